Context: an optimization exercise on an open-source flow, tuned for small area, a short achievable clock period and few clock cycles. The choices shown serve that exercise and are no tape-out recipe. At most, simulation tests tie the RTL to the original design; equivalence was not proved. The runs stand in the order in which they began. Some may have run side by side, so a run need not build on the results above it, and the first need not be the original design. The series may have gaps, and a smaller design here may also do less where the tests do not look. Only the layout flow was run in runs 3, 4, 6 to 13, 15 to 19, 24, 25, 31 to 34 and 48; the RTL was not checked for function there. Power and IR drop assume default switching activity.

## flow/design.v

```verilog
module swath_engine (
    input  wire        clk,
    input  wire        rst,
    input  wire        in_valid,
    output wire        in_ready,
    input  wire [5:0]  in_swath,
    input  wire        in_mirror,
    input  wire [63:0] in_sh_l,
    input  wire [63:0] in_sh_r,
    input  wire [63:0] in_lv_l,
    input  wire [63:0] in_lv_r,
    output wire        ev_valid,
    input  wire        ev_ready,
    output reg  [15:0] ev_data,
    output wire        res_valid,
    output wire [6:0]  res_k
);
    localparam [3:0] S_IDLE   = 4'd0,
                     S_START  = 4'd1,
                     S_CMD    = 4'd2,
                     S_SELCOL = 4'd3,
                     S_SCAN   = 4'd4,
                     S_RCMD   = 4'd5,
                     S_RSEL   = 4'd6,
                     S_DPH    = 4'd7,
                     S_WR     = 4'd8,
                     S_END    = 4'd9,
                     S_DONE   = 4'd10;
    localparam [3:0] K_CMD = 4'd1, K_DATA = 4'd2, K_SELCOL = 4'd3,
                     K_SELROW = 4'd4, K_WRITE = 4'd5, K_END = 4'd6;
    reg [3:0]  state;
    reg [5:0]  swath;
    reg [5:0]  row;
    reg [6:0]  k;
    reg [63:0] el, wl, er, wr;
    wire [63:0] d_l  = in_sh_l ^ in_lv_l;
    wire [63:0] d_r  = in_sh_r ^ in_lv_r;
    wire [63:0] el_n = in_lv_l & d_l;
    wire [63:0] wl_n = in_sh_l & d_l;
    wire [63:0] er_n = in_lv_r & d_r;
    wire [63:0] wr_n = in_sh_r & d_r;
    wire [63:0] wl_m = in_mirror ? (wl_n | er_n | wr_n) : wl_n;
    wire [63:0] wr_m = in_mirror ? (wr_n | el_n | wl_n) : wr_n;
    wire [63:0] row_any = el | wl | er | wr;
    wire        blank   = ~|row_any;
    wire [7:0]  row_byte = {{4{wr[row]}}, {4{wl[row]}}};
    assign in_ready  = (state == S_IDLE);
    assign res_valid = (state == S_DONE);
    assign res_k     = k;
    assign ev_valid = (state == S_CMD)  || (state == S_SELCOL) ||
                      (state == S_RCMD) || (state == S_RSEL)   ||
                      (state == S_DPH)  || (state == S_WR)     ||
                      (state == S_END);
    always @(*) begin
        case (state)
            S_CMD:    ev_data = {K_CMD, 12'd0};
            S_SELCOL: ev_data = {K_SELCOL, swath, swath};
            S_RCMD:   ev_data = {K_CMD, 12'd0};
            S_RSEL:   ev_data = {K_SELROW, row, row};
            S_DPH:    ev_data = {K_DATA, 12'd0};
            S_WR:     ev_data = {K_WRITE, 4'd0, row_byte};
            S_END:    ev_data = {K_END, 12'd0};
            default:  ev_data = 16'd0;
        endcase
    end
    always @(posedge clk) begin
        if (rst) begin
            state <= S_IDLE;
            row   <= 6'd0;
            k     <= 7'd0;
        end else begin
            case (state)
                S_IDLE: begin
                    if (in_valid) begin
                        swath <= in_swath;
                        el    <= el_n;
                        wl    <= wl_m;
                        er    <= er_n;
                        wr    <= wr_m;
                        row   <= 6'd0;
                        k     <= 7'd0;
                        state <= S_START;
                    end
                end
                S_START:  state <= blank ? S_DONE : S_CMD;
                S_CMD:    if (ev_ready) state <= S_SELCOL;
                S_SELCOL: if (ev_ready) state <= S_SCAN;
                S_SCAN: begin
                    if (row_any[row])
                        state <= S_RCMD;
                    else if (row == 6'd63)
                        state <= S_END;
                    else
                        row <= row + 6'd1;
                end
                S_RCMD:   if (ev_ready) state <= S_RSEL;
                S_RSEL:   if (ev_ready) state <= S_DPH;
                S_DPH:    if (ev_ready) state <= S_WR;
                S_WR: begin
                    if (ev_ready) begin
                        k <= k + 7'd1;
                        if (row == 6'd63) begin
                            state <= S_END;
                        end else begin
                            row   <= row + 6'd1;
                            state <= S_SCAN;
                        end
                    end
                end
                S_END:    if (ev_ready) state <= S_DONE;
                S_DONE:   state <= S_IDLE;
                default:  state <= S_IDLE;
            endcase
        end
    end
endmodule
```

## flow/run.sh

```bash
#!/bin/bash
# synth_recipe.tcl (not shown) runs the flow's synth.tcl, then flattens the netlist and writes it again
# the make line also repeats each setting of config.mk as NAME=value (left out here)
make -C /OpenROAD-flow-scripts/flow DESIGN_CONFIG=/design/flow/config.mk WORK_HOME=/design/flow/orfs CLKGATE_MAP_FILE= SYNTH_SCRIPT=/design/flow/synth_recipe.tcl finish
```

## flow/config.mk

```make
export PLATFORM = sky130hd
export DESIGN_NAME = swath_engine
export DESIGN_NICKNAME = swath_engine
export VERILOG_FILES = /design/flow/design.v
export SDC_FILE = /design/flow/constraint.sdc
export NUM_CORES = 4
export LEC_CHECK = 0
export CAP_MARGIN = 20
export CORE_MARGIN = 2
export CORE_UTILIZATION = 40
export SLEW_MARGIN = 20
```

## flow/constraint.sdc

```tcl
create_clock -name core_clock -period 10.0 [get_ports {clk}]
set_input_delay 2.0000 -clock core_clock [delete_from_list [all_inputs] [get_ports {clk}]]
set_output_delay 2.0000 -clock core_clock [all_outputs]
set_load 0.01 [all_outputs]
```

==> results of run 1 <==
-- layout by cell type (no fill, tap or decap), types with 3 or more instances in the layout --
cell type / netlist / final
nand4_1: 18 / 18
a21oi_1: 15 / 15
a22oi_1: 4 / 4
nand3b_1: 4 / 4
o22ai_1: 4 / 4
xnor2_1: 4 / 4
o21ai_0: 129 / 129
nand2b_1: 3 / 3
clkinv_1: 0 / 8
a21o_1: 64 / 64
xor2_1: 67 / 67
a211oi_1: 4 / 4
nor2b_1: 195 / 195
o21ai_1: 4 / 4
nor2_1: 31 / 30
clkinv_2: 0 / 6
mux4_2: 51 / 51
nor3_1: 9 / 9
nor4_1: 69 / 69
nand2_1: 20 / 20
mux2i_1: 5 / 5
clkdlybuf4s50_1: 0 / 290
clkbuf_16: 0 / 29
dfxtp_1: 17 / 15
diode_2: 0 / 3
buf_4: 3 / 8
clkinvlp_4: 0 / 3
o31ai_1: 4 / 4
edfxtp_1: 262 / 262
nand3_1: 14 / 14
a22o_1: 3 / 3
or4_1: 3 / 3
inv_1: 73 / 73
clkbuf_1: 27 / 3
-- routing by layer --
layer,global-route usage (%),wire length [µm],vias up
li1,-,-,4927
met1,26.6,16300,4889
met2,32.5,18300,335
met3,3.19,2190,43
met4,4.61,656,0
met5,0,0,-
-- per-stage QoR --
step	hold slack (ps)	util, %	worst slack, ps	area [µm²]
4_1_cts	512	52.2	4120	18500
6_report	511	52.2	4140	18500
3_5_place_dp	504	49.9	4700	17700
3_3_place_gp	500	49.9	4760	17700
2_1_floorplan	512	-	485	14400
5_1_grt	542	52.2	3980	18500
-- worst max-delay path, cell delays in order, from the launching register on --
cell and delay (ps):
dfxtp_2 720, buf_4 430, mux4_2 360, mux4_2 530
mux4_2 510, nand2_1 150, o21ai_1 80, clkdlybuf4s50_1 490
-- final timing paths --
path / cells after the start / endpoint / start / slack [ps]
worst max-delay path: 7 / ev_data[2] / row[1]$_SDFFE_PP0P_ / 4140
worst min-delay path: 2 / k[1]$_SDFFE_PP0P_ / k[1]$_SDFFE_PP0P_ / 510
worst max register to register: 5 / er[25]$_DFFE_PP_ / state[0]$_SDFFE_PP0P_ / 5820
worst min register to register: 2 / k[1]$_SDFFE_PP0P_ / k[1]$_SDFFE_PP0P_ / 510
-- state kept, by name, indices dropped and copies added (netlist names) --
name and cells:
el 64, er 64, k 7, row 6
state 4, swath 6, wl 64, wr 64
-- logic make-up (layout without fill, tap and decap cells) --
kind of cell,after synthesis,in the layout,share of synthesized area (%)
adder cells (fa/ha/maj),2,2,0.174
AO/OA/AOI/OAI,252,252,11.0
flip-flops,279,279,57.1
buffers and inverters,118,422,3.46
multiplexers,58,58,8.50
AND/OR/NAND/NOR,374,374,15.3
XOR/XNOR,71,71,4.33
other,1,4,0.0261
-- power by group through the flow --
stage	clock network [W]	registers, W	logic [W]
after global routing	0.00101	0.00169	0.000798
after floorplan	0	0.00167	0.000468
after detailed placement	0	0.00169	0.000734
after CTS	0.000961	0.00167	0.000737
final	0.000942	0.00167	0.000735
after global placement	0	0.00169	0.000723
-- area by class of cell --
type	count	area [µm²]
Fill cell	3074	17000
Clock inverter	18	91.3
Multi-Input combinational cell	758	5670
Tap cell	461	577
Inverter	74	278
Clock buffer	32	737
Sequential cell	279	8210
Timing Repair Buffer	298	2960
Antenna cell	3	7.51
==> notes.md, run 1 <==
* Status: timing/DRC/antenna clean
* Power per cell area at about 180 mW/mm²
* Path category of the worst min-delay check: register to register
* Total track usage at between 15 and 20%
* Post-synth EDFFs at between 200 and 300
* Cell area after synthesis at between 0.01 and 0.015 mm²
* Share of layout cells above drive strength 1 at ~7.5%
* Insertion delay to the later sink of the worst-skew pair at ~540 ps
* Unrepaired setup endpoints after global routing: false
* Vias per cell at 5.30
* Worst-case clock buffer depth at 3
* Routed wire per std cell at 19.4 µm
* Top cells by count, synth: 262 x edfxtp_1, 195 x nor2b_1, 129 x o21ai_0
* Die width at just under 200 µm
* Final TNS setup at 0 ps
* Final global-route overflow total at 0
* Final Setup Violations at 0
* Worst-Margin Slew at 1040 ps
* CP required at about 8000 ps
* Post-layout nets at 1708
* Root buf cell: clkbuf_16
* Slew headroom at approximately 30%
* WP data arrival at approximately 3900 ps
* Die Ht at between 150 and 200 µm
* Crit-path max FO at 25
* Final period util at 58.6%
* Reg clk slew, reported paths at roughly 60 ps
* Wirelength, routed at 37400 µm
* Post-synth ARST share at 0%
* Placed Cells at between 1500 and 2000
* Clock sink count at 279
* Final max-slew violation count at 0
* FP Rows at roughly 70
* H-tree Lvls at 1
* Sequential fraction of the synthesis area at a little under three fifths
* CP endpoint kind: output pin
* Number of I/O pins at approximately 290
* Post-route total power at around 0.0033 W
* Routed vias at between 10000 and 15000
* Synth warn at 1
* Max-Cap Viols at 0
* Most common cell in the netlist: edfxtp_1
* Syn_area_per_cell at 12.4 µm²
* Post-synth cell types at 60
* Synth top area share at between 50% and 60%
* Post-CTS Setup Inserts at 0
* Final hold viol count at 0
* Crit Path Class: register to output pin
* Largest area contributor in the netlist: edfxtp_1
* Highest clock rate at between 0.15 and 0.2 GHz
* Clock skew at about 13 ps
* Synthesized instance count at 1155
* Die area at between 0.03 and 0.04 mm²
* Post-DP HPWL at 29200 µm
* GPL Wtd Cong at around 0.8
* CP startpoint kind: register
* Switching share of power at between 20% and 30%
* TritonCTS clock tree: built
* Initial DRC Count at 693
* P_sw at 0.000937 W
* Initial antenna violation count at 3
* First-pass GRT wire length at 57000 µm
* Synth area leaders: edfxtp_1 55%, nor2b_1 8.5%, mux4_2 8.0%
* Resized Gates After CTS at 0
* Peak supply drop at ~160 µV
* Starting Density at around two fifths
* Post-route minimum period at roughly 6000 ps
* P_int at roughly 0.0024 W
* Reg power frac at 49.9%
* Logic pwr share at between 20 and 25%
* Yosys reg bits at roughly 280
* Synthesis-to-finish area growth at 29.0%
* ANT nets after route at 0
* Finished Layout Cells at approximately 1900
* Clock power share at between 20% and 30%
* Core area at about 0.035 mm²
* Vias in the first global route at between 10000 and 15000
* Static leakage at 6.50 nW
* Hold buffers post-CTS at 0
* Main synth FF type: edfxtp_1
* PortBufs at just under 300
* Syn Nets at ~1400
* Num CTS Buffers at 28
* First-pass DRT Iterations at 5
* Drt drc at 0
* Pin count of the biggest net entering global routing at between 70 and 80
Testbench counts, summed over its fixed seeds: cycles 117,363.
==> inputs of run 2 (changes only) <==
==> flow/design.v (replaced) <==
module swath_engine (
    input  wire        clk,
    input  wire        rst,
    input  wire        in_valid,
    output wire        in_ready,
    input  wire [5:0]  in_swath,
    input  wire        in_mirror,
    input  wire [63:0] in_sh_l,
    input  wire [63:0] in_sh_r,
    input  wire [63:0] in_lv_l,
    input  wire [63:0] in_lv_r,
    output wire        ev_valid,
    input  wire        ev_ready,
    output wire [15:0] ev_data,
    output wire        res_valid,
    output wire [6:0]  res_k
);
    localparam [2:0] G_IDLE   = 3'd0,    
                     G_SELCOL = 3'd1,
                     G_RCMD   = 3'd2,
                     G_RSEL   = 3'd3,
                     G_DATA   = 3'd4,
                     G_WR     = 3'd5,
                     G_END    = 3'd6;
    localparam [3:0] K_CMD = 4'd1, K_DATA = 4'd2, K_SELCOL = 4'd3,
                     K_SELROW = 4'd4, K_WRITE = 4'd5, K_END = 4'd6;
    wire [63:0] d_l  = in_sh_l ^ in_lv_l;
    wire [63:0] d_r  = in_sh_r ^ in_lv_r;
    wire [63:0] wl_n = in_sh_l & ~in_lv_l;
    wire [63:0] wr_n = in_sh_r & ~in_lv_r;
    wire [63:0] wl_m = in_mirror ? (wl_n | d_r) : wl_n;
    wire [63:0] wr_m = in_mirror ? (wr_n | d_l) : wr_n;
    wire [63:0] any_n   = d_l | d_r;
    wire        blank_n = ~|any_n;
    reg [63:0] any, wl, wr;      
    reg [5:0]  sw;
    reg        full;             
    reg [2:0]  gs;               
    reg        last;             
    reg        bl, br;           
    reg [6:0]  k;                
    reg        gbusy;            
    reg        evv;
    reg [15:0] evd;
    reg        resv;
    reg [6:0]  resk;
    reg [2:0]  cnt;              
    reg        hold;             
    reg [63:0] pre;              
    integer i;
    always @(*) begin
        pre[0] = 1'b0;
        for (i = 1; i < 64; i = i + 1) pre[i] = pre[i-1] | any[i-1];
    end
    wire [63:0] lo = any & ~pre;
    reg  [5:0]  lo_idx;
    integer j;
    always @(*) begin
        lo_idx = 6'd0;
        for (j = 0; j < 64; j = j + 1) lo_idx = lo_idx | ({6{lo[j]}} & j[5:0]);
    end
    wire lo_l = |(lo & wl);
    wire lo_r = |(lo & wr);
    wire adv    = ~evv | ev_ready;
    wire ev_end = evv & ev_ready & (evd[14:12] == 3'd6);    
    assign in_ready  = ~full & (cnt != 3'd6) & ~(gbusy & ~hold & (cnt != 3'd0));
    wire   take      = in_valid & in_ready;
    wire   take_b    = take & blank_n;
    wire   take_nb   = take & ~blank_n;
    assign ev_valid  = evv;
    assign ev_data   = evd;
    assign res_valid = resv;
    assign res_k     = resk;
    wire start = adv & (gs == G_IDLE) & full;
    always @(posedge clk) begin
        if (take) begin
            any <= any_n;
            wl  <= wl_m;
            wr  <= wr_m;
            sw  <= in_swath;
        end else if (adv && gs == G_RSEL) begin
            any <= any & pre;
        end
    end
    always @(posedge clk) begin
        if (adv && gs == G_RSEL) begin
            bl <= lo_l;
            br <= lo_r;
        end
        if (adv && gs == G_DATA) last <= ~|any;
        if (start) k <= 7'd0;
        else if (adv && gs == G_RSEL) k <= k + 7'd1;
        if (adv) begin
            case (gs)
                G_IDLE:   evd <= {K_CMD, 12'd0};
                G_SELCOL: evd <= {K_SELCOL, sw, sw};
                G_RCMD:   evd <= {K_CMD, 12'd0};
                G_RSEL:   evd <= {K_SELROW, lo_idx, lo_idx};
                G_DATA:   evd <= {K_DATA, 12'd0};
                G_WR:     evd <= {K_WRITE, 4'd0, {4{br}}, {4{bl}}};
                default:  evd <= {K_END, 12'd0};
            endcase
        end
        if (ev_end) resk <= k;
        else        resk <= 7'd0;
    end
    always @(posedge clk) begin
        if (rst) begin
            full  <= 1'b0;
            gs    <= G_IDLE;
            evv   <= 1'b0;
            gbusy <= 1'b0;
            resv  <= 1'b0;
            cnt   <= 3'd0;
            hold  <= 1'b0;
        end else begin
            if (adv) begin
                case (gs)
                    G_IDLE: begin
                        evv <= full;
                        if (full) gs <= G_SELCOL;
                    end
                    G_SELCOL: begin evv <= 1'b1; gs <= G_RCMD; end
                    G_RCMD:   begin evv <= 1'b1; gs <= G_RSEL; end
                    G_RSEL:   begin evv <= 1'b1; gs <= G_DATA; end
                    G_DATA:   begin evv <= 1'b1; gs <= G_WR;   end
                    G_WR:     begin evv <= 1'b1; gs <= last ? G_END : G_RCMD; end
                    default:  begin evv <= 1'b1; gs <= G_IDLE; end
                endcase
            end
            if (take_nb)
                full <= 1'b1;
            else if (adv && gs == G_DATA && ~|any)
                full <= 1'b0;
            if (start)
                gbusy <= 1'b1;
            else if (ev_end)
                gbusy <= 1'b0;
            resv <= ev_end | ((cnt != 3'd0) & ~hold);
            cnt  <= cnt + {2'd0, take_b}
                        - {2'd0, ~ev_end & (cnt != 3'd0) & ~hold};
            if (take_b && (gbusy && !ev_end))
                hold <= 1'b1;
            else if (ev_end)
                hold <= 1'b0;
        end
    end
endmodule
==> notes.md, run 2 <==
* CP Buf/Inv Count at 4 (+2)
* Synth area leaders: edfxtp_1 43%, ha_1 11%, inv_1 6.9%
* Resized Gates After CTS at 0 (unchanged)
* Critical Path Max Stage Delay at 790 ps (+70 ps)
* Main synth FF type: edfxtp_1
* Stages on worst setup path at 17 (+10)
* Post-CTS Setup Inserts at 0 (unchanged)
* Post-synth EDFFs at 216 (-18%)
* Peak supply drop at 124 µV (-21%)
* Unrepaired setup endpoints after global routing: false
* Hold buffers post-CTS at 0 (unchanged)
* H-tree Lvls at 1 (unchanged)
* Post-DP HPWL at 36100 µm (+24%)
* Wirelength, routed at 47400 µm (+27%)
* Post-synth ARST share at 0% (unchanged)
* FP Rows at 71 (+2.9%)
* Final hold viol count at 0 (unchanged)
* Routed vias at 12638 (+24%)
* Max-Cap Viols at 0 (unchanged)
* Die area at 0.0396 mm² (+5.8%)
* CP endpoint kind: register
* Fillers at 3455 (+12%)
* CP required at 10410 ps (+2410 ps)
* Register area at 0.00699 mm² (-15%)
* Routed wire per std cell at 20.3 µm (+4.2%)
* Insertion delay to the later sink of the worst-skew pair at 550 ps (about the same)
* Commonest non-fill, non-tap cells in the layout: 290 x clkdlybuf4s50_1, 279 x inv_1, 216 x edfxtp_1, 131 x ha_1, 128 x a21o_1
* CP max stage cell: nor4_1
* Clock skew at 15.1 ps (+2.48 ps)
* Final max-slew violation count at 0 (unchanged)
* Slew headroom at 31.5% (+1.6 points)
* First-pass GRT wire length at 70900 µm (+25%)
* Cell area after synthesis at 0.0152 mm² (+5.9%)
* Path category of the worst min-delay check: register to register
* Crit-path cells: clkdlybuf4s50_1, inv_1, ha_1, and2_1, nand3_1, nor4_1, nand4_1, nor2_1, nand2_1, ha_1, inv_1, ha_1, inv_1, fa_1, xnor2_1, xnor2_1, nor2_1
* Crit-path max FO at 2 (-92%)
* Vias in the first global route at 12217 (+20%)
* Yosys reg bits at 241 (-14%)
* R2r worst-path depth at 7 (+2)
* Sequential fraction of the synthesis area at 45.9% (-11 points)
* ANT nets after route at 0 (unchanged)
* Core area at 0.0376 mm² (+5.9%)
* Highest clock rate at 0.177 GHz (+4.0%)
* Hold Path Cell Cnt at 1 (-1)
* Synth top area share at 42.6% (-12 points)
* Final period util at 56.4% (-2.2 points)
* Worst-case clock buffer depth at 3 (unchanged)
* Initial DRC Count at 1046 (+51%)
* Post-layout nets at 2207 (+29%)
* Post-route total power at 0.00337 W (+0.64%)
* Top cells by count, synth: 280 x inv_1, 216 x edfxtp_1, 131 x ha_1
* Pin count of the biggest net entering global routing at 79 (unchanged)
* Die width at 199 µm (+2.9%)
* GPL Wtd Cong at 0.894 (+12%)
* Clock sink count at 241 (-14%)
* Post-route minimum period at 5640 ps (-223 ps)
* Die Ht at 199 µm (+2.9%)
* PortBufs at 291 (unchanged)
* Syn_area_per_cell at 9.82 µm² (-21%)
* Synth warn at 1 (unchanged)
* Most common cell in the netlist: inv_1
* CP top delay family: simple AND/OR/NAND/NOR gates
* Root buf cell: clkbuf_16
* WP data arrival at 6050 ps (+2190 ps)
* Crit Path Class: input pin to register
* Status: timing/DRC/antenna clean
* Power per cell area at 173 mW/mm² (-4.1%)
* Num CTS Buffers at 27 (-3.6%)
* TritonCTS clock tree: built
* Area of the multi-input gates at 0.00690 mm² (+22%)
* Commonest non-fill, non-tap cell in the layout: clkdlybuf4s50_1
* Total track usage at 23.5% (+4.0 points)
* Worst-Margin Slew at 1030 ps (-14.5 ps)
* Post-synth cell types at 83 (+38%)
* Initial antenna violation count at 1 (-2)
* Starting Density at 40.5% (about the same)
* Syn Nets at 1948 (+37%)
* Final TNS setup at 0 ps (unchanged)
* Final Setup Violations at 0 (unchanged)
* Vias per cell at 5.41 (+2.0%)
* Number of I/O pins at 293 (unchanged)
* Reg clk slew, reported paths at 60 ps (about the same)
* Final global-route overflow total at 0 (unchanged)
* Drt drc at 0 (unchanged)
* Synthesized instance count at 1549 (+34%)
* Share of layout cells above drive strength 1 at 6.41% (-1.1 points)
* Static leakage at 8.52 nW (+31%)
* Largest regs: any: 64 flops, wl: 64 flops, wr: 64 flops
* Synthesis-to-finish area growth at 27.8%
* CP startpoint kind: input pin
* Largest area contributor in the netlist: edfxtp_1
* First-pass DRT Iterations at 5 (unchanged)
run 2: cell count changes in the layout (fill, tap and decap cells not counted), moves of 46 or more:
cell and change:
a21o_1 +64, a21oi_1 +52, edfxtp_1 -46, ha_1 +129, inv_1 +206, mux4_2 -51, nand2_1 +71, nor2b_1 -181
nor4_1 -48, o21ai_0 -69, xor2_1 -64
run 2: logic make-up (layout without fill, tap and decap cells):
kind of cell / after synthesis / count (layout) / synth area share, %
mux: 2 / 2 / 0.132
compound gates: 413 / 413 / 19.2
flops: 241 / 241 / 45.9
buf+inv: 352 / 629 / 8.89
fa+ha+maj: 132 / 132 / 10.9
simple gates: 401 / 401 / 14.5
other cells: 1 / 2 / 0.0246
xor+xnor: 7 / 7 / 0.403
run 2: per-layer routing:
metal,part of all wire (%),vias up,global-route usage [%]
li1,-,6124,-
met4,2.2,0,5.42
met5,0,-,0
met3,6.9,55,3.90
met2,44,469,35.8
met1,47,5990,34.7
run 2: worst paths after layout:
| path | slack (ps) | end | startpoint |
|---|---|---|---|
| hold reg to reg | 500 | resk[6]$_SDFF_PN0_ | k[6]$_SDFFE_PP0P_ |
| setup / recovery | 4360 | cnt[2]$_SDFF_PP0_ | in_lv_r[63] |
| setup reg to reg | 6140 | evd[6]$_DFFE_PN_ | any[24]$_DFFE_PP_ |
| hold / removal | 500 | resk[6]$_SDFF_PN0_ | k[6]$_SDFFE_PP0P_ |
run 2: worst register-to-register path, stage by stage, from the launching register on:
cell and delay (ps):
edfxtp_1 550, nor4_4 610, nand4_1 410, or4_1 770, nor3b_1 620, nor4b_1 170
a311oi_2 440, o21a_1 170
run 2: layout make-up:
class | instances | share of cell area (%)
Antenna cell | 1 | 0.0129
Clock buffer | 33 | 3.59
Clock inverter | 14 | 0.894
Inverter | 280 | 5.42
Multi-Input combinational cell | 956 | 35.5
Sequential cell | 241 | 35.9
Tap cell | 511 | 3.29
Timing Repair Buffer | 302 | 15.4
run 2: report_power, final:
group          internal, W  switching [W]
logic             0.000375       0.000453
registers          0.00135       0.000187
clock network     0.000596       0.000407
total              0.00232        0.00105
run 2: through the flow:
stage | std cells | utilization [%] | hold WS, ps | setup slack (ps) | area [µm²]
2_1_floorplan | 1549 | - | 450 | 2330 | 15200
3_5_place_dp | 2290 | 49.4 | 480 | 3830 | 18600
6_report | 2338 | 51.8 | 496 | 4360 | 19400
5_1_grt | 2338 | 51.8 | 518 | 4040 | 19400
4_1_cts | 2337 | 51.7 | 496 | 4390 | 19400
3_3_place_gp | 2290 | 49.4 | 472 | 3800 | 18600
Testbench counts for the RTL of run 2, summed over its fixed seeds: cycles 19,839.
==> inputs of run 3 (changes only) <==
--- a/flow/design.v
+++ b/flow/design.v
@@ -35,12 +35,14 @@
     reg [63:0] any, wl, wr;      
     reg [5:0]  sw;
     reg        full;             
+    reg        sb;               
+    reg        clr;              
     reg [2:0]  gs;               
     reg        last;             
     reg        bl, br;           
     reg [6:0]  k;                
     reg        gbusy;            
-    reg        evv;
+    reg        evv, evend;
     reg [15:0] evd;
     reg        resv;
     reg [6:0]  resk;
@@ -59,37 +61,40 @@
         lo_idx = 6'd0;
         for (j = 0; j < 64; j = j + 1) lo_idx = lo_idx | ({6{lo[j]}} & j[5:0]);
     end
-    wire lo_l = |(lo & wl);
-    wire lo_r = |(lo & wr);
-    wire adv    = ~evv | ev_ready;
-    wire ev_end = evv & ev_ready & (evd[14:12] == 3'd6);    
-    assign in_ready  = ~full & (cnt != 3'd6) & ~(gbusy & ~hold & (cnt != 3'd0));
-    wire   take      = in_valid & in_ready;
-    wire   take_b    = take & blank_n;
-    wire   take_nb   = take & ~blank_n;
+    wire lo_l  = |(lo & wl);
+    wire lo_r  = |(lo & wr);
+    wire multi = |(any & pre);   
+    wire adv      = ~evv | ev_ready;
+    wire ev_end   = evv & ev_ready & evend;      
+    wire gen_rsel = adv & (gs == G_RSEL);
+    wire take     = in_valid & in_ready;
+    wire retire   = full & sb;                   
+    wire start    = adv & (gs == G_IDLE) & full & ~sb;
+    wire drain    = ~ev_end & (cnt != 3'd0) & ~hold;
+    assign in_ready  = (~full | sb) & (cnt <= 3'd4) & ~(gbusy & ~hold & (cnt != 3'd0));
     assign ev_valid  = evv;
     assign ev_data   = evd;
     assign res_valid = resv;
     assign res_k     = resk;
-    wire start = adv & (gs == G_IDLE) & full;
     always @(posedge clk) begin
         if (take) begin
             any <= any_n;
             wl  <= wl_m;
             wr  <= wr_m;
             sw  <= in_swath;
-        end else if (adv && gs == G_RSEL) begin
+            sb  <= blank_n;
+        end else if (clr) begin
             any <= any & pre;
         end
     end
     always @(posedge clk) begin
-        if (adv && gs == G_RSEL) begin
-            bl <= lo_l;
-            br <= lo_r;
+        if (gen_rsel) begin
+            bl   <= lo_l;
+            br   <= lo_r;
+            last <= ~multi;
         end
-        if (adv && gs == G_DATA) last <= ~|any;
         if (start) k <= 7'd0;
-        else if (adv && gs == G_RSEL) k <= k + 7'd1;
+        else if (gen_rsel) k <= k + 7'd1;
         if (adv) begin
             case (gs)
                 G_IDLE:   evd <= {K_CMD, 12'd0};
@@ -100,13 +105,14 @@
                 G_WR:     evd <= {K_WRITE, 4'd0, {4{br}}, {4{bl}}};
                 default:  evd <= {K_END, 12'd0};
             endcase
+            evend <= (gs == G_END);
         end
-        if (ev_end) resk <= k;
-        else        resk <= 7'd0;
+        resk <= ev_end ? k : 7'd0;
     end
     always @(posedge clk) begin
         if (rst) begin
             full  <= 1'b0;
+            clr   <= 1'b0;
             gs    <= G_IDLE;
             evv   <= 1'b0;
             gbusy <= 1'b0;
@@ -114,11 +120,12 @@
             cnt   <= 3'd0;
             hold  <= 1'b0;
         end else begin
+            clr <= gen_rsel;
             if (adv) begin
                 case (gs)
                     G_IDLE: begin
-                        evv <= full;
-                        if (full) gs <= G_SELCOL;
+                        evv <= full & ~sb;
+                        if (full & ~sb) gs <= G_SELCOL;
                     end
                     G_SELCOL: begin evv <= 1'b1; gs <= G_RCMD; end
                     G_RCMD:   begin evv <= 1'b1; gs <= G_RSEL; end
@@ -128,18 +135,17 @@
                     default:  begin evv <= 1'b1; gs <= G_IDLE; end
                 endcase
             end
-            if (take_nb)
+            if (take)
                 full <= 1'b1;
-            else if (adv && gs == G_DATA && ~|any)
+            else if (retire || (gen_rsel && !multi))
                 full <= 1'b0;
             if (start)
                 gbusy <= 1'b1;
             else if (ev_end)
                 gbusy <= 1'b0;
-            resv <= ev_end | ((cnt != 3'd0) & ~hold);
-            cnt  <= cnt + {2'd0, take_b}
-                        - {2'd0, ~ev_end & (cnt != 3'd0) & ~hold};
-            if (take_b && (gbusy && !ev_end))
+            resv <= ev_end | drain;
+            cnt  <= cnt + {2'd0, retire} - {2'd0, drain};
+            if (retire && gbusy && !ev_end)
                 hold <= 1'b1;
             else if (ev_end)
                 hold <= 1'b0;
==> notes.md, run 3 <==
* Syn_area_per_cell at 9.58 µm² (-2.5%)
* Final period util at 42.9% (-14 points)
* Power per cell area at 181 mW/mm² (+4.4%)
* Final hold viol count at 0 (unchanged)
* Clock power share at 25.5% (-4.3 points)
* Die width at 202 µm (+1.4%)
* Unrepaired setup endpoints after global routing: false
* Reg power frac at 47.6% (+2.0 points)
* Vias per cell at 5.55 (+2.6%)
* P_int at 0.00234 W (+0.86%)
* Post-synth ARST share at 0% (unchanged)
* CP top delay family: buffers and inverters
* Sequential fraction of the synthesis area at 45.2% (-0.74 points)
* Critical Path Max Stage Delay at 740 ps (-50 ps)
* Syn Nets at 2032 (+4.3%)
* Post-route minimum period at 4290 ps (-1350 ps)
* Static leakage at 8.69 nW (+2.0%)
* Pin count of the biggest net entering global routing at 105 (+33%)
* Final global-route overflow total at 0 (unchanged)
* Final hold slack at 494 ps (-2.10 ps)
* Commonest non-fill, non-tap cells in the layout: 290 x clkdlybuf4s50_1, 279 x inv_1, 218 x edfxtp_1, 137 x a21o_1, 131 x ha_1
* CP max stage cell: inv_6
* Synth top area share at 41.8% (-0.78 points)
* First-pass DRT Iterations at 6 (+1)
* Initial DRC Count at 990 (-5.4%)
* Synthesized instance count at 1633 (+5.4%)
* Most common cell in the netlist: inv_1
* Cell area after synthesis at 0.0156 mm² (+2.8%)
* Slew headroom at 23.8% (-7.7 points)
* WP data arrival at 4540 ps (-1510 ps)
* Synthesis-to-finish area growth at 26.1%
* Ant diodes at 0 (-1)
* Path category of the worst min-delay check: register to register
* Reg clk slew, reported paths at 60 ps (about the same)
* CP Buf/Inv Count at 3 (-1)
* Largest regs: any: 64 flops, wl: 64 flops, wr: 64 flops
* Crit Path Class: input pin to register
* Max-Cap Viols at 0 (unchanged)
* CP endpoint kind: register
* Main synth FF type: edfxtp_1
* Synth warn at 1 (unchanged)
* CP required at 10260 ps (-150 ps)
* Peak supply drop at 113 µV (-8.6%)
* Worst-case clock buffer depth at 3 (unchanged)
* Top cells by count, synth: 280 x inv_1, 218 x edfxtp_1, 137 x a21o_1
* Largest area contributor in the netlist: edfxtp_1
* Wirelength, routed at 49700 µm (+4.9%)
* FP Rows at 72 (+1.4%)
* Starting Density at 40.5% (about the same)
* PortBufs at 291 (unchanged)
* Post-route total power at 0.00356 W (+5.9%)
* Commonest non-fill, non-tap cell in the layout: clkdlybuf4s50_1
* Clock sink count at 244 (+1.2%)
* Final max-slew violation count at 0 (unchanged)
* Share of layout cells above drive strength 1 at 5.33% (-1.1 points)
* Hold buffers post-CTS at 0 (unchanged)
* P_sw at 0.00122 W (+17%)
* Status: timing/DRC/antenna clean
* H-tree Lvls at 1 (unchanged)
* Worst-Margin Slew at 1130 ps (+105 ps)
* Core area at 0.0386 mm² (+2.8%)
* Drt drc at 0 (unchanged)
* Num CTS Buffers at 27 (unchanged)
* Logic pwr share at 27.0% (+2.4 points)
* Resized Gates After CTS at 0 (unchanged)
* Crit-path max FO at 104 (+102)
* Routed vias at 13382 (+5.9%)
* Highest clock rate at 0.233 GHz (+32%)
* Synth area leaders: edfxtp_1 42%, ha_1 10%, inv_1 6.7%
* TritonCTS clock tree: built
* Switching share of power at 34.4% (+3.3 points)
* CP startpoint kind: input pin
* Final Setup Violations at 0 (unchanged)
* Post-layout nets at 2274 (+3.0%)
* Vias in the first global route at 12972 (+6.2%)
* Yosys reg bits at 244 (+1.2%)
* Number of I/O pins at 293 (unchanged)
* GPL Wtd Cong at 0.912 (+2.0%)
* Insertion delay to the later sink of the worst-skew pair at 540 ps (about the same)
* Crit-path cells: clkdlybuf4s50_1, nand2_4, inv_6, buf_4, o21ai_0
* Post-DP HPWL at 38500 µm (+6.6%)
* Clock skew at 10.7 ps (-4.32 ps)
* Routed wire per std cell at 20.6 µm (+1.6%)
* Post-synth cell types at 76 (-8.4%)
* Root buf cell: clkbuf_16
* First-pass GRT wire length at 75800 µm (+6.9%)
* Post-synth EDFFs at 218 (+0.93%)
* Initial antenna violation count at 0 (-1)
* Total track usage at 23.8% (+0.38 points)
* Die Ht at 202 µm (+1.4%)
* Final TNS setup at 0 ps (unchanged)
* Die area at 0.0407 mm² (+2.8%)
* ANT nets after route at 0 (unchanged)
* Post-CTS Setup Inserts at 0 (unchanged)
==> run 3: cell count changes after synthesis, sizes merged, moves of 8 or more <==
| cell | before | now |
|---|---|---|
| a21o | 128 | 137 |
| a22oi | 12 | 20 |
| and2 | 31 | 11 |
| and3 | 6 | 14 |
| clkbuf | 60 | 78 |
| nand2 | 93 | 69 |
| nor2 | 64 | 105 |
| nor3 | 27 | 36 |
| nor4 | 30 | 39 |
| o211ai | 22 | 8 |
==> run 3: path summary, 6_finish.rpt <==
kind | start | end | slack (ps) | depth (start not counted)
setup / recovery | in_valid | any[15]$_DFFE_PP_ | 5710 | 5
hold reg to reg | k[6]$_SDFFE_PP0P_ | resk[6]$_SDFF_PN0_ | 490 | 1
setup reg to reg | any[0]$_SDFFCE_PN0P_ | br$_DFFE_PP_ | 5750 | 8
hold / removal | k[6]$_SDFFE_PP0P_ | resk[6]$_SDFF_PN0_ | 490 | 1
==> run 3: power groups by stage <==
stage	registers (W)	clock network (W)	logic, W
floorplan	0.00154	0	0.000696
global placement	0.00170	0	0.000942
detailed placement	0.00170	0	0.000956
CTS	0.00169	0.000923	0.000964
global route	0.00172	0.000963	0.00106
finish	0.00170	0.000907	0.000961
==> run 3: per-stage QoR <==
| stage | area, µm² | worst slack, ps | util, % | std cells |
|---|---|---|---|---|
| after floorplan | 15600 | 2940 | - | 1633 |
| after global placement | 18900 | 5110 | 49.0 | 2364 |
| after detailed placement | 18900 | 5030 | 49.0 | 2364 |
| after CTS | 19700 | 5600 | 51.1 | 2413 |
| after global routing | 19700 | 5420 | 51.1 | 2413 |
| final | 19700 | 5710 | 51.1 | 2413 |
==> run 3: final cells by class <==
type                       instances  area (µm²)
timing repair buffer             301        2990
sequential                       244        7070
inverter                         280        1060
multi-input combinational       1021        7190
fill                            3591       18900
tap                              518         648
clock buffer                      37         713
clock inverter                    12        71.3
==> run 3: cell families (layout without fill, tap and decap cells) <==
logic type               Yosys count  count (layout)  share of synthesized area [%]
AO/OA/AOI/OAI                    444             444                           20.1
XOR/XNOR                           8               8                          0.448
adder cells (fa/ha/maj)          136             136                           10.9
buffers and inverters            368             630                           8.95
flip-flops                       244             244                           45.2
multiplexers                       1               1                         0.0640
other                              1               1                         0.0240
AND/OR/NAND/NOR                  431             431                           14.4
==> run 3: worst register-to-register path: stages, from the launching register on <==
cell       delay, ps
edfxtp_1         700
nor4_4           150
and4_1           330
and3_1           270
or4_1            630
a2111oi_0        750
nand4b_1         370
nor4_1           450
nand4_1          260
==> run 3: layer usage <==
layer	track usage, %	share of wire (%)
met3	3.79	7.0
met4	5.12	2.1
met5	0	0
met1	34.8	46
met2	37.3	45
==> inputs of run 4 (changes only) <==
--- a/flow/config.mk
+++ b/flow/config.mk
@@ -5,7 +5,9 @@
 export SDC_FILE = /design/flow/constraint.sdc
 export NUM_CORES = 4
 export LEC_CHECK = 0
+export ABC_CLOCK_PERIOD_IN_PS = 2500
 export CAP_MARGIN = 20
 export CORE_MARGIN = 2
 export CORE_UTILIZATION = 40
+export SETUP_SLACK_MARGIN = 5
 export SLEW_MARGIN = 20
==> notes.md, run 4 <==
* Pin count of the biggest net entering global routing at 106 (+0.95%)
* CP required at 10290 ps (+30 ps)
* First-pass DRT Iterations at 5 (-1)
* CP top delay family: buffers and inverters
* Met3 Wirelength at 3680 µm (+6.0%)
* CP Buf/Inv Count at 3 (unchanged)
* Drt drc at 0 (unchanged)
* Final max-slew violation count at 0 (unchanged)
* Post-synthesis adder-cell area fraction at 10.9% (unchanged)
* Main synth FF type: edfxtp_1
* Post-route minimum period at 4450 ps (+160 ps)
* CP startpoint kind: input pin
* Final Core Density at 51.0% (about the same)
* Critical Path Max Stage Delay at 790 ps (+50 ps)
* Static leakage at 8.68 nW (-0.13%)
* Design area at 0.0197 mm² (about the same)
* Syn_area_per_cell at 9.58 µm² (unchanged)
* Die Ht at 202 µm (unchanged)
* CP max stage cell: inv_6
* FP Rows at 72 (unchanged)
* Post-synthesis simple-gate area fraction at 14.4% (unchanged)
* Max-Cap Viols at 0 (unchanged)
* Die width at 202 µm (unchanged)
* Crit Path Class: input pin to register
* Post-CTS Setup Inserts at 0 (unchanged)
* Insertion delay to the later sink of the worst-skew pair at 550 ps (about the same)
* Final Setup Violations at 0 (unchanged)
* Die area at 0.0407 mm² (unchanged)
* GPL Wtd Cong at 0.928 (+1.8%)
* Largest area contributor in the netlist: edfxtp_1
* Top sig layer: met4
* H-tree Lvls at 1 (unchanged)
* Syn Nets at 2032 (unchanged)
* Initial DRC Count at 1123 (+13%)
* Largest regs: any: 64 flops, wl: 64 flops, wr: 64 flops
* Starting Density at 40.5% (unchanged)
* Highest clock rate at 0.225 GHz (-3.6%)
* Crit-path cells: clkdlybuf4s50_1, nand2_4, inv_6, buf_4, nor2_1, a21o_1
* Post-layout nets at 2273 (-0.044%)
* Sequential fraction of the synthesis area at 45.2% (unchanged)
* Peak supply drop at 97.4 µV (-14%)
* Synth top area share at 41.8% (unchanged)
* ANT nets after route at 0 (unchanged)
* Post-DP HPWL at 38500 µm (about the same)
* Routed vias at 13411 (+0.22%)
* Routed wire per std cell at 20.6 µm (about the same)
* Commonest non-fill, non-tap cell in the layout: clkdlybuf4s50_1
* Clock sink count at 244 (unchanged)
* Final global-route overflow total at 0 (unchanged)
* Synthesized instance count at 1633 (unchanged)
* Number of I/O pins at 293 (unchanged)
* Post-route total power at 0.00355 W (-0.41%)
* Final hold slack at 508 ps (+14.2 ps)
* Final period util at 44.5% (+1.6 points)
* Largest family of logic cells by synthesized area: compound AO/OA/AOI/OAI gates
* Vias per cell at 5.56 (+0.26%)
* Synth area leaders: edfxtp_1 42%, ha_1 10%, inv_1 6.7%
* Commonest non-fill, non-tap cells in the layout: 290 x clkdlybuf4s50_1, 279 x inv_1, 218 x edfxtp_1, 137 x a21o_1, 131 x ha_1
* Mux cell area share after synthesis at 0.0640% (unchanged)
* Slew headroom at 29.5% (+5.6 points)
* Synthesis-to-finish area growth at 26.0% (about the same)
* CP endpoint kind: register
* Post-synth cell types at 76 (unchanged)
* Area after DPL at 0.0189 mm² (about the same)
* Clock skew at 17.5 ps (+6.79 ps)
* Yosys reg bits at 244 (unchanged)
* Path category of the worst min-delay check: register to register
* PortBufs at 291 (unchanged)
* Post-synth ARST share at 0% (unchanged)
* Num CTS Buffers at 27 (unchanged)
* Cell area after synthesis at 0.0156 mm² (unchanged)
* Synth warn at 1 (unchanged)
* Worst-case clock buffer depth at 3 (unchanged)
* First-pass GRT wire length at 75400 µm (-0.50%)
* Most common cell in the netlist: inv_1
* Post-synth EDFFs at 218 (unchanged)
* WP data arrival at 4740 ps (+200 ps)
* Compound-Gate Fraction of Synth Area at 20.1% (unchanged)
* Reg clk slew, reported paths at 60 ps (about the same)
* Unrepaired setup endpoints after global routing: false
* Vias in the first global route at 13020 (+0.37%)
* Final TNS setup at 0 ps (unchanged)
* Status: timing/DRC/antenna clean
* XOR/XNOR Fraction of Synth Area at 0.448% (unchanged)
* Root buf cell: clkbuf_16
* Resized Gates After CTS at 0 (unchanged)
* Hold buffers post-CTS at 0 (unchanged)
* Share of layout cells above drive strength 1 at 5.07% (-0.26 points)
* Met2 Routed Length at 21400 µm (-4.1%)
* Wirelength, routed at 49700 µm (about the same)
* Top cells by count, synth: 280 x inv_1, 218 x edfxtp_1, 137 x a21o_1
* Ant diodes at 0 (unchanged)
* Total track usage at 23.9% (about the same)
* Worst-Margin Slew at 1050 ps (-83.6 ps)
* M1 wire length at 22900 µm (about the same)
* TritonCTS clock tree: built
* Initial antenna violation count at 0 (unchanged)
* Final hold viol count at 0 (unchanged)
* Crit-path max FO at 105 (+0.96%)
* Core area at 0.0386 mm² (unchanged)
* Power per cell area at 180 mW/mm² (-0.31%)
-- run 4: power breakdown --
group	switching, W	internal [W]
logic	0.000537	0.000421
clock network	0.000402	0.000498
registers	0.000274	0.00142
total	0.00121	0.00234
-- run 4: cell families (layout without fill, tap and decap cells) --
group,after synthesis,in the layout
AOI/OAI and AO/OA,444,444
xor gates and xnor gates,8,8
adders and majority gates,136,136
buffers and inverters,368,629
DFF,244,244
muxes,1,1
other,1,1
and+or+nand+nor,431,431
-- run 4: worst paths after layout --
kind         slack, ps         startpoint                  to  cells after the start
min reg2reg        510  k[6]$_SDFFE_PP0P_  resk[6]$_SDFF_PN0_                      1
min                510  k[6]$_SDFFE_PP0P_  resk[6]$_SDFF_PN0_                      1
max               5550           in_valid   any[27]$_DFFE_PP_                      6
max reg2reg       5870   any[6]$_DFFE_PP_        br$_DFFE_PP_                      8
-- run 4: per-layer routing --
layer	track usage, %	up-vias
met2	35.8	527
li1	-	6423
met3	3.73	87
met4	7.88	0
met1	35.0	6374
met5	0	-
-- run 4: stage by stage --
stage	setup WS [ps]	instances
final	5550	2412
after floorplan	5160	1633
after detailed placement	4940	2363
after CTS	5510	2412
after global placement	4990	2363
after global routing	5330	2412
-- run 4: cell type report --
type,instances,area [µm²]
fillers,3586,18900
multi-input cells,1021,7190
flip-flops and latches,244,7070
repair buffers,300,2980
inverters,280,1060
clock buffers,39,721
well taps,518,648
clock inverters,10,51.3
==> inputs of run 5 (changes only) <==
--- a/flow/design.v
+++ b/flow/design.v
@@ -77,15 +77,15 @@
     assign res_valid = resv;
     assign res_k     = resk;
     always @(posedge clk) begin
-        if (take) begin
+        if (in_ready) begin
             any <= any_n;
             wl  <= wl_m;
             wr  <= wr_m;
             sw  <= in_swath;
-            sb  <= blank_n;
         end else if (clr) begin
             any <= any & pre;
         end
+        if (take) sb <= blank_n;
     end
     always @(posedge clk) begin
         if (gen_rsel) begin
--- a/flow/config.mk
+++ b/flow/config.mk
@@ -5,9 +5,7 @@
 export SDC_FILE = /design/flow/constraint.sdc
 export NUM_CORES = 4
 export LEC_CHECK = 0
-export ABC_CLOCK_PERIOD_IN_PS = 2500
 export CAP_MARGIN = 20
 export CORE_MARGIN = 2
 export CORE_UTILIZATION = 40
-export SETUP_SLACK_MARGIN = 5
 export SLEW_MARGIN = 20
==> notes.md, run 5 <==
* Status: timing/DRC/antenna clean
* Die Ht at 203 µm (+0.53%)
* Initial DRC Count at 1022 (-9.0%)
* Syn Nets at 2057 (+1.2%)
* P_int at 0.00267 W (+14%)
* WP data arrival at 2840 ps (-1900 ps)
* Post-synth ARST share at 0% (unchanged)
* Post-synthesis simple-gate area fraction at 15.5% (+1.2 points)
* Num CTS Buffers at 27 (unchanged)
* Commonest non-fill, non-tap cells in the layout: 290 x clkdlybuf4s50_1, 285 x inv_1, 218 x edfxtp_1, 131 x ha_1, 130 x a21o_1
* Worst-case clock buffer depth at 3 (unchanged)
* Mux cell area share after synthesis at 0.0633% (-0.00069 points)
* Reg power frac at 48.0% (+0.4 points)
* Die width at 203 µm (+0.53%)
* Final worst slack at 5160 ps (-391 ps)
* Crit Path Class: register to output pin
* Worst-Margin Slew at 1010 ps (-35.3 ps)
* Top cells by count, synth: 286 x inv_1, 218 x edfxtp_1, 131 x ha_1
* CP endpoint kind: output pin
* Vias per cell at 5.50 (-1.1%)
* GPL Wtd Cong at 0.921 (-0.75%)
* Die area at 0.0411 mm² (+1.1%)
* Peak supply drop at 114 µV (+17%)
* ANT nets after route at 0 (unchanged)
* First-pass GRT wire length at 76400 µm (+1.3%)
* Share of layout cells above drive strength 1 at 5.51% (+0.44 points)
* Post-synth cell types at 88 (+16%)
* Largest area contributor in the netlist: edfxtp_1
* Drt drc at 0 (unchanged)
* FF-to-FF End: last$_DFFE_PP_
* Insertion delay to the later sink of the worst-skew pair at 540 ps (about the same)
* CP required at 8000 ps (-2290 ps)
* Worst Hold End: k[1]$_SDFFE_PP0P_
* Post-CTS Setup Inserts at 0 (unchanged)
* Wirelength, routed at 50100 µm (+0.89%)
* Routed vias at 13437 (+0.19%)
* Clock power share at 22.2% (-3.1 points)
* Most common cell in the netlist: inv_1
* Main synth FF type: edfxtp_1
* Synth warn at 1 (unchanged)
* FP Rows at 72 (unchanged)
* Synthesis-to-finish area growth at 26.2%
* Syn_area_per_cell at 9.54 µm² (-0.44%)
* Initial antenna violation count at 2 (+2)
* Finished Layout Cells at 2443 (+1.3%)
* Static leakage at 8.85 nW (+1.9%)
* Hold Path Cell Cnt at 2 (+1)
* Crit-path max FO at 43 (-59%)
* Core area at 0.0388 mm² (+0.47%)
* Final hold viol count at 0 (unchanged)
* Clock sink count at 244 (unchanged)
* R2r worst-path depth at 8 (unchanged)
* P_sw at 0.00158 W (+30%)
* Pin count of the biggest net entering global routing at 74 (-30%)
* Final global-route overflow total at 0 (unchanged)
* Post-synthesis adder-cell area fraction at 10.7% (-0.12 points)
* Reg clk slew, reported paths at 60 ps (about the same)
* Sequential fraction of the synthesis area at 44.7% (-0.49 points)
* Clock skew at 10.7 ps (-6.85 ps)
* Compound-Gate Fraction of Synth Area at 19.5% (-0.59 points)
* Final period util at 48.4% (+3.9 points)
* Resized Gates After CTS at 0 (unchanged)
* Unrepaired setup endpoints after global routing: false
* Post-DP HPWL at 39000 µm (+1.2%)
* H-tree Lvls at 1 (unchanged)
* Placed Cells at 2391 (+1.2%)
* Switching share of power at 37.2% (+3.0 points)
* Flop-to-flop setup slack at 5660 ps (-210 ps)
* Post-synth EDFFs at 218 (unchanged)
* Number of I/O pins at 293 (unchanged)
* Worst slack, placed at 5370 ps (+434 ps)
* First-pass DRT Iterations at 6 (+1)
* Yosys reg bits at 244 (unchanged)
* Routed wire per std cell at 20.5 µm (-0.39%)
* Largest regs: any: 64 flops, wl: 64 flops, wr: 64 flops
* CP startpoint kind: register
* Path category of the worst min-delay check: register to register
* Slew headroom at 32.5% (+3.0 points)
* Commonest non-fill, non-tap cell in the layout: clkdlybuf4s50_1
* XOR/XNOR Fraction of Synth Area at 0.443% (-0.0048 points)
* Total track usage at 23.8% (about the same)
* TritonCTS clock tree: built
* Root buf cell: clkbuf_16
* Power per cell area at 213 mW/mm² (+18%)
* PortBufs at 291 (unchanged)
* Largest family of logic cells by synthesized area: compound AO/OA/AOI/OAI gates
* Final TNS setup at 0 ps (unchanged)
* Highest clock rate at 0.207 GHz (-8.1%)
* Final max-slew violation count at 0 (unchanged)
* Logic pwr share at 29.8% (+2.8 points)
* Synthesized instance count at 1658 (+1.5%)
* Synth top area share at 41.4% (-0.45 points)
* Max-Cap Viols at 0 (unchanged)
* Vias in the first global route at 13258 (+1.8%)
* Synth area leaders: edfxtp_1 41%, ha_1 10%, inv_1 6.8%
* Starting Density at 40.7% (+0.25 points)
* Post-route minimum period at 4840 ps (+391 ps)
* Hold buffers post-CTS at 0 (unchanged)
* Final Core Density at 51.4% (+0.38 points)
* Cell area after synthesis at 0.0158 mm² (+1.1%)
* Min-delay src: k[1]$_SDFFE_PP0P_
* Final Setup Violations at 0 (unchanged)
* Critical R2R Launch: any[8]$_DFFE_PP_
* Post-layout nets at 2301 (+1.2%)
[run 5: cell count changes in the layout (fill, tap and decap cells not counted), sizes merged, moves of 6 or more]
cell     previous run  this run
nand2              69        87
nand3b              2        13
a2111oi             6        15
a22oi              20        11
a21oi              71        79
and3               14         6
nor2              105        97
a21o              137       130
inv               281       287
nor4               39        33
[run 5: area by class of cell]
type	count	area (µm²)
clock buffers	39	752
well taps	518	648
inverters	286	1080
fillers	3586	18900
clock inverters	11	82.6
multi-input cells	1043	7340
flip-flops and latches	244	7070
repair buffers	300	2980
diodes	2	5.00
[run 5: how the worst max path moves through the flow]
stage / from / endpoint / slack, ps / cells past startpoint
after floorplan: cnt[1]$_SDFF_PP0_ / in_ready / 3160 / 4
after global placement: ev_ready / k[5]$_SDFFE_PP0P_ / 5430 / 8
after detailed placement: ev_ready / k[5]$_SDFFE_PP0P_ / 5370 / 8
after CTS: cnt[1]$_SDFF_PP0_ / in_ready / 5090 / 5
after global routing: cnt[1]$_SDFF_PP0_ / in_ready / 4980 / 5
final: cnt[1]$_SDFF_PP0_ / in_ready / 5160 / 5
[run 5: layer usage]
| layer | vias to the layer above | track usage [%] | part of all wire, % |
|---|---|---|---|
| met5 | - | 0 | 0.026 |
| met4 | 2 | 8.60 | 3.7 |
| met3 | 85 | 4.24 | 7.6 |
| met2 | 496 | 37.1 | 44 |
| met1 | 6351 | 33.3 | 45 |
| li1 | 6503 | - | - |
[run 5: critical path: stages (launching register included)]
cell and delay (ps):
dfxtp_1 350, nor3_1 470, o21ai_4 60, buf_4 330
inv_6 380, clkdlybuf4s50_1 640
[run 5: cell families after synthesis]
logic type	count (synthesis)
AOI/OAI and AO/OA	441
xor gates and xnor gates	8
adders and majority gates	136
buffers and inverters	371
DFF	244
muxes	1
other	1
and+or+nand+nor	456
[run 5: stage by stage]
step | total power [W] | hold WS (ps) | cell area, µm²
global placement | 0.00330 | 476 | 19100
floorplan | 0.00277 | 450 | 15800
finish | 0.00426 | 487 | 20000
global route | 0.00450 | 508 | 19900
detailed placement | 0.00331 | 485 | 19100
CTS | 0.00427 | 494 | 19900
[run 5: power by group through the flow]
stage          Clock [W]  Combinational (W)  Sequential [W]
4_1_cts         0.000968            0.00127         0.00203
3_5_place_dp           0            0.00127         0.00204
3_3_place_gp           0            0.00126         0.00204
6_report        0.000944            0.00127         0.00204
5_1_grt          0.00100            0.00140         0.00210
2_1_floorplan          0           0.000974         0.00179
Testbench counts for the RTL of run 5, summed over its fixed seeds: cycles 19,708.
==> inputs of run 6 (changes only) <==
--- a/flow/design.v
+++ b/flow/design.v
@@ -48,6 +48,7 @@
     reg [6:0]  resk;
     reg [2:0]  cnt;              
     reg        hold;             
+    reg        rdy;              
     reg [63:0] pre;              
     integer i;
     always @(*) begin
@@ -71,7 +72,7 @@
     wire retire   = full & sb;                   
     wire start    = adv & (gs == G_IDLE) & full & ~sb;
     wire drain    = ~ev_end & (cnt != 3'd0) & ~hold;
-    assign in_ready  = (~full | sb) & (cnt <= 3'd4) & ~(gbusy & ~hold & (cnt != 3'd0));
+    assign in_ready  = rdy;
     assign ev_valid  = evv;
     assign ev_data   = evd;
     assign res_valid = resv;
@@ -85,7 +86,7 @@
         end else if (clr) begin
             any <= any & pre;
         end
-        if (take) sb <= blank_n;
+        sb <= sb_n;
     end
     always @(posedge clk) begin
         if (gen_rsel) begin
@@ -109,6 +110,13 @@
         end
         resk <= ev_end ? k : 7'd0;
     end
+    wire       full_n  = take | (full & ~retire & ~(gen_rsel & ~multi));
+    wire       sb_n    = take ? blank_n : sb;
+    wire       gbusy_n = start | (gbusy & ~ev_end);
+    wire       hold_n  = (retire & gbusy & ~ev_end) | (hold & ~ev_end);
+    wire [2:0] cnt_n   = cnt + {2'd0, retire} - {2'd0, drain};
+    wire       rdy_n   = (~full_n | sb_n) & (cnt_n <= 3'd4) &
+                         ~(gbusy_n & ~hold_n & (cnt_n != 3'd0));
     always @(posedge clk) begin
         if (rst) begin
             full  <= 1'b0;
@@ -119,6 +127,7 @@
             resv  <= 1'b0;
             cnt   <= 3'd0;
             hold  <= 1'b0;
+            rdy   <= 1'b1;
         end else begin
             clr <= gen_rsel;
             if (adv) begin
@@ -135,20 +144,12 @@
                     default:  begin evv <= 1'b1; gs <= G_IDLE; end
                 endcase
             end
-            if (take)
-                full <= 1'b1;
-            else if (retire || (gen_rsel && !multi))
-                full <= 1'b0;
-            if (start)
-                gbusy <= 1'b1;
-            else if (ev_end)
-                gbusy <= 1'b0;
-            resv <= ev_end | drain;
-            cnt  <= cnt + {2'd0, retire} - {2'd0, drain};
-            if (retire && gbusy && !ev_end)
-                hold <= 1'b1;
-            else if (ev_end)
-                hold <= 1'b0;
+            full  <= full_n;
+            gbusy <= gbusy_n;
+            resv  <= ev_end | drain;
+            cnt   <= cnt_n;
+            hold  <= hold_n;
+            rdy   <= rdy_n;
         end
     end
 endmodule
==> flow/flow/run.sh (new file) <==
#!/bin/bash
# Layout flow: the standard ORFS flow (standard synthesis, unchanged),
# with small port buffers and the timing repair aimed at extra setup slack.
set -euo pipefail
export BUFFER_PORTS_ARGS="-buffer_cell sky130_fd_sc_hd__buf_1"
export SETUP_SLACK_MARGIN=7.5
bash standard.sh > orfs_make.log 2>&1
==> flow/standard.sh (new file) <==
#!/bin/bash
# synth_recipe.tcl (not shown) runs the flow's synth.tcl, then flattens the netlist and writes it again
# the make line also repeats each setting of config.mk as NAME=value (left out here)
make -C /OpenROAD-flow-scripts/flow DESIGN_CONFIG=/design/flow/config.mk WORK_HOME=/design/flow/orfs CLKGATE_MAP_FILE= SYNTH_SCRIPT=/design/flow/synth_recipe.tcl "${@:-finish}"
removed: flow/run.sh
==> notes.md, run 6 <==
* Status: timing/DRC/antenna clean
* Final worst slack at 6350 ps (+1180 ps)
* Post-synth EDFFs at 217 (-0.46%)
* Vias per cell at 5.50 (about the same)
* Final TNS setup at 0 ps (unchanged)
* Unrepaired setup endpoints after global routing: true
* PortBufs at 291 (unchanged)
* Drt drc at 0 (unchanged)
* Crit Path Class: input pin to register
* Reg clk slew, reported paths at 60 ps (about the same)
* Starting Density at 40.6% (-0.080 points)
* Largest regs: any: 64 flops, wl: 64 flops, wr: 64 flops
* Die width at 202 µm (-0.21%)
* Final max-slew violation count at 0 (unchanged)
* Number of I/O pins at 293 (unchanged)
* Max-Cap Viols at 0 (unchanged)
* Total track usage at 26.6% (+2.8 points)
* Final hold viol count at 0 (unchanged)
* Core area at 0.0387 mm² (-0.23%)
* Worst-case clock buffer depth at 3 (unchanged)
* Setup crit start: ev_ready
* Slew headroom at 31.2% (-1.3 points)
* Num CTS Buffers at 28 (+3.7%)
* GPL Wtd Cong at 0.950 (+3.1%)
* First-pass GRT wire length at 83800 µm (+9.6%)
* FP Rows at 72 (unchanged)
* Insertion delay to the later sink of the worst-skew pair at 570 ps (+30 ps)
* CP top delay family: adder cells
* Commonest non-fill, non-tap cell in the layout: edfxtp_1
* Cell area after synthesis at 0.0157 mm² (-0.43%)
* TritonCTS clock tree: built
* CP required at 10450 ps (+2450 ps)
* Post-DP HPWL at 40400 µm (+3.6%)
* Crit-path cells: buf_8, and3_4, nor3_4, ha_1, inv_2, ha_4, inv_2, fa_2, xor2_1, xnor2_1, maj3_2, a21oi_2, a21oi_1
* CP startpoint kind: input pin
* Peak supply drop at 86.0 µV (-24%)
* Highest clock rate at 0.274 GHz (+32%)
* Routed vias at 14461 (+7.6%)
* Initial antenna violation count at 1 (-1)
* Clock skew at 12.9 ps (+2.25 ps)
* CP endpoint kind: register
* Syn Nets at 2071 (+0.68%)
* Die Ht at 202 µm (-0.21%)
* Final period util at 36.5% (-12 points)
* Share of layout cells above drive strength 1 at 46.7% (+41 points)
* Min-delay src: k[6]$_SDFFE_PP0P_
* Commonest non-fill, non-tap cells in the layout: 217 x edfxtp_1, 158 x buf_1, 130 x inv_2, 129 x ha_4, 128 x a21o_1
* Worst-Margin Slew at 1030 ps (+15.5 ps)
* Yosys reg bits at 245 (+0.41%)
* Critical R2R Launch: any[3]$_DFFE_PP_
* Final global-route overflow total at 0 (unchanged)
* CP max stage cell: maj3_2
* Top cells by count, synth: 273 x inv_1, 217 x edfxtp_1, 192 x nand2_1
* Path category of the worst min-delay check: register to register
* Main synth FF type: edfxtp_1
* Final Setup Violations at 0 (unchanged)
* Largest area contributor in the netlist: edfxtp_1
* Power per cell area at 138 mW/mm² (-35%)
* Die area at 0.0410 mm² (-0.42%)
* Routed wire per std cell at 21.1 µm (+2.9%)
* CP Buf/Inv Count at 3 (unchanged)
* First-pass DRT Iterations at 6 (unchanged)
* Critical path's most frequent cell: inv_2
* WP data arrival at 4100 ps (+1260 ps)
* Most common cell in the netlist: inv_1
* Crit-path max FO at 2 (-95%)
* H-tree Lvls at 1 (unchanged)
* Pin count of the biggest net entering global routing at 95 (+28%)
* Post-synth ARST share at 0% (unchanged)
* Root buf cell: clkbuf_16
* Synthesized instance count at 1672 (+0.84%)
* ANT nets after route at 0 (unchanged)
* Synth area leaders: edfxtp_1 41%, ha_1 10%, inv_1 6.5%
* Post-route minimum period at 3650 ps (-1180 ps)
* Wirelength, routed at 55500 µm (+11%)
* Initial DRC Count at 1156 (+13%)
* Post-synth cell types at 82 (-6.8%)
* Synth top area share at 41.4% (about the same)
* Final hold slack at 504 ps (+16.8 ps)
* Sequential fraction of the synthesis area at 44.9% (+0.26 points)
* Worst slack, placed at 5580 ps (+212 ps)
* Synthesis-to-finish area growth at 55.1%
* Post-layout nets at 2489 (+8.2%)
* Static leakage at 10.3 nW (+17%)
* Vias in the first global route at 14056 (+6.0%)
* Syn_area_per_cell at 9.42 µm² (-1.3%)
* Critical Path Max Stage Delay at 370 ps (-270 ps)
* Clock sink count at 245 (+0.41%)
* Synth warn at 1 (unchanged)
run 6: cell types whose count changed after synthesis, sizes merged, moves of 22 or more:
cell   change
nor2      -28
nand2    +105
a21oi     -39
a31o      -34
nand4     -22
o21ai     +24
run 6: path summary, 6_finish.rpt:
path              cells past startpoint                 end  slack (ps)
hold / removal                        1  resk[6]$_SDFF_PN0_         500
hold reg to reg                       1  resk[6]$_SDFF_PN0_         500
setup reg to reg                      8     full$_SDFF_PP0_        6870
setup / recovery                     13      rdy$_SDFF_PP1_        6350
run 6: metrics by stage:
step,cells,util [%],cell area [µm²],total power [W]
finish,2630,63.0,24400,0.00337
detailed placement,2404,53.1,20600,0.00223
global route,2630,63.0,24400,0.00352
CTS,2583,60.6,23500,0.00330
floorplan,1672,-,19400,0.00195
global placement,2404,53.1,20600,0.00221
run 6: cell families (layout without fill, tap and decap cells):
| logic type | count (synthesis) | after routing | synth area share, % |
|---|---|---|---|
| simple gates | 527 | 531 | 17.2 |
| compound gates | 390 | 390 | 17.1 |
| buf+inv | 354 | 789 | 8.81 |
| flops | 245 | 245 | 44.9 |
| fa+ha+maj | 141 | 141 | 11.1 |
| xor+xnor | 8 | 8 | 0.445 |
| mux | 6 | 6 | 0.405 |
| other cells | 1 | 2 | 0.0238 |
run 6: power by group:
part | total, W | internal (W) | switching, W | leakage [nW]
clock network | 0.000954 | 0.000525 | 0.000429 | 0.401
registers | 0.00142 | 0.00130 | 0.000116 | 2.44
logic | 0.00100 | 0.000429 | 0.000572 | 7.51
total | 0.00337 | 0.00225 | 0.00112 | 10.3
run 6: worst register-to-register path, delay by kind of cell, from the launching register on:
kind	cells	cell delay, ps
fa+ha+maj	1	390
simple gates	5	1780
compound gates	2	360
flops	1	460
run 6: metal layers:
metal / up-vias / share of wire (%) / GRT usage (%)
met5: - / 0 / 0
met3: 120 / 8.3 / 4.72
met2: 670 / 43 / 40.0
met4: 0 / 4.1 / 9.93
li1: 6819 / - / -
met1: 6852 / 44 / 38.2
run 6: cell type report:
type	instances	area (µm²)
diodes	1	2.50
clock buffers	31	733
clock inverters	20	108
fillers	3252	14300
inverters	273	2340
multi-input cells	1077	10400
flip-flops and latches	245	7090
well taps	518	648
repair buffers	463	3060
repair inverters	2	15.0
run 6: timing repair:
action | CTS | global route
cloned | 7 | 0
resized for setup | 307 | 156
hold buffers | 0 | 0
setup endpoints to repair | 312 | 141
setup buffers | 121 | 46
pin swaps | 77 | 85
==> inputs of run 7 (changes only) <==
==> flow/flow/run.sh (replaced) <==
#!/bin/bash
# Layout flow: the standard ORFS flow (standard synthesis, unchanged),
# with small port buffers and the timing repair aimed at extra setup slack.
set -euo pipefail
export BUFFER_PORTS_ARGS="-buffer_cell sky130_fd_sc_hd__buf_1"
export SETUP_SLACK_MARGIN=6.5
bash standard.sh > orfs_make.log 2>&1
==> notes.md, run 7 <==
* Status: timing/DRC/antenna clean
* Sequential fraction of the synthesis area at 44.9% (unchanged)
* Area of the multi-input gates at 0.00752 mm² (-28%)
* Synth top area share at 41.4% (unchanged)
* Routed wire per std cell at 20.3 µm (-3.7%)
* Post-route minimum period at 3580 ps (-74.3 ps)
* Fillers at 3741 (+15%)
* Routed vias at 13591 (-6.0%)
* Share of layout cells above drive strength 1 at 8.18% (-39 points)
* Main synth FF type: edfxtp_1
* Pin count of the biggest net entering global routing at 92 (-3.2%)
* Die width at 202 µm (unchanged)
* Vias in the first global route at 12994 (-7.6%)
* H-tree Lvls at 1 (unchanged)
* Commonest non-fill, non-tap cell in the layout: buf_1
* R2r worst-path depth at 9 (+1)
* Path category of the worst min-delay check: register to register
* Worst-case clock buffer depth at 3 (unchanged)
* Hold buffers post-CTS at 0 (unchanged)
* Top cells by count, synth: 273 x inv_1, 217 x edfxtp_1, 192 x nand2_1
* Vias per cell at 5.41 (-1.5%)
* GPL Wtd Cong at 0.959 (+1.0%)
* Placed Cells at 2409 (+0.21%)
* CP max stage cell: fa_2
* Static leakage at 8.85 nW (-15%)
* Highest clock rate at 0.280 GHz (+2.1%)
* Initial DRC Count at 1155 (-0.087%)
* Critical R2R Launch: any[1]$_DFFE_PP_
* Clock skew at 35.1 ps (+22.1 ps)
* Core area at 0.0387 mm² (unchanged)
* Final hold viol count at 0 (unchanged)
* First-pass DRT Iterations at 7 (+1)
* PortBufs at 291 (unchanged)
* Final max-slew violation count at 0 (unchanged)
* Clock sink count at 245 (unchanged)
* Register area at 0.00708 mm² (-0.14%)
* Synthesized instance count at 1672 (unchanged)
* CP endpoint kind: register
* CP startpoint kind: input pin
* Logic pwr share at 19.5% (-10 points)
* Crit Path Class: input pin to register
* Peak supply drop at 93.8 µV (+9.1%)
* Commonest non-fill, non-tap cells in the layout: 289 x buf_1, 272 x inv_1, 217 x edfxtp_1, 191 x nand2_1, 131 x ha_1
* Num CTS Buffers at 28 (unchanged)
* Unrepaired setup endpoints after global routing: true
* Post-synth ARST share at 0% (unchanged)
* Stages on worst setup path at 13 (unchanged)
* Setup crit start: ev_ready
* CP top delay family: adder cells
* Synth area leaders: edfxtp_1 41%, ha_1 10%, inv_1 6.5%
* Syn Nets at 2071 (unchanged)
* Final hold slack at 477 ps (-27.1 ps)
* Largest area contributor in the netlist: edfxtp_1
* Syn_area_per_cell at 9.42 µm² (unchanged)
* Most common cell in the netlist: inv_1
* Cell area after synthesis at 0.0157 mm² (unchanged)
* Synth warn at 1 (unchanged)
* Reg power frac at 46.4% (+4.4 points)
* Post-layout nets at 2369 (-4.8%)
* Final Setup Violations at 0 (unchanged)
* Final TNS setup at 0 ps (unchanged)
* Yosys reg bits at 245 (unchanged)
* Post-DP HPWL at 39000 µm (-3.3%)
* Crit-path max FO at 3 (+1)
* CP Capture Point: rdy$_SDFF_PP1_
* Root buf cell: clkbuf_16
* Final global-route overflow total at 0 (unchanged)
* Synthesis-to-finish area growth at 19.4%
* Clock power share at 34.1% (+5.8 points)
* Crit-path cells: clkbuf_2, and3_4, nor3_4, ha_1, inv_1, ha_1, inv_1, fa_2, xor2_1, xnor2_1, maj3_2, a21oi_2, a21oi_1
* Finished Layout Cells at 2510 (-4.6%)
* Largest regs: any: 64 flops, wl: 64 flops, wr: 64 flops
* Worst-Margin Slew at 998 ps (-30.5 ps)
* Die area at 0.0410 mm² (unchanged)
* Flop-to-flop setup slack at 6590 ps (-280 ps)
* Worst slack, placed at 5120 ps (-464 ps)
* FP Rows at 72 (unchanged)
* First-pass GRT wire length at 76300 µm (-8.9%)
* Ant diodes at 0 (-1)
* Die Ht at 202 µm (unchanged)
* Number of I/O pins at 293 (unchanged)
* Slew headroom at 33.5% (+2.3 points)
* P_sw at 0.000946 W (-15%)
* P_int at 0.00219 W (-3.0%)
* Post-synth cell types at 82 (unchanged)
* Wirelength, routed at 51000 µm (-8.1%)
* ANT nets after route at 0 (unchanged)
* Insertion delay to the later sink of the worst-skew pair at 580 ps (about the same)
* Power per cell area at 167 mW/mm² (+21%)
* Post-synth EDFFs at 217 (unchanged)
* WP data arrival at 4030 ps (-70 ps)
* Switching share of power at 30.2% (-2.9 points)
* Starting Density at 40.6% (unchanged)
* CP Buf/Inv Count at 3 (unchanged)
* Drt drc at 0 (unchanged)
* Critical Path Max Stage Delay at 330 ps (-40 ps)
* Initial antenna violation count at 0 (-1)
* TritonCTS clock tree: built
* Final Core Density at 48.5% (-14 points)
* CP required at 10450 ps (about the same)
* Total track usage at 24.3% (-2.3 points)
* FF-to-FF End: bl$_DFFE_PP_
* Final worst slack at 6420 ps (+74.3 ps)
* Final period util at 35.8% (-0.74 points)
* Max-Cap Viols at 0 (unchanged)
* Reg clk slew, reported paths at 60 ps (about the same)
run 7: cell counts after synthesis:
Identical to the previous run, type by type.
run 7: power groups by stage:
stage	clock, W	combinational, W	sequential, W
floorplan	0	0.000396	0.00139
global placement	0	0.000532	0.00149
detailed placement	0	0.000541	0.00149
CTS	0.00108	0.000576	0.00146
global route	0.00113	0.000686	0.00147
finish	0.00107	0.000612	0.00145
run 7: how the worst min path moves through the flow:
stage | start | end | slack (ps) | cells past startpoint
3_5_place_dp | k[6]$_SDFFE_PP0P_ | resk[6]$_SDFF_PN0_ | 470 | 1
3_3_place_gp | k[6]$_SDFFE_PP0P_ | resk[6]$_SDFF_PN0_ | 470 | 1
5_1_grt | k[6]$_SDFFE_PP0P_ | resk[6]$_SDFF_PN0_ | 500 | 1
6_report | k[6]$_SDFFE_PP0P_ | resk[6]$_SDFF_PN0_ | 480 | 1
2_1_floorplan | k[6]$_SDFFE_PP0P_ | resk[6]$_SDFF_PN0_ | 450 | 1
4_1_cts | k[6]$_SDFFE_PP0P_ | resk[6]$_SDFF_PN0_ | 480 | 1
run 7: metrics by stage:
stage          cell area [µm²]  power (W)
4_1_cts                  18500    0.00312
3_5_place_dp             17200    0.00203
6_report                 18800    0.00313
2_1_floorplan            15800    0.00179
5_1_grt                  18800    0.00328
3_3_place_gp             17200    0.00202
run 7: cells by family (layout without fill, tap and decap cells):
group	after synthesis	after routing	synth area share, %
DFF	245	245	44.9
muxes	6	6	0.405
adders and majority gates	141	141	11.1
and+or+nand+nor	527	528	17.2
AOI/OAI and AO/OA	390	390	17.1
xor gates and xnor gates	8	8	0.445
other	1	1	0.0238
buffers and inverters	354	673	8.81
run 7: layout make-up:
cell class                      instances  area share [%]
Multi-Input combinational cell       1074            40.0
Sequential cell                       245            37.7
Timing Repair Buffer                  347            8.29
Inverter                              273            5.47
Clock buffer                           40            4.13
Tap cell                              518            3.45
Clock inverter                         12           0.932
Timing Repair inverter                  1          0.0266
run 7: metal layers:
| metal | vias to the layer above | GRT usage [%] | part of all wire [%] |
|---|---|---|---|
| met3 | 86 | 3.76 | 8.0 |
| met1 | 6386 | 34.9 | 45 |
| met2 | 578 | 37.7 | 44 |
| li1 | 6541 | - | - |
| met4 | 0 | 7.19 | 3.1 |
| met5 | - | 0 | 0 |
run 7: worst register-to-register path: cells and delay by family (launching register included):
kind                   cells  cell delay (ps)
flip-flops                 1              490
AO/OA/AOI/OAI              2              650
AND/OR/NAND/NOR            6             1840
buffers and inverters      1              170
run 7: what timing repair did:
item,in CTS,in global routing
cloned,2,0
endpoints found under the setup margin,26,17
resized for setup,25,22
pin swaps,9,4
setup buffers,20,27
==> inputs of run 8 (changes only) <==
--- a/flow/design.v
+++ b/flow/design.v
@@ -34,21 +34,24 @@
     wire        blank_n = ~|any_n;
     reg [63:0] any, wl, wr;      
     reg [5:0]  sw;
+    reg        rdy;              
     reg        full;             
     reg        sb;               
+    reg        fresh;            
     reg        clr;              
     reg [2:0]  gs;               
+    reg        first;            
     reg        last;             
     reg        bl, br;           
     reg [6:0]  k;                
-    reg        gbusy;            
     reg        evv, evend;
     reg [15:0] evd;
+    reg        endr;             
     reg        resv;
     reg [6:0]  resk;
+    reg [1:0]  nbp;              
     reg [2:0]  cnt;              
     reg        hold;             
-    reg        rdy;              
     reg [63:0] pre;              
     integer i;
     always @(*) begin
@@ -66,19 +69,26 @@
     wire lo_r  = |(lo & wr);
     wire multi = |(any & pre);   
     wire adv      = ~evv | ev_ready;
-    wire ev_end   = evv & ev_ready & evend;      
     wire gen_rsel = adv & (gs == G_RSEL);
-    wire take     = in_valid & in_ready;
+    wire start    = adv & (gs == G_IDLE) & full & ~sb;
+    wire take     = in_valid & rdy;
     wire retire   = full & sb;                   
-    wire start    = adv & (gs == G_IDLE) & full & ~sb;
-    wire drain    = ~ev_end & (cnt != 3'd0) & ~hold;
+    wire nb_new   = fresh & full & ~sb;          
+    wire drain    = ~endr & (cnt != 3'd0) & ~hold;
     assign in_ready  = rdy;
     assign ev_valid  = evv;
     assign ev_data   = evd;
     assign res_valid = resv;
     assign res_k     = resk;
+    wire       full_n = take | (full & ~retire & ~(gen_rsel & ~multi));
+    wire       sb_n   = take ? blank_n : sb;
+    wire [1:0] nbp_n  = nbp + {1'b0, nb_new} - {1'b0, endr};
+    wire       hold_n = (retire & (nbp != 2'd0) | hold) & ~endr;
+    wire [2:0] cnt_n  = cnt + {2'd0, retire} - {2'd0, drain};
+    wire       rdy_n  = (~full_n | sb_n) & (cnt_n <= 3'd4) &
+                        ~((nbp_n != 2'd0) & ~hold_n & (cnt_n != 3'd0));
     always @(posedge clk) begin
-        if (in_ready) begin
+        if (rdy) begin
             any <= any_n;
             wl  <= wl_m;
             wr  <= wr_m;
@@ -93,9 +103,8 @@
             bl   <= lo_l;
             br   <= lo_r;
             last <= ~multi;
+            k    <= first ? 7'd1 : k + 7'd1;
         end
-        if (start) k <= 7'd0;
-        else if (gen_rsel) k <= k + 7'd1;
         if (adv) begin
             case (gs)
                 G_IDLE:   evd <= {K_CMD, 12'd0};
@@ -108,26 +117,22 @@
             endcase
             evend <= (gs == G_END);
         end
-        resk <= ev_end ? k : 7'd0;
+        resk <= endr ? k : 7'd0;
     end
-    wire       full_n  = take | (full & ~retire & ~(gen_rsel & ~multi));
-    wire       sb_n    = take ? blank_n : sb;
-    wire       gbusy_n = start | (gbusy & ~ev_end);
-    wire       hold_n  = (retire & gbusy & ~ev_end) | (hold & ~ev_end);
-    wire [2:0] cnt_n   = cnt + {2'd0, retire} - {2'd0, drain};
-    wire       rdy_n   = (~full_n | sb_n) & (cnt_n <= 3'd4) &
-                         ~(gbusy_n & ~hold_n & (cnt_n != 3'd0));
     always @(posedge clk) begin
         if (rst) begin
+            rdy   <= 1'b1;
             full  <= 1'b0;
+            fresh <= 1'b0;
             clr   <= 1'b0;
             gs    <= G_IDLE;
+            first <= 1'b0;
             evv   <= 1'b0;
-            gbusy <= 1'b0;
+            endr  <= 1'b0;
             resv  <= 1'b0;
+            nbp   <= 2'd0;
             cnt   <= 3'd0;
             hold  <= 1'b0;
-            rdy   <= 1'b1;
         end else begin
             clr <= gen_rsel;
             if (adv) begin
@@ -144,12 +149,16 @@
                     default:  begin evv <= 1'b1; gs <= G_IDLE; end
                 endcase
             end
+            if (start)         first <= 1'b1;
+            else if (gen_rsel) first <= 1'b0;
+            endr  <= evv & ev_ready & evend;
+            rdy   <= rdy_n;
             full  <= full_n;
-            gbusy <= gbusy_n;
-            resv  <= ev_end | drain;
+            fresh <= take;
+            resv  <= endr | drain;
+            nbp   <= nbp_n;
             cnt   <= cnt_n;
             hold  <= hold_n;
-            rdy   <= rdy_n;
         end
     end
 endmodule
==> notes.md, run 8 <==
* Starting Density at 40.6% (about the same)
* Max-Cap Viols at 0 (unchanged)
* Clock skew at 8.96 ps (-26.1 ps)
* CP endpoint kind: register
* Post-synth ARST share at 0% (unchanged)
* Unrepaired setup endpoints after global routing: true
* Status: timing/DRC/antenna clean
* Core area at 0.0388 mm² (+0.23%)
* P_sw at 0.00176 W (+86%)
* Number of I/O pins at 293 (unchanged)
* Crit-path max FO at 2 (-1)
* Largest area contributor in the netlist: edfxtp_1
* Hold Path Cell Cnt at 1 (unchanged)
* Gr busiest metal: met2
* WP data arrival at 4140 ps (+110 ps)
* CP startpoint kind: input pin
* Static leakage at 8.73 nW (-1.3%)
* Stages on worst setup path at 8 (-5)
* CP top delay family: simple AND/OR/NAND/NOR gates
* Top cells by count, synth: 281 x inv_1, 224 x edfxtp_1, 217 x nand2_1
* Slew headroom at 34.1% (+0.66 points)
* Final Setup Violations at 0 (unchanged)
* ANT nets after route at 0 (unchanged)
* Global Route met2 Usage at 39.3% (+1.6 points)
* Hold buffers post-CTS at 0 (unchanged)
* Root buf cell: clkbuf_16
* Sequential fraction of the synthesis area at 45.8% (+0.88 points)
* Min-delay src: k[6]$_SDFFCE_PP0P_
* Crit-path cells: buf_1, inv_1, ha_1, nand2_1, nor4_1, nand4_1, o31ai_2, o22a_1
* Met1 usage at 36.0% (+1.0 points)
* Num CTS Buffers at 27 (-3.6%)
* First-pass GRT wire length at 77700 µm (+1.9%)
* Share of layout cells above drive strength 1 at 8.80% (+0.62 points)
* Pin count of the biggest net entering global routing at 88 (-4.3%)
* Critical Path Max Stage Delay at 540 ps (+210 ps)
* Final global-route overflow total at 0 (unchanged)
* Power per cell area at 238 mW/mm² (+43%)
* FP Rows at 72 (unchanged)
* Wirelength, routed at 52100 µm (+2.2%)
* Routed wire per std cell at 20.6 µm (+1.4%)
* Critical R2R Launch: any[4]$_DFFE_PP_
* Drt drc at 0 (unchanged)
* Highest clock rate at 0.274 GHz (-2.0%)
* Flop-to-flop setup slack at 6520 ps (-70 ps)
* Synth area leaders: edfxtp_1 43%, ha_1 11%, inv_1 6.7%
* Synth warn at 1 (unchanged)
* Final period util at 36.5% (+0.73 points)
* Post-synth cell types at 76 (-7.3%)
* Crit Path Class: input pin to register
* Final hold viol count at 0 (unchanged)
* Vias per cell at 5.35 (-1.3%)
* Fillers at 3662 (-2.1%)
* H-tree Lvls at 1 (unchanged)
* Clock power share at 22.9% (-11 points)
* Post-route total power at 0.00453 W (+45%)
* Commonest non-fill, non-tap cells in the layout: 290 x buf_1, 280 x inv_1, 224 x edfxtp_1, 216 x nand2_1, 133 x ha_1
* Post-route minimum period at 3650 ps (+72.7 ps)
* Initial DRC Count at 1095 (-5.2%)
* Commonest non-fill, non-tap cell in the layout: buf_1
* TritonCTS clock tree: built
* Post-DP HPWL at 39800 µm (+1.9%)
* PortBufs at 291 (unchanged)
* Routing usage on met3 at 3.24% (-0.51 points)
* Synthesized instance count at 1684 (+0.72%)
* Clock sink count at 249 (+1.6%)
* Synthesis-to-finish area growth at 20.8%
* CP max stage cell: nor4_1
* Die Ht at 203 µm (about the same)
* Peak supply drop at 106 µV (+13%)
* P_int at 0.00278 W (+27%)
* Worst Hold End: resk[6]$_SDFF_PN0_
* Final TNS setup at 0 ps (unchanged)
* CP required at 10490 ps (+40 ps)
* Final max-slew violation count at 0 (unchanged)
* Logic pwr share at 30.8% (+11 points)
* Worst-Margin Slew at 988 ps (-9.83 ps)
* Main synth FF type: edfxtp_1
* Yosys reg bits at 249 (+1.6%)
* Insertion delay to the later sink of the worst-skew pair at 550 ps (-30 ps)
* GPL Wtd Cong at 0.968 (+0.90%)
* Post-synth EDFFs at 224 (+3.2%)
* Most common cell in the netlist: inv_1
* Post-layout nets at 2392 (+0.97%)
* Synth top area share at 42.6% (+1.3 points)
* Syn Nets at 2085 (+0.68%)
* Die area at 0.0410 mm² (+0.16%)
* Total track usage at 24.9% (+0.63 points)
* Path category of the worst min-delay check: register to register
* Setup crit start: in_lv_r[9]
* Reg clk slew, reported paths at 70 ps (about the same)
* Vias in the first global route at 13102 (+0.83%)
* Cell area after synthesis at 0.0158 mm² (+0.17%)
* Die width at 203 µm (about the same)
* CP Buf/Inv Count at 2 (-1)
* Largest regs: any: 64 flops, wl: 64 flops, wr: 64 flops
* Reg power frac at 46.3% (about the same)
* First-pass DRT Iterations at 5 (-2)
* Routed vias at 13520 (-0.52%)
* Worst-case clock buffer depth at 3 (unchanged)
* Initial antenna violation count at 1 (+1)
* R2r worst-path depth at 11 (+2)
* FF-to-FF End: evd[0]$_DFFE_PN_
* Syn_area_per_cell at 9.37 µm² (-0.55%)
* Ant diodes at 0 (unchanged)
* Switching share of power at 38.7% (+8.6 points)
-- run 8: changes by cell type in the layout (fill, tap and decap cells not counted), sizes merged, moves of 6 or more --
cell	before	now
a22oi	9	18
nand3	35	28
a32oi	17	9
edfxtp	217	224
and3	22	11
clkbuf	42	32
nor3	45	39
inv	272	284
nand2	192	217
nor4	31	45
nor2	69	79
or3	17	6
-- run 8: worst max path at each step --
stage | to | slack (ps)
5_1_grt | rdy$_SDFF_PP1_ | 6350
4_1_cts | rdy$_SDFF_PP1_ | 6400
3_3_place_gp | rdy$_SDFF_PP1_ | 5480
2_1_floorplan | rdy$_SDFF_PP1_ | 6360
3_5_place_dp | rdy$_SDFF_PP1_ | 5390
6_report | rdy$_SDFF_PP1_ | 6350
-- run 8: logic make-up (layout without fill, tap and decap cells) --
group	after synthesis	after routing	synth area share (%)
AND/OR/NAND/NOR	534	535	16.7
AO/OA/AOI/OAI	391	391	17.0
buffers and inverters	355	681	8.56
flip-flops	249	249	45.8
adder cells (fa/ha/maj)	142	142	11.2
XOR/XNOR	10	10	0.555
multiplexers	2	2	0.135
other	1	1	0.0238
-- run 8: per-layer routing --
metal	vias to the layer above	wire [µm]
li1	6598	-
met2	493	23400
met3	75	3580
met4	0	1340
met1	6354	23800
met5	-	0
-- run 8: power groups by stage --
stage	combinational (W)	clock (W)	sequential (W)
finish	0.00139	0.00104	0.00210
global route	0.00155	0.00109	0.00214
CTS	0.00134	0.00105	0.00208
detailed placement	0.00117	0	0.00212
global placement	0.00116	0	0.00213
floorplan	0.000878	0	0.00190
-- run 8: layout make-up --
type | count | area [µm²] | area share (%)
Clock inverter | 18 | 215 | 1.13
Timing Repair Buffer | 350 | 1550 | 8.12
Multi-Input combinational cell | 1081 | 7660 | 40.2
Clock buffer | 31 | 691 | 3.63
Timing Repair inverter | 1 | 5.00 | 0.0263
Tap cell | 518 | 648 | 3.40
Sequential cell | 249 | 7230 | 38.0
Inverter | 281 | 1060 | 5.56
-- run 8: stage by stage --
stage / cells / setup slack, ps / instance area, µm² / util [%] / hold slack [ps]
after CTS: 2521 / 6400 / 18800 / 48.5 / 513
after global placement: 2432 / 5480 / 17300 / 44.6 / 491
after detailed placement: 2432 / 5390 / 17300 / 44.6 / 496
final: 2529 / 6350 / 19100 / 49.1 / 509
after global routing: 2529 / 6350 / 19100 / 49.1 / 529
after floorplan: 1684 / 6360 / 15800 / - / 473
-- run 8: repair_timing --
| action | 4_1_cts | 5_1_grt |
|---|---|---|
| setup buffers | 38 | 8 |
| resized for setup | 47 | 28 |
| pin swaps | 7 | 6 |
| setup endpoints to repair | 37 | 17 |
| gates cloned | 2 | 0 |
==> inputs of run 9 (changes only) <==
--- a/flow/flow/run.sh
+++ b/flow/flow/run.sh
@@ -4,4 +4,5 @@
 set -euo pipefail
 export BUFFER_PORTS_ARGS="-buffer_cell sky130_fd_sc_hd__buf_1"
 export SETUP_SLACK_MARGIN=6.5
+export ABC_AREA=1
 bash standard.sh > orfs_make.log 2>&1
==> notes.md, run 9 <==
* Status: timing/DRC/antenna clean
* Final Core Density at 48.3% (-0.77 points)
* Design area at 0.0181 mm² (-5.2%)
* Cell area after synthesis at 0.0151 mm² (-4.1%)
* Initial DRC Count at 801 (-27%)
* Highest clock rate at 0.202 GHz (-26%)
* Crit Path Class: register to register
* Vias in the first global route at 11658 (-11%)
* Slew headroom at 25.9% (-8.2 points)
* Static leakage at 8.14 nW (-6.8%)
* Worst-Margin Slew at 1110 ps (+119 ps)
* H-tree Lvls at 1 (unchanged)
* Path category of the worst min-delay check: register to register
* Routed vias at 12126 (-10%)
* Peak supply drop at 115 µV (+8.9%)
* CP endpoint kind: register
* Synthesis-to-finish area growth at 19.5%
* Num CTS Buffers at 28 (+3.7%)
* Setup crit start: any[0]$_SDFFCE_PN0P_
* Post-synth cell types at 43 (-43%)
* Die area at 0.0394 mm² (-4.1%)
* Initial antenna violation count at 0 (-1)
* Flop-to-flop setup slack at 5040 ps (-1480 ps)
* Share of layout cells above drive strength 1 at 7.62% (-1.2 points)
* Pin count of the biggest net entering global routing at 93 (+5.7%)
* WP data arrival at 5360 ps (+1220 ps)
* First-pass GRT wire length at 58700 µm (-25%)
* Final max-slew violation count at 0 (unchanged)
* GPL Wtd Cong at 0.849 (-12%)
* Clock skew at 14.6 ps (+5.69 ps)
* Critical path's most frequent cell: nor2_4
* CP Capture Point: evd[5]$_DFFE_PN_
* Fillers at 3546 (-3.2%)
* Post-synth EDFFs at 224 (unchanged)
* Post-synth ARST share at 0% (unchanged)
* Drt drc at 0 (unchanged)
* Final hold viol count at 0 (unchanged)
* Final global-route overflow total at 0 (unchanged)
* Yosys reg bits at 249 (unchanged)
* Crit-path max FO at 4 (+2)
* Main synth FF type: edfxtp_1
* Critical R2R Launch: any[0]$_SDFFCE_PN0P_
* Synthesized instance count at 1643 (-2.4%)
* CP startpoint kind: register
* Final period util at 49.6% (+13 points)
* Finished Layout Cells at 2505 (-0.95%)
* Ant diodes at 0 (unchanged)
* Vias per cell at 4.84 (-9.5%)
* FF-to-FF End: evd[5]$_DFFE_PN_
* Post-DP HPWL at 29400 µm (-26%)
* Placed Cells at 2417 (-0.62%)
* Synth warn at 1 (unchanged)
* Area after DPL at 0.0168 mm² (-3.2%)
* Critical Path Max Stage Delay at 430 ps (-110 ps)
* TritonCTS clock tree: built
* CP max stage cell: edfxtp_1
* Core area at 0.0374 mm² (-3.7%)
* R2r worst-path depth at 37 (+26)
* Number of I/O pins at 293 (unchanged)
* Final hold slack at 466 ps (-43.1 ps)
* Die width at 198 µm (-2.1%)
* Wirelength, routed at 37800 µm (-28%)
* Total track usage at 18.8% (-6.1 points)
* Post-route minimum period at 4960 ps (+1310 ps)
* Starting Density at 40.4% (-0.20 points)
* Largest area contributor in the netlist: edfxtp_1
* FP Rows at 71 (-1.4%)
* Root buf cell: clkbuf_16
* Worst-case clock buffer depth at 3 (unchanged)
* Largest regs: any: 64 flops, wl: 64 flops, wr: 64 flops
* Sequential fraction of the synthesis area at 47.8% (+2.0 points)
* Synth top area share at 44.5% (+1.8 points)
* Syn_area_per_cell at 9.20 µm² (-1.8%)
* Max-Cap Viols at 0 (unchanged)
* PortBufs at 291 (unchanged)
* Insertion delay to the later sink of the worst-skew pair at 550 ps (about the same)
* Unrepaired setup endpoints after global routing: true
* Power per cell area at 229 mW/mm² (-3.8%)
* Synth area leaders: edfxtp_1 44%, ha_1 11%, nand2_1 8.0%
* Post-layout nets at 2374 (-0.75%)
* Top cells by count, synth: 323 x nand2_1, 293 x inv_1, 224 x edfxtp_1
* CP required at 10400 ps (-90 ps)
* Syn Nets at 2044 (-2.0%)
* Commonest non-fill, non-tap cells in the layout: 313 x nand2_1, 291 x buf_1, 290 x inv_1, 224 x edfxtp_1, 152 x nor2_1
* Routed wire per std cell at 15.1 µm (-27%)
* Clock sink count at 249 (unchanged)
* Die Ht at 198 µm (-2.1%)
* Most common cell in the netlist: nand2_1
* Final Setup Violations at 0 (unchanged)
* Commonest non-fill, non-tap cell in the layout: nand2_1
* ANT nets after route at 0 (unchanged)
* Reg clk slew, reported paths at 60 ps (about the same)
* First-pass DRT Iterations at 5 (unchanged)
* Final TNS setup at 0 ps (unchanged)
run 9: worst max-delay path: cells and delay by family (launching register included):
kind,cells,cell delay (ps)
flops,1,430
simple gates,37,4350
run 9: metrics by stage:
stage	setup WS (ps)	total power, W
2_1_floorplan	4890	0.00269
3_3_place_gp	4460	0.00305
3_5_place_dp	4290	0.00308
4_1_cts	4700	0.00415
5_1_grt	4620	0.00440
6_report	5040	0.00413
run 9: logic make-up after synthesis:
group / after synthesis / share of synthesized area (%)
simple gates: 685 / 21.9
buf+inv: 328 / 8.17
flops: 249 / 47.8
compound gates: 242 / 10.7
fa+ha+maj: 134 / 11.1
xor+xnor: 4 / 0.232
other cells: 1 / 0.0248
run 9: metal layers:
| metal | wire [µm] | up-vias | track usage (%) | share of wire (%) |
|---|---|---|---|---|
| met1 | 17400 | 5524 | 25.4 | 46 |
| li1 | - | 6235 | - | - |
| met3 | 1710 | 54 | 2.05 | 4.5 |
| met5 | 0 | - | 0 | 0 |
| met4 | 970 | 0 | 5.07 | 2.6 |
| met2 | 17700 | 313 | 32.2 | 47 |
run 9: area by class of cell:
| cell class | instances | area (µm²) | share of cell area [%] |
|---|---|---|---|
| tap | 511 | 639 | 3.54 |
| inverter | 296 | 1110 | 6.17 |
| multi-input combinational | 1066 | 6740 | 37.3 |
| timing repair buffer | 332 | 1400 | 7.77 |
| clock buffer | 42 | 836 | 4.63 |
| clock inverter | 9 | 97.6 | 0.540 |
| sequential | 249 | 7230 | 40.0 |
run 9: how the worst min path moves through the flow:
stage,slack [ps],from,endpoint,cells after the start
after floorplan,430,k[3]$_SDFFCE_PP0P_,resk[3]$_SDFF_PN0_,2
after global placement,440,k[3]$_SDFFCE_PP0P_,resk[3]$_SDFF_PN0_,2
after detailed placement,460,evv$_SDFFE_PP0N_,endr$_SDFF_PP0_,2
after CTS,470,evv$_SDFFE_PP0N_,endr$_SDFF_PP0_,2
after global routing,500,evv$_SDFFE_PP0N_,endr$_SDFF_PP0_,2
final,470,k[3]$_SDFFCE_PP0P_,resk[3]$_SDFF_PN0_,2
run 9: report_power, final:
group          total (W)  internal (W)  switching [W]
Sequential       0.00189       0.00168       0.000206
Clock            0.00104      0.000625       0.000410
Combinational    0.00121      0.000368       0.000840
run 9: timing repair:
action,4_1_cts,5_1_grt
setup endpoints to repair,46,46
setup buffers,27,10
hold buffers,0,0
resized for setup,12,14
pin swaps,25,20
hold endpoints to repair,0,0
==> inputs of run 10 (changes only) <==
--- a/flow/design.v
+++ b/flow/design.v
@@ -36,9 +36,14 @@
     reg [5:0]  sw;
     reg        rdy;              
     reg        full;             
-    reg        sb;               
     reg        fresh;            
-    reg        clr;              
+    reg        blank_q;          
+    reg        bq_ok;            
+    reg        sel;              
+    reg        xv;               
+    reg [5:0]  ridx;             
+    reg        rbl, rbr;         
+    reg        rlast;            
     reg [2:0]  gs;               
     reg        first;            
     reg        last;             
@@ -68,6 +73,8 @@
     wire lo_l  = |(lo & wl);
     wire lo_r  = |(lo & wr);
     wire multi = |(any & pre);   
+    wire sb       = ~|any;                       
+    wire ext      = full & ~sb & sel & ~xv;      
     wire adv      = ~evv | ev_ready;
     wire gen_rsel = adv & (gs == G_RSEL);
     wire start    = adv & (gs == G_IDLE) & full & ~sb;
@@ -80,12 +87,12 @@
     assign ev_data   = evd;
     assign res_valid = resv;
     assign res_k     = resk;
-    wire       full_n = take | (full & ~retire & ~(gen_rsel & ~multi));
-    wire       sb_n   = take ? blank_n : sb;
+    wire       full_n = take | (full & ~retire & ~(ext & ~multi));
     wire [1:0] nbp_n  = nbp + {1'b0, nb_new} - {1'b0, endr};
     wire       hold_n = (retire & (nbp != 2'd0) | hold) & ~endr;
     wire [2:0] cnt_n  = cnt + {2'd0, retire} - {2'd0, drain};
-    wire       rdy_n  = (~full_n | sb_n) & (cnt_n <= 3'd4) &
+    wire       slot_n = take ? (bq_ok & blank_q) : ~full_n;
+    wire       rdy_n  = slot_n & (cnt_n <= 3'd4) &
                         ~((nbp_n != 2'd0) & ~hold_n & (cnt_n != 3'd0));
     always @(posedge clk) begin
         if (rdy) begin
@@ -93,16 +100,22 @@
             wl  <= wl_m;
             wr  <= wr_m;
             sw  <= in_swath;
-        end else if (clr) begin
+        end else if (ext) begin
             any <= any & pre;
         end
-        sb <= sb_n;
+        blank_q <= blank_n;
+        if (ext) begin
+            ridx  <= lo_idx;
+            rbl   <= lo_l;
+            rbr   <= lo_r;
+            rlast <= ~multi;
+        end
     end
     always @(posedge clk) begin
         if (gen_rsel) begin
-            bl   <= lo_l;
-            br   <= lo_r;
-            last <= ~multi;
+            bl   <= rbl;
+            br   <= rbr;
+            last <= rlast;
             k    <= first ? 7'd1 : k + 7'd1;
         end
         if (adv) begin
@@ -110,7 +123,7 @@
                 G_IDLE:   evd <= {K_CMD, 12'd0};
                 G_SELCOL: evd <= {K_SELCOL, sw, sw};
                 G_RCMD:   evd <= {K_CMD, 12'd0};
-                G_RSEL:   evd <= {K_SELROW, lo_idx, lo_idx};
+                G_RSEL:   evd <= {K_SELROW, ridx, ridx};
                 G_DATA:   evd <= {K_DATA, 12'd0};
                 G_WR:     evd <= {K_WRITE, 4'd0, {4{br}}, {4{bl}}};
                 default:  evd <= {K_END, 12'd0};
@@ -124,7 +137,9 @@
             rdy   <= 1'b1;
             full  <= 1'b0;
             fresh <= 1'b0;
-            clr   <= 1'b0;
+            bq_ok <= 1'b0;
+            sel   <= 1'b0;
+            xv    <= 1'b0;
             gs    <= G_IDLE;
             first <= 1'b0;
             evv   <= 1'b0;
@@ -134,7 +149,11 @@
             cnt   <= 3'd0;
             hold  <= 1'b0;
         end else begin
-            clr <= gen_rsel;
+            bq_ok <= in_valid & ~take;
+            if (take)                            sel <= 1'b0;
+            else if (adv && gs == G_SELCOL)      sel <= 1'b1;
+            if (ext)           xv <= 1'b1;
+            else if (gen_rsel) xv <= 1'b0;
             if (adv) begin
                 case (gs)
                     G_IDLE: begin
--- a/flow/flow/run.sh
+++ b/flow/flow/run.sh
@@ -4,5 +4,4 @@
 set -euo pipefail
 export BUFFER_PORTS_ARGS="-buffer_cell sky130_fd_sc_hd__buf_1"
 export SETUP_SLACK_MARGIN=6.5
-export ABC_AREA=1
 bash standard.sh > orfs_make.log 2>&1
==> notes.md, run 10 <==
* Status: timing/DRC/antenna clean
* Compound-Gate Fraction of Synth Area at 16.9% (+6.2 points)
* Post-synth cell types at 83 (+93%)
* Synth area leaders: edfxtp_1 43%, ha_1 10%, inv_1 6.5%
* Hold Path Cell Cnt at 0 (-2)
* Clock skew at 12.5 ps (-2.11 ps)
* Critical R2R Launch: any[24]$_DFFE_PP_
* Post-synthesis simple-gate area fraction at 16.6% (-5.3 points)
* Die width at 206 µm (+3.9%)
* Synth warn at 1 (unchanged)
* Peak supply drop at 122 µV (+6.0%)
* Main synth FF type: edfxtp_1
* Largest area contributor in the netlist: edfxtp_1
* Die Ht at 206 µm (+3.9%)
* Routed wire per std cell at 20.9 µm (+38%)
* Most common cell in the netlist: inv_1
* Syn_area_per_cell at 9.47 µm² (+3.0%)
* Cell area after synthesis at 0.0163 mm² (+8.0%)
* Core area at 0.0406 mm² (+8.4%)
* Post-DP HPWL at 40400 µm (+37%)
* Setup crit start: any[24]$_DFFE_PP_
* TritonCTS clock tree: built
* Yosys reg bits at 260 (+4.4%)
* Reg clk slew, reported paths at 60 ps (about the same)
* Mux cell area share after synthesis at 0.429% (+0.43 points)
* Commonest non-fill, non-tap cell in the layout: buf_1
* Wirelength, routed at 53800 µm (+42%)
* Max-Cap Viols at 0 (unchanged)
* Syn Nets at 2125 (+4.0%)
* Static leakage at 8.92 nW (+9.6%)
* GPL Wtd Cong at 0.955 (+12%)
* Flop-to-flop setup slack at 5970 ps (+930 ps)
* Vias per cell at 5.45 (+13%)
* Number of I/O pins at 293 (unchanged)
* Synth top area share at 42.8% (-1.7 points)
* Largest regs: any: 64 flops, wl: 64 flops, wr: 64 flops
* Commonest non-fill, non-tap cells in the layout: 290 x buf_1, 282 x inv_1, 233 x edfxtp_1, 190 x nand2_1, 133 x ha_1
* ANT nets after route at 0 (unchanged)
* Top cells by count, synth: 282 x inv_1, 233 x edfxtp_1, 192 x nand2_1
* Starting Density at 40.3% (-0.14 points)
* Num CTS Buffers at 29 (+3.6%)
* Worst Hold End: last$_DFFE_PP_
* FP Rows at 74 (+4.2%)
* Initial DRC Count at 1413 (+76%)
* Worst-Margin Slew at 1030 ps (-78.1 ps)
* Highest clock rate at 0.248 GHz (+23%)
* Final hold viol count at 0 (unchanged)
* Post-synth ARST share at 0% (unchanged)
* CP Capture Point: rdy$_SDFF_PP1_
* R2r worst-path depth at 17 (-54%)
* Slew headroom at 31.4% (+5.5 points)
* Sequential fraction of the synthesis area at 46.1% (-1.7 points)
* Path category of the worst min-delay check: register to register
* Total track usage at 24.7% (+5.9 points)
* Final global-route overflow total at 0 (unchanged)
* CP required at 10470 ps (+70 ps)
* XOR/XNOR Fraction of Synth Area at 0.483% (+0.25 points)
* Post-route minimum period at 4030 ps (-925 ps)
* Final Setup Violations at 0 (unchanged)
* CP endpoint kind: register
* Fillers at 3879 (+9.4%)
* Share of layout cells above drive strength 1 at 8.60% (+0.98 points)
* Synthesized instance count at 1724 (+4.9%)
* Power per cell area at 242 mW/mm² (+5.7%)
* Final max-slew violation count at 0 (unchanged)
* Routed vias at 14063 (+16%)
* First-pass GRT wire length at 80000 µm (+36%)
* Post-layout nets at 2426 (+2.2%)
* Unrepaired setup endpoints after global routing: true
* H-tree Lvls at 1 (unchanged)
* Initial antenna violation count at 0 (unchanged)
* WP data arrival at 4500 ps (-860 ps)
* Post-synthesis adder-cell area fraction at 10.7% (-0.46 points)
* Post-synth EDFFs at 233 (+4.0%)
* Root buf cell: clkbuf_16
* First-pass DRT Iterations at 9 (+4)
* Hold buffers post-CTS at 0 (unchanged)
* Synthesis-to-finish area growth at 20.0%
* Crit-path max FO at 10 (+6)
* Worst-case clock buffer depth at 3 (unchanged)
* Placed Cells at 2468 (+2.1%)
* Largest family of logic cells by synthesized area: compound AO/OA/AOI/OAI gates
* Insertion delay to the later sink of the worst-skew pair at 550 ps (about the same)
* Die area at 0.0425 mm² (+7.9%)
* Vias in the first global route at 13302 (+14%)
* Min-delay src: rlast$_DFFE_PP_
* Crit Path Class: register to register
* Pin count of the biggest net entering global routing at 87 (-6.5%)
* Clock sink count at 260 (+4.4%)
* Drt drc at 0 (unchanged)
* FF-to-FF End: rdy$_SDFF_PP1_
* CP startpoint kind: register
* Finished Layout Cells at 2579 (+3.0%)
* PortBufs at 291 (unchanged)
* Ant diodes at 0 (unchanged)
* Final period util at 40.3% (-9.3 points)
* Final TNS setup at 0 ps (unchanged)
## run 10: cell types whose count changed in the layout (fill, tap and decap cells not counted), sizes merged, moves of 14 or more
cell	change
a21o	+129
nand3	-23
nor3	+24
o21ai	+59
nor4	+14
nand4	-36
nor2	-93
o21bai	-127
nand2	-135
a21oi	+20
nor2b	+21
buf	+24
## run 10: what timing repair did
action / CTS / global route
gates cloned: 0 / 2
pin swaps: 12 / 2
gates resized for setup: 31 / 32
endpoints found under the setup margin: 64 / 64
setup buffers: 42 / 14
## run 10: critical path: stages (launching register included)
cell	delay, ps
edfxtp_1	550
nor4_2	440
nand4_1	160
buf_4	200
nor4_4	340
nand2_2	120
ha_1	280
inv_1	60
ha_1	140
inv_1	50
fa_2	330
xor2_1	160
xnor2_1	190
nor2_1	90
a21oi_2	210
a21bo_2	250
a211o_1	260
o21ai_1	130
## run 10: kinds of logic (layout without fill, tap and decap cells)
| group | count (synthesis) | in the layout |
|---|---|---|
| AOI/OAI and AO/OA | 410 | 410 |
| other | 1 | 1 |
| buffers and inverters | 371 | 694 |
| and+or+nand+nor | 526 | 526 |
| xor gates and xnor gates | 9 | 9 |
| adders and majority gates | 140 | 140 |
| muxes | 7 | 7 |
| DFF | 260 | 260 |
## run 10: where the power goes
part	leakage (nW)	internal, W	total (W)	switching, W
Combinational	5.86	0.000533	0.00149	0.000953
Sequential	2.57	0.00171	0.00213	0.000421
Clock	0.500	0.000688	0.00113	0.000443
Total	8.92	0.00293	0.00474	0.00182
## run 10: area by class of cell
type	instances	area [µm²]	area share, %
Multi-Input combinational cell	1093	7610	38.8
Sequential cell	260	7540	38.5
Timing Repair Buffer	358	1710	8.74
Inverter	283	1060	5.42
Clock buffer	35	788	4.02
Tap cell	532	666	3.40
Clock inverter	18	225	1.15
## run 10: per-layer routing
metal / GRT usage, % / wire [µm] / vias to the layer above
met3: 2.46 / 3510 / 52
met5: 0 / 0 / -
li1: - / - / 6731
met4: 4.29 / 924 / 0
met1: 37.5 / 25400 / 6716
met2: 38.6 / 24000 / 564
## run 10: stage by stage
step	total power, W	area (µm²)	worst slack [ps]	util, %	hold slack (ps)
final	0.00474	19600	5970	48.3	433
after global routing	0.00501	19600	5710	48.3	450
after CTS	0.00467	19300	6160	47.6	432
after detailed placement	0.00342	17800	5440	43.9	417
after global placement	0.00340	17800	5550	43.9	420
after floorplan	0.00288	16400	6090	-	400
==> inputs of run 11 (changes only) <==
--- a/flow/design.v
+++ b/flow/design.v
@@ -54,8 +54,8 @@
     reg        endr;             
     reg        resv;
     reg [6:0]  resk;
-    reg [1:0]  nbp;              
-    reg [2:0]  cnt;              
+    reg [1:0]  nq;               
+    reg [5:0]  cq;               
     reg        hold;             
     reg [63:0] pre;              
     integer i;
@@ -74,26 +74,29 @@
     wire lo_r  = |(lo & wr);
     wire multi = |(any & pre);   
     wire sb       = ~|any;                       
-    wire ext      = full & ~sb & sel & ~xv;      
+    wire ext      = full & sel & ~xv;            
     wire adv      = ~evv | ev_ready;
     wire gen_rsel = adv & (gs == G_RSEL);
     wire start    = adv & (gs == G_IDLE) & full & ~sb;
     wire take     = in_valid & rdy;
     wire retire   = full & sb;                   
     wire nb_new   = fresh & full & ~sb;          
-    wire drain    = ~endr & (cnt != 3'd0) & ~hold;
+    wire drain    = ~endr & cq[0] & ~hold;
     assign in_ready  = rdy;
     assign ev_valid  = evv;
     assign ev_data   = evd;
     assign res_valid = resv;
     assign res_k     = resk;
     wire       full_n = take | (full & ~retire & ~(ext & ~multi));
-    wire [1:0] nbp_n  = nbp + {1'b0, nb_new} - {1'b0, endr};
-    wire       hold_n = (retire & (nbp != 2'd0) | hold) & ~endr;
-    wire [2:0] cnt_n  = cnt + {2'd0, retire} - {2'd0, drain};
+    wire       n_up   = nb_new & ~endr;
+    wire       n_dn   = endr & ~nb_new;
+    wire [1:0] nq_n   = n_up ? {nq[0], 1'b1} : n_dn ? {1'b0, nq[1]} : nq;
+    wire       hold_n = (retire & nq[0] | hold) & ~endr;
+    wire       c_up   = retire & ~drain;
+    wire       c_dn   = drain & ~retire;
+    wire [5:0] cq_n   = c_up ? {cq[4:0], 1'b1} : c_dn ? {1'b0, cq[5:1]} : cq;
     wire       slot_n = take ? (bq_ok & blank_q) : ~full_n;
-    wire       rdy_n  = slot_n & (cnt_n <= 3'd4) &
-                        ~((nbp_n != 2'd0) & ~hold_n & (cnt_n != 3'd0));
+    wire       rdy_n  = slot_n & ~cq_n[4] & ~(nq_n[0] & ~hold_n & cq_n[0]);
     always @(posedge clk) begin
         if (rdy) begin
             any <= any_n;
@@ -145,8 +148,8 @@
             evv   <= 1'b0;
             endr  <= 1'b0;
             resv  <= 1'b0;
-            nbp   <= 2'd0;
-            cnt   <= 3'd0;
+            nq    <= 2'd0;
+            cq    <= 6'd0;
             hold  <= 1'b0;
         end else begin
             bq_ok <= in_valid & ~take;
@@ -175,8 +178,8 @@
             full  <= full_n;
             fresh <= take;
             resv  <= endr | drain;
-            nbp   <= nbp_n;
-            cnt   <= cnt_n;
+            nq    <= nq_n;
+            cq    <= cq_n;
             hold  <= hold_n;
         end
     end
==> notes.md, run 11 <==
* Largest regs: any: 64 flops, wl: 64 flops, wr: 64 flops
* Num CTS Buffers at 29 (unchanged)
* Final global-route overflow total at 0 (unchanged)
* WP data arrival at 4050 ps (-450 ps)
* CP Buf/Inv Count at 2 (-1)
* CP top delay family: simple AND/OR/NAND/NOR gates
* First-pass DRT Iterations at 5 (-4)
* Routed vias at 14192 (+0.92%)
* Share of layout cells above drive strength 1 at 9.33% (+0.73 points)
* Commonest non-fill, non-tap cell in the layout: buf_1
* Slew headroom at 32.7% (+1.3 points)
* Post-synth cell types at 67 (-19%)
* Vias per cell at 5.39 (-1.2%)
* Total track usage at 24.2% (-0.54 points)
* CP max stage cell: or4_4
* Unrepaired setup endpoints after global routing: true
* Final hold viol count at 0 (unchanged)
* Path category of the worst min-delay check: register to register
* Final Setup Violations at 0 (unchanged)
* Starting Density at 40.4% (+0.11 points)
* Wirelength, routed at 53100 µm (-1.4%)
* Power per cell area at 170 mW/mm² (-30%)
* Highest clock rate at 0.280 GHz (+13%)
* Commonest non-fill, non-tap cells in the layout: 290 x buf_1, 280 x inv_1, 233 x edfxtp_1, 193 x nand2_1, 130 x a21o_1
* Max-Cap Viols at 0 (unchanged)
* Reg clk slew, reported paths at 60 ps (about the same)
* Synthesized instance count at 1764 (+2.3%)
* Root buf cell: clkbuf_16
* Synth area leaders: edfxtp_1 43%, ha_1 10%, inv_1 6.4%
* ANT nets after route at 0 (unchanged)
* FP Rows at 74 (unchanged)
* GPL Wtd Cong at 0.964 (+0.86%)
* Insertion delay to the later sink of the worst-skew pair at 560 ps (about the same)
* Vias in the first global route at 13377 (+0.56%)
* Synth warn at 1 (unchanged)
* Drt drc at 0 (unchanged)
* CP endpoint kind: register
* Most common cell in the netlist: inv_1
* Fillers at 3885 (+0.15%)
* Routed wire per std cell at 20.1 µm (-3.5%)
* Critical Path Max Stage Delay at 550 ps (about the same)
* Initial DRC Count at 1522 (+7.7%)
* Post-synth EDFFs at 233 (unchanged)
* Synth top area share at 42.6% (-0.21 points)
* Crit-path cells: buf_1, inv_1, ha_4, nand2_4, or4_4, nor4_4, nand4_1, nor2_1
* Sequential fraction of the synthesis area at 46.3% (+0.14 points)
* Worst-Margin Slew at 1010 ps (-19.7 ps)
* Status: timing/DRC/antenna clean
* Yosys reg bits at 263 (+1.2%)
* Worst-case clock buffer depth at 3 (unchanged)
* Initial antenna violation count at 1 (+1)
* Post-DP HPWL at 40800 µm (+0.95%)
* Ant diodes at 0 (unchanged)
* First-pass GRT wire length at 78500 µm (-1.9%)
* Crit Path Class: input pin to register
* Post-layout nets at 2479 (+2.2%)
* Die Ht at 207 µm (+0.24%)
* Cell area after synthesis at 0.0164 mm² (+0.49%)
* Post-synth ARST share at 0% (unchanged)
* Number of I/O pins at 293 (unchanged)
* CP required at 10470 ps (about the same)
* Placed Cells at 2503 (+1.4%)
* Final period util at 35.8% (-4.6 points)
* Synthesis-to-finish area growth at 21.4%
* Clock sink count at 263 (+1.2%)
* Final max-slew violation count at 0 (unchanged)
* PortBufs at 291 (unchanged)
* Post-route minimum period at 3580 ps (-457 ps)
* Final TNS setup at 0 ps (unchanged)
* Finished Layout Cells at 2633 (+2.1%)
* Core area at 0.0406 mm² (+0.23%)
* Die area at 0.0427 mm² (+0.48%)
* Largest area contributor in the netlist: edfxtp_1
* Clock skew at 18.7 ps (+6.21 ps)
* Pin count of the biggest net entering global routing at 98 (+13%)
* Syn Nets at 2164 (+1.8%)
* Main synth FF type: edfxtp_1
* Top cells by count, synth: 281 x inv_1, 233 x edfxtp_1, 197 x nand2_1
* Peak supply drop at 94.3 µV (-23%)
* TritonCTS clock tree: built
* H-tree Lvls at 1 (unchanged)
* CP startpoint kind: input pin
* Static leakage at 9.10 nW (+2.0%)
* Die width at 207 µm (+0.24%)
* Syn_area_per_cell at 9.30 µm² (-1.8%)
* Crit-path max FO at 2 (-8)
## run 11: cell count changes after synthesis, sizes merged, moves of 6 or more
cell    previous run  this run
nor2b             21        10
and3               3         9
nor2              82        95
and2               7        14
nand2b             8        22
## run 11: routing by layer
layer	routed length (µm)	track usage, %
met4	1090	5.10
met3	3380	2.94
met2	24000	38.6
met5	0	0
met1	24600	35.3
## run 11: timing repair
item,CTS,global route
hold buffers,0,0
setup endpoints to repair,25,13
resized for setup,33,45
pin swaps,6,16
setup buffers,21,55
cloned,0,1
## run 11: where the power goes
group / total [W] / internal, W / switching, W
clock network: 0.00114 / 0.000708 / 0.000436
registers: 0.00157 / 0.00139 / 0.000178
logic: 0.000677 / 0.000280 / 0.000397
## run 11: cells by family (layout without fill, tap and decap cells)
| logic type | Yosys count | after routing | share of synthesized area, % |
|---|---|---|---|
| buffers and inverters | 374 | 711 | 8.61 |
| AOI/OAI and AO/OA | 419 | 419 | 16.9 |
| DFF | 263 | 263 | 46.3 |
| adders and majority gates | 138 | 138 | 10.4 |
| muxes | 8 | 8 | 0.488 |
| and+or+nand+nor | 555 | 555 | 16.9 |
| xor gates and xnor gates | 6 | 6 | 0.320 |
| other | 1 | 1 | 0.0228 |
## run 11: cell type report
cell class              count  area (µm²)  share of cell area (%)
clock buffers              35         748                    3.76
clock inverters            18         259                    1.30
inverters                 281        1050                    5.29
well taps                 532         666                    3.34
flip-flops and latches    263        7600                    38.2
repair buffers            377        1760                    8.84
multi-input cells        1127        7830                    39.3
## run 11: path summary, 6_finish.rpt
check / from / endpoint / slack, ps / cells after the start
min: rbr$_DFFE_PP_ / br$_DFFE_PP_ / 430 / 0
max: in_lv_l[56] / blank_q$_DFF_P_ / 6420 / 8
max reg2reg: any[3]$_DFFE_PP_ / rbr$_DFFE_PP_ / 6550 / 9
min reg2reg: rbr$_DFFE_PP_ / br$_DFFE_PP_ / 430 / 0
## run 11: worst register-to-register path: cells and delay by family, from the launching register on
family,cells,cell delay [ps]
AOI/OAI and AO/OA,4,1740
buffers and inverters,1,170
DFF,1,440
and+or+nand+nor,4,840
## run 11: stage by stage
| step | power, W | hold WS, ps | worst slack (ps) | util [%] | area [µm²] |
|---|---|---|---|---|---|
| 6_report | 0.00339 | 433 | 6420 | 49.0 | 19900 |
| 5_1_grt | 0.00354 | 432 | 6360 | 49.0 | 19900 |
| 4_1_cts | 0.00333 | 433 | 6500 | 47.4 | 19300 |
| 3_5_place_dp | 0.00215 | 418 | 5350 | 44.0 | 17900 |
| 3_3_place_gp | 0.00214 | 405 | 5410 | 44.0 | 17900 |
| 2_1_floorplan | 0.00189 | 400 | 6680 | - | 16400 |
==> inputs of run 12 (changes only) <==
--- a/flow/flow/run.sh
+++ b/flow/flow/run.sh
@@ -4,4 +4,5 @@
 set -euo pipefail
 export BUFFER_PORTS_ARGS="-buffer_cell sky130_fd_sc_hd__buf_1"
 export SETUP_SLACK_MARGIN=6.5
+export CTS_BUF_LIST="sky130_fd_sc_hd__clkbuf_8"
 bash standard.sh > orfs_make.log 2>&1
==> notes.md, run 12 <==
* Top cells by count, synth: 281 x inv_1, 233 x edfxtp_1, 197 x nand2_1
* Synthesized instance count at 1764 (unchanged)
* Die width at 207 µm (unchanged)
* Final period util at 34.9% (-0.84 points)
* Commonest non-fill, non-tap cell in the layout: inv_1
* Die area at 0.0427 mm² (unchanged)
* Path category of the worst min-delay check: register to register
* Final TNS setup at 0 ps (unchanged)
* Post-synthesis adder-cell area fraction at 10.4% (unchanged)
* Syn Nets at 2164 (unchanged)
* Post-DP HPWL at 40800 µm (unchanged)
* Vias per cell at 5.39 (about the same)
* Synth top area share at 42.6% (unchanged)
* Status: timing/DRC/antenna clean
* Insertion delay to the later sink of the worst-skew pair at 620 ps (+60 ps)
* Largest regs: any: 64 flops, wl: 64 flops, wr: 64 flops
* Post-route minimum period at 3490 ps (-84.0 ps)
* P_int at 0.00224 W (-5.8%)
* Post-synth cell types at 67 (unchanged)
* Sequential fraction of the synthesis area at 46.3% (unchanged)
* P_sw at 0.00103 W (+2.3%)
* Largest family of logic cells by synthesized area: compound AO/OA/AOI/OAI gates
* First-pass DRT Iterations at 7 (+2)
* TritonCTS clock tree: built
* Worst Hold End: br$_DFFE_PP_
* Post-layout nets at 2499 (+0.81%)
* Total track usage at 24.6% (+0.38 points)
* Reg power frac at 48.0% (+1.7 points)
* CP endpoint kind: register
* Num CTS Buffers at 48 (+66%)
* Slew headroom at 32.4% (-0.28 points)
* XOR/XNOR Fraction of Synth Area at 0.320% (unchanged)
* Met1 usage at 35.1% (-0.24 points)
* Max-Cap Viols at 0 (unchanged)
* Compound-Gate Fraction of Synth Area at 16.9% (unchanged)
* First-pass GRT wire length at 78900 µm (+0.49%)
* Min-delay src: rbr$_DFFE_PP_
* Share of layout cells above drive strength 1 at 10.2% (+0.91 points)
* Flop-to-flop setup slack at 6510 ps (-40 ps)
* Clock sink count at 263 (unchanged)
* Final global-route overflow total at 0 (unchanged)
* Final worst slack at 6510 ps (+84.0 ps)
* ANT nets after route at 0 (unchanged)
* Largest area contributor in the netlist: edfxtp_1
* Crit Path Class: register to register
* Post-synth ARST share at 0% (unchanged)
* WP data arrival at 3790 ps (-260 ps)
* Highest clock rate at 0.286 GHz (+2.4%)
* Drt drc at 0 (unchanged)
* Synthesis-to-finish area growth at 21.2%
* Initial antenna violation count at 2 (+1)
* Reg clk slew, reported paths at 60 ps (about the same)
* Routed wire per std cell at 20.0 µm (-0.55%)
* Yosys reg bits at 263 (unchanged)
* FF-to-FF End: rbr$_DFFE_PP_
* Pin count of the biggest net entering global routing at 98 (unchanged)
* Gr busiest metal: met2
* Unrepaired setup endpoints after global routing: true
* Die Ht at 207 µm (unchanged)
* Static leakage at 9.18 nW (+0.87%)
* Post-synthesis simple-gate area fraction at 16.9% (unchanged)
* Starting Density at 40.4% (unchanged)
* H-tree Lvls at 2 (+1)
* R2r worst-path depth at 10 (+1)
* Root buf cell: clkbuf_8
* Setup crit start: any[10]$_DFFE_PP_
* CP required at 10300 ps (-170 ps)
* Logic pwr share at 20.6% (+0.6 points)
* Routing usage on met3 at 3.53% (+0.60 points)
* Power per cell area at 165 mW/mm² (-3.2%)
* PortBufs at 291 (unchanged)
* Peak supply drop at 87.2 µV (-7.5%)
* GPL Wtd Cong at 0.964 (unchanged)
* Cell area after synthesis at 0.0164 mm² (unchanged)
* Core area at 0.0406 mm² (unchanged)
* CP startpoint kind: register
* Syn_area_per_cell at 9.30 µm² (unchanged)
* Synth area leaders: edfxtp_1 43%, ha_1 10%, inv_1 6.4%
* Hold Path Cell Cnt at 0 (unchanged)
* Wirelength, routed at 53500 µm (+0.92%)
* Routed vias at 14401 (+1.5%)
* Worst slack, placed at 5350 ps (unchanged)
* Worst-Margin Slew at 1010 ps (+4.17 ps)
* Critical R2R Launch: any[10]$_DFFE_PP_
* FP Rows at 74 (unchanged)
* Main synth FF type: edfxtp_1
* Initial DRC Count at 1274 (-16%)
* Final Setup Violations at 0 (unchanged)
* Global Route met2 Usage at 38.6% (about the same)
* Final max-slew violation count at 0 (unchanged)
* Switching share of power at 31.5% (+1.7 points)
* Commonest non-fill, non-tap cells in the layout: 301 x inv_1, 290 x buf_1, 233 x edfxtp_1, 193 x nand2_1, 130 x a21o_1
* Mux cell area share after synthesis at 0.488% (unchanged)
* Post-synth EDFFs at 233 (unchanged)
* Vias in the first global route at 13641 (+2.0%)
* Final hold viol count at 0 (unchanged)
* Clock power share at 31.4% (-2.3 points)
* Clock skew at 35.4 ps (+16.7 ps)
* Number of I/O pins at 293 (unchanged)
* Synth warn at 1 (unchanged)
* Most common cell in the netlist: inv_1
* Worst-case clock buffer depth at 3 (unchanged)
* Crit-path max FO at 10 (+8)
==> run 12: area by class of cell <==
cell class	count	area, µm²
Fill cell	3895	20800
Multi-Input combinational cell	1127	7810
Sequential cell	263	7600
Timing Repair Buffer	378	1770
Inverter	281	1050
Clock buffer	54	743
Tap cell	532	666
Clock inverter	36	233
Antenna cell	1	2.50
==> run 12: timing repair <==
action	4_1_cts	5_1_grt
gates resized for setup	30	45
hold buffers	0	0
pin swaps	5	16
gates cloned	0	1
endpoints found under the setup margin	27	13
setup buffers	25	52
==> run 12: cells by family (layout without fill, tap and decap cells) <==
logic type | Yosys count | in the layout
buf+inv | 374 | 749
mux | 8 | 8
simple gates | 555 | 555
fa+ha+maj | 138 | 138
xor+xnor | 6 | 6
compound gates | 419 | 419
flops | 263 | 263
other cells | 1 | 2
==> run 12: worst max-delay path, stage by stage (launching register included) <==
cell	delay [ps]
edfxtp_1	570
or3_1	290
nor3_4	60
buf_6	140
buf_4	140
nand2_1	210
nor2_1	100
a311oi_1	400
nand4_1	340
a221o_1	350
or4_1	580
==> run 12: worst max path at each step <==
stage	end	slack [ps]	cells after the start
global placement	blank_q$_DFF_P_	5410	8
finish	rbr$_DFFE_PP_	6510	10
global route	rdy$_SDFF_PP1_	6350	14
detailed placement	blank_q$_DFF_P_	5350	8
floorplan	blank_q$_DFF_P_	6680	7
CTS	full$_SDFF_PP0_	6510	9
==> run 12: per-layer routing <==
| layer | wire (µm) | vias to the layer above |
|---|---|---|
| met5 | 0 | - |
| met4 | 1250 | 0 |
| met3 | 3910 | 71 |
| met2 | 24200 | 580 |
| met1 | 24200 | 6824 |
| li1 | - | 6926 |
==> run 12: through the flow <==
stage | power [W] | utilization [%] | hold WS [ps] | std cells | cell area [µm²]
5_1_grt | 0.00343 | 48.9 | 441 | 2672 | 19900
3_5_place_dp | 0.00215 | 44.0 | 418 | 2503 | 17900
4_1_cts | 0.00323 | 47.4 | 425 | 2618 | 19300
2_1_floorplan | 0.00189 | - | 400 | 1764 | 16400
6_report | 0.00328 | 48.9 | 420 | 2672 | 19900
3_3_place_gp | 0.00214 | 44.0 | 405 | 2503 | 17900
==> run 12: power groups by stage <==
stage | clock, W | sequential (W) | combinational (W)
final | 0.00103 | 0.00157 | 0.000674
after global routing | 0.00110 | 0.00158 | 0.000752
after CTS | 0.00105 | 0.00158 | 0.000600
after detailed placement | 0 | 0.00161 | 0.000545
after global placement | 0 | 0.00160 | 0.000540
after floorplan | 0 | 0.00148 | 0.000412
==> inputs of run 13 (changes only) <==
--- a/flow/design.v
+++ b/flow/design.v
@@ -31,18 +31,19 @@
     wire [63:0] wl_m = in_mirror ? (wl_n | d_r) : wl_n;
     wire [63:0] wr_m = in_mirror ? (wr_n | d_l) : wr_n;
     wire [63:0] any_n   = d_l | d_r;
-    wire        blank_n = ~|any_n;
     reg [63:0] any, wl, wr;      
     reg [5:0]  sw;
     reg        rdy;              
     reg        full;             
     reg        fresh;            
-    reg        blank_q;          
+    reg        men;              
+    reg [7:0]  bq;               
     reg        bq_ok;            
     reg        sel;              
     reg        xv;               
     reg [5:0]  ridx;             
     reg        rbl, rbr;         
+    reg        xd;               
     reg        rlast;            
     reg [2:0]  gs;               
     reg        first;            
@@ -72,14 +73,13 @@
     end
     wire lo_l  = |(lo & wl);
     wire lo_r  = |(lo & wr);
-    wire multi = |(any & pre);   
     wire sb       = ~|any;                       
     wire ext      = full & sel & ~xv;            
     wire adv      = ~evv | ev_ready;
     wire gen_rsel = adv & (gs == G_RSEL);
-    wire start    = adv & (gs == G_IDLE) & full & ~sb;
+    wire start    = adv & (gs == G_IDLE) & full & ~sel & ~sb;
     wire take     = in_valid & rdy;
-    wire retire   = full & sb;                   
+    wire retire   = full & ~sel & sb;            
     wire nb_new   = fresh & full & ~sb;          
     wire drain    = ~endr & cq[0] & ~hold;
     assign in_ready  = rdy;
@@ -87,7 +87,7 @@
     assign ev_data   = evd;
     assign res_valid = resv;
     assign res_k     = resk;
-    wire       full_n = take | (full & ~retire & ~(ext & ~multi));
+    wire       full_n = take | (full & ~sb);
     wire       n_up   = nb_new & ~endr;
     wire       n_dn   = endr & ~nb_new;
     wire [1:0] nq_n   = n_up ? {nq[0], 1'b1} : n_dn ? {1'b0, nq[1]} : nq;
@@ -95,10 +95,10 @@
     wire       c_up   = retire & ~drain;
     wire       c_dn   = drain & ~retire;
     wire [5:0] cq_n   = c_up ? {cq[4:0], 1'b1} : c_dn ? {1'b0, cq[5:1]} : cq;
-    wire       slot_n = take ? (bq_ok & blank_q) : ~full_n;
+    wire       slot_n = take ? (bq_ok & (&bq)) : ~full_n;
     wire       rdy_n  = slot_n & ~cq_n[4] & ~(nq_n[0] & ~hold_n & cq_n[0]);
     always @(posedge clk) begin
-        if (rdy) begin
+        if (men) begin
             any <= any_n;
             wl  <= wl_m;
             wr  <= wr_m;
@@ -106,19 +106,18 @@
         end else if (ext) begin
             any <= any & pre;
         end
-        blank_q <= blank_n;
+        for (i = 0; i < 8; i = i + 1) bq[i] <= ~|any_n[8*i +: 8];
         if (ext) begin
             ridx  <= lo_idx;
             rbl   <= lo_l;
             rbr   <= lo_r;
-            rlast <= ~multi;
         end
     end
     always @(posedge clk) begin
         if (gen_rsel) begin
             bl   <= rbl;
             br   <= rbr;
-            last <= rlast;
+            last <= xd ? sb : rlast;
             k    <= first ? 7'd1 : k + 7'd1;
         end
         if (adv) begin
@@ -141,6 +140,8 @@
             full  <= 1'b0;
             fresh <= 1'b0;
             bq_ok <= 1'b0;
+            men   <= 1'b1;
+            xd    <= 1'b0;
             sel   <= 1'b0;
             xv    <= 1'b0;
             gs    <= G_IDLE;
@@ -153,6 +154,9 @@
             hold  <= 1'b0;
         end else begin
             bq_ok <= in_valid & ~take;
+            men   <= slot_n;
+            xd    <= ext;
+            if (xd) rlast <= sb;
             if (take)                            sel <= 1'b0;
             else if (adv && gs == G_SELCOL)      sel <= 1'b1;
             if (ext)           xv <= 1'b1;
--- a/flow/flow/run.sh
+++ b/flow/flow/run.sh
@@ -4,5 +4,4 @@
 set -euo pipefail
 export BUFFER_PORTS_ARGS="-buffer_cell sky130_fd_sc_hd__buf_1"
 export SETUP_SLACK_MARGIN=6.5
-export CTS_BUF_LIST="sky130_fd_sc_hd__clkbuf_8"
 bash standard.sh > orfs_make.log 2>&1
==> notes.md, run 13 <==
* Post-synth cell types at 78 (+16%)
* Commonest non-fill, non-tap cell in the layout: buf_1
* Insertion delay to the later sink of the worst-skew pair at 570 ps (-50 ps)
* Ant diodes at 0 (-1)
* Largest area contributor in the netlist: edfxtp_1
* CP required at 10450 ps (+150 ps)
* Number of I/O pins at 293 (unchanged)
* WP data arrival at 3780 ps (about the same)
* Max-Cap Viols at 0 (unchanged)
* Post-layout nets at 2341 (-6.3%)
* Commonest non-fill, non-tap cells in the layout: 289 x buf_1, 277 x inv_1, 233 x edfxtp_1, 217 x nand2_1, 133 x ha_1
* Starting Density at 40.8% (+0.40 points)
* Final Setup Violations at 0 (unchanged)
* Power per cell area at 164 mW/mm² (-0.63%)
* Post-DP HPWL at 35200 µm (-14%)
* Path category of the worst min-delay check: register to register
* Synthesized instance count at 1686 (-4.4%)
* Pin count of the biggest net entering global routing at 101 (+3.1%)
* Cell area after synthesis at 0.0163 mm² (-0.59%)
* Crit-path cells: nor3_4, and4_1, nand4_4, nor2_4, nand2_1, inv_1, ha_1, a211oi_1, nor3_1, o21ai_1, o21a_1
* Worst-Margin Slew at 1110 ps (+93.3 ps)
* Crit Path Class: register to register
* Fillers at 3882 (-0.33%)
* Area of the multi-input gates at 0.00718 mm² (-8.1%)
* GPL Wtd Cong at 0.931 (-3.4%)
* Post-synth ARST share at 0% (unchanged)
* Final period util at 33.3% (-1.6 points)
* Root buf cell: clkbuf_16
* Post-synth EDFFs at 233 (unchanged)
* Drt drc at 0 (unchanged)
* First-pass DRT Iterations at 5 (-2)
* Crit-path max FO at 11 (+1)
* H-tree Lvls at 1 (-1)
* Post-route minimum period at 3330 ps (-163 ps)
* Status: timing/DRC/antenna clean
* Die width at 206 µm (-0.29%)
* Final max-slew violation count at 0 (unchanged)
* Wirelength, routed at 46000 µm (-14%)
* Worst-case clock buffer depth at 3 (unchanged)
* Routed vias at 13129 (-8.8%)
* XOR/XNOR Fraction of Synth Area at 0.322% (+0.0019 points)
* Synth area leaders: edfxtp_1 43%, ha_1 10%, inv_1 6.4%
* Final hold viol count at 0 (unchanged)
* Mux cell area share after synthesis at 0.560% (+0.072 points)
* Synth top area share at 42.9% (+0.25 points)
* Die area at 0.0424 mm² (-0.58%)
* Hold buffers post-CTS at 0 (unchanged)
* CP endpoint kind: register
* CP startpoint kind: register
* Total track usage at 20.9% (-3.6 points)
* Peak supply drop at 128 µV (+47%)
* FP Rows at 73 (-1.4%)
* Top cells by count, synth: 277 x inv_1, 233 x edfxtp_1, 218 x nand2_1
* Largest regs: any: 64 flops, wl: 64 flops, wr: 64 flops
* Synthesis-to-finish area growth at 15.1%
* Post-synthesis adder-cell area fraction at 10.3% (-0.18 points)
* Num CTS Buffers at 30 (-38%)
* Sequential fraction of the synthesis area at 47.7% (+1.4 points)
* Die Ht at 206 µm (-0.29%)
* Critical Path Max Stage Delay at 600 ps (+20 ps)
* Unrepaired setup endpoints after global routing: false
* Final TNS setup at 0 ps (unchanged)
* Highest clock rate at 0.300 GHz (+4.9%)
* ANT nets after route at 0 (unchanged)
* Initial antenna violation count at 0 (-2)
* Final global-route overflow total at 0 (unchanged)
* Share of layout cells above drive strength 1 at 4.22% (-6.0 points)
* Static leakage at 8.64 nW (-5.8%)
* Most common cell in the netlist: inv_1
* Largest family of logic cells by synthesized area: simple AND/OR/NAND/NOR gates
* TritonCTS clock tree: built
* CP top delay family: simple AND/OR/NAND/NOR gates
* Slew headroom at 26.1% (-6.3 points)
* Vias in the first global route at 12524 (-8.2%)
* PortBufs at 291 (unchanged)
* First-pass GRT wire length at 68800 µm (-13%)
* Routed wire per std cell at 18.5 µm (-7.9%)
* Vias per cell at 5.27 (-2.2%)
* Main synth FF type: edfxtp_1
* Core area at 0.0400 mm² (-1.6%)
* Final hold slack at 447 ps (+26.5 ps)
* Synth warn at 1 (unchanged)
* Yosys reg bits at 272 (+3.4%)
* CP max stage cell: and4_1
* Register area at 0.00778 mm² (+2.4%)
* Syn Nets at 2086 (-3.6%)
* Post-synthesis simple-gate area fraction at 17.2% (+0.29 points)
* Syn_area_per_cell at 9.68 µm² (+4.0%)
* Initial DRC Count at 820 (-36%)
* Clock sink count at 272 (+3.4%)
* CP Buf/Inv Count at 1 (-1)
* Clock skew at 13.5 ps (-21.9 ps)
* Reg clk slew, reported paths at 60 ps (about the same)
* Compound-Gate Fraction of Synth Area at 15.6% (-1.4 points)
run 13: cell types whose count changed after synthesis, sizes merged, moves of 8 or more:
cell	change
a31oi	-11
a32oi	-10
buf	+10
clkbuf	-30
dfxtp	+9
nand2	+22
nand2b	-18
nor2	-21
nor2b	+10
o21ai	-12
o311ai	+8
run 13: final cells by class:
type	count	area share, %
clock buffer	42	4.51
clock inverter	14	0.660
inverter	277	5.54
multi-input combinational	1064	38.3
sequential	272	41.5
tap	525	3.50
timing repair buffer	296	6.07
run 13: per-layer routing:
metal	share of wire [%]	routed length [µm]	vias to the layer above	GRT usage, %
met3	6.7	3080	70	2.78
li1	-	-	6453	-
met4	2.7	1240	0	5.82
met2	44	20400	475	32.8
met5	0	0	-	0
met1	46	21200	6131	30.3
run 13: worst paths after layout:
| check | start | endpoint | slack (ps) | cells past startpoint |
|---|---|---|---|---|
| setup / recovery | any[1]$_DFFE_PP_ | rdy$_SDFF_PP1_ | 6670 | 11 |
| hold / removal | rbr$_DFFE_PP_ | br$_DFFE_PP_ | 450 | 0 |
| setup reg to reg | any[1]$_DFFE_PP_ | rdy$_SDFF_PP1_ | 6670 | 11 |
| hold reg to reg | rbr$_DFFE_PP_ | br$_DFFE_PP_ | 450 | 0 |
run 13: where the power goes:
group          switching [W]  total (W)  internal (W)  leakage, nW
combinational       0.000267   0.000449      0.000182         5.48
clock               0.000450    0.00109      0.000639        0.477
sequential          0.000141    0.00154       0.00139         2.69
run 13: logic make-up after synthesis:
kind of cell / after synthesis
xor gates and xnor gates: 6
adders and majority gates: 134
and+or+nand+nor: 534
muxes: 9
DFF: 272
buffers and inverters: 350
other: 1
AOI/OAI and AO/OA: 380
run 13: what timing repair did:
| action | in CTS | in global routing |
|---|---|---|
| setup buffers | 0 | 0 |
| endpoints found under the hold margin | 0 | 0 |
| resized for setup | 0 | 3 |
| endpoints found under the setup margin | 0 | 4 |
run 13: worst reg2reg max path, cell delays in order, from the launching register on:
cell	delay [ps]
edfxtp_1	560
nor3_4	430
and4_1	610
nand4_4	340
nor2_4	260
nand2_1	90
inv_1	70
ha_1	340
a211oi_1	110
nor3_1	200
o21ai_1	110
o21a_1	120
run 13: per-stage QoR:
| step | area (µm²) | setup WS [ps] | instances | utilization [%] | total power, W |
|---|---|---|---|---|---|
| 6_report | 18800 | 6670 | 2490 | 46.9 | 0.00307 |
| 3_5_place_dp | 17800 | 6260 | 2434 | 44.4 | 0.00200 |
| 5_1_grt | 18800 | 6510 | 2490 | 46.9 | 0.00322 |
| 4_1_cts | 18800 | 6590 | 2490 | 46.9 | 0.00310 |
| 3_3_place_gp | 17800 | 6230 | 2434 | 44.4 | 0.00199 |
| 2_1_floorplan | 16300 | 6760 | 1686 | - | 0.00181 |
==> inputs of run 14 (changes only) <==
==> flow/design.v: back to that of run 5 <==
==> notes.md, run 14 <==
* Flop-to-flop setup slack at 6580 ps (-90 ps)
* Post-DP HPWL at 38300 µm (+8.9%)
* Top cells by count, synth: 286 x inv_1, 218 x edfxtp_1, 131 x ha_1
* Post-route minimum period at 3620 ps (+287 ps)
* Vias per cell at 5.49 (+4.1%)
* Post-layout nets at 2326 (-0.64%)
* CP endpoint kind: output pin
* Core area at 0.0388 mm² (-2.9%)
* Hold Path Cell Cnt at 1 (+1)
* Total track usage at 23.7% (+2.8 points)
* Synth warn at 1 (unchanged)
* Routed vias at 13528 (+3.0%)
* Root buf cell: clkbuf_16
* Critical R2R Launch: any[16]$_DFFE_PP_
* Syn Nets at 2057 (-1.4%)
* Largest regs: any: 64 flops, wl: 64 flops, wr: 64 flops
* Crit-path max FO at 3 (-8)
* Die width at 203 µm (-1.5%)
* Slew headroom at 33.9% (+7.8 points)
* Unrepaired setup endpoints after global routing: true
* WP data arrival at 1620 ps (-2160 ps)
* Finished Layout Cells at 2465 (-1.0%)
* Design area at 0.0186 mm² (-0.90%)
* Syn_area_per_cell at 9.54 µm² (-1.4%)
* R2r worst-path depth at 8 (-3)
* FP Rows at 72 (-1.4%)
* Ant diodes at 0 (unchanged)
* TritonCTS clock tree: built
* Die Ht at 203 µm (-1.5%)
* Post-synth EDFFs at 218 (-6.4%)
* Drt drc at 0 (unchanged)
* Commonest non-fill, non-tap cells in the layout: 290 x buf_1, 283 x inv_1, 218 x edfxtp_1, 131 x ha_1, 130 x a21o_1
* ANT nets after route at 0 (unchanged)
* Power per cell area at 234 mW/mm² (+43%)
* Status: timing/DRC/antenna clean
* Post-synth cell types at 88 (+13%)
* Max-Cap Viols at 0 (unchanged)
* Synthesis-to-finish area growth at 17.6%
* Highest clock rate at 0.276 GHz (-7.9%)
* Post-synth ARST share at 0% (unchanged)
* Routed wire per std cell at 20.4 µm (+11%)
* CP required at 8000 ps (-2450 ps)
* Sequential fraction of the synthesis area at 44.7% (-3.0 points)
* CP Buf/Inv Count at 2 (+1)
* Static leakage at 8.27 nW (-4.4%)
* Critical Path Max Stage Delay at 340 ps (-260 ps)
* Synth top area share at 41.4% (-1.5 points)
* CP max stage cell: dfxtp_2
* CP startpoint kind: register
* Largest area contributor in the netlist: edfxtp_1
* Reg clk slew, reported paths at 60 ps (about the same)
* Commonest non-fill, non-tap cell in the layout: buf_1
* Peak supply drop at 125 µV (-2.6%)
* Number of I/O pins at 293 (unchanged)
* First-pass DRT Iterations at 7 (+2)
* Final period util at 36.2% (+2.9 points)
* Starting Density at 40.7% (-0.057 points)
* Initial DRC Count at 1149 (+40%)
* Insertion delay to the later sink of the worst-skew pair at 550 ps (-20 ps)
* Num CTS Buffers at 28 (-6.7%)
* Min-delay src: k[6]$_SDFFE_PP0P_
* Post-route total power at 0.00435 W (+42%)
* Final TNS setup at 0 ps (unchanged)
* First-pass GRT wire length at 75100 µm (+9.2%)
* Die area at 0.0411 mm² (-3.0%)
* Final Setup Violations at 0 (unchanged)
* Synth area leaders: edfxtp_1 41%, ha_1 10%, inv_1 6.8%
* CP top delay family: compound AO/OA/AOI/OAI gates
* Cell area after synthesis at 0.0158 mm² (-3.1%)
* Yosys reg bits at 244 (-10%)
* PortBufs at 291 (unchanged)
* Clock skew at 13.0 ps (-0.539 ps)
* Hold buffers post-CTS at 0 (unchanged)
* Pin count of the biggest net entering global routing at 71 (-30%)
* Clock sink count at 244 (-10%)
* Worst-case clock buffer depth at 3 (unchanged)
* Final max-slew violation count at 0 (unchanged)
* Synthesized instance count at 1658 (-1.7%)
* GPL Wtd Cong at 0.927 (-0.49%)
* Final hold viol count at 0 (unchanged)
* Initial antenna violation count at 1 (+1)
* Worst-Margin Slew at 992 ps (-115 ps)
* Area after DPL at 0.0173 mm² (-2.6%)
* FF-to-FF End: last$_DFFE_PP_
* Worst slack, placed at 5930 ps (-330 ps)
* Final global-route overflow total at 0 (unchanged)
* H-tree Lvls at 1 (unchanged)
* Path category of the worst min-delay check: register to register
* Share of layout cells above drive strength 1 at 8.47% (+4.3 points)
* Most common cell in the netlist: inv_1
* Crit-path cells: o21a_1, a21oi_2, o21ai_4, bufinv_16, buf_6
* Worst Hold End: resk[6]$_SDFF_PN0_
* Placed Cells at 2393 (-1.7%)
* Main synth FF type: edfxtp_1
* Final worst slack at 6380 ps (-287 ps)
* Vias in the first global route at 13039 (+4.1%)
* Wirelength, routed at 50400 µm (+9.6%)
* Crit Path Class: register to output pin
==> run 14: worst max path at each step <==
stage | from | end | slack (ps) | cells after the start
floorplan | ev_ready | cnt[2]$_SDFF_PP0_ | 6370 | 11
global placement | in_lv_r[45] | sb$_DFFE_PP_ | 5930 | 9
detailed placement | in_lv_l[13] | sb$_DFFE_PP_ | 5930 | 9
CTS | cnt[0]$_SDFF_PP0_ | in_ready | 6350 | 5
global route | cnt[0]$_SDFF_PP0_ | in_ready | 6320 | 5
finish | cnt[0]$_SDFF_PP0_ | in_ready | 6380 | 5
==> run 14: layout make-up <==
class | instances | area, µm²
flip-flops and latches | 244 | 7070
repair inverters | 2 | 17.5
clock buffers | 36 | 772
multi-input cells | 1044 | 7520
well taps | 518 | 648
inverters | 286 | 1100
fillers | 3741 | 20200
clock inverters | 14 | 145
repair buffers | 321 | 1330
==> run 14: logic make-up (layout without fill, tap and decap cells) <==
group / count (synthesis) / count (layout) / share of synthesized area, %
and+or+nand+nor: 456 / 457 / 15.5
AOI/OAI and AO/OA: 441 / 441 / 19.5
buffers and inverters: 371 / 659 / 8.97
DFF: 244 / 244 / 44.7
adders and majority gates: 136 / 136 / 10.7
xor gates and xnor gates: 8 / 8 / 0.443
other: 1 / 1 / 0.0237
muxes: 1 / 1 / 0.0633
==> run 14: per-stage QoR <==
stage / hold WS [ps] / util, %
2_1_floorplan: 450 / -
3_3_place_gp: 476 / 44.6
5_1_grt: 516 / 47.9
3_5_place_dp: 473 / 44.6
4_1_cts: 494 / 47.4
6_report: 493 / 47.9
==> run 14: metal layers <==
metal	track usage, %	up-vias	part of all wire, %
li1	-	6553	-
met2	37.6	501	44
met3	4.01	86	7.3
met1	33.4	6388	45
met4	6.62	0	2.9
met5	0	-	0
==> run 14: power breakdown <==
group	leakage, nW	switching, W	internal (W)	total (W)
logic	5.36	0.000786	0.000479	0.00126
registers	2.45	0.000450	0.00161	0.00206
clock network	0.457	0.000410	0.000618	0.00103
total	8.27	0.00165	0.00271	0.00435
==> run 14: timing repair <==
action,4_1_cts,5_1_grt
resized for setup,18,24
gates cloned,2,1
endpoints found under the setup margin,23,20
pin swaps,4,4
setup buffers,11,8
Testbench counts for the RTL of run 14, summed over its fixed seeds: cycles 19,708.
==> inputs of run 15 (changes only) <==
==> flow/design.v (replaced) <==
module swath_engine (
    input  wire        clk,
    input  wire        rst,
    input  wire        in_valid,
    output wire        in_ready,
    input  wire [5:0]  in_swath,
    input  wire        in_mirror,
    input  wire [63:0] in_sh_l,
    input  wire [63:0] in_sh_r,
    input  wire [63:0] in_lv_l,
    input  wire [63:0] in_lv_r,
    output wire        ev_valid,
    input  wire        ev_ready,
    output wire [15:0] ev_data,
    output wire        res_valid,
    output wire [6:0]  res_k
);
    localparam [2:0] G_IDLE   = 3'd0,    
                     G_SELCOL = 3'd1,
                     G_RCMD   = 3'd2,
                     G_RSEL   = 3'd3,
                     G_DATA   = 3'd4,
                     G_WR     = 3'd5,
                     G_END    = 3'd6;
    localparam [3:0] K_CMD = 4'd1, K_DATA = 4'd2, K_SELCOL = 4'd3,
                     K_SELROW = 4'd4, K_WRITE = 4'd5, K_END = 4'd6;
    wire [63:0] d_l  = in_sh_l ^ in_lv_l;
    wire [63:0] d_r  = in_sh_r ^ in_lv_r;
    wire [63:0] t_l  = {64{in_mirror}} & d_r;
    wire [63:0] t_r  = {64{in_mirror}} & d_l;
    wire [63:0] wl_m = (in_sh_l | t_l) & (~in_lv_l | t_l);
    wire [63:0] wr_m = (in_sh_r | t_r) & (~in_lv_r | t_r);
    wire [63:0] any_n   = d_l | d_r;
    reg [63:0] any, wl, wr;      
    reg [5:0]  sw;
    reg        rdy;              
    reg        full;             
    reg        fresh;            
    reg        men;              
    reg [7:0]  bq;               
    reg        bq_ok;            
    reg        sel;              
    reg        xv;               
    reg [5:0]  ridx;             
    reg        rbl, rbr;         
    reg        xd;               
    reg        rlast;            
    reg [2:0]  gs;               
    reg        first;            
    reg        last;             
    reg        bl, br;           
    reg [6:0]  k;                
    reg        evv, evend;
    reg [15:0] evd;
    reg        endr;             
    reg        resv;
    reg [6:0]  resk;
    reg [1:0]  nq;               
    reg [5:0]  cq;               
    reg        hold;             
    reg [63:0] pre;              
    integer i;
    always @(*) begin
        pre[0] = 1'b0;
        for (i = 1; i < 64; i = i + 1) pre[i] = pre[i-1] | any[i-1];
    end
    wire [63:0] lo = any & ~pre;
    reg  [5:0]  lo_idx;
    integer j;
    always @(*) begin
        lo_idx = 6'd0;
        for (j = 0; j < 64; j = j + 1) lo_idx = lo_idx | ({6{lo[j]}} & j[5:0]);
    end
    wire lo_l  = |(lo & wl);
    wire lo_r  = |(lo & wr);
    wire sb       = ~|any;                       
    wire ext      = full & sel & ~xv;            
    wire adv      = ~evv | ev_ready;
    wire gen_rsel = adv & (gs == G_RSEL);
    wire start    = adv & (gs == G_IDLE) & full & ~sel & ~sb;
    wire take     = in_valid & rdy;
    wire retire   = full & ~sel & sb;            
    wire nb_new   = fresh & full & ~sb;          
    wire drain    = ~endr & cq[0] & ~hold;
    assign in_ready  = rdy;
    assign ev_valid  = evv;
    assign ev_data   = evd;
    assign res_valid = resv;
    assign res_k     = resk;
    wire       full_n = take | (full & ~sb);
    wire [1:0] nq_n   = nb_new ? (endr ? nq : {nq[0], 1'b1})
                               : (endr ? {1'b0, nq[1]} : nq);
    wire       hold_n = (retire & nq[0] | hold) & ~endr;
    wire [5:0] cq_n   = retire ? (drain ? cq : {cq[4:0], 1'b1})
                               : (drain ? {1'b0, cq[5:1]} : cq);
    wire       slot_n = take ? (bq_ok & (&bq)) : ~full_n;
    wire       rdy_n  = slot_n & ~cq_n[4] & ~(nq_n[0] & ~hold_n & cq_n[0]);
    always @(posedge clk) begin
        if (men) begin
            any <= any_n;
            wl  <= wl_m;
            wr  <= wr_m;
            sw  <= in_swath;
        end else if (ext) begin
            any <= any & pre;
        end
        for (i = 0; i < 8; i = i + 1) bq[i] <= ~|any_n[8*i +: 8];
        if (ext) begin
            ridx  <= lo_idx;
            rbl   <= lo_l;
            rbr   <= lo_r;
        end
    end
    always @(posedge clk) begin
        if (gen_rsel) begin
            bl   <= rbl;
            br   <= rbr;
            last <= xd ? sb : rlast;
            k    <= first ? 7'd1 : k + 7'd1;
        end
        if (adv) begin
            case (gs)
                G_IDLE:   evd <= {K_CMD, 12'd0};
                G_SELCOL: evd <= {K_SELCOL, sw, sw};
                G_RCMD:   evd <= {K_CMD, 12'd0};
                G_RSEL:   evd <= {K_SELROW, ridx, ridx};
                G_DATA:   evd <= {K_DATA, 12'd0};
                G_WR:     evd <= {K_WRITE, 4'd0, {4{br}}, {4{bl}}};
                default:  evd <= {K_END, 12'd0};
            endcase
            evend <= (gs == G_END);
        end
        resk <= endr ? k : 7'd0;
    end
    always @(posedge clk) begin
        if (rst) begin
            rdy   <= 1'b1;
            full  <= 1'b0;
            fresh <= 1'b0;
            bq_ok <= 1'b0;
            men   <= 1'b1;
            xd    <= 1'b0;
            sel   <= 1'b0;
            xv    <= 1'b0;
            gs    <= G_IDLE;
            first <= 1'b0;
            evv   <= 1'b0;
            endr  <= 1'b0;
            resv  <= 1'b0;
            nq    <= 2'd0;
            cq    <= 6'd0;
            hold  <= 1'b0;
        end else begin
            bq_ok <= in_valid & ~take;
            men   <= slot_n;
            xd    <= ext;
            if (xd) rlast <= sb;
            if (take)                            sel <= 1'b0;
            else if (adv && gs == G_SELCOL)      sel <= 1'b1;
            if (ext)           xv <= 1'b1;
            else if (gen_rsel) xv <= 1'b0;
            if (adv) begin
                case (gs)
                    G_IDLE: begin
                        evv <= full & ~sb;
                        if (full & ~sb) gs <= G_SELCOL;
                    end
                    G_SELCOL: begin evv <= 1'b1; gs <= G_RCMD; end
                    G_RCMD:   begin evv <= 1'b1; gs <= G_RSEL; end
                    G_RSEL:   begin evv <= 1'b1; gs <= G_DATA; end
                    G_DATA:   begin evv <= 1'b1; gs <= G_WR;   end
                    G_WR:     begin evv <= 1'b1; gs <= last ? G_END : G_RCMD; end
                    default:  begin evv <= 1'b1; gs <= G_IDLE; end
                endcase
            end
            if (start)         first <= 1'b1;
            else if (gen_rsel) first <= 1'b0;
            endr  <= evv & ev_ready & evend;
            rdy   <= rdy_n;
            full  <= full_n;
            fresh <= take;
            resv  <= endr | drain;
            nq    <= nq_n;
            cq    <= cq_n;
            hold  <= hold_n;
        end
    end
endmodule
==> notes.md, run 15 <==
* Status: timing/DRC/antenna clean
* R2r worst-path depth at 9 (+1)
* Placed Cells at 2351 (-1.8%)
* Final period util at 34.0% (-2.2 points)
* ANT nets after route at 0 (unchanged)
* Largest family of logic cells by synthesized area: simple AND/OR/NAND/NOR gates
* Post-synthesis adder-cell area fraction at 0.149% (-11 points)
* Critical Path Max Stage Delay at 680 ps (+340 ps)
* Post-layout nets at 2143 (-7.9%)
* Reg clk slew, reported paths at 60 ps (about the same)
* Global Route met2 Usage at 36.1% (-1.5 points)
* Post-DP HPWL at 36000 µm (-6.0%)
* CP required at 10430 ps (+2430 ps)
* Met1 usage at 34.4% (+0.98 points)
* Die area at 0.0394 mm² (-4.2%)
* Main synth FF type: edfxtp_1
* Routed wire per std cell at 19.5 µm (-4.6%)
* Post-synth EDFFs at 233 (+6.9%)
* Vias in the first global route at 12026 (-7.8%)
* Post-route minimum period at 3400 ps (-219 ps)
* Post-synth cell types at 77 (-13%)
* Syn_area_per_cell at 9.41 µm² (-1.3%)
* Clock sink count at 272 (+11%)
* Yosys reg bits at 272 (+11%)
* Top cells by count, synth: 240 x nand2_1, 233 x edfxtp_1, 200 x o21ai_0
* TritonCTS clock tree: built
* Worst-Margin Slew at 1040 ps (+49.5 ps)
* Area of the multi-input gates at 0.00656 mm² (-13%)
* Mux cell area share after synthesis at 0.670% (+0.61 points)
* Finished Layout Cells at 2413 (-2.1%)
* Path category of the worst min-delay check: register to register
* FF-to-FF End: rbl$_DFFE_PP_
* Largest area contributor in the netlist: edfxtp_1
* Final Setup Violations at 0 (unchanged)
* Max-Cap Viols at 0 (unchanged)
* Commonest non-fill, non-tap cell in the layout: buf_1
* Synthesis-to-finish area growth at 17.4%
* Final Core Density at 47.4% (-0.50 points)
* Worst-case clock buffer depth at 3 (unchanged)
* CP Buf/Inv Count at 1 (-1)
* Critical path's most frequent cell: nand4_1
* Unrepaired setup endpoints after global routing: false
* Final TNS setup at 0 ps (unchanged)
* Routing usage on met3 at 2.88% (-1.1 points)
* CP endpoint kind: register
* Final worst slack at 6600 ps (+219 ps)
* Post-synth ARST share at 0% (unchanged)
* CP top delay family: simple AND/OR/NAND/NOR gates
* Initial DRC Count at 1059 (-7.8%)
* WP data arrival at 3830 ps (+2210 ps)
* Synth warn at 1 (unchanged)
* Sequential fraction of the synthesis area at 51.4% (+6.7 points)
* Final global-route overflow total at 0 (unchanged)
* XOR/XNOR Fraction of Synth Area at 7.81% (+7.4 points)
* Worst slack, placed at 5960 ps (+25.9 ps)
* Pin count of the biggest net entering global routing at 98 (+38%)
* Slew headroom at 30.5% (-3.4 points)
* Crit Path Class: register to register
* CP max stage cell: or4_4
* Wirelength, routed at 47000 µm (-6.7%)
* Hold Path Cell Cnt at 2 (+1)
* First-pass DRT Iterations at 5 (-2)
* Highest clock rate at 0.294 GHz (+6.4%)
* GPL Wtd Cong at 0.896 (-3.3%)
* Compound-Gate Fraction of Synth Area at 15.5% (-4.1 points)
* Vias per cell at 5.40 (-1.7%)
* Power per cell area at 174 mW/mm² (-26%)
* Die Ht at 199 µm (-2.1%)
* Cell area after synthesis at 0.0151 mm² (-4.3%)
* Synthesized instance count at 1608 (-3.0%)
* Total track usage at 23.1% (-0.57 points)
* Starting Density at 40.4% (-0.35 points)
* H-tree Lvls at 1 (unchanged)
* Min-delay src: cq[2]$_SDFFE_PP0P_
* Clock skew at 26.6 ps (+13.6 ps)
* Critical R2R Launch: any[3]$_DFFE_PP_
* Syn Nets at 1876 (-8.8%)
* Insertion delay to the later sink of the worst-skew pair at 580 ps (+30 ps)
* PortBufs at 291 (unchanged)
* Synth area leaders: edfxtp_1 46%, o21ai_0 6.6%, nand2_1 6.0%
* CP startpoint kind: register
* Static leakage at 6.62 nW (-20%)
* Synth top area share at 46.2% (+4.8 points)
* Crit-path cells: or3_4, or4_4, nor3_4, buf_6, nand4_1, nor4b_4, a2111oi_0, and3_1, nand4_1
* Register area at 0.00778 mm² (+10%)
* Drt drc at 0 (unchanged)
* Share of layout cells above drive strength 1 at 4.85% (-3.6 points)
* Root buf cell: clkbuf_16
* Initial antenna violation count at 3 (+2)
* Routed vias at 13021 (-3.7%)
* Num CTS Buffers at 30 (+7.1%)
* Largest regs: any: 64 flops, wl: 64 flops, wr: 64 flops
* Die width at 199 µm (-2.1%)
* Most common cell in the netlist: nand2_1
* Post-synthesis simple-gate area fraction at 18.9% (+3.3 points)
* Crit-path max FO at 18 (+15)
* First-pass GRT wire length at 69700 µm (-7.3%)
* Flop-to-flop setup slack at 6600 ps (+20 ps)
* Worst Hold End: cq[2]$_SDFFE_PP0P_
* Final max-slew violation count at 0 (unchanged)
* FP Rows at 71 (-1.4%)
* Commonest non-fill, non-tap cells in the layout: 290 x buf_1, 239 x nand2_1, 233 x edfxtp_1, 200 x o21ai_0, 150 x inv_1
* Core area at 0.0375 mm² (-3.4%)
* Gr busiest metal: met2
* Fillers at 3609 (-3.5%)
* Number of I/O pins at 293 (unchanged)
* Final hold viol count at 0 (unchanged)
* Peak supply drop at 99.7 µV (-20%)
==> run 15: changes by cell type in the layout (fill, tap and decap cells not counted), moves of 39 or more <==
cell	previous run	this run
o22ai_1	8	47
o21ai_0	66	200
nand2_1	87	239
a21o_1	130	0
ha_1	131	1
xor2_1	5	101
inv_1	283	150
==> run 15: how the worst max path moves through the flow <==
stage / start / to / slack [ps] / cells after the start
floorplan: any[3]$_DFFE_PP_ / ridx[1]$_DFFE_PP_ / 6880 / 12
global placement: any[0]$_SDFFCE_PN0P_ / rbl$_DFFE_PP_ / 6050 / 9
detailed placement: any[0]$_SDFFCE_PN0P_ / rbl$_DFFE_PP_ / 5960 / 9
CTS: any[0]$_SDFFCE_PN0P_ / rbl$_DFFE_PP_ / 6490 / 9
global route: any[3]$_DFFE_PP_ / rbl$_DFFE_PP_ / 6500 / 9
finish: any[3]$_DFFE_PP_ / rbl$_DFFE_PP_ / 6600 / 9
==> run 15: layout make-up <==
type	instances	area share [%]
clock buffers	42	4.88
multi-input cells	1116	36.9
diodes	4	0.0563
well taps	511	3.60
repair buffers	304	6.74
flip-flops and latches	272	43.8
clock inverters	13	0.852
inverters	151	3.19
==> run 15: kinds of logic after synthesis <==
family | Yosys count
and+or+nand+nor | 577
buffers and inverters | 220
xor gates and xnor gates | 135
DFF | 272
AOI/OAI and AO/OA | 391
other | 1
muxes | 10
adders and majority gates | 2
==> run 15: power by group <==
part           internal, W  total (W)  switching, W  leakage [nW]
clock             0.000680    0.00114      0.000462         0.498
combinational     0.000157   0.000424      0.000267          3.44
sequential         0.00140    0.00153      0.000136          2.68
==> run 15: per-stage QoR <==
| stage | total power [W] | hold slack [ps] | cell area, µm² |
|---|---|---|---|
| 2_1_floorplan | 0.00176 | 400 | 15100 |
| 3_3_place_gp | 0.00196 | 459 | 16700 |
| 3_5_place_dp | 0.00197 | 467 | 16700 |
| 4_1_cts | 0.00311 | 475 | 17700 |
| 5_1_grt | 0.00323 | 486 | 17800 |
| 6_report | 0.00310 | 474 | 17800 |
==> run 15: tightest hold or removal path: stages (launching register included) <==
cell and delay (ps):
dfxtp_1 320, nand2_1 60, a21oi_1 50
==> run 15: repair_timing <==
action | in CTS | in global routing
resized for setup | 7 | 4
pin swaps | 2 | 2
endpoints found under the setup margin | 26 | 20
hold buffers | 0 | 0
setup buffers | 1 | 2
==> run 15: metal layers <==
metal,routed length (µm),share of wire [%]
met1,21500,46
met2,21300,45
met3,3390,7.2
met4,867,1.8
met5,9,0.019
==> inputs of run 16 (changes only) <==
--- a/flow/design.v
+++ b/flow/design.v
@@ -26,10 +26,10 @@
                      K_SELROW = 4'd4, K_WRITE = 4'd5, K_END = 4'd6;
     wire [63:0] d_l  = in_sh_l ^ in_lv_l;
     wire [63:0] d_r  = in_sh_r ^ in_lv_r;
-    wire [63:0] t_l  = {64{in_mirror}} & d_r;
-    wire [63:0] t_r  = {64{in_mirror}} & d_l;
-    wire [63:0] wl_m = (in_sh_l | t_l) & (~in_lv_l | t_l);
-    wire [63:0] wr_m = (in_sh_r | t_r) & (~in_lv_r | t_r);
+    wire [63:0] wl_n = in_sh_l & ~in_lv_l;
+    wire [63:0] wr_n = in_sh_r & ~in_lv_r;
+    wire [63:0] wl_m = in_mirror ? (wl_n | d_r) : wl_n;
+    wire [63:0] wr_m = in_mirror ? (wr_n | d_l) : wr_n;
     wire [63:0] any_n   = d_l | d_r;
     reg [63:0] any, wl, wr;      
     reg [5:0]  sw;
@@ -88,11 +88,13 @@
     assign res_valid = resv;
     assign res_k     = resk;
     wire       full_n = take | (full & ~sb);
-    wire [1:0] nq_n   = nb_new ? (endr ? nq : {nq[0], 1'b1})
-                               : (endr ? {1'b0, nq[1]} : nq);
+    wire       n_up   = nb_new & ~endr;
+    wire       n_dn   = endr & ~nb_new;
+    wire [1:0] nq_n   = n_up ? {nq[0], 1'b1} : n_dn ? {1'b0, nq[1]} : nq;
     wire       hold_n = (retire & nq[0] | hold) & ~endr;
-    wire [5:0] cq_n   = retire ? (drain ? cq : {cq[4:0], 1'b1})
-                               : (drain ? {1'b0, cq[5:1]} : cq);
+    wire       c_up   = retire & ~drain;
+    wire       c_dn   = drain & ~retire;
+    wire [5:0] cq_n   = c_up ? {cq[4:0], 1'b1} : c_dn ? {1'b0, cq[5:1]} : cq;
     wire       slot_n = take ? (bq_ok & (&bq)) : ~full_n;
     wire       rdy_n  = slot_n & ~cq_n[4] & ~(nq_n[0] & ~hold_n & cq_n[0]);
     always @(posedge clk) begin
--- a/flow/flow/run.sh
+++ b/flow/flow/run.sh
@@ -4,4 +4,6 @@
 set -euo pipefail
 export BUFFER_PORTS_ARGS="-buffer_cell sky130_fd_sc_hd__buf_1"
 export SETUP_SLACK_MARGIN=6.5
+export CTS_BUF_LIST="sky130_fd_sc_hd__clkbuf_8"
+export CTS_CLUSTER_SIZE=40
 bash standard.sh > orfs_make.log 2>&1
==> notes.md, run 16 <==
* Vias per cell at 5.25 (-2.7%)
* Path category of the worst min-delay check: register to register
* ANT nets after route at 0 (unchanged)
* Unrepaired setup endpoints after global routing: false
* Placed Cells at 2434 (+3.5%)
* Largest regs: any: 64 flops, wl: 64 flops, wr: 64 flops
* Final global-route overflow total at 0 (unchanged)
* Most common cell in the netlist: inv_1
* Hold Path Cell Cnt at 0 (-2)
* Static leakage at 8.70 nW (+31%)
* TritonCTS clock tree: built
* Die width at 206 µm (+3.7%)
* Resized Gates After CTS at 0 (-7)
* Synthesized instance count at 1686 (+4.9%)
* Flop-to-flop setup slack at 6720 ps (+120 ps)
* Num CTS Buffers at 49 (+63%)
* Final hold viol count at 0 (unchanged)
* Synth warn at 1 (unchanged)
* Final period util at 32.8% (-1.2 points)
* Routed vias at 13243 (+1.7%)
* Clock skew at 21.1 ps (-5.54 ps)
* Worst-case clock buffer depth at 3 (unchanged)
* Vias in the first global route at 12723 (+5.8%)
* Final Core Density at 46.8% (-0.60 points)
* Fillers at 3922 (+8.7%)
* Finished Layout Cells at 2523 (+4.6%)
* Clock sink count at 272 (unchanged)
* Number of I/O pins at 293 (unchanged)
* Highest clock rate at 0.305 GHz (+3.5%)
* Post-synth EDFFs at 233 (unchanged)
* Crit-path max FO at 11 (-7)
* WP data arrival at 3730 ps (-100 ps)
* Final Setup Violations at 0 (unchanged)
* Cell area after synthesis at 0.0163 mm² (+7.8%)
* Crit Path Class: register to register
* H-tree Lvls at 2 (+1)
* First-pass GRT wire length at 69100 µm (-0.77%)
* Synthesis-to-finish area growth at 14.8%
* Register area at 0.00778 mm² (unchanged)
* Worst Hold End: br$_DFFE_PP_
* Post-route total power at 0.00296 W (-4.3%)
* Pin count of the biggest net entering global routing at 101 (+3.1%)
* Commonest non-fill, non-tap cell in the layout: inv_1
* Post-layout nets at 2361 (+10%)
* Starting Density at 40.8% (+0.41 points)
* Die Ht at 206 µm (+3.7%)
* Area of the multi-input gates at 0.00718 mm² (+9.4%)
* Share of layout cells above drive strength 1 at 5.31% (+0.46 points)
* Root buf cell: clkbuf_8
* Worst-Margin Slew at 1090 ps (+51.1 ps)
* FP Rows at 73 (+2.8%)
* Syn Nets at 2086 (+11%)
* Syn_area_per_cell at 9.68 µm² (+2.8%)
* R2r worst-path depth at 7 (-2)
* Slew headroom at 27.1% (-3.4 points)
* PortBufs at 291 (unchanged)
* Commonest non-fill, non-tap cells in the layout: 292 x inv_1, 289 x buf_1, 233 x edfxtp_1, 217 x nand2_1, 133 x ha_1
* Final TNS setup at 0 ps (unchanged)
* Status: timing/DRC/antenna clean
* CP endpoint kind: register
* Top cells by count, synth: 277 x inv_1, 233 x edfxtp_1, 218 x nand2_1
* Min-delay src: rbr$_DFFE_PP_
* Largest area contributor in the netlist: edfxtp_1
* Initial DRC Count at 890 (-16%)
* Insertion delay to the later sink of the worst-skew pair at 580 ps (about the same)
* Drt drc at 0 (unchanged)
* Ant diodes at 0 (-4)
* Die area at 0.0424 mm² (+7.6%)
* Wirelength, routed at 46100 µm (-1.9%)
* Sequential fraction of the synthesis area at 47.7% (-3.7 points)
* Initial antenna violation count at 0 (-3)
* First-pass DRT Iterations at 5 (unchanged)
* Final max-slew violation count at 0 (unchanged)
* Post-DP HPWL at 35200 µm (-2.2%)
* Routed wire per std cell at 18.3 µm (-6.2%)
* Core area at 0.0400 mm² (+6.7%)
* Power per cell area at 158 mW/mm² (-9.2%)
* Max-Cap Viols at 0 (unchanged)
* Synth area leaders: edfxtp_1 43%, ha_1 10%, inv_1 6.4%
* GPL Wtd Cong at 0.931 (+4.0%)
* Reg clk slew, reported paths at 60 ps (about the same)
* Total track usage at 21.1% (-2.0 points)
* Post-route minimum period at 3280 ps (-116 ps)
* Yosys reg bits at 272 (unchanged)
* Hold buffers post-CTS at 0 (unchanged)
* FF-to-FF End: ridx[5]$_DFFE_PP_
* Critical R2R Launch: any[15]$_DFFE_PP_
* Post-synth cell types at 78 (+1.3%)
* Peak supply drop at 89.2 µV (-11%)
* CP required at 10450 ps (+20 ps)
* CP startpoint kind: register
* Main synth FF type: edfxtp_1
* Post-CTS Setup Inserts at 0 (-1)
* Post-synth ARST share at 0% (unchanged)
* Synth top area share at 42.9% (-3.3 points)
run 16: cell types whose count changed after synthesis, sizes merged, moves of 21 or more:
cell | before | now
xor2 | 101 | 4
o22ai | 47 | 1
nor2 | 109 | 74
a21o | 0 | 130
inv | 151 | 277
ha | 1 | 133
o21ai | 200 | 111
xnor2 | 34 | 2
nand2 | 240 | 219
run 16: worst max-delay path, cell delays in order (launching register included):
cell	delay (ps)
edfxtp_1	530
nor4_2	560
nand3_1	560
nor3_4	560
nand2_1	180
nor4_1	480
nor4_1	160
nand3_1	110
run 16: final cells by class:
class                           instances  share of cell area [%]
Sequential cell                       272                    41.5
Multi-Input combinational cell       1064                    38.3
Timing Repair Buffer                  297                    6.21
Inverter                              277                    5.55
Clock buffer                           53                    3.89
Tap cell                              525                    3.51
Clock inverter                         35                   0.949
run 16: per-stage QoR:
step	hold WS, ps	instance area, µm²	setup slack [ps]
3_3_place_gp	449	17800	6230
5_1_grt	450	18700	6490
2_1_floorplan	400	16300	6760
4_1_cts	446	18700	6610
3_5_place_dp	445	17800	6260
6_report	460	18700	6720
run 16: cells by family after synthesis:
logic type / share of synthesized area, %
buffers and inverters: 8.40
flip-flops: 47.7
AO/OA/AOI/OAI: 15.6
other: 0.0230
AND/OR/NAND/NOR: 17.2
adder cells (fa/ha/maj): 10.3
multiplexers: 0.560
XOR/XNOR: 0.322
run 16: power breakdown:
part | internal [W] | switching [W] | leakage [nW]
registers | 0.00139 | 0.000141 | 2.69
clock network | 0.000513 | 0.000463 | 0.517
logic | 0.000184 | 0.000268 | 5.49
run 16: worst max path at each step:
stage | slack (ps) | end | cells past startpoint | startpoint
2_1_floorplan | 6760 | bl$_DFFE_PP_ | 4 | ev_ready
3_3_place_gp | 6230 | bq[1]$_DFF_P_ | 6 | in_lv_r[15]
3_5_place_dp | 6260 | bq[1]$_DFF_P_ | 6 | in_lv_l[15]
5_1_grt | 6490 | ridx[3]$_DFFE_PP_ | 7 | any[11]$_DFFE_PP_
6_report | 6720 | ridx[5]$_DFFE_PP_ | 7 | any[15]$_DFFE_PP_
4_1_cts | 6610 | ridx[3]$_DFFE_PP_ | 7 | any[15]$_DFFE_PP_
run 16: routing by layer:
metal | global-route usage, % | vias up | part of all wire (%)
li1 | - | 6510 | -
met1 | 30.0 | 6175 | 46
met2 | 32.8 | 487 | 44
met3 | 3.71 | 71 | 7.1
met4 | 6.63 | 0 | 2.5
met5 | 0 | - | 0
==> inputs of run 17 (changes only) <==
--- a/flow/design.v
+++ b/flow/design.v
@@ -26,10 +26,10 @@
                      K_SELROW = 4'd4, K_WRITE = 4'd5, K_END = 4'd6;
     wire [63:0] d_l  = in_sh_l ^ in_lv_l;
     wire [63:0] d_r  = in_sh_r ^ in_lv_r;
-    wire [63:0] wl_n = in_sh_l & ~in_lv_l;
-    wire [63:0] wr_n = in_sh_r & ~in_lv_r;
-    wire [63:0] wl_m = in_mirror ? (wl_n | d_r) : wl_n;
-    wire [63:0] wr_m = in_mirror ? (wr_n | d_l) : wr_n;
+    wire [63:0] t_l  = {64{in_mirror}} & d_r;
+    wire [63:0] t_r  = {64{in_mirror}} & d_l;
+    wire [63:0] wl_m = (in_sh_l | t_l) & (~in_lv_l | t_l);
+    wire [63:0] wr_m = (in_sh_r | t_r) & (~in_lv_r | t_r);
     wire [63:0] any_n   = d_l | d_r;
     reg [63:0] any, wl, wr;      
     reg [5:0]  sw;
@@ -88,13 +88,11 @@
     assign res_valid = resv;
     assign res_k     = resk;
     wire       full_n = take | (full & ~sb);
-    wire       n_up   = nb_new & ~endr;
-    wire       n_dn   = endr & ~nb_new;
-    wire [1:0] nq_n   = n_up ? {nq[0], 1'b1} : n_dn ? {1'b0, nq[1]} : nq;
+    wire [1:0] nq_n   = nb_new ? (endr ? nq : {nq[0], 1'b1})
+                               : (endr ? {1'b0, nq[1]} : nq);
     wire       hold_n = (retire & nq[0] | hold) & ~endr;
-    wire       c_up   = retire & ~drain;
-    wire       c_dn   = drain & ~retire;
-    wire [5:0] cq_n   = c_up ? {cq[4:0], 1'b1} : c_dn ? {1'b0, cq[5:1]} : cq;
+    wire [5:0] cq_n   = retire ? (drain ? cq : {cq[4:0], 1'b1})
+                               : (drain ? {1'b0, cq[5:1]} : cq);
     wire       slot_n = take ? (bq_ok & (&bq)) : ~full_n;
     wire       rdy_n  = slot_n & ~cq_n[4] & ~(nq_n[0] & ~hold_n & cq_n[0]);
     always @(posedge clk) begin
--- a/flow/flow/run.sh
+++ b/flow/flow/run.sh
@@ -4,6 +4,4 @@
 set -euo pipefail
 export BUFFER_PORTS_ARGS="-buffer_cell sky130_fd_sc_hd__buf_1"
 export SETUP_SLACK_MARGIN=6.5
-export CTS_BUF_LIST="sky130_fd_sc_hd__clkbuf_8"
-export CTS_CLUSTER_SIZE=40
 bash standard.sh > orfs_make.log 2>&1
--- a/flow/config.mk
+++ b/flow/config.mk
@@ -7,5 +7,6 @@
 export LEC_CHECK = 0
 export CAP_MARGIN = 20
 export CORE_MARGIN = 2
-export CORE_UTILIZATION = 40
+export CORE_UTILIZATION = 65
+export PLACE_DENSITY = 0.75
 export SLEW_MARGIN = 20
==> notes.md, run 17 <==
* Status: timing/DRC/antenna clean
* Flop-to-flop setup slack at 6650 ps (-70 ps)
* Clock skew at 24.4 ps (+3.38 ps)
* Final Setup Violations at 0 (unchanged)
* Final global-route overflow total at 0 (unchanged)
* Final period util at 33.5% (+0.72 points)
* Synth warn at 1 (unchanged)
* Num CTS Buffers at 29 (-41%)
* Post-synth ARST share at 0% (unchanged)
* TritonCTS clock tree: built
* Crit-path cells: or3_4, or4_4, or3_4, nor2_4, nand2_1, nor3b_1, a2111oi_0, nand4_2
* Sequential fraction of the synthesis area at 51.4% (+3.7 points)
* Post-synth EDFFs at 233 (unchanged)
* Area of the multi-input gates at 0.00653 mm² (-9.1%)
* Pin count of the biggest net entering global routing at 97 (-4.0%)
* Starting Density at 66.5% (+26 points)
* Clock sink count at 272 (unchanged)
* Final hold viol count at 0 (unchanged)
* Peak supply drop at 161 µV (+81%)
* Die Ht at 157 µm (-24%)
* First-pass DRT Iterations at 6 (+1)
* Worst-case clock buffer depth at 3 (unchanged)
* H-tree Lvls at 1 (-1)
* Synth top area share at 46.2% (+3.3 points)
* Critical Path Max Stage Delay at 700 ps (+140 ps)
* Routing usage on met3 at 5.68% (+2.0 points)
* Syn_area_per_cell at 9.41 µm² (-2.7%)
* Area after DPL at 0.0164 mm² (-7.7%)
* CP endpoint kind: register
* Drt drc at 0 (unchanged)
* Yosys reg bits at 272 (unchanged)
* Met1 usage at 48.3% (+18 points)
* GPL Wtd Cong at 0.963 (+3.4%)
* Die width at 157 µm (-24%)
* Crit-path max FO at 14 (+3)
* Max-Cap Viols at 0 (unchanged)
* Wirelength, routed at 43500 µm (-5.6%)
* Syn Nets at 1876 (-10%)
* Vias in the first global route at 12534 (-1.5%)
* CP required at 10410 ps (-40 ps)
* Share of layout cells above drive strength 1 at 4.64% (-0.66 points)
* Static leakage at 6.58 nW (-24%)
* Unrepaired setup endpoints after global routing: false
* Vias per cell at 6.12 (+17%)
* Commonest non-fill, non-tap cells in the layout: 290 x buf_1, 239 x nand2_1, 233 x edfxtp_1, 200 x o21ai_0, 149 x inv_1
* Fillers at 1563 (-60%)
* CP startpoint kind: register
* Post-DP HPWL at 32100 µm (-8.8%)
* Finished Layout Cells at 2209 (-12%)
* Highest clock rate at 0.298 GHz (-2.1%)
* Slew headroom at 31.1% (+4.0 points)
* Synth area leaders: edfxtp_1 46%, o21ai_0 6.6%, nand2_1 6.0%
* Final hold slack at 481 ps (+20.6 ps)
* Total track usage at 35.0% (+14 points)
* Worst-Margin Slew at 1030 ps (-58.7 ps)
* WP data arrival at 3760 ps (+30 ps)
* Initial DRC Count at 1606 (+80%)
* Design area at 0.0174 mm² (-6.8%)
* Global Route met2 Usage at 57.5% (+25 points)
* ANT nets after route at 0 (unchanged)
* Critical path's most frequent cell: or3_4
* Synthesis-to-finish area growth at 15.3%
* Reg clk slew, reported paths at 60 ps (about the same)
* Insertion delay to the later sink of the worst-skew pair at 570 ps (about the same)
* Path category of the worst min-delay check: register to register
* Final Core Density at 76.6% (+30 points)
* FP Rows at 55 (-25%)
* Gr busiest metal: met2
* Root buf cell: clkbuf_16
* Register area at 0.00778 mm² (unchanged)
* Largest area contributor in the netlist: edfxtp_1
* Crit Path Class: register to register
* Die area at 0.0245 mm² (-42%)
* Commonest non-fill, non-tap cell in the layout: buf_1
* Most common cell in the netlist: nand2_1
* Power per cell area at 176 mW/mm² (+11%)
* Top cells by count, synth: 240 x nand2_1, 233 x edfxtp_1, 200 x o21ai_0
* CP max stage cell: or4_4
* Hold buffers post-CTS at 0 (unchanged)
* Main synth FF type: edfxtp_1
* Post-route minimum period at 3350 ps (+71.8 ps)
* Post-layout nets at 2141 (-9.3%)
* Final TNS setup at 0 ps (unchanged)
* Number of I/O pins at 293 (unchanged)
* Cell area after synthesis at 0.0151 mm² (-7.2%)
* Routed vias at 13528 (+2.2%)
* Placed Cells at 2152 (-12%)
* Routed wire per std cell at 19.7 µm (+7.9%)
* Synthesized instance count at 1608 (-4.6%)
* Largest regs: any: 64 flops, wl: 64 flops, wr: 64 flops
* Initial antenna violation count at 1 (+1)
* Core area at 0.0228 mm² (-43%)
* Post-synth cell types at 77 (-1.3%)
* PortBufs at 291 (unchanged)
* Final max-slew violation count at 0 (unchanged)
* First-pass GRT wire length at 66300 µm (-4.1%)
* Ant diodes at 0 (unchanged)
-- run 17: cell types whose count changed in the layout (fill, tap and decap cells not counted), moves of 46 or more --
cell,before,now
a21o_1,130,0
clkbuf_8,53,3
ha_1,133,1
inv_1,292,149
o21ai_0,108,200
o22ai_1,1,47
xor2_1,4,101
-- run 17: kinds of logic after synthesis --
group                      count (synthesis)  share of synthesized area (%)
xor gates and xnor gates                 135                           7.81
other                                      1                         0.0248
and+or+nand+nor                          577                           18.9
buffers and inverters                    220                           5.65
adders and majority gates                  2                          0.149
AOI/OAI and AO/OA                        391                           15.5
DFF                                      272                           51.4
muxes                                     10                          0.670
-- run 17: where the power goes --
group          total (W)  internal, W  switching (W)
logic           0.000423     0.000155       0.000268
clock network    0.00112     0.000673       0.000449
registers        0.00153      0.00140       0.000134
-- run 17: layout make-up --
class / instances / share of cell area, %
multi-input cells: 1116 / 37.4
well taps: 313 / 2.24
clock inverters: 16 / 1.08
clock buffers: 38 / 4.65
flip-flops and latches: 272 / 44.6
repair buffers: 303 / 6.78
inverters: 151 / 3.25
-- run 17: repair_timing --
item                       4_1_cts  5_1_grt
resized for setup                3        2
setup buffers                    3        0
cloned                           0        0
setup endpoints to repair       40       10
pin swaps                        1        0
-- run 17: final timing paths --
path / startpoint / endpoint / depth (start not counted)
min: cq[3]$_SDFFE_PP0P_ / cq[3]$_SDFFE_PP0P_ / 2
max: any[0]$_SDFFCE_PN0P_ / ridx[1]$_DFFE_PP_ / 8
min reg2reg: cq[3]$_SDFFE_PP0P_ / cq[3]$_SDFFE_PP0P_ / 2
max reg2reg: any[0]$_SDFFCE_PN0P_ / ridx[1]$_DFFE_PP_ / 8
-- run 17: worst max-delay path: cells and delay by family, from the launching register on --
family	cells	cell delay [ps]
flip-flops	1	500
AND/OR/NAND/NOR	7	2570
AO/OA/AOI/OAI	1	130
-- run 17: through the flow --
| stage | power, W | setup slack, ps |
|---|---|---|
| after detailed placement | 0.00195 | 5800 |
| after global placement | 0.00194 | 5930 |
| after CTS | 0.00306 | 6520 |
| final | 0.00307 | 6650 |
| after global routing | 0.00318 | 6510 |
| after floorplan | 0.00176 | 6880 |
-- run 17: routing by layer --
metal	routed length, µm	part of all wire, %
met2	20300	47
met3	4290	9.8
met5	13	0.030
met1	17500	40
met4	1450	3.3
==> inputs of run 18 (changes only) <==
--- a/flow/design.v
+++ b/flow/design.v
@@ -37,7 +37,6 @@
     reg        full;             
     reg        fresh;            
     reg        men;              
-    reg [7:0]  bq;               
     reg        bq_ok;            
     reg        sel;              
     reg        xv;               
@@ -58,22 +57,40 @@
     reg [1:0]  nq;               
     reg [5:0]  cq;               
     reg        hold;             
-    reg [63:0] pre;              
-    integer i;
+    integer    i;
+    reg  [7:0]  gf;              
+    reg  [7:0]  gp;              
+    reg  [63:0] ip;              
+    integer a, b;
     always @(*) begin
-        pre[0] = 1'b0;
-        for (i = 1; i < 64; i = i + 1) pre[i] = pre[i-1] | any[i-1];
-    end
-    wire [63:0] lo = any & ~pre;
+        gp[0] = 1'b0;
+        for (a = 1; a < 8; a = a + 1) gp[a] = gp[a-1] | gf[a-1];
+        for (a = 0; a < 8; a = a + 1) begin
+            ip[8*a] = 1'b0;
+            for (b = 1; b < 8; b = b + 1) ip[8*a+b] = ip[8*a+b-1] | any[8*a+b-1];
+        end
+    end
+    wire [7:0]  gl  = gf & ~gp;              
+    wire [63:0] pre = {{8{gp[7]}}, {8{gp[6]}}, {8{gp[5]}}, {8{gp[4]}},
+                       {8{gp[3]}}, {8{gp[2]}}, {8{gp[1]}}, {8{gp[0]}}} | ip;
+    wire [63:0] li  = any & ~ip;             
     reg  [5:0]  lo_idx;
-    integer j;
+    reg         lo_l, lo_r;
+    integer c, d;
     always @(*) begin
         lo_idx = 6'd0;
-        for (j = 0; j < 64; j = j + 1) lo_idx = lo_idx | ({6{lo[j]}} & j[5:0]);
-    end
-    wire lo_l  = |(lo & wl);
-    wire lo_r  = |(lo & wr);
-    wire sb       = ~|any;                       
+        lo_l   = 1'b0;
+        lo_r   = 1'b0;
+        for (c = 0; c < 8; c = c + 1) begin
+            lo_idx[5:3] = lo_idx[5:3] | ({3{gl[c]}} & c[2:0]);
+            for (d = 0; d < 8; d = d + 1) begin
+                lo_idx[2:0] = lo_idx[2:0] | ({3{gl[c] & li[8*c+d]}} & d[2:0]);
+                lo_l = lo_l | (gl[c] & li[8*c+d] & wl[8*c+d]);
+                lo_r = lo_r | (gl[c] & li[8*c+d] & wr[8*c+d]);
+            end
+        end
+    end
+    wire sb       = ~|gf;                        
     wire ext      = full & sel & ~xv;            
     wire adv      = ~evv | ev_ready;
     wire gen_rsel = adv & (gs == G_RSEL);
@@ -93,7 +110,7 @@
     wire       hold_n = (retire & nq[0] | hold) & ~endr;
     wire [5:0] cq_n   = retire ? (drain ? cq : {cq[4:0], 1'b1})
                                : (drain ? {1'b0, cq[5:1]} : cq);
-    wire       slot_n = take ? (bq_ok & (&bq)) : ~full_n;
+    wire       slot_n = take ? (bq_ok & sb) : ~full_n;
     wire       rdy_n  = slot_n & ~cq_n[4] & ~(nq_n[0] & ~hold_n & cq_n[0]);
     always @(posedge clk) begin
         if (men) begin
@@ -104,7 +121,12 @@
         end else if (ext) begin
             any <= any & pre;
         end
-        for (i = 0; i < 8; i = i + 1) bq[i] <= ~|any_n[8*i +: 8];
+        for (i = 0; i < 8; i = i + 1) begin
+            if (men)
+                gf[i] <= |any_n[8*i +: 8];
+            else if (ext && gl[i])
+                gf[i] <= |(any[8*i +: 8] & ip[8*i +: 8]);    
+        end
         if (ext) begin
             ridx  <= lo_idx;
             rbl   <= lo_l;
@@ -151,7 +173,7 @@
             cq    <= 6'd0;
             hold  <= 1'b0;
         end else begin
-            bq_ok <= in_valid & ~take;
+            bq_ok <= in_valid & men & ~take;
             men   <= slot_n;
             xd    <= ext;
             if (xd) rlast <= sb;
==> notes.md, run 18 <==
* Starting Density at 66.3% (-0.16 points)
* Finished Layout Cells at 2256 (+2.1%)
* Hold buffers post-CTS at 0 (unchanged)
* CP startpoint kind: register
* Post-synth cell types at 72 (-6.5%)
* Vias in the first global route at 12913 (+3.0%)
* Root buf cell: clkbuf_16
* Largest area contributor in the netlist: edfxtp_1
* Register area at 0.00786 mm² (+1.0%)
* Commonest non-fill, non-tap cells in the layout: 290 x buf_1, 241 x edfxtp_1, 228 x o21ai_0, 206 x nand2_1, 151 x inv_1
* Syn Nets at 1933 (+3.0%)
* Final hold slack at 436 ps (-44.9 ps)
* WP data arrival at 3460 ps (-300 ps)
* Worst-case clock buffer depth at 3 (unchanged)
* H-tree Lvls at 1 (unchanged)
* Final Core Density at 75.7% (-0.86 points)
* Final hold viol count at 0 (unchanged)
* Highest clock rate at 0.310 GHz (+3.9%)
* Clock skew at 12.4 ps (-12.0 ps)
* First-pass GRT wire length at 67800 µm (+2.3%)
* Post-route minimum period at 3230 ps (-125 ps)
* Num CTS Buffers at 29 (unchanged)
* Final period util at 32.3% (-1.3 points)
* FP Rows at 56 (+1.8%)
* Syn_area_per_cell at 9.37 µm² (-0.42%)
* Peak supply drop at 140 µV (-13%)
* Resized Gates After CTS at 0 (-3)
* Reg clk slew, reported paths at 60 ps (about the same)
* Power per cell area at 173 mW/mm² (-1.7%)
* Synthesis-to-finish area growth at 14.2%
* TritonCTS clock tree: built
* Post-layout nets at 2181 (+1.9%)
* Total track usage at 33.5% (-1.5 points)
* Drt drc at 0 (unchanged)
* Worst slack, placed at 6410 ps (+605 ps)
* Wirelength, routed at 43800 µm (+0.55%)
* Synth area leaders: edfxtp_1 46%, o21ai_0 7.3%, xor2_1 5.5%
* Insertion delay to the later sink of the worst-skew pair at 550 ps (-20 ps)
* Cell area after synthesis at 0.0156 mm² (+3.1%)
* Final global-route overflow total at 0 (unchanged)
* Max-Cap Viols at 0 (unchanged)
* Slew headroom at 25.2% (-5.8 points)
* Fillers at 1712 (+9.5%)
* Post-DP HPWL at 32100 µm (about the same)
* Die width at 159 µm (+1.5%)
* Final Setup Violations at 0 (unchanged)
* Initial antenna violation count at 0 (-1)
* Synth top area share at 46.4% (+0.15 points)
* Final max-slew violation count at 0 (unchanged)
* Post-synth ARST share at 0% (unchanged)
* Sequential fraction of the synthesis area at 50.3% (-1.0 points)
* ANT nets after route at 0 (unchanged)
* Static leakage at 6.63 nW (+0.89%)
* Number of I/O pins at 293 (unchanged)
* Placed Cells at 2200 (+2.2%)
* Main synth FF type: edfxtp_1
* Yosys reg bits at 272 (unchanged)
* Crit Path Class: register to register
* Die Ht at 159 µm (+1.5%)
* Largest regs: any: 64 flops, wl: 64 flops, wr: 64 flops
* Area of the multi-input gates at 0.00685 mm² (+4.9%)
* Routed vias at 13925 (+2.9%)
* CP endpoint kind: register
* Top cells by count, synth: 241 x edfxtp_1, 228 x o21ai_0, 207 x nand2_1
* PortBufs at 291 (unchanged)
* GPL Wtd Cong at 0.978 (+1.6%)
* Synthesized instance count at 1665 (+3.5%)
* First-pass DRT Iterations at 6 (unchanged)
* Unrepaired setup endpoints after global routing: false
* Most common cell in the netlist: edfxtp_1
* Crit-path max FO at 24 (+10)
* Synth warn at 1 (unchanged)
* Share of layout cells above drive strength 1 at 4.65% (+0.0074 points)
* Clock sink count at 272 (unchanged)
* Vias per cell at 6.17 (+0.79%)
* Routed wire per std cell at 19.4 µm (-1.5%)
* Status: timing/DRC/antenna clean
* Die area at 0.0253 mm² (+3.0%)
* Post-synth EDFFs at 241 (+3.4%)
* Initial DRC Count at 1767 (+10%)
* Commonest non-fill, non-tap cell in the layout: buf_1
* Final TNS setup at 0 ps (unchanged)
* Final worst slack at 6770 ps (+125 ps)
* CP required at 10230 ps (-180 ps)
* Pin count of the biggest net entering global routing at 84 (-13%)
* Core area at 0.0235 mm² (+3.4%)
* Path category of the worst min-delay check: register to register
* Worst-Margin Slew at 1110 ps (+77.0 ps)
==> run 18: changes by cell type in the layout (fill, tap and decap cells not counted), sizes merged, moves of 7 or more <==
cell	before	now
a22oi	9	19
edfxtp	233	241
dfxtp	39	31
or3	7	16
o21ai	200	228
nand4	22	15
nor3	28	41
nor2	109	87
maj3	1	12
nand2	240	207
or2	4	12
==> run 18: area by class of cell <==
| type | count | area share, % |
|---|---|---|
| sequential | 272 | 44.1 |
| clock inverter | 20 | 1.23 |
| antenna | 1 | 0.0140 |
| tap | 319 | 2.24 |
| inverter | 153 | 3.22 |
| clock buffer | 34 | 4.23 |
| timing repair buffer | 301 | 6.57 |
| multi-input combinational | 1156 | 38.4 |
==> run 18: power breakdown <==
part | leakage, nW | internal [W] | switching (W) | total [W]
logic | 3.49 | 0.000168 | 0.000279 | 0.000448
registers | 2.67 | 0.00140 | 0.000136 | 0.00154
clock network | 0.470 | 0.000646 | 0.000457 | 0.00110
total | 6.63 | 0.00221 | 0.000872 | 0.00309
==> run 18: repair_timing <==
item,4_1_cts,5_1_grt
hold endpoints to repair,0,0
setup endpoints to repair,0,1
setup buffers,0,1
==> run 18: stage by stage <==
stage / power [W] / instance area, µm²
2_1_floorplan: 0.00179 / 15600
3_3_place_gp: 0.00197 / 16800
3_5_place_dp: 0.00199 / 16800
4_1_cts: 0.00308 / 17800
5_1_grt: 0.00320 / 17800
6_report: 0.00309 / 17800
==> run 18: kinds of logic (layout without fill, tap and decap cells) <==
family                     after synthesis  count (layout)  share of synthesized area, %
other                                    1               2                        0.0240
xor gates and xnor gates               136             136                          7.63
buffers and inverters                  237             508                          5.84
DFF                                    272             272                          50.3
muxes                                    8               8                         0.521
adders and majority gates               13              13                         0.850
and+or+nand+nor                        560             560                          17.9
AOI/OAI and AO/OA                      438             438                          16.9
==> run 18: path summary, 6_finish.rpt <==
path                         from           endpoint  slack, ps  cells after the start
setup / recovery  gf[1]$_DFFE_PP_  ridx[2]$_DFFE_PP_       6770                      6
hold / removal      rbr$_DFFE_PP_       br$_DFFE_PP_        440                      0
setup reg to reg  gf[1]$_DFFE_PP_  ridx[2]$_DFFE_PP_       6770                      6
hold reg to reg     rbr$_DFFE_PP_       br$_DFFE_PP_        440                      0
==> run 18: worst max-delay path, stage by stage (launching register included) <==
cell and delay, ps:
edfxtp_1 720, or4_4 440, nor2_1 180, a2111oi_0 490
nand4_1 200, a2111oi_0 620, nand3_1 250
==> run 18: layer usage <==
metal  global-route usage, %  share of wire, %  vias to the layer above
met3                    6.49                10                      143
li1                        -                 -                     6520
met5                       0                 0                        -
met1                    45.5                39                     6405
met2                    53.8                46                      857
met4                    13.1               4.2                        0
==> inputs of run 19 (changes only) <==
--- a/flow/design.v
+++ b/flow/design.v
@@ -37,6 +37,7 @@
     reg        full;             
     reg        fresh;            
     reg        men;              
+    reg [7:0]  bq;               
     reg        bq_ok;            
     reg        sel;              
     reg        xv;               
@@ -110,7 +111,7 @@
     wire       hold_n = (retire & nq[0] | hold) & ~endr;
     wire [5:0] cq_n   = retire ? (drain ? cq : {cq[4:0], 1'b1})
                                : (drain ? {1'b0, cq[5:1]} : cq);
-    wire       slot_n = take ? (bq_ok & sb) : ~full_n;
+    wire       slot_n = take ? (bq_ok & (&bq)) : ~full_n;
     wire       rdy_n  = slot_n & ~cq_n[4] & ~(nq_n[0] & ~hold_n & cq_n[0]);
     always @(posedge clk) begin
         if (men) begin
@@ -122,6 +123,7 @@
             any <= any & pre;
         end
         for (i = 0; i < 8; i = i + 1) begin
+            bq[i] <= ~|any_n[8*i +: 8];
             if (men)
                 gf[i] <= |any_n[8*i +: 8];
             else if (ext && gl[i])
@@ -173,7 +175,7 @@
             cq    <= 6'd0;
             hold  <= 1'b0;
         end else begin
-            bq_ok <= in_valid & men & ~take;
+            bq_ok <= in_valid & ~take;
             men   <= slot_n;
             xd    <= ext;
             if (xd) rlast <= sb;
==> notes.md, run 19 <==
* Sequential fraction of the synthesis area at 50.6% (+0.27 points)
* First-pass DRT Iterations at 6 (unchanged)
* Final TNS setup at 0 ps (unchanged)
* Initial antenna violation count at 1 (+1)
* Initial DRC Count at 1654 (-6.4%)
* Area after DPL at 0.0171 mm² (+1.4%)
* CP endpoint kind: register
* Vias in the first global route at 13366 (+3.5%)
* Wirelength, routed at 45400 µm (+3.7%)
* Synthesized instance count at 1688 (+1.4%)
* Post-route minimum period at 3240 ps (+8.51 ps)
* Final period util at 32.4% (+0.085 points)
* Unrepaired setup endpoints after global routing: false
* Die Ht at 160 µm (+0.73%)
* Root buf cell: clkbuf_16
* Placed Cells at 2228 (+1.3%)
* Yosys reg bits at 280 (+2.9%)
* Num CTS Buffers at 29 (unchanged)
* Final max-slew violation count at 0 (unchanged)
* Setup crit start: gf[0]$_DFFE_PP_
* Post-synth ARST share at 0% (unchanged)
* Slew headroom at 24.2% (-1.0 points)
* Starting Density at 65.7% (-0.58 points)
* Max-Cap Viols at 0 (unchanged)
* GPL Wtd Cong at 0.990 (+1.3%)
* Crit-path max FO at 21 (-13%)
* Share of layout cells above drive strength 1 at 4.24% (-0.41 points)
* Largest area contributor in the netlist: edfxtp_1
* Highest clock rate at 0.309 GHz (-0.26%)
* Routed wire per std cell at 19.9 µm (+2.5%)
* CP top delay family: simple AND/OR/NAND/NOR gates
* Hold buffers post-CTS at 0 (unchanged)
* Synth warn at 1 (unchanged)
* First-pass GRT wire length at 70200 µm (+3.4%)
* Status: timing/DRC/antenna clean
* Static leakage at 6.78 nW (+2.2%)
* Main synth FF type: edfxtp_1
* Power per cell area at 174 mW/mm² (+0.31%)
* Routed vias at 14095 (+1.2%)
* Worst-case clock buffer depth at 3 (unchanged)
* H-tree Lvls at 1 (unchanged)
* Critical Path Max Stage Delay at 780 ps (+60 ps)
* Final global-route overflow total at 0 (unchanged)
* Largest regs: any: 64 flops, wl: 64 flops, wr: 64 flops
* Post-synth EDFFs at 241 (unchanged)
* Cell area after synthesis at 0.0158 mm² (+1.5%)
* Most common cell in the netlist: o21ai_0
* Core area at 0.0241 mm² (+2.4%)
* Crit Path Class: register to register
* Reg clk slew, reported paths at 60 ps (about the same)
* PortBufs at 291 (unchanged)
* Syn_area_per_cell at 9.38 µm² (+0.12%)
* FP Rows at 57 (+1.8%)
* Syn Nets at 1956 (+1.2%)
* Worst slack, placed at 6280 ps (-123 ps)
* Final hold viol count at 0 (unchanged)
* CP Buf/Inv Count at 0 (unchanged)
* Commonest non-fill, non-tap cell in the layout: buf_1
* Final Setup Violations at 0 (unchanged)
* Top cells by count, synth: 249 x o21ai_0, 241 x edfxtp_1, 220 x nand2_1
* Post-synth cell types at 76 (+5.6%)
* Die width at 160 µm (+0.73%)
* Post-layout nets at 2203 (+1.0%)
* Commonest non-fill, non-tap cells in the layout: 290 x buf_1, 249 x o21ai_0, 241 x edfxtp_1, 219 x nand2_1, 150 x inv_1
* Critical R2R Launch: gf[0]$_DFFE_PP_
* Peak supply drop at 156 µV (+12%)
* Clock sink count at 280 (+2.9%)
* Path category of the worst min-delay check: register to register
* Vias per cell at 6.17 (about the same)
* Synthesis-to-finish area growth at 14.0%
* Synth area leaders: edfxtp_1 46%, o21ai_0 7.9%, xor2_1 6.6%
* Total track usage at 34.8% (+1.3 points)
* Post-DP HPWL at 33800 µm (+5.2%)
* Pin count of the biggest net entering global routing at 118 (+40%)
* Drt drc at 0 (unchanged)
* Final worst slack at 6760 ps (-8.51 ps)
* Min-delay src: rbr$_DFFE_PP_
* CP startpoint kind: register
* Die area at 0.0256 mm² (+1.5%)
* Design area at 0.0181 mm² (+1.3%)
* TritonCTS clock tree: built
* Number of I/O pins at 293 (unchanged)
* CP required at 10290 ps (+60 ps)
* Finished Layout Cells at 2283 (+1.2%)
* Insertion delay to the later sink of the worst-skew pair at 560 ps (about the same)
* ANT nets after route at 0 (unchanged)
* WP data arrival at 3530 ps (+70 ps)
* Worst-Margin Slew at 1130 ps (+15.0 ps)
* Clock skew at 16.0 ps (+3.56 ps)
* Crit-path cells: nor4_4, and2_1, nor2b_1, a2111oi_1, nand4_1, or4_1
* Synth top area share at 45.7% (-0.68 points)
* CP max stage cell: edfxtp_1
==> run 19: changes by cell type after synthesis, sizes merged, moves of 5 or more <==
cell | previous run | this run
dfxtp | 31 | 39
or2 | 12 | 17
and4 | 3 | 9
nor3 | 41 | 23
o311ai | 7 | 12
nor2 | 87 | 98
o2111ai | 5 | 0
nand2 | 207 | 220
o22ai | 41 | 20
xnor2 | 38 | 16
nand4 | 15 | 25
xor2 | 98 | 120
a211oi | 8 | 3
o21ai | 228 | 249
==> run 19: where the power goes <==
part | internal (W) | leakage (nW) | switching [W]
clock network | 0.000660 | 0.468 | 0.000456
registers | 0.00143 | 2.73 | 0.000141
logic | 0.000165 | 3.58 | 0.000284
total | 0.00226 | 6.78 | 0.000880
==> run 19: worst reg2reg max path, cell delays in order, from the launching register on <==
cell and delay (ps):
edfxtp_1 780, nor4_4 240, and2_1 280, nor2b_1 160, a2111oi_1 750, nand4_1 220
or4_1 550
==> run 19: logic make-up (layout without fill, tap and decap cells) <==
| group | after synthesis | after routing | synth area share, % |
|---|---|---|---|
| AND/OR/NAND/NOR | 588 | 588 | 18.9 |
| buffers and inverters | 232 | 500 | 5.65 |
| adder cells (fa/ha/maj) | 12 | 12 | 0.774 |
| multiplexers | 5 | 5 | 0.316 |
| other | 1 | 4 | 0.0237 |
| flip-flops | 280 | 280 | 50.6 |
| AO/OA/AOI/OAI | 434 | 434 | 16.2 |
| XOR/XNOR | 136 | 136 | 7.52 |
==> run 19: what timing repair did <==
action,in CTS,in global routing
setup endpoints to repair,0,6
resized for setup,0,2
setup buffers,0,0
==> run 19: path summary, 6_finish.rpt <==
path	to	slack, ps	depth (start not counted)
max	rbl$_DFFE_PP_	6760	6
min	br$_DFFE_PP_	410	0
max reg2reg	rbl$_DFFE_PP_	6760	6
min reg2reg	br$_DFFE_PP_	410	0
==> run 19: layout make-up <==
cell class | instances | area (µm²)
Sequential cell | 280 | 8020
Multi-Input combinational cell | 1176 | 6940
Fill cell | 1750 | 6050
Timing Repair Buffer | 297 | 1150
Clock buffer | 33 | 741
Inverter | 151 | 567
Tap cell | 324 | 405
Clock inverter | 19 | 233
Antenna cell | 3 | 7.51
==> run 19: through the flow <==
stage	utilization [%]	hold slack, ps	power, W
after global placement	70.8	416	0.00200
after global routing	74.9	430	0.00325
after CTS	74.8	417	0.00313
after detailed placement	70.8	410	0.00203
after floorplan	-	400	0.00182
final	74.9	411	0.00314
==> run 19: per-layer routing <==
metal | vias up | track usage [%] | wire length (µm) | part of all wire (%)
met5 | - | 0 | 0 | 0
met4 | 0 | 14.0 | 1990 | 4.4
met3 | 126 | 4.83 | 3850 | 8.5
met2 | 740 | 59.8 | 22100 | 49
met1 | 6660 | 44.7 | 17400 | 38
li1 | 6569 | - | - | -
==> inputs of run 20 (changes only) <==
--- a/flow/design.v
+++ b/flow/design.v
@@ -91,7 +91,7 @@
             end
         end
     end
-    wire sb       = ~|gf;                        
+    wire sb       = ~|any;                       
     wire ext      = full & sel & ~xv;            
     wire adv      = ~evv | ev_ready;
     wire gen_rsel = adv & (gs == G_RSEL);
@@ -124,10 +124,7 @@
         end
         for (i = 0; i < 8; i = i + 1) begin
             bq[i] <= ~|any_n[8*i +: 8];
-            if (men)
-                gf[i] <= |any_n[8*i +: 8];
-            else if (ext && gl[i])
-                gf[i] <= |(any[8*i +: 8] & ip[8*i +: 8]);    
+            gf[i] <= |any[8*i +: 8];
         end
         if (ext) begin
             ridx  <= lo_idx;
--- a/flow/config.mk
+++ b/flow/config.mk
@@ -5,6 +5,7 @@
 export SDC_FILE = /design/flow/constraint.sdc
 export NUM_CORES = 4
 export LEC_CHECK = 0
+export ABC_AREA = 1
 export CAP_MARGIN = 20
 export CORE_MARGIN = 2
 export CORE_UTILIZATION = 65
==> notes.md, run 20 <==
* Mux cell area share after synthesis at 0% (-0.32 points)
* Commonest non-fill, non-tap cells in the layout: 309 x nand2_1, 290 x buf_1, 284 x inv_1, 233 x edfxtp_1, 189 x nor2_1
* Synthesized instance count at 1812 (+7.3%)
* Resized Gates After CTS at 1 (+1)
* Final period util at 33.4% (+1.0 points)
* Register area at 0.00794 mm² (-1.0%)
* Largest regs: any: 64 flops, wl: 64 flops, wr: 64 flops
* Critical path's most frequent cell: buf_4
* Root buf cell: clkbuf_16
* Crit-path max FO at 49 (+130%)
* First-pass DRT Iterations at 5 (-1)
* Final global-route overflow total at 0 (unchanged)
* First-pass GRT wire length at 66300 µm (-5.5%)
* Number of I/O pins at 293 (unchanged)
* Post-synthesis adder-cell area fraction at 0.0809% (-0.69 points)
* TritonCTS clock tree: built
* Final Core Density at 76.0% (+1.1 points)
* CP endpoint kind: register
* Post-synth EDFFs at 233 (-3.3%)
* WP data arrival at 3610 ps (+80 ps)
* Commonest non-fill, non-tap cell in the layout: nand2_1
* Clock skew at 17.8 ps (+1.79 ps)
* Fillers at 1813 (+3.6%)
* Initial antenna violation count at 1 (unchanged)
* Post-layout nets at 2362 (+7.2%)
* Insertion delay to the later sink of the worst-skew pair at 560 ps (about the same)
* Routed vias at 14031 (-0.45%)
* Routed wire per std cell at 17.6 µm (-12%)
* Drt drc at 0 (unchanged)
* Cell area after synthesis at 0.0155 mm² (-2.4%)
* Final Setup Violations at 0 (unchanged)
* Worst-Margin Slew at 1010 ps (-113 ps)
* Final hold viol count at 0 (unchanged)
* Final TNS setup at 0 ps (unchanged)
* Clock sink count at 280 (unchanged)
* H-tree Lvls at 1 (unchanged)
* Reg clk slew, reported paths at 70 ps (about the same)
* Synth top area share at 45.3% (-0.43 points)
* Syn_area_per_cell at 8.53 µm² (-9.1%)
* Post-DP HPWL at 32200 µm (-4.7%)
* Core area at 0.0234 mm² (-2.9%)
* Post-route total power at 0.00316 W (+0.75%)
* Post-synth cell types at 44 (-42%)
* PortBufs at 291 (unchanged)
* Critical Path Max Stage Delay at 510 ps (-270 ps)
* Synth area leaders: edfxtp_1 45%, nand2_1 7.5%, inv_1 6.9%
* Main synth FF type: edfxtp_1
* Yosys reg bits at 280 (unchanged)
* Status: timing/DRC/antenna clean
* ANT nets after route at 0 (unchanged)
* XOR/XNOR Fraction of Synth Area at 7.36% (-0.15 points)
* Initial DRC Count at 1718 (+3.9%)
* Path category of the worst min-delay check: register to register
* Num CTS Buffers at 30 (+3.4%)
* Synth warn at 1 (unchanged)
* Crit Path Class: input pin to register
* Sequential fraction of the synthesis area at 51.3% (+0.73 points)
* Peak supply drop at 148 µV (-5.1%)
* Post-route minimum period at 3340 ps (+99.5 ps)
* GPL Wtd Cong at 0.952 (-3.8%)
* Post-synthesis simple-gate area fraction at 23.3% (+4.4 points)
* Highest clock rate at 0.300 GHz (-3.0%)
* Largest area contributor in the netlist: edfxtp_1
* FP Rows at 56 (-1.8%)
* Wirelength, routed at 42900 µm (-5.6%)
* Synthesis-to-finish area growth at 15.1%
* Die width at 158 µm (-1.2%)
* Die Ht at 158 µm (-1.2%)
* Hold buffers post-CTS at 0 (unchanged)
* CP startpoint kind: input pin
* Most common cell in the netlist: nand2_1
* Top cells by count, synth: 310 x nand2_1, 285 x inv_1, 233 x edfxtp_1
* Total track usage at 34.1% (-0.71 points)
* Vias per cell at 5.76 (-6.8%)
* Syn Nets at 2080 (+6.3%)
* CP required at 10270 ps (-20 ps)
* Post-CTS Setup Inserts at 0 (unchanged)
* Vias in the first global route at 13098 (-2.0%)
* Share of layout cells above drive strength 1 at 3.59% (-0.66 points)
* Static leakage at 7.49 nW (+10%)
* Largest family of logic cells by synthesized area: simple AND/OR/NAND/NOR gates
* Unrepaired setup endpoints after global routing: false
* Max-Cap Viols at 0 (unchanged)
* Post-synth ARST share at 0% (unchanged)
* Pin count of the biggest net entering global routing at 93 (-21%)
* Crit-path cells: clkbuf_2, buf_4, inv_4, buf_4, o22ai_1
* CP max stage cell: buf_4
* Worst-case clock buffer depth at 3 (unchanged)
* Starting Density at 66.1% (+0.35 points)
* Compound-Gate Fraction of Synth Area at 9.65% (-6.6 points)
* Area of the multi-input gates at 0.00625 mm² (-9.9%)
* Final max-slew violation count at 0 (unchanged)
* Die area at 0.0250 mm² (-2.3%)
* Power per cell area at 178 mW/mm² (+2.3%)
* Slew headroom at 32.2% (+8.0 points)
run 20: cell types whose count changed after synthesis, moves of 48 or more:
cell / change
o22ai_1: +80
nand2_1: +90
inv_1: +135
nand3_1: +112
nand4_1: +48
xor2_1: -71
o21ai_0: -140
xnor2_1: +65
nor2_1: +92
run 20: cells by family (layout without fill, tap and decap cells):
| group | after synthesis | count (layout) |
|---|---|---|
| and+or+nand+nor | 801 | 801 |
| buffers and inverters | 336 | 642 |
| DFF | 280 | 280 |
| AOI/OAI and AO/OA | 263 | 263 |
| xor gates and xnor gates | 130 | 130 |
| adders and majority gates | 1 | 1 |
| other | 1 | 2 |
run 20: stage by stage:
step | setup WS (ps) | cells | hold WS (ps) | area, µm²
after floorplan | 6780 | 1812 | 400 | 15500
after global placement | 5990 | 2381 | 434 | 16800
after detailed placement | 5900 | 2381 | 439 | 16800
after CTS | 6720 | 2437 | 461 | 17800
after global routing | 6600 | 2437 | 454 | 17800
final | 6660 | 2438 | 459 | 17800
run 20: layer usage:
metal,routed length [µm],share of wire (%),track usage [%]
met3,4440,10,5.69
met4,1490,3.5,11.3
met5,0,0,0
met2,19800,46,55.3
met1,17200,40,46.9
run 20: final timing paths:
| path | start | end | slack (ps) | cells after the start |
|---|---|---|---|---|
| max | in_mirror | wr[24]$_DFFE_PP_ | 6660 | 5 |
| min | rbl$_DFFE_PP_ | bl$_DFFE_PP_ | 460 | 0 |
| max reg2reg | gf[0]$_DFF_P_ | rbl$_DFFE_PP_ | 6870 | 10 |
| min reg2reg | rbl$_DFFE_PP_ | bl$_DFFE_PP_ | 460 | 0 |
run 20: layout make-up:
type,instances,share of cell area [%]
Antenna cell,1,0.0141
Clock buffer,41,4.86
Clock inverter,15,0.619
Inverter,289,6.11
Multi-Input combinational cell,1196,35.1
Sequential cell,280,44.6
Tap cell,319,2.24
Timing Repair Buffer,297,6.40
run 20: report_power, final:
part / leakage [nW] / switching, W / internal (W)
clock network: 0.481 / 0.000468 / 0.000631
logic: 4.27 / 0.000324 / 0.000166
registers: 2.74 / 0.000105 / 0.00146
total: 7.49 / 0.000898 / 0.00226
run 20: worst max-delay path, delay by kind of cell:
kind            cells  cell delay, ps
compound gates      1             200
buf+inv             4            1350
Testbench counts for the RTL of run 20, summed over its fixed seeds: cycles 19,719.
==> inputs of run 21 (changes only) <==
--- a/flow/config.mk
+++ b/flow/config.mk
@@ -5,7 +5,6 @@
 export SDC_FILE = /design/flow/constraint.sdc
 export NUM_CORES = 4
 export LEC_CHECK = 0
-export ABC_AREA = 1
 export CAP_MARGIN = 20
 export CORE_MARGIN = 2
 export CORE_UTILIZATION = 65
==> notes.md, run 21 <==
* Status: timing/DRC/antenna clean
* Reg clk slew, reported paths at 60 ps (about the same)
* First-pass GRT wire length at 65600 µm (-0.99%)
* Crit Path Class: register to register
* Crit-path cells: nor4_2, buf_4, and3_1, and3_1, or4_1, a311o_1, or4_1
* Insertion delay to the later sink of the worst-skew pair at 540 ps (-20 ps)
* Static leakage at 6.58 nW (-12%)
* Clock skew at 17.9 ps (+0.159 ps)
* Critical Path Max Stage Delay at 680 ps (+170 ps)
* Commonest non-fill, non-tap cells in the layout: 290 x buf_1, 233 x edfxtp_1, 222 x o21ai_0, 217 x nand2_1, 145 x inv_1
* Post-synth ARST share at 0% (unchanged)
* Final global-route overflow total at 0 (unchanged)
* Clock sink count at 280 (unchanged)
* PortBufs at 291 (unchanged)
* H-tree Lvls at 1 (unchanged)
* Core area at 0.0226 mm² (-3.3%)
* Largest regs: any: 64 flops, wl: 64 flops, wr: 64 flops
* Number of I/O pins at 293 (unchanged)
* Drt drc at 0 (unchanged)
* Cell area after synthesis at 0.0150 mm² (-3.0%)
* Initial DRC Count at 1583 (-7.9%)
* Unrepaired setup endpoints after global routing: false
* Max-Cap Viols at 0 (unchanged)
* Routed vias at 13369 (-4.7%)
* Final hold viol count at 0 (unchanged)
* CP endpoint kind: register
* Initial antenna violation count at 4 (+3)
* Worst slack, placed at 6540 ps (+646 ps)
* Critical R2R Launch: gf[1]$_DFF_P_
* Die area at 0.0243 mm² (-2.9%)
* Synthesis-to-finish area growth at 14.5%
* Power per cell area at 172 mW/mm² (-3.0%)
* Post-route minimum period at 3420 ps (+82.7 ps)
* Worst Hold End: bl$_DFFE_PP_
* WP data arrival at 3660 ps (+50 ps)
* Top cells by count, synth: 233 x edfxtp_1, 222 x o21ai_0, 218 x nand2_1
* Post-layout nets at 2107 (-11%)
* Crit-path max FO at 17 (-65%)
* First-pass DRT Iterations at 6 (+1)
* Routed wire per std cell at 20.0 µm (+14%)
* Synthesized instance count at 1570 (-13%)
* Worst-Margin Slew at 976 ps (-37.1 ps)
* Vias per cell at 6.22 (+8.1%)
* Num CTS Buffers at 29 (-3.3%)
* Post-synth cell types at 71 (+61%)
* Final max-slew violation count at 0 (unchanged)
* Synth warn at 1 (unchanged)
* Highest clock rate at 0.292 GHz (-2.4%)
* Total track usage at 34.7% (+0.61 points)
* Final TNS setup at 0 ps (unchanged)
* Root buf cell: clkbuf_16
* Pin count of the biggest net entering global routing at 113 (+22%)
* FF-to-FF End: ridx[1]$_DFFE_PP_
* Post-DP HPWL at 32000 µm (-0.68%)
* Synth top area share at 46.6% (+1.4 points)
* Final Setup Violations at 0 (unchanged)
* CP max stage cell: dfxtp_1
* Die width at 156 µm (-1.5%)
* Sequential fraction of the synthesis area at 52.9% (+1.6 points)
* CP required at 10240 ps (-30 ps)
* Final period util at 34.2% (+0.83 points)
* Wirelength, routed at 42900 µm (+0.10%)
* Worst-case clock buffer depth at 3 (unchanged)
* Syn_area_per_cell at 9.55 µm² (+12%)
* TritonCTS clock tree: built
* Synth area leaders: edfxtp_1 47%, o21ai_0 7.4%, xor2_1 6.7%
* Slew headroom at 34.9% (+2.7 points)
* Peak supply drop at 122 µV (-17%)
* Most common cell in the netlist: edfxtp_1
* Vias in the first global route at 12495 (-4.6%)
* GPL Wtd Cong at 0.993 (+4.3%)
* Starting Density at 66.3% (+0.19 points)
* Share of layout cells above drive strength 1 at 3.76% (+0.17 points)
* Register area at 0.00794 mm² (unchanged)
* Largest area contributor in the netlist: edfxtp_1
* R2r worst-path depth at 7 (-3)
* CP startpoint kind: register
* Commonest non-fill, non-tap cell in the layout: buf_1
* Hold Path Cell Cnt at 0 (unchanged)
* Hold buffers post-CTS at 0 (unchanged)
* Min-delay src: rbl$_DFFE_PP_
* ANT nets after route at 0 (unchanged)
* Path category of the worst min-delay check: register to register
* Yosys reg bits at 280 (unchanged)
* Die Ht at 156 µm (-1.5%)
* Flop-to-flop setup slack at 6580 ps (-290 ps)
* FP Rows at 55 (-1.8%)
* Post-synth EDFFs at 233 (unchanged)
* Fillers at 1570 (-13%)
* Main synth FF type: edfxtp_1
* Final worst slack at 6580 ps (-82.7 ps)
* Syn Nets at 1838 (-12%)
* Area of the multi-input gates at 0.00629 mm² (+0.70%)
run 21: layout make-up:
class / instances / share of cell area, %
clock inverters: 16 / 0.619
repair buffers: 300 / 6.79
diodes: 2 / 0.0291
well taps: 285 / 2.08
flip-flops and latches: 280 / 46.2
clock buffers: 37 / 4.46
multi-input cells: 1082 / 36.6
inverters: 146 / 3.19
run 21: through the flow:
step	total power, W	area [µm²]	util [%]	cells	hold WS, ps
after floorplan	0.00176	15000	-	1570	400
after global placement	0.00193	16300	72.0	2093	406
after detailed placement	0.00195	16300	72.0	2093	408
after CTS	0.00295	17200	75.8	2146	420
after global routing	0.00306	17200	75.9	2148	435
final	0.00296	17200	75.9	2148	422
run 21: timing repair:
item                                    CTS  global route
gates resized for setup                   0             1
endpoints found under the setup margin    0             1
setup buffers                             0             0
run 21: worst max path at each step:
stage,startpoint,to,slack [ps],depth (start not counted)
after floorplan,men$_SDFF_PP1_,any[0]$_SDFFCE_PN0P_,6880,3
after global placement,in_mirror,wr[14]$_DFFE_PP_,6600,4
after detailed placement,in_mirror,wr[14]$_DFFE_PP_,6540,4
after CTS,any[56]$_DFFE_PP_,rdy$_SDFF_PP1_,6600,7
after global routing,gf[1]$_DFF_P_,ridx[1]$_DFFE_PP_,6560,7
final,gf[1]$_DFF_P_,ridx[1]$_DFFE_PP_,6580,7
run 21: cells by family after synthesis:
logic type      count (synthesis)  synth area share (%)
buf+inv                       208                  5.24
flops                         280                  52.9
other cells                     1                0.0250
simple gates                  546                  17.8
fa+ha+maj                       1                0.0834
xor+xnor                      135                  7.88
mux                             6                 0.400
compound gates                393                  15.7
run 21: power breakdown:
group | switching [W] | internal (W)
clock | 0.000449 | 0.000565
combinational | 0.000262 | 0.000147
sequential | 0.000115 | 0.00142
total | 0.000826 | 0.00214
run 21: critical path, delay by kind of cell, from the launching register on:
kind                   cells  cell delay [ps]
AND/OR/NAND/NOR            5             1860
AO/OA/AOI/OAI              1              340
buffers and inverters      1              220
flip-flops                 1              680
run 21: metal layers:
layer  vias to the layer above  track usage [%]  part of all wire (%)
li1                       6179                -                     -
met1                      6313             46.3                    39
met2                       768             59.0                    48
met3                       105             4.83                   9.0
met4                         4             11.4                   3.4
met5                         -                0                 0.056
==> inputs of run 22 (changes only) <==
--- a/flow/config.mk
+++ b/flow/config.mk
@@ -7,6 +7,5 @@
 export LEC_CHECK = 0
 export CAP_MARGIN = 20
 export CORE_MARGIN = 2
-export CORE_UTILIZATION = 65
-export PLACE_DENSITY = 0.75
+export CORE_UTILIZATION = 40
 export SLEW_MARGIN = 20
==> notes.md, run 22 <==
* Status: timing/DRC/antenna clean
* Core area at 0.0368 mm² (+62%)
* Highest clock rate at 0.298 GHz (+2.1%)
* Post-synth ARST share at 0% (unchanged)
* Clock skew at 17.6 ps (-0.387 ps)
* Hold buffers post-CTS at 0 (unchanged)
* Commonest non-fill, non-tap cells in the layout: 290 x buf_1, 233 x edfxtp_1, 222 x o21ai_0, 217 x nand2_1, 145 x inv_1
* Worst-Margin Slew at 1080 ps (+99.9 ps)
* Worst-case clock buffer depth at 3 (unchanged)
* Crit-path max FO at 6 (-11)
* R2r worst-path depth at 7 (unchanged)
* Syn_area_per_cell at 9.55 µm² (unchanged)
* Total track usage at 23.6% (-11 points)
* Die area at 0.0391 mm² (+61%)
* Synthesized instance count at 1570 (unchanged)
* Yosys reg bits at 280 (unchanged)
* FP Rows at 70 (+27%)
* Share of layout cells above drive strength 1 at 3.92% (+0.15 points)
* Peak supply drop at 98.4 µV (-20%)
* Sequential fraction of the synthesis area at 52.9% (unchanged)
* Routed wire per std cell at 19.9 µm (-0.35%)
* Commonest non-fill, non-tap cell in the layout: buf_1
* Final period util at 33.5% (-0.69 points)
* Area after DPL at 0.0165 mm² (+1.4%)
* Hold Path Cell Cnt at 0 (unchanged)
* Static leakage at 6.62 nW (+0.64%)
* Root buf cell: clkbuf_16
* Num CTS Buffers at 31 (+6.9%)
* Power per cell area at 175 mW/mm² (+1.3%)
* First-pass GRT wire length at 70000 µm (+6.7%)
* Most common cell in the netlist: edfxtp_1
* Post-synth EDFFs at 233 (unchanged)
* Synth warn at 1 (unchanged)
* Final hold slack at 432 ps (+9.53 ps)
* CP startpoint kind: register
* Die width at 198 µm (+27%)
* Pin count of the biggest net entering global routing at 102 (-9.7%)
* CP required at 10450 ps (+210 ps)
* Crit Path Class: register to register
* Die Ht at 198 µm (+27%)
* Synth top area share at 46.6% (unchanged)
* CP endpoint kind: register
* Post-route minimum period at 3350 ps (-68.9 ps)
* Path category of the worst min-delay check: register to register
* Starting Density at 40.8% (-25 points)
* Post-CTS Setup Inserts at 0 (unchanged)
* Main synth FF type: edfxtp_1
* Final Setup Violations at 0 (unchanged)
* Post-synth cell types at 71 (unchanged)
* Synth area leaders: edfxtp_1 47%, o21ai_0 7.4%, xor2_1 6.7%
* Routed vias at 12763 (-4.5%)
* First-pass DRT Iterations at 5 (-1)
* H-tree Lvls at 1 (unchanged)
* Largest area contributor in the netlist: edfxtp_1
* Post-DP HPWL at 35800 µm (+12%)
* Reg clk slew, reported paths at 60 ps (about the same)
* Cell area after synthesis at 0.0150 mm² (unchanged)
* Slew headroom at 28.3% (-6.7 points)
* Clock sink count at 280 (unchanged)
* Worst slack, placed at 6400 ps (-143 ps)
* Final max-slew violation count at 0 (unchanged)
* Unrepaired setup endpoints after global routing: false
* Post-layout nets at 2108 (+0.047%)
* Critical R2R Launch: any[26]$_DFFE_PP_
* Wirelength, routed at 46500 µm (+8.3%)
* Final worst slack at 6650 ps (+68.9 ps)
* GPL Wtd Cong at 0.934 (-6.0%)
* WP data arrival at 3800 ps (+140 ps)
* ANT nets after route at 0 (unchanged)
* Top cells by count, synth: 233 x edfxtp_1, 222 x o21ai_0, 218 x nand2_1
* Final global-route overflow total at 0 (unchanged)
* TritonCTS clock tree: built
* Initial antenna violation count at 2 (-2)
* Largest regs: any: 64 flops, wl: 64 flops, wr: 64 flops
* Synthesis-to-finish area growth at 16.8%
* Final TNS setup at 0 ps (unchanged)
* FF-to-FF End: rdy$_SDFF_PP1_
* Vias per cell at 5.47 (-12%)
* Number of I/O pins at 293 (unchanged)
* Final hold viol count at 0 (unchanged)
* Design area at 0.0175 mm² (+2.0%)
* Min-delay src: rbl$_DFFE_PP_
* PortBufs at 291 (unchanged)
* Worst Hold End: bl$_DFFE_PP_
* Max-Cap Viols at 0 (unchanged)
* Resized Gates After CTS at 0 (unchanged)
* Flop-to-flop setup slack at 6650 ps (+70 ps)
* Syn Nets at 1838 (unchanged)
* Initial DRC Count at 1063 (-33%)
* Drt drc at 0 (unchanged)
* Vias in the first global route at 12392 (-0.82%)
* Insertion delay to the later sink of the worst-skew pair at 570 ps (+30 ps)
-- run 22: cell counts after synthesis --
No cell type changed its count.
-- run 22: critical path: stages (launching register included) --
cell and delay [ps]:
edfxtp_1 480, or3_4 460, or4b_4 580, nor4_1 690, a21oi_1 310, mux2i_1 190
a21o_1 200, o311a_1 310
-- run 22: cells by family (layout without fill, tap and decap cells) --
logic type / after synthesis / count (layout) / share of synthesized area [%]
AO/OA/AOI/OAI: 393 / 393 / 15.7
XOR/XNOR: 135 / 135 / 7.88
adder cells (fa/ha/maj): 1 / 1 / 0.0834
buffers and inverters: 208 / 502 / 5.24
flip-flops: 280 / 280 / 52.9
multiplexers: 6 / 6 / 0.400
other: 1 / 3 / 0.0250
AND/OR/NAND/NOR: 546 / 546 / 17.8
-- run 22: area by class of cell --
class                      instances  area (µm²)
antenna                            2        5.00
clock buffer                      47         907
clock inverter                    10        77.6
fill                            3541       19300
inverter                         146         548
multi-input combinational       1082        6300
sequential                       280        7940
tap                              468         586
timing repair buffer             299        1160
-- run 22: where the power goes --
group | total, W | internal, W | switching, W | leakage, nW
registers | 0.00154 | 0.00142 | 0.000119 | 2.75
clock network | 0.00112 | 0.000647 | 0.000469 | 0.477
logic | 0.000399 | 0.000147 | 0.000252 | 3.40
total | 0.00306 | 0.00222 | 0.000840 | 6.62
-- run 22: worst max path at each step --
stage	from	to	slack, ps	cells past startpoint
finish	any[26]$_DFFE_PP_	rdy$_SDFF_PP1_	6650	7
global route	any[24]$_DFFE_PP_	rdy$_SDFF_PP1_	6580	7
CTS	any[16]$_DFFE_PP_	rdy$_SDFF_PP1_	6640	7
detailed placement	in_mirror	wr[49]$_DFFE_PP_	6400	4
global placement	in_mirror	wr[48]$_DFFE_PP_	6500	4
floorplan	men$_SDFF_PP1_	any[0]$_SDFFCE_PN0P_	6880	3
-- run 22: metal layers --
layer / part of all wire (%) / vias to the layer above / global-route usage, %
li1: - / 6170 / -
met1: 42 / 5987 / 31.3
met2: 46 / 498 / 38.5
met3: 7.3 / 108 / 3.88
met4: 4.2 / 0 / 9.58
met5: 0 / - / 0
-- run 22: stage by stage --
stage                     total power (W)  util [%]  instances
after global placement            0.00195      44.9       2275
after global routing              0.00319      47.6       2333
after floorplan                   0.00176         -       1570
after CTS                         0.00308      47.6       2332
after detailed placement          0.00196      44.9       2275
final                             0.00306      47.6       2334
==> inputs of run 23 (changes only) <==
--- a/flow/config.mk
+++ b/flow/config.mk
@@ -5,6 +5,7 @@
 export SDC_FILE = /design/flow/constraint.sdc
 export NUM_CORES = 4
 export LEC_CHECK = 0
+export ABC_CLOCK_PERIOD_IN_PS = 2000
 export CAP_MARGIN = 20
 export CORE_MARGIN = 2
 export CORE_UTILIZATION = 40
==> notes.md, run 23 <==
* Final max-slew violation count at 0 (unchanged)
* Worst-Margin Slew at 1080 ps (unchanged)
* Root buf cell: clkbuf_16
* CP startpoint kind: register
* Pin count of the biggest net entering global routing at 102 (unchanged)
* Hold buffers post-CTS at 0 (unchanged)
* Post-route minimum period at 3350 ps (unchanged)
* Clock power share at 36.5% (about the same)
* Vias in the first global route at 12392 (unchanged)
* Synth area leaders: edfxtp_1 47%, o21ai_0 7.4%, xor2_1 6.7%
* Clock sink count at 280 (unchanged)
* Die width at 198 µm (unchanged)
* Synth top area share at 46.6% (unchanged)
* Cell area after synthesis at 0.0150 mm² (unchanged)
* CP max stage cell: nor4_1
* Crit-path cells: or3_4, or4b_4, nor4_1, a21oi_1, mux2i_1, a21o_1, o311a_1
* Die area at 0.0391 mm² (unchanged)
* Share of layout cells above drive strength 1 at 3.92% (unchanged)
* Worst-case clock buffer depth at 3 (unchanged)
* Wirelength, routed at 46500 µm (unchanged)
* GPL Wtd Cong at 0.934 (unchanged)
* Most common cell in the netlist: edfxtp_1
* Yosys reg bits at 280 (unchanged)
* First-pass DRT Iterations at 5 (unchanged)
* Initial DRC Count at 1063 (unchanged)
* Final global-route overflow total at 0 (unchanged)
* Unrepaired setup endpoints after global routing: false
* Commonest non-fill, non-tap cells in the layout: 290 x buf_1, 233 x edfxtp_1, 222 x o21ai_0, 217 x nand2_1, 145 x inv_1
* First-pass GRT wire length at 70000 µm (unchanged)
* Drt drc at 0 (unchanged)
* Number of I/O pins at 293 (unchanged)
* Core area at 0.0368 mm² (unchanged)
* Logic pwr share at 13.0% (about the same)
* Final Setup Violations at 0 (unchanged)
* Reg clk slew, reported paths at 60 ps (about the same)
* Crit Path Class: register to register
* Path category of the worst min-delay check: register to register
* CP Buf/Inv Count at 0 (unchanged)
* Commonest non-fill, non-tap cell in the layout: buf_1
* Power per cell area at 175 mW/mm² (unchanged)
* Final period util at 33.5% (unchanged)
* Synthesis-to-finish area growth at 16.8% (unchanged)
* Status: timing/DRC/antenna clean
* Vias per cell at 5.47 (unchanged)
* Max-Cap Viols at 0 (unchanged)
* Clock skew at 17.6 ps (unchanged)
* H-tree Lvls at 1 (unchanged)
* CP endpoint kind: register
* Post-synth EDFFs at 233 (unchanged)
* WP data arrival at 3800 ps (about the same)
* Slew headroom at 28.3% (unchanged)
* Starting Density at 40.8% (unchanged)
* Highest clock rate at 0.298 GHz (unchanged)
* Syn Nets at 1838 (unchanged)
* Synth warn at 1 (unchanged)
* Main synth FF type: edfxtp_1
* P_int at 0.00222 W (unchanged)
* Reg power frac at 50.5% (about the same)
* PortBufs at 291 (unchanged)
* Final Core Density at 47.6% (unchanged)
* Static leakage at 6.62 nW (unchanged)
* Post-synth ARST share at 0% (unchanged)
* Routed vias at 12763 (unchanged)
* Die Ht at 198 µm (unchanged)
* Switching share of power at 27.5% (unchanged)
* TritonCTS clock tree: built
* Top cells by count, synth: 233 x edfxtp_1, 222 x o21ai_0, 218 x nand2_1
* Post-layout nets at 2108 (unchanged)
* Synthesized instance count at 1570 (unchanged)
* Post-CTS Setup Inserts at 0 (unchanged)
* Total track usage at 23.6% (unchanged)
* Insertion delay to the later sink of the worst-skew pair at 570 ps (about the same)
* Largest area contributor in the netlist: edfxtp_1
* Largest regs: any: 64 flops, wl: 64 flops, wr: 64 flops
* Sequential fraction of the synthesis area at 52.9% (unchanged)
* CP required at 10450 ps (about the same)
* Post-DP HPWL at 35800 µm (unchanged)
* Initial antenna violation count at 2 (unchanged)
* Final hold viol count at 0 (unchanged)
* ANT nets after route at 0 (unchanged)
* CP top delay family: simple AND/OR/NAND/NOR gates
* Num CTS Buffers at 31 (unchanged)
* P_sw at 0.000840 W (unchanged)
* Final TNS setup at 0 ps (unchanged)
* Crit-path max FO at 6 (unchanged)
* Syn_area_per_cell at 9.55 µm² (unchanged)
* Peak supply drop at 98.4 µV (unchanged)
* Critical Path Max Stage Delay at 690 ps (about the same)
* Routed wire per std cell at 19.9 µm (unchanged)
* Post-synth cell types at 71 (unchanged)
* FP Rows at 70 (unchanged)
-- run 23: cell counts after synthesis --
No cell type changed its count.
-- run 23: what timing repair did --
item                       in CTS  in global routing
setup endpoints to repair       0                  2
hold endpoints to repair        0                  0
gates resized for setup         0                  2
-- run 23: cell type report --
class	count	area [µm²]
fill	3541	19300
clock inverter	10	77.6
sequential	280	7940
tap	468	586
clock buffer	47	907
timing repair buffer	299	1160
antenna	2	5.00
inverter	146	548
multi-input combinational	1082	6300
-- run 23: per-layer routing --
metal | global-route usage [%] | routed length, µm | vias to the layer above
met2 | 38.5 | 21400 | 498
met5 | 0 | 0 | -
met3 | 3.88 | 3400 | 108
met4 | 9.58 | 1950 | 0
li1 | - | - | 6170
met1 | 31.3 | 19700 | 5987
-- run 23: worst register-to-register path, cell delays in order, from the launching register on --
cell      delay [ps]
edfxtp_1         480
or3_4            460
or4b_4           580
nor4_1           690
a21oi_1          310
mux2i_1          190
a21o_1           200
o311a_1          310
-- run 23: worst paths after layout --
path / start / end / slack [ps] / cells after the start
min: rbl$_DFFE_PP_ / bl$_DFFE_PP_ / 430 / 0
max reg2reg: any[26]$_DFFE_PP_ / rdy$_SDFF_PP1_ / 6650 / 7
max: any[26]$_DFFE_PP_ / rdy$_SDFF_PP1_ / 6650 / 7
min reg2reg: rbl$_DFFE_PP_ / bl$_DFFE_PP_ / 430 / 0
-- run 23: kinds of logic after synthesis --
logic type,after synthesis,share of synthesized area (%)
flip-flops,280,52.9
XOR/XNOR,135,7.88
AND/OR/NAND/NOR,546,17.8
buffers and inverters,208,5.24
multiplexers,6,0.400
adder cells (fa/ha/maj),1,0.0834
other,1,0.0250
AO/OA/AOI/OAI,393,15.7
-- run 23: metrics by stage --
stage / cells / area, µm² / total power [W] / hold WS [ps] / worst slack (ps)
after floorplan: 1570 / 15000 / 0.00176 / 400 / 6880
after global routing: 2333 / 17500 / 0.00319 / 434 / 6580
after detailed placement: 2275 / 16500 / 0.00196 / 418 / 6400
final: 2334 / 17500 / 0.00306 / 432 / 6650
after global placement: 2275 / 16500 / 0.00195 / 407 / 6500
after CTS: 2332 / 17500 / 0.00308 / 434 / 6640
-- run 23: power groups by stage --
stage                     Clock (W)  Sequential (W)  Combinational (W)
after floorplan                   0         0.00151           0.000255
after global placement            0         0.00157           0.000388
after detailed placement          0         0.00157           0.000397
after CTS                   0.00113         0.00154           0.000399
after global routing        0.00118         0.00156           0.000451
final                       0.00112         0.00154           0.000399
==> inputs of run 24 (changes only) <==
--- a/flow/design.v
+++ b/flow/design.v
@@ -36,6 +36,8 @@
     reg        rdy;              
     reg        full;             
     reg        fresh;            
+    reg        kb;               
+    reg        sbr;              
     reg        men;              
     reg [7:0]  bq;               
     reg        bq_ok;            
@@ -92,20 +94,22 @@
         end
     end
     wire sb       = ~|any;                       
-    wire ext      = full & sel & ~xv;            
+    wire sbk      = kb | (~fresh & sbr);
+    wire nbk      = ~fresh & ~sbr;               
+    wire ext      = full & sel & ~xv & (|gf);    
     wire adv      = ~evv | ev_ready;
     wire gen_rsel = adv & (gs == G_RSEL);
-    wire start    = adv & (gs == G_IDLE) & full & ~sel & ~sb;
+    wire start    = adv & (gs == G_IDLE) & full & ~sel & nbk;
     wire take     = in_valid & rdy;
-    wire retire   = full & ~sel & sb;            
-    wire nb_new   = fresh & full & ~sb;          
+    wire retire   = full & ~sel & sbk;           
+    wire nb_new   = start;                       
     wire drain    = ~endr & cq[0] & ~hold;
     assign in_ready  = rdy;
     assign ev_valid  = evv;
     assign ev_data   = evd;
     assign res_valid = resv;
     assign res_k     = resk;
-    wire       full_n = take | (full & ~sb);
+    wire       full_n = take | (full & ~sbk);
     wire [1:0] nq_n   = nb_new ? (endr ? nq : {nq[0], 1'b1})
                                : (endr ? {1'b0, nq[1]} : nq);
     wire       hold_n = (retire & nq[0] | hold) & ~endr;
@@ -122,6 +126,7 @@
         end else if (ext) begin
             any <= any & pre;
         end
+        sbr <= sb;
         for (i = 0; i < 8; i = i + 1) begin
             bq[i] <= ~|any_n[8*i +: 8];
             gf[i] <= |any[8*i +: 8];
@@ -158,6 +163,7 @@
             rdy   <= 1'b1;
             full  <= 1'b0;
             fresh <= 1'b0;
+            kb    <= 1'b0;
             bq_ok <= 1'b0;
             men   <= 1'b1;
             xd    <= 1'b0;
@@ -183,8 +189,8 @@
             if (adv) begin
                 case (gs)
                     G_IDLE: begin
-                        evv <= full & ~sb;
-                        if (full & ~sb) gs <= G_SELCOL;
+                        evv <= full & ~sel & nbk;
+                        if (full & ~sel & nbk) gs <= G_SELCOL;
                     end
                     G_SELCOL: begin evv <= 1'b1; gs <= G_RCMD; end
                     G_RCMD:   begin evv <= 1'b1; gs <= G_RSEL; end
@@ -200,6 +206,7 @@
             rdy   <= rdy_n;
             full  <= full_n;
             fresh <= take;
+            kb    <= take & bq_ok & (&bq);
             resv  <= endr | drain;
             nq    <= nq_n;
             cq    <= cq_n;
--- a/flow/config.mk
+++ b/flow/config.mk
@@ -5,7 +5,6 @@
 export SDC_FILE = /design/flow/constraint.sdc
 export NUM_CORES = 4
 export LEC_CHECK = 0
-export ABC_CLOCK_PERIOD_IN_PS = 2000
 export CAP_MARGIN = 20
 export CORE_MARGIN = 2
 export CORE_UTILIZATION = 40
==> notes.md, run 24 <==
* Status: timing/DRC/antenna clean
* Drt drc at 0 (unchanged)
* Num CTS Buffers at 34 (+9.7%)
* Final period util at 31.6% (-1.9 points)
* Peak supply drop at 99.1 µV (+0.75%)
* Critical Path Max Stage Delay at 530 ps (-160 ps)
* Top cells by count, synth: 238 x nand2_1, 233 x edfxtp_1, 232 x o21ai_0
* Final hold viol count at 0 (unchanged)
* Insertion delay to the later sink of the worst-skew pair at 520 ps (-50 ps)
* Design area at 0.0179 mm² (+2.3%)
* ANT nets after route at 0 (unchanged)
* Vias per cell at 5.35 (-2.1%)
* WP data arrival at 3510 ps (-290 ps)
* Core area at 0.0376 mm² (+2.2%)
* Static leakage at 6.72 nW (+1.5%)
* CP max stage cell: clkbuf_4
* Vias in the first global route at 12217 (-1.4%)
* Largest area contributor in the netlist: edfxtp_1
* Post-layout nets at 2143 (+1.7%)
* Worst-case clock buffer depth at 3 (unchanged)
* Starting Density at 40.6% (-0.17 points)
* Final Setup Violations at 0 (unchanged)
* Root buf cell: clkbuf_16
* Initial DRC Count at 1014 (-4.6%)
* Synthesis-to-finish area growth at 17.5%
* Commonest non-fill, non-tap cell in the layout: buf_1
* Clock sink count at 282 (+0.71%)
* Post-CTS Setup Inserts at 0 (unchanged)
* Share of layout cells above drive strength 1 at 4.63% (+0.72 points)
* Synth top area share at 45.9% (-0.79 points)
* Routed wire per std cell at 19.0 µm (-4.7%)
* Resized Gates After CTS at 0 (unchanged)
* Slew headroom at 29.2% (+0.91 points)
* Flop-to-flop setup slack at 6910 ps (+260 ps)
* Main synth FF type: edfxtp_1
* First-pass GRT wire length at 69100 µm (-1.3%)
* Final global-route overflow total at 0 (unchanged)
* Largest regs: any: 64 flops, wl: 64 flops, wr: 64 flops
* TritonCTS clock tree: built
* Reg clk slew, reported paths at 60 ps (about the same)
* Crit-path max FO at 63 (+57)
* Die width at 199 µm (+0.84%)
* Worst slack, placed at 6050 ps (-356 ps)
* Post-synth cell types at 71 (unchanged)
* Final max-slew violation count at 0 (unchanged)
* PortBufs at 291 (unchanged)
* Routed vias at 12919 (+1.2%)
* R2r worst-path depth at 8 (+1)
* Die Ht at 199 µm (+0.84%)
* Synth area leaders: edfxtp_1 46%, o21ai_0 7.6%, xor2_1 7.1%
* CP endpoint kind: register
* Clock skew at 28.3 ps (+10.7 ps)
* Unrepaired setup endpoints after global routing: false
* Yosys reg bits at 282 (+0.71%)
* Synth warn at 1 (unchanged)
* Total track usage at 23.0% (-0.59 points)
* CP startpoint kind: input pin
* Critical R2R Launch: gf[0]$_DFF_P_
* Final hold slack at 448 ps (+15.6 ps)
* Path category of the worst min-delay check: register to register
* Area after DPL at 0.0168 mm² (+1.5%)
* FP Rows at 71 (+1.4%)
* H-tree Lvls at 2 (+1)
* Syn_area_per_cell at 9.46 µm² (-0.99%)
* Post-DP HPWL at 35200 µm (-1.8%)
* Final TNS setup at 0 ps (unchanged)
* Highest clock rate at 0.316 GHz (+6.0%)
* Power per cell area at 180 mW/mm² (+3.1%)
* Cell area after synthesis at 0.0153 mm² (+1.7%)
* Max-Cap Viols at 0 (unchanged)
* FF-to-FF End: any[51]$_DFFE_PP_
* Post-synth ARST share at 0% (unchanged)
* Sequential fraction of the synthesis area at 52.3% (-0.63 points)
* Commonest non-fill, non-tap cells in the layout: 290 x buf_1, 237 x nand2_1, 233 x edfxtp_1, 232 x o21ai_0, 149 x inv_1
* Die area at 0.0397 mm² (+1.7%)
* Number of I/O pins at 293 (unchanged)
* Synthesized instance count at 1613 (+2.7%)
* Hold buffers post-CTS at 0 (unchanged)
* Most common cell in the netlist: nand2_1
* Initial antenna violation count at 3 (+1)
* Post-route minimum period at 3160 ps (-189 ps)
* Crit Path Class: input pin to register
* CP required at 10340 ps (-110 ps)
* Pin count of the biggest net entering global routing at 86 (-16%)
* Worst-Margin Slew at 1050 ps (-23.4 ps)
* Setup crit start: in_mirror
* First-pass DRT Iterations at 5 (unchanged)
* CP Capture Point: wr[10]$_DFFE_PP_
* Wirelength, routed at 45800 µm (-1.5%)
* Crit-path cells: clkbuf_4, buf_6, inv_1, o22ai_1
* Post-synth EDFFs at 233 (unchanged)
* GPL Wtd Cong at 0.950 (+1.8%)
* Syn Nets at 1881 (+2.3%)
* Final worst slack at 6840 ps (+189 ps)
-- run 24: cell types whose count changed after synthesis, moves of 12 or more --
| cell | change |
|---|---|
| nand2_1 | +20 |
| o22ai_1 | -18 |
| nor2_1 | -15 |
| nand3_1 | -14 |
| nand4_1 | +15 |
| nor3_1 | +12 |
-- run 24: report_power, final --
group / internal, W / switching (W) / leakage (nW) / total (W)
Clock: 0.000776 / 0.000489 / 0.560 / 0.00127
Sequential: 0.00144 / 0.000127 / 2.77 / 0.00156
Combinational: 0.000148 / 0.000252 / 3.40 / 0.000400
-- run 24: per-layer routing --
metal | up-vias | track usage (%) | wire [µm]
li1 | 6303 | - | -
met1 | 6052 | 31.3 | 19600
met2 | 484 | 36.7 | 21200
met3 | 80 | 4.15 | 3490
met4 | 0 | 8.13 | 1490
met5 | - | 0 | 0
-- run 24: cell families (layout without fill, tap and decap cells) --
group / Yosys count / after routing / synth area share [%]
adders and majority gates: 2 / 2 / 0.148
xor gates and xnor gates: 136 / 136 / 7.81
AOI/OAI and AO/OA: 381 / 381 / 14.9
muxes: 9 / 9 / 0.599
DFF: 282 / 282 / 52.3
buffers and inverters: 223 / 510 / 5.57
and+or+nand+nor: 579 / 579 / 18.6
other: 1 / 4 / 0.0246
-- run 24: worst max-delay path: cells and delay by family --
kind | cells | cell delay, ps
buffers and inverters | 3 | 1290
AO/OA/AOI/OAI | 1 | 190
-- run 24: worst min path at each step --
stage                  start      endpoint  slack [ps]  cells past startpoint
2_1_floorplan  rbl$_DFFE_PP_  bl$_DFFE_PP_         400                      0
3_3_place_gp   rbl$_DFFE_PP_  bl$_DFFE_PP_         450                      0
3_5_place_dp   rbr$_DFFE_PP_  br$_DFFE_PP_         440                      0
4_1_cts        rbr$_DFFE_PP_  br$_DFFE_PP_         440                      0
5_1_grt        rbr$_DFFE_PP_  br$_DFFE_PP_         470                      0
6_report       rbr$_DFFE_PP_  br$_DFFE_PP_         450                      0
-- run 24: cell type report --
cell class	instances	area [µm²]
diodes	3	7.51
clock buffers	45	953
well taps	511	639
flip-flops and latches	282	7980
repair buffers	299	1160
multi-input cells	1108	6440
clock inverters	16	190
fillers	3621	19600
inverters	150	563
-- run 24: per-stage QoR --
step	instances	total power, W	utilization [%]
2_1_floorplan	1613	0.00179	-
3_3_place_gp	2350	0.00197	44.6
3_5_place_dp	2350	0.00198	44.6
4_1_cts	2411	0.00324	47.7
5_1_grt	2414	0.00337	47.7
6_report	2414	0.00323	47.7
==> inputs of run 25 (changes only) <==
--- a/flow/design.v
+++ b/flow/design.v
@@ -36,7 +36,6 @@
     reg        rdy;              
     reg        full;             
     reg        fresh;            
-    reg        kb;               
     reg        sbr;              
     reg        men;              
     reg [7:0]  bq;               
@@ -77,6 +76,12 @@
     wire [63:0] pre = {{8{gp[7]}}, {8{gp[6]}}, {8{gp[5]}}, {8{gp[4]}},
                        {8{gp[3]}}, {8{gp[2]}}, {8{gp[1]}}, {8{gp[0]}}} | ip;
     wire [63:0] li  = any & ~ip;             
+    wire [63:0] i2  = any & ip;              
+    reg  [7:0]  m2;                          
+    integer e;
+    always @(*)
+        for (e = 0; e < 8; e = e + 1) m2[e] = |i2[8*e +: 8];
+    wire        xl  = ~|(gf & ~gl) & ~|(gl & m2);    
     reg  [5:0]  lo_idx;
     reg         lo_l, lo_r;
     integer c, d;
@@ -94,8 +99,8 @@
         end
     end
     wire sb       = ~|any;                       
-    wire sbk      = kb | (~fresh & sbr);
-    wire nbk      = ~fresh & ~sbr;               
+    wire sbk      = fresh ? (&bq) : xd ? rlast : sbr;
+    wire nbk      = ~sbk;
     wire ext      = full & sel & ~xv & (|gf);    
     wire adv      = ~evv | ev_ready;
     wire gen_rsel = adv & (gs == G_RSEL);
@@ -132,6 +137,7 @@
             gf[i] <= |any[8*i +: 8];
         end
         if (ext) begin
+            rlast <= xl;
             ridx  <= lo_idx;
             rbl   <= lo_l;
             rbr   <= lo_r;
@@ -141,7 +147,7 @@
         if (gen_rsel) begin
             bl   <= rbl;
             br   <= rbr;
-            last <= xd ? sb : rlast;
+            last <= rlast;
             k    <= first ? 7'd1 : k + 7'd1;
         end
         if (adv) begin
@@ -163,7 +169,6 @@
             rdy   <= 1'b1;
             full  <= 1'b0;
             fresh <= 1'b0;
-            kb    <= 1'b0;
             bq_ok <= 1'b0;
             men   <= 1'b1;
             xd    <= 1'b0;
@@ -181,7 +186,6 @@
             bq_ok <= in_valid & ~take;
             men   <= slot_n;
             xd    <= ext;
-            if (xd) rlast <= sb;
             if (take)                            sel <= 1'b0;
             else if (adv && gs == G_SELCOL)      sel <= 1'b1;
             if (ext)           xv <= 1'b1;
@@ -206,7 +210,6 @@
             rdy   <= rdy_n;
             full  <= full_n;
             fresh <= take;
-            kb    <= take & bq_ok & (&bq);
             resv  <= endr | drain;
             nq    <= nq_n;
             cq    <= cq_n;
==> notes.md, run 25 <==
* WP data arrival at 3490 ps (-20 ps)
* TritonCTS clock tree: built
* M1 wire length at 21900 µm (+12%)
* Clock sink count at 281 (-0.35%)
* Initial DRC Count at 1191 (+17%)
* Die Ht at 203 µm (+1.9%)
* Post-synth ARST share at 0% (unchanged)
* Insertion delay to the later sink of the worst-skew pair at 590 ps (+70 ps)
* First-pass GRT wire length at 73700 µm (+6.6%)
* Total track usage at 23.1% (+0.098 points)
* Post-synth cell types at 74 (+4.2%)
* Final TNS setup at 0 ps (unchanged)
* Die width at 203 µm (+1.9%)
* Synthesis-to-finish area growth at 15.6%
* Final period util at 32.3% (+0.67 points)
* FF-to-FF End: any[30]$_DFFE_PP_
* Pin count of the biggest net entering global routing at 83 (-3.5%)
* Slew headroom at 28.0% (-1.1 points)
* Initial antenna violation count at 0 (-3)
* Post-layout nets at 2217 (+3.5%)
* Final hold slack at 438 ps (-9.11 ps)
* Syn Nets at 1967 (+4.6%)
* Die area at 0.0413 mm² (+3.9%)
* Top sig layer: met4
* Largest regs: any: 64 flops, wl: 64 flops, wr: 64 flops
* Root buf cell: clkbuf_16
* GPL Wtd Cong at 0.918 (-3.4%)
* Sequential fraction of the synthesis area at 50.1% (-2.1 points)
* Commonest non-fill, non-tap cell in the layout: buf_1
* Commonest non-fill, non-tap cells in the layout: 290 x buf_1, 269 x o21ai_0, 233 x edfxtp_1, 224 x nand2_1, 149 x inv_1
* Post-route minimum period at 3230 ps (+67.2 ps)
* Static leakage at 6.82 nW (+1.4%)
* Yosys reg bits at 281 (-0.35%)
* Worst-Margin Slew at 1080 ps (+26.7 ps)
* Core area at 0.0389 mm² (+3.6%)
* Most common cell in the netlist: o21ai_0
* Final global-route overflow total at 0 (unchanged)
* Path category of the worst min-delay check: register to register
* Post-synth EDFFs at 233 (unchanged)
* Worst Hold End: br$_DFFE_PP_
* Share of layout cells above drive strength 1 at 4.66% (+0.029 points)
* Synth warn at 1 (unchanged)
* Hold Path Cell Cnt at 0 (unchanged)
* Critical R2R Launch: gf[1]$_DFF_P_
* Final Setup Violations at 0 (unchanged)
* Unrepaired setup endpoints after global routing: false
* Main synth FF type: edfxtp_1
* Peak supply drop at 124 µV (+25%)
* Top cells by count, synth: 269 x o21ai_0, 233 x edfxtp_1, 224 x nand2_1
* Synth area leaders: edfxtp_1 44%, o21ai_0 8.5%, xor2_1 6.9%
* PortBufs at 291 (unchanged)
* Highest clock rate at 0.310 GHz (-2.1%)
* CP endpoint kind: register
* Num CTS Buffers at 31 (-8.8%)
* Routed wire per std cell at 19.5 µm (+2.9%)
* Crit-path max FO at 33 (-48%)
* R2r worst-path depth at 5 (-3)
* H-tree Lvls at 1 (-1)
* Max-Cap Viols at 0 (unchanged)
* Reg clk slew, reported paths at 70 ps (about the same)
* CP startpoint kind: register
* First-pass DRT Iterations at 5 (unchanged)
* Ant diodes at 0 (-3)
* Drt drc at 0 (unchanged)
* Syn_area_per_cell at 9.34 µm² (-1.3%)
* FP Rows at 72 (+1.4%)
* Worst-case clock buffer depth at 3 (unchanged)
* Synth top area share at 44.1% (-1.8 points)
* Starting Density at 40.8% (+0.17 points)
* Number of I/O pins at 293 (unchanged)
* Vias in the first global route at 12946 (+6.0%)
* Vias per cell at 5.48 (+2.5%)
* Final max-slew violation count at 0 (unchanged)
* Final hold viol count at 0 (unchanged)
* Largest area contributor in the netlist: edfxtp_1
* Met3 Wirelength at 3340 µm (-4.3%)
* Cell area after synthesis at 0.0159 mm² (+4.0%)
* Status: timing/DRC/antenna clean
* CP required at 10260 ps (-80 ps)
* Crit Path Class: register to register
* Power per cell area at 171 mW/mm² (-5.0%)
* Met2 Routed Length at 21800 µm (+2.8%)
* Flop-to-flop setup slack at 6770 ps (-140 ps)
* Hold buffers post-CTS at 0 (unchanged)
* Min-delay src: rbr$_DFFE_PP_
* Routed vias at 13664 (+5.8%)
* ANT nets after route at 0 (unchanged)
* Synthesized instance count at 1699 (+5.3%)
* Post-DP HPWL at 37600 µm (+6.8%)
* Wirelength, routed at 48700 µm (+6.3%)
* Clock skew at 29.9 ps (+1.58 ps)
-- run 25: cell count changes in the layout (fill, tap and decap cells not counted), sizes merged, moves of 11 or more --
cell | previous run | this run
o21ai | 233 | 272
clkbuf | 46 | 35
nor3 | 31 | 20
maj3 | 1 | 13
nand2 | 238 | 224
a21oi | 31 | 42
-- run 25: worst max path at each step --
stage,startpoint,endpoint,slack [ps]
after floorplan,ev_ready,rdy$_SDFF_PP1_,6580
after global placement,in_mirror,wl[40]$_DFFE_PP_,5960
after detailed placement,in_mirror,wl[50]$_DFFE_PP_,5910
after CTS,in_mirror,wl[50]$_DFFE_PP_,6500
after global routing,gf[1]$_DFF_P_,any[30]$_DFFE_PP_,6630
final,gf[1]$_DFF_P_,any[30]$_DFFE_PP_,6770
-- run 25: timing repair --
action / in CTS / in global routing
setup endpoints to repair: 0 / 38
gates resized for setup: 0 / 3
hold endpoints to repair: 0 / 0
setup buffers: 0 / 0
-- run 25: final cells by class --
class,count,area (µm²)
fillers,3802,20600
flip-flops and latches,281,7960
multi-input cells,1186,7030
repair buffers,299,1160
clock buffers,35,791
well taps,518,648
inverters,150,563
clock inverters,23,200
-- run 25: cells by family after synthesis --
| logic type | synth area share (%) |
|---|---|
| AOI/OAI and AO/OA | 16.5 |
| buffers and inverters | 5.63 |
| muxes | 0.378 |
| and+or+nand+nor | 19.0 |
| DFF | 50.1 |
| other | 0.0236 |
| adders and majority gates | 0.899 |
| xor gates and xnor gates | 7.45 |
-- run 25: per-stage QoR --
step / setup WS, ps / total power (W) / util, % / cell area [µm²] / instances
floorplan: 6580 / 0.00183 / - / 15900 / 1699
global placement: 5960 / 0.00203 / 44.6 / 17400 / 2434
detailed placement: 5910 / 0.00204 / 44.6 / 17400 / 2434
CTS: 6500 / 0.00316 / 47.1 / 18300 / 2492
global route: 6630 / 0.00328 / 47.2 / 18400 / 2492
finish: 6770 / 0.00314 / 47.2 / 18400 / 2492
-- run 25: power breakdown --
group	switching (W)	total, W	internal [W]
logic	0.000274	0.000436	0.000162
registers	0.000146	0.00158	0.00144
clock network	0.000494	0.00112	0.000626
total	0.000914	0.00314	0.00222
-- run 25: worst max-delay path, cell delays in order, from the launching register on --
cell and delay (ps):
dfxtp_1 510, or4_1 660, or3_1 470, o2111ai_1 440, nand2b_4 380, buf_4 400
-- run 25: per-layer routing --
| metal | vias up | track usage, % |
|---|---|---|
| li1 | 6629 | - |
| met1 | 6462 | 32.1 |
| met2 | 489 | 36.4 |
| met3 | 84 | 4.44 |
| met4 | 0 | 7.12 |
| met5 | - | 0.357 |
==> inputs of run 26 (changes only) <==
--- a/flow/design.v
+++ b/flow/design.v
@@ -76,12 +76,6 @@
     wire [63:0] pre = {{8{gp[7]}}, {8{gp[6]}}, {8{gp[5]}}, {8{gp[4]}},
                        {8{gp[3]}}, {8{gp[2]}}, {8{gp[1]}}, {8{gp[0]}}} | ip;
     wire [63:0] li  = any & ~ip;             
-    wire [63:0] i2  = any & ip;              
-    reg  [7:0]  m2;                          
-    integer e;
-    always @(*)
-        for (e = 0; e < 8; e = e + 1) m2[e] = |i2[8*e +: 8];
-    wire        xl  = ~|(gf & ~gl) & ~|(gl & m2);    
     reg  [5:0]  lo_idx;
     reg         lo_l, lo_r;
     integer c, d;
@@ -99,7 +93,7 @@
         end
     end
     wire sb       = ~|any;                       
-    wire sbk      = fresh ? (&bq) : xd ? rlast : sbr;
+    wire sbk      = fresh ? (&bq) : sbr;
     wire nbk      = ~sbk;
     wire ext      = full & sel & ~xv & (|gf);    
     wire adv      = ~evv | ev_ready;
@@ -137,7 +131,6 @@
             gf[i] <= |any[8*i +: 8];
         end
         if (ext) begin
-            rlast <= xl;
             ridx  <= lo_idx;
             rbl   <= lo_l;
             rbr   <= lo_r;
@@ -147,7 +140,7 @@
         if (gen_rsel) begin
             bl   <= rbl;
             br   <= rbr;
-            last <= rlast;
+            last <= xd ? sb : rlast;
             k    <= first ? 7'd1 : k + 7'd1;
         end
         if (adv) begin
@@ -186,6 +179,7 @@
             bq_ok <= in_valid & ~take;
             men   <= slot_n;
             xd    <= ext;
+            if (xd) rlast <= sb;
             if (take)                            sel <= 1'b0;
             else if (adv && gs == G_SELCOL)      sel <= 1'b1;
             if (ext)           xv <= 1'b1;
==> notes.md, run 26 <==
* Reg clk slew, reported paths at 60 ps (about the same)
* Max-Cap Viols at 0 (unchanged)
* CP top delay family: flip-flops
* Worst-case clock buffer depth at 3 (unchanged)
* Post-DP HPWL at 36200 µm (-3.6%)
* H-tree Lvls at 1 (unchanged)
* FP Rows at 71 (-1.4%)
* Highest clock rate at 0.320 GHz (+3.4%)
* CP required at 8000 ps (-2260 ps)
* Critical R2R Launch: gf[0]$_DFF_P_
* Flop-to-flop setup slack at 6890 ps (+120 ps)
* Syn_area_per_cell at 9.51 µm² (+1.8%)
* Share of layout cells above drive strength 1 at 4.08% (-0.58 points)
* FF-to-FF End: any[51]$_DFFE_PP_
* Unrepaired setup endpoints after global routing: false
* Commonest non-fill, non-tap cell in the layout: buf_1
* Die area at 0.0396 mm² (-4.2%)
* CP Buf/Inv Count at 1 (unchanged)
* Power per cell area at 171 mW/mm² (+0.11%)
* Main synth FF type: edfxtp_1
* Pin count of the biggest net entering global routing at 78 (-6.0%)
* Vias per cell at 5.33 (-2.8%)
* Insertion delay to the later sink of the worst-skew pair at 560 ps (-30 ps)
* Largest area contributor in the netlist: edfxtp_1
* CP endpoint kind: output pin
* WP data arrival at 1120 ps (-2370 ps)
* Total track usage at 23.3% (+0.20 points)
* First-pass DRT Iterations at 6 (+1)
* Initial DRC Count at 1031 (-13%)
* Drt drc at 0 (unchanged)
* Hold Path Cell Cnt at 0 (unchanged)
* Min-delay src: rbl$_DFFE_PP_
* Status: timing/DRC/antenna clean
* Synth warn at 1 (unchanged)
* Syn Nets at 1866 (-5.1%)
* R2r worst-path depth at 6 (+1)
* Design area at 0.0176 mm² (-3.8%)
* Final TNS setup at 0 ps (unchanged)
* Commonest non-fill, non-tap cells in the layout: 290 x buf_1, 263 x o21ai_0, 233 x edfxtp_1, 230 x nand2_1, 154 x inv_1
* Final Setup Violations at 0 (unchanged)
* Static leakage at 6.76 nW (-0.89%)
* Hold buffers post-CTS at 0 (unchanged)
* Clock skew at 11.2 ps (-18.7 ps)
* Routed vias at 12784 (-6.4%)
* Finished Layout Cells at 2399 (-3.7%)
* Worst-Margin Slew at 941 ps (-139 ps)
* Number of I/O pins at 293 (unchanged)
* Core area at 0.0376 mm² (-3.4%)
* Final period util at 31.2% (-1.1 points)
* CP max stage cell: dfxtp_1
* PortBufs at 291 (unchanged)
* Crit-path cells: buf_1
* Final hold viol count at 0 (unchanged)
* Largest regs: any: 64 flops, wl: 64 flops, wr: 64 flops
* Synthesized instance count at 1598 (-5.9%)
* Routed wire per std cell at 19.4 µm (-0.63%)
* Vias in the first global route at 12193 (-5.8%)
* Post-synth cell types at 74 (unchanged)
* Final global-route overflow total at 0 (unchanged)
* Placed Cells at 2345 (-3.7%)
* Slew headroom at 35.7% (+7.6 points)
* Synthesis-to-finish area growth at 16.2%
* TritonCTS clock tree: built
* Initial antenna violation count at 0 (unchanged)
* Wirelength, routed at 46500 µm (-4.3%)
* ANT nets after route at 0 (unchanged)
* Most common cell in the netlist: o21ai_0
* Root buf cell: clkbuf_16
* Synth area leaders: edfxtp_1 46%, o21ai_0 8.7%, xor2_1 7.1%
* Die width at 199 µm (-2.1%)
* Crit Path Class: register to output pin
* CP startpoint kind: register
* Yosys reg bits at 281 (unchanged)
* Path category of the worst min-delay check: register to register
* Post-synth EDFFs at 233 (unchanged)
* Worst Hold End: bl$_DFFE_PP_
* Die Ht at 199 µm (-2.1%)
* Top cells by count, synth: 263 x o21ai_0, 233 x edfxtp_1, 230 x nand2_1
* Starting Density at 40.4% (-0.34 points)
* GPL Wtd Cong at 0.949 (+3.4%)
* Critical Path Max Stage Delay at 370 ps (-290 ps)
* Post-route minimum period at 3120 ps (-105 ps)
* Post-synth ARST share at 0% (unchanged)
* Cell area after synthesis at 0.0152 mm² (-4.3%)
* Crit-path max FO at 4 (-88%)
* Post-layout nets at 2135 (-3.7%)
* Clock sink count at 281 (unchanged)
* Ant diodes at 0 (unchanged)
* Synth top area share at 46.1% (+2.0 points)
* First-pass GRT wire length at 69900 µm (-5.1%)
* Num CTS Buffers at 31 (unchanged)
* Sequential fraction of the synthesis area at 52.4% (+2.2 points)
* Final max-slew violation count at 0 (unchanged)
* Area after DPL at 0.0167 mm² (-3.7%)
* Peak supply drop at 125 µV (+0.92%)
==> run 26: cell count changes in the layout (fill, tap and decap cells not counted), sizes merged, moves of 8 or more <==
cell and change:
a21oi -17, a31oi -8, maj3 -12, nand3 +8, o21ai -8, or3 -10
==> run 26: how the worst max path moves through the flow <==
stage	startpoint	end	slack (ps)	cells after the start
after detailed placement	in_mirror	wr[24]$_DFFE_PP_	6070	4
final	rdy$_SDFF_PP1_	in_ready	6880	1
after global routing	gf[0]$_DFF_P_	any[51]$_DFFE_PP_	6740	6
after CTS	in_mirror	wr[20]$_DFFE_PP_	6650	4
after floorplan	ev_ready	rdy$_SDFF_PP1_	6710	7
after global placement	in_mirror	wr[24]$_DFFE_PP_	6150	4
==> run 26: logic make-up after synthesis <==
group / after synthesis / synth area share (%)
and+or+nand+nor: 559 / 18.3
AOI/OAI and AO/OA: 393 / 15.1
DFF: 281 / 52.4
buffers and inverters: 218 / 5.67
xor gates and xnor gates: 135 / 7.78
muxes: 9 / 0.601
adders and majority gates: 2 / 0.148
other: 1 / 0.0247
==> run 26: report_power, final <==
part | total (W) | internal [W] | leakage (nW) | switching, W
sequential | 0.00156 | 0.00143 | 2.75 | 0.000130
combinational | 0.000401 | 0.000145 | 3.55 | 0.000256
clock | 0.00106 | 0.000599 | 0.459 | 0.000457
==> run 26: layout make-up <==
cell class | instances | area [µm²]
Timing Repair Buffer | 298 | 1150
Fill cell | 3629 | 19900
Sequential cell | 281 | 7960
Tap cell | 511 | 639
Clock buffer | 40 | 861
Multi-Input combinational cell | 1099 | 6380
Clock inverter | 14 | 66.3
Inverter | 156 | 586
==> run 26: layer usage <==
metal | GRT usage (%) | up-vias | routed length, µm
li1 | - | 6236 | -
met1 | 33.2 | 6015 | 21200
met2 | 37.3 | 468 | 21000
met3 | 3.61 | 65 | 3280
met4 | 5.36 | 0 | 1070
met5 | 0 | - | 0
==> run 26: repair_timing <==
item	in CTS	in global routing
setup endpoints to repair	54	5
gates resized for setup	1	2
setup buffers	0	0
==> run 26: stage by stage <==
stage / util (%) / setup slack [ps] / hold slack, ps / total power (W)
after floorplan: - / 6710 / 400 / 0.00178
after global placement: 44.5 / 6150 / 412 / 0.00197
after detailed placement: 44.5 / 6070 / 423 / 0.00198
after CTS: 47.0 / 6650 / 435 / 0.00304
after global routing: 47.0 / 6740 / 447 / 0.00316
final: 47.0 / 6880 / 433 / 0.00302
Testbench counts for the RTL of run 26, summed over its fixed seeds: cycles 19,783.
==> inputs of run 27 (changes only) <==
==> flow/flow/run.sh (replaced) <==
#!/bin/bash
# Layout flow: the standard ORFS flow (standard synthesis, unchanged),
# with small port buffers and the timing repair aimed at extra setup slack.
set -euo pipefail
export BUFFER_PORTS_ARGS="-buffer_cell sky130_fd_sc_hd__buf_1"
export SETUP_SLACK_MARGIN=7.3
bash standard.sh > orfs_make.log 2>&1
==> notes.md, run 27 <==
* Post-route minimum period at 3070 ps (-50.3 ps)
* Insertion delay to the later sink of the worst-skew pair at 570 ps (about the same)
* Die Ht at 199 µm (unchanged)
* Max-Cap Viols at 0 (unchanged)
* Worst Hold End: xv$_SDFFE_PP0P_
* Min-delay src: xv$_SDFFE_PP0P_
* Commonest non-fill, non-tap cells in the layout: 266 x buf_1, 256 x o21ai_0, 233 x edfxtp_1, 230 x nand2_1, 152 x inv_1
* Die width at 199 µm (unchanged)
* Final period util at 30.7% (-0.50 points)
* WP data arrival at 1070 ps (-50 ps)
* Final TNS setup at 0 ps (unchanged)
* Finished Layout Cells at 2446 (+2.0%)
* Most common cell in the netlist: o21ai_0
* H-tree Lvls at 1 (unchanged)
* Power per cell area at 168 mW/mm² (-1.9%)
* PortBufs at 291 (unchanged)
* Flop-to-flop setup slack at 7340 ps (+450 ps)
* R2r worst-path depth at 6 (unchanged)
* Critical R2R Launch: gf[0]$_DFF_P_
* Initial antenna violation count at 3 (+3)
* Post-DP HPWL at 36200 µm (about the same)
* Crit Path Class: register to output pin
* Worst-Margin Slew at 871 ps (-69.8 ps)
* Placed Cells at 2345 (unchanged)
* Synthesis-to-finish area growth at 20.4%
* Worst-case clock buffer depth at 3 (unchanged)
* Number of I/O pins at 293 (unchanged)
* Die area at 0.0396 mm² (unchanged)
* Drt drc at 0 (unchanged)
* CP Buf/Inv Count at 1 (unchanged)
* Clock sink count at 281 (unchanged)
* Cell area after synthesis at 0.0152 mm² (unchanged)
* First-pass GRT wire length at 70800 µm (+1.3%)
* CP startpoint kind: register
* Vias per cell at 5.32 (-0.26%)
* Root buf cell: clkbuf_16
* Initial DRC Count at 1044 (+1.3%)
* Status: timing/DRC/antenna clean
* First-pass DRT Iterations at 5 (-1)
* GPL Wtd Cong at 0.932 (-1.8%)
* Total track usage at 23.8% (+0.51 points)
* FF-to-FF End: rbl$_DFFE_PP_
* CP max stage cell: edfxtp_1
* Synth warn at 1 (unchanged)
* ANT nets after route at 0 (unchanged)
* Synth top area share at 46.1% (unchanged)
* Reg clk slew, reported paths at 60 ps (about the same)
* Hold buffers post-CTS at 0 (unchanged)
* Crit-path max FO at 1 (-3)
* Post-layout nets at 2179 (+2.1%)
* Final max-slew violation count at 0 (unchanged)
* Clock skew at 13.2 ps (+1.99 ps)
* Share of layout cells above drive strength 1 at 9.15% (+5.1 points)
* Area after DPL at 0.0168 mm² (+0.29%)
* Sequential fraction of the synthesis area at 52.4% (unchanged)
* Post-synth cell types at 74 (unchanged)
* Static leakage at 7.15 nW (+5.8%)
* CP endpoint kind: output pin
* Routed wire per std cell at 19.6 µm (+1.2%)
* Syn_area_per_cell at 9.51 µm² (unchanged)
* Synthesized instance count at 1598 (unchanged)
* Synth area leaders: edfxtp_1 46%, o21ai_0 8.7%, xor2_1 7.1%
* Design area at 0.0183 mm² (+3.7%)
* Main synth FF type: edfxtp_1
* Post-synth ARST share at 0% (unchanged)
* Path category of the worst min-delay check: register to register
* Unrepaired setup endpoints after global routing: true
* Crit-path cells: clkbuf_2
* Yosys reg bits at 281 (unchanged)
* Final worst slack at 6930 ps (+50.3 ps)
* Final Setup Violations at 0 (unchanged)
* CP required at 8000 ps (about the same)
* Wirelength, routed at 48000 µm (+3.2%)
* Routed vias at 13001 (+1.7%)
* Fillers at 3582 (-1.3%)
* Largest area contributor in the netlist: edfxtp_1
* Syn Nets at 1866 (unchanged)
* Critical Path Max Stage Delay at 370 ps (about the same)
* Vias in the first global route at 12309 (+0.95%)
* Num CTS Buffers at 31 (unchanged)
* CP top delay family: flip-flops
* TritonCTS clock tree: built
* Final global-route overflow total at 0 (unchanged)
* Largest regs: any: 64 flops, wl: 64 flops, wr: 64 flops
* Starting Density at 40.4% (unchanged)
* Peak supply drop at 116 µV (-7.2%)
* Slew headroom at 41.6% (+5.9 points)
* Post-synth EDFFs at 233 (unchanged)
* Hold Path Cell Cnt at 2 (+2)
* FP Rows at 71 (unchanged)
* Final hold viol count at 0 (unchanged)
* Core area at 0.0376 mm² (unchanged)
* Pin count of the biggest net entering global routing at 78 (unchanged)
* Post-route total power at 0.00307 W (+1.7%)
* Top cells by count, synth: 263 x o21ai_0, 233 x edfxtp_1, 230 x nand2_1
* Highest clock rate at 0.325 GHz (+1.6%)
* Commonest non-fill, non-tap cell in the layout: buf_1
* Worst slack, placed at 6010 ps (-63.8 ps)
==> run 27: cell counts after synthesis <==
No cell type changed its count.
==> run 27: layout make-up <==
class	count	area, µm²	area share [%]
diodes	1	2.50	0.0137
clock buffers	41	845	4.62
clock inverters	15	78.8	0.431
inverters	156	589	3.22
multi-input cells	1102	6590	36.0
flip-flops and latches	281	7980	43.6
well taps	511	639	3.50
repair buffers	339	1570	8.58
==> run 27: per-stage QoR <==
step                hold WS [ps]  util (%)
floorplan                    400         -
global placement             437      44.6
detailed placement           451      44.6
CTS                          463      48.0
global route                 465      48.7
finish                       459      48.7
==> run 27: metal layers <==
| metal | routed length, µm | global-route usage [%] |
|---|---|---|
| met3 | 3960 | 5.22 |
| met5 | 21 | 0 |
| met4 | 1320 | 6.69 |
| met2 | 21600 | 37.6 |
| met1 | 21200 | 32.9 |
==> run 27: kinds of logic (layout without fill, tap and decap cells) <==
family / Yosys count / count (layout) / synth area share, %
AO/OA/AOI/OAI: 393 / 393 / 15.1
XOR/XNOR: 135 / 135 / 7.78
adder cells (fa/ha/maj): 2 / 2 / 0.148
buffers and inverters: 218 / 551 / 5.67
flip-flops: 281 / 281 / 52.4
multiplexers: 9 / 9 / 0.601
other: 1 / 2 / 0.0247
AND/OR/NAND/NOR: 559 / 562 / 18.3
==> run 27: worst reg2reg max path: cells and delay by family, from the launching register on <==
kind | cells | cell delay, ps
flip-flops | 1 | 360
buffers and inverters | 1 | 150
AND/OR/NAND/NOR | 4 | 1720
AO/OA/AOI/OAI | 1 | 260
==> run 27: repair_timing <==
| item | 4_1_cts | 5_1_grt |
|---|---|---|
| endpoints found under the setup margin | 192 | 116 |
| pin swaps | 3 | 12 |
| resized for setup | 44 | 43 |
| gates cloned | 2 | 1 |
| endpoints found under the hold margin | 0 | 0 |
| setup buffers | 23 | 18 |
==> run 27: power by group <==
| group | internal, W | switching (W) | leakage [nW] |
|---|---|---|---|
| Combinational | 0.000180 | 0.000294 | 3.94 |
| Sequential | 0.00143 | 0.000112 | 2.75 |
| Clock | 0.000590 | 0.000466 | 0.462 |
| Total | 0.00220 | 0.000872 | 7.15 |
==> run 27: worst max-delay path by stage <==
stage | from | endpoint | slack (ps) | cells past startpoint
global placement | in_mirror | wr[56]$_DFFE_PP_ | 6080 | 4
CTS | evd[9]$_DFFE_PN_ | ev_data[9] | 6910 | 1
floorplan | ev_ready | rdy$_SDFF_PP1_ | 6790 | 7
global route | evd[1]$_DFFE_PN_ | ev_data[1] | 6890 | 1
detailed placement | in_mirror | wl[56]$_DFFE_PP_ | 6010 | 4
finish | evd[9]$_DFFE_PN_ | ev_data[9] | 6930 | 1
==> inputs of run 28 (changes only) <==
==> flow/flow/run.sh (replaced) <==
#!/bin/bash
# Layout flow: the standard ORFS flow (standard synthesis, unchanged),
# with small port buffers and the timing repair aimed at extra setup slack.
set -euo pipefail
export BUFFER_PORTS_ARGS="-buffer_cell sky130_fd_sc_hd__buf_1"
export SETUP_SLACK_MARGIN=7.0
bash standard.sh > orfs_make.log 2>&1
==> notes.md, run 28 <==
* Status: timing/DRC/antenna clean
* Static leakage at 6.92 nW (-3.2%)
* First-pass GRT wire length at 68700 µm (-3.0%)
* Total track usage at 23.0% (-0.78 points)
* Sequential fraction of the synthesis area at 52.4% (unchanged)
* Core area at 0.0376 mm² (unchanged)
* Clock skew at 13.8 ps (+0.611 ps)
* Initial DRC Count at 1012 (-3.1%)
* R2r worst-path depth at 7 (+1)
* Fillers at 3617 (+0.98%)
* Unrepaired setup endpoints after global routing: true
* Pin count of the biggest net entering global routing at 78 (unchanged)
* Power per cell area at 174 mW/mm² (+3.7%)
* Critical R2R Launch: gf[0]$_DFF_P_
* Post-route minimum period at 3060 ps (-8.82 ps)
* Cell area after synthesis at 0.0152 mm² (unchanged)
* Commonest non-fill, non-tap cells in the layout: 266 x buf_1, 263 x o21ai_0, 233 x edfxtp_1, 230 x nand2_1, 154 x inv_1
* FP Rows at 71 (unchanged)
* Largest area contributor in the netlist: edfxtp_1
* Syn Nets at 1866 (unchanged)
* Synth area leaders: edfxtp_1 46%, o21ai_0 8.7%, xor2_1 7.1%
* Top cells by count, synth: 263 x o21ai_0, 233 x edfxtp_1, 230 x nand2_1
* Reg clk slew, reported paths at 60 ps (about the same)
* Commonest non-fill, non-tap cell in the layout: buf_1
* Crit Path Class: register to output pin
* Hold buffers post-CTS at 0 (unchanged)
* Max-Cap Viols at 0 (unchanged)
* P_sw at 0.000866 W (-0.70%)
* Slew headroom at 32.7% (-8.8 points)
* Main synth FF type: edfxtp_1
* Path category of the worst min-delay check: register to register
* Synthesized instance count at 1598 (unchanged)
* Worst-Margin Slew at 1010 ps (+138 ps)
* Routed wire per std cell at 19.3 µm (-2.0%)
* Crit-path max FO at 1 (unchanged)
* Gr busiest metal: met2
* Root buf cell: clkbuf_16
* CP startpoint kind: register
* Wirelength, routed at 46300 µm (-3.6%)
* Post-synth cell types at 74 (unchanged)
* Vias per cell at 5.36 (+0.88%)
* Peak supply drop at 121 µV (+3.9%)
* Final Setup Violations at 0 (unchanged)
* First-pass DRT Iterations at 7 (+2)
* Vias in the first global route at 11980 (-2.7%)
* Insertion delay to the later sink of the worst-skew pair at 570 ps (about the same)
* Clock power share at 36.5% (+2.1 points)
* CP top delay family: flip-flops
* Post-layout nets at 2137 (-1.9%)
* Num CTS Buffers at 31 (unchanged)
* Global Route met2 Usage at 36.1% (-1.5 points)
* Die width at 199 µm (unchanged)
* Highest clock rate at 0.326 GHz (+0.29%)
* Initial antenna violation count at 0 (-3)
* Most common cell in the netlist: o21ai_0
* Post-route total power at 0.00311 W (+1.3%)
* Final global-route overflow total at 0 (unchanged)
* Critical Path Max Stage Delay at 370 ps (about the same)
* Crit-path cells: clkbuf_2
* Post-synth ARST share at 0% (unchanged)
* PortBufs at 291 (unchanged)
* P_int at 0.00225 W (+2.1%)
* Clock sink count at 281 (unchanged)
* Area of the multi-input gates at 0.00643 mm² (-2.4%)
* Min-delay src: rbl$_DFFE_PP_
* Starting Density at 40.4% (unchanged)
* Final TNS setup at 0 ps (unchanged)
* Syn_area_per_cell at 9.51 µm² (unchanged)
* Final max-slew violation count at 0 (unchanged)
* Share of layout cells above drive strength 1 at 6.18% (-3.0 points)
* Met1 usage at 33.1% (+0.24 points)
* TritonCTS clock tree: built
* Die area at 0.0396 mm² (unchanged)
* Worst Hold End: bl$_DFFE_PP_
* Post-synth EDFFs at 233 (unchanged)
* ANT nets after route at 0 (unchanged)
* Routing usage on met3 at 3.07% (-2.2 points)
* Synthesis-to-finish area growth at 17.5%
* Flop-to-flop setup slack at 7070 ps (-270 ps)
* Reg power frac at 50.1% (about the same)
* H-tree Lvls at 1 (unchanged)
* Final period util at 30.6% (-0.088 points)
* Die Ht at 199 µm (unchanged)
* Ant diodes at 0 (-1)
* Largest regs: any: 64 flops, wl: 64 flops, wr: 64 flops
* Worst-case clock buffer depth at 3 (unchanged)
* Logic pwr share at 13.4% (-2.0 points)
* Yosys reg bits at 281 (unchanged)
* CP required at 8000 ps (about the same)
* Post-DP HPWL at 35500 µm (-1.9%)
* Register area at 0.00797 mm² (about the same)
* WP data arrival at 1060 ps (about the same)
* CP max stage cell: edfxtp_1
* CP endpoint kind: output pin
* CP Buf/Inv Count at 1 (unchanged)
* Hold Path Cell Cnt at 0 (-2)
* Synth top area share at 46.1% (unchanged)
* GPL Wtd Cong at 0.955 (+2.4%)
* Synth warn at 1 (unchanged)
* Number of I/O pins at 293 (unchanged)
* Switching share of power at 27.8% (-0.55 points)
* Routed vias at 12896 (-0.81%)
* FF-to-FF End: rbr$_DFFE_PP_
* Final hold viol count at 0 (unchanged)
* Drt drc at 0 (unchanged)
run 28: cell counts after synthesis:
No cell type changed its count.
run 28: per-layer routing:
metal  part of all wire, %  wire length [µm]
met1                    46             21400
met2                    44             20500
met3                   6.7              3120
met4                   2.9              1350
met5                     0                 0
run 28: kinds of logic after synthesis:
family                     count (synthesis)  share of synthesized area [%]
DFF                                      281                           52.4
adders and majority gates                  2                          0.148
buffers and inverters                    218                           5.67
muxes                                      9                          0.601
other                                      1                         0.0247
xor gates and xnor gates                 135                           7.78
AOI/OAI and AO/OA                        393                           15.1
and+or+nand+nor                          559                           18.3
run 28: metrics by stage:
step	area (µm²)	hold slack (ps)	util (%)	cells	worst slack, ps
after floorplan	15200	400	-	1598	6790
after CTS	17800	457	47.4	2405	6910
after global routing	17900	455	47.5	2405	6880
final	17900	455	47.5	2405	6940
after global placement	16700	408	44.5	2344	6420
after detailed placement	16700	441	44.5	2344	6340
run 28: power groups by stage:
stage / Combinational (W) / Clock (W) / Sequential (W)
6_report: 0.000416 / 0.00114 / 0.00156
5_1_grt: 0.000468 / 0.00120 / 0.00158
4_1_cts: 0.000414 / 0.00116 / 0.00156
3_5_place_dp: 0.000407 / 0 / 0.00158
3_3_place_gp: 0.000401 / 0 / 0.00158
2_1_floorplan: 0.000261 / 0 / 0.00152
run 28: how the worst max path moves through the flow:
stage,startpoint,end,cells past startpoint
6_report,evd[2]$_DFFE_PN_,ev_data[2],1
5_1_grt,evd[5]$_DFFE_PN_,ev_data[5],1
4_1_cts,evd[2]$_DFFE_PN_,ev_data[2],1
3_5_place_dp,gf[0]$_DFF_P_,any[6]$_DFFE_PP_,5
3_3_place_gp,in_mirror,wr[60]$_DFFE_PP_,4
2_1_floorplan,ev_ready,rdy$_SDFF_PP1_,7
run 28: worst reg2reg max path: cells and delay by family, from the launching register on:
kind / cells / cell delay [ps]
compound gates: 1 / 310
buf+inv: 1 / 200
flops: 1 / 500
simple gates: 5 / 1650
run 28: final cells by class:
cell class                      instances  share of cell area [%]
Clock buffer                           40                    4.65
Tap cell                              511                    3.58
Timing Repair Buffer                  299                    6.84
Sequential cell                       281                    44.6
Clock inverter                         18                   0.981
Multi-Input combinational cell       1100                    36.0
Inverter                              156                    3.28
run 28: repair_timing:
item	in CTS	in global routing
setup endpoints to repair	150	118
setup buffers	2	0
cloned	1	0
gates resized for setup	23	22
endpoints found under the hold margin	0	0
==> inputs of run 29 (changes only) <==
==> flow/flow/run.sh (replaced) <==
#!/bin/bash
# Layout flow: the standard ORFS flow (standard synthesis, unchanged),
# with small port buffers and the timing repair aimed at extra setup slack.
set -euo pipefail
export BUFFER_PORTS_ARGS="-buffer_cell sky130_fd_sc_hd__buf_1"
export SETUP_SLACK_MARGIN=7.1
bash standard.sh > orfs_make.log 2>&1
==> notes.md, run 29 <==
* Status: timing/DRC/antenna clean
* PortBufs at 291 (unchanged)
* Clock sink count at 281 (unchanged)
* Wirelength, routed at 47300 µm (+2.2%)
* Final hold slack at 441 ps (-14.0 ps)
* Syn Nets at 1866 (unchanged)
* Design area at 0.0181 mm² (+1.2%)
* ANT nets after route at 0 (unchanged)
* Clock skew at 23.1 ps (+9.30 ps)
* FP Rows at 71 (unchanged)
* Routed vias at 13026 (+1.0%)
* CP required at 8000 ps (about the same)
* Max-Cap Viols at 0 (unchanged)
* CP top delay family: flip-flops
* Post-synth cell types at 74 (unchanged)
* Largest regs: any: 64 flops, wl: 64 flops, wr: 64 flops
* Die Ht at 199 µm (unchanged)
* Sequential fraction of the synthesis area at 52.4% (unchanged)
* CP max stage cell: edfxtp_1
* WP data arrival at 1080 ps (+20 ps)
* Routed wire per std cell at 19.5 µm (+1.1%)
* Number of I/O pins at 293 (unchanged)
* First-pass DRT Iterations at 6 (-1)
* Crit Path Class: register to output pin
* Final hold viol count at 0 (unchanged)
* Post-DP HPWL at 36400 µm (+2.4%)
* Final global-route overflow total at 0 (unchanged)
* Crit-path cells: clkbuf_2
* TritonCTS clock tree: built
* Vias per cell at 5.36 (about the same)
* Main synth FF type: edfxtp_1
* Commonest non-fill, non-tap cells in the layout: 265 x buf_1, 263 x o21ai_0, 233 x edfxtp_1, 230 x nand2_1, 152 x inv_1
* CP Buf/Inv Count at 1 (unchanged)
* Top cells by count, synth: 263 x o21ai_0, 233 x edfxtp_1, 230 x nand2_1
* Syn_area_per_cell at 9.51 µm² (unchanged)
* Num CTS Buffers at 31 (unchanged)
* Static leakage at 7.02 nW (+1.5%)
* Post-synth ARST share at 0% (unchanged)
* Synthesized instance count at 1598 (unchanged)
* Starting Density at 40.4% (unchanged)
* Yosys reg bits at 281 (unchanged)
* Critical Path Max Stage Delay at 370 ps (about the same)
* Core area at 0.0376 mm² (unchanged)
* Largest area contributor in the netlist: edfxtp_1
* Crit-path max FO at 1 (unchanged)
* Vias in the first global route at 12324 (+2.9%)
* Synth warn at 1 (unchanged)
* Most common cell in the netlist: o21ai_0
* Initial antenna violation count at 0 (unchanged)
* CP startpoint kind: register
* Worst-Margin Slew at 972 ps (-36.3 ps)
* Initial DRC Count at 1142 (+13%)
* Reg clk slew, reported paths at 60 ps (about the same)
* Power per cell area at 171 mW/mm² (-1.6%)
* Post-synth EDFFs at 233 (unchanged)
* Commonest non-fill, non-tap cell in the layout: buf_1
* Final Setup Violations at 0 (unchanged)
* Hold buffers post-CTS at 0 (unchanged)
* Synth area leaders: edfxtp_1 46%, o21ai_0 8.7%, xor2_1 7.1%
* Area after DPL at 0.0167 mm² (about the same)
* Pin count of the biggest net entering global routing at 94 (+21%)
* Path category of the worst min-delay check: register to register
* Root buf cell: clkbuf_16
* Final max-slew violation count at 0 (unchanged)
* Drt drc at 0 (unchanged)
* Placed Cells at 2345 (+0.043%)
* Slew headroom at 34.3% (+1.5 points)
* Die area at 0.0396 mm² (unchanged)
* Insertion delay to the later sink of the worst-skew pair at 580 ps (about the same)
* GPL Wtd Cong at 0.946 (-0.93%)
* H-tree Lvls at 1 (unchanged)
* Ant diodes at 0 (unchanged)
* Post-route minimum period at 3080 ps (+12.1 ps)
* Flop-to-flop setup slack at 7120 ps (+50 ps)
* Finished Layout Cells at 2431 (+1.1%)
* First-pass GRT wire length at 70700 µm (+2.9%)
* CP endpoint kind: output pin
* Post-layout nets at 2163 (+1.2%)
* Unrepaired setup endpoints after global routing: true
* Final period util at 30.8% (+0.12 points)
* Cell area after synthesis at 0.0152 mm² (unchanged)
* Final TNS setup at 0 ps (unchanged)
* Synth top area share at 46.1% (unchanged)
* Die width at 199 µm (unchanged)
* Peak supply drop at 116 µV (-3.4%)
* Highest clock rate at 0.325 GHz (-0.39%)
* Total track usage at 23.5% (+0.50 points)
* Share of layout cells above drive strength 1 at 7.66% (+1.5 points)
* Worst-case clock buffer depth at 3 (unchanged)
* Synthesis-to-finish area growth at 18.9%
-- run 29: area by class of cell --
class / instances / area [µm²]
inverter: 156 / 589
clock buffer: 43 / 831
tap: 511 / 639
clock inverter: 15 / 129
multi-input combinational: 1100 / 6460
sequential: 281 / 7980
fill: 3626 / 19500
timing repair buffer: 325 / 1450
-- run 29: metal layers --
metal / share of wire [%] / vias up / track usage [%]
li1: - / 6292 / -
met2: 45 / 547 / 37.3
met1: 46 / 6123 / 34.0
met5: 0 / - / 0
met4: 2.4 / 0 / 5.86
met3: 7.0 / 64 / 3.14
-- run 29: metrics by stage --
stage	worst slack, ps	util (%)	total power (W)
3_5_place_dp	6050	44.5	0.00199
3_3_place_gp	6140	44.5	0.00198
5_1_grt	6890	48.1	0.00323
2_1_floorplan	6790	-	0.00178
4_1_cts	6900	47.4	0.00309
6_report	6920	48.1	0.00310
-- run 29: worst paths after layout --
kind | depth (start not counted) | from | to
setup / recovery | 1 | evd[3]$_DFFE_PN_ | ev_data[3]
hold reg to reg | 0 | rbl$_DFFE_PP_ | bl$_DFFE_PP_
setup reg to reg | 7 | gf[0]$_DFF_P_ | rbr$_DFFE_PP_
hold / removal | 0 | rbl$_DFFE_PP_ | bl$_DFFE_PP_
-- run 29: logic make-up after synthesis --
group                    count (synthesis)  share of synthesized area (%)
AND/OR/NAND/NOR                        559                           18.3
AO/OA/AOI/OAI                          393                           15.1
flip-flops                             281                           52.4
buffers and inverters                  218                           5.67
XOR/XNOR                               135                           7.78
multiplexers                             9                          0.601
adder cells (fa/ha/maj)                  2                          0.148
other                                    1                         0.0247
-- run 29: repair_timing --
| item | 4_1_cts | 5_1_grt |
|---|---|---|
| gates resized for setup | 29 | 31 |
| setup endpoints to repair | 192 | 100 |
| endpoints found under the hold margin | 0 | 0 |
| gates cloned | 1 | 0 |
| setup buffers | 4 | 23 |
| pin swaps | 0 | 1 |
-- run 29: power by group --
part | total, W | internal [W] | switching, W | leakage, nW
registers | 0.00155 | 0.00143 | 0.000121 | 2.75
logic | 0.000445 | 0.000171 | 0.000274 | 3.81
clock network | 0.00110 | 0.000629 | 0.000470 | 0.465
total | 0.00310 | 0.00223 | 0.000866 | 7.02
==> inputs of run 30 (changes only) <==
==> flow/flow/run.sh (replaced) <==
#!/bin/bash
# Layout flow: the standard ORFS flow (standard synthesis, unchanged),
# with small port buffers and the timing repair aimed at extra setup slack.
set -euo pipefail
export BUFFER_PORTS_ARGS="-buffer_cell sky130_fd_sc_hd__buf_1"
export SETUP_SLACK_MARGIN=7.0
export CTS_CLUSTER_SIZE=30
export CTS_CLUSTER_DIAMETER=80
bash standard.sh > orfs_make.log 2>&1
==> notes.md, run 30 <==
* Reg power frac at 54.4% (+4.2 points)
* Routed vias at 12814 (-1.6%)
* Post-synth cell types at 74 (unchanged)
* FP Rows at 71 (unchanged)
* Max-Cap Viols at 0 (unchanged)
* Synth top area share at 46.1% (unchanged)
* Largest regs: any: 64 flops, wl: 64 flops, wr: 64 flops
* Static leakage at 6.78 nW (-3.4%)
* Slew headroom at 34.0% (-0.30 points)
* Die width at 199 µm (unchanged)
* Root buf cell: clkbuf_16
* Commonest non-fill, non-tap cell in the layout: buf_1
* Synth warn at 1 (unchanged)
* CP top delay family: flip-flops
* Most common cell in the netlist: o21ai_0
* Commonest non-fill, non-tap cells in the layout: 266 x buf_1, 263 x o21ai_0, 233 x edfxtp_1, 230 x nand2_1, 154 x inv_1
* Ant diodes at 0 (unchanged)
* Final Setup Violations at 0 (unchanged)
* Total track usage at 22.9% (-0.59 points)
* Core area at 0.0376 mm² (unchanged)
* Worst-case clock buffer depth at 3 (unchanged)
* Crit-path cells: clkbuf_2
* Status: timing/DRC/antenna clean
* Fillers at 3642 (+0.44%)
* Post-synth EDFFs at 233 (unchanged)
* Final hold slack at 462 ps (+21.2 ps)
* Hold buffers post-CTS at 0 (unchanged)
* Share of layout cells above drive strength 1 at 5.66% (-2.0 points)
* Switching share of power at 30.7% (+2.8 points)
* Insertion delay to the later sink of the worst-skew pair at 540 ps (-40 ps)
* Reg clk slew, reported paths at 110 ps (+50 ps)
* Number of I/O pins at 293 (unchanged)
* Final max-slew violation count at 0 (unchanged)
* Post-synth ARST share at 0% (unchanged)
* Post-route minimum period at 3050 ps (-24.1 ps)
* CP max stage cell: edfxtp_1
* Syn_area_per_cell at 9.51 µm² (unchanged)
* Main synth FF type: edfxtp_1
* Die Ht at 199 µm (unchanged)
* Final period util at 30.5% (-0.24 points)
* Vias in the first global route at 11824 (-4.1%)
* Initial antenna violation count at 0 (unchanged)
* Drt drc at 0 (unchanged)
* PortBufs at 291 (unchanged)
* First-pass GRT wire length at 68100 µm (-3.7%)
* Final global-route overflow total at 0 (unchanged)
* Logic pwr share at 14.6% (+0.2 points)
* Largest area contributor in the netlist: edfxtp_1
* Final hold viol count at 0 (unchanged)
* Num CTS Buffers at 18 (-42%)
* Initial DRC Count at 1132 (-0.88%)
* CP startpoint kind: register
* Unrepaired setup endpoints after global routing: true
* Synthesis-to-finish area growth at 15.7%
* Crit Path Class: register to output pin
* Wirelength, routed at 46700 µm (-1.3%)
* Peak supply drop at 99.4 µV (-15%)
* Top cells by count, synth: 263 x o21ai_0, 233 x edfxtp_1, 230 x nand2_1
* H-tree Lvls at 1 (unchanged)
* Clock skew at 17.6 ps (-5.49 ps)
* Starting Density at 40.4% (unchanged)
* CP Buf/Inv Count at 1 (unchanged)
* Path category of the worst min-delay check: register to register
* Crit-path max FO at 1 (unchanged)
* First-pass DRT Iterations at 5 (-1)
* Routed wire per std cell at 19.6 µm (+0.70%)
* Cell area after synthesis at 0.0152 mm² (unchanged)
* Critical Path Max Stage Delay at 380 ps (about the same)
* Post-DP HPWL at 35500 µm (-2.4%)
* GPL Wtd Cong at 0.955 (+0.94%)
* Die area at 0.0396 mm² (unchanged)
* Clock sink count at 281 (unchanged)
* Pin count of the biggest net entering global routing at 78 (-17%)
* Final TNS setup at 0 ps (unchanged)
* ANT nets after route at 0 (unchanged)
* Synth area leaders: edfxtp_1 46%, o21ai_0 8.7%, xor2_1 7.1%
* Power per cell area at 163 mW/mm² (-5.0%)
* Post-layout nets at 2129 (-1.6%)
* Vias per cell at 5.38 (+0.31%)
* P_sw at 0.000880 W (+1.6%)
* Highest clock rate at 0.328 GHz (+0.79%)
* Worst-Margin Slew at 991 ps (+18.3 ps)
* WP data arrival at 1050 ps (-30 ps)
* TritonCTS clock tree: built
* CP required at 8000 ps (about the same)
* Sequential fraction of the synthesis area at 52.4% (unchanged)
* Synthesized instance count at 1598 (unchanged)
* CP endpoint kind: output pin
* Area of the multi-input gates at 0.00646 mm² (about the same)
* Syn Nets at 1866 (unchanged)
* Clock power share at 30.9% (-4.6 points)
* P_int at 0.00198 W (-11%)
* Yosys reg bits at 281 (unchanged)
* Register area at 0.00797 mm² (about the same)
==> run 30: cell counts after synthesis <==
Identical to the previous run, type by type.
==> run 30: layer usage <==
| metal | part of all wire (%) | GRT usage (%) | vias up |
|---|---|---|---|
| met5 | 0 | 0 | - |
| met1 | 45 | 32.7 | 5992 |
| met4 | 3.5 | 7.77 | 0 |
| met3 | 7.9 | 3.48 | 74 |
| met2 | 44 | 35.6 | 532 |
| li1 | - | - | 6216 |
==> run 30: path summary, 6_finish.rpt <==
path	start	endpoint	slack (ps)	depth (start not counted)
worst max-delay path	evd[2]$_DFFE_PN_	ev_data[2]	6950	1
worst max register to register	gf[0]$_DFF_P_	rbr$_DFFE_PP_	7060	7
worst min register to register	xv$_SDFFE_PP0P_	xv$_SDFFE_PP0P_	460	2
worst min-delay path	xv$_SDFFE_PP0P_	xv$_SDFFE_PP0P_	460	2
==> run 30: logic make-up (layout without fill, tap and decap cells) <==
kind of cell	count (synthesis)	in the layout	share of synthesized area, %
and+or+nand+nor	559	562	18.3
other	1	1	0.0247
DFF	281	281	52.4
buffers and inverters	218	490	5.67
AOI/OAI and AO/OA	393	393	15.1
adders and majority gates	2	2	0.148
xor gates and xnor gates	135	135	7.78
muxes	9	9	0.601
==> run 30: repair_timing <==
action	4_1_cts	5_1_grt
setup buffers	2	3
pin swaps	0	1
setup endpoints to repair	165	144
cloned	1	2
resized for setup	23	25
endpoints found under the hold margin	0	0
==> run 30: final cells by class <==
type,instances,share of cell area (%)
sequential,281,45.4
multi-input combinational,1102,36.7
timing repair buffer,302,7.10
tap,511,3.64
inverter,156,3.33
clock buffer,21,2.80
clock inverter,11,1.05
==> run 30: worst min-delay path, delay by kind of cell (launching register included) <==
kind / cells / cell delay, ps
flip-flops: 1 / 320
AND/OR/NAND/NOR: 1 / 50
AO/OA/AOI/OAI: 1 / 50
==> run 30: through the flow <==
stage	cells	power (W)	worst slack [ps]	util [%]	area (µm²)
floorplan	1598	0.00178	6790	-	15200
CTS	2379	0.00288	6930	46.5	17500
detailed placement	2344	0.00199	6340	44.5	16700
global route	2384	0.00299	6890	46.8	17600
finish	2384	0.00286	6950	46.8	17600
global placement	2344	0.00198	6420	44.5	16700
==> run 30: power groups by stage <==
stage	combinational, W	clock, W	sequential [W]
after floorplan	0.000261	0	0.00152
after global placement	0.000401	0	0.00158
after detailed placement	0.000407	0	0.00158
after CTS	0.000414	0.000909	0.00156
after global routing	0.000471	0.000940	0.00157
final	0.000419	0.000885	0.00156
==> inputs of run 31 (changes only) <==
--- a/flow/design.v
+++ b/flow/design.v
@@ -51,7 +51,7 @@
     reg        last;             
     reg        bl, br;           
     reg [6:0]  k;                
-    reg        evv, evend;
+    reg        evv;
     reg [15:0] evd;
     reg        endr;             
     reg        resv;
@@ -153,7 +153,6 @@
                 G_WR:     evd <= {K_WRITE, 4'd0, {4{br}}, {4{bl}}};
                 default:  evd <= {K_END, 12'd0};
             endcase
-            evend <= (gs == G_END);
         end
         resk <= endr ? k : 7'd0;
     end
@@ -200,7 +199,7 @@
             end
             if (start)         first <= 1'b1;
             else if (gen_rsel) first <= 1'b0;
-            endr  <= evv & ev_ready & evend;
+            endr  <= evv & ev_ready & (evd[14:12] == K_END[2:0]);
             rdy   <= rdy_n;
             full  <= full_n;
             fresh <= take;
==> notes.md, run 31 <==
* FP Rows at 71 (unchanged)
* Synth top area share at 45.4% (-0.69 points)
* Sequential fraction of the synthesis area at 51.6% (-0.76 points)
* Critical Path Max Stage Delay at 400 ps (+20 ps)
* Post-synth cell types at 73 (-1.4%)
* Number of I/O pins at 293 (unchanged)
* Top cells by count, synth: 261 x o21ai_0, 232 x edfxtp_1, 213 x nand2_1
* Unrepaired setup endpoints after global routing: true
* FF-to-FF End: rbr$_DFFE_PP_
* Die area at 0.0400 mm² (+1.1%)
* Die Ht at 200 µm (+0.53%)
* Highest clock rate at 0.327 GHz (-0.19%)
* Final hold slack at 415 ps (-47.1 ps)
* Post-synth ARST share at 0% (unchanged)
* H-tree Lvls at 1 (unchanged)
* Most common cell in the netlist: o21ai_0
* Static leakage at 6.68 nW (-1.5%)
* Commonest non-fill, non-tap cell in the layout: buf_1
* Final max-slew violation count at 0 (unchanged)
* CP Buf/Inv Count at 1 (unchanged)
* Wirelength, routed at 47700 µm (+2.1%)
* Crit-path max FO at 2 (+1)
* Pin count of the biggest net entering global routing at 72 (-7.7%)
* CP top delay family: flip-flops
* Main synth FF type: edfxtp_1
* Final hold viol count at 0 (unchanged)
* Fillers at 3670 (+0.77%)
* Final Setup Violations at 0 (unchanged)
* Hold Path Cell Cnt at 0 (-2)
* CP required at 8000 ps (about the same)
* TritonCTS clock tree: built
* Synthesized instance count at 1613 (+0.94%)
* Power per cell area at 157 mW/mm² (-3.9%)
* Crit-path cells: clkbuf_2
* Ant diodes at 0 (unchanged)
* Die width at 200 µm (+0.53%)
* Crit Path Class: register to output pin
* Routed vias at 13021 (+1.6%)
* Reg clk slew, reported paths at 110 ps (about the same)
* Initial antenna violation count at 1 (+1)
* Synth area leaders: edfxtp_1 45%, o21ai_0 8.5%, xor2_1 7.0%
* Core area at 0.0378 mm² (+0.47%)
* Largest area contributor in the netlist: edfxtp_1
* Max-Cap Viols at 0 (unchanged)
* Final period util at 30.6% (+0.058 points)
* Num CTS Buffers at 16 (-2)
* Yosys reg bits at 280 (-0.36%)
* CP endpoint kind: output pin
* Slew headroom at 31.1% (-2.8 points)
* First-pass DRT Iterations at 6 (+1)
* Peak supply drop at 88.3 µV (-11%)
* Syn Nets at 1881 (+0.80%)
* Post-layout nets at 2126 (-0.14%)
* Post-DP HPWL at 37200 µm (+4.7%)
* GPL Wtd Cong at 0.966 (+1.2%)
* Clock sink count at 280 (-0.36%)
* Worst-Margin Slew at 1020 ps (+27.7 ps)
* Final TNS setup at 0 ps (unchanged)
* Status: timing/DRC/antenna clean
* Routed wire per std cell at 20.0 µm (+2.3%)
* Syn_area_per_cell at 9.52 µm² (+0.16%)
* Flop-to-flop setup slack at 7040 ps (-20 ps)
* Post-route minimum period at 3060 ps (+5.82 ps)
* Critical R2R Launch: any[1]$_DFFE_PP_
* Root buf cell: clkbuf_16
* Final global-route overflow total at 0 (unchanged)
* Cell area after synthesis at 0.0154 mm² (+1.1%)
* Register area at 0.00794 mm² (-0.39%)
* Initial DRC Count at 1164 (+2.8%)
* Worst-case clock buffer depth at 3 (unchanged)
* Largest regs: any: 64 flops, wl: 64 flops, wr: 64 flops
* Insertion delay to the later sink of the worst-skew pair at 530 ps (about the same)
* Path category of the worst min-delay check: register to register
* Synthesis-to-finish area growth at 14.4%
* WP data arrival at 1060 ps (about the same)
* Min-delay src: rbr$_DFFE_PP_
* Drt drc at 0 (unchanged)
* Clock skew at 27.5 ps (+9.92 ps)
* CP startpoint kind: register
* Post-synth EDFFs at 232 (-0.43%)
* Starting Density at 40.7% (+0.25 points)
* R2r worst-path depth at 6 (-1)
* Commonest non-fill, non-tap cells in the layout: 265 x buf_1, 260 x o21ai_0, 232 x edfxtp_1, 213 x nand2_1, 149 x inv_1
* CP max stage cell: edfxtp_1
* ANT nets after route at 0 (unchanged)
* Vias in the first global route at 12475 (+5.5%)
* PortBufs at 291 (unchanged)
* Area of the multi-input gates at 0.00664 mm² (+2.9%)
* Worst Hold End: br$_DFFE_PP_
* Total track usage at 23.5% (+0.59 points)
* First-pass GRT wire length at 71600 µm (+5.1%)
* Share of layout cells above drive strength 1 at 5.14% (-0.52 points)
* Synth warn at 1 (unchanged)
* Vias per cell at 5.47 (+1.8%)
==> run 31: cell count changes in the layout (fill, tap and decap cells not counted), sizes merged, moves of 6 or more <==
cell | before | now
or4 | 12 | 21
nand3 | 42 | 30
nand4 | 20 | 34
or3 | 5 | 13
o2111ai | 1 | 8
nand2 | 230 | 213
a22o | 9 | 3
buf | 288 | 278
nor2 | 86 | 77
inv | 164 | 157
==> run 31: cells by family after synthesis <==
family	after synthesis	share of synthesized area (%)
AO/OA/AOI/OAI	399	15.5
XOR/XNOR	135	7.70
adder cells (fa/ha/maj)	2	0.147
buffers and inverters	224	5.61
flip-flops	280	51.6
multiplexers	8	0.530
other	1	0.0244
AND/OR/NAND/NOR	564	18.9
==> run 31: layer usage <==
layer  vias to the layer above  GRT usage (%)  routed length, µm
met5                         -              0                 18
met4                         2           6.34               1310
met3                        62           2.67               2790
met2                       474           38.0              22000
met1                      6184           33.5              21600
li1                       6299              -                  -
==> run 31: final cells by class <==
cell class | instances | share of cell area (%)
sequential | 280 | 45.2
multi-input combinational | 1110 | 37.8
timing repair buffer | 299 | 6.96
tap | 511 | 3.64
inverter | 151 | 3.23
clock buffer | 19 | 2.46
clock inverter | 9 | 0.698
==> run 31: where the power goes <==
group / switching, W / leakage [nW] / internal, W / total, W
sequential: 0.000137 / 2.74 / 0.00143 / 0.00156
clock: 0.000431 / 0.270 / 0.000340 / 0.000771
combinational: 0.000261 / 3.68 / 0.000156 / 0.000417
total: 0.000829 / 6.68 / 0.00192 / 0.00275
==> run 31: worst max-delay path by stage <==
stage / to / start / depth (start not counted) / slack [ps]
5_1_grt: ev_data[14] / evd[14]$_DFFE_PN_ / 1 / 6880
3_3_place_gp: wr[31]$_DFFE_PP_ / in_mirror / 4 / 6420
2_1_floorplan: rdy$_SDFF_PP1_ / ev_ready / 7 / 6940
3_5_place_dp: wr[41]$_DFFE_PP_ / in_mirror / 4 / 6330
6_report: ev_data[12] / evd[12]$_DFFE_PN_ / 1 / 6940
4_1_cts: ev_data[12] / evd[12]$_DFFE_PN_ / 1 / 6940
==> run 31: timing repair <==
item | CTS | global route
setup buffers | 1 | 1
hold buffers | 0 | 0
endpoints found under the setup margin | 158 | 160
cloned | 1 | 0
resized for setup | 12 | 34
==> run 31: per-stage QoR <==
step           power [W]  cell area, µm²  setup WS (ps)  util, %  std cells
2_1_floorplan    0.00179           15400           6940        -       1613
3_3_place_gp     0.00198           16900           6420     44.8       2348
3_5_place_dp     0.00199           16900           6330     44.8       2348
4_1_cts          0.00276           17500           6940     46.4       2378
5_1_grt          0.00288           17600           6880     46.5       2379
6_report         0.00275           17600           6940     46.5       2379
==> inputs of run 32 (changes only) <==
--- a/flow/config.mk
+++ b/flow/config.mk
@@ -7,5 +7,6 @@
 export LEC_CHECK = 0
 export CAP_MARGIN = 20
 export CORE_MARGIN = 2
-export CORE_UTILIZATION = 40
+export CORE_UTILIZATION = 60
+export PLACE_DENSITY = 0.7
 export SLEW_MARGIN = 20
==> notes.md, run 32 <==
* Post-DP HPWL at 33500 µm (-9.8%)
* Synth top area share at 45.4% (unchanged)
* Post-synth cell types at 73 (unchanged)
* Sequential fraction of the synthesis area at 51.6% (unchanged)
* Final TNS setup at 0 ps (unchanged)
* GPL Wtd Cong at 0.990 (+2.5%)
* Synth warn at 1 (unchanged)
* Post-synth ARST share at 0% (unchanged)
* H-tree Lvls at 1 (unchanged)
* Initial antenna violation count at 2 (+1)
* Unrepaired setup endpoints after global routing: true
* Crit-path cells: clkbuf_2
* Final global-route overflow total at 0 (unchanged)
* Pin count of the biggest net entering global routing at 94 (+31%)
* Core area at 0.0252 mm² (-33%)
* Routed vias at 13292 (+2.1%)
* Die width at 164 µm (-18%)
* First-pass GRT wire length at 65800 µm (-8.0%)
* Area of the multi-input gates at 0.00665 mm² (+0.11%)
* Final hold viol count at 0 (unchanged)
* Status: timing/DRC/antenna clean
* Wirelength, routed at 43800 µm (-8.3%)
* Worst-case clock buffer depth at 3 (unchanged)
* Reg clk slew, reported paths at 110 ps (about the same)
* Vias in the first global route at 12159 (-2.5%)
* Total track usage at 32.1% (+8.6 points)
* Die Ht at 164 µm (-18%)
* Crit Path Class: register to output pin
* Switching share of power at 29.9% (-0.21 points)
* Logic pwr share at 15.3% (about the same)
* Main synth FF type: edfxtp_1
* P_sw at 0.000803 W (-3.1%)
* Peak supply drop at 156 µV (+77%)
* Routed wire per std cell at 19.9 µm (-0.54%)
* Syn Nets at 1881 (unchanged)
* Drt drc at 0 (unchanged)
* First-pass DRT Iterations at 8 (+2)
* Die area at 0.0269 mm² (-33%)
* Post-synth EDFFs at 232 (unchanged)
* Post-route minimum period at 3070 ps (+13.4 ps)
* Register area at 0.00794 mm² (about the same)
* Fillers at 2031 (-45%)
* Largest area contributor in the netlist: edfxtp_1
* Num CTS Buffers at 15 (-1)
* TritonCTS clock tree: built
* Root buf cell: clkbuf_16
* Yosys reg bits at 280 (unchanged)
* Power per cell area at 156 mW/mm² (-0.65%)
* Final period util at 30.7% (+0.13 points)
* Top cells by count, synth: 261 x o21ai_0, 232 x edfxtp_1, 213 x nand2_1
* Final max-slew violation count at 0 (unchanged)
* Syn_area_per_cell at 9.52 µm² (unchanged)
* Static leakage at 6.64 nW (-0.71%)
* Vias per cell at 6.06 (+11%)
* Clock power share at 26.5% (-1.5 points)
* Max-Cap Viols at 0 (unchanged)
* Synth area leaders: edfxtp_1 45%, o21ai_0 8.5%, xor2_1 7.0%
* Commonest non-fill, non-tap cells in the layout: 266 x buf_1, 260 x o21ai_0, 232 x edfxtp_1, 213 x nand2_1, 149 x inv_1
* Worst-Margin Slew at 1040 ps (+26.5 ps)
* Final Setup Violations at 0 (unchanged)
* Crit-path max FO at 2 (unchanged)
* Final Core Density at 68.5% (+22 points)
* Slew headroom at 30.3% (-0.81 points)
* Share of layout cells above drive strength 1 at 4.88% (-0.25 points)
* CP startpoint kind: register
* Post-layout nets at 2123 (-0.14%)
* CP top delay family: flip-flops
* Synthesized instance count at 1613 (unchanged)
* Initial DRC Count at 1643 (+41%)
* CP endpoint kind: output pin
* Clock skew at 15.4 ps (-12.1 ps)
* Insertion delay to the later sink of the worst-skew pair at 520 ps (about the same)
* CP required at 8000 ps (about the same)
* Clock sink count at 280 (unchanged)
* P_int at 0.00188 W (-2.1%)
* Reg power frac at 58.2% (+1.4 points)
* Largest regs: any: 64 flops, wl: 64 flops, wr: 64 flops
* Commonest non-fill, non-tap cell in the layout: buf_1
* ANT nets after route at 0 (unchanged)
* WP data arrival at 1070 ps (about the same)
* Critical Path Max Stage Delay at 420 ps (+20 ps)
* Starting Density at 61.0% (+20 points)
* Highest clock rate at 0.326 GHz (-0.44%)
* Cell area after synthesis at 0.0154 mm² (unchanged)
* Path category of the worst min-delay check: register to register
* FP Rows at 58 (-18%)
* Most common cell in the netlist: o21ai_0
* CP Buf/Inv Count at 1 (unchanged)
* PortBufs at 291 (unchanged)
* Synthesis-to-finish area growth at 12.3%
* Number of I/O pins at 293 (unchanged)
* Hold buffers post-CTS at 0 (unchanged)
* CP max stage cell: edfxtp_1
-- run 32: changes by cell type in the layout (fill, tap and decap cells not counted), sizes merged --
| cell | delta |
|---|---|
| clkdlybuf4s15 | -1 |
| clkinv | +2 |
| buf | -3 |
| diode | +1 |
| inv | -3 |
-- run 32: per-stage QoR --
| step | hold slack [ps] | cell area [µm²] | setup WS, ps | std cells | power (W) |
|---|---|---|---|---|---|
| 2_1_floorplan | 400 | 15400 | 6940 | 1613 | 0.00179 |
| 3_3_place_gp | 442 | 16700 | 6170 | 2166 | 0.00197 |
| 3_5_place_dp | 451 | 16700 | 6090 | 2166 | 0.00198 |
| 4_1_cts | 466 | 17200 | 6930 | 2193 | 0.00268 |
| 5_1_grt | 495 | 17300 | 6870 | 2194 | 0.00279 |
| 6_report | 465 | 17300 | 6930 | 2194 | 0.00268 |
-- run 32: kinds of logic (layout without fill, tap and decap cells) --
logic type | count (synthesis) | count (layout) | synth area share, %
compound gates | 399 | 399 | 15.5
fa+ha+maj | 2 | 2 | 0.147
flops | 280 | 280 | 51.6
simple gates | 564 | 565 | 18.9
other cells | 1 | 2 | 0.0244
buf+inv | 224 | 473 | 5.61
xor+xnor | 135 | 135 | 7.70
mux | 8 | 8 | 0.530
-- run 32: layer usage --
metal  GRT usage [%]  wire length (µm)  up-vias
met5               0                 0        -
met1            43.2             17500     6275
met4            10.6              1580        0
li1                -                 -     6279
met3            5.40              3890       81
met2            53.2             20700      657
-- run 32: layout make-up --
class	count	area share, %
Timing Repair Buffer	297	6.94
Multi-Input combinational cell	1110	38.5
Tap cell	330	2.39
Inverter	151	3.28
Antenna cell	1	0.0145
Clock buffer	17	2.22
Sequential cell	280	46.0
Clock inverter	8	0.587
-- run 32: power groups by stage --
stage,Sequential [W],Clock (W),Combinational [W]
final,0.00156,0.000711,0.000409
after global routing,0.00158,0.000752,0.000459
after CTS,0.00156,0.000719,0.000403
after detailed placement,0.00158,0,0.000398
after global placement,0.00158,0,0.000385
after floorplan,0.00152,0,0.000272
-- run 32: worst paths after layout --
path / from / end / slack (ps) / cells after the start
hold reg to reg: nq[1]$_SDFFE_PP0P_ / nq[1]$_SDFFE_PP0P_ / 460 / 2
setup reg to reg: any[40]$_DFFE_PP_ / rbl$_DFFE_PP_ / 7120 / 6
hold / removal: nq[1]$_SDFFE_PP0P_ / nq[1]$_SDFFE_PP0P_ / 460 / 2
setup / recovery: evd[12]$_DFFE_PN_ / ev_data[12] / 6930 / 1
-- run 32: timing repair --
item / 4_1_cts / 5_1_grt
cloned: 1 / 0
setup endpoints to repair: 149 / 28
resized for setup: 14 / 29
setup buffers: 1 / 0
==> inputs of run 33 (changes only) <==
--- a/flow/design.v
+++ b/flow/design.v
@@ -38,7 +38,7 @@
     reg        fresh;            
     reg        sbr;              
     reg        men;              
-    reg [7:0]  bq;               
+    reg        bq;               
     reg        bq_ok;            
     reg        sel;              
     reg        xv;               
@@ -93,7 +93,7 @@
         end
     end
     wire sb       = ~|any;                       
-    wire sbk      = fresh ? (&bq) : sbr;
+    wire sbk      = fresh ? bq : sbr;
     wire nbk      = ~sbk;
     wire ext      = full & sel & ~xv & (|gf);    
     wire adv      = ~evv | ev_ready;
@@ -114,7 +114,7 @@
     wire       hold_n = (retire & nq[0] | hold) & ~endr;
     wire [5:0] cq_n   = retire ? (drain ? cq : {cq[4:0], 1'b1})
                                : (drain ? {1'b0, cq[5:1]} : cq);
-    wire       slot_n = take ? (bq_ok & (&bq)) : ~full_n;
+    wire       slot_n = take ? (bq_ok & bq) : ~full_n;
     wire       rdy_n  = slot_n & ~cq_n[4] & ~(nq_n[0] & ~hold_n & cq_n[0]);
     always @(posedge clk) begin
         if (men) begin
@@ -126,8 +126,8 @@
             any <= any & pre;
         end
         sbr <= sb;
+        bq  <= ~|any_n;
         for (i = 0; i < 8; i = i + 1) begin
-            bq[i] <= ~|any_n[8*i +: 8];
             gf[i] <= |any[8*i +: 8];
         end
         if (ext) begin
--- a/flow/config.mk
+++ b/flow/config.mk
@@ -7,6 +7,5 @@
 export LEC_CHECK = 0
 export CAP_MARGIN = 20
 export CORE_MARGIN = 2
-export CORE_UTILIZATION = 60
-export PLACE_DENSITY = 0.7
+export CORE_UTILIZATION = 40
 export SLEW_MARGIN = 20
==> notes.md, run 33 <==
* Status: timing/DRC/antenna clean
* Path category of the worst min-delay check: register to register
* Placed Cells at 2273 (+4.9%)
* Slew headroom at 28.2% (-2.1 points)
* Pin count of the biggest net entering global routing at 75 (-20%)
* Syn_area_per_cell at 9.57 µm² (+0.48%)
* Final period util at 33.5% (+2.8 points)
* CP startpoint kind: input pin
* Max-Cap Viols at 0 (unchanged)
* Switching share of power at 29.7% (-0.18 points)
* XOR/XNOR Fraction of Synth Area at 7.90% (+0.20 points)
* CP required at 10420 ps (+2420 ps)
* Synth top area share at 46.5% (+1.2 points)
* Num CTS Buffers at 15 (unchanged)
* R2r worst-path depth at 6 (unchanged)
* Main synth FF type: edfxtp_1
* Initial DRC Count at 1145 (-30%)
* Post-synth ARST share at 0% (unchanged)
* Ant diodes at 0 (-1)
* Hold Path Cell Cnt at 0 (-2)
* Sequential fraction of the synthesis area at 52.0% (+0.39 points)
* Worst slack, placed at 5510 ps (-576 ps)
* Total track usage at 24.1% (-8.0 points)
* Drt drc at 0 (unchanged)
* Clock skew at 24.1 ps (+8.70 ps)
* Final max-slew violation count at 0 (unchanged)
* First-pass DRT Iterations at 5 (-3)
* Crit-path cells: buf_1, xor2_1, nor2_1, nand2_1, nor4_4, or4b_4, nor4_2
* Routed wire per std cell at 20.8 µm (+4.1%)
* P_int at 0.00189 W (+0.30%)
* Vias per cell at 5.54 (-8.6%)
* CP Buf/Inv Count at 1 (unchanged)
* Number of I/O pins at 293 (unchanged)
* Final global-route overflow total at 0 (unchanged)
* Core area at 0.0367 mm² (+46%)
* Die area at 0.0390 mm² (+45%)
* FP Rows at 70 (+21%)
* Largest area contributor in the netlist: edfxtp_1
* Critical Path Max Stage Delay at 520 ps (+100 ps)
* Post-synthesis adder-cell area fraction at 0.150% (+0.0038 points)
* Clock power share at 27.3% (+0.8 points)
* Cell area after synthesis at 0.0150 mm² (-2.5%)
* TritonCTS clock tree: built
* Final worst slack at 6650 ps (-281 ps)
* Top cells by count, synth: 263 x o21ai_0, 232 x edfxtp_1, 228 x nand2_1
* Hold buffers post-CTS at 0 (unchanged)
* Post-synthesis simple-gate area fraction at 17.7% (-1.2 points)
* Clock sink count at 273 (-2.5%)
* CP endpoint kind: register
* Logic pwr share at 16.2% (+0.9 points)
* Post-synth EDFFs at 232 (unchanged)
* Post-route total power at 0.00268 W (about the same)
* WP data arrival at 3770 ps (+2700 ps)
* Static leakage at 6.55 nW (-1.3%)
* CP top delay family: simple AND/OR/NAND/NOR gates
* Synth warn at 1 (unchanged)
* Synthesized instance count at 1565 (-3.0%)
* Starting Density at 40.8% (-20 points)
* Vias in the first global route at 12101 (-0.48%)
* Largest regs: any: 64 flops, wl: 64 flops, wr: 64 flops
* Mux cell area share after synthesis at 0.827% (+0.30 points)
* Final hold viol count at 0 (unchanged)
* Synth area leaders: edfxtp_1 47%, o21ai_0 8.8%, xor2_1 7.4%
* PortBufs at 291 (unchanged)
* Root buf cell: clkbuf_16
* Finished Layout Cells at 2304 (+5.0%)
* Post-route minimum period at 3350 ps (+281 ps)
* Commonest non-fill, non-tap cells in the layout: 264 x buf_1, 262 x o21ai_0, 232 x edfxtp_1, 227 x nand2_1, 150 x inv_1
* Commonest non-fill, non-tap cell in the layout: buf_1
* Crit-path max FO at 2 (unchanged)
* First-pass GRT wire length at 71300 µm (+8.3%)
* Most common cell in the netlist: o21ai_0
* Post-DP HPWL at 37200 µm (+11%)
* ANT nets after route at 0 (unchanged)
* Final TNS setup at 0 ps (unchanged)
* Insertion delay to the later sink of the worst-skew pair at 520 ps (about the same)
* Syn Nets at 1833 (-2.6%)
* Final Setup Violations at 0 (unchanged)
* P_sw at 0.000799 W (-0.57%)
* Crit Path Class: input pin to register
* Routed vias at 12764 (-4.0%)
* Power per cell area at 155 mW/mm² (-0.40%)
* Initial antenna violation count at 0 (-2)
* Peak supply drop at 92.5 µV (-41%)
* Wirelength, routed at 47800 µm (+9.3%)
* Highest clock rate at 0.298 GHz (-8.4%)
* CP max stage cell: or4b_4
* Largest family of logic cells by synthesized area: simple AND/OR/NAND/NOR gates
* Design area at 0.0173 mm² (+0.44%)
* Post-synth cell types at 67 (-8.2%)
* Reg power frac at 56.5% (-1.7 points)
* Unrepaired setup endpoints after global routing: true
* Die Ht at 197 µm (+20%)
* GPL Wtd Cong at 0.954 (-3.6%)
* Stages on worst setup path at 7 (+6)
* Reg clk slew, reported paths at 110 ps (about the same)
* Worst-case clock buffer depth at 3 (unchanged)
* H-tree Lvls at 1 (unchanged)
* Synthesis-to-finish area growth at 15.7%
* Area after DPL at 0.0165 mm² (-0.83%)
* Compound-Gate Fraction of Synth Area at 15.9% (+0.44 points)
* Share of layout cells above drive strength 1 at 6.37% (+1.5 points)
* Post-layout nets at 2097 (-1.2%)
* Yosys reg bits at 273 (-2.5%)
* Die width at 197 µm (+20%)
* Worst-Margin Slew at 1070 ps (+21.7 ps)
==> run 33: worst paths after layout <==
kind	from	end	slack (ps)
min reg2reg	rbr$_DFFE_PP_	br$_DFFE_PP_	440
max	in_sh_r[6]	bq$_DFF_P_	6650
min	rbr$_DFFE_PP_	br$_DFFE_PP_	440
max reg2reg	any[0]$_SDFFCE_PN0P_	rbr$_DFFE_PP_	7070
==> run 33: power groups by stage <==
stage / Combinational (W) / Clock [W] / Sequential, W
2_1_floorplan: 0.000256 / 0 / 0.00148
3_3_place_gp: 0.000411 / 0 / 0.00154
3_5_place_dp: 0.000416 / 0 / 0.00154
4_1_cts: 0.000429 / 0.000749 / 0.00151
5_1_grt: 0.000486 / 0.000787 / 0.00153
6_report: 0.000435 / 0.000733 / 0.00152
==> run 33: cell type report <==
type	instances	area, µm²
clock buffer	17	404
clock inverter	7	109
fill	3494	19400
inverter	152	576
multi-input combinational	1080	6550
sequential	273	7800
tap	468	586
timing repair buffer	307	1310
==> run 33: cells by family after synthesis <==
family | after synthesis
XOR/XNOR | 135
adder cells (fa/ha/maj) | 2
AO/OA/AOI/OAI | 399
flip-flops | 273
other | 1
buffers and inverters | 212
multiplexers | 12
AND/OR/NAND/NOR | 531
==> run 33: repair_timing <==
action | 4_1_cts | 5_1_grt
resized for setup | 42 | 30
pin swaps | 8 | 5
setup buffers | 3 | 4
setup endpoints to repair | 141 | 39
==> run 33: worst reg2reg max path, stage by stage, from the launching register on <==
cell and delay [ps]:
edfxtp_1 590, nor3b_1 130, and2_1 230, a221oi_1 640, and4_1 350, nand4_1 160
or4_4 580
==> run 33: stage by stage <==
step,hold slack [ps],utilization [%]
finish,442,47.2
floorplan,400,-
global placement,406,45.0
detailed placement,413,45.0
CTS,440,47.0
global route,457,47.2
==> run 33: routing by layer <==
metal  routed length, µm  track usage, %
met4                1050            5.46
met1               22400            35.1
met2               21700            38.5
met3                2710            2.82
met5                   0               0
==> inputs of run 34 (changes only) <==
--- a/flow/design.v
+++ b/flow/design.v
@@ -118,13 +118,12 @@
     wire       rdy_n  = slot_n & ~cq_n[4] & ~(nq_n[0] & ~hold_n & cq_n[0]);
     always @(posedge clk) begin
         if (men) begin
-            any <= any_n;
             wl  <= wl_m;
             wr  <= wr_m;
             sw  <= in_swath;
-        end else if (ext) begin
-            any <= any & pre;
-        end
+        end
+        for (i = 0; i < 64; i = i + 1)
+            if (men || (ext && gl[i/8] && li[i])) any[i] <= men & any_n[i];
         sbr <= sb;
         bq  <= ~|any_n;
         for (i = 0; i < 8; i = i + 1) begin
==> notes.md, run 34 <==
* Flop-to-flop setup slack at 7020 ps (-50 ps)
* Peak supply drop at 99.3 µV (+7.3%)
* Post-synth cell types at 71 (+6.0%)
* Synthesis-to-finish area growth at 14.6%
* CP max stage cell: edfxtp_1
* CP Buf/Inv Count at 1 (unchanged)
* Largest area contributor in the netlist: edfxtp_1
* Logic pwr share at 16.4% (+0.2 points)
* Post-layout nets at 2068 (-1.4%)
* Slew headroom at 36.2% (+8.0 points)
* Wirelength, routed at 42800 µm (-11%)
* Core area at 0.0367 mm² (unchanged)
* Routed wire per std cell at 18.8 µm (-9.5%)
* Final max-slew violation count at 0 (unchanged)
* P_sw at 0.000756 W (-5.4%)
* Starting Density at 40.7% (-0.095 points)
* Total track usage at 21.7% (-2.4 points)
* Die area at 0.0389 mm² (-0.23%)
* Root buf cell: clkbuf_16
* Syn Nets at 1804 (-1.6%)
* Syn_area_per_cell at 9.73 µm² (+1.6%)
* Die Ht at 197 µm (-0.12%)
* Vias per cell at 5.31 (-4.1%)
* Worst-Margin Slew at 957 ps (-110 ps)
* Sequential fraction of the synthesis area at 52.1% (+0.12 points)
* GPL Wtd Cong at 0.891 (-6.6%)
* Clock power share at 27.0% (-0.3 points)
* R2r worst-path depth at 8 (+2)
* Highest clock rate at 0.328 GHz (+10%)
* Reg power frac at 56.6% (about the same)
* Top cells by count, synth: 232 x edfxtp_1, 190 x nand2_1, 145 x inv_1, 145 x o21ai_0, 131 x xor2_1
* Commonest non-fill, non-tap cell in the layout: buf_1
* ANT nets after route at 0 (unchanged)
* FP Rows at 70 (unchanged)
* Final period util at 30.5% (-3.1 points)
* First-pass DRT Iterations at 5 (unchanged)
* Commonest non-fill, non-tap cells in the layout: 272 x buf_1, 232 x edfxtp_1, 190 x nand2_1, 145 x inv_1, 145 x o21ai_0
* Ant diodes at 0 (unchanged)
* CP required at 8000 ps (-2420 ps)
* Worst-case clock buffer depth at 3 (unchanged)
* Reg clk slew, reported paths at 110 ps (about the same)
* Synth area leaders: edfxtp_1 47%, xor2_1 7.7%, dfxtp_1 5.5%
* Initial antenna violation count at 0 (unchanged)
* Drt drc at 0 (unchanged)
* CP top delay family: flip-flops
* Worst Hold End: bl$_DFFE_PP_
* Synthesized instance count at 1536 (-1.9%)
* Switching share of power at 28.9% (-0.85 points)
* Post-route minimum period at 3050 ps (-308 ps)
* Hold Path Cell Cnt at 0 (unchanged)
* Synth warn at 1 (unchanged)
* H-tree Lvls at 1 (unchanged)
* Final TNS setup at 0 ps (unchanged)
* Post-synth EDFFs at 232 (unchanged)
* Yosys reg bits at 273 (unchanged)
* Number of I/O pins at 293 (unchanged)
* Min-delay src: rbl$_DFFE_PP_
* Routed vias at 12089 (-5.3%)
* Max-Cap Viols at 0 (unchanged)
* Post-route total power at 0.00261 W (-2.6%)
* FF-to-FF End: rbr$_DFFE_PP_
* Largest regs: any: 64 flops, wl: 64 flops, wr: 64 flops
* CP startpoint kind: register
* Clock skew at 35.8 ps (+11.6 ps)
* Critical R2R Launch: gf[0]$_DFF_P_
* Crit Path Class: register to output pin
* Initial DRC Count at 982 (-14%)
* TritonCTS clock tree: built
* Die width at 197 µm (-0.12%)
* Power per cell area at 153 mW/mm² (-1.4%)
* Final global-route overflow total at 0 (unchanged)
* Path category of the worst min-delay check: register to register
* Insertion delay to the later sink of the worst-skew pair at 520 ps (about the same)
* Final hold viol count at 0 (unchanged)
* Cell area after synthesis at 0.0149 mm² (-0.23%)
* WP data arrival at 1050 ps (-2720 ps)
* Share of layout cells above drive strength 1 at 7.02% (+0.65 points)
* Post-DP HPWL at 34000 µm (-8.6%)
* First-pass GRT wire length at 64800 µm (-9.1%)
* Critical Path Max Stage Delay at 410 ps (-110 ps)
* CP endpoint kind: output pin
* Vias in the first global route at 11448 (-5.4%)
* Final Setup Violations at 0 (unchanged)
* Synth top area share at 46.6% (+0.11 points)
* Clock sink count at 273 (unchanged)
* Most common cell in the netlist: edfxtp_1
* Unrepaired setup endpoints after global routing: true
* Crit-path max FO at 2 (unchanged)
* P_int at 0.00186 W (-1.4%)
* Post-synth ARST share at 0% (unchanged)
* Main synth FF type: edfxtp_1
* Crit-path cells: clkbuf_2
* Pin count of the biggest net entering global routing at 98 (+31%)
* Status: timing/DRC/antenna clean
* PortBufs at 291 (unchanged)
* Static leakage at 6.56 nW (+0.20%)
* Num CTS Buffers at 15 (unchanged)
==> run 34: cell count changes after synthesis, sizes merged, moves of 17 or more <==
| cell | previous run | this run |
|---|---|---|
| and2 | 8 | 33 |
| a31o | 0 | 32 |
| o21ai | 263 | 146 |
| nand2 | 228 | 190 |
| nor2b | 15 | 76 |
| nor2 | 64 | 110 |
| a21o | 1 | 19 |
| nor4 | 43 | 26 |
==> run 34: worst max-delay path by stage <==
stage	endpoint	depth (start not counted)	startpoint
final	ev_data[12]	1	evd[12]$_DFFE_PN_
after global routing	ev_data[12]	1	evd[12]$_DFFE_PN_
after CTS	ev_data[12]	1	evd[12]$_DFFE_PN_
after detailed placement	wl[46]$_DFFE_PP_	4	in_mirror
after global placement	bq$_DFF_P_	7	in_sh_l[43]
after floorplan	rdy$_SDFF_PP1_	7	ev_ready
==> run 34: power by group through the flow <==
stage                     Combinational, W  Clock, W  Sequential, W
after floorplan                   0.000258         0        0.00148
after global placement            0.000406         0        0.00151
after detailed placement          0.000413         0        0.00151
after CTS                         0.000419  0.000726        0.00149
after global routing              0.000482  0.000765        0.00150
final                             0.000430  0.000705        0.00148
==> run 34: stage by stage <==
step	setup WS, ps	hold slack (ps)	cell area [µm²]	utilization, %	instances
after floorplan	6900	400	15000	-	1536
after global placement	6180	408	16500	44.9	2247
after detailed placement	6200	414	16500	44.9	2247
after CTS	6930	441	17000	46.4	2273
after global routing	6910	464	17100	46.7	2276
final	6950	440	17100	46.7	2276
==> run 34: routing by layer <==
metal / routed length (µm) / GRT usage (%) / share of wire (%)
met1: 19000 / 30.1 / 44
met4: 1310 / 6.35 / 3.1
met2: 19800 / 35.5 / 46
met5: 0 / 0 / 0
met3: 2640 / 3.21 / 6.2
==> run 34: timing repair <==
action,CTS,global route
setup buffers,1,2
pin swaps,0,1
hold buffers,0,0
setup endpoints to repair,146,88
resized for setup,14,29
==> run 34: final cells by class <==
| cell class | instances | area (µm²) |
|---|---|---|
| multi-input combinational | 1064 | 6480 |
| fill | 3511 | 19600 |
| sequential | 273 | 7800 |
| tap | 468 | 586 |
| clock inverter | 9 | 93.8 |
| inverter | 146 | 548 |
| clock buffer | 16 | 389 |
| timing repair buffer | 300 | 1230 |
==> run 34: cell families after synthesis <==
kind of cell | count (synthesis) | synth area share, %
xor gates and xnor gates | 135 | 7.91
buffers and inverters | 199 | 5.08
other | 1 | 0.0251
muxes | 7 | 0.477
AOI/OAI and AO/OA | 326 | 14.2
and+or+nand+nor | 593 | 20.0
DFF | 273 | 52.1
adders and majority gates | 2 | 0.151
==> inputs of run 35 (changes only) <==
--- a/flow/design.v
+++ b/flow/design.v
@@ -38,7 +38,7 @@
     reg        fresh;            
     reg        sbr;              
     reg        men;              
-    reg        bq;               
+    reg [3:0]  bq;               
     reg        bq_ok;            
     reg        sel;              
     reg        xv;               
@@ -93,7 +93,7 @@
         end
     end
     wire sb       = ~|any;                       
-    wire sbk      = fresh ? bq : sbr;
+    wire sbk      = fresh ? (&bq) : sbr;
     wire nbk      = ~sbk;
     wire ext      = full & sel & ~xv & (|gf);    
     wire adv      = ~evv | ev_ready;
@@ -114,7 +114,7 @@
     wire       hold_n = (retire & nq[0] | hold) & ~endr;
     wire [5:0] cq_n   = retire ? (drain ? cq : {cq[4:0], 1'b1})
                                : (drain ? {1'b0, cq[5:1]} : cq);
-    wire       slot_n = take ? (bq_ok & bq) : ~full_n;
+    wire       slot_n = take ? (bq_ok & (&bq)) : ~full_n;
     wire       rdy_n  = slot_n & ~cq_n[4] & ~(nq_n[0] & ~hold_n & cq_n[0]);
     always @(posedge clk) begin
         if (men) begin
@@ -125,7 +125,7 @@
         for (i = 0; i < 64; i = i + 1)
             if (men || (ext && gl[i/8] && li[i])) any[i] <= men & any_n[i];
         sbr <= sb;
-        bq  <= ~|any_n;
+        for (i = 0; i < 4; i = i + 1) bq[i] <= ~|any_n[16*i +: 16];
         for (i = 0; i < 8; i = i + 1) begin
             gf[i] <= |any[8*i +: 8];
         end
==> notes.md, run 35 <==
* Status: timing/DRC/antenna clean
* Clock skew at 18.6 ps (-17.1 ps)
* Largest regs: any: 64 flops, wl: 64 flops, wr: 64 flops
* Post-route total power at 0.00269 W (+2.9%)
* Final TNS setup at 0 ps (unchanged)
* Core area at 0.0365 mm² (-0.48%)
* Initial DRC Count at 930 (-5.3%)
* Num CTS Buffers at 17 (+2)
* CP max stage cell: edfxtp_1
* Crit Path Class: register to output pin
* Final Setup Violations at 0 (unchanged)
* First-pass DRT Iterations at 5 (unchanged)
* CP Buf/Inv Count at 1 (unchanged)
* Flop-to-flop setup slack at 7180 ps (+160 ps)
* Die Ht at 196 µm (-0.50%)
* Synth warn at 1 (unchanged)
* Synth top area share at 47.1% (+0.48 points)
* CP endpoint kind: output pin
* Synth area leaders: edfxtp_1 47%, dfxtp_1 6.0%, xnor2_1 5.2%
* Top cells by count, synth: 232 x edfxtp_1, 182 x nand2_1, 163 x inv_1
* Final period util at 30.5% (about the same)
* Drt drc at 0 (unchanged)
* FP Rows at 70 (unchanged)
* Post-route minimum period at 3050 ps (+1.96 ps)
* Hold buffers post-CTS at 0 (unchanged)
* Clock sink count at 276 (+1.1%)
* Sequential fraction of the synthesis area at 53.1% (+0.94 points)
* Synthesized instance count at 1502 (-2.2%)
* Final hold viol count at 0 (unchanged)
* Highest clock rate at 0.328 GHz (about the same)
* Die width at 196 µm (-0.50%)
* Routed wire per std cell at 19.7 µm (+5.0%)
* Vias in the first global route at 11835 (+3.4%)
* Initial antenna violation count at 0 (unchanged)
* Die area at 0.0385 mm² (-0.99%)
* GPL Wtd Cong at 0.914 (+2.6%)
* WP data arrival at 1050 ps (about the same)
* Reg power frac at 55.7% (-0.9 points)
* Syn_area_per_cell at 9.85 µm² (+1.2%)
* Largest area contributor in the netlist: edfxtp_1
* Reg clk slew, reported paths at 90 ps (-20 ps)
* Syn Nets at 1770 (-1.9%)
* P_int at 0.00192 W (+3.3%)
* Post-DP HPWL at 34700 µm (+2.1%)
* Number of I/O pins at 293 (unchanged)
* Commonest non-fill, non-tap cell in the layout: buf_1
* Worst-Margin Slew at 1020 ps (+62.0 ps)
* Share of layout cells above drive strength 1 at 4.90% (-2.1 points)
* Total track usage at 22.5% (+0.75 points)
* Worst-case clock buffer depth at 3 (unchanged)
* P_sw at 0.000769 W (+1.7%)
* Static leakage at 6.19 nW (-5.6%)
* First-pass GRT wire length at 66900 µm (+3.3%)
* Peak supply drop at 85.5 µV (-14%)
* Final max-slew violation count at 0 (unchanged)
* TritonCTS clock tree: built
* Unrepaired setup endpoints after global routing: true
* Synthesis-to-finish area growth at 14.7% (about the same)
* Pin count of the biggest net entering global routing at 87 (-11%)
* Final Core Density at 46.4% (-0.22 points)
* Final global-route overflow total at 0 (unchanged)
* Vias per cell at 5.50 (+3.5%)
* CP required at 8000 ps (about the same)
* PortBufs at 291 (unchanged)
* Starting Density at 40.5% (-0.22 points)
* Path category of the worst min-delay check: register to register
* Crit-path cells: buf_1
* Insertion delay to the later sink of the worst-skew pair at 520 ps (about the same)
* Slew headroom at 32.1% (-4.1 points)
* Post-synth ARST share at 0% (unchanged)
* ANT nets after route at 0 (unchanged)
* Wirelength, routed at 44300 µm (+3.6%)
* H-tree Lvls at 1 (unchanged)
* Main synth FF type: edfxtp_1
* CP top delay family: flip-flops
* Cell area after synthesis at 0.0148 mm² (-1.0%)
* Post-synth cell types at 73 (+2.8%)
* CP startpoint kind: register
* Ant diodes at 0 (unchanged)
* Root buf cell: clkbuf_16
* Logic pwr share at 15.4% (-1.0 points)
* Routed vias at 12337 (+2.1%)
* Switching share of power at 28.6% (-0.32 points)
* Yosys reg bits at 276 (+1.1%)
* Clock power share at 28.9% (+1.9 points)
* Post-layout nets at 2035 (-1.6%)
* Crit-path max FO at 2 (unchanged)
* Post-synth EDFFs at 232 (unchanged)
* Max-Cap Viols at 0 (unchanged)
* Critical Path Max Stage Delay at 400 ps (about the same)
* Power per cell area at 159 mW/mm² (+3.8%)
* Most common cell in the netlist: edfxtp_1
* Commonest non-fill, non-tap cells in the layout: 272 x buf_1, 232 x edfxtp_1, 181 x nand2_1, 161 x inv_1, 100 x o22ai_1
## run 35: cell types whose count changed after synthesis, moves of 18 or more
cell / before / now
a21oi_1: 31 / 74
a31o_2: 32 / 3
inv_1: 145 / 163
nor2_1: 110 / 92
nor2b_1: 76 / 21
o21ai_0: 145 / 88
o22ai_1: 4 / 100
xnor2_1: 4 / 87
xor2_1: 131 / 46
## run 35: per-stage QoR
step           cell area [µm²]  hold slack [ps]  std cells  worst slack [ps]
3_3_place_gp             16300              406       2214              6020
3_5_place_dp             16300              405       2214              5930
5_1_grt                  17000              421       2245              6920
4_1_cts                  16900              411       2244              6940
2_1_floorplan            14800              400       1502              6920
6_report                 17000              411       2245              6950
## run 35: power groups by stage
stage | Sequential (W) | Clock [W] | Combinational, W
finish | 0.00150 | 0.000776 | 0.000415
CTS | 0.00150 | 0.000790 | 0.000413
global route | 0.00151 | 0.000822 | 0.000461
global placement | 0.00152 | 0 | 0.000401
detailed placement | 0.00152 | 0 | 0.000409
floorplan | 0.00149 | 0 | 0.000249
## run 35: timing repair
action,in CTS,in global routing
cloned,0,0
setup buffers,1,1
gates resized for setup,11,19
setup endpoints to repair,73,41
pin swaps,0,0
## run 35: final timing paths
kind | from | endpoint | cells past startpoint
setup / recovery | evd[12]$_DFFE_PN_ | ev_data[12] | 1
hold / removal | rbr$_DFFE_PP_ | br$_DFFE_PP_ | 0
setup reg to reg | gf[1]$_DFF_P_ | rbr$_DFFE_PP_ | 7
hold reg to reg | rbr$_DFFE_PP_ | br$_DFFE_PP_ | 0
## run 35: logic make-up after synthesis
| group | share of synthesized area (%) |
|---|---|
| adders and majority gates | 0.0846 |
| AOI/OAI and AO/OA | 14.6 |
| buffers and inverters | 5.84 |
| muxes | 0.482 |
| xor gates and xnor gates | 7.88 |
| DFF | 53.1 |
| and+or+nand+nor | 18.0 |
| other | 0.0254 |
## run 35: per-layer routing
layer / routed length (µm) / global-route usage (%)
met5: 0 / 0
met4: 1050 / 5.42
met3: 2740 / 2.56
met2: 20800 / 37.7
met1: 19700 / 31.2
## run 35: layout make-up
type	count	area, µm²
clock inverters	8	113
clock buffers	21	450
multi-input cells	1005	6090
inverters	163	618
fillers	3505	19600
repair buffers	304	1240
flip-flops and latches	276	7860
well taps	468	586
Testbench counts for the RTL of run 35, summed over its fixed seeds: cycles 19,783.
==> inputs of run 36 (changes only) <==
==> flow/flow/run.sh (replaced) <==
#!/bin/bash
# Layout flow: the standard ORFS flow (standard synthesis, unchanged),
# with small port buffers and the timing repair aimed at extra setup slack.
set -euo pipefail
export BUFFER_PORTS_ARGS="-buffer_cell sky130_fd_sc_hd__buf_1"
export SETUP_SLACK_MARGIN=6.8
export CTS_CLUSTER_SIZE=30
export CTS_CLUSTER_DIAMETER=80
bash standard.sh > orfs_make.log 2>&1
==> notes.md, run 36 <==
* Post-layout nets at 2035 (unchanged)
* Post-DP HPWL at 34700 µm (about the same)
* Routed vias at 12328 (-0.073%)
* Vias in the first global route at 11833 (-0.017%)
* Synthesis-to-finish area growth at 14.9%
* Initial DRC Count at 1040 (+12%)
* Post-CTS Setup Inserts at 0 (-1)
* H-tree Lvls at 1 (unchanged)
* Highest clock rate at 0.322 GHz (-1.9%)
* CP endpoint kind: register
* Slew headroom at 36.3% (+4.2 points)
* Crit-path max FO at 50 (+48)
* Flop-to-flop setup slack at 7010 ps (-170 ps)
* Post-synth EDFFs at 232 (unchanged)
* Final global-route overflow total at 0 (unchanged)
* Synthesized instance count at 1502 (unchanged)
* CP startpoint kind: input pin
* Hold Path Cell Cnt at 0 (unchanged)
* Post-synth ARST share at 0% (unchanged)
* First-pass DRT Iterations at 5 (unchanged)
* Status: timing/DRC/antenna clean
* Critical R2R Launch: gf[0]$_DFF_P_
* GPL Wtd Cong at 0.947 (+3.5%)
* Worst-Margin Slew at 956 ps (-63.3 ps)
* Commonest non-fill, non-tap cells in the layout: 290 x buf_1, 232 x edfxtp_1, 181 x nand2_1, 161 x inv_1, 100 x o22ai_1
* Largest area contributor in the netlist: edfxtp_1
* Clock skew at 22.0 ps (+3.34 ps)
* Cell area after synthesis at 0.0148 mm² (unchanged)
* TritonCTS clock tree: built
* Min-delay src: rbl$_DFFE_PP_
* Post-route minimum period at 3110 ps (+58.2 ps)
* Worst Hold End: bl$_DFFE_PP_
* Worst-case clock buffer depth at 3 (unchanged)
* Placed Cells at 2215 (+0.045%)
* Total track usage at 22.5% (about the same)
* Final period util at 31.1% (+0.58 points)
* Reg clk slew, reported paths at 90 ps (about the same)
* Vias per cell at 5.48 (-0.21%)
* Path category of the worst min-delay check: register to register
* Commonest non-fill, non-tap cell in the layout: buf_1
* Final Setup Violations at 0 (unchanged)
* Root buf cell: clkbuf_16
* PortBufs at 291 (unchanged)
* Main synth FF type: edfxtp_1
* Starting Density at 40.5% (unchanged)
* Die area at 0.0385 mm² (unchanged)
* Finished Layout Cells at 2248 (+0.13%)
* Core area at 0.0365 mm² (unchanged)
* Yosys reg bits at 276 (unchanged)
* Fillers at 3509 (+0.11%)
* Final hold slack at 443 ps (+32.9 ps)
* Die width at 196 µm (unchanged)
* WP data arrival at 3350 ps (+2300 ps)
* Syn_area_per_cell at 9.85 µm² (unchanged)
* Most common cell in the netlist: edfxtp_1
* Max-Cap Viols at 0 (unchanged)
* Top cells by count, synth: 232 x edfxtp_1, 182 x nand2_1, 163 x inv_1
* Die Ht at 196 µm (unchanged)
* Num CTS Buffers at 18 (+1)
* R2r worst-path depth at 6 (-1)
* Unrepaired setup endpoints after global routing: false
* FP Rows at 70 (unchanged)
* Share of layout cells above drive strength 1 at 3.99% (-0.90 points)
* Static leakage at 6.18 nW (-0.22%)
* Synth warn at 1 (unchanged)
* Initial antenna violation count at 1 (+1)
* Synth area leaders: edfxtp_1 47%, dfxtp_1 6.0%, xnor2_1 5.2%
* Post-synth cell types at 73 (unchanged)
* Power per cell area at 163 mW/mm² (+3.0%)
* Synth top area share at 47.1% (unchanged)
* Wirelength, routed at 44400 µm (+0.21%)
* First-pass GRT wire length at 66600 µm (-0.52%)
* CP required at 10250 ps (+2250 ps)
* Routed wire per std cell at 19.7 µm (about the same)
* Final max-slew violation count at 0 (unchanged)
* Sequential fraction of the synthesis area at 53.1% (unchanged)
* Number of I/O pins at 293 (unchanged)
* Crit Path Class: input pin to register
* Peak supply drop at 100 µV (+17%)
* FF-to-FF End: rbl$_DFFE_PP_
* Pin count of the biggest net entering global routing at 85 (-2.3%)
* Drt drc at 0 (unchanged)
* Syn Nets at 1770 (unchanged)
* Final TNS setup at 0 ps (unchanged)
* Clock sink count at 276 (unchanged)
* Final hold viol count at 0 (unchanged)
* Largest regs: any: 64 flops, wl: 64 flops, wr: 64 flops
* Insertion delay to the later sink of the worst-skew pair at 520 ps (about the same)
* ANT nets after route at 0 (unchanged)
[run 36: cell counts after synthesis]
Identical to the previous run, type by type.
[run 36: layout make-up]
class / count / area (µm²) / area share [%]
Sequential cell: 276 / 7850 / 46.2
Timing Repair Buffer: 303 / 1190 / 6.99
Clock buffer: 21 / 514 / 3.03
Clock inverter: 11 / 156 / 0.920
Multi-Input combinational cell: 1005 / 6080 / 35.8
Tap cell: 468 / 586 / 3.44
Inverter: 163 / 618 / 3.64
Antenna cell: 1 / 2.50 / 0.0147
[run 36: critical path: stages]
cell and delay (ps):
clkbuf_2 80, buf_4 310, inv_6 330, buf_6 390
o22ai_1 140
[run 36: worst max path at each step]
| stage | startpoint | to | depth (start not counted) |
|---|---|---|---|
| floorplan | ev_ready | rdy$_SDFF_PP1_ | 7 |
| global placement | in_mirror | wr[8]$_DFFE_PP_ | 5 |
| detailed placement | in_mirror | wr[3]$_DFFE_PP_ | 5 |
| CTS | in_mirror | wr[7]$_DFFE_PP_ | 5 |
| global route | in_mirror | wr[7]$_DFFE_PP_ | 5 |
| finish | in_mirror | wr[6]$_DFFE_PP_ | 5 |
[run 36: power breakdown]
part,internal (W),total [W],switching (W),leakage [nW]
clock,0.000440,0.000869,0.000429,0.329
combinational,0.000152,0.000408,0.000255,3.12
sequential,0.00140,0.00150,0.0000994,2.73
[run 36: logic make-up after synthesis]
kind of cell | after synthesis | synth area share, %
fa+ha+maj | 1 | 0.0846
xor+xnor | 133 | 7.88
buf+inv | 221 | 5.84
simple gates | 515 | 18.0
flops | 276 | 53.1
other cells | 1 | 0.0254
mux | 7 | 0.482
compound gates | 348 | 14.6
[run 36: metrics by stage]
stage	setup slack [ps]	util, %	area [µm²]	power (W)
3_3_place_gp	5960	44.7	16300	0.00192
2_1_floorplan	6800	-	14800	0.00174
6_report	6890	46.5	17000	0.00278
4_1_cts	6820	46.5	17000	0.00279
5_1_grt	6840	46.5	17000	0.00289
3_5_place_dp	5890	44.7	16300	0.00193
[run 36: routing by layer]
metal	global-route usage, %	share of wire [%]
met1	31.1	45
met2	37.6	47
met3	2.75	6.0
met4	5.61	2.5
met5	0	0
[run 36: timing repair]
action	CTS	global route
resized for setup	2	2
hold buffers	0	0
endpoints found under the hold margin	0	0
endpoints found under the setup margin	50	36
==> inputs of run 37 (changes only) <==
==> flow/flow/run.sh (replaced) <==
#!/bin/bash
# Layout flow: the standard ORFS flow (standard synthesis, unchanged),
# with small port buffers and the timing repair aimed at extra setup slack.
set -euo pipefail
export BUFFER_PORTS_ARGS="-buffer_cell sky130_fd_sc_hd__buf_1"
export SETUP_SLACK_MARGIN=7.2
export CTS_CLUSTER_SIZE=30
export CTS_CLUSTER_DIAMETER=80
bash standard.sh > orfs_make.log 2>&1
==> notes.md, run 37 <==
* Vias in the first global route at 11806 (-0.23%)
* Clock skew at 15.7 ps (-6.25 ps)
* Clock power share at 28.4% (-2.9 points)
* Reg clk slew, reported paths at 110 ps (+20 ps)
* CP top delay family: flip-flops
* First-pass GRT wire length at 66900 µm (+0.48%)
* CP required at 8000 ps (-2250 ps)
* Die width at 196 µm (unchanged)
* Synth area leaders: edfxtp_1 47%, dfxtp_1 6.0%, xnor2_1 5.2%
* Critical Path Max Stage Delay at 400 ps (about the same)
* Largest area contributor in the netlist: edfxtp_1
* Commonest non-fill, non-tap cell in the layout: buf_1
* Unrepaired setup endpoints after global routing: true
* Post-synthesis simple-gate area fraction at 18.0% (unchanged)
* Largest regs: any: 64 flops, wl: 64 flops, wr: 64 flops
* Fillers at 3495 (-0.40%)
* Final Setup Violations at 0 (unchanged)
* Initial DRC Count at 1067 (+2.6%)
* Path category of the worst min-delay check: register to register
* CP endpoint kind: output pin
* Synthesis-to-finish area growth at 15.6%
* Synth top area share at 47.1% (unchanged)
* Number of I/O pins at 293 (unchanged)
* Peak supply drop at 94.6 µV (-5.3%)
* Reg power frac at 55.7% (+1.7 points)
* Power per cell area at 157 mW/mm² (-4.0%)
* Post-synth ARST share at 0% (unchanged)
* Post-route total power at 0.00268 W (-3.4%)
* Compound-Gate Fraction of Synth Area at 14.6% (unchanged)
* CP Buf/Inv Count at 1 (-3)
* Initial antenna violation count at 2 (+1)
* Synthesized instance count at 1502 (unchanged)
* Final period util at 30.7% (-0.39 points)
* Synth warn at 1 (unchanged)
* Die Ht at 196 µm (unchanged)
* Sequential fraction of the synthesis area at 53.1% (unchanged)
* P_sw at 0.000786 W (+0.27%)
* Highest clock rate at 0.326 GHz (+1.3%)
* Final hold viol count at 0 (unchanged)
* P_int at 0.00189 W (-4.9%)
* Starting Density at 40.5% (unchanged)
* Slew headroom at 29.6% (-6.7 points)
* Root buf cell: clkbuf_16
* FP Rows at 70 (unchanged)
* WP data arrival at 1070 ps (-2280 ps)
* Crit Path Class: register to output pin
* Wirelength, routed at 44900 µm (+1.1%)
* Hold buffers post-CTS at 0 (unchanged)
* Num CTS Buffers at 16 (-2)
* Crit-path max FO at 2 (-96%)
* Max-Cap Viols at 0 (unchanged)
* Main synth FF type: edfxtp_1
* Post-synthesis adder-cell area fraction at 0.0846% (unchanged)
* Clock sink count at 276 (unchanged)
* Routed wire per std cell at 20.0 µm (+1.3%)
* Yosys reg bits at 276 (unchanged)
* Largest family of logic cells by synthesized area: simple AND/OR/NAND/NOR gates
* Die area at 0.0385 mm² (unchanged)
* Mux cell area share after synthesis at 0.482% (unchanged)
* Pin count of the biggest net entering global routing at 85 (unchanged)
* CP max stage cell: edfxtp_1
* Vias per cell at 5.53 (+0.80%)
* Status: timing/DRC/antenna clean
* Post-route minimum period at 3070 ps (-38.9 ps)
* Final max-slew violation count at 0 (unchanged)
* Switching share of power at 29.3% (+1.1 points)
* Post-synth EDFFs at 232 (unchanged)
* Routed vias at 12404 (+0.62%)
* XOR/XNOR Fraction of Synth Area at 7.88% (unchanged)
* TritonCTS clock tree: built
* Worst-case clock buffer depth at 3 (unchanged)
* Cell area after synthesis at 0.0148 mm² (unchanged)
* CP startpoint kind: register
* Insertion delay to the later sink of the worst-skew pair at 530 ps (about the same)
* Final TNS setup at 0 ps (unchanged)
* Total track usage at 22.7% (+0.16 points)
* Share of layout cells above drive strength 1 at 6.65% (+2.7 points)
* Crit-path cells: clkbuf_2
* Register area at 0.00786 mm² (+0.11%)
* Post-DP HPWL at 34600 µm (-0.18%)
* Area of the multi-input gates at 0.00624 mm² (+2.7%)
* Syn_area_per_cell at 9.85 µm² (unchanged)
* Logic pwr share at 16.0% (+1.3 points)
* Top cells by count, synth: 232 x edfxtp_1, 182 x nand2_1, 163 x inv_1
* Drt drc at 0 (unchanged)
* Final global-route overflow total at 0 (unchanged)
* Worst-Margin Slew at 1060 ps (+101 ps)
* ANT nets after route at 0 (unchanged)
* PortBufs at 291 (unchanged)
* Syn Nets at 1770 (unchanged)
* Commonest non-fill, non-tap cells in the layout: 262 x buf_1, 232 x edfxtp_1, 180 x nand2_1, 159 x inv_1, 100 x o22ai_1
* Static leakage at 6.28 nW (+1.6%)
* Post-synth cell types at 73 (unchanged)
* Most common cell in the netlist: edfxtp_1
* GPL Wtd Cong at 0.903 (-4.6%)
* H-tree Lvls at 1 (unchanged)
* Core area at 0.0365 mm² (unchanged)
* Post-layout nets at 2033 (-0.098%)
* First-pass DRT Iterations at 5 (unchanged)
==> run 37: cell count changes in the layout (fill, tap and decap cells not counted), moves of 4 or more <==
| cell | change |
|---|---|
| buf_1 | -28 |
| buf_2 | +8 |
| clkbuf_2 | +17 |
| dfxtp_1 | -5 |
| dfxtp_2 | +4 |
| nor4_1 | -4 |
| xnor2_1 | -9 |
| xnor2_2 | +6 |
==> run 37: logic make-up after synthesis <==
| family | Yosys count |
|---|---|
| DFF | 276 |
| buffers and inverters | 221 |
| and+or+nand+nor | 515 |
| xor gates and xnor gates | 133 |
| AOI/OAI and AO/OA | 348 |
| other | 1 |
| muxes | 7 |
| adders and majority gates | 1 |
==> run 37: what timing repair did <==
| action | CTS | global route |
|---|---|---|
| resized for setup | 19 | 36 |
| setup buffers | 1 | 1 |
| endpoints found under the setup margin | 112 | 35 |
| pin swaps | 0 | 0 |
==> run 37: area by class of cell <==
cell class	instances	area share, %
Sequential cell	276	46.0
Antenna cell	1	0.0146
Clock inverter	10	0.659
Inverter	163	3.65
Tap cell	468	3.42
Multi-Input combinational cell	1005	36.5
Clock buffer	18	2.51
Timing Repair Buffer	303	7.26
==> run 37: worst paths after layout <==
path,startpoint,to,slack (ps),depth (start not counted)
worst min-delay path,rbl$_DFFE_PP_,bl$_DFFE_PP_,450,0
worst max register to register,gf[0]$_DFF_P_,rbr$_DFFE_PP_,7280,7
worst min register to register,rbl$_DFFE_PP_,bl$_DFFE_PP_,450,0
worst max-delay path,evd[12]$_DFFE_PN_,ev_data[12],6930,1
==> run 37: stage by stage <==
step	std cells	worst slack [ps]	hold WS, ps	cell area, µm²	util, %
floorplan	1502	6920	400	15000	-
global placement	2213	6390	405	16400	44.9
detailed placement	2213	6310	408	16400	44.9
CTS	2242	6930	447	17000	46.5
global route	2243	6880	465	17100	46.8
finish	2244	6930	445	17100	46.8
==> run 37: metal layers <==
| layer | global-route usage (%) | wire length [µm] | vias up | part of all wire, % |
|---|---|---|---|---|
| met5 | 0 | 0 | - | 0 |
| met4 | 6.43 | 1200 | 0 | 2.7 |
| met3 | 4.06 | 3410 | 68 | 7.6 |
| met2 | 37.1 | 20800 | 493 | 46 |
| met1 | 30.9 | 19500 | 5877 | 43 |
| li1 | - | - | 5966 | - |
==> run 37: power groups by stage <==
stage | Clock, W | Sequential [W] | Combinational [W]
floorplan | 0 | 0.00149 | 0.000256
global placement | 0 | 0.00151 | 0.000410
detailed placement | 0 | 0.00152 | 0.000419
CTS | 0.000774 | 0.00149 | 0.000423
global route | 0.000812 | 0.00151 | 0.000474
finish | 0.000760 | 0.00149 | 0.000429
==> inputs of run 38 (changes only) <==
==> flow/flow/run.sh (replaced) <==
#!/bin/bash
# Layout flow: the standard ORFS flow (standard synthesis, unchanged),
# with small port buffers and the timing repair aimed at extra setup slack.
set -euo pipefail
export BUFFER_PORTS_ARGS="-buffer_cell sky130_fd_sc_hd__buf_1"
export SETUP_SLACK_MARGIN=7.0
export CTS_CLUSTER_SIZE=30
export CTS_CLUSTER_DIAMETER=80
bash standard.sh > orfs_make.log 2>&1
--- a/flow/config.mk
+++ b/flow/config.mk
@@ -5,6 +5,7 @@
 export SDC_FILE = /design/flow/constraint.sdc
 export NUM_CORES = 4
 export LEC_CHECK = 0
+export ABC_AREA = 1
 export CAP_MARGIN = 20
 export CORE_MARGIN = 2
 export CORE_UTILIZATION = 40
==> notes.md, run 38 <==
* R2r worst-path depth at 6 (-1)
* Max-Cap Viols at 0 (unchanged)
* Reg clk slew, reported paths at 110 ps (about the same)
* Syn Nets at 2067 (+17%)
* TritonCTS clock tree: built
* CP required at 8000 ps (about the same)
* Largest area contributor in the netlist: edfxtp_1
* Area of the multi-input gates at 0.00613 mm² (-1.9%)
* Vias in the first global route at 12247 (+3.7%)
* Top cells by count, synth: 352 x nand2_1, 274 x nor2_1, 256 x inv_1
* Vias per cell at 4.98 (-10%)
* Core area at 0.0375 mm² (+2.6%)
* Pin count of the biggest net entering global routing at 77 (-9.4%)
* Register area at 0.00786 mm² (about the same)
* Post-synth cell types at 37 (-49%)
* Commonest non-fill, non-tap cell in the layout: nand2_1
* Synthesized instance count at 1799 (+20%)
* Initial DRC Count at 862 (-19%)
* Static leakage at 7.43 nW (+18%)
* Final global-route overflow total at 0 (unchanged)
* Placed Cells at 2565 (+16%)
* FF-to-FF End: any[44]$_DFFE_PP_
* Reg power frac at 53.2% (-2.5 points)
* CP Capture Point: ev_data[14]
* Switching share of power at 30.9% (+1.5 points)
* CP Buf/Inv Count at 1 (unchanged)
* CP endpoint kind: output pin
* Worst-case clock buffer depth at 3 (unchanged)
* Final Core Density at 46.7% (-0.14 points)
* Commonest non-fill, non-tap cells in the layout: 352 x nand2_1, 273 x nor2_1, 266 x buf_1, 253 x inv_1, 232 x edfxtp_1
* Starting Density at 40.4% (-0.11 points)
* Highest clock rate at 0.322 GHz (-1.1%)
* P_sw at 0.000888 W (+13%)
* Yosys reg bits at 276 (unchanged)
* Sequential fraction of the synthesis area at 51.8% (-1.2 points)
* Logic pwr share at 16.2% (+0.2 points)
* CP startpoint kind: register
* Setup crit start: evd[14]$_DFFE_PN_
* Routed wire per std cell at 16.5 µm (-17%)
* Drt drc at 0 (unchanged)
* Initial antenna violation count at 0 (-2)
* Share of layout cells above drive strength 1 at 4.74% (-1.9 points)
* Root buf cell: clkbuf_16
* Status: timing/DRC/antenna clean
* Most common cell in the netlist: nand2_1
* First-pass DRT Iterations at 6 (+1)
* GPL Wtd Cong at 0.915 (+1.4%)
* Flop-to-flop setup slack at 7380 ps (+100 ps)
* Hold Path Cell Cnt at 0 (unchanged)
* Final hold viol count at 0 (unchanged)
* Worst slack, placed at 6160 ps (-144 ps)
* Final Setup Violations at 0 (unchanged)
* Post-DP HPWL at 33500 µm (-3.3%)
* CP top delay family: flip-flops
* Crit Path Class: register to output pin
* Main synth FF type: edfxtp_1
* Post-synth EDFFs at 232 (unchanged)
* Min-delay src: rbl$_DFFE_PP_
* Critical R2R Launch: sel$_SDFFE_PP0P_
* Number of I/O pins at 293 (unchanged)
* Ant diodes at 0 (-1)
* ANT nets after route at 0 (unchanged)
* Hold buffers post-CTS at 0 (unchanged)
* Final period util at 31.0% (+0.35 points)
* Synth area leaders: edfxtp_1 46%, nand2_1 8.7%, xor2_1 7.5%
* WP data arrival at 1100 ps (+30 ps)
* H-tree Lvls at 1 (unchanged)
* Crit-path cells: clkbuf_2
* First-pass GRT wire length at 65200 µm (-2.5%)
* Peak supply drop at 98.2 µV (+3.7%)
* Synthesis-to-finish area growth at 15.6% (about the same)
* Post-layout nets at 2344 (+15%)
* Worst Hold End: bl$_DFFE_PP_
* Clock power share at 30.6% (+2.2 points)
* Unrepaired setup endpoints after global routing: true
* Finished Layout Cells at 2599 (+16%)
* Routed vias at 12936 (+4.3%)
* Slew headroom at 39.1% (+9.5 points)
* Die width at 199 µm (+1.2%)
* Fillers at 3698 (+5.8%)
* Insertion delay to the later sink of the worst-skew pair at 540 ps (about the same)
* Worst-Margin Slew at 914 ps (-143 ps)
* CP max stage cell: edfxtp_1
* Crit-path max FO at 2 (unchanged)
* Die area at 0.0394 mm² (+2.3%)
* Power per cell area at 164 mW/mm² (+4.8%)
* Final TNS setup at 0 ps (unchanged)
* Clock skew at 23.2 ps (+7.45 ps)
* Final hold slack at 438 ps (-6.58 ps)
* Cell area after synthesis at 0.0151 mm² (+2.4%)
* Synth warn at 1 (unchanged)
* Stages on worst setup path at 1 (unchanged)
* Critical Path Max Stage Delay at 420 ps (+20 ps)
* PortBufs at 291 (unchanged)
* Final worst slack at 6900 ps (-35.0 ps)
* FP Rows at 71 (+1.4%)
* P_int at 0.00199 W (+4.9%)
* Path category of the worst min-delay check: register to register
* Total track usage at 21.5% (-1.1 points)
* Wirelength, routed at 42900 µm (-4.4%)
* Largest regs: any: 64 flops, wl: 64 flops, wr: 64 flops
* Syn_area_per_cell at 8.41 µm² (-15%)
* Synth top area share at 46.0% (-1.1 points)
* Post-route minimum period at 3100 ps (+35.0 ps)
* Num CTS Buffers at 18 (+2)
* Final max-slew violation count at 0 (unchanged)
* Clock sink count at 276 (unchanged)
* Die Ht at 199 µm (+1.2%)
* Post-synth ARST share at 0% (unchanged)
-- run 38: cell types whose count changed in the layout (fill, tap and decap cells not counted), moves of 15 or more --
cell and delta:
a21oi_1 -52, inv_1 +94, xor2_1 +83, o21ai_0 +106
nor2b_1 -20, nand3_1 +68, nor2_1 +181, and2_1 -15
xnor2_1 -77, nand4_1 +38, o22ai_1 -99, nand2_1 +172
-- run 38: kinds of logic (layout without fill, tap and decap cells) --
group | Yosys count | after routing | synth area share (%)
AND/OR/NAND/NOR | 852 | 852 | 24.6
AO/OA/AOI/OAI | 239 | 239 | 8.26
adder cells (fa/ha/maj) | 1 | 1 | 0.0826
other | 1 | 1 | 0.0248
XOR/XNOR | 130 | 130 | 7.52
buffers and inverters | 300 | 589 | 7.70
flip-flops | 276 | 276 | 51.8
-- run 38: power by group through the flow --
stage / clock network [W] / logic (W) / registers (W)
final: 0.000881 / 0.000464 / 0.00153
after global routing: 0.000936 / 0.000531 / 0.00155
after CTS: 0.000901 / 0.000459 / 0.00153
after detailed placement: 0 / 0.000452 / 0.00156
after global placement: 0 / 0.000440 / 0.00155
after floorplan: 0 / 0.000257 / 0.00155
-- run 38: worst register-to-register path, delay by kind of cell, from the launching register on --
family	cells	cell delay, ps
AOI/OAI and AO/OA	2	520
DFF	1	370
and+or+nand+nor	2	910
buffers and inverters	2	510
-- run 38: repair_timing --
item                                    CTS  global route
endpoints found under the hold margin     0             0
setup buffers                             1             1
resized for setup                        16            23
endpoints found under the setup margin  101            80
pin swaps                                 0             0
-- run 38: area by class of cell --
class / count / share of cell area (%)
clock inverters: 12 / 1.15
well taps: 511 / 3.65
inverters: 259 / 5.56
multi-input cells: 1223 / 35.0
clock buffers: 20 / 2.74
repair buffers: 298 / 6.97
flip-flops and latches: 276 / 44.9
-- run 38: metal layers --
metal | vias to the layer above | part of all wire [%] | global-route usage (%)
li1 | 6482 | - | -
met3 | 58 | 5.8 | 2.88
met4 | 0 | 2.5 | 5.86
met1 | 5992 | 45 | 29.1
met5 | - | 0 | 0
met2 | 404 | 46 | 36.4
-- run 38: metrics by stage --
stage / instance area (µm²) / total power (W)
finish: 17500 / 0.00288
global route: 17500 / 0.00302
floorplan: 15100 / 0.00180
CTS: 17400 / 0.00289
global placement: 16700 / 0.00199
detailed placement: 16700 / 0.00201
==> inputs of run 39 (changes only) <==
--- a/flow/config.mk
+++ b/flow/config.mk
@@ -5,8 +5,8 @@
 export SDC_FILE = /design/flow/constraint.sdc
 export NUM_CORES = 4
 export LEC_CHECK = 0
-export ABC_AREA = 1
 export CAP_MARGIN = 20
 export CORE_MARGIN = 2
 export CORE_UTILIZATION = 40
+export GPL_TIMING_DRIVEN = 0
 export SLEW_MARGIN = 20
==> notes.md, run 39 <==
* Post-synth ARST share at 0% (unchanged)
* Mux cell area share after synthesis at 0.482% (+0.48 points)
* Clock sink count at 276 (unchanged)
* Yosys reg bits at 276 (unchanged)
* Synth warn at 1 (unchanged)
* FP Rows at 70 (-1.4%)
* Insertion delay to the later sink of the worst-skew pair at 530 ps (about the same)
* Post-DP HPWL at 37900 µm (+13%)
* Most common cell in the netlist: edfxtp_1
* Worst-Margin Slew at 1060 ps (+145 ps)
* Critical R2R Launch: gf[0]$_DFF_P_
* Starting Density at 40.5% (+0.11 points)
* Routed vias at 12706 (-1.8%)
* Post-route minimum period at 3060 ps (-40.1 ps)
* Synthesis-to-finish area growth at 16.6%
* Synth area leaders: edfxtp_1 47%, dfxtp_1 6.0%, xnor2_1 5.2%
* Number of I/O pins at 293 (unchanged)
* FF-to-FF End: rbr$_DFFE_PP_
* Cell area after synthesis at 0.0148 mm² (-2.3%)
* Crit Path Class: register to output pin
* Die width at 196 µm (-1.1%)
* Final worst slack at 6940 ps (+40.1 ps)
* Worst slack, placed at 5980 ps (-178 ps)
* CP max stage cell: edfxtp_1
* Synthesized instance count at 1502 (-17%)
* Clock skew at 22.7 ps (-0.480 ps)
* Routed wire per std cell at 20.6 µm (+24%)
* R2r worst-path depth at 7 (+1)
* PortBufs at 290 (-0.34%)
* Drt drc at 0 (unchanged)
* Final period util at 30.6% (-0.40 points)
* Hold buffers post-CTS at 0 (unchanged)
* Wirelength, routed at 47100 µm (+9.8%)
* Final Core Density at 47.2% (+0.54 points)
* Commonest non-fill, non-tap cell in the layout: buf_1
* Largest area contributor in the netlist: edfxtp_1
* Syn_area_per_cell at 9.85 µm² (+17%)
* Path category of the worst min-delay check: register to register
* Synth top area share at 47.1% (+1.1 points)
* First-pass GRT wire length at 70100 µm (+7.5%)
* Core area at 0.0365 mm² (-2.6%)
* Highest clock rate at 0.327 GHz (+1.3%)
* Status: timing/DRC/antenna clean
* Final hold viol count at 0 (unchanged)
* Crit-path cells: buf_1
* Root buf cell: clkbuf_16
* WP data arrival at 1060 ps (-40 ps)
* CP required at 8000 ps (about the same)
* Placed Cells at 2262 (-12%)
* Compound-Gate Fraction of Synth Area at 14.6% (+6.3 points)
* Register area at 0.00786 mm² (about the same)
* Top cells by count, synth: 232 x edfxtp_1, 182 x nand2_1, 163 x inv_1
* Static leakage at 6.36 nW (-14%)
* Commonest non-fill, non-tap cells in the layout: 271 x buf_1, 232 x edfxtp_1, 182 x nand2_1, 163 x inv_1, 100 x o22ai_1
* CP endpoint kind: output pin
* CP top delay family: flip-flops
* Fillers at 3501 (-5.3%)
* Final global-route overflow total at 0 (unchanged)
* Final TNS setup at 0 ps (unchanged)
* Final max-slew violation count at 0 (unchanged)
* Die Ht at 196 µm (-1.1%)
* Ant diodes at 0 (unchanged)
* Share of layout cells above drive strength 1 at 5.97% (+1.2 points)
* Num CTS Buffers at 16 (-2)
* Initial antenna violation count at 0 (unchanged)
* Unrepaired setup endpoints after global routing: true
* Slew headroom at 28.4% (-11 points)
* CP Buf/Inv Count at 1 (unchanged)
* Vias per cell at 5.54 (+11%)
* CP startpoint kind: register
* Peak supply drop at 89.8 µV (-8.5%)
* Worst Hold End: br$_DFFE_PP_
* Stages on worst setup path at 1 (unchanged)
* Pin count of the biggest net entering global routing at 57 (-26%)
* TritonCTS clock tree: built
* Post-synthesis simple-gate area fraction at 18.0% (-6.5 points)
* Initial DRC Count at 1058 (+23%)
* Power per cell area at 157 mW/mm² (-4.5%)
* Die area at 0.0385 mm² (-2.3%)
* Max-Cap Viols at 0 (unchanged)
* Area of the multi-input gates at 0.00614 mm² (+0.20%)
* Area after DPL at 0.0166 mm² (-0.99%)
* Final Setup Violations at 0 (unchanged)
* Crit-path max FO at 2 (unchanged)
* Reg clk slew, reported paths at 120 ps (about the same)
* First-pass DRT Iterations at 6 (unchanged)
* Sequential fraction of the synthesis area at 53.1% (+1.2 points)
* XOR/XNOR Fraction of Synth Area at 7.88% (+0.36 points)
* Critical Path Max Stage Delay at 400 ps (-20 ps)
* Min-delay src: rbr$_DFFE_PP_
* Flop-to-flop setup slack at 7080 ps (-300 ps)
* Post-synth EDFFs at 232 (unchanged)
* Syn Nets at 1770 (-14%)
* Worst-case clock buffer depth at 3 (unchanged)
* Hold Path Cell Cnt at 0 (unchanged)
* Post-synth cell types at 73 (+97%)
* Largest family of logic cells by synthesized area: simple AND/OR/NAND/NOR gates
* Finished Layout Cells at 2293 (-12%)
* Main synth FF type: edfxtp_1
* Total track usage at 24.0% (+2.5 points)
* Largest regs: any: 64 flops, wl: 64 flops, wr: 64 flops
* Post-synthesis adder-cell area fraction at 0.0846% (+0.0020 points)
* GPL Wtd Cong at 0.912 (-0.33%)
* Design area at 0.0172 mm² (-1.5%)
* H-tree Lvls at 1 (unchanged)
* Vias in the first global route at 12169 (-0.64%)
* Post-layout nets at 2083 (-11%)
* ANT nets after route at 0 (unchanged)
-- run 39: cell types whose count changed after synthesis, sizes merged, moves of 52 or more --
cell   delta
nor2    -191
nand2   -175
o21ai   -108
o22ai    +99
inv      -96
xnor2    +86
xor2     -83
nand3    -73
a21oi    +52
-- run 39: how the worst max path moves through the flow --
| stage | from | endpoint | slack, ps |
|---|---|---|---|
| 3_5_place_dp | in_mirror | wr[36]$_DFFE_PP_ | 5980 |
| 2_1_floorplan | ev_ready | rdy$_SDFF_PP1_ | 6920 |
| 3_3_place_gp | in_mirror | wl[38]$_DFFE_PP_ | 5990 |
| 6_report | evd[12]$_DFFE_PN_ | ev_data[12] | 6940 |
| 4_1_cts | evd[12]$_DFFE_PN_ | ev_data[12] | 6920 |
| 5_1_grt | evd[12]$_DFFE_PN_ | ev_data[12] | 6890 |
-- run 39: stage by stage --
step           hold slack, ps  total power, W
5_1_grt                   452         0.00281
2_1_floorplan             400         0.00174
6_report                  450         0.00271
4_1_cts                   445         0.00271
3_3_place_gp              405         0.00194
3_5_place_dp              417         0.00195
-- run 39: repair_timing --
item	4_1_cts	5_1_grt
setup buffers	1	2
pin swaps	0	3
cloned	0	0
resized for setup	17	24
endpoints found under the setup margin	145	32
-- run 39: cell families (layout without fill, tap and decap cells) --
group                    after synthesis  in the layout
adder cells (fa/ha/maj)                1              1
AND/OR/NAND/NOR                      515            515
AO/OA/AOI/OAI                        348            348
flip-flops                           276            276
multiplexers                           7              7
XOR/XNOR                             133            133
other                                  1              1
buffers and inverters                221            544
-- run 39: layout make-up --
type,count,share of cell area [%]
Sequential cell,276,45.6
Inverter,163,3.55
Timing Repair Buffer,295,6.98
Tap cell,468,3.40
Multi-Input combinational cell,1005,35.6
Buffer,58,1.63
Clock buffer,18,2.49
Clock inverter,10,0.805
-- run 39: where the power goes --
| group | total (W) | leakage [nW] | internal (W) | switching (W) |
|---|---|---|---|---|
| registers | 0.00149 | 2.73 | 0.00140 | 0.0000871 |
| logic | 0.000448 | 3.36 | 0.000166 | 0.000283 |
| clock network | 0.000773 | 0.274 | 0.000339 | 0.000433 |
| total | 0.00271 | 6.36 | 0.00190 | 0.000803 |
-- run 39: layer usage --
layer / vias to the layer above / track usage (%) / part of all wire [%]
li1: 6060 / - / -
met1: 6080 / 32.9 / 44
met2: 488 / 39.0 / 46
met3: 78 / 3.63 / 6.8
met4: 0 / 8.00 / 3.4
met5: - / 0.383 / 0
==> inputs of run 40 (changes only) <==
--- a/flow/config.mk
+++ b/flow/config.mk
@@ -7,6 +7,6 @@
 export LEC_CHECK = 0
 export CAP_MARGIN = 20
 export CORE_MARGIN = 2
-export CORE_UTILIZATION = 40
-export GPL_TIMING_DRIVEN = 0
+export CORE_UTILIZATION = 45
+export PLACE_DENSITY = 0.6
 export SLEW_MARGIN = 20
==> notes.md, run 40 <==
* Main synth FF type: edfxtp_1
* Min-delay src: rbr$_DFFE_PP_
* Initial DRC Count at 1015 (-4.1%)
* TritonCTS clock tree: built
* Final hold viol count at 0 (unchanged)
* Worst-case clock buffer depth at 3 (unchanged)
* R2r worst-path depth at 6 (-1)
* Path category of the worst min-delay check: register to register
* Pin count of the biggest net entering global routing at 107 (+88%)
* CP top delay family: flip-flops
* Critical R2R Launch: gf[1]$_DFF_P_
* Area after DPL at 0.0163 mm² (-1.6%)
* Vias in the first global route at 11624 (-4.5%)
* H-tree Lvls at 1 (unchanged)
* Routed wire per std cell at 19.4 µm (-5.6%)
* Top cells by count, synth: 232 x edfxtp_1, 182 x nand2_1, 163 x inv_1
* Highest clock rate at 0.325 GHz (-0.57%)
* PortBufs at 291 (+0.34%)
* Synthesis-to-finish area growth at 14.6%
* Commonest non-fill, non-tap cells in the layout: 265 x buf_1, 232 x edfxtp_1, 181 x nand2_1, 161 x inv_1, 100 x o22ai_1
* Root buf cell: clkbuf_16
* Synth top area share at 47.1% (unchanged)
* GPL Wtd Cong at 0.939 (+2.9%)
* First-pass DRT Iterations at 5 (-1)
* CP max stage cell: edfxtp_1
* Syn Nets at 1770 (unchanged)
* ANT nets after route at 0 (unchanged)
* Slew headroom at 40.9% (+12 points)
* Synth area leaders: edfxtp_1 47%, dfxtp_1 6.0%, xnor2_1 5.2%
* Die width at 185 µm (-5.6%)
* Drt drc at 0 (unchanged)
* Commonest non-fill, non-tap cell in the layout: buf_1
* Hold buffers post-CTS at 0 (unchanged)
* Core area at 0.0325 mm² (-11%)
* Peak supply drop at 114 µV (+27%)
* Synth warn at 1 (unchanged)
* CP Buf/Inv Count at 1 (unchanged)
* Reg clk slew, reported paths at 100 ps (-20 ps)
* Total track usage at 24.6% (+0.61 points)
* Stages on worst setup path at 1 (unchanged)
* CP endpoint kind: output pin
* Final global-route overflow total at 0 (unchanged)
* Status: timing/DRC/antenna clean
* Worst-Margin Slew at 875 ps (-184 ps)
* Hold Path Cell Cnt at 0 (unchanged)
* Clock skew at 23.2 ps (+0.499 ps)
* Cell area after synthesis at 0.0148 mm² (unchanged)
* Setup crit start: evd[13]$_DFFE_PN_
* Wirelength, routed at 43100 µm (-8.6%)
* WP data arrival at 1080 ps (+20 ps)
* Final TNS setup at 0 ps (unchanged)
* Crit-path cells: clkbuf_2
* Post-synth EDFFs at 232 (unchanged)
* Static leakage at 6.23 nW (-2.0%)
* Final max-slew violation count at 0 (unchanged)
* FF-to-FF End: rbl$_DFFE_PP_
* Unrepaired setup endpoints after global routing: true
* Vias per cell at 5.56 (+0.33%)
* Final Setup Violations at 0 (unchanged)
* Crit-path max FO at 2 (unchanged)
* Flop-to-flop setup slack at 7210 ps (+130 ps)
* Largest regs: any: 64 flops, wl: 64 flops, wr: 64 flops
* CP startpoint kind: register
* Num CTS Buffers at 16 (unchanged)
* Final Core Density at 52.2% (+5.0 points)
* Largest area contributor in the netlist: edfxtp_1
* Share of layout cells above drive strength 1 at 5.52% (-0.45 points)
* CP required at 8000 ps (about the same)
* Insertion delay to the later sink of the worst-skew pair at 520 ps (about the same)
* Initial antenna violation count at 5 (+5)
* Syn_area_per_cell at 9.85 µm² (unchanged)
* Power per cell area at 159 mW/mm² (+1.1%)
* Post-synth ARST share at 0% (unchanged)
* Post-DP HPWL at 33100 µm (-13%)
* Post-synth cell types at 73 (unchanged)
* Starting Density at 45.6% (+5.1 points)
* Final period util at 30.8% (+0.17 points)
* First-pass GRT wire length at 64600 µm (-7.9%)
* Max-Cap Viols at 0 (unchanged)
* Synthesized instance count at 1502 (unchanged)
* Critical Path Max Stage Delay at 410 ps (about the same)
* Routed vias at 12337 (-2.9%)
* Design area at 0.0170 mm² (-1.7%)
* Final hold slack at 434 ps (-15.5 ps)
* Post-layout nets at 2034 (-2.4%)
* Most common cell in the netlist: edfxtp_1
* Die Ht at 185 µm (-5.6%)
* Worst Hold End: br$_DFFE_PP_
* Yosys reg bits at 276 (unchanged)
* Crit Path Class: register to output pin
* Post-route minimum period at 3080 ps (+17.5 ps)
* Number of I/O pins at 293 (unchanged)
* Die area at 0.0343 mm² (-11%)
* FP Rows at 66 (-5.7%)
* Clock sink count at 276 (unchanged)
* Sequential fraction of the synthesis area at 53.1% (unchanged)
run 40: cell types whose count changed in the layout (fill, tap and decap cells not counted), sizes merged:
| cell | before | now |
|---|---|---|
| clkbuf | 72 | 35 |
| buf | 299 | 287 |
| bufinv | 0 | 1 |
| clkinv | 4 | 3 |
| clkinvlp | 0 | 1 |
| diode | 0 | 1 |
| inv | 169 | 168 |
run 40: cell type report:
type	instances	area (µm²)
clock inverters	10	138
clock buffers	18	429
repair buffers	304	1260
well taps	442	553
inverters	163	613
flip-flops and latches	276	7860
fillers	3065	15500
diodes	1	2.50
multi-input cells	1005	6090
run 40: cells by family (layout without fill, tap and decap cells):
group           count (synthesis)  after routing  share of synthesized area (%)
simple gates                  515            515                           18.0
compound gates                348            348                           14.6
flops                         276            276                           53.1
buf+inv                       221            495                           5.84
xor+xnor                      133            133                           7.88
mux                             7              7                          0.482
fa+ha+maj                       1              1                         0.0846
other cells                     1              2                         0.0254
run 40: worst max-delay path by stage:
stage,to,slack [ps]
after floorplan,rdy$_SDFF_PP1_,6920
after global placement,wl[36]$_DFFE_PP_,6310
after detailed placement,wr[35]$_DFFE_PP_,6230
after CTS,ev_data[13],6910
after global routing,ev_data[13],6880
final,ev_data[13],6920
run 40: stage by stage:
| step | total power (W) | instances | setup WS [ps] |
|---|---|---|---|
| global placement | 0.00192 | 2188 | 6310 |
| floorplan | 0.00174 | 1502 | 6920 |
| global route | 0.00281 | 2219 | 6880 |
| detailed placement | 0.00193 | 2188 | 6230 |
| CTS | 0.00271 | 2218 | 6910 |
| finish | 0.00269 | 2219 | 6920 |
run 40: power breakdown:
part | internal [W] | switching, W
clock | 0.000359 | 0.000422
sequential | 0.00140 | 0.000100
combinational | 0.000158 | 0.000252
run 40: metal layers:
| metal | vias up | wire [µm] | global-route usage (%) |
|---|---|---|---|
| met4 | 6 | 1180 | 7.65 |
| met1 | 5833 | 18400 | 33.1 |
| met5 | - | 39 | 0 |
| met2 | 464 | 20200 | 40.3 |
| li1 | 5968 | - | - |
| met3 | 66 | 3280 | 4.64 |
run 40: what timing repair did:
| action | 4_1_cts | 5_1_grt |
|---|---|---|
| endpoints found under the setup margin | 108 | 26 |
| gates resized for setup | 16 | 24 |
| setup buffers | 2 | 0 |
==> inputs of run 41 (changes only) <==
--- a/flow/config.mk
+++ b/flow/config.mk
@@ -7,6 +7,6 @@
 export LEC_CHECK = 0
 export CAP_MARGIN = 20
 export CORE_MARGIN = 2
-export CORE_UTILIZATION = 45
-export PLACE_DENSITY = 0.6
+export CORE_UTILIZATION = 55
+export PLACE_DENSITY = 0.7
 export SLEW_MARGIN = 20
==> notes.md, run 41 <==
* Final worst slack at 6960 ps (+40.4 ps)
* Syn Nets at 1770 (unchanged)
* PortBufs at 291 (unchanged)
* Drt drc at 0 (unchanged)
* Vias per cell at 5.91 (+6.3%)
* Commonest non-fill, non-tap cell in the layout: buf_1
* Starting Density at 55.5% (+9.9 points)
* FP Rows at 60 (-9.1%)
* Initial antenna violation count at 1 (-4)
* Top cells by count, synth: 232 x edfxtp_1, 182 x nand2_1, 163 x inv_1
* Cell area after synthesis at 0.0148 mm² (unchanged)
* CP Buf/Inv Count at 1 (unchanged)
* CP top delay family: flip-flops
* First-pass GRT wire length at 62400 µm (-3.3%)
* Worst-case clock buffer depth at 3 (unchanged)
* Post-route minimum period at 3040 ps (-40.4 ps)
* Main synth FF type: edfxtp_1
* Slew headroom at 40.4% (-0.41 points)
* Routed wire per std cell at 19.5 µm (+0.60%)
* First-pass DRT Iterations at 6 (+1)
* Highest clock rate at 0.329 GHz (+1.3%)
* CP max stage cell: edfxtp_1
* Hold buffers post-CTS at 0 (unchanged)
* Wirelength, routed at 41400 µm (-3.9%)
* Critical Path Max Stage Delay at 400 ps (about the same)
* Die area at 0.0282 mm² (-18%)
* Stages on worst setup path at 1 (unchanged)
* XOR/XNOR Fraction of Synth Area at 7.88% (unchanged)
* Post-DP HPWL at 31600 µm (-4.6%)
* Largest family of logic cells by synthesized area: simple AND/OR/NAND/NOR gates
* Most common cell in the netlist: edfxtp_1
* Final Setup Violations at 0 (unchanged)
* Compound-Gate Fraction of Synth Area at 14.6% (unchanged)
* Mux cell area share after synthesis at 0.482% (unchanged)
* Final TNS setup at 0 ps (unchanged)
* Status: timing/DRC/antenna clean
* R2r worst-path depth at 6 (unchanged)
* Synthesis-to-finish area growth at 13.8%
* Synthesized instance count at 1502 (unchanged)
* TritonCTS clock tree: built
* Path category of the worst min-delay check: register to register
* Pin count of the biggest net entering global routing at 115 (+7.5%)
* Largest regs: any: 64 flops, wl: 64 flops, wr: 64 flops
* ANT nets after route at 0 (unchanged)
* Routed vias at 12524 (+1.5%)
* GPL Wtd Cong at 0.949 (+1.1%)
* Final Core Density at 63.1% (+11 points)
* Total track usage at 28.5% (+3.8 points)
* Share of layout cells above drive strength 1 at 5.23% (-0.29 points)
* Post-synth cell types at 73 (unchanged)
* Power per cell area at 159 mW/mm² (+0.20%)
* Final global-route overflow total at 0 (unchanged)
* Post-synth EDFFs at 232 (unchanged)
* Hold Path Cell Cnt at 0 (unchanged)
* Final hold viol count at 0 (unchanged)
* Die Ht at 168 µm (-9.3%)
* Clock sink count at 276 (unchanged)
* Final period util at 30.4% (-0.40 points)
* Initial DRC Count at 1290 (+27%)
* Static leakage at 6.20 nW (-0.43%)
* Unrepaired setup endpoints after global routing: true
* Ant diodes at 0 (-1)
* Post-synthesis adder-cell area fraction at 0.0846% (unchanged)
* Number of I/O pins at 293 (unchanged)
* Finished Layout Cells at 2119 (-4.5%)
* WP data arrival at 1040 ps (-40 ps)
* CP startpoint kind: register
* Yosys reg bits at 276 (unchanged)
* Die width at 168 µm (-9.3%)
* Synth area leaders: edfxtp_1 47%, dfxtp_1 6.0%, xnor2_1 5.2%
* Largest area contributor in the netlist: edfxtp_1
* Reg clk slew, reported paths at 110 ps (about the same)
* Max-Cap Viols at 0 (unchanged)
* H-tree Lvls at 1 (unchanged)
* Commonest non-fill, non-tap cells in the layout: 273 x buf_1, 232 x edfxtp_1, 181 x nand2_1, 160 x inv_1, 100 x o22ai_1
* Worst-Margin Slew at 891 ps (+16.6 ps)
* Post-synthesis simple-gate area fraction at 18.0% (unchanged)
* Clock skew at 39.3 ps (+16.1 ps)
* Peak supply drop at 111 µV (-2.9%)
* Synth warn at 1 (unchanged)
* CP required at 8000 ps (about the same)
* Crit-path cells: clkbuf_2
* CP endpoint kind: output pin
* Post-route total power at 0.00268 W (-0.54%)
* Insertion delay to the later sink of the worst-skew pair at 530 ps (about the same)
* Core area at 0.0267 mm² (-18%)
* Worst slack, placed at 5500 ps (-732 ps)
* Num CTS Buffers at 15 (-1)
* Syn_area_per_cell at 9.85 µm² (unchanged)
* Post-synth ARST share at 0% (unchanged)
* Fillers at 2255 (-26%)
* Sequential fraction of the synthesis area at 53.1% (unchanged)
* Crit Path Class: register to output pin
* Root buf cell: clkbuf_16
* Vias in the first global route at 11944 (+2.8%)
* Post-layout nets at 2037 (+0.15%)
* Placed Cells at 2086 (-4.7%)
* Final max-slew violation count at 0 (unchanged)
* Crit-path max FO at 2 (unchanged)
* Synth top area share at 47.1% (unchanged)
[run 41: cell counts after synthesis]
Identical to the previous run, type by type.
[run 41: layout make-up]
class / count / area (µm²) / share of cell area (%)
clock buffers: 16 / 400 / 2.38
clock inverters: 10 / 159 / 0.944
inverters: 163 / 624 / 3.71
multi-input cells: 1005 / 6100 / 36.3
flip-flops and latches: 276 / 7850 / 46.7
well taps: 341 / 427 / 2.54
repair buffers: 308 / 1260 / 7.50
[run 41: metal layers]
metal	part of all wire [%]	vias to the layer above	global-route usage, %
li1	-	5967	-
met1	40	5898	36.4
met2	48	581	48.5
met3	8.7	78	5.69
met4	3.5	0	9.98
met5	0	-	0
[run 41: cell families (layout without fill, tap and decap cells)]
group	count (synthesis)	count (layout)
AND/OR/NAND/NOR	515	515
AO/OA/AOI/OAI	348	348
flip-flops	276	276
buffers and inverters	221	497
XOR/XNOR	133	133
multiplexers	7	7
adder cells (fa/ha/maj)	1	1
other	1	1
[run 41: what timing repair did]
item,4_1_cts,5_1_grt
cloned,0,0
resized for setup,12,19
endpoints found under the setup margin,110,45
setup buffers,2,5
[run 41: worst paths after layout]
| kind | start | end | slack, ps |
|---|---|---|---|
| min | rbr$_DFFE_PP_ | br$_DFFE_PP_ | 470 |
| max reg2reg | gf[0]$_DFF_P_ | rbl$_DFFE_PP_ | 7080 |
| min reg2reg | rbr$_DFFE_PP_ | br$_DFFE_PP_ | 470 |
| max | evd[14]$_DFFE_PN_ | ev_data[14] | 6960 |
[run 41: power breakdown]
part | total (W) | switching (W) | internal (W) | leakage [nW]
clock network | 0.000769 | 0.000404 | 0.000365 | 0.269
logic | 0.000411 | 0.000255 | 0.000157 | 3.21
registers | 0.00150 | 0.0000961 | 0.00140 | 2.73
total | 0.00268 | 0.000755 | 0.00192 | 6.20
[run 41: stage by stage]
stage,area [µm²],hold slack (ps)
floorplan,14800,400
global placement,16200,439
detailed placement,16200,442
CTS,16800,469
global route,16800,494
finish,16800,467
==> inputs of run 42 (changes only) <==
--- a/flow/config.mk
+++ b/flow/config.mk
@@ -7,6 +7,6 @@
 export LEC_CHECK = 0
 export CAP_MARGIN = 20
 export CORE_MARGIN = 2
-export CORE_UTILIZATION = 55
-export PLACE_DENSITY = 0.7
+export CORE_UTILIZATION = 50
+export PLACE_DENSITY = 0.65
 export SLEW_MARGIN = 20
==> notes.md, run 42 <==
* Post-DP HPWL at 32400 µm (+2.6%)
* Number of I/O pins at 293 (unchanged)
* H-tree Lvls at 1 (unchanged)
* Final global-route overflow total at 0 (unchanged)
* Final max-slew violation count at 0 (unchanged)
* Unrepaired setup endpoints after global routing: true
* Status: timing/DRC/antenna clean
* CP endpoint kind: output pin
* Total track usage at 26.6% (-1.8 points)
* Post-route total power at 0.00260 W (-2.8%)
* Reg clk slew, reported paths at 110 ps (about the same)
* Max-Cap Viols at 0 (unchanged)
* Post-synth ARST share at 0% (unchanged)
* WP data arrival at 1030 ps (about the same)
* Slew headroom at 41.8% (+1.4 points)
* Top cells by count, synth: 232 x edfxtp_1, 182 x nand2_1, 163 x inv_1
* CP Buf/Inv Count at 1 (unchanged)
* Commonest non-fill, non-tap cells in the layout: 272 x buf_1, 232 x edfxtp_1, 181 x nand2_1, 161 x inv_1, 100 x o22ai_1
* Critical Path Max Stage Delay at 400 ps (about the same)
* Die Ht at 176 µm (+4.8%)
* Wirelength, routed at 41900 µm (+1.4%)
* Final hold viol count at 0 (unchanged)
* TritonCTS clock tree: built
* Drt drc at 0 (unchanged)
* Worst-Margin Slew at 873 ps (-18.4 ps)
* Most common cell in the netlist: edfxtp_1
* Final TNS setup at 0 ps (unchanged)
* Commonest non-fill, non-tap cell in the layout: buf_1
* Final hold slack at 433 ps (-34.2 ps)
* Area after DPL at 0.0162 mm² (+0.38%)
* Synth warn at 1 (unchanged)
* Die area at 0.0310 mm² (+9.8%)
* Peak supply drop at 94.9 µV (-14%)
* Post-synth cell types at 73 (unchanged)
* Routed vias at 12354 (-1.4%)
* ANT nets after route at 0 (unchanged)
* Power per cell area at 155 mW/mm² (-2.5%)
* Static leakage at 6.16 nW (-0.63%)
* Main synth FF type: edfxtp_1
* Clock sink count at 276 (unchanged)
* First-pass GRT wire length at 63700 µm (+2.0%)
* Finished Layout Cells at 2158 (+1.8%)
* Highest clock rate at 0.329 GHz (+0.12%)
* GPL Wtd Cong at 0.937 (-1.3%)
* Syn Nets at 1770 (unchanged)
* Initial antenna violation count at 1 (unchanged)
* Post-route minimum period at 3030 ps (-3.53 ps)
* Die width at 176 µm (+4.8%)
* Crit-path cells: clkbuf_2
* Starting Density at 51.1% (-4.4 points)
* Initial DRC Count at 1207 (-6.4%)
* Synth top area share at 47.1% (unchanged)
* Largest regs: any: 64 flops, wl: 64 flops, wr: 64 flops
* FP Rows at 62 (+3.3%)
* Crit Path Class: register to output pin
* Synthesis-to-finish area growth at 13.4%
* Post-synth EDFFs at 232 (unchanged)
* Pin count of the biggest net entering global routing at 82 (-29%)
* Synth area leaders: edfxtp_1 47%, dfxtp_1 6.0%, xnor2_1 5.2%
* Cell area after synthesis at 0.0148 mm² (unchanged)
* Core area at 0.0289 mm² (+8.6%)
* Post-layout nets at 2034 (-0.15%)
* CP startpoint kind: register
* Worst-case clock buffer depth at 3 (unchanged)
* Num CTS Buffers at 15 (unchanged)
* Routed wire per std cell at 19.4 µm (-0.44%)
* Yosys reg bits at 276 (unchanged)
* Insertion delay to the later sink of the worst-skew pair at 500 ps (-30 ps)
* Final Setup Violations at 0 (unchanged)
* Design area at 0.0168 mm² (-0.36%)
* PortBufs at 291 (unchanged)
* Share of layout cells above drive strength 1 at 4.90% (-0.33 points)
* Largest area contributor in the netlist: edfxtp_1
* CP required at 8000 ps (about the same)
* Sequential fraction of the synthesis area at 53.1% (unchanged)
* CP top delay family: flip-flops
* Clock skew at 17.8 ps (-21.5 ps)
* Path category of the worst min-delay check: register to register
* Synthesized instance count at 1502 (unchanged)
* Placed Cells at 2130 (+2.1%)
* Ant diodes at 0 (unchanged)
* CP max stage cell: edfxtp_1
* Vias per cell at 5.72 (-3.1%)
* First-pass DRT Iterations at 7 (+1)
* Vias in the first global route at 11674 (-2.3%)
* Final period util at 30.3% (-0.035 points)
* Crit-path max FO at 2 (unchanged)
* Root buf cell: clkbuf_16
* Syn_area_per_cell at 9.85 µm² (unchanged)
-- run 42: changes by cell type in the layout (fill, tap and decap cells not counted), moves of 2 or more --
cell       delta
buf_4         -3
bufinv_16     -2
clkinv_2      +2
inv_8         +2
clkinv_8      -2
-- run 42: final timing paths --
kind                           from            end  slack, ps  depth (start not counted)
setup reg to reg      gf[0]$_DFF_P_  rbl$_DFFE_PP_       7160                          7
hold / removal        rbr$_DFFE_PP_   br$_DFFE_PP_        430                          0
setup / recovery  evd[12]$_DFFE_PN_    ev_data[12]       6970                          1
hold reg to reg       rbr$_DFFE_PP_   br$_DFFE_PP_        430                          0
-- run 42: logic make-up after synthesis --
logic type / share of synthesized area (%)
and+or+nand+nor: 18.0
AOI/OAI and AO/OA: 14.6
DFF: 53.1
buffers and inverters: 5.84
xor gates and xnor gates: 7.88
muxes: 0.482
adders and majority gates: 0.0846
other: 0.0254
-- run 42: worst reg2reg max path, cell delays in order (launching register included) --
cell and delay (ps):
dfxtp_2 510, nor4_2 120, buf_4 200, nand2_2 270, o32ai_1 230, nor3_1 480
nand4_1 200, or4_1 580
-- run 42: through the flow --
step	utilization, %	setup WS (ps)
2_1_floorplan	-	6920
3_3_place_gp	56.0	5570
3_5_place_dp	56.0	5490
4_1_cts	57.7	6950
5_1_grt	57.9	6930
6_report	57.9	6970
-- run 42: metal layers --
layer / part of all wire (%) / track usage [%]
met4: 2.9 / 7.27
met5: 0.031 / 0
met2: 46 / 43.5
met1: 43 / 36.8
met3: 8.5 / 4.82
-- run 42: cell type report --
| type | count | area [µm²] |
|---|---|---|
| sequential | 276 | 7860 |
| timing repair buffer | 305 | 1250 |
| clock inverter | 9 | 81.3 |
| fill | 2565 | 12200 |
| clock buffer | 16 | 379 |
| multi-input combinational | 1005 | 6090 |
| tap | 384 | 480 |
| inverter | 163 | 626 |
-- run 42: timing repair --
action                                 CTS  global route
setup buffers                            1             1
gates resized for setup                 12            19
hold buffers                             0             0
setup endpoints to repair              102            67
endpoints found under the hold margin    0             0
-- run 42: report_power, final --
part	internal, W	switching (W)	leakage, nW
registers	0.00140	0.0000965	2.73
logic	0.000158	0.000257	3.20
clock network	0.000293	0.000396	0.231
total	0.00185	0.000749	6.16
==> inputs of run 43 (changes only) <==
--- a/flow/flow/run.sh
+++ b/flow/flow/run.sh
@@ -6,4 +6,5 @@
 export SETUP_SLACK_MARGIN=7.0
 export CTS_CLUSTER_SIZE=30
 export CTS_CLUSTER_DIAMETER=80
+export CTS_BUF_LIST="sky130_fd_sc_hd__clkbuf_4 sky130_fd_sc_hd__clkbuf_8 sky130_fd_sc_hd__clkbuf_16"
 bash standard.sh > orfs_make.log 2>&1
==> notes.md, run 43 <==
* Power per cell area at 155 mW/mm² (about the same)
* Clock skew at 18.1 ps (+0.383 ps)
* Worst-case clock buffer depth at 3 (unchanged)
* CP Buf/Inv Count at 1 (unchanged)
* Largest area contributor in the netlist: edfxtp_1
* Number of I/O pins at 293 (unchanged)
* Starting Density at 51.1% (unchanged)
* Synth warn at 1 (unchanged)
* First-pass GRT wire length at 63700 µm (unchanged)
* Routing usage on met3 at 4.82% (unchanged)
* Final Setup Violations at 0 (unchanged)
* Reg clk slew, reported paths at 120 ps (about the same)
* First-pass DRT Iterations at 7 (unchanged)
* Post-synth EDFFs at 232 (unchanged)
* Post-synthesis simple-gate area fraction at 18.0% (unchanged)
* Post-layout nets at 2034 (unchanged)
* Unrepaired setup endpoints after global routing: true
* ANT nets after route at 0 (unchanged)
* Synth top area share at 47.1% (unchanged)
* Fillers at 2564 (-0.039%)
* FF-to-FF End: rbl$_DFFE_PP_
* R2r worst-path depth at 7 (unchanged)
* Finished Layout Cells at 2158 (unchanged)
* Flop-to-flop setup slack at 7160 ps (about the same)
* Post-synth ARST share at 0% (unchanged)
* Status: timing/DRC/antenna clean
* Hold buffers post-CTS at 0 (unchanged)
* Sequential fraction of the synthesis area at 53.1% (unchanged)
* Placed Cells at 2130 (unchanged)
* Peak supply drop at 95.7 µV (+0.85%)
* Routed wire per std cell at 19.5 µm (+0.11%)
* Die width at 176 µm (unchanged)
* Stages on worst setup path at 1 (unchanged)
* Post-synth cell types at 73 (unchanged)
* Crit-path cells: clkbuf_2
* Post-DP HPWL at 32400 µm (unchanged)
* Post-synthesis adder-cell area fraction at 0.0846% (unchanged)
* Worst-Margin Slew at 875 ps (+1.65 ps)
* CP required at 8000 ps (about the same)
* CP startpoint kind: register
* Max-Cap Viols at 0 (unchanged)
* Post-route minimum period at 3040 ps (+0.520 ps)
* Total track usage at 26.6% (unchanged)
* Commonest non-fill, non-tap cell in the layout: buf_1
* Syn Nets at 1770 (unchanged)
* Vias in the first global route at 11674 (unchanged)
* Crit Path Class: register to output pin
* Pin count of the biggest net entering global routing at 82 (unchanged)
* CP endpoint kind: output pin
* CP Capture Point: ev_data[12]
* Most common cell in the netlist: edfxtp_1
* H-tree Lvls at 1 (unchanged)
* TritonCTS clock tree: built
* Wirelength, routed at 42000 µm (+0.11%)
* Design area at 0.0168 mm² (about the same)
* Compound-Gate Fraction of Synth Area at 14.6% (unchanged)
* Initial DRC Count at 1206 (-0.083%)
* Global Route met2 Usage at 43.5% (unchanged)
* Largest family of logic cells by synthesized area: simple AND/OR/NAND/NOR gates
* Root buf cell: clkbuf_16
* Main synth FF type: edfxtp_1
* Area after DPL at 0.0162 mm² (unchanged)
* Final TNS setup at 0 ps (unchanged)
* PortBufs at 291 (unchanged)
* Ant diodes at 0 (unchanged)
* Met1 usage at 36.8% (unchanged)
* Gr busiest metal: met2
* FP Rows at 62 (unchanged)
* Cell area after synthesis at 0.0148 mm² (unchanged)
* Top cells by count, synth: 232 x edfxtp_1, 182 x nand2_1, 163 x inv_1
* Syn_area_per_cell at 9.85 µm² (unchanged)
* Largest regs: any: 64 flops, wl: 64 flops, wr: 64 flops
* Yosys reg bits at 276 (unchanged)
* CP max stage cell: edfxtp_1
* Critical R2R Launch: gf[0]$_DFF_P_
* Insertion delay to the later sink of the worst-skew pair at 510 ps (about the same)
* Num CTS Buffers at 15 (unchanged)
* Share of layout cells above drive strength 1 at 4.96% (+0.056 points)
* Path category of the worst min-delay check: register to register
* Final max-slew violation count at 0 (unchanged)
* Die area at 0.0310 mm² (unchanged)
* Crit-path max FO at 2 (unchanged)
* Final hold viol count at 0 (unchanged)
* Initial antenna violation count at 1 (unchanged)
* Routed vias at 12374 (+0.16%)
* Clock sink count at 276 (unchanged)
* GPL Wtd Cong at 0.937 (unchanged)
* WP data arrival at 1040 ps (about the same)
* Vias per cell at 5.73 (+0.16%)
* Setup crit start: evd[12]$_DFFE_PN_
* Final period util at 30.4% (about the same)
* Slew headroom at 41.7% (-0.11 points)
* Commonest non-fill, non-tap cells in the layout: 272 x buf_1, 232 x edfxtp_1, 181 x nand2_1, 161 x inv_1, 100 x o22ai_1
* CP top delay family: flip-flops
* Synthesized instance count at 1502 (unchanged)
* Mux cell area share after synthesis at 0.482% (unchanged)
* XOR/XNOR Fraction of Synth Area at 7.88% (unchanged)
* Synth area leaders: edfxtp_1 47%, dfxtp_1 6.0%, xnor2_1 5.2%
* Highest clock rate at 0.329 GHz (about the same)
* Final global-route overflow total at 0 (unchanged)
* Core area at 0.0289 mm² (unchanged)
* Drt drc at 0 (unchanged)
* Critical Path Max Stage Delay at 400 ps (about the same)
* Static leakage at 6.17 nW (about the same)
* Die Ht at 176 µm (unchanged)
* Synthesis-to-finish area growth at 13.4% (about the same)
[run 43: changes by cell type in the layout (fill, tap and decap cells not counted)]
cell      delta
clkbuf_4     +1
clkbuf_1     -1
[run 43: routing by layer]
| metal | vias to the layer above | share of wire [%] |
|---|---|---|
| met5 | - | 0.031 |
| met1 | 5792 | 42 |
| met4 | 2 | 2.9 |
| li1 | 5959 | - |
| met2 | 547 | 46 |
| met3 | 74 | 8.8 |
[run 43: metrics by stage]
| step | hold WS, ps | setup slack [ps] | power [W] | util [%] |
|---|---|---|---|---|
| global route | 453 | 6930 | 0.00271 | 58.0 |
| global placement | 403 | 5570 | 0.00191 | 56.0 |
| finish | 433 | 6960 | 0.00260 | 58.0 |
| CTS | 433 | 6950 | 0.00261 | 57.8 |
| floorplan | 400 | 6920 | 0.00174 | - |
| detailed placement | 405 | 5490 | 0.00192 | 56.0 |
[run 43: report_power, final]
group,switching [W],internal [W]
registers,0.0000964,0.00140
logic,0.000257,0.000158
clock network,0.000396,0.000296
total,0.000749,0.00185
[run 43: logic make-up (layout without fill, tap and decap cells)]
group | Yosys count | after routing
AND/OR/NAND/NOR | 515 | 515
AO/OA/AOI/OAI | 348 | 348
buffers and inverters | 221 | 493
other | 1 | 1
adder cells (fa/ha/maj) | 1 | 1
XOR/XNOR | 133 | 133
flip-flops | 276 | 276
multiplexers | 7 | 7
[run 43: final cells by class]
cell class              count  area [µm²]  area share [%]
flip-flops and latches    276        7860            46.8
clock buffers              16         383            2.28
well taps                 384         480            2.87
inverters                 163         626            3.73
repair buffers            305        1250            7.45
clock inverters             9        81.3           0.485
multi-input cells        1005        6090            36.3
[run 43: worst min path at each step]
| stage | startpoint | end | slack [ps] | cells after the start |
|---|---|---|---|---|
| floorplan | rbl$_DFFE_PP_ | bl$_DFFE_PP_ | 400 | 0 |
| global placement | rbr$_DFFE_PP_ | br$_DFFE_PP_ | 400 | 0 |
| CTS | rbr$_DFFE_PP_ | br$_DFFE_PP_ | 430 | 0 |
| finish | rbr$_DFFE_PP_ | br$_DFFE_PP_ | 430 | 0 |
| global route | rbr$_DFFE_PP_ | br$_DFFE_PP_ | 450 | 0 |
| detailed placement | rbr$_DFFE_PP_ | br$_DFFE_PP_ | 400 | 0 |
[run 43: repair_timing]
action / 4_1_cts / 5_1_grt
setup buffers: 1 / 1
resized for setup: 12 / 19
endpoints found under the hold margin: 0 / 0
setup endpoints to repair: 102 / 67
==> inputs of run 44 (changes only) <==
==> flow/flow/run.sh (replaced) <==
#!/bin/bash
# Layout flow: the standard ORFS flow (standard synthesis, unchanged),
# with small port buffers and the timing repair aimed at extra setup slack.
set -euo pipefail
export BUFFER_PORTS_ARGS="-buffer_cell sky130_fd_sc_hd__buf_1"
export SETUP_SLACK_MARGIN=7.1
export CTS_CLUSTER_SIZE=30
export CTS_CLUSTER_DIAMETER=80
bash standard.sh > orfs_make.log 2>&1
==> notes.md, run 44 <==
* Final Core Density at 58.4% (+0.40 points)
* Top cells by count, synth: 232 x edfxtp_1, 182 x nand2_1, 163 x inv_1
* Path category of the worst min-delay check: register to register
* Top sig layer: met4
* TritonCTS clock tree: built
* Final max-slew violation count at 0 (unchanged)
* Post-synth cell types at 73 (unchanged)
* Reg clk slew, reported paths at 100 ps (-20 ps)
* Post-synth EDFFs at 232 (unchanged)
* Compound-Gate Fraction of Synth Area at 14.6% (unchanged)
* Final worst slack at 6950 ps (-13.2 ps)
* Post-synth ARST share at 0% (unchanged)
* Peak supply drop at 96.6 µV (+0.92%)
* Hold buffers post-CTS at 0 (unchanged)
* Flop-to-flop setup slack at 7210 ps (+50 ps)
* Synth warn at 1 (unchanged)
* Synth top area share at 47.1% (unchanged)
* Vias in the first global route at 11760 (+0.74%)
* R2r worst-path depth at 7 (unchanged)
* Sequential fraction of the synthesis area at 53.1% (unchanged)
* CP endpoint kind: output pin
* Clock sink count at 276 (unchanged)
* Highest clock rate at 0.328 GHz (-0.43%)
* Design area at 0.0169 mm² (+0.69%)
* Number of I/O pins at 293 (unchanged)
* CP max stage cell: edfxtp_1
* Routed vias at 12500 (+1.0%)
* Cell area after synthesis at 0.0148 mm² (unchanged)
* Final period util at 30.5% (+0.13 points)
* Mux cell area share after synthesis at 0.482% (unchanged)
* Largest family of logic cells by synthesized area: simple AND/OR/NAND/NOR gates
* Min-delay src: rbr$_DFFE_PP_
* Met3 Wirelength at 3290 µm (-11%)
* Insertion delay to the later sink of the worst-skew pair at 520 ps (about the same)
* Root buf cell: clkbuf_16
* Worst-case clock buffer depth at 3 (unchanged)
* Total track usage at 26.8% (+0.11 points)
* Hold Path Cell Cnt at 0 (unchanged)
* Static leakage at 6.21 nW (+0.61%)
* XOR/XNOR Fraction of Synth Area at 7.88% (unchanged)
* PortBufs at 291 (unchanged)
* M1 wire length at 18100 µm (+1.9%)
* Commonest non-fill, non-tap cells in the layout: 274 x buf_1, 232 x edfxtp_1, 181 x nand2_1, 161 x inv_1, 100 x o22ai_1
* Slew headroom at 34.1% (-7.6 points)
* GPL Wtd Cong at 0.938 (+0.14%)
* Post-route minimum period at 3050 ps (+13.2 ps)
* Crit Path Class: register to output pin
* Met2 Routed Length at 19700 µm (+1.8%)
* Yosys reg bits at 276 (unchanged)
* Largest regs: any: 64 flops, wl: 64 flops, wr: 64 flops
* Final hold viol count at 0 (unchanged)
* Critical R2R Launch: gf[1]$_DFF_P_
* Num CTS Buffers at 16 (+1)
* Crit-path max FO at 2 (unchanged)
* FF-to-FF End: rbl$_DFFE_PP_
* First-pass GRT wire length at 64200 µm (+0.76%)
* Area after DPL at 0.0162 mm² (unchanged)
* CP startpoint kind: register
* Commonest non-fill, non-tap cell in the layout: buf_1
* Synthesis-to-finish area growth at 14.2%
* Syn_area_per_cell at 9.85 µm² (unchanged)
* Post-DP HPWL at 32400 µm (about the same)
* Wirelength, routed at 42100 µm (+0.30%)
* ANT nets after route at 0 (unchanged)
* Post-synthesis adder-cell area fraction at 0.0846% (unchanged)
* CP Buf/Inv Count at 1 (unchanged)
* Worst-Margin Slew at 989 ps (+114 ps)
* CP top delay family: flip-flops
* Most common cell in the netlist: edfxtp_1
* Starting Density at 51.1% (unchanged)
* Worst Hold End: br$_DFFE_PP_
* Largest area contributor in the netlist: edfxtp_1
* Pin count of the biggest net entering global routing at 87 (+6.1%)
* CP required at 8000 ps (about the same)
* Post-layout nets at 2037 (+0.15%)
* Core area at 0.0289 mm² (unchanged)
* Initial antenna violation count at 0 (-1)
* Vias per cell at 5.77 (+0.69%)
* Post-synthesis simple-gate area fraction at 18.0% (unchanged)
* Final TNS setup at 0 ps (unchanged)
* Final global-route overflow total at 0 (unchanged)
* Die Ht at 176 µm (unchanged)
* Power per cell area at 158 mW/mm² (+1.9%)
* Synth area leaders: edfxtp_1 47%, dfxtp_1 6.0%, xnor2_1 5.2%
* H-tree Lvls at 1 (unchanged)
* Critical Path Max Stage Delay at 410 ps (about the same)
* Clock skew at 28.8 ps (+10.7 ps)
* Unrepaired setup endpoints after global routing: true
* Crit-path cells: buf_1
* Initial DRC Count at 1104 (-8.5%)
* Main synth FF type: edfxtp_1
* Share of layout cells above drive strength 1 at 5.28% (+0.32 points)
* Final Setup Violations at 0 (unchanged)
* Routed wire per std cell at 19.5 µm (about the same)
* Drt drc at 0 (unchanged)
* Max-Cap Viols at 0 (unchanged)
* Syn Nets at 1770 (unchanged)
* Status: timing/DRC/antenna clean
* WP data arrival at 1050 ps (about the same)
* Worst slack, placed at 5560 ps (+70.9 ps)
* Synthesized instance count at 1502 (unchanged)
* Die area at 0.0310 mm² (unchanged)
* Die width at 176 µm (unchanged)
* First-pass DRT Iterations at 6 (-1)
* FP Rows at 62 (unchanged)
-- run 44: cell counts after synthesis --
No cell type changed its count.
-- run 44: logic make-up (layout without fill, tap and decap cells) --
kind of cell | count (synthesis) | after routing
xor gates and xnor gates | 133 | 133
adders and majority gates | 1 | 1
AOI/OAI and AO/OA | 348 | 348
other | 1 | 3
DFF | 276 | 276
and+or+nand+nor | 515 | 515
buffers and inverters | 221 | 498
muxes | 7 | 7
-- run 44: what timing repair did --
action,in CTS,in global routing
setup buffers,4,1
gates resized for setup,22,13
setup endpoints to repair,111,30
-- run 44: how the worst max path moves through the flow --
stage,start,end,slack (ps),cells after the start
6_report,evd[13]$_DFFE_PN_,ev_data[13],6950,1
5_1_grt,evd[13]$_DFFE_PN_,ev_data[13],6910,1
3_5_place_dp,in_mirror,wl[39]$_DFFE_PP_,5560,4
3_3_place_gp,in_mirror,wl[43]$_DFFE_PP_,5680,4
2_1_floorplan,ev_ready,rdy$_SDFF_PP1_,6920,7
4_1_cts,evd[12]$_DFFE_PN_,ev_data[12],6960,1
-- run 44: cell type report --
| type | instances | area [µm²] |
|---|---|---|
| diodes | 2 | 5.00 |
| clock buffers | 18 | 429 |
| clock inverters | 10 | 113 |
| fillers | 2594 | 12100 |
| inverters | 163 | 618 |
| multi-input cells | 1005 | 6110 |
| flip-flops and latches | 276 | 7860 |
| well taps | 384 | 480 |
| repair buffers | 307 | 1270 |
-- run 44: power breakdown --
group	switching (W)	internal (W)	leakage [nW]	total, W
clock	0.000408	0.000352	0.261	0.000760
combinational	0.000257	0.000159	3.22	0.000416
sequential	0.0000947	0.00140	2.73	0.00149
-- run 44: through the flow --
step	power, W	hold slack (ps)	instances
finish	0.00267	443	2165
global placement	0.00191	404	2130
global route	0.00277	467	2163
CTS	0.00267	442	2162
floorplan	0.00174	400	1502
detailed placement	0.00192	419	2130
-- run 44: metal layers --
| layer | global-route usage (%) | vias up |
|---|---|---|
| li1 | - | 5967 |
| met1 | 36.9 | 5924 |
| met2 | 44.4 | 536 |
| met3 | 4.37 | 73 |
| met4 | 6.65 | 0 |
| met5 | 0 | - |
==> inputs of run 45 (changes only) <==
==> flow/flow/run.sh (replaced) <==
#!/bin/bash
# Layout flow: the standard ORFS flow (standard synthesis, unchanged),
# with small port buffers and the timing repair aimed at extra setup slack.
set -euo pipefail
export BUFFER_PORTS_ARGS="-buffer_cell sky130_fd_sc_hd__buf_1"
export SETUP_SLACK_MARGIN=7.0
export CTS_CLUSTER_SIZE=25
export CTS_CLUSTER_DIAMETER=80
bash standard.sh > orfs_make.log 2>&1
==> notes.md, run 45 <==
* Highest clock rate at 0.329 GHz (+0.43%)
* Clock skew at 18.6 ps (-10.2 ps)
* CP startpoint kind: register
* Die width at 176 µm (unchanged)
* Drt drc at 0 (unchanged)
* Die area at 0.0310 mm² (unchanged)
* Final period util at 30.4% (-0.13 points)
* Static leakage at 6.19 nW (-0.28%)
* Design area at 0.0168 mm² (-0.35%)
* Pin count of the biggest net entering global routing at 82 (-5.7%)
* Logic pwr share at 15.6% (about the same)
* Die Ht at 176 µm (unchanged)
* Power per cell area at 158 mW/mm² (-0.11%)
* Final TNS setup at 0 ps (unchanged)
* Initial DRC Count at 1127 (+2.1%)
* Core area at 0.0289 mm² (unchanged)
* Vias in the first global route at 11643 (-0.99%)
* Total track usage at 26.6% (-0.14 points)
* Sequential fraction of the synthesis area at 53.1% (unchanged)
* Synth area leaders: edfxtp_1 47%, dfxtp_1 6.0%, xnor2_1 5.2%
* ANT nets after route at 0 (unchanged)
* Syn Nets at 1770 (unchanged)
* Final Core Density at 58.2% (-0.20 points)
* Hold buffers post-CTS at 0 (unchanged)
* Final max-slew violation count at 0 (unchanged)
* Switching share of power at 28.3% (-0.18 points)
* Most common cell in the netlist: edfxtp_1
* Synth warn at 1 (unchanged)
* CP endpoint kind: output pin
* Main synth FF type: edfxtp_1
* CP required at 8000 ps (about the same)
* Post-synth ARST share at 0% (unchanged)
* Critical Path Max Stage Delay at 400 ps (about the same)
* Fillers at 2551 (-1.7%)
* Insertion delay to the later sink of the worst-skew pair at 520 ps (about the same)
* Post-route total power at 0.00266 W (-0.46%)
* Post-layout nets at 2034 (-0.15%)
* Syn_area_per_cell at 9.85 µm² (unchanged)
* H-tree Lvls at 1 (unchanged)
* Yosys reg bits at 276 (unchanged)
* Routed wire per std cell at 19.4 µm (-0.17%)
* Placed Cells at 2130 (unchanged)
* Reg power frac at 56.3% (+0.3 points)
* Crit-path max FO at 2 (unchanged)
* First-pass DRT Iterations at 5 (-1)
* Worst-Margin Slew at 881 ps (-108 ps)
* Commonest non-fill, non-tap cells in the layout: 272 x buf_1, 232 x edfxtp_1, 181 x nand2_1, 161 x inv_1, 100 x o22ai_1
* First-pass GRT wire length at 63700 µm (-0.74%)
* Max-Cap Viols at 0 (unchanged)
* Root buf cell: clkbuf_16
* Clock sink count at 276 (unchanged)
* GPL Wtd Cong at 0.937 (-0.14%)
* Post-DP HPWL at 32400 µm (about the same)
* Synthesis-to-finish area growth at 13.8%
* PortBufs at 291 (unchanged)
* FP Rows at 62 (unchanged)
* Crit Path Class: register to output pin
* Largest area contributor in the netlist: edfxtp_1
* Commonest non-fill, non-tap cell in the layout: buf_1
* Area after DPL at 0.0162 mm² (unchanged)
* Num CTS Buffers at 16 (unchanged)
* TritonCTS clock tree: built
* Cell area after synthesis at 0.0148 mm² (unchanged)
* Finished Layout Cells at 2160 (-0.23%)
* Post-synth EDFFs at 232 (unchanged)
* WP data arrival at 1040 ps (about the same)
* Largest regs: any: 64 flops, wl: 64 flops, wr: 64 flops
* Unrepaired setup endpoints after global routing: true
* CP max stage cell: edfxtp_1
* R2r worst-path depth at 7 (unchanged)
* P_sw at 0.000752 W (-1.1%)
* Worst-case clock buffer depth at 3 (unchanged)
* Synth top area share at 47.1% (unchanged)
* Peak supply drop at 91.2 µV (-5.6%)
* Final Setup Violations at 0 (unchanged)
* Routed vias at 12392 (-0.86%)
* Reg clk slew, reported paths at 100 ps (about the same)
* Top cells by count, synth: 232 x edfxtp_1, 182 x nand2_1, 163 x inv_1
* Clock power share at 28.1% (-0.4 points)
* Synthesized instance count at 1502 (unchanged)
* CP top delay family: flip-flops
* CP Buf/Inv Count at 1 (unchanged)
* Post-synth cell types at 73 (unchanged)
* Crit-path cells: clkbuf_2
* Area of the multi-input gates at 0.00609 mm² (-0.27%)
* Stages on worst setup path at 1 (unchanged)
* Register area at 0.00786 mm² (about the same)
* Final hold viol count at 0 (unchanged)
* Post-route minimum period at 3040 ps (-13.2 ps)
* Status: timing/DRC/antenna clean
* Slew headroom at 41.3% (+7.2 points)
* Hold Path Cell Cnt at 0 (unchanged)
* Vias per cell at 5.74 (-0.63%)
* Wirelength, routed at 42000 µm (-0.40%)
* Final global-route overflow total at 0 (unchanged)
* Path category of the worst min-delay check: register to register
* Share of layout cells above drive strength 1 at 4.85% (-0.44 points)
* Starting Density at 51.1% (unchanged)
* Initial antenna violation count at 1 (+1)
* Number of I/O pins at 293 (unchanged)
* P_int at 0.00191 W (-0.21%)
[run 45: cell counts after synthesis]
No cell type changed its count.
[run 45: through the flow]
stage          setup WS [ps]  hold WS [ps]
6_report                6960           428
5_1_grt                 6930           450
4_1_cts                 6950           429
3_5_place_dp            5490           405
3_3_place_gp            5570           403
2_1_floorplan           6920           400
[run 45: final timing paths]
| kind | startpoint | end | slack, ps |
|---|---|---|---|
| worst min register to register | rbr$_DFFE_PP_ | br$_DFFE_PP_ | 430 |
| worst max register to register | gf[1]$_DFF_P_ | rbl$_DFFE_PP_ | 7150 |
| worst max-delay path | evd[12]$_DFFE_PN_ | ev_data[12] | 6960 |
| worst min-delay path | rbr$_DFFE_PP_ | br$_DFFE_PP_ | 430 |
[run 45: metal layers]
layer / vias to the layer above / global-route usage (%) / part of all wire (%)
li1: 5967 / - / -
met1: 5803 / 36.8 / 43
met2: 549 / 43.4 / 46
met3: 71 / 5.08 / 8.4
met4: 2 / 6.82 / 2.6
met5: - / 0 / 0.031
[run 45: power groups by stage]
stage               sequential, W  combinational (W)  clock (W)
floorplan                 0.00149           0.000249          0
global placement          0.00152           0.000395          0
detailed placement        0.00152           0.000404          0
CTS                       0.00149           0.000407   0.000754
global route              0.00151           0.000458   0.000794
finish                    0.00150           0.000414   0.000747
[run 45: cell type report]
cell class              instances  area share, %
well taps                     384           2.86
flip-flops and latches        276           46.7
clock inverters                 8          0.521
repair buffers                304           7.42
clock buffers                  19           2.57
diodes                          1         0.0149
multi-input cells            1005           36.2
inverters                     163           3.72
[run 45: logic make-up (layout without fill, tap and decap cells)]
logic type               count (synthesis)  after routing  synth area share, %
XOR/XNOR                               133            133                 7.88
multiplexers                             7              7                0.482
adder cells (fa/ha/maj)                  1              1               0.0846
buffers and inverters                  221            494                 5.84
other                                    1              2               0.0254
AND/OR/NAND/NOR                        515            515                 18.0
AO/OA/AOI/OAI                          348            348                 14.6
flip-flops                             276            276                 53.1
[run 45: what timing repair did]
item	CTS	global route
gates resized for setup	12	20
setup buffers	0	1
endpoints found under the setup margin	101	66
==> inputs of run 46 (changes only) <==
--- a/flow/design.v
+++ b/flow/design.v
@@ -15,13 +15,13 @@
     output wire        res_valid,
     output wire [6:0]  res_k
 );
-    localparam [2:0] G_IDLE   = 3'd0,    
-                     G_SELCOL = 3'd1,
-                     G_RCMD   = 3'd2,
-                     G_RSEL   = 3'd3,
-                     G_DATA   = 3'd4,
-                     G_WR     = 3'd5,
-                     G_END    = 3'd6;
+    localparam [2:0] C_CMD0   = 3'd0,    
+                     C_SELCOL = 3'd1,
+                     C_RCMD   = 3'd2,    
+                     C_RSEL   = 3'd3,
+                     C_DATA   = 3'd4,
+                     C_WR     = 3'd5,
+                     C_END    = 3'd6;
     localparam [3:0] K_CMD = 4'd1, K_DATA = 4'd2, K_SELCOL = 4'd3,
                      K_SELROW = 4'd4, K_WRITE = 4'd5, K_END = 4'd6;
     wire [63:0] d_l  = in_sh_l ^ in_lv_l;
@@ -46,7 +46,7 @@
     reg        rbl, rbr;         
     reg        xd;               
     reg        rlast;            
-    reg [2:0]  gs;               
+    reg [2:0]  cs;               
     reg        first;            
     reg        last;             
     reg        bl, br;           
@@ -95,10 +95,36 @@
     wire sb       = ~|any;                       
     wire sbk      = fresh ? (&bq) : sbr;
     wire nbk      = ~sbk;
-    wire ext      = full & sel & ~xv & (|gf);    
-    wire adv      = ~evv | ev_ready;
-    wire gen_rsel = adv & (gs == G_RSEL);
-    wire start    = adv & (gs == G_IDLE) & full & ~sel & nbk;
+    wire ext      = full & sel & ~xv & (|gf) &
+                    ~(evv & (cs == C_RSEL) & ~ev_ready);
+    wire adv      = ~evv | ev_ready;             
+    wire can_go   = full & ~sel & nbk;           
+    wire idle     = ~evv | (cs == C_END);
+    wire start    = adv & idle & can_go;
+    wire to_selcol = adv & evv & (cs == C_CMD0);
+    wire to_rsel  = adv & evv & (cs == C_RCMD);  
+    wire selshow  = evv & (cs == C_SELCOL);
+    reg  [2:0]  cs_n;
+    reg         evv_n;
+    always @(*) begin
+        cs_n  = cs;
+        evv_n = evv;
+        if (adv) begin
+            if (idle) begin
+                cs_n  = C_CMD0;
+                evv_n = can_go;
+            end else begin
+                case (cs)
+                    C_CMD0:   cs_n = C_SELCOL;
+                    C_SELCOL: cs_n = C_RCMD;
+                    C_RCMD:   cs_n = C_RSEL;
+                    C_RSEL:   cs_n = C_DATA;
+                    C_DATA:   cs_n = C_WR;
+                    default:  cs_n = last ? C_END : C_RCMD;
+                endcase
+            end
+        end
+    end
     wire take     = in_valid & rdy;
     wire retire   = full & ~sel & sbk;           
     wire nb_new   = start;                       
@@ -108,7 +134,7 @@
     assign ev_data   = evd;
     assign res_valid = resv;
     assign res_k     = resk;
-    wire       full_n = take | (full & ~sbk);
+    wire       full_n = take | (full & ~(sbk & ~selshow));
     wire [1:0] nq_n   = nb_new ? (endr ? nq : {nq[0], 1'b1})
                                : (endr ? {1'b0, nq[1]} : nq);
     wire       hold_n = (retire & nq[0] | hold) & ~endr;
@@ -136,23 +162,20 @@
         end
     end
     always @(posedge clk) begin
-        if (gen_rsel) begin
+        if (to_rsel) begin
             bl   <= rbl;
             br   <= rbr;
             last <= xd ? sb : rlast;
             k    <= first ? 7'd1 : k + 7'd1;
         end
-        if (adv) begin
-            case (gs)
-                G_IDLE:   evd <= {K_CMD, 12'd0};
-                G_SELCOL: evd <= {K_SELCOL, sw, sw};
-                G_RCMD:   evd <= {K_CMD, 12'd0};
-                G_RSEL:   evd <= {K_SELROW, ridx, ridx};
-                G_DATA:   evd <= {K_DATA, 12'd0};
-                G_WR:     evd <= {K_WRITE, 4'd0, {4{br}}, {4{bl}}};
-                default:  evd <= {K_END, 12'd0};
-            endcase
-        end
+        case (cs_n)
+            C_SELCOL: evd <= {K_SELCOL, sw, sw};
+            C_RSEL:   evd <= {K_SELROW, ridx, ridx};
+            C_DATA:   evd <= {K_DATA, 12'd0};
+            C_WR:     evd <= {K_WRITE, 4'd0, {4{br}}, {4{bl}}};
+            C_END:    evd <= {K_END, 12'd0};
+            default:  evd <= {K_CMD, 12'd0};
+        endcase
         resk <= endr ? k : 7'd0;
     end
     always @(posedge clk) begin
@@ -165,7 +188,7 @@
             xd    <= 1'b0;
             sel   <= 1'b0;
             xv    <= 1'b0;
-            gs    <= G_IDLE;
+            cs    <= C_CMD0;
             first <= 1'b0;
             evv   <= 1'b0;
             endr  <= 1'b0;
@@ -179,26 +202,14 @@
             xd    <= ext;
             if (xd) rlast <= sb;
             if (take)                            sel <= 1'b0;
-            else if (adv && gs == G_SELCOL)      sel <= 1'b1;
-            if (ext)           xv <= 1'b1;
-            else if (gen_rsel) xv <= 1'b0;
-            if (adv) begin
-                case (gs)
-                    G_IDLE: begin
-                        evv <= full & ~sel & nbk;
-                        if (full & ~sel & nbk) gs <= G_SELCOL;
-                    end
-                    G_SELCOL: begin evv <= 1'b1; gs <= G_RCMD; end
-                    G_RCMD:   begin evv <= 1'b1; gs <= G_RSEL; end
-                    G_RSEL:   begin evv <= 1'b1; gs <= G_DATA; end
-                    G_DATA:   begin evv <= 1'b1; gs <= G_WR;   end
-                    G_WR:     begin evv <= 1'b1; gs <= last ? G_END : G_RCMD; end
-                    default:  begin evv <= 1'b1; gs <= G_IDLE; end
-                endcase
-            end
-            if (start)         first <= 1'b1;
-            else if (gen_rsel) first <= 1'b0;
-            endr  <= evv & ev_ready & (evd[14:12] == K_END[2:0]);
+            else if (to_selcol)                  sel <= 1'b1;
+            if (ext)            xv <= 1'b1;
+            else if (to_rsel)   xv <= 1'b0;
+            cs    <= cs_n;
+            evv   <= evv_n;
+            if (start)        first <= 1'b1;
+            else if (to_rsel) first <= 1'b0;
+            endr  <= evv & ev_ready & (cs == C_END);
             rdy   <= rdy_n;
             full  <= full_n;
             fresh <= take;
--- a/flow/flow/run.sh
+++ b/flow/flow/run.sh
@@ -4,6 +4,6 @@
 set -euo pipefail
 export BUFFER_PORTS_ARGS="-buffer_cell sky130_fd_sc_hd__buf_1"
 export SETUP_SLACK_MARGIN=7.0
-export CTS_CLUSTER_SIZE=25
+export CTS_CLUSTER_SIZE=30
 export CTS_CLUSTER_DIAMETER=80
 bash standard.sh > orfs_make.log 2>&1
==> notes.md, run 46 <==
* Die Ht at 175 µm (-0.67%)
* Hold Path Cell Cnt at 0 (unchanged)
* WP data arrival at 990 ps (-50 ps)
* ANT nets after route at 0 (unchanged)
* First-pass GRT wire length at 63700 µm (about the same)
* Crit-path cells: buf_6
* Cell area after synthesis at 0.0146 mm² (-1.4%)
* CP startpoint kind: register
* Flop-to-flop setup slack at 7090 ps (-60 ps)
* FF-to-FF End: rbr$_DFFE_PP_
* Design area at 0.0167 mm² (-0.63%)
* Path category of the worst min-delay check: register to register
* Crit-path max FO at 2 (unchanged)
* Num CTS Buffers at 15 (-1)
* Worst-case clock buffer depth at 3 (unchanged)
* Global Route met2 Usage at 43.8% (+0.32 points)
* Area after DPL at 0.0161 mm² (-0.75%)
* Drt drc at 0 (unchanged)
* Commonest non-fill, non-tap cells in the layout: 271 x buf_1, 217 x edfxtp_1, 172 x nand2_1, 151 x inv_1, 102 x nor2_1
* Clock skew at 16.8 ps (-1.76 ps)
* H-tree Lvls at 1 (unchanged)
* Insertion delay to the later sink of the worst-skew pair at 510 ps (about the same)
* Initial antenna violation count at 0 (-1)
* Ant diodes at 0 (-1)
* Die area at 0.0306 mm² (-1.3%)
* Final worst slack at 7010 ps (+48.3 ps)
* Unrepaired setup endpoints after global routing: true
* Synth area leaders: edfxtp_1 45%, dfxtp_1 8.1%, xnor2_1 5.1%
* Post-synth ARST share at 0% (unchanged)
* Starting Density at 50.8% (-0.29 points)
* Peak supply drop at 91.9 µV (+0.76%)
* Critical R2R Launch: any[0]$_DFFE_PP_
* FP Rows at 62 (unchanged)
* Post-DP HPWL at 31900 µm (-1.5%)
* CP required at 8000 ps (about the same)
* Synth warn at 1 (unchanged)
* Synthesized instance count at 1491 (-0.73%)
* PortBufs at 291 (unchanged)
* First-pass DRT Iterations at 5 (unchanged)
* Vias per cell at 5.76 (+0.46%)
* Post-synth cell types at 73 (unchanged)
* Final TNS setup at 0 ps (unchanged)
* Crit Path Class: register to output pin
* Final global-route overflow total at 0 (unchanged)
* Die width at 175 µm (-0.67%)
* Pin count of the biggest net entering global routing at 81 (-1.2%)
* Synthesis-to-finish area growth at 14.6%
* Static leakage at 6.13 nW (-0.87%)
* Worst Hold End: br$_DFFE_PP_
* Power per cell area at 154 mW/mm² (-2.6%)
* Final Setup Violations at 0 (unchanged)
* Post-layout nets at 2027 (-0.34%)
* CP endpoint kind: output pin
* Largest area contributor in the netlist: edfxtp_1
* Share of layout cells above drive strength 1 at 6.06% (+1.2 points)
* Min-delay src: rbr$_DFFE_PP_
* Post-route minimum period at 2990 ps (-48.3 ps)
* Clock sink count at 276 (unchanged)
* Met1 usage at 37.9% (+1.1 points)
* Max-Cap Viols at 0 (unchanged)
* Worst slack, placed at 5860 ps (+372 ps)
* Worst-Margin Slew at 912 ps (+31.0 ps)
* Syn Nets at 1759 (-0.62%)
* Routed wire per std cell at 19.3 µm (-0.49%)
* Wirelength, routed at 41600 µm (-0.91%)
* Hold buffers post-CTS at 0 (unchanged)
* CP Buf/Inv Count at 1 (unchanged)
* Core area at 0.0287 mm² (-0.80%)
* Highest clock rate at 0.335 GHz (+1.6%)
* Yosys reg bits at 276 (unchanged)
* R2r worst-path depth at 6 (-1)
* Final max-slew violation count at 0 (unchanged)
* Routing usage on met3 at 3.68% (-1.4 points)
* Slew headroom at 38.7% (-2.6 points)
* Largest regs: any: 64 flops, wl: 64 flops, wr: 64 flops
* Reg clk slew, reported paths at 110 ps (about the same)
* Final period util at 29.9% (-0.48 points)
* CP max stage cell: dfxtp_4
* Syn_area_per_cell at 9.78 µm² (-0.64%)
* Top cells by count, synth: 217 x edfxtp_1, 174 x nand2_1, 152 x inv_1
* Status: timing/DRC/antenna clean
* Root buf cell: clkbuf_16
* Number of I/O pins at 293 (unchanged)
* Sequential fraction of the synthesis area at 52.8% (-0.29 points)
* GPL Wtd Cong at 0.912 (-2.7%)
* Commonest non-fill, non-tap cell in the layout: buf_1
* Synth top area share at 44.7% (-2.4 points)
* Final hold viol count at 0 (unchanged)
* Gr busiest metal: met2
* Most common cell in the netlist: edfxtp_1
* Post-synth EDFFs at 217 (-6.5%)
* TritonCTS clock tree: built
* Initial DRC Count at 1178 (+4.5%)
* Routed vias at 12397 (+0.040%)
* Total track usage at 26.7% (+0.12 points)
* Critical Path Max Stage Delay at 370 ps (-30 ps)
* Main synth FF type: edfxtp_1
* Vias in the first global route at 11652 (+0.077%)
* CP top delay family: flip-flops
==> run 46: cell type report <==
type	count	area [µm²]
clock buffer	15	375
clock inverter	10	109
fill	2544	12000
inverter	155	591
multi-input combinational	1006	6200
sequential	276	7710
tap	384	480
timing repair buffer	305	1260
==> run 46: timing repair <==
item	CTS	global route
setup buffers	4	1
pin swaps	0	1
resized for setup	18	24
setup endpoints to repair	162	29
==> run 46: cell families after synthesis <==
kind of cell / count (synthesis) / synth area share, %
AND/OR/NAND/NOR: 510 / 17.7
AO/OA/AOI/OAI: 355 / 15.5
flip-flops: 276 / 52.8
buffers and inverters: 209 / 5.46
XOR/XNOR: 136 / 8.17
multiplexers: 3 / 0.214
adder cells (fa/ha/maj): 1 / 0.0858
other: 1 / 0.0257
==> run 46: worst max path at each step <==
stage,start,to,depth (start not counted)
4_1_cts,evv$_SDFFE_PP0P_,ev_valid,1
2_1_floorplan,ev_ready,rdy$_SDFF_PP1_,7
3_5_place_dp,ev_ready,any[43]$_DFFE_PP_,8
3_3_place_gp,ev_ready,any[43]$_DFFE_PP_,8
5_1_grt,ev_ready,any[13]$_DFFE_PP_,8
6_report,evv$_SDFFE_PP0P_,ev_valid,1
==> run 46: per-stage QoR <==
stage               hold slack, ps  util, %  instances  power, W
global placement               409     56.1       2121   0.00187
global route                   433     58.3       2151   0.00267
detailed placement             415     56.1       2121   0.00188
floorplan                      400        -       1491   0.00170
CTS                            433     58.0       2150   0.00257
finish                         430     58.3       2151   0.00257
==> run 46: power by group <==
| group | switching [W] | internal (W) |
|---|---|---|
| logic | 0.000244 | 0.000152 |
| registers | 0.0000909 | 0.00138 |
| clock network | 0.000407 | 0.000298 |
| total | 0.000742 | 0.00183 |
==> run 46: per-layer routing <==
| layer | up-vias | wire, µm |
|---|---|---|
| met5 | - | 0 |
| met4 | 0 | 977 |
| met3 | 64 | 3130 |
| met2 | 531 | 19500 |
| met1 | 5857 | 17900 |
| li1 | 5945 | - |
Testbench counts for the RTL of run 46, summed over its fixed seeds: cycles 19,783.
==> inputs of run 47 (changes only) <==
==> flow/flow/run.sh (replaced) <==
#!/bin/bash
# Layout flow: the standard ORFS flow (standard synthesis, unchanged),
# with small port buffers and the timing repair aimed at extra setup slack.
set -euo pipefail
export BUFFER_PORTS_ARGS="-buffer_cell sky130_fd_sc_hd__buf_1"
export SETUP_SLACK_MARGIN=7.1
export CTS_CLUSTER_SIZE=30
export CTS_CLUSTER_DIAMETER=80
bash standard.sh > orfs_make.log 2>&1
==> notes.md, run 47 <==
* Largest area contributor in the netlist: edfxtp_1
* Routed wire per std cell at 19.7 µm (+2.0%)
* Logic pwr share at 15.6% (+0.2 points)
* Critical R2R Launch: gf[0]$_DFF_P_
* Post-route minimum period at 2990 ps (+1.26 ps)
* Post-synth cell types at 73 (unchanged)
* Final global-route overflow total at 0 (unchanged)
* Die width at 175 µm (unchanged)
* Highest clock rate at 0.335 GHz (about the same)
* First-pass DRT Iterations at 5 (unchanged)
* Wirelength, routed at 42400 µm (+2.0%)
* Syn Nets at 1759 (unchanged)
* Starting Density at 50.8% (unchanged)
* Largest family of logic cells by synthesized area: simple AND/OR/NAND/NOR gates
* Cell area after synthesis at 0.0146 mm² (unchanged)
* Peak supply drop at 107 µV (+16%)
* Final TNS setup at 0 ps (unchanged)
* CP Buf/Inv Count at 1 (unchanged)
* Post-synth EDFFs at 217 (unchanged)
* Clock sink count at 276 (unchanged)
* Post-synthesis adder-cell area fraction at 0.0858% (unchanged)
* Insertion delay to the later sink of the worst-skew pair at 520 ps (about the same)
* Static leakage at 6.28 nW (+2.3%)
* PortBufs at 291 (unchanged)
* Yosys reg bits at 276 (unchanged)
* CP top delay family: flip-flops
* Vias in the first global route at 11792 (+1.2%)
* Sequential fraction of the synthesis area at 52.8% (unchanged)
* Top cells by count, synth: 217 x edfxtp_1, 174 x nand2_1, 152 x inv_1
* Share of layout cells above drive strength 1 at 8.32% (+2.3 points)
* Num CTS Buffers at 15 (unchanged)
* Initial antenna violation count at 1 (+1)
* Commonest non-fill, non-tap cells in the layout: 263 x buf_1, 217 x edfxtp_1, 168 x nand2_1, 151 x inv_1, 100 x nor2_1
* CP Capture Point: ev_valid
* CP endpoint kind: output pin
* R2r worst-path depth at 6 (unchanged)
* Main synth FF type: edfxtp_1
* Post-DP HPWL at 32000 µm (+0.32%)
* P_int at 0.00186 W (+1.6%)
* Flop-to-flop setup slack at 7120 ps (+30 ps)
* Final hold slack at 460 ps (+30.2 ps)
* Crit Path Class: register to output pin
* Clock power share at 28.1% (+0.7 points)
* Final period util at 29.9% (about the same)
* Core area at 0.0287 mm² (unchanged)
* Worst-Margin Slew at 914 ps (+2.63 ps)
* Vias per cell at 5.86 (+1.6%)
* TritonCTS clock tree: built
* XOR/XNOR Fraction of Synth Area at 8.17% (unchanged)
* Post-synth ARST share at 0% (unchanged)
* Ant diodes at 0 (unchanged)
* Crit-path cells: buf_6
* Worst-case clock buffer depth at 3 (unchanged)
* Total track usage at 27.1% (+0.38 points)
* Synth top area share at 44.7% (unchanged)
* Switching share of power at 28.8% (about the same)
* Drt drc at 0 (unchanged)
* WP data arrival at 990 ps (about the same)
* FP Rows at 62 (unchanged)
* Reg power frac at 56.4% (-0.8 points)
* ANT nets after route at 0 (unchanged)
* Final max-slew violation count at 0 (unchanged)
* Root buf cell: clkbuf_16
* Reg clk slew, reported paths at 110 ps (about the same)
* Slew headroom at 39.0% (+0.38 points)
* Die Ht at 175 µm (unchanged)
* CP startpoint kind: register
* Synthesis-to-finish area growth at 16.5%
* Power per cell area at 154 mW/mm² (about the same)
* Final hold viol count at 0 (unchanged)
* Syn_area_per_cell at 9.78 µm² (unchanged)
* P_sw at 0.000753 W (+1.5%)
* Crit-path max FO at 2 (unchanged)
* Number of I/O pins at 293 (unchanged)
* First-pass GRT wire length at 64600 µm (+1.5%)
* Hold buffers post-CTS at 0 (unchanged)
* Post-layout nets at 2027 (unchanged)
* FF-to-FF End: rbr$_DFFE_PP_
* GPL Wtd Cong at 0.923 (+1.3%)
* Commonest non-fill, non-tap cell in the layout: buf_1
* Die area at 0.0306 mm² (unchanged)
* Post-synthesis simple-gate area fraction at 17.7% (unchanged)
* Synthesized instance count at 1491 (unchanged)
* Synth area leaders: edfxtp_1 45%, dfxtp_1 8.1%, xnor2_1 5.1%
* Stages on worst setup path at 1 (unchanged)
* Most common cell in the netlist: edfxtp_1
* CP max stage cell: dfxtp_4
* Status: timing/DRC/antenna clean
* Mux cell area share after synthesis at 0.214% (unchanged)
* Synth warn at 1 (unchanged)
* Final Setup Violations at 0 (unchanged)
* H-tree Lvls at 1 (unchanged)
* Compound-Gate Fraction of Synth Area at 15.5% (unchanged)
* Unrepaired setup endpoints after global routing: true
* Initial DRC Count at 1074 (-8.8%)
* Routed vias at 12597 (+1.6%)
* Largest regs: any: 64 flops, wl: 64 flops, wr: 64 flops
* Setup crit start: evv$_SDFFE_PP0P_
* CP required at 8000 ps (about the same)
* Critical Path Max Stage Delay at 370 ps (about the same)
* Path category of the worst min-delay check: register to register
* Pin count of the biggest net entering global routing at 68 (-16%)
* Max-Cap Viols at 0 (unchanged)
* Clock skew at 24.8 ps (+8.01 ps)
-- run 47: per-stage QoR --
stage	worst slack [ps]	utilization [%]	power, W	cells	instance area, µm²
floorplan	6770	-	0.00170	1491	14800
global placement	5880	56.2	0.00187	2120	16100
detailed placement	5830	56.2	0.00188	2120	16100
CTS	7000	58.8	0.00261	2151	16900
global route	6990	59.2	0.00271	2151	17000
finish	7010	59.2	0.00261	2151	17000
-- run 47: worst min-delay path by stage --
stage | endpoint | from | slack, ps | depth (start not counted)
final | br$_DFFE_PP_ | rbr$_DFFE_PP_ | 460 | 0
after global routing | bl$_DFFE_PP_ | rbl$_DFFE_PP_ | 460 | 0
after CTS | br$_DFFE_PP_ | rbr$_DFFE_PP_ | 460 | 0
after detailed placement | br$_DFFE_PP_ | rbr$_DFFE_PP_ | 430 | 0
after global placement | br$_DFFE_PP_ | rbr$_DFFE_PP_ | 420 | 0
after floorplan | bl$_DFFE_PP_ | rbl$_DFFE_PP_ | 400 | 0
-- run 47: power by group through the flow --
stage                     clock, W  combinational (W)  sequential (W)
after floorplan                  0           0.000244         0.00146
after global placement           0           0.000380         0.00149
after detailed placement         0           0.000387         0.00149
after CTS                 0.000738           0.000400         0.00147
after global routing      0.000777           0.000449         0.00148
final                     0.000733           0.000407         0.00147
-- run 47: layout make-up --
class	instances	area, µm²
fill	2553	11700
sequential	276	7710
multi-input combinational	1006	6350
timing repair buffer	305	1340
inverter	155	603
tap	384	480
clock buffer	15	375
clock inverter	10	134
-- run 47: timing repair --
item	CTS	global route
gates cloned	1	0
endpoints found under the setup margin	188	57
pin swaps	1	1
resized for setup	56	29
setup buffers	5	0
-- run 47: per-layer routing --
metal,global-route usage [%],wire length (µm),vias to the layer above
met2,43.8,19400,590
met3,3.94,3430,80
met4,8.33,1400,0
met1,38.0,18100,5988
li1,-,-,5939
met5,0,0,-
-- run 47: logic make-up (layout without fill, tap and decap cells) --
family / after synthesis / in the layout
adder cells (fa/ha/maj): 1 / 1
buffers and inverters: 209 / 485
XOR/XNOR: 136 / 136
other: 1 / 1
AO/OA/AOI/OAI: 355 / 355
AND/OR/NAND/NOR: 510 / 510
flip-flops: 276 / 276
multiplexers: 3 / 3
==> inputs of run 48 (changes only) <==
--- a/flow/design.v
+++ b/flow/design.v
@@ -36,7 +36,6 @@
     reg        rdy;              
     reg        full;             
     reg        fresh;            
-    reg        sbr;              
     reg        men;              
     reg [3:0]  bq;               
     reg        bq_ok;            
@@ -73,8 +72,6 @@
         end
     end
     wire [7:0]  gl  = gf & ~gp;              
-    wire [63:0] pre = {{8{gp[7]}}, {8{gp[6]}}, {8{gp[5]}}, {8{gp[4]}},
-                       {8{gp[3]}}, {8{gp[2]}}, {8{gp[1]}}, {8{gp[0]}}} | ip;
     wire [63:0] li  = any & ~ip;             
     reg  [5:0]  lo_idx;
     reg         lo_l, lo_r;
@@ -93,7 +90,7 @@
         end
     end
     wire sb       = ~|any;                       
-    wire sbk      = fresh ? (&bq) : sbr;
+    wire sbk      = fresh ? (&bq) : ~|gf;
     wire nbk      = ~sbk;
     wire ext      = full & sel & ~xv & (|gf) &
                     ~(evv & (cs == C_RSEL) & ~ev_ready);
@@ -150,7 +147,6 @@
         end
         for (i = 0; i < 64; i = i + 1)
             if (men || (ext && gl[i/8] && li[i])) any[i] <= men & any_n[i];
-        sbr <= sb;
         for (i = 0; i < 4; i = i + 1) bq[i] <= ~|any_n[16*i +: 16];
         for (i = 0; i < 8; i = i + 1) begin
             gf[i] <= |any[8*i +: 8];
==> flow/flow/run.sh (replaced) <==
#!/bin/bash
# Layout flow: the standard ORFS flow (standard synthesis, unchanged),
# with small port buffers and the timing repair aimed at extra setup slack.
set -euo pipefail
export BUFFER_PORTS_ARGS="-buffer_cell sky130_fd_sc_hd__buf_1"
export SETUP_SLACK_MARGIN=7.0
export CTS_CLUSTER_SIZE=30
export CTS_CLUSTER_DIAMETER=80
bash standard.sh > orfs_make.log 2>&1
==> notes.md, run 48 <==
* Status: timing/DRC/antenna clean
* Syn Nets at 1775 (+0.91%)
* Share of layout cells above drive strength 1 at 6.70% (-1.6 points)
* Vias in the first global route at 11706 (-0.73%)
* Post-synth EDFFs at 217 (unchanged)
* Fillers at 2637 (+3.3%)
* CP required at 10220 ps (+2220 ps)
* GPL Wtd Cong at 0.924 (about the same)
* Commonest non-fill, non-tap cells in the layout: 270 x buf_1, 217 x edfxtp_1, 173 x nand2_1, 141 x inv_1, 88 x nor2_1
* Final TNS setup at 0 ps (unchanged)
* Setup crit start: ev_ready
* FP Rows at 63 (+1.6%)
* Compound-Gate Fraction of Synth Area at 14.4% (-1.2 points)
* Final max-slew violation count at 0 (unchanged)
* Routed wire per std cell at 19.8 µm (+0.33%)
* Synth warn at 1 (unchanged)
* Reg clk slew, reported paths at 120 ps (about the same)
* Post-synthesis simple-gate area fraction at 20.1% (+2.3 points)
* WP data arrival at 3210 ps (+2220 ps)
* Total track usage at 26.7% (-0.47 points)
* Worst-Margin Slew at 1060 ps (+150 ps)
* Top cells by count, synth: 217 x edfxtp_1, 173 x nand2_1, 143 x inv_1
* Worst-case clock buffer depth at 3 (unchanged)
* CP endpoint kind: register
* ANT nets after route at 0 (unchanged)
* Syn_area_per_cell at 9.84 µm² (+0.58%)
* Post-synthesis adder-cell area fraction at 0.0844% (-0.0014 points)
* R2r worst-path depth at 7 (+1)
* Ant diodes at 0 (unchanged)
* Main synth FF type: edfxtp_1
* Crit-path cells: buf_2, nor2b_4, nand3_1, nand4_1, buf_4, clkbuf_16, o31ai_1
* Post-DP HPWL at 32800 µm (+2.6%)
* Placed Cells at 2137 (+0.80%)
* Largest area contributor in the netlist: edfxtp_1
* Path category of the worst min-delay check: register to register
* Die width at 176 µm (+0.81%)
* Flop-to-flop setup slack at 7120 ps (about the same)
* Vias per cell at 5.85 (-0.19%)
* Pin count of the biggest net entering global routing at 79 (+16%)
* Synthesized instance count at 1507 (+1.1%)
* Crit Path Class: input pin to register
* First-pass GRT wire length at 64000 µm (-0.98%)
* Crit-path max FO at 14 (+12)
* Critical R2R Launch: gf[0]$_DFF_P_
* Min-delay src: rbr$_DFFE_PP_
* Post-synth cell types at 77 (+5.5%)
* Peak supply drop at 101 µV (-5.3%)
* Largest regs: any: 64 flops, wl: 64 flops, wr: 64 flops
* Drt drc at 0 (unchanged)
* Stages on worst setup path at 7 (+6)
* Root buf cell: clkbuf_16
* Wirelength, routed at 42800 µm (+1.1%)
* Number of I/O pins at 293 (unchanged)
* First-pass DRT Iterations at 6 (+1)
* Critical Path Max Stage Delay at 280 ps (-90 ps)
* Synth top area share at 43.9% (-0.73 points)
* CP Buf/Inv Count at 3 (+2)
* PortBufs at 291 (unchanged)
* Unrepaired setup endpoints after global routing: true
* Sequential fraction of the synthesis area at 51.8% (-1.0 points)
* Final Core Density at 57.6% (-1.6 points)
* Die Ht at 176 µm (+0.81%)
* CP max stage cell: o31ai_1
* TritonCTS clock tree: built
* Die area at 0.0311 mm² (+1.6%)
* Power per cell area at 151 mW/mm² (-1.8%)
* Post-layout nets at 2037 (+0.49%)
* Final hold viol count at 0 (unchanged)
* Max-Cap Viols at 0 (unchanged)
* CP Capture Point: any[11]$_DFFE_PP_
* Final Setup Violations at 0 (unchanged)
* CP startpoint kind: input pin
* Starting Density at 50.4% (-0.38 points)
* Largest family of logic cells by synthesized area: simple AND/OR/NAND/NOR gates
* Synth area leaders: edfxtp_1 44%, dfxtp_1 7.8%, xnor2_1 5.0%
* Commonest non-fill, non-tap cell in the layout: buf_1
* Core area at 0.0294 mm² (+2.4%)
* H-tree Lvls at 1 (unchanged)
* CP top delay family: buffers and inverters
* Num CTS Buffers at 14 (-1)
* Final global-route overflow total at 0 (unchanged)
* Mux cell area share after synthesis at 0.0675% (-0.15 points)
* Cell area after synthesis at 0.0148 mm² (+1.7%)
* Final period util at 30.0% (+0.11 points)
* Hold buffers post-CTS at 0 (unchanged)
* Routed vias at 12667 (+0.56%)
* Initial antenna violation count at 0 (-1)
* Finished Layout Cells at 2167 (+0.74%)
* Highest clock rate at 0.333 GHz (-0.37%)
* Static leakage at 6.20 nW (-1.3%)
* Insertion delay to the later sink of the worst-skew pair at 510 ps (about the same)
* Post-route minimum period at 3000 ps (+11.0 ps)
* XOR/XNOR Fraction of Synth Area at 8.03% (-0.13 points)
* Clock skew at 24.3 ps (-0.564 ps)
* Initial DRC Count at 1247 (+16%)
* Clock sink count at 275 (-0.36%)
* Post-synth ARST share at 0% (unchanged)
* Most common cell in the netlist: edfxtp_1
* Synthesis-to-finish area growth at 14.3%
* Yosys reg bits at 275 (-0.36%)
* Slew headroom at 27.2% (-12 points)
* FF-to-FF End: rbr$_DFFE_PP_
[run 48: changes by cell type after synthesis, sizes merged, moves of 4 or more]
cell	before	now
and4	13	20
nor4	14	28
clkbuf	45	41
a22oi	22	17
a21o	3	10
nand3	36	56
nor2	107	97
nand4	30	35
a31o	13	8
o21ai	92	78
inv	153	144
nand3b	5	10
buf	9	19
[run 48: area by class of cell]
type                    instances  area [µm²]  area share [%]
inverters                     145         561            3.31
well taps                     390         488            2.88
repair buffers                306        1280            7.54
clock inverters                 8         101           0.598
flip-flops and latches        275        7690            45.4
multi-input cells            1027        6450            38.1
clock buffers                  16         379            2.24
[run 48: kinds of logic (layout without fill, tap and decap cells)]
kind of cell	count (synthesis)	count (layout)
buf+inv	205	475
compound gates	333	333
fa+ha+maj	1	1
other cells	1	1
mux	1	1
simple gates	555	555
flops	275	275
xor+xnor	136	136
[run 48: repair_timing]
| action | CTS | global route |
|---|---|---|
| endpoints found under the setup margin | 125 | 74 |
| pin swaps | 0 | 1 |
| gates resized for setup | 18 | 20 |
| setup buffers | 2 | 3 |
| cloned | 0 | 1 |
[run 48: worst min path at each step]
| stage | end | slack, ps | cells past startpoint |
|---|---|---|---|
| 3_3_place_gp | bl$_DFFE_PP_ | 400 | 0 |
| 4_1_cts | br$_DFFE_PP_ | 440 | 0 |
| 2_1_floorplan | bl$_DFFE_PP_ | 400 | 0 |
| 6_report | br$_DFFE_PP_ | 440 | 0 |
| 5_1_grt | bl$_DFFE_PP_ | 450 | 0 |
| 3_5_place_dp | br$_DFFE_PP_ | 410 | 0 |
[run 48: worst register-to-register path, cell delays in order (launching register included)]
cell     delay [ps]
dfxtp_1         750
nor3b_1         120
buf_4           210
and4_1          210
a31oi_1         460
nand4_1         180
nor4_1          430
nand3_1         230
[run 48: metrics by stage]
step	power [W]	worst slack (ps)	area, µm²	hold slack, ps
after global routing	0.00265	6910	16900	455
after global placement	0.00186	6120	16300	403
after detailed placement	0.00187	6010	16300	410
final	0.00256	7000	16900	436
after floorplan	0.00169	6860	15000	400
after CTS	0.00256	7000	16900	436
[run 48: metal layers]
metal | track usage (%) | wire length (µm) | vias up | part of all wire (%)
met4 | 7.99 | 1280 | 0 | 3.0
met2 | 43.3 | 19800 | 609 | 46
met5 | 0 | 0 | - | 0
met3 | 3.98 | 3710 | 62 | 8.7
li1 | - | - | 6035 | -
met1 | 37.1 | 18100 | 5961 | 42
[run 48: power by group]
| part | switching, W | total [W] | internal [W] |
|---|---|---|---|
| registers | 0.0000954 | 0.00147 | 0.00137 |
| clock network | 0.000386 | 0.000700 | 0.000313 |
| logic | 0.000239 | 0.000387 | 0.000148 |
| total | 0.000721 | 0.00256 | 0.00184 |
==> inputs of run 49 (changes only) <==
--- a/flow/design.v
+++ b/flow/design.v
@@ -36,6 +36,7 @@
     reg        rdy;              
     reg        full;             
     reg        fresh;            
+    reg        sbr;              
     reg        men;              
     reg [3:0]  bq;               
     reg        bq_ok;            
@@ -72,6 +73,8 @@
         end
     end
     wire [7:0]  gl  = gf & ~gp;              
+    wire [63:0] pre = {{8{gp[7]}}, {8{gp[6]}}, {8{gp[5]}}, {8{gp[4]}},
+                       {8{gp[3]}}, {8{gp[2]}}, {8{gp[1]}}, {8{gp[0]}}} | ip;
     wire [63:0] li  = any & ~ip;             
     reg  [5:0]  lo_idx;
     reg         lo_l, lo_r;
@@ -90,7 +93,7 @@
         end
     end
     wire sb       = ~|any;                       
-    wire sbk      = fresh ? (&bq) : ~|gf;
+    wire sbk      = fresh ? (&bq) : sbr;
     wire nbk      = ~sbk;
     wire ext      = full & sel & ~xv & (|gf) &
                     ~(evv & (cs == C_RSEL) & ~ev_ready);
@@ -147,6 +150,7 @@
         end
         for (i = 0; i < 64; i = i + 1)
             if (men || (ext && gl[i/8] && li[i])) any[i] <= men & any_n[i];
+        sbr <= sb;
         for (i = 0; i < 4; i = i + 1) bq[i] <= ~|any_n[16*i +: 16];
         for (i = 0; i < 8; i = i + 1) begin
             gf[i] <= |any[8*i +: 8];
--- a/flow/flow/run.sh
+++ b/flow/flow/run.sh
@@ -4,6 +4,6 @@
 set -euo pipefail
 export BUFFER_PORTS_ARGS="-buffer_cell sky130_fd_sc_hd__buf_1"
 export SETUP_SLACK_MARGIN=7.0
-export CTS_CLUSTER_SIZE=30
-export CTS_CLUSTER_DIAMETER=80
+export CTS_CLUSTER_SIZE=28
+export CTS_CLUSTER_DIAMETER=60
 bash standard.sh > orfs_make.log 2>&1
==> notes.md, run 49 <==
* Vias in the first global route at 11709 (+0.026%)
* Reg clk slew, reported paths at 70 ps (-50 ps)
* Core area at 0.0287 mm² (-2.4%)
* CP required at 8000 ps (-2220 ps)
* H-tree Lvls at 1 (unchanged)
* CP startpoint kind: register
* Post-route minimum period at 3000 ps (-3.48 ps)
* CP endpoint kind: output pin
* CP max stage cell: dfxtp_4
* Reg power frac at 52.8% (-4.7 points)
* Num CTS Buffers at 23 (+9)
* Clock skew at 15.1 ps (-9.18 ps)
* Highest clock rate at 0.334 GHz (+0.12%)
* Slew headroom at 37.5% (+10 points)
* Critical Path Max Stage Delay at 350 ps (+70 ps)
* Final hold slack at 433 ps (-2.59 ps)
* Post-synth cell types at 73 (-5.2%)
* Unrepaired setup endpoints after global routing: true
* Ant diodes at 0 (unchanged)
* Final period util at 30.0% (-0.035 points)
* Die area at 0.0306 mm² (-1.6%)
* Peak supply drop at 115 µV (+14%)
* Wirelength, routed at 41800 µm (-2.5%)
* First-pass GRT wire length at 63800 µm (-0.26%)
* Worst-Margin Slew at 929 ps (-135 ps)
* Main synth FF type: edfxtp_1
* Post-route total power at 0.00279 W (+9.0%)
* TritonCTS clock tree: built
* Final Setup Violations at 0 (unchanged)
* Insertion delay to the later sink of the worst-skew pair at 540 ps (+30 ps)
* Power per cell area at 164 mW/mm² (+8.8%)
* FP Rows at 62 (-1.6%)
* Status: timing/DRC/antenna clean
* ANT nets after route at 0 (unchanged)
* Drt drc at 0 (unchanged)
* P_sw at 0.000805 W (+12%)
* Crit-path cells: buf_6
* Post-synth ARST share at 0% (unchanged)
* Syn Nets at 1759 (-0.90%)
* Cell area after synthesis at 0.0146 mm² (-1.6%)
* Commonest non-fill, non-tap cells in the layout: 266 x buf_1, 217 x edfxtp_1, 172 x nand2_1, 151 x inv_1, 102 x nor2_1
* Logic pwr share at 14.2% (-0.9 points)
* Synthesis-to-finish area growth at 16.4%
* Area of the multi-input gates at 0.00619 mm² (-4.1%)
* GPL Wtd Cong at 0.912 (-1.3%)
* Sequential fraction of the synthesis area at 52.8% (+1.0 points)
* Synth area leaders: edfxtp_1 45%, dfxtp_1 8.1%, xnor2_1 5.1%
* Post-DP HPWL at 31900 µm (-2.8%)
* Root buf cell: clkbuf_16
* Total track usage at 26.9% (+0.23 points)
* Initial DRC Count at 1205 (-3.4%)
* Syn_area_per_cell at 9.78 µm² (-0.58%)
* WP data arrival at 1000 ps (-2210 ps)
* Initial antenna violation count at 0 (unchanged)
* Top cells by count, synth: 217 x edfxtp_1, 174 x nand2_1, 152 x inv_1
* PortBufs at 291 (unchanged)
* Share of layout cells above drive strength 1 at 6.90% (+0.20 points)
* Synthesized instance count at 1491 (-1.1%)
* Switching share of power at 28.9% (+0.69 points)
* Vias per cell at 5.76 (-1.5%)
* Final max-slew violation count at 0 (unchanged)
* First-pass DRT Iterations at 8 (+2)
* Synth warn at 1 (unchanged)
* Die width at 175 µm (-0.80%)
* CP top delay family: flip-flops
* Register area at 0.00771 mm² (+0.26%)
* Crit-path max FO at 2 (-12)
* Worst slack, placed at 5860 ps (-147 ps)
* Most common cell in the netlist: edfxtp_1
* Largest area contributor in the netlist: edfxtp_1
* Crit Path Class: register to output pin
* Largest regs: any: 64 flops, wl: 64 flops, wr: 64 flops
* CP Buf/Inv Count at 1 (-2)
* Pin count of the biggest net entering global routing at 81 (+2.5%)
* Max-Cap Viols at 0 (unchanged)
* Static leakage at 6.28 nW (+1.4%)
* Synth top area share at 44.7% (+0.73 points)
* Final global-route overflow total at 0 (unchanged)
* Final TNS setup at 0 ps (unchanged)
* Number of I/O pins at 293 (unchanged)
* Post-synth EDFFs at 217 (unchanged)
* Starting Density at 50.8% (+0.38 points)
* Clock power share at 33.1% (+5.7 points)
* P_int at 0.00198 W (+8.0%)
* Routed vias at 12472 (-1.5%)
* Final hold viol count at 0 (unchanged)
* Clock sink count at 276 (+0.36%)
* Routed wire per std cell at 19.3 µm (-2.5%)
* Post-layout nets at 2035 (-0.098%)
* Final worst slack at 7000 ps (+3.48 ps)
* Yosys reg bits at 276 (+0.36%)
* Die Ht at 175 µm (-0.80%)
* Path category of the worst min-delay check: register to register
* Fillers at 2525 (-4.2%)
* Worst-case clock buffer depth at 3 (unchanged)
* Commonest non-fill, non-tap cell in the layout: buf_1
-- run 49: changes by cell type in the layout (fill, tap and decap cells not counted), sizes merged, moves of 6 or more --
cell,delta
nor4,-14
inv,+19
and4,-7
clkbuf,+6
nand3,-20
nor2,+10
a21o,-7
o21ai,+14
-- run 49: what timing repair did --
action	4_1_cts	5_1_grt
pin swaps	0	1
setup buffers	4	1
setup endpoints to repair	170	96
hold buffers	0	0
cloned	0	0
gates resized for setup	24	21
-- run 49: kinds of logic after synthesis --
kind of cell	after synthesis	synth area share, %
AO/OA/AOI/OAI	355	15.5
buffers and inverters	209	5.46
XOR/XNOR	136	8.17
multiplexers	3	0.214
other	1	0.0257
adder cells (fa/ha/maj)	1	0.0858
AND/OR/NAND/NOR	510	17.7
flip-flops	276	52.8
-- run 49: stage by stage --
stage	cell area [µm²]	std cells	utilization, %
after floorplan	14700	1491	-
after global placement	16100	2121	56.1
after detailed placement	16100	2121	56.1
after CTS	16900	2166	59.0
after global routing	17000	2167	59.2
final	17000	2167	59.2
-- run 49: power groups by stage --
stage	clock (W)	combinational [W]	sequential, W
3_5_place_dp	0	0.000386	0.00149
6_report	0.000922	0.000395	0.00147
3_3_place_gp	0	0.000377	0.00149
5_1_grt	0.000970	0.000439	0.00148
4_1_cts	0.000927	0.000392	0.00147
2_1_floorplan	0	0.000242	0.00146
-- run 49: worst paths after layout --
| check | start | to | slack (ps) | cells past startpoint |
|---|---|---|---|---|
| setup / recovery | evv$_SDFFE_PP0P_ | ev_valid | 7000 | 1 |
| setup reg to reg | any[0]$_DFFE_PP_ | rbr$_DFFE_PP_ | 7060 | 6 |
| hold reg to reg | rbr$_DFFE_PP_ | br$_DFFE_PP_ | 430 | 0 |
| hold / removal | rbr$_DFFE_PP_ | br$_DFFE_PP_ | 430 | 0 |
-- run 49: layer usage --
metal	GRT usage, %	wire [µm]	vias to the layer above
li1	-	-	5962
met1	37.8	18100	5893
met2	44.0	19500	545
met3	3.46	2960	72
met4	7.29	1190	0
met5	0	0	-
-- run 49: final cells by class --
class                   instances  area share [%]
multi-input cells            1006            36.4
clock inverters                15           0.980
well taps                     384            2.83
inverters                     155            3.48
flip-flops and latches        276            45.4
repair buffers                305            7.41
clock buffers                  26            3.46
Testbench counts for the RTL of run 49, summed over its fixed seeds: cycles 19,783.

[static timing again, ports no longer ideal]
No port has a modelled driver above. Below, the same layouts with a new extraction and two added sets of constraints.
Step 1: set_driving_cell puts a clkbuf_16 on clk and a buf_2 on each other input, an assumption about the parent block.
Step 2 times the ports against the registers' clock, not the clock port: input delays grow and output delays shrink by t, the midpoint of the rising clock arrivals with the driver on.
a / b / c = ideal ports / drivers / drivers and shift; a / b = the first two.
run	t, ns	slack for setup (ns)	slew at the worst register clock pin (ns)	worst slew at a driven data input, ns
run 1	0.585	4.141 / 4.090 / 4.662	0.06 / 0.06	0.08
run 2	0.595	4.363 / 4.393 / 3.798	0.07 / 0.07	0.09
run 3	0.587	5.715 / 5.735 / 5.147	0.06 / 0.06	0.07
run 4	0.592	5.555 / 5.578 / 4.986	0.06 / 0.06	0.08
run 5	0.591	5.164 / 5.109 / 5.365	0.06 / 0.06	0.10
run 6	0.616	6.348 / 6.363 / 5.747	0.07 / 0.07	0.08
run 7	0.609	6.423 / 6.453 / 5.844	0.07 / 0.07	0.05
run 8	0.603	6.350 / 6.378 / 5.774	0.07 / 0.07	0.05
run 9	0.589	5.041 / 5.041 / 5.041	0.06 / 0.06	0.05
run 10	0.599	5.966 / 5.966 / 5.966	0.07 / 0.07	0.06
run 11	0.599	6.423 / 6.453 / 5.854	0.07 / 0.07	0.05
run 12	0.652	6.507 / 6.507 / 5.887	0.07 / 0.07	0.05
run 13	0.613	6.670 / 6.670 / 6.255	0.06 / 0.06	0.04
run 14	0.601	6.383 / 6.326 / 6.028	0.06 / 0.06	0.05
run 15	0.615	6.602 / 6.602 / 6.279	0.07 / 0.07	0.10
run 16	0.623	6.717 / 6.717 / 6.252	0.08 / 0.08	0.04
run 17	0.605	6.646 / 6.646 / 6.479	0.07 / 0.07	0.04
run 18	0.595	6.771 / 6.771 / 6.332	0.07 / 0.07	0.05
run 19	0.605	6.762 / 6.762 / 6.247	0.07 / 0.07	0.09
run 20	0.601	6.663 / 6.687 / 6.086	0.07 / 0.07	0.05
run 21	0.583	6.580 / 6.580 / 6.575	0.07 / 0.07	0.08
run 22	0.614	6.649 / 6.649 / 6.400	0.06 / 0.06	0.08
run 23	0.614	6.649 / 6.649 / 6.400	0.06 / 0.06	0.08
run 24	0.564	6.838 / 6.869 / 6.305	0.07 / 0.07	0.10
run 25	0.630	6.771 / 6.771 / 6.214	0.08 / 0.08	0.07
run 26	0.603	6.876 / 6.823 / 6.353	0.06 / 0.06	0.07
run 27	0.617	6.927 / 6.871 / 6.755	0.07 / 0.07	0.08
run 28	0.615	6.935 / 6.880 / 6.552	0.06 / 0.06	0.06
run 29	0.621	6.923 / 6.868 / 6.620	0.07 / 0.07	0.08
run 30	0.581	6.947 / 6.895 / 6.585	0.11 / 0.11	0.06
run 31	0.571	6.942 / 6.888 / 6.606	0.12 / 0.12	0.10
run 32	0.559	6.928 / 6.877 / 6.592	0.12 / 0.12	0.10
run 33	0.555	6.647 / 6.679 / 6.123	0.12 / 0.12	0.07
run 34	0.555	6.955 / 6.905 / 6.427	0.12 / 0.12	0.06
run 35	0.558	6.953 / 6.901 / 6.582	0.10 / 0.10	0.07
run 36	0.567	6.895 / 6.856 / 6.360	0.10 / 0.10	0.10
run 37	0.573	6.934 / 6.879 / 6.759	0.11 / 0.11	0.08
run 38	0.578	6.899 / 6.847 / 6.675	0.11 / 0.11	0.05
run 39	0.571	6.939 / 6.885 / 6.517	0.12 / 0.12	0.08
run 40	0.567	6.921 / 6.868 / 6.662	0.11 / 0.11	0.08
run 41	0.560	6.962 / 6.911 / 6.589	0.12 / 0.12	0.07
run 42	0.550	6.965 / 6.911 / 6.528	0.12 / 0.12	0.08
run 43	0.552	6.965 / 6.910 / 6.528	0.12 / 0.12	0.08
run 44	0.564	6.951 / 6.897 / 6.668	0.12 / 0.12	0.09
run 45	0.560	6.965 / 6.910 / 6.532	0.10 / 0.10	0.08
run 46	0.550	7.013 / 6.960 / 6.509	0.11 / 0.11	0.04
run 47	0.558	7.011 / 6.959 / 6.594	0.12 / 0.12	0.07
run 48	0.552	7.001 / 6.975 / 6.479	0.12 / 0.12	0.06
run 49	0.587	7.004 / 6.951 / 6.503	0.09 / 0.09	0.04
After both steps setup and hold are still met in every run listed. For run 12, which loses most, drivers alone change the setup slack by 0.000 ns; drivers and shift together by -0.620 ns.
